From an optimization exercise on the open Yosys and OpenROAD flow, aimed at small area, a short achievable clock period and few clock cycles; shortcuts taken in it are not production practice. RTL that was checked went through simulation tests only; none was proved equivalent to the original. Runs are listed by start time; runs that overlapped did not see each other's results, and the first one shown may already differ from the original design. Some runs may be left out. An edit can pass the tests and still lose a function that they never use. Function not checked in runs 2, 5 to 10, 12, 15 and 16: the RTL went through the layout flow alone. Power is estimated from default activity; no workload was simulated.

`flow/design.v`:
```
module woled_ctrl (
    input  wire        clk,
    input  wire        rst,
    input  wire        req_valid,
    output wire        req_ready,
    input  wire [95:0] req_desc,
    input  wire [15:0] req_len,        
    output reg         ev_valid,
    input  wire        ev_ready,
    output reg  [2:0]  ev_kind,
    output reg  [15:0] ev_data,
    input  wire [1:0]  ev_fail,
    output wire [6:0]  pix_x,
    output wire [5:0]  pix_y,
    input  wire        pix_color,
    output wire [15:0] buf_idx,
    input  wire        buf_color,
    output wire [15:0] str_idx,
    input  wire [7:0]  str_byte,
    output wire [7:0]  glyph_ch,
    output wire [2:0]  glyph_row,
    input  wire [7:0]  glyph_bits
);
    localparam [2:0] EV_DC = 3'd0, EV_CS = 3'd1, EV_XFER = 3'd2, EV_DELAY = 3'd3,
                     EV_RSP = 3'd4, EV_HALT = 3'd5;
    localparam [7:0] OP_INIT = 8'h01, OP_SFC = 8'h02, OP_SFB = 8'h03, OP_CLR = 8'h04,
                     OP_DSP = 8'h05, OP_TXT = 8'h06, OP_RDW = 8'h10, OP_RDH = 8'h11,
                     OP_RDP = 8'h12, OP_RDL = 8'h13, OP_RDD = 8'h14;
    localparam [7:0] F_BUS = 8'h01, F_PIN = 8'h02, F_PINU = 8'h03, F_REQ = 8'h10,
                     F_STATE = 8'h11, F_ARG = 8'h12, F_ADAPTER = 8'h20;
    localparam [7:0] WOLED_D1 = 8'd10, WOLED_D2 = 8'd100;
    localparam [1:0] SRC_FUNC = 2'd0, SRC_BUF = 2'd1, SRC_CONST = 2'd2, SRC_TEXT = 2'd3;
    localparam [4:0]
        S_IDLE     = 5'd0,
        S_CHECK    = 5'd1,
        S_HALT     = 5'd2,
        S_DEAD     = 5'd3,
        S_INIT_D1  = 5'd4,
        S_INIT_D2  = 5'd5,
        S_INIT_C   = 5'd6,
        S_RSP      = 5'd7,
        S_WR_SETUP = 5'd8,
        S_WR_COL   = 5'd9,
        S_WR_PAGE  = 5'd10,
        S_WR_LOOP  = 5'd11,
        S_WR_PIX   = 5'd12,
        S_WR_DATA  = 5'd13,
        S_WR_NEXT  = 5'd14,
        S_WR_DONE  = 5'd15,
        S_TXT_CHAR = 5'd16,
        S_TXT_STR  = 5'd17,
        S_TXT_GLY  = 5'd18,
        S_TXT_NEXT = 5'd19,
        S_TX       = 5'd20;
    localparam [1:0] T_DC = 2'd0, T_CSA = 2'd1, T_X = 2'd2, T_CSD = 2'd3;
    reg  [4:0]  state;
    reg         inited;             
    reg  [7:0]  halt_code;
    reg  [7:0]  op, c0, c1;
    reg  [15:0] rx, ry, rw, rh, rlen;
    reg  [4:0]  tx_ret;
    reg  [1:0]  tx_ph;
    reg         tx_data;            
    reg  [1:0]  tx_n;               
    reg  [1:0]  tx_i;
    reg  [7:0]  tx_b0, tx_b1, tx_b2;
    reg  [2:0]  init_step;
    reg  [1:0]  src;
    reg  [15:0] wx, wy, ww, wh;      
    reg  [15:0] wlen;
    reg  signed [17:0] xe;          
    reg  [12:0] pg;                 
    reg  signed [14:0] pe;          
    reg  [15:0] col;
    reg  [12:0] page;
    reg  [2:0]  off;
    reg  [7:0]  sr;
    reg         txt_mode;           
    reg  [15:0] cx;
    reg  [15:0] ti;
    reg  [7:0]  ch;
    reg  [2:0]  grow;
    reg  [63:0] tb;
    reg  [7:0]  chk_code;
    reg         chk_fault;
    wire        f_c0z = (c0 == 8'd0);
    wire        f_c1z = (c1 == 8'd0);
    wire        f_xz  = (rx == 16'd0);
    wire        f_yz  = (ry == 16'd0);
    wire        f_wz  = (rw == 16'd0);
    wire        f_hz  = (rh == 16'd0);
    reg  [7:0]  rsv;
    wire [16:0] sum_xw = {1'b0, rx} + {1'b0, rw};
    wire [16:0] sum_yh = {1'b0, ry} + {1'b0, rh};
    wire [19:0] sum_xn = {4'd0, rx} + {1'b0, rw, 3'd0};
    wire [16:0] sum_y8 = {1'b0, ry} + 17'd8;
    reg         op_ok, zero_ok, arg_ok;
    always @(*) begin
        op_ok   = 1'b1;
        zero_ok = (rsv == 8'd0);
        arg_ok  = 1'b1;
        case (op)
            OP_INIT: zero_ok = zero_ok & f_c0z & f_c1z & f_xz & f_yz & f_wz & f_hz;
            OP_SFC, OP_SFB: begin
                zero_ok = zero_ok & f_c0z & f_c1z;
                arg_ok  = (sum_xw <= 17'd65535) && (sum_yh <= 17'd65535);
            end
            OP_CLR: begin
                zero_ok = zero_ok & f_c1z & f_xz & f_yz & f_wz & f_hz;
                arg_ok  = (c0 <= 8'd1);
            end
            OP_TXT: begin
                zero_ok = zero_ok & f_hz;
                arg_ok  = (sum_xn <= 20'd65535) && (sum_y8 <= 17'd65535) &&
                          (c0 <= 8'd1) && (c1 <= 8'd1);
            end
            OP_DSP, OP_RDW, OP_RDH, OP_RDP, OP_RDL, OP_RDD:
                zero_ok = zero_ok & f_c0z & f_c1z & f_xz & f_yz & f_wz & f_hz;
            default: op_ok = 1'b0;
        endcase
        chk_fault = 1'b1;
        if (!op_ok || !zero_ok)
            chk_code = F_REQ;
        else if (inited == (op == OP_INIT))
            chk_code = F_STATE;
        else if (!arg_ok)
            chk_code = F_ARG;
        else begin
            chk_code  = 8'd0;
            chk_fault = 1'b0;
        end
    end
    wire [5:0]  py_full = {page[2:0], off};                 
    assign pix_x = col[6:0];
    assign pix_y = py_full;
    wire signed [17:0] a_row = $signed({12'd0, py_full}) - $signed({2'b00, wy});
    wire signed [17:0] a_col = $signed({2'b00, col}) - $signed({2'b00, wx});
    wire [31:0] a_idx = {16'd0, a_row[15:0]} * {16'd0, ww} + {16'd0, a_col[15:0]};
    wire        a_fault = (a_row < 0) || (a_row >= $signed({2'b00, wh})) ||
                          (a_col < 0) || (a_col >= $signed({2'b00, ww})) ||
                          (a_idx >= {16'd0, wlen});
    assign buf_idx = a_idx[15:0];
    reg         pix_bit;
    reg         pix_fault;
    always @(*) begin
        pix_fault = 1'b0;
        case (src)
            SRC_FUNC:  pix_bit = pix_color;
            SRC_CONST: pix_bit = c0[0];
            SRC_BUF: begin
                pix_bit   = buf_color;
                pix_fault = a_fault;
            end
            default: begin
                pix_bit   = tb[a_idx[5:0]];
                pix_fault = a_fault;
            end
        endcase
    end
    assign str_idx   = ti;
    assign glyph_ch  = ch;
    assign glyph_row = grow;
    always @(*) begin
        ev_valid = 1'b0;
        ev_kind  = EV_DC;
        ev_data  = 16'd0;
        case (state)
            S_HALT: begin
                ev_valid = 1'b1;
                ev_kind  = EV_HALT;
                ev_data  = {8'd0, halt_code};
            end
            S_INIT_D1: begin
                ev_valid = 1'b1;
                ev_kind  = EV_DELAY;
                ev_data  = {8'd0, WOLED_D1};
            end
            S_INIT_D2: begin
                ev_valid = 1'b1;
                ev_kind  = EV_DELAY;
                ev_data  = {8'd0, WOLED_D2};
            end
            S_RSP: begin
                ev_valid = 1'b1;
                ev_kind  = EV_RSP;
                case (op)
                    OP_RDW:  ev_data = 16'd128;
                    OP_RDH:  ev_data = 16'd64;
                    OP_RDP:  ev_data = 16'd8;
                    OP_RDL:  ev_data = 16'd1;
                    default: ev_data = 16'd0;
                endcase
            end
            S_TX: begin
                ev_valid = 1'b1;
                case (tx_ph)
                    T_DC:  begin ev_kind = EV_DC; ev_data = {15'd0, tx_data}; end
                    T_CSA: begin ev_kind = EV_CS; ev_data = 16'd1; end
                    T_X: begin
                        ev_kind = EV_XFER;
                        case (tx_i)
                            2'd0:    ev_data = {8'd0, tx_b0};
                            2'd1:    ev_data = {8'd0, tx_b1};
                            default: ev_data = {8'd0, tx_b2};
                        endcase
                    end
                    default: begin ev_kind = EV_CS; ev_data = 16'd0; end
                endcase
            end
            default: ;
        endcase
    end
    assign req_ready = (state == S_IDLE);
    wire signed [17:0] xe_raw = $signed({2'b00, wx}) + $signed({2'b00, ww}) - 18'sd1;
    wire [12:0]        pg_raw = wy[15:3];
    wire signed [14:0] pe_raw = $signed({2'b00, pg_raw}) + $signed({2'b00, wh[15:3]}) - 15'sd1;
    always @(posedge clk) begin
        if (rst) begin
            state     <= S_IDLE;
            inited    <= 1'b0;
            halt_code <= 8'd0;
            txt_mode  <= 1'b0;
            wx   <= 16'd0;
            wy   <= 16'd0;
            ww   <= 16'd0;
            wh   <= 16'd0;
            wlen <= 16'd0;
            ti   <= 16'd0;
            ch   <= 8'd0;
            grow <= 3'd0;
            col  <= 16'd0;
            page <= 13'd0;
            off  <= 3'd0;
        end else begin
            case (state)
                S_IDLE: begin
                    if (req_valid) begin
                        op   <= req_desc[7:0];
                        c0   <= req_desc[15:8];
                        c1   <= req_desc[23:16];
                        rsv  <= req_desc[31:24];
                        rx   <= req_desc[47:32];
                        ry   <= req_desc[63:48];
                        rw   <= req_desc[79:64];
                        rh   <= req_desc[95:80];
                        rlen <= req_len;
                        state <= S_CHECK;
                    end
                end
                S_CHECK: begin
                    if (chk_fault) begin
                        halt_code <= chk_code;
                        state     <= S_HALT;
                    end else begin
                        txt_mode <= 1'b0;
                        case (op)
                            OP_INIT: state <= S_INIT_D1;
                            OP_SFC: begin
                                src <= SRC_FUNC;
                                wx <= rx; wy <= ry; ww <= rw; wh <= rh; wlen <= rlen;
                                state <= S_WR_SETUP;
                            end
                            OP_SFB: begin
                                src <= SRC_BUF;
                                wx <= rx; wy <= ry; ww <= rw; wh <= rh; wlen <= rlen;
                                state <= S_WR_SETUP;
                            end
                            OP_CLR: begin
                                src <= SRC_CONST;
                                wx <= 16'd0; wy <= 16'd0; ww <= 16'd128; wh <= 16'd64;
                                wlen <= 16'd0;
                                state <= S_WR_SETUP;
                            end
                            OP_TXT: begin
                                cx <= rx;
                                ti <= 16'd0;
                                txt_mode <= 1'b1;
                                state <= S_TXT_CHAR;
                            end
                            OP_DSP: state <= S_IDLE;
                            default: state <= S_RSP;
                        endcase
                    end
                end
                S_HALT: begin
                    if (ev_ready) state <= S_DEAD;
                end
                S_DEAD: state <= S_DEAD;
                S_INIT_D1: if (ev_ready) state <= S_INIT_D2;
                S_INIT_D2: if (ev_ready) begin
                    init_step <= 3'd0;
                    state     <= S_INIT_C;
                end
                S_INIT_C: begin
                    tx_data <= 1'b0;
                    tx_ph   <= T_DC;
                    tx_i    <= 2'd0;
                    tx_ret  <= S_INIT_C;
                    tx_n    <= 2'd0;
                    case (init_step)
                        3'd0: begin tx_b0 <= 8'h20; tx_b1 <= 8'h00; tx_n <= 2'd1; end
                        3'd1: tx_b0 <= 8'hA1;
                        3'd2: tx_b0 <= 8'hC8;
                        default: tx_b0 <= 8'hAF;
                    endcase
                    init_step <= init_step + 3'd1;
                    if (init_step == 3'd4) begin
                        inited <= 1'b1;
                        state  <= S_IDLE;
                    end else
                        state  <= S_TX;
                end
                S_RSP: if (ev_ready) state <= S_IDLE;
                S_WR_SETUP: begin
                    xe <= (xe_raw > 18'sd127) ? 18'sd127 : xe_raw;
                    pg <= pg_raw;
                    pe <= (pe_raw > 15'sd7) ? 15'sd7 : pe_raw;
                    state <= S_WR_COL;
                end
                S_WR_COL: begin
                    tx_data <= 1'b0;
                    tx_ph   <= T_DC;
                    tx_i    <= 2'd0;
                    tx_n    <= 2'd2;
                    tx_b0   <= 8'h21;
                    tx_b1   <= wx[7:0];
                    tx_b2   <= xe[7:0];
                    tx_ret  <= S_WR_PAGE;
                    state   <= S_TX;
                end
                S_WR_PAGE: begin
                    tx_data <= 1'b0;
                    tx_ph   <= T_DC;
                    tx_i    <= 2'd0;
                    tx_n    <= 2'd2;
                    tx_b0   <= 8'h22;
                    tx_b1   <= pg[7:0];
                    tx_b2   <= pe[7:0];
                    tx_ret  <= S_WR_LOOP;
                    state   <= S_TX;
                end
                S_WR_LOOP: begin
                    col  <= wx;
                    page <= pg;
                    off  <= 3'd7;
                    sr   <= 8'd0;
                    if ($signed({2'b00, pg}) <= pe && $signed({2'b00, wx}) <= xe)
                        state <= S_WR_PIX;
                    else
                        state <= S_WR_DONE;
                end
                S_WR_PIX: begin
                    if (pix_fault) begin
                        halt_code <= F_ADAPTER;
                        state     <= S_HALT;
                    end else begin
                        sr  <= {sr[6:0], pix_bit};
                        off <= off - 3'd1;
                        if (off == 3'd0) state <= S_WR_DATA;
                    end
                end
                S_WR_DATA: begin
                    tx_data <= 1'b1;
                    tx_ph   <= T_DC;
                    tx_i    <= 2'd0;
                    tx_n    <= 2'd0;
                    tx_b0   <= sr;
                    tx_ret  <= S_WR_NEXT;
                    state   <= S_TX;
                end
                S_WR_NEXT: begin
                    off <= 3'd7;
                    sr  <= 8'd0;
                    if ($signed({2'b00, col}) == xe) begin
                        col <= wx;
                        if ($signed({2'b00, page}) == pe)
                            state <= S_WR_DONE;
                        else begin
                            page  <= page + 13'd1;
                            state <= S_WR_PIX;
                        end
                    end else begin
                        col   <= col + 16'd1;
                        state <= S_WR_PIX;
                    end
                end
                S_WR_DONE: state <= txt_mode ? S_TXT_NEXT : S_IDLE;
                S_TXT_CHAR: begin
                    if (ti == rw) state <= S_IDLE;
                    else          state <= S_TXT_STR;
                end
                S_TXT_STR: begin
                    ch    <= str_byte;
                    grow  <= 3'd0;
                    state <= S_TXT_GLY;
                end
                S_TXT_GLY: begin
                    tb[{grow, 3'b000} +: 8] <= (glyph_bits & {8{c0[0]}}) | (~glyph_bits & {8{c1[0]}});
                    grow <= grow + 3'd1;
                    if (grow == 3'd7) begin
                        src  <= SRC_TEXT;
                        wx   <= cx;
                        wy   <= ry;
                        ww   <= 16'd8;
                        wh   <= 16'd8;
                        wlen <= 16'd64;
                        state <= S_WR_SETUP;
                    end
                end
                S_TXT_NEXT: begin
                    cx    <= cx + 16'd8;
                    ti    <= ti + 16'd1;
                    state <= S_TXT_CHAR;
                end
                S_TX: begin
                    if (ev_ready) begin
                        if (tx_ph == T_X && ev_fail != 2'b00) begin
                            halt_code <= F_BUS;
                            state     <= S_HALT;
                        end else if (tx_ph != T_X && ev_fail != 2'b00) begin
                            halt_code <= ev_fail[1] ? F_PINU : F_PIN;
                            state     <= S_HALT;
                        end else begin
                            case (tx_ph)
                                T_DC:  tx_ph <= T_CSA;
                                T_CSA: tx_ph <= T_X;
                                T_X: begin
                                    if (tx_i == tx_n) tx_ph <= T_CSD;
                                    tx_i <= tx_i + 2'd1;
                                end
                                default: state <= tx_ret;
                            endcase
                        end
                    end
                end
                default: state <= S_IDLE;
            endcase
        end
    end
endmodule
```
`flow/run.sh`:
```
#!/bin/bash
# synth_recipe.tcl (not shown) runs the flow's synth.tcl, then flattens the netlist and writes it again
# the make line also repeats each setting of config.mk as NAME=value (left out here)
make -C /OpenROAD-flow-scripts/flow DESIGN_CONFIG=/design/flow/config.mk WORK_HOME=/design/flow/orfs CLKGATE_MAP_FILE= SYNTH_SCRIPT=/design/flow/synth_recipe.tcl finish
```
`flow/config.mk`:
```
export PLATFORM = sky130hd
export DESIGN_NAME = woled_ctrl
export DESIGN_NICKNAME = woled_ctrl
export VERILOG_FILES = /design/flow/design.v
export SDC_FILE = /design/flow/constraint.sdc
export NUM_CORES = 4
export LEC_CHECK = 0
export CAP_MARGIN = 20
export CORE_MARGIN = 2
export CORE_UTILIZATION = 40
export SLEW_MARGIN = 20
```
`flow/constraint.sdc`:
```
create_clock -name core_clock -period 12.0 [get_ports {clk}]
set_input_delay 2.4000 -clock core_clock [delete_from_list [all_inputs] [get_ports {clk}]]
set_output_delay 2.4000 -clock core_clock [all_outputs]
set_load 0.01 [all_outputs]
```
==> flow_results.xml, run 1 <==
<?xml version="1.0" encoding="UTF-8"?>
<metrics>
  <group name="logic_synthesis">
    <metric name="synth_top_area_cell" unit="">sky130_fd_sc_hd__edfxtp_1</metric>
    <metric name="yosys.cell_types.count" unit="">94</metric>
    <metric name="post_synth_instance_area" unit="um2">35060</metric>
    <metric name="ys_warn_count" unit="">1</metric>
    <metric name="synthesis.instances" unit="">3704</metric>
    <metric name="synth_comb_area_leader" unit="">adder cells</metric>
    <metric name="synth_flop_cell" unit="">sky130_fd_sc_hd__edfxtp_1</metric>
    <metric name="synth_largest_type_area_fraction" unit="">0.2441</metric>
    <metric name="synthSimpleGateAreaFrac" unit="">0.1629</metric>
    <metric name="ff_latch_count_synth" unit="">435</metric>
    <metric name="yosys.area_share.xor_xnor" unit="">0.03547</metric>
    <metric name="yosysSeqAreaShare" unit="">0.3297</metric>
    <metric name="synth_compound_area_frac" unit="">0.1362</metric>
    <metric name="count_of_flip_flops_with_a_built_in_enable_after_synthesis" unit="">285</metric>
    <metric name="postSynthAreaPerCell" unit="um2">9.466</metric>
    <metric name="synthAdderAreaFrac" unit="">0.2413</metric>
    <metric name="async_flop_share" unit="">0</metric>
    <metric name="synthMuxAreaShare" unit="">0.01945</metric>
    <metric name="yosys-top-cells-area" unit="">sky130_fd_sc_hd__edfxtp_1, sky130_fd_sc_hd__fa_1, sky130_fd_sc_hd__ha_1, sky130_fd_sc_hd__dfxtp_1, sky130_fd_sc_hd__inv_1</metric>
  </group>
  <group name="routing">
    <metric name="via_per_inst" unit="">5.558</metric>
    <metric name="dr_total_vias" unit="">27990</metric>
    <metric name="drcViolationCount" unit="">0</metric>
    <metric name="final_antenna_net_count" unit="">0</metric>
    <metric name="first_pass_iters" unit="">6</metric>
    <metric name="drt-initial-drc-count" unit="">2285</metric>
    <metric name="detail_route.wl_per_cell" unit="um">21.57</metric>
    <metric name="routed_wirelength" unit="um">108600</metric>
  </group>
  <group name="die">
    <metric name="fp.dieArea" unit="um2">90040</metric>
    <metric name="fp.dieH" unit="um">300.1</metric>
    <metric name="floorplan.io_pins" unit="">213</metric>
    <metric name="floorplan.die.width" unit="um">300.1</metric>
    <metric name="initial_core_utilization" unit="">0.4042</metric>
    <metric name="placeable_core_region" unit="um2">86750</metric>
    <metric name="floorplan.rows" unit="">108</metric>
  </group>
  <group name="cts">
    <metric name="cts.repair.resized" unit="">0</metric>
    <metric name="cts.hold.buffers_added" unit="">0</metric>
    <metric name="tritoncts_clock_tree" unit="">built</metric>
    <metric name="clock_sinks" unit="">435</metric>
    <metric name="clk_path_buf_depth" unit="">3</metric>
    <metric name="cts_made_buffers" unit="">47</metric>
    <metric name="clock_insertion_delay_worst_skew" unit="ps">600</metric>
    <metric name="postCtsSetupBuffers" unit="">0</metric>
    <metric name="ctsRootBufferMaster" unit="">sky130_fd_sc_hd__clkbuf_16</metric>
    <metric name="worst_setup_hold_path_clk_slew" unit="ps">60</metric>
    <metric name="cts.htree.levels" unit="">2</metric>
  </group>
  <group name="sta">
    <metric name="worst_clock_skew" unit="ps">24.25</metric>
    <metric name="tightest_slew" unit="ps">1078</metric>
    <metric name="max_freq" unit="MHz">88.52</metric>
    <metric name="slew_headroom" unit="">0.2816</metric>
    <metric name="rsz0062_at_grt" unit="">no</metric>
    <metric name="final_hold_viol_count" unit="">0</metric>
    <metric name="fin_setup_tns" unit="ps">0</metric>
    <metric name="finalCriticalPeriod" unit="ps">11300</metric>
    <metric name="finalCritPeriodShare" unit="">0.9414</metric>
    <metric name="setup_viol" unit="">0</metric>
    <metric name="finalMaxSlewViolations" unit="">0</metric>
  </group>
  <group name="placement">
    <metric name="placedInstanceArea" unit="um2">38220</metric>
    <metric name="dp.final_hpwl" unit="um">84160</metric>
    <metric name="number_of_buffers_added_on_ports" unit="">204</metric>
    <metric name="weighted_congestion_at_the_end_of_routability_driven_global_placement" unit="">0.9121</metric>
  </group>
  <group name="global_route">
    <metric name="grtUsageTotal" unit="">0.2410</metric>
    <metric name="first_global_vias" unit="">27820</metric>
    <metric name="antenna_found_initial" unit="">3</metric>
    <metric name="largest_net_degree_at_the_start_of_global_routing" unit="">80</metric>
    <metric name="grt_first_pass_wirelength" unit="um">167200</metric>
    <metric name="globalRoute.totalOverflow" unit="">0</metric>
  </group>
  <group name="critical_path">
    <metric name="crit_fanout" unit="">17</metric>
    <metric name="critical-path-max-stage-delay" unit="ps">600</metric>
    <metric name="critPathRequiredTime" unit="ps">9600</metric>
    <metric name="worst_ep_arrival_time" unit="ps">8900</metric>
    <metric name="crit_path_top_delay_cell" unit="">sky130_fd_sc_hd__clkdlybuf4s50_1</metric>
    <metric name="critPathLaunchType" unit="">flop</metric>
    <metric name="crit_type" unit="">flop to primary output</metric>
    <metric name="timing.critical_path.to_type" unit="">primary output</metric>
    <metric name="rrSetupSlack" unit="ps">1190</metric>
  </group>
  <group name="final_layout">
    <metric name="syn_to_final_growth" unit="%">13.35</metric>
    <metric name="layout-drive-gt1-share" unit="">0.04925</metric>
    <metric name="layout.cell_area.non_filler" unit="um2">39740</metric>
    <metric name="layout_common_cells" unit="">sky130_fd_sc_hd__inv_1, sky130_fd_sc_hd__nand2_1, sky130_fd_sc_hd__ha_1</metric>
    <metric name="num-nets-final" unit="">4522</metric>
    <metric name="layout.cells.most_common" unit="">sky130_fd_sc_hd__inv_1</metric>
    <metric name="post-route-util" unit="">0.4581</metric>
  </group>
  <group name="power_and_ir_drop">
    <metric name="max-vdd-ir-drop" unit="uV">97.79</metric>
    <metric name="static_leakage_power" unit="uW">0.01627</metric>
    <metric name="power-per-cell-area" unit="nW/um2">92.67</metric>
  </group>
  <group name="flow_run">
    <metric name="cap_viol_max_count" unit="">0</metric>
  </group>
  <group name="outcome">
    <metric name="status" unit="">timing/DRC/antenna clean</metric>
  </group>
  <group name="min_path">
    <metric name="min_path_type" unit="">flop to flop</metric>
  </group>
</metrics>
==> layout make-up <==
type	instances	area, um2
well taps	1155	1445
clock inverters	18	117.6
inverters	503	1888
flip-flops and latches	435	11560
fillers	8361	47010
multi-input cells	2605	20970
repair buffers	248	2370
diodes	3	7.507
clock buffers	69	1381
==> critical path, delay by kind of cell (launching register included) <==
kind	cells	cell delay [ps]
AOI/OAI and AO/OA	6	1400
xor gates and xnor gates	2	390
adders and majority gates	9	4000
buffers and inverters	9	1210
DFF	1	330
and+or+nand+nor	7	960
==> stage by stage <==
| step | power (uW) | cells | hold slack, ps | setup WS [ps] |
|---|---|---|---|---|
| final | 3683 | 5036 | 428.6 | 703.2 |
| after global routing | 3809 | 5036 | 437.0 | 122.2 |
| after CTS | 3698 | 5033 | 429.3 | 612.3 |
| after detailed placement | 2274 | 4946 | 417.5 | 1183 |
| after global placement | 2268 | 4946 | 410.6 | 1359 |
| after floorplan | 2054 | 3711 | 408.2 | 2699 |
==> layer usage <==
metal	wire [um]	vias to the layer above	GRT usage
met5	0	-	0
met4	2839	0	0.06202
met3	7618	147	0.03591
met2	50360	993	0.3932
met1	47820	13740	0.3352
li1	-	13110	-
==> power by group <==
part	switching, uW	internal [uW]	total [uW]	leakage, uW
sequential	116	1680	1790	0.00379
combinational	268	193	460	0.0118
clock	629	802	1430	0.000731
total	1010	2670	3680	0.0163
==> kinds of logic after synthesis <==
kind of cell / Yosys count
compound gates: 705
xor+xnor: 142
fa+ha+maj: 546
buf+inv: 671
flops: 435
mux: 40
other cells: 1
simple gates: 1164
==> cells in the mapped netlist, types with 7 or more instances <==
cell type,number
sky130_fd_sc_hd__a211oi_1,54
sky130_fd_sc_hd__o21bai_1,15
sky130_fd_sc_hd__nor2_1,213
sky130_fd_sc_hd__o211ai_1,18
sky130_fd_sc_hd__nor2b_1,30
sky130_fd_sc_hd__o21ai_0,109
sky130_fd_sc_hd__xnor2_1,88
sky130_fd_sc_hd__o22ai_1,11
sky130_fd_sc_hd__buf_4,21
sky130_fd_sc_hd__or3_1,13
sky130_fd_sc_hd__dfxtp_1,150
sky130_fd_sc_hd__nand2b_1,29
sky130_fd_sc_hd__a22oi_1,16
sky130_fd_sc_hd__ha_1,329
sky130_fd_sc_hd__nor4_1,66
sky130_fd_sc_hd__mux4_2,22
sky130_fd_sc_hd__a31o_2,7
sky130_fd_sc_hd__o21a_1,29
sky130_fd_sc_hd__a2111oi_0,7
sky130_fd_sc_hd__mux2i_1,13
sky130_fd_sc_hd__nand3_1,139
sky130_fd_sc_hd__a31oi_1,14
sky130_fd_sc_hd__nand2_1,363
sky130_fd_sc_hd__edfxtp_1,285
sky130_fd_sc_hd__nand4_1,38
sky130_fd_sc_hd__buf_2,15
sky130_fd_sc_hd__a21oi_1,194
sky130_fd_sc_hd__fa_1,217
sky130_fd_sc_hd__a22o_1,81
sky130_fd_sc_hd__clkbuf_1,127
sky130_fd_sc_hd__nor3_1,48
sky130_fd_sc_hd__inv_1,501
sky130_fd_sc_hd__xor2_1,54
sky130_fd_sc_hd__and2_1,124
sky130_fd_sc_hd__a21o_1,44
sky130_fd_sc_hd__and3_1,54
sky130_fd_sc_hd__o31ai_1,26
==> worst paths after layout <==
check | from | end | cells after the start
worst max-delay path | off[0]$_SDFFE_PP0N_ | buf_idx[14] | 33
worst max register to register | off[0]$_SDFFE_PP0N_ | sr[1]$_SDFFCE_PP0P_ | 43
worst min register to register | wy[3]$_SDFFE_PP0P_ | pg[0]$_DFFE_PP_ | 0
worst min-delay path | wy[3]$_SDFFE_PP0P_ | pg[0]$_DFFE_PP_ | 0
==> registers in the layout, summed over array words and instances (netlist names), 13 cells and up <==
| register | count |
|---|---|
| tb | 64 |
| xe | 18 |
| col | 16 |
| cx | 16 |
| rh | 16 |
| rlen | 16 |
| rw | 16 |
| rx | 16 |
| ry | 16 |
| ti | 16 |
| wh | 16 |
| wlen | 16 |
| ww | 16 |
| wx | 16 |
| wy | 16 |
| pe | 15 |
| page | 13 |
| pg | 13 |
Testbench counts, summed over its fixed seeds: cycles 866,430.
==> run 2: changes to the inputs <==
==> flow/design.v (replaced) <==
module woled_ctrl (
    input  wire        clk,
    input  wire        rst,
    input  wire        req_valid,
    output wire        req_ready,
    input  wire [95:0] req_desc,
    input  wire [15:0] req_len,        
    output reg         ev_valid,
    input  wire        ev_ready,
    output reg  [2:0]  ev_kind,
    output wire [15:0] ev_data,
    input  wire [1:0]  ev_fail,
    output wire [6:0]  pix_x,
    output wire [5:0]  pix_y,
    input  wire        pix_color,
    output wire [15:0] buf_idx,
    input  wire        buf_color,
    output wire [15:0] str_idx,
    input  wire [7:0]  str_byte,
    output wire [7:0]  glyph_ch,
    output wire [2:0]  glyph_row,
    input  wire [7:0]  glyph_bits
);
    localparam [2:0] EV_DC = 3'd0, EV_CS = 3'd1, EV_XFER = 3'd2, EV_DELAY = 3'd3,
                     EV_RSP = 3'd4, EV_HALT = 3'd5;
    localparam [7:0] OP_INIT = 8'h01, OP_SFC = 8'h02, OP_SFB = 8'h03, OP_CLR = 8'h04,
                     OP_DSP = 8'h05, OP_TXT = 8'h06, OP_RDW = 8'h10, OP_RDH = 8'h11,
                     OP_RDP = 8'h12, OP_RDL = 8'h13, OP_RDD = 8'h14;
    localparam [7:0] F_BUS = 8'h01, F_PIN = 8'h02, F_PINU = 8'h03, F_REQ = 8'h10,
                     F_STATE = 8'h11, F_ARG = 8'h12, F_ADAPTER = 8'h20;
    localparam [1:0] SRC_FUNC = 2'd0, SRC_BUF = 2'd1, SRC_CONST = 2'd2, SRC_TEXT = 2'd3;
    localparam [2:0] E_IDLE = 3'd0, E_CHECK = 3'd1, E_INIT = 3'd2, E_CMD = 3'd3,
                     E_DATA = 3'd4, E_DEAD = 3'd5;
    localparam [1:0] P_IDLE = 2'd0, P_GLY = 2'd1, P_RUN = 2'd2;
    reg  [2:0]  st;
    reg  [4:0]  ph;
    reg         inited;
    reg  [1:0]  src;
    reg  [7:0]  ev_d;
    assign ev_data = {8'd0, ev_d};
    reg  [7:0]  op;
    reg         c0b, c0h, c1b, c1h, rsvnz;
    reg  [15:0] rx, ry, rw, rh, rlen;
    reg  [15:0] ti;                 
    wire f_c0z = !c0b && !c0h;
    wire f_c1z = !c1b && !c1h;
    wire f_xz  = (rx == 16'd0);
    wire f_yz  = (ry == 16'd0);
    wire f_wz  = (rw == 16'd0);
    wire f_hz  = (rh == 16'd0);
    wire f_all = f_c0z & f_c1z & f_xz & f_yz & f_wz & f_hz;
    wire [16:0] sum_xw = {1'b0, rx} + {1'b0, rw};
    wire [16:0] sum_yh = {1'b0, ry} + {1'b0, rh};
    wire [19:0] sum_xn = {4'd0, rx} + {1'b0, rw, 3'd0};
    reg         op_ok, zero_ok, arg_ok;
    reg  [7:0]  chk_code;
    always @(*) begin
        op_ok   = 1'b1;
        zero_ok = !rsvnz;
        arg_ok  = 1'b1;
        case (op)
            OP_INIT: zero_ok = zero_ok & f_all;
            OP_SFC, OP_SFB: begin
                zero_ok = zero_ok & f_c0z & f_c1z;
                arg_ok  = !sum_xw[16] && !sum_yh[16];
            end
            OP_CLR: begin
                zero_ok = zero_ok & f_c1z & f_xz & f_yz & f_wz & f_hz;
                arg_ok  = !c0h;
            end
            OP_TXT: begin
                zero_ok = zero_ok & f_hz;
                arg_ok  = (sum_xn[19:16] == 4'd0) && (ry[15:3] != 13'h1fff) && !c0h && !c1h;
            end
            OP_DSP, OP_RDW, OP_RDH, OP_RDP, OP_RDL, OP_RDD:
                zero_ok = zero_ok & f_all;
            default: op_ok = 1'b0;
        endcase
        if (!op_ok || !zero_ok)
            chk_code = F_REQ;
        else if (inited == (op == OP_INIT))
            chk_code = F_STATE;
        else if (!arg_ok)
            chk_code = F_ARG;
        else
            chk_code = 8'd0;
    end
    reg  [7:0] rsp_val;
    always @(*) begin
        case (op[2:0])
            3'd0:    rsp_val = 8'd128;
            3'd1:    rsp_val = 8'd64;
            3'd2:    rsp_val = 8'd8;
            3'd3:    rsp_val = 8'd1;
            default: rsp_val = 8'd0;
        endcase
    end
    wire        txt    = (src == SRC_TEXT);
    wire [15:0] eff_w  = txt ? 16'd8 : rw;
    wire [16:0] xw     = {1'b0, rx} + {1'b0, eff_w};
    wire [16:0] xem1   = xw - 17'd1;
    wire        xe_cl  = (xem1[16:7] != 10'd0) && (xw != 17'd0);
    wire [7:0]  xe8    = xe_cl ? 8'd127 : xem1[7:0];
    wire        col_ne = (rx[15:7] == 9'd0) && (eff_w != 16'd0);
    wire [12:0] ph_w   = txt ? 13'd1 : rh[15:3];
    wire [13:0] pgph   = {1'b0, ry[15:3]} + {1'b0, ph_w};
    wire [13:0] pem1   = pgph - 14'd1;
    wire        pe_cl  = (pgph >= 14'd9);
    wire [7:0]  pe8    = pe_cl ? 8'd7 : pem1[7:0];
    wire        pg_ne  = (ry[15:6] == 10'd0) && (ph_w != 13'd0);
    wire        loop_ne = col_ne && pg_ne;
    wire        unal   = (ry[2:0] != 3'd0);
    reg  [1:0]  pst;
    reg         pstart;
    reg  [6:0]  col;
    reg  [2:0]  page;
    reg  [2:0]  off;
    reg         dir;                
    reg  [16:0] bi;                 
    reg  [16:0] ps;                 
    reg  [7:0]  sr;
    reg         sr_full, sr_fault, sr_last, cf;
    reg  [7:0]  hold;
    reg         hold_valid, hold_fault, hold_last;
    reg  [7:0]  ch;
    reg  [7:0]  tbr0, tbr1, tbr2, tbr3, tbr4, tbr5, tbr6, tbr7;
    assign pix_x     = col;
    assign pix_y     = {page, off};
    assign buf_idx   = bi[15:0];
    assign str_idx   = ti;
    assign glyph_ch  = ch;
    assign glyph_row = off;
    wire        imm      = src[1];
    wire        pix      = (src == SRC_BUF) ? buf_color : pix_color;
    wire        fnow     = src[0] && (unal || (!src[1] && ({1'b0, bi} >= {2'b00, rlen})));
    wire        col_end  = imm | (dir ? (off == 3'd0) : (off == 3'd7));
    wire        last     = (col == xe8[6:0]) && (page == pe8[2:0]);
    wire [2:0]  tc = col[2:0] - rx[2:0];
    wire [7:0]  gcol = {tbr7[tc], tbr6[tc], tbr5[tc], tbr4[tc],
                        tbr3[tc], tbr2[tc], tbr1[tc], tbr0[tc]};
    wire [7:0]  imm_byte = txt ? ((gcol & {8{c0b}}) | (~gcol & {8{c1b}})) : {8{c0b}};
    wire [17:0] bi_up  = {1'b0, bi} + {2'b00, rw};
    wire [19:0] ps_nx  = {3'd0, ps} + {1'b0, rw, 3'd0};
    wire [16:0] ps_sat = (ps_nx[19:17] != 3'd0) ? 17'h1ffff : ps_nx[16:0];
    wire        xfer_h = sr_full && !hold_valid;
    wire        pstep  = (pst == P_RUN) && (!sr_full || !hold_valid);
    wire        take;
    always @(posedge clk) begin
        if (rst) begin
            pst        <= P_IDLE;
            sr_full    <= 1'b0;
            hold_valid <= 1'b0;
            col        <= 7'd0;
            page       <= 3'd0;
            off        <= 3'd0;
            bi         <= 17'd0;
            ch         <= 8'd0;
        end else begin
            if (xfer_h) begin
                hold       <= sr;
                hold_fault <= sr_fault;
                hold_last  <= sr_last;
                hold_valid <= 1'b1;
                sr_full    <= 1'b0;
            end else if (take)
                hold_valid <= 1'b0;
            if (pstart) begin
                col  <= rx[6:0];
                page <= ry[5:3];
                off  <= 3'd0;
                dir  <= 1'b0;
                bi   <= 17'd0;
                ps   <= 17'd0;
                ch   <= str_byte;
                pst  <= !loop_ne ? P_IDLE : (txt ? P_GLY : P_RUN);
            end else if (pst == P_GLY) begin
                case (off)
                    3'd0: tbr0 <= glyph_bits;
                    3'd1: tbr1 <= glyph_bits;
                    3'd2: tbr2 <= glyph_bits;
                    3'd3: tbr3 <= glyph_bits;
                    3'd4: tbr4 <= glyph_bits;
                    3'd5: tbr5 <= glyph_bits;
                    3'd6: tbr6 <= glyph_bits;
                    default: tbr7 <= glyph_bits;
                endcase
                off <= off + 3'd1;
                if (off == 3'd7) pst <= P_RUN;
            end else if (pstep) begin
                if (imm)
                    sr <= imm_byte;
                else
                    sr[off] <= pix;
                if (off == 3'd7) cf <= fnow;
                if (col_end) begin
                    sr_full  <= 1'b1;
                    sr_fault <= (imm || off == 3'd7) ? fnow : cf;
                    sr_last  <= last;
                    if (col == xe8[6:0]) begin
                        if (page == pe8[2:0])
                            pst <= P_IDLE;
                        else begin
                            page <= page + 3'd1;
                            col  <= rx[6:0];
                            off  <= 3'd0;
                            dir  <= 1'b0;
                            ps   <= ps_sat;
                            bi   <= ps_sat;
                        end
                    end else begin
                        col <= col + 7'd1;
                        dir <= ~dir;
                        bi  <= bi + 17'd1;
                    end
                end else begin
                    off <= dir ? off - 3'd1 : off + 3'd1;
                    bi  <= dir ? bi - {1'b0, rw} : (bi_up[17] ? 17'h1ffff : bi_up[16:0]);
                end
            end
        end
    end
    wire free     = !ev_valid || ev_ready;
    wire fail_now = ev_valid && ev_ready && (ev_fail != 2'b00) && !ev_kind[2] && (ev_kind[1:0] != 2'b11);
    wire [7:0] fail_code = (ev_kind == EV_XFER) ? F_BUS : (ev_fail[1] ? F_PINU : F_PIN);
    assign req_ready = (st == E_IDLE) && !ev_valid;
    assign take      = (st == E_DATA) && (ph[1:0] == 2'd2) && free && !fail_now;
    reg [2:0] init_k;
    reg [7:0] init_d;
    always @(*) begin
        case (ph)
            5'd1:  begin init_k = EV_DELAY; init_d = 8'd100; end
            5'd2, 5'd7, 5'd11, 5'd15:
                   begin init_k = EV_DC;   init_d = 8'd0; end
            5'd3, 5'd8, 5'd12, 5'd16:
                   begin init_k = EV_CS;   init_d = 8'd1; end
            5'd4:  begin init_k = EV_XFER; init_d = 8'h20; end
            5'd5:  begin init_k = EV_XFER; init_d = 8'h00; end
            5'd9:  begin init_k = EV_XFER; init_d = 8'hA1; end
            5'd13: begin init_k = EV_XFER; init_d = 8'hC8; end
            5'd17: begin init_k = EV_XFER; init_d = 8'hAF; end
            default: begin init_k = EV_CS; init_d = 8'd0; end
        endcase
    end
    reg [2:0] cmd_k;
    reg [7:0] cmd_d;
    always @(*) begin
        case (ph[3:0])
            4'd0, 4'd6: begin cmd_k = EV_DC;   cmd_d = 8'd0; end
            4'd1, 4'd7: begin cmd_k = EV_CS;   cmd_d = 8'd1; end
            4'd2:       begin cmd_k = EV_XFER; cmd_d = 8'h21; end
            4'd3:       begin cmd_k = EV_XFER; cmd_d = rx[7:0]; end
            4'd4:       begin cmd_k = EV_XFER; cmd_d = xe8; end
            4'd8:       begin cmd_k = EV_XFER; cmd_d = 8'h22; end
            4'd9:       begin cmd_k = EV_XFER; cmd_d = ry[10:3]; end
            4'd10:      begin cmd_k = EV_XFER; cmd_d = pe8; end
            default:    begin cmd_k = EV_CS;   cmd_d = 8'd0; end
        endcase
    end
    reg dlast;
    wire more_chars = txt && ((ti + 16'd1) != rw);
    always @(posedge clk) begin
        if (rst) begin
            st       <= E_IDLE;
            ph       <= 5'd0;
            inited   <= 1'b0;
            ev_valid <= 1'b0;
            ev_kind  <= EV_DC;
            ev_d     <= 8'd0;
            pstart   <= 1'b0;
            src      <= SRC_FUNC;
            ti       <= 16'd0;
        end else begin
            pstart <= 1'b0;
            if (fail_now) begin
                ev_valid <= 1'b1;
                ev_kind  <= EV_HALT;
                ev_d     <= fail_code;
                st       <= E_DEAD;
            end else begin
                if (free) ev_valid <= 1'b0;
                case (st)
                    E_IDLE: begin
                        if (req_valid && req_ready) begin
                            op    <= req_desc[7:0];
                            c0b   <= req_desc[8];
                            c0h   <= |req_desc[15:9];
                            c1b   <= req_desc[16];
                            c1h   <= |req_desc[23:17];
                            rsvnz <= |req_desc[31:24];
                            rx    <= req_desc[47:32];
                            ry    <= req_desc[63:48];
                            rw    <= req_desc[79:64];
                            rh    <= req_desc[95:80];
                            rlen  <= req_len;
                            st    <= E_CHECK;
                        end
                    end
                    E_CHECK: begin
                        ph <= 5'd1;
                        ti <= 16'd0;
                        if (chk_code != 8'd0) begin
                            ev_valid <= 1'b1;
                            ev_kind  <= EV_HALT;
                            ev_d     <= chk_code;
                            st       <= E_DEAD;
                        end else begin
                            case (op)
                                OP_INIT: begin
                                    inited   <= 1'b1;
                                    ev_valid <= 1'b1;
                                    ev_kind  <= EV_DELAY;
                                    ev_d     <= 8'd10;
                                    st       <= E_INIT;
                                end
                                OP_SFC, OP_SFB, OP_CLR, OP_TXT: begin
                                    if (op == OP_CLR) begin
                                        rw <= 16'd128;
                                        rh <= 16'd64;
                                    end
                                    src <= (op == OP_SFC) ? SRC_FUNC :
                                           (op == OP_SFB) ? SRC_BUF :
                                           (op == OP_CLR) ? SRC_CONST : SRC_TEXT;
                                    if (op == OP_TXT && f_wz)
                                        st <= E_IDLE;
                                    else begin
                                        ev_valid <= 1'b1;
                                        ev_kind  <= EV_DC;
                                        ev_d     <= 8'd0;
                                        pstart   <= 1'b1;
                                        st       <= E_CMD;
                                    end
                                end
                                OP_DSP: st <= E_IDLE;
                                default: begin
                                    ev_valid <= 1'b1;
                                    ev_kind  <= EV_RSP;
                                    ev_d     <= rsp_val;
                                    st       <= E_IDLE;
                                end
                            endcase
                        end
                    end
                    E_INIT: if (free) begin
                        ev_valid <= 1'b1;
                        ev_kind  <= init_k;
                        ev_d     <= init_d;
                        ph       <= ph + 5'd1;
                        if (ph == 5'd18) st <= E_IDLE;
                    end
                    E_CMD: if (free) begin
                        ev_valid <= 1'b1;
                        ev_kind  <= cmd_k;
                        ev_d     <= cmd_d;
                        ph       <= ph + 5'd1;
                        if (ph == 5'd11) begin
                            ph <= 5'd0;
                            if (loop_ne)
                                st <= E_DATA;
                            else if (more_chars) begin
                                st     <= E_CMD;
                                ti     <= ti + 16'd1;
                                rx     <= rx + 16'd8;
                                pstart <= 1'b1;
                            end else
                                st <= E_IDLE;
                        end
                    end
                    E_DATA: if (free) begin
                        case (ph[1:0])
                            2'd0: if (hold_valid) begin
                                ev_valid <= 1'b1;
                                if (hold_fault) begin
                                    ev_kind <= EV_HALT;
                                    ev_d    <= F_ADAPTER;
                                    st      <= E_DEAD;
                                end else begin
                                    ev_kind <= EV_DC;
                                    ev_d    <= 8'd1;
                                    ph      <= 5'd1;
                                end
                            end
                            2'd1: begin
                                ev_valid <= 1'b1;
                                ev_kind  <= EV_CS;
                                ev_d     <= 8'd1;
                                ph       <= 5'd2;
                            end
                            2'd2: begin
                                ev_valid <= 1'b1;
                                ev_kind  <= EV_XFER;
                                ev_d     <= hold;
                                dlast    <= hold_last;
                                ph       <= 5'd3;
                            end
                            default: begin
                                ev_valid <= 1'b1;
                                ev_kind  <= EV_CS;
                                ev_d     <= 8'd0;
                                ph       <= 5'd0;
                                if (dlast) begin
                                    if (more_chars) begin
                                        st     <= E_CMD;
                                        ti     <= ti + 16'd1;
                                        rx     <= rx + 16'd8;
                                        pstart <= 1'b1;
                                    end else
                                        st <= E_IDLE;
                                end
                            end
                        endcase
                    end
                    default: ;   
                endcase
            end
        end
    end
endmodule
==> run 2 against run 1 <==
  * Die area fell by 42%
  * Total power fell by 1.1%
  * Flip-flop and latch count fell by 147
  * Critical path type is now flop to flop
  * Hold slack improved by 19 ps
  * Cell area fell by 40%
  * Cell count fell by 41%
  * Critical path depth fell by 17
  * Global-route usage rose by 0.20 points
  * Sequential share of layout area rose by 3.4 points
  * Still clean on timing, DRC and antenna
  * Non-clock buffer count fell by 24
==> flow_results.xml, run 2 <==
<?xml version="1.0" encoding="UTF-8"?>
<metrics>
  <group name="sta">
    <metric name="worst_clock_skew" unit="ps">32.13</metric>
    <metric name="finalCriticalPeriod" unit="ps">7577</metric>
    <metric name="finalMaxSlewViolations" unit="">0</metric>
    <metric name="fin_setup_tns" unit="ps">0</metric>
    <metric name="rsz0062_at_grt" unit="">no</metric>
    <metric name="slew_headroom" unit="">0.2940</metric>
    <metric name="hold_ws" unit="ps">447.6</metric>
    <metric name="tightest_slew" unit="ps">1050</metric>
    <metric name="final_hold_viol_count" unit="">0</metric>
    <metric name="setup_viol" unit="">0</metric>
    <metric name="max_freq" unit="MHz">132.0</metric>
    <metric name="finalCritPeriodShare" unit="">0.6314</metric>
  </group>
  <group name="critical_path">
    <metric name="worst_ep_arrival_time" unit="ps">8030</metric>
    <metric name="crit_fanout" unit="">25</metric>
    <metric name="timing.critical_path.buf_inv" unit="">0</metric>
    <metric name="startpoint" unit="">src[1]$_SDFFE_PP0P_</metric>
    <metric name="critPathRequiredTime" unit="ps">12460</metric>
    <metric name="critical-path-max-stage-delay" unit="ps">900</metric>
    <metric name="worst_path_most_repeated_cell" unit="">sky130_fd_sc_hd__o21ai_0</metric>
    <metric name="worst_path_dominant_cell_family" unit="">simple AND/OR/NAND/NOR gates</metric>
    <metric name="rrSetupSlack" unit="ps">4420</metric>
    <metric name="critical_path_depth" unit="">16</metric>
    <metric name="crit_path_top_delay_cell" unit="">sky130_fd_sc_hd__dfxtp_1</metric>
    <metric name="critical_path.cell_chain" unit="">nand2_1 &gt; and2_1 &gt; ha_1 &gt; fa_1 &gt; o21ai_0 &gt; o21a_1 &gt; o21ai_0 &gt; a211oi_1 &gt; mux2_2 &gt; o32a_1 &gt; nor4_2 &gt; o21bai_2 &gt; nand3_1 &gt; nor2_2 &gt; a31oi_2 &gt; a32o_1</metric>
    <metric name="timing.rr.end" unit="">bi[15]$_SDFFE_PN0P_</metric>
    <metric name="critPathLaunchType" unit="">flop</metric>
    <metric name="worst_r2r_path_depth" unit="">16</metric>
    <metric name="timing.critical_path.to_type" unit="">flop</metric>
    <metric name="startpoint_of_the_worst_register_to_register_path" unit="">src[1]$_SDFFE_PP0P_</metric>
    <metric name="crit_type" unit="">flop to flop</metric>
    <metric name="setup.worst_path.end" unit="">bi[15]$_SDFFE_PN0P_</metric>
  </group>
  <group name="min_path">
    <metric name="min_path_type" unit="">flop to flop</metric>
    <metric name="worstHoldStart" unit="">hold_last$_DFFE_PP_</metric>
  </group>
  <group name="routing">
    <metric name="via_per_inst" unit="">5.789</metric>
    <metric name="dr_total_vias" unit="">17330</metric>
    <metric name="routed_wirelength" unit="um">64870</metric>
    <metric name="first_pass_iters" unit="">6</metric>
    <metric name="drt-initial-drc-count" unit="">1670</metric>
    <metric name="final_antenna_net_count" unit="">0</metric>
    <metric name="drcViolationCount" unit="">0</metric>
    <metric name="detail_route.wl_per_cell" unit="um">21.67</metric>
  </group>
  <group name="logic_synthesis">
    <metric name="ys_warn_count" unit="">1</metric>
    <metric name="postSynthAreaPerCell" unit="um2">9.394</metric>
    <metric name="ff_latch_count_synth" unit="">288</metric>
    <metric name="async_flop_share" unit="">0</metric>
    <metric name="synthesis.instances" unit="">2141</metric>
    <metric name="synth_top_area_cell" unit="">sky130_fd_sc_hd__edfxtp_1</metric>
    <metric name="top_cell_types_by_occurrence_after_synthesis" unit="">sky130_fd_sc_hd__edfxtp_1, sky130_fd_sc_hd__nor2_1, sky130_fd_sc_hd__ha_1, sky130_fd_sc_hd__nand2_1, sky130_fd_sc_hd__a21oi_1</metric>
    <metric name="synth_flop_cell" unit="">sky130_fd_sc_hd__edfxtp_1</metric>
    <metric name="count_of_flip_flops_with_a_built_in_enable_after_synthesis" unit="">197</metric>
    <metric name="yosys-top-cells-area" unit="">sky130_fd_sc_hd__edfxtp_1, sky130_fd_sc_hd__ha_1, sky130_fd_sc_hd__dfxtp_1, sky130_fd_sc_hd__a21oi_1, sky130_fd_sc_hd__nor2_1</metric>
    <metric name="synth_largest_type_area_fraction" unit="">0.2941</metric>
    <metric name="post_synth_instance_area" unit="um2">20110</metric>
    <metric name="synth.most_common_cell" unit="">sky130_fd_sc_hd__edfxtp_1</metric>
    <metric name="yosysSeqAreaShare" unit="">0.3847</metric>
    <metric name="yosys.cell_types.count" unit="">91</metric>
  </group>
  <group name="placement">
    <metric name="number_of_buffers_added_on_ports" unit="">204</metric>
    <metric name="placedInstanceArea" unit="um2">22600</metric>
    <metric name="dp.final_hpwl" unit="um">48920</metric>
    <metric name="placedCellCount" unit="">2925</metric>
    <metric name="weighted_congestion_at_the_end_of_routability_driven_global_placement" unit="">0.9541</metric>
  </group>
  <group name="cts">
    <metric name="cts.repair.resized" unit="">0</metric>
    <metric name="cts.hold.buffers_added" unit="">0</metric>
    <metric name="worst_setup_hold_path_clk_slew" unit="ps">70</metric>
    <metric name="clock_sinks" unit="">288</metric>
    <metric name="clk_path_buf_depth" unit="">3</metric>
    <metric name="clock_insertion_delay_worst_skew" unit="ps">590</metric>
    <metric name="postCtsSetupBuffers" unit="">0</metric>
    <metric name="cts.htree.levels" unit="">2</metric>
    <metric name="cts_made_buffers" unit="">37</metric>
    <metric name="ctsRootBufferMaster" unit="">sky130_fd_sc_hd__clkbuf_16</metric>
    <metric name="tritoncts_clock_tree" unit="">built</metric>
  </group>
  <group name="final_layout">
    <metric name="post-route-util" unit="">0.4773</metric>
    <metric name="final.fill_count" unit="">4792</metric>
    <metric name="num-nets-final" unit="">2591</metric>
    <metric name="layoutNonFillerInstCount" unit="">2993</metric>
    <metric name="layout.cell_area.non_filler" unit="um2">23800</metric>
    <metric name="layout.cells.most_common" unit="">sky130_fd_sc_hd__clkdlybuf4s50_1</metric>
    <metric name="layout-drive-gt1-share" unit="">0.06333</metric>
    <metric name="ant_diodes" unit="">0</metric>
    <metric name="largestRegisters" unit="">bi (17), ps (17)</metric>
    <metric name="syn_to_final_growth" unit="%">18.33</metric>
    <metric name="layout_common_cells" unit="">sky130_fd_sc_hd__clkdlybuf4s50_1, sky130_fd_sc_hd__edfxtp_1, sky130_fd_sc_hd__nor2_1</metric>
  </group>
  <group name="die">
    <metric name="fp.dieArea" unit="um2">52090</metric>
    <metric name="floorplan.die.width" unit="um">228.2</metric>
    <metric name="placeable_core_region" unit="um2">49860</metric>
    <metric name="initial_core_utilization" unit="">0.4034</metric>
    <metric name="floorplan.io_pins" unit="">213</metric>
    <metric name="floorplan.rows" unit="">82</metric>
    <metric name="fp.dieH" unit="um">228.2</metric>
  </group>
  <group name="global_route">
    <metric name="globalRoute.totalOverflow" unit="">0</metric>
    <metric name="grt_first_pass_wirelength" unit="um">99160</metric>
    <metric name="first_global_vias" unit="">16710</metric>
    <metric name="largest_net_degree_at_the_start_of_global_routing" unit="">50</metric>
    <metric name="antenna_found_initial" unit="">0</metric>
    <metric name="grtUsageTotal" unit="">0.2429</metric>
  </group>
  <group name="power_and_ir_drop">
    <metric name="power-per-cell-area" unit="nW/um2">153.1</metric>
    <metric name="max-vdd-ir-drop" unit="uV">85.86</metric>
    <metric name="static_leakage_power" unit="uW">0.008887</metric>
  </group>
  <group name="flow_run">
    <metric name="cap_viol_max_count" unit="">0</metric>
  </group>
  <group name="outcome">
    <metric name="status" unit="">timing/DRC/antenna clean</metric>
  </group>
</metrics>
[run 2: per-stage QoR]
| step | setup WS [ps] | total power (uW) |
|---|---|---|
| floorplan | 5474 | 2127 |
| global placement | 4628 | 2534 |
| detailed placement | 4575 | 2546 |
| CTS | 4516 | 3647 |
| global route | 3879 | 3833 |
| finish | 4423 | 3644 |
[run 2: worst min-delay path by stage]
stage / endpoint / slack, ps / depth (start not counted)
after floorplan: dlast$_DFFE_PP_ / 400 / 0
after global placement: dlast$_DFFE_PP_ / 430 / 0
after detailed placement: hold_fault$_DFFE_PP_ / 440 / 0
after CTS: dlast$_DFFE_PP_ / 450 / 0
after global routing: dlast$_DFFE_PP_ / 450 / 0
final: dlast$_DFFE_PP_ / 450 / 0
[run 2: cells by family (layout without fill, tap and decap cells)]
| group | after synthesis | in the layout | share of synthesized area |
|---|---|---|---|
| adders and majority gates | 164 | 164 | 0.1041 |
| other | 1 | 8 | 0.0001864 |
| DFF | 288 | 288 | 0.3847 |
| xor gates and xnor gates | 116 | 116 | 0.05051 |
| buffers and inverters | 216 | 389 | 0.04753 |
| and+or+nand+nor | 748 | 748 | 0.1886 |
| AOI/OAI and AO/OA | 533 | 533 | 0.1761 |
| muxes | 75 | 75 | 0.04827 |
[run 2: final cells by class]
type,count,area [um2],area share
multi-input cells,1644,11470,0.4819
flip-flops and latches,288,7737,0.3251
repair buffers,224,2187,0.09190
clock buffers,45,997.2,0.04190
well taps,672,840.8,0.03533
inverters,97,364.1,0.01530
clock inverters,23,203.9,0.008569
[run 2: power breakdown]
part	switching (uW)	internal [uW]
sequential	150	1170
combinational	728	506
clock	469	626
[run 2: routing by layer]
| layer | up-vias | wire length [um] | global-route usage |
|---|---|---|---|
| met5 | - | 0 | 0 |
| met4 | 0 | 2444 | 0.08967 |
| met3 | 136 | 4541 | 0.05325 |
| met2 | 633 | 29230 | 0.3841 |
| met1 | 8339 | 28660 | 0.3262 |
| li1 | 8218 | - | - |
==> run 3: changes to the inputs <==
==> flow/design.v (replaced) <==
module woled_ctrl (
    input  wire        clk,
    input  wire        rst,
    input  wire        req_valid,
    output wire        req_ready,
    input  wire [95:0] req_desc,
    input  wire [15:0] req_len,        
    output reg         ev_valid,
    input  wire        ev_ready,
    output reg  [2:0]  ev_kind,
    output wire [15:0] ev_data,
    input  wire [1:0]  ev_fail,
    output wire [6:0]  pix_x,
    output wire [5:0]  pix_y,
    input  wire        pix_color,
    output wire [15:0] buf_idx,
    input  wire        buf_color,
    output wire [15:0] str_idx,
    input  wire [7:0]  str_byte,
    output wire [7:0]  glyph_ch,
    output wire [2:0]  glyph_row,
    input  wire [7:0]  glyph_bits
);
    localparam [2:0] EV_DC = 3'd0, EV_CS = 3'd1, EV_XFER = 3'd2, EV_DELAY = 3'd3,
                     EV_RSP = 3'd4, EV_HALT = 3'd5;
    localparam [3:0] C_BAD = 4'h0, C_INIT = 4'h1, C_SFC = 4'h2, C_SFB = 4'h3,
                     C_CLR = 4'h4, C_DSP = 4'h5, C_TXT = 4'h6;
    localparam [7:0] F_BUS = 8'h01, F_PIN = 8'h02, F_PINU = 8'h03, F_REQ = 8'h10,
                     F_STATE = 8'h11, F_ARG = 8'h12, F_ADAPTER = 8'h20;
    localparam [2:0] E_IDLE = 3'd0, E_CHECK = 3'd1, E_INIT = 3'd2, E_CMD = 3'd3,
                     E_DATA = 3'd4, E_DEAD = 3'd5;
    reg  [2:0]  st;
    reg  [4:0]  ph;
    reg         inited;
    reg         rdy;
    reg  [7:0]  ev_b;
    reg         e0, m;
    assign ev_data   = {8'd0, ev_b[7:1] & {7{m}}, e0};
    assign req_ready = rdy;
    reg  [3:0]  code;
    reg         c0b, c0h, c1b, c1h, rsvnz;
    reg  [15:0] rx, ry, rw, rh, rlen;
    reg  [12:0] ti;                 
    wire        is_sfb = (code == C_SFB);
    wire        is_clr = (code == C_CLR);
    wire        is_txt = (code == C_TXT);
    wire        chk    = (st == E_CHECK);
    wire [19:0] xop = is_txt ? (chk ? {1'b0, rw, 3'd0} : 20'd8) : {4'd0, rw};
    wire [19:0] xa  = {4'd0, rx} + xop;
    wire        xe_cl = (xa[19:8] != 12'd0) || (xa[7] && (xa[6:0] != 7'd0));
    wire [7:0]  xe8   = xe_cl ? 8'd127 : (xa[7:0] - 8'd1);
    wire        col_ne = (rx[15:7] == 9'd0) && (xa[19:0] != {4'd0, rx});
    wire [12:0] phw = is_txt ? 13'd1 : rh[15:3];
    wire [3:0]  ylo = {1'b0, ry[2:0]} + {1'b0, rh[2:0]};
    wire        ycin = chk && !is_txt && ylo[3];
    wire [14:0] ya2 = {1'b0, ry[15:3], 1'b1} + {1'b0, phw, ycin};
    wire [13:0] ya  = ya2[14:1];
    wire        pe_cl = (ya >= 14'd9);
    wire [7:0]  pe8   = pe_cl ? 8'd7 : (ya[7:0] - 8'd1);
    wire        pg_ne = (ry[15:6] == 10'd0) && (phw != 13'd0);
    wire        loop_ne = col_ne && pg_ne;
    wire        unal  = (ry[2:0] != 3'd0);
    wire f_c0z = !c0b && !c0h;
    wire f_c1z = !c1b && !c1h;
    wire f_xz  = (rx == 16'd0);
    wire f_yz  = (ry == 16'd0);
    wire f_wz  = (rw == 16'd0);
    wire f_hz  = (rh == 16'd0);
    wire f_xywh = f_xz & f_yz & f_wz & f_hz;
    reg         zero_ok, arg_ok;
    reg  [7:0]  chk_code;
    always @(*) begin
        zero_ok = !rsvnz && (code != C_BAD);
        arg_ok  = 1'b1;
        case (code)
            C_SFC, C_SFB: begin
                zero_ok = zero_ok & f_c0z & f_c1z;
                arg_ok  = (xa[19:16] == 4'd0) && !ya[13];
            end
            C_CLR: begin
                zero_ok = zero_ok & f_c1z & f_xywh;
                arg_ok  = !c0h;
            end
            C_TXT: begin
                zero_ok = zero_ok & f_hz;
                arg_ok  = (xa[19:16] == 4'd0) && !ya[13] && !c0h && !c1h;
            end
            default: zero_ok = zero_ok & f_c0z & f_c1z & f_xywh;
        endcase
        if (!zero_ok)
            chk_code = F_REQ;
        else if (inited == (code == C_INIT))
            chk_code = F_STATE;
        else if (!arg_ok)
            chk_code = F_ARG;
        else
            chk_code = 8'd0;
    end
    reg  [7:0] rsp_val;
    always @(*) begin
        case (code[2:0])
            3'd0:    rsp_val = 8'd128;
            3'd1:    rsp_val = 8'd64;
            3'd2:    rsp_val = 8'd8;
            3'd3:    rsp_val = 8'd1;
            default: rsp_val = 8'd0;
        endcase
    end
    reg         prun;
    reg         pstart;
    reg  [6:0]  col;
    reg  [2:0]  page;
    reg  [2:0]  off;
    reg         dir;                
    reg  [16:0] bi;                 
    reg  [16:0] ps;                 
    reg  [7:0]  sr;
    reg         cf;                 
    reg  [7:0]  ch;
    reg  [7:0]  xe8r, pe8r;         
    assign pix_x     = col;
    assign pix_y     = {page, off};
    assign buf_idx   = bi[15:0];
    assign str_idx   = {3'd0, ti};
    assign glyph_ch  = ch;
    assign glyph_row = off;
    wire [2:0]  tc   = col[2:0] - rx[2:0];
    wire        gpix = glyph_bits[tc] ? c0b : c1b;
    wire        pix  = is_txt ? gpix : (is_sfb ? buf_color : pix_color);
    wire        fnow = (is_sfb || is_txt) && (unal || (is_sfb && ({1'b0, bi} >= {2'b00, rlen})));
    wire        col_end  = is_clr || (dir ? (off == 3'd0) : (off == 3'd7));
    wire        col_last = (col == xe8r[6:0]);
    wire        pg_last  = (page == pe8r[2:0]);
    reg  [7:0]  byte_now;
    always @(*) begin
        byte_now = sr;
        byte_now[off] = pix;
        if (is_clr) byte_now = {8{c0b}};
    end
    wire        fault_now = !is_clr && ((off == 3'd7) ? fnow : cf);
    reg         bvalid;             
    wire        cap   = (st == E_DATA) && (ph[1:0] == 2'd0) && !bvalid && prun && col_end;
    wire        pstep = prun && (!col_end || cap);
    wire        pchg = col_end && col_last && !pg_last;
    wire        cchg = col_end && !col_last;
    wire        bsub = dir && !col_end;
    wire [16:0] bbase = pchg ? ps : bi;
    wire [19:0] bop = pchg ? {1'b0, rw, 3'd0} : cchg ? 20'd1 : bsub ? ~{4'd0, rw} : {4'd0, rw};
    wire [20:0] bs2 = {3'd0, bbase, 1'b1} + {bop, bsub};
    wire [19:0] bs  = bs2[20:1];
    wire [16:0] bnx = (!bsub && (bs[19:17] != 3'd0)) ? 17'h1ffff : bs[16:0];
    always @(posedge clk) begin
        if (rst) begin
            prun <= 1'b0;
            col  <= 7'd0;
            page <= 3'd0;
            off  <= 3'd0;
            bi   <= 17'd0;
            ch   <= 8'd0;
        end else if (pstart) begin
            col  <= rx[6:0];
            page <= ry[5:3];
            off  <= 3'd0;
            dir  <= 1'b0;
            bi   <= 17'd0;
            ps   <= 17'd0;
            ch   <= str_byte;
            xe8r <= xe8;
            pe8r <= pe8;
            prun <= loop_ne;
        end else if (pstep) begin
            sr[off] <= pix;
            if (off == 3'd7) cf <= fnow;
            bi <= bnx;
            if (col_end) begin
                if (col_last) begin
                    if (pg_last)
                        prun <= 1'b0;
                    else begin
                        page <= page + 3'd1;
                        col  <= rx[6:0];
                        off  <= 3'd0;
                        dir  <= 1'b0;
                        ps   <= bnx;
                    end
                end else begin
                    col <= col + 7'd1;
                    dir <= ~dir;
                end
            end else
                off <= dir ? off - 3'd1 : off + 3'd1;
        end
    end
    wire free     = !ev_valid || ev_ready;
    wire fail_now = ev_valid && ev_ready && (ev_fail != 2'b00) &&
                    !ev_kind[2] && (ev_kind[1:0] != 2'b11);
    wire [7:0] fail_code = (ev_kind == EV_XFER) ? F_BUS : (ev_fail[1] ? F_PINU : F_PIN);
    reg [2:0] init_k;
    reg [7:0] init_b;
    always @(*) begin
        init_b = 8'd0;
        case (ph)
            5'd1:  begin init_k = EV_DELAY; init_b = 8'd100; end
            5'd2, 5'd7, 5'd11, 5'd15:
                   init_k = EV_DC;
            5'd3, 5'd8, 5'd12, 5'd16:
                   begin init_k = EV_CS; init_b = 8'd1; end
            5'd4:  begin init_k = EV_XFER; init_b = 8'h20; end
            5'd5:  begin init_k = EV_XFER; init_b = 8'h00; end
            5'd9:  begin init_k = EV_XFER; init_b = 8'hA1; end
            5'd13: begin init_k = EV_XFER; init_b = 8'hC8; end
            5'd17: begin init_k = EV_XFER; init_b = 8'hAF; end
            default: init_k = EV_CS;
        endcase
    end
    reg [2:0] cmd_k;
    reg [7:0] cmd_b;
    always @(*) begin
        cmd_b = 8'd0;
        case (ph[3:0])
            4'd0, 4'd6: cmd_k = EV_DC;
            4'd1, 4'd7: begin cmd_k = EV_CS; cmd_b = 8'd1; end
            4'd2:       begin cmd_k = EV_XFER; cmd_b = 8'h21; end
            4'd3:       begin cmd_k = EV_XFER; cmd_b = rx[7:0]; end
            4'd4:       begin cmd_k = EV_XFER; cmd_b = xe8r; end
            4'd8:       begin cmd_k = EV_XFER; cmd_b = 8'h22; end
            4'd9:       begin cmd_k = EV_XFER; cmd_b = ry[10:3]; end
            4'd10:      begin cmd_k = EV_XFER; cmd_b = pe8r; end
            default:    cmd_k = EV_CS;
        endcase
    end
    reg  dlast, bfault, nxt;
    wire more_chars = is_txt && ((ti + 13'd1) != rw[12:0]);
    reg        n_valid, n_ld;       
    reg  [2:0] n_kind;
    reg  [7:0] n_b;
    reg  [2:0] n_st;
    reg  [4:0] n_ph;
    reg        n_nxt, n_pstart, n_inited;
    always @(*) begin
        n_valid  = ev_valid && !ev_ready;
        n_ld     = 1'b0;
        n_kind   = EV_HALT;
        n_b      = 8'd0;
        n_st     = st;
        n_ph     = ph;
        n_nxt    = 1'b0;
        n_pstart = 1'b0;
        n_inited = inited;
        if (fail_now) begin
            n_ld   = 1'b1;
            n_kind = EV_HALT;
            n_b    = fail_code;
            n_st   = E_DEAD;
        end else begin
            case (st)
                E_IDLE: if (rdy && req_valid) n_st = E_CHECK;
                E_CHECK: begin
                    n_ph = 5'd1;
                    if (chk_code != 8'd0) begin
                        n_ld   = 1'b1;
                        n_kind = EV_HALT;
                        n_b    = chk_code;
                        n_st   = E_DEAD;
                    end else if (code == C_INIT) begin
                        n_inited = 1'b1;
                        n_ld   = 1'b1;
                        n_kind = EV_DELAY;
                        n_b    = 8'd10;
                        n_st   = E_INIT;
                    end else if (code == C_DSP || (is_txt && f_wz)) begin
                        n_st = E_IDLE;
                    end else if (code[3]) begin
                        n_ld   = 1'b1;
                        n_kind = EV_RSP;
                        n_b    = rsp_val;
                        n_st   = E_IDLE;
                    end else begin
                        n_ld     = 1'b1;
                        n_kind   = EV_DC;
                        n_b      = 8'd0;
                        n_pstart = 1'b1;
                        n_st     = E_CMD;
                    end
                end
                E_INIT: if (free) begin
                    n_ld   = 1'b1;
                    n_kind = init_k;
                    n_b    = init_b;
                    n_ph   = ph + 5'd1;
                    if (ph == 5'd18) n_st = E_IDLE;
                end
                E_CMD: if (free) begin
                    n_ld   = 1'b1;
                    n_kind = cmd_k;
                    n_b    = cmd_b;
                    n_ph   = ph + 5'd1;
                    if (ph == 5'd11) begin
                        n_ph = 5'd0;
                        if (prun)
                            n_st = E_DATA;
                        else if (more_chars)
                            n_nxt = 1'b1;
                        else
                            n_st = E_IDLE;
                    end
                end
                E_DATA: if (free) begin
                    case (ph[1:0])
                        2'd0: if (bvalid || cap) begin
                            n_ld = 1'b1;
                            if (bvalid ? bfault : fault_now) begin
                                n_kind = EV_HALT;
                                n_b    = F_ADAPTER;
                                n_st   = E_DEAD;
                            end else begin
                                n_kind = EV_DC;
                                n_b    = 8'd1;
                                n_ph   = 5'd1;
                            end
                        end
                        2'd1: begin
                            n_ld   = 1'b1;
                            n_kind = EV_CS;
                            n_b    = 8'd1;
                            n_ph   = 5'd2;
                        end
                        2'd2: begin
                            n_ld   = 1'b1;
                            n_kind = EV_XFER;
                            n_b    = ev_b;
                            n_ph   = 5'd3;
                        end
                        default: begin
                            n_ld   = 1'b1;
                            n_kind = EV_CS;
                            n_b    = 8'd0;
                            n_ph   = 5'd0;
                            if (dlast) begin
                                if (more_chars) begin
                                    n_st  = E_CMD;
                                    n_nxt = 1'b1;
                                end else
                                    n_st = E_IDLE;
                            end
                        end
                    endcase
                end
                default: ;   
            endcase
        end
        if (n_ld) n_valid = 1'b1;
    end
    wire n_pin = !n_kind[2] && (n_kind[1:0] != 2'b11);
    always @(posedge clk) begin
        if (rst) begin
            st       <= E_IDLE;
            ph       <= 5'd0;
            inited   <= 1'b0;
            rdy      <= 1'b0;
            ev_valid <= 1'b0;
            ev_kind  <= EV_DC;
            ev_b     <= 8'd0;
            e0       <= 1'b0;
            m        <= 1'b0;
            bvalid   <= 1'b0;
            nxt      <= 1'b0;
            pstart   <= 1'b0;
            ti       <= 13'd0;
        end else begin
            st       <= n_st;
            ph       <= n_ph;
            inited   <= n_inited;
            ev_valid <= n_valid;
            rdy      <= (n_st == E_IDLE) && !n_valid;
            nxt      <= n_nxt;
            pstart   <= n_pstart | nxt;
            if (n_ld) begin
                ev_kind <= n_kind;
                m       <= !(n_pin && n_kind != EV_XFER);
                e0      <= n_b[0];
                if (!(n_pin && n_kind != EV_XFER)) ev_b <= n_b;
            end
            if (cap) begin
                if (!(n_ld && n_kind == EV_HALT)) ev_b <= byte_now;
                bfault <= fault_now;
                dlast  <= col_last && pg_last;
            end
            bvalid <= (bvalid || cap) && !(n_ld && st == E_DATA);
            if (chk) ti <= 13'd0;
            if (nxt) ti <= ti + 13'd1;
        end
    end
    always @(posedge clk) begin
        if (rdy) begin
            code  <= (req_desc[7:5] == 3'd0 && req_desc[3] == 1'b0 &&
                      (req_desc[4] ? (req_desc[2:0] <= 3'd4)
                                   : (req_desc[2:0] != 3'd0 && req_desc[2:0] != 3'd7)))
                     ? {req_desc[4], req_desc[2:0]} : C_BAD;
            c0b   <= req_desc[8];
            c0h   <= |req_desc[15:9];
            c1b   <= req_desc[16];
            c1h   <= |req_desc[23:17];
            rsvnz <= |req_desc[31:24];
            rx    <= req_desc[47:32];
            ry    <= req_desc[63:48];
            rw    <= req_desc[79:64];
            rh    <= req_desc[95:80];
            rlen  <= req_len;
        end else begin
            if (chk && is_clr) begin
                rw <= 16'd128;
                rh <= 16'd64;
            end
            if (nxt) rx <= rx + 16'd8;
        end
    end
endmodule
==> run 3 against run 2 <==
  * Flip-flop and latch count is 66 lower
  * Die area is 23% lower
  * Combinational power is 13% lower
  * Hold slack better by 43 ps
  * Synthesized area is 23% lower
  * Clock-buffer cell count is 15 lower
  * Register-to-register slack better by 2000 ps
  * Via count is 22% lower
  * Setup slack better by 2000 ps
  * Synthesized cell count is 19% lower
  * Largest cell class unchanged
==> flow_results.xml, run 3 <==
<?xml version="1.0" encoding="UTF-8"?>
<metrics>
  <group name="power_and_ir_drop">
    <metric name="max-vdd-ir-drop" unit="uV">116.8</metric>
    <metric name="power-per-cell-area" unit="nW/um2">159.3</metric>
    <metric name="static_leakage_power" unit="uW">0.006726</metric>
    <metric name="power" unit="uW">2965</metric>
  </group>
  <group name="cts">
    <metric name="tritoncts_clock_tree" unit="">built</metric>
    <metric name="clk_path_buf_depth" unit="">3</metric>
    <metric name="cts.hold.buffers_added" unit="">0</metric>
    <metric name="postCtsSetupBuffers" unit="">0</metric>
    <metric name="clock_sinks" unit="">222</metric>
    <metric name="cts_made_buffers" unit="">27</metric>
    <metric name="ctsRootBufferMaster" unit="">sky130_fd_sc_hd__clkbuf_16</metric>
    <metric name="cts.repair.resized" unit="">0</metric>
    <metric name="worst_setup_hold_path_clk_slew" unit="ps">60</metric>
    <metric name="clock_insertion_delay_worst_skew" unit="ps">550</metric>
    <metric name="cts.htree.levels" unit="">1</metric>
  </group>
  <group name="final_layout">
    <metric name="syn_to_final_growth" unit="%">20.31</metric>
    <metric name="layout.cells.most_common" unit="">sky130_fd_sc_hd__clkdlybuf4s50_1</metric>
    <metric name="seqCellArea" unit="um2">5789</metric>
    <metric name="num-nets-final" unit="">2096</metric>
    <metric name="final.fill_count" unit="">3746</metric>
    <metric name="layout_common_cells" unit="">sky130_fd_sc_hd__clkdlybuf4s50_1, sky130_fd_sc_hd__nand2_1, sky130_fd_sc_hd__nor2_1</metric>
    <metric name="largestRegisters" unit="">bi (17), ps (17)</metric>
    <metric name="layoutNonFillerInstCount" unit="">2412</metric>
    <metric name="layout-drive-gt1-share" unit="">0.06653</metric>
    <metric name="multi_input_area" unit="um2">8924</metric>
    <metric name="ant_diodes" unit="">0</metric>
  </group>
  <group name="routing">
    <metric name="first_pass_iters" unit="">5</metric>
    <metric name="routed_wirelength" unit="um">48150</metric>
    <metric name="final_antenna_net_count" unit="">0</metric>
    <metric name="drcViolationCount" unit="">0</metric>
    <metric name="dr_total_vias" unit="">13500</metric>
    <metric name="drt-initial-drc-count" unit="">949</metric>
    <metric name="detail_route.wl_per_cell" unit="um">19.96</metric>
    <metric name="via_per_inst" unit="">5.597</metric>
  </group>
  <group name="logic_synthesis">
    <metric name="count_of_flip_flops_with_a_built_in_enable_after_synthesis" unit="">134</metric>
    <metric name="yosys.cell_types.count" unit="">108</metric>
    <metric name="yosys-top-cells-area" unit="">sky130_fd_sc_hd__edfxtp_1, sky130_fd_sc_hd__dfxtp_1, sky130_fd_sc_hd__ha_1, sky130_fd_sc_hd__xnor2_1, sky130_fd_sc_hd__nand2_1</metric>
    <metric name="yosysSeqAreaShare" unit="">0.3741</metric>
    <metric name="synth.most_common_cell" unit="">sky130_fd_sc_hd__nand2_1</metric>
    <metric name="synth_largest_type_area_fraction" unit="">0.2602</metric>
    <metric name="synth_top_area_cell" unit="">sky130_fd_sc_hd__edfxtp_1</metric>
    <metric name="postSynthAreaPerCell" unit="um2">8.919</metric>
    <metric name="synth_flop_cell" unit="">sky130_fd_sc_hd__edfxtp_1</metric>
    <metric name="synthesis.instances" unit="">1734</metric>
    <metric name="async_flop_share" unit="">0</metric>
    <metric name="post_synth_instance_area" unit="um2">15470</metric>
    <metric name="ff_latch_count_synth" unit="">222</metric>
    <metric name="top_cell_types_by_occurrence_after_synthesis" unit="">sky130_fd_sc_hd__nand2_1, sky130_fd_sc_hd__nor2_1, sky130_fd_sc_hd__edfxtp_1</metric>
    <metric name="ys_warn_count" unit="">1</metric>
  </group>
  <group name="critical_path">
    <metric name="critPathRequiredTime" unit="ps">12270</metric>
    <metric name="crit_fanout" unit="">30</metric>
    <metric name="critPathLaunchType" unit="">flop</metric>
    <metric name="rrSetupSlack" unit="ps">6460</metric>
    <metric name="worst_ep_arrival_time" unit="ps">5810</metric>
    <metric name="crit_type" unit="">flop to flop</metric>
    <metric name="timing.critical_path.to_type" unit="">flop</metric>
  </group>
  <group name="die">
    <metric name="floorplan.rows" unit="">72</metric>
    <metric name="fp.dieArea" unit="um2">40250</metric>
    <metric name="floorplan.io_pins" unit="">213</metric>
    <metric name="fp.dieH" unit="um">200.6</metric>
    <metric name="placeable_core_region" unit="um2">38380</metric>
    <metric name="initial_core_utilization" unit="">0.4030</metric>
    <metric name="floorplan.die.width" unit="um">200.6</metric>
  </group>
  <group name="sta">
    <metric name="rsz0062_at_grt" unit="">no</metric>
    <metric name="worst_clock_skew" unit="ps">15.38</metric>
    <metric name="finalCritPeriodShare" unit="">0.4614</metric>
    <metric name="setup_viol" unit="">0</metric>
    <metric name="finalMaxSlewViolations" unit="">0</metric>
    <metric name="finalCriticalPeriod" unit="ps">5537</metric>
    <metric name="tightest_slew" unit="ps">1013</metric>
    <metric name="final_hold_viol_count" unit="">0</metric>
    <metric name="fin_setup_tns" unit="ps">0</metric>
    <metric name="max_freq" unit="MHz">180.6</metric>
    <metric name="timing.final.ws_setup" unit="ps">6463</metric>
    <metric name="slew_headroom" unit="">0.3238</metric>
  </group>
  <group name="placement">
    <metric name="dp.final_hpwl" unit="um">36540</metric>
    <metric name="placedCellCount" unit="">2363</metric>
    <metric name="weighted_congestion_at_the_end_of_routability_driven_global_placement" unit="">0.8905</metric>
    <metric name="number_of_buffers_added_on_ports" unit="">201</metric>
    <metric name="dp_worst_setup_slack" unit="ps">6556</metric>
  </group>
  <group name="min_path">
    <metric name="min_path_type" unit="">flop to flop</metric>
  </group>
  <group name="global_route">
    <metric name="first_global_vias" unit="">13160</metric>
    <metric name="grtUsageTotal" unit="">0.2346</metric>
    <metric name="largest_net_degree_at_the_start_of_global_routing" unit="">82</metric>
    <metric name="antenna_found_initial" unit="">0</metric>
    <metric name="globalRoute.totalOverflow" unit="">0</metric>
    <metric name="grt_first_pass_wirelength" unit="um">74950</metric>
  </group>
  <group name="outcome">
    <metric name="status" unit="">timing/DRC/antenna clean</metric>
  </group>
  <group name="flow_run">
    <metric name="cap_viol_max_count" unit="">0</metric>
  </group>
</metrics>
## run 3: changes by cell type in the layout (fill, tap and decap cells not counted), moves of 15 or more
cell and change:
sky130_fd_sc_hd__inv_1 -39, sky130_fd_sc_hd__a21oi_1 -38, sky130_fd_sc_hd__nand3_1 -18, sky130_fd_sc_hd__nor2_1 -41, sky130_fd_sc_hd__nor3_1 -19, sky130_fd_sc_hd__nand2_1 +15
sky130_fd_sc_hd__mux2i_1 -29, sky130_fd_sc_hd__edfxtp_1 -63, sky130_fd_sc_hd__a21o_1 -16, sky130_fd_sc_hd__a32o_1 -18, sky130_fd_sc_hd__ha_1 -76
## run 3: critical path, cell delays in order (launching register included)
cell and delay (ps):
sky130_fd_sc_hd__edfxtp_1 670, sky130_fd_sc_hd__nor4b_4 730, sky130_fd_sc_hd__nor2_1 270, sky130_fd_sc_hd__nor2_1 800
sky130_fd_sc_hd__o21ai_0 250, sky130_fd_sc_hd__ha_1 390, sky130_fd_sc_hd__a21o_1 210, sky130_fd_sc_hd__a21o_1 190
sky130_fd_sc_hd__a221oi_2 370, sky130_fd_sc_hd__o21a_1 170, sky130_fd_sc_hd__nor2_1 60, sky130_fd_sc_hd__o211a_1 250
sky130_fd_sc_hd__nor3_1 130, sky130_fd_sc_hd__a21oi_1 130, sky130_fd_sc_hd__o31ai_4 100, sky130_fd_sc_hd__buf_4 390
sky130_fd_sc_hd__a21oi_1 110
## run 3: per-layer routing
| metal | global-route usage | part of all wire |
|---|---|---|
| met4 | 0.07011 | 0.030 |
| met1 | 0.3178 | 0.45 |
| met3 | 0.03929 | 0.067 |
| met2 | 0.3834 | 0.46 |
| met5 | 0.01429 | 0.0017 |
## run 3: path summary, 6_finish.rpt
path / cells past startpoint / startpoint / to
worst max-delay path: 16 / code[2]$_SDFFCE_PN0P_ / ps[1]$_SDFFCE_PP0P_
worst min register to register: 2 / ch[7]$_SDFFE_PP0P_ / ch[7]$_SDFFE_PP0P_
worst max register to register: 16 / code[2]$_SDFFCE_PN0P_ / ps[1]$_SDFFCE_PP0P_
worst min-delay path: 2 / ch[7]$_SDFFE_PP0P_ / ch[7]$_SDFFE_PP0P_
## run 3: area by class of cell
| cell class | instances | share of cell area |
|---|---|---|
| clock buffers | 30 | 0.03692 |
| clock inverters | 19 | 0.01136 |
| inverters | 59 | 0.01190 |
| multi-input cells | 1347 | 0.4796 |
| flip-flops and latches | 222 | 0.3111 |
| well taps | 518 | 0.03483 |
| repair buffers | 217 | 0.1143 |
## run 3: cells by family after synthesis
kind of cell / synth area share
DFF: 0.3741
muxes: 0.01974
buffers and inverters: 0.05266
adders and majority gates: 0.07265
xor gates and xnor gates: 0.07305
and+or+nand+nor: 0.2133
AOI/OAI and AO/OA: 0.1943
other: 0.0002425
## run 3: where the power goes
part,switching [uW],leakage [uW],total (uW),internal [uW]
clock,340,0.000430,838,498
combinational,624,0.00437,1070,446
sequential,137,0.00192,1060,919
total,1100,0.00673,2960,1860
## run 3: stage by stage
stage	hold WS (ps)	utilization	area, um2
6_report	490.7	0.4849	18610
5_1_grt	527.4	0.4849	18610
4_1_cts	495.1	0.4849	18610
3_5_place_dp	481.6	0.4615	17710
3_3_place_gp	473.4	0.4615	17710
2_1_floorplan	456.2	-	15500
Testbench counts for the RTL of run 3, summed over its fixed seeds: cycles 340,122.
==> run 4: changes to the inputs <==
==> flow/flow/run.sh (new file) <==
#!/bin/bash
set -euo pipefail
MARGIN=${MARGIN:-8}
bash standard.sh SETUP_SLACK_MARGIN=$MARGIN finish > flow_standard.log 2>&1
==> flow/standard.sh (new file) <==
#!/bin/bash
# synth_recipe.tcl (not shown) runs the flow's synth.tcl, then flattens the netlist and writes it again
# the make line also repeats each setting of config.mk as NAME=value (left out here)
make -C /OpenROAD-flow-scripts/flow DESIGN_CONFIG=/design/flow/config.mk WORK_HOME=/design/flow/orfs CLKGATE_MAP_FILE= SYNTH_SCRIPT=/design/flow/synth_recipe.tcl "${@:-finish}"
removed: flow/run.sh
==> run 4 against run 3 <==
  * Still clean on timing, DRC and antenna
  * Routed wire length is 11% higher
  * Critical path depth is 9 higher
  * Utilization grew 6.9 points
  * Sequential power hardly changed
  * Via count up 7.7%
  * Synthesized cell count stayed put
  * Cell area rose by 14%
  * Total power up 15%
  * Highest routed layer is now met4
==> flow_results.xml, run 4 <==
<?xml version="1.0" encoding="UTF-8"?>
<metrics>
  <group name="sta">
    <metric name="worst_clock_skew" unit="ps">24.84</metric>
    <metric name="tightest_slew" unit="ps">974.4</metric>
    <metric name="final_hold_viol_count" unit="">0</metric>
    <metric name="rsz0062_at_grt" unit="">yes</metric>
    <metric name="finalMaxSlewViolations" unit="">0</metric>
    <metric name="setup_viol" unit="">0</metric>
    <metric name="max_freq" unit="MHz">237.0</metric>
    <metric name="finalCritPeriodShare" unit="">0.3515</metric>
    <metric name="slew_headroom" unit="">0.3497</metric>
    <metric name="finalCriticalPeriod" unit="ps">4219</metric>
    <metric name="fin_setup_tns" unit="ps">0</metric>
    <metric name="hold_ws" unit="ps">489.8</metric>
  </group>
  <group name="final_layout">
    <metric name="layout-drive-gt1-share" unit="">0.2388</metric>
    <metric name="layout.cells.most_common" unit="">sky130_fd_sc_hd__clkdlybuf4s50_1</metric>
    <metric name="layoutNonFillerInstCount" unit="">2553</metric>
    <metric name="layout_common_cells" unit="">sky130_fd_sc_hd__clkdlybuf4s50_1, sky130_fd_sc_hd__nand2_1, sky130_fd_sc_hd__edfxtp_1</metric>
    <metric name="final.fill_count" unit="">3352</metric>
    <metric name="ant_diodes" unit="">0</metric>
    <metric name="num-nets-final" unit="">2235</metric>
    <metric name="largestRegisters" unit="">bi (17), ps (17)</metric>
    <metric name="syn_to_final_growth" unit="%">37.50</metric>
  </group>
  <group name="flow_run">
    <metric name="cap_viol_max_count" unit="">0</metric>
  </group>
  <group name="power_and_ir_drop">
    <metric name="cell_internal_pwr" unit="uW">2174</metric>
    <metric name="combPwrFrac" unit="">0.418</metric>
    <metric name="max-vdd-ir-drop" unit="uV">108.7</metric>
    <metric name="switching_share" unit="">0.3647</metric>
    <metric name="switching_power" unit="uW">1248</metric>
    <metric name="power.clock.fraction" unit="">0.275</metric>
    <metric name="share_seq_of_total_power" unit="">0.307</metric>
    <metric name="static_leakage_power" unit="uW">0.007961</metric>
    <metric name="power-per-cell-area" unit="nW/um2">160.9</metric>
  </group>
  <group name="global_route">
    <metric name="largest_net_degree_at_the_start_of_global_routing" unit="">83</metric>
    <metric name="grtUsageTotal" unit="">0.2531</metric>
    <metric name="antenna_found_initial" unit="">1</metric>
    <metric name="first_global_vias" unit="">13930</metric>
    <metric name="globalRoute.totalOverflow" unit="">0</metric>
    <metric name="grt_first_pass_wirelength" unit="um">80760</metric>
  </group>
  <group name="routing">
    <metric name="routed_wirelength" unit="um">53680</metric>
    <metric name="detail_route.wl_per_cell" unit="um">21.03</metric>
    <metric name="drcViolationCount" unit="">0</metric>
    <metric name="routedLengthMet1" unit="um">22900</metric>
    <metric name="routed-wl-met2" unit="um">25630</metric>
    <metric name="via_per_inst" unit="">5.693</metric>
    <metric name="first_pass_iters" unit="">5</metric>
    <metric name="detailroute.wirelength.met3" unit="um">3774</metric>
    <metric name="drt-initial-drc-count" unit="">1171</metric>
    <metric name="final_antenna_net_count" unit="">0</metric>
    <metric name="dr_total_vias" unit="">14530</metric>
    <metric name="top_layer_used" unit="">met4</metric>
  </group>
  <group name="cts">
    <metric name="clk_path_buf_depth" unit="">3</metric>
    <metric name="ctsRootBufferMaster" unit="">sky130_fd_sc_hd__clkbuf_16</metric>
    <metric name="cts.hold.buffers_added" unit="">0</metric>
    <metric name="cts.htree.levels" unit="">1</metric>
    <metric name="cts_made_buffers" unit="">28</metric>
    <metric name="tritoncts_clock_tree" unit="">built</metric>
    <metric name="clock_sinks" unit="">222</metric>
    <metric name="clock_insertion_delay_worst_skew" unit="ps">560</metric>
    <metric name="worst_setup_hold_path_clk_slew" unit="ps">60</metric>
  </group>
  <group name="critical_path">
    <metric name="worst_path_dominant_cell_family" unit="">compound AO/OA/AOI/OAI gates</metric>
    <metric name="worst_r2r_path_depth" unit="">25</metric>
    <metric name="critPathLaunchType" unit="">flop</metric>
    <metric name="worst_ep_arrival_time" unit="ps">4630</metric>
    <metric name="timing.critical_path.buf_inv" unit="">6</metric>
    <metric name="crit_path_top_delay_cell" unit="">sky130_fd_sc_hd__o31ai_2</metric>
    <metric name="crit_type" unit="">flop to flop</metric>
    <metric name="critPathRequiredTime" unit="ps">12410</metric>
    <metric name="startpoint_of_the_worst_register_to_register_path" unit="">off[1]$_SDFFE_PP0P_</metric>
    <metric name="critical-path-max-stage-delay" unit="ps">400</metric>
    <metric name="crit_fanout" unit="">8</metric>
    <metric name="timing.rr.end" unit="">ps[4]$_SDFFCE_PP0P_</metric>
    <metric name="rrSetupSlack" unit="ps">7780</metric>
    <metric name="timing.critical_path.to_type" unit="">flop</metric>
  </group>
  <group name="die">
    <metric name="floorplan.rows" unit="">72</metric>
    <metric name="placeable_core_region" unit="um2">38380</metric>
    <metric name="fp.dieArea" unit="um2">40250</metric>
    <metric name="initial_core_utilization" unit="">0.4030</metric>
    <metric name="fp.dieH" unit="um">200.6</metric>
    <metric name="floorplan.die.width" unit="um">200.6</metric>
    <metric name="floorplan.io_pins" unit="">213</metric>
  </group>
  <group name="logic_synthesis">
    <metric name="synth_top_area_cell" unit="">sky130_fd_sc_hd__edfxtp_1</metric>
    <metric name="ff_latch_count_synth" unit="">222</metric>
    <metric name="synth_largest_type_area_fraction" unit="">0.2602</metric>
    <metric name="synth_flop_cell" unit="">sky130_fd_sc_hd__edfxtp_1</metric>
    <metric name="synth.most_common_cell" unit="">sky130_fd_sc_hd__nand2_1</metric>
    <metric name="ys_warn_count" unit="">1</metric>
    <metric name="yosys.cell_types.count" unit="">108</metric>
    <metric name="postSynthAreaPerCell" unit="um2">8.919</metric>
    <metric name="yosys-top-cells-area" unit="">sky130_fd_sc_hd__edfxtp_1, sky130_fd_sc_hd__dfxtp_1, sky130_fd_sc_hd__ha_1, sky130_fd_sc_hd__xnor2_1, sky130_fd_sc_hd__nand2_1</metric>
    <metric name="post_synth_instance_area" unit="um2">15470</metric>
    <metric name="synthesis.instances" unit="">1734</metric>
    <metric name="yosysSeqAreaShare" unit="">0.3741</metric>
    <metric name="async_flop_share" unit="">0</metric>
    <metric name="count_of_flip_flops_with_a_built_in_enable_after_synthesis" unit="">134</metric>
    <metric name="top_cell_types_by_occurrence_after_synthesis" unit="">sky130_fd_sc_hd__nand2_1, sky130_fd_sc_hd__nor2_1, sky130_fd_sc_hd__edfxtp_1</metric>
  </group>
  <group name="min_path">
    <metric name="holdPathStages" unit="">2</metric>
    <metric name="min_path_type" unit="">flop to flop</metric>
    <metric name="min_delay_worst_endpoint" unit="">ch[3]$_SDFFE_PP0P_</metric>
    <metric name="worstHoldStart" unit="">ch[3]$_SDFFE_PP0P_</metric>
  </group>
  <group name="placement">
    <metric name="number_of_buffers_added_on_ports" unit="">201</metric>
    <metric name="dp.final_hpwl" unit="um">37160</metric>
    <metric name="weighted_congestion_at_the_end_of_routability_driven_global_placement" unit="">0.9469</metric>
    <metric name="placedCellCount" unit="">2360</metric>
  </group>
  <group name="outcome">
    <metric name="status" unit="">timing/DRC/antenna clean</metric>
  </group>
</metrics>
-- run 4: changes by cell type in the layout (fill, tap and decap cells not counted), moves of 17 or more --
| cell | previous run | this run |
|---|---|---|
| sky130_fd_sc_hd__o21ai_0 | 107 | 86 |
| sky130_fd_sc_hd__clkdlybuf4s50_1 | 200 | 174 |
| sky130_fd_sc_hd__ha_1 | 81 | 59 |
| sky130_fd_sc_hd__dfxtp_1 | 87 | 50 |
| sky130_fd_sc_hd__ha_4 | 0 | 17 |
| sky130_fd_sc_hd__buf_4 | 16 | 121 |
| sky130_fd_sc_hd__dfxtp_2 | 0 | 30 |
| sky130_fd_sc_hd__a21oi_2 | 4 | 32 |
| sky130_fd_sc_hd__buf_6 | 0 | 18 |
| sky130_fd_sc_hd__a21oi_1 | 113 | 83 |
-- run 4: layout make-up --
cell class                 count  area (um2)  share of cell area
clock inverter                15       215.2             0.01012
sequential                   222        5853              0.2752
clock buffer                  37       827.0             0.03889
tap                          518       648.1             0.03048
multi-input combinational   1349       10040              0.4723
timing repair buffer         353        3458              0.1626
inverter                      59       221.5             0.01041
-- run 4: layer usage --
metal	global-route usage	vias up
met1	0.3371	7050
met4	0.07275	0
met3	0.04545	94
li1	-	6817
met5	0	-
met2	0.4215	572
-- run 4: worst min-delay path, delay by kind of cell, from the launching register on --
family        cells  cell delay, ps
flops             1             320
mux               1              60
simple gates      1              70
-- run 4: cell families after synthesis --
kind of cell    count (synthesis)  synth area share
buf+inv                       175           0.05266
flops                         222            0.3741
simple gates                  645            0.2133
fa+ha+maj                      87           0.07265
compound gates                448            0.1943
other cells                     1         0.0002425
xor+xnor                      129           0.07305
mux                            27           0.01974
-- run 4: worst max path at each step --
stage | cells past startpoint | slack, ps | end | from
after global placement | 11 | 6740 | ev_b[5]$_SDFF_PP0_ | ev_ready
final | 25 | 7780 | ps[4]$_SDFFCE_PP0P_ | off[1]$_SDFFE_PP0P_
after global routing | 21 | 7590 | ps[4]$_SDFFCE_PP0P_ | xe8r[4]$_SDFFCE_PP1P_
after CTS | 21 | 7870 | ps[4]$_SDFFCE_PP0P_ | xe8r[3]$_SDFFCE_PP1P_
after detailed placement | 11 | 6680 | ev_b[5]$_SDFF_PP0_ | ev_ready
after floorplan | 12 | 7740 | init_k[0]$_DFF_P_ | ev_ready
-- run 4: repair_timing --
action / 4_1_cts / 5_1_grt
setup endpoints to repair: 122 / 85
hold endpoints to repair: 0 / 0
cloned: 8 / 3
resized for setup: 194 / 133
setup buffers: 87 / 43
pin swaps: 55 / 69
-- run 4: stage by stage --
stage | setup slack (ps) | utilization | instance area [um2] | total power, uW
final | 7781 | 0.5542 | 21270 | 3422
after global routing | 7586 | 0.5542 | 21270 | 3595
after CTS | 7870 | 0.5286 | 20290 | 3284
after detailed placement | 6680 | 0.4632 | 17780 | 2142
after global placement | 6737 | 0.4632 | 17780 | 2135
after floorplan | 7736 | - | 15660 | 1846
-- run 4: power by group through the flow --
stage	registers (uW)	logic, uW	clock network (uW)
2_1_floorplan	989	857	0
3_3_place_gp	1070	1060	0
3_5_place_dp	1070	1070	0
4_1_cts	1040	1280	957
5_1_grt	1060	1550	982
6_report	1050	1430	940
==> run 5: changes to the inputs <==
--- a/flow/design.v
+++ b/flow/design.v
@@ -115,3 +115,3 @@
     reg  [16:0] bi;                 
-    reg  [16:0] ps;                 
+    reg  [16:0] pn;                 
     reg  [7:0]  sr;
@@ -119,3 +119,7 @@
     reg  [7:0]  ch;
-    reg  [7:0]  xe8r, pe8r;         
+    reg  [7:0]  xe8r;               
+    reg         pe_neg;             
+    reg  [2:0]  pe3;                
+    reg         col_end;            
+    reg         col_last, pg_last;  
     assign pix_x     = col;
@@ -130,5 +134,2 @@
     wire        fnow = (is_sfb || is_txt) && (unal || (is_sfb && ({1'b0, bi} >= {2'b00, rlen})));
-    wire        col_end  = is_clr || (dir ? (off == 3'd0) : (off == 3'd7));
-    wire        col_last = (col == xe8r[6:0]);
-    wire        pg_last  = (page == pe8r[2:0]);
     reg  [7:0]  byte_now;
@@ -143,10 +144,11 @@
     wire        pstep = prun && (!col_end || cap);
-    wire        pchg = col_end && col_last && !pg_last;
-    wire        cchg = col_end && !col_last;
+    wire        pchg = col_last && !pg_last;
     wire        bsub = dir && !col_end;
-    wire [16:0] bbase = pchg ? ps : bi;
-    wire [19:0] bop = pchg ? {1'b0, rw, 3'd0} : cchg ? 20'd1 : bsub ? ~{4'd0, rw} : {4'd0, rw};
-    wire [20:0] bs2 = {3'd0, bbase, 1'b1} + {bop, bsub};
-    wire [19:0] bs  = bs2[20:1];
-    wire [16:0] bnx = (!bsub && (bs[19:17] != 3'd0)) ? 17'h1ffff : bs[16:0];
+    wire [17:0] bop  = col_end ? 18'd1 : bsub ? ~{2'd0, rw} : {2'd0, rw};
+    wire [18:0] bs2  = {1'b0, bi, 1'b1} + {bop, bsub};
+    wire [17:0] bs   = bs2[18:1];
+    wire [16:0] bnx  = (!bsub && bs[17]) ? 17'h1ffff : bs[16:0];
+    wire [19:0] pn2  = {3'd0, pn} + {1'b0, rw, 3'd0};
+    wire [16:0] pnx  = (pn2[19:17] != 3'd0) ? 17'h1ffff : pn2[16:0];
+    wire [16:0] pn0  = (rw[15:13] != 3'd0) ? 17'h1ffff : {1'b0, rw[12:0], 3'd0};
     always @(posedge clk) begin
@@ -160,12 +162,14 @@
         end else if (pstart) begin
-            col  <= rx[6:0];
-            page <= ry[5:3];
-            off  <= 3'd0;
-            dir  <= 1'b0;
-            bi   <= 17'd0;
-            ps   <= 17'd0;
-            ch   <= str_byte;
-            xe8r <= xe8;
-            pe8r <= pe8;
-            prun <= loop_ne;
+            col     <= rx[6:0];
+            page    <= ry[5:3];
+            off     <= 3'd0;
+            dir     <= 1'b0;
+            col_end <= is_clr;
+            bi      <= 17'd0;
+            pn      <= pn0;
+            ch      <= str_byte;
+            xe8r    <= xe8;
+            pe_neg  <= (ya == 14'd0);
+            pe3     <= pe8[2:0];
+            prun    <= loop_ne;
         end else if (pstep) begin
@@ -173,3 +177,2 @@
             if (off == 3'd7) cf <= fnow;
-            bi <= bnx;
             if (col_end) begin
@@ -179,15 +182,24 @@
                     else begin
-                        page <= page + 3'd1;
-                        col  <= rx[6:0];
-                        off  <= 3'd0;
-                        dir  <= 1'b0;
-                        ps   <= bnx;
+                        page    <= page + 3'd1;
+                        col     <= rx[6:0];
+                        off     <= 3'd0;
+                        dir     <= 1'b0;
+                        col_end <= is_clr;
+                        bi      <= pn;
+                        pn      <= pnx;
                     end
                 end else begin
-                    col <= col + 7'd1;
-                    dir <= ~dir;
+                    col     <= col + 7'd1;
+                    dir     <= ~dir;
+                    col_end <= is_clr;
+                    bi      <= bnx;
                 end
-            end else
-                off <= dir ? off - 3'd1 : off + 3'd1;
+            end else begin
+                off     <= dir ? off - 3'd1 : off + 3'd1;
+                col_end <= dir ? (off == 3'd1) : (off == 3'd6);
+                bi      <= bnx;
+            end
         end
+        col_last <= (col == xe8r[6:0]);
+        pg_last  <= (page == pe3);
     end
@@ -227,3 +239,3 @@
             4'd9:       begin cmd_k = EV_XFER; cmd_b = ry[10:3]; end
-            4'd10:      begin cmd_k = EV_XFER; cmd_b = pe8r; end
+            4'd10:      begin cmd_k = EV_XFER; cmd_b = {{5{pe_neg}}, pe3}; end
             default:    cmd_k = EV_CS;
@@ -232,3 +244,3 @@
     reg  dlast, bfault, nxt;
-    wire more_chars = is_txt && ((ti + 13'd1) != rw[12:0]);
+    reg  more_chars;                
     reg        n_valid, n_ld;       
@@ -389,2 +401,3 @@
             bvalid <= (bvalid || cap) && !(n_ld && st == E_DATA);
+            more_chars <= is_txt && ((ti + 13'd1) != rw[12:0]);
             if (chk) ti <= 13'd0;
==> flow/flow/run.sh (replaced) <==
#!/bin/bash
set -euo pipefail
MARGIN=${MARGIN:-9}
bash standard.sh SETUP_SLACK_MARGIN=$MARGIN finish > flow_standard.log 2>&1
==> run 5 against run 4 <==
  * Non-clock buffer count increased by 41
  * First-iteration DRC count increased by 7.1%
  * Register-to-register slack improved by 230 ps
  * Clock-buffer cell count decreased by 4
  * Sequential share of layout area decreased by 1.3 points
  * Synthesized cell count increased by 2.0%
  * Via count increased by 4.6%
  * Clock power decreased by 8.1%
  * Synthesized area increased by 2.2%
  * Hold slack got worse by 16 ps
  * Largest power group unchanged
==> flow_results.xml, run 5 <==
<?xml version="1.0" encoding="UTF-8"?>
<metrics>
  <group name="placement">
    <metric name="placedCellCount" unit="">2399</metric>
    <metric name="dp.final_hpwl" unit="um">39270</metric>
    <metric name="weighted_congestion_at_the_end_of_routability_driven_global_placement" unit="">0.9205</metric>
    <metric name="number_of_buffers_added_on_ports" unit="">201</metric>
  </group>
  <group name="final_layout">
    <metric name="ant_diodes" unit="">0</metric>
    <metric name="syn_to_final_growth" unit="%">42.34</metric>
    <metric name="num-nets-final" unit="">2336</metric>
    <metric name="largest_register_ff_count" unit="">17</metric>
    <metric name="layoutNonFillerInstCount" unit="">2633</metric>
    <metric name="layout.cells.most_common" unit="">sky130_fd_sc_hd__nor2_1</metric>
    <metric name="layout_common_cells" unit="">sky130_fd_sc_hd__nor2_1, sky130_fd_sc_hd__buf_4, sky130_fd_sc_hd__nand2_1</metric>
    <metric name="regMostFlops" unit="">bi</metric>
    <metric name="layout-drive-gt1-share" unit="">0.3097</metric>
  </group>
  <group name="routing">
    <metric name="dr_total_vias" unit="">15200</metric>
    <metric name="first_pass_iters" unit="">5</metric>
    <metric name="drcViolationCount" unit="">0</metric>
    <metric name="final_antenna_net_count" unit="">0</metric>
    <metric name="routed_wirelength" unit="um">57330</metric>
    <metric name="drt-initial-drc-count" unit="">1254</metric>
    <metric name="detail_route.wl_per_cell" unit="um">21.77</metric>
    <metric name="via_per_inst" unit="">5.773</metric>
  </group>
  <group name="logic_synthesis">
    <metric name="synth_flop_cell" unit="">sky130_fd_sc_hd__edfxtp_1</metric>
    <metric name="synth_top_area_cell" unit="">sky130_fd_sc_hd__edfxtp_1</metric>
    <metric name="ff_latch_count_synth" unit="">220</metric>
    <metric name="async_flop_share" unit="">0</metric>
    <metric name="synth_largest_type_area_fraction" unit="">0.2469</metric>
    <metric name="yosysSeqAreaShare" unit="">0.3609</metric>
    <metric name="yosys.cell_types.count" unit="">108</metric>
    <metric name="ys_warn_count" unit="">1</metric>
    <metric name="count_of_flip_flops_with_a_built_in_enable_after_synthesis" unit="">130</metric>
    <metric name="postSynthAreaPerCell" unit="um2">8.942</metric>
    <metric name="synth.most_common_cell" unit="">sky130_fd_sc_hd__nor2_1</metric>
    <metric name="synthesis.instances" unit="">1768</metric>
    <metric name="yosys-top-cells-area" unit="">sky130_fd_sc_hd__edfxtp_1, sky130_fd_sc_hd__dfxtp_1, sky130_fd_sc_hd__ha_1, sky130_fd_sc_hd__xnor2_1, sky130_fd_sc_hd__nor2_1</metric>
    <metric name="post_synth_instance_area" unit="um2">15810</metric>
    <metric name="top_cell_types_by_occurrence_after_synthesis" unit="">sky130_fd_sc_hd__nor2_1, sky130_fd_sc_hd__nand2_1, sky130_fd_sc_hd__edfxtp_1</metric>
  </group>
  <group name="cts">
    <metric name="cts.htree.levels" unit="">1</metric>
    <metric name="clock_sinks" unit="">220</metric>
    <metric name="clk_path_buf_depth" unit="">3</metric>
    <metric name="ctsRootBufferMaster" unit="">sky130_fd_sc_hd__clkbuf_16</metric>
    <metric name="tritoncts_clock_tree" unit="">built</metric>
    <metric name="cts_made_buffers" unit="">28</metric>
    <metric name="clock_insertion_delay_worst_skew" unit="ps">560</metric>
    <metric name="worst_setup_hold_path_clk_slew" unit="ps">60</metric>
  </group>
  <group name="sta">
    <metric name="setup_viol" unit="">0</metric>
    <metric name="max_freq" unit="MHz">250.9</metric>
    <metric name="rsz0062_at_grt" unit="">yes</metric>
    <metric name="tightest_slew" unit="ps">1241</metric>
    <metric name="finalCritPeriodShare" unit="">0.3322</metric>
    <metric name="final_hold_viol_count" unit="">0</metric>
    <metric name="fin_setup_tns" unit="ps">0</metric>
    <metric name="finalCriticalPeriod" unit="ps">3986</metric>
    <metric name="worst_clock_skew" unit="ps">15.37</metric>
    <metric name="slew_headroom" unit="">0.1709</metric>
    <metric name="finalMaxSlewViolations" unit="">0</metric>
  </group>
  <group name="critical_path">
    <metric name="crit_type" unit="">flop to flop</metric>
    <metric name="critPathLaunchType" unit="">flop</metric>
    <metric name="crit_fanout" unit="">11</metric>
    <metric name="worst_ep_arrival_time" unit="ps">4460</metric>
    <metric name="rrSetupSlack" unit="ps">8010</metric>
    <metric name="startpoint_of_the_worst_register_to_register_path" unit="">code[3]$_SDFFCE_PN0P_</metric>
    <metric name="critPathRequiredTime" unit="ps">12470</metric>
    <metric name="worst_r2r_path_depth" unit="">15</metric>
    <metric name="timing.rr.end" unit="">ev_b[6]$_SDFF_PP0_</metric>
    <metric name="timing.critical_path.to_type" unit="">flop</metric>
  </group>
  <group name="min_path">
    <metric name="worstHoldStart" unit="">e0$_SDFFE_PP0N_</metric>
    <metric name="min_delay_worst_endpoint" unit="">e0$_SDFFE_PP0N_</metric>
    <metric name="holdPathStages" unit="">2</metric>
    <metric name="min_path_type" unit="">flop to flop</metric>
  </group>
  <group name="global_route">
    <metric name="globalRoute.totalOverflow" unit="">0</metric>
    <metric name="largest_net_degree_at_the_start_of_global_routing" unit="">85</metric>
    <metric name="grtUsageTotal" unit="">0.2695</metric>
    <metric name="grt_first_pass_wirelength" unit="um">86390</metric>
    <metric name="antenna_found_initial" unit="">3</metric>
    <metric name="first_global_vias" unit="">14860</metric>
  </group>
  <group name="die">
    <metric name="placeable_core_region" unit="um2">38830</metric>
    <metric name="floorplan.die.width" unit="um">202.8</metric>
    <metric name="floorplan.rows" unit="">72</metric>
    <metric name="fp.dieArea" unit="um2">41130</metric>
    <metric name="initial_core_utilization" unit="">0.4072</metric>
    <metric name="floorplan.io_pins" unit="">213</metric>
    <metric name="fp.dieH" unit="um">202.8</metric>
  </group>
  <group name="power_and_ir_drop">
    <metric name="max-vdd-ir-drop" unit="uV">102.2</metric>
    <metric name="power-per-cell-area" unit="nW/um2">164.1</metric>
    <metric name="static_leakage_power" unit="uW">0.008555</metric>
  </group>
  <group name="outcome">
    <metric name="status" unit="">timing/DRC/antenna clean</metric>
  </group>
  <group name="flow_run">
    <metric name="cap_viol_max_count" unit="">0</metric>
  </group>
</metrics>
-- run 5: changes by cell type after synthesis, sizes merged, moves of 10 or more --
cell    delta
o21ai     -21
o221ai    +17
nand2     -24
nor2b     -10
ha        +21
nor2      +22
-- run 5: worst max path at each step --
stage,slack (ps),cells after the start,from,to
after floorplan,7700,9,ev_ready,init_k[0]$_DFF_P_
after global placement,6900,10,glyph_bits[6],ev_b[2]$_SDFF_PP0_
after detailed placement,6820,8,ev_ready,ev_b[0]$_SDFF_PP0_
after CTS,7950,17,code[3]$_SDFFCE_PN0P_,ev_b[6]$_SDFF_PP0_
after global routing,7870,17,code[3]$_SDFFCE_PN0P_,ev_b[6]$_SDFF_PP0_
final,8010,15,code[3]$_SDFFCE_PN0P_,ev_b[6]$_SDFF_PP0_
-- run 5: final cells by class --
type	instances	area (um2)
timing repair buffer	394	3857
fill	3361	16320
inverter	67	260.3
sequential	220	5904
clock buffer	33	772.0
clock inverter	19	173.9
tap	518	648.1
multi-input combinational	1382	10890
-- run 5: per-layer routing --
metal	GRT usage	wire length, um
met1	0.3763	25270
met2	0.4380	26200
met3	0.03371	4118
met4	0.07690	1744
met5	0	0
-- run 5: timing repair --
item                       CTS  global route
setup endpoints to repair  214           174
hold buffers                 0             0
resized for setup          670           106
setup buffers              138            37
gates cloned                 4             3
pin swaps                   96            51
-- run 5: logic make-up after synthesis --
family,share of synthesized area
AO/OA/AOI/OAI,0.1978
XOR/XNOR,0.07312
adder cells (fa/ha/maj),0.08769
buffers and inverters,0.05247
flip-flops,0.3609
multiplexers,0.02065
other,0.0002372
AND/OR/NAND/NOR,0.2071
-- run 5: worst max-delay path, cell delays in order, from the launching register on --
cell and delay [ps]:
sky130_fd_sc_hd__edfxtp_1 400, sky130_fd_sc_hd__nand4bb_4 270, sky130_fd_sc_hd__buf_12 180, sky130_fd_sc_hd__and2_4 160
sky130_fd_sc_hd__ha_4 160, sky130_fd_sc_hd__fa_2 380, sky130_fd_sc_hd__a211oi_4 260, sky130_fd_sc_hd__o211ai_2 140
sky130_fd_sc_hd__a2111oi_2 310, sky130_fd_sc_hd__nor2_1 100, sky130_fd_sc_hd__mux2_4 330, sky130_fd_sc_hd__a21o_4 240
sky130_fd_sc_hd__a31o_4 240, sky130_fd_sc_hd__a31o_4 250, sky130_fd_sc_hd__o221a_1 270, sky130_fd_sc_hd__a311oi_2 180
-- run 5: through the flow --
step	hold slack (ps)	setup WS, ps	instance area (um2)	utilization	power, uW
global route	502.8	7869	22500	0.5796	3883
finish	473.8	8014	22500	0.5796	3693
global placement	447.9	6895	18630	0.4798	2397
CTS	471.8	7948	21690	0.5587	3569
floorplan	432.2	7696	16660	-	2057
detailed placement	452.3	6821	18630	0.4798	2414
-- run 5: where the power goes --
part | switching, uW | total [uW] | internal, uW
Clock | 358 | 864 | 506
Combinational | 962 | 1770 | 806
Sequential | 145 | 1060 | 917
==> run 6: changes to the inputs <==
==> flow/flow/run.sh (replaced) <==
#!/bin/bash
set -euo pipefail
MARGIN=${MARGIN:-8}
bash standard.sh SETUP_SLACK_MARGIN=$MARGIN finish > flow_standard.log 2>&1
==> run 6 against run 5 <==
  * Cell area fell by 8.0%
  * Clock-buffer cell count rose by 4
  * Clock skew rose by 8.8 ps
  * Synthesized area did not move
  * Register-to-register slack got worse by 150 ps
  * Critical path type unchanged
  * Largest power group unchanged
==> flow_results.xml, run 6 <==
<?xml version="1.0" encoding="UTF-8"?>
<metrics>
  <group name="routing">
    <metric name="first_pass_iters" unit="">5</metric>
    <metric name="detail_route.wl_per_cell" unit="um">20.90</metric>
    <metric name="final_antenna_net_count" unit="">0</metric>
    <metric name="dr_total_vias" unit="">14730</metric>
    <metric name="via_per_inst" unit="">5.781</metric>
    <metric name="drt-initial-drc-count" unit="">1086</metric>
    <metric name="drcViolationCount" unit="">0</metric>
    <metric name="routed_wirelength" unit="um">53260</metric>
  </group>
  <group name="cts">
    <metric name="clk_path_buf_depth" unit="">3</metric>
    <metric name="tritoncts_clock_tree" unit="">built</metric>
    <metric name="cts.hold.buffers_added" unit="">0</metric>
    <metric name="cts.htree.levels" unit="">1</metric>
    <metric name="clock_insertion_delay_worst_skew" unit="ps">570</metric>
    <metric name="ctsRootBufferMaster" unit="">sky130_fd_sc_hd__clkbuf_16</metric>
    <metric name="clock_sinks" unit="">220</metric>
    <metric name="worst_setup_hold_path_clk_slew" unit="ps">70</metric>
    <metric name="cts_made_buffers" unit="">26</metric>
  </group>
  <group name="die">
    <metric name="floorplan.rows" unit="">72</metric>
    <metric name="fp.dieH" unit="um">202.8</metric>
    <metric name="initial_core_utilization" unit="">0.4072</metric>
    <metric name="fp.dieArea" unit="um2">41130</metric>
    <metric name="floorplan.die.width" unit="um">202.8</metric>
    <metric name="placeable_core_region" unit="um2">38830</metric>
    <metric name="floorplan.io_pins" unit="">213</metric>
  </group>
  <group name="min_path">
    <metric name="min_path_type" unit="">flop to flop</metric>
    <metric name="holdPathStages" unit="">2</metric>
  </group>
  <group name="global_route">
    <metric name="gr-usage-met2" unit="">0.4097</metric>
    <metric name="busiest_grt_layer" unit="">met2</metric>
    <metric name="grtUsageTotal" unit="">0.2498</metric>
    <metric name="grt.met1_usage" unit="">0.3428</metric>
    <metric name="largest_net_degree_at_the_start_of_global_routing" unit="">68</metric>
    <metric name="antenna_found_initial" unit="">0</metric>
    <metric name="first_global_vias" unit="">14280</metric>
    <metric name="globalRoute.totalOverflow" unit="">0</metric>
    <metric name="grt.met3_usage" unit="">0.02873</metric>
    <metric name="grt_first_pass_wirelength" unit="um">80770</metric>
  </group>
  <group name="logic_synthesis">
    <metric name="synthesis.instances" unit="">1768</metric>
    <metric name="async_flop_share" unit="">0</metric>
    <metric name="top_cell_types_by_occurrence_after_synthesis" unit="">sky130_fd_sc_hd__nor2_1, sky130_fd_sc_hd__nand2_1, sky130_fd_sc_hd__edfxtp_1</metric>
    <metric name="count_of_flip_flops_with_a_built_in_enable_after_synthesis" unit="">130</metric>
    <metric name="ff_latch_count_synth" unit="">220</metric>
    <metric name="synth_largest_type_area_fraction" unit="">0.2469</metric>
    <metric name="yosys.cell_types.count" unit="">108</metric>
    <metric name="ys_warn_count" unit="">1</metric>
    <metric name="yosys-top-cells-area" unit="">sky130_fd_sc_hd__edfxtp_1, sky130_fd_sc_hd__dfxtp_1, sky130_fd_sc_hd__ha_1, sky130_fd_sc_hd__xnor2_1, sky130_fd_sc_hd__nor2_1</metric>
    <metric name="postSynthAreaPerCell" unit="um2">8.942</metric>
    <metric name="synth.most_common_cell" unit="">sky130_fd_sc_hd__nor2_1</metric>
    <metric name="synth_flop_cell" unit="">sky130_fd_sc_hd__edfxtp_1</metric>
    <metric name="post_synth_instance_area" unit="um2">15810</metric>
    <metric name="yosysSeqAreaShare" unit="">0.3609</metric>
    <metric name="synth_top_area_cell" unit="">sky130_fd_sc_hd__edfxtp_1</metric>
  </group>
  <group name="critical_path">
    <metric name="crit_type" unit="">flop to flop</metric>
    <metric name="worst_r2r_path_depth" unit="">17</metric>
    <metric name="critPathRequiredTime" unit="ps">12410</metric>
    <metric name="startpoint" unit="">code[3]$_SDFFCE_PN0P_</metric>
    <metric name="timing.rr.end" unit="">ev_b[4]$_SDFF_PP0_</metric>
    <metric name="timing.critical_path.to_type" unit="">flop</metric>
    <metric name="rrSetupSlack" unit="ps">7870</metric>
    <metric name="worst_ep_arrival_time" unit="ps">4540</metric>
    <metric name="startpoint_of_the_worst_register_to_register_path" unit="">code[3]$_SDFFCE_PN0P_</metric>
    <metric name="crit_fanout" unit="">5</metric>
    <metric name="setup.worst_path.end" unit="">ev_b[4]$_SDFF_PP0_</metric>
    <metric name="critPathLaunchType" unit="">flop</metric>
  </group>
  <group name="flow_run">
    <metric name="cap_viol_max_count" unit="">0</metric>
  </group>
  <group name="power_and_ir_drop">
    <metric name="power" unit="uW">3482</metric>
    <metric name="combPwrFrac" unit="">0.458</metric>
    <metric name="cell_internal_pwr" unit="uW">2127</metric>
    <metric name="max-vdd-ir-drop" unit="uV">115.0</metric>
    <metric name="share_seq_of_total_power" unit="">0.307</metric>
    <metric name="static_leakage_power" unit="uW">0.007849</metric>
    <metric name="power-per-cell-area" unit="nW/um2">168.1</metric>
    <metric name="power.clock.fraction" unit="">0.235</metric>
    <metric name="switching_share" unit="">0.3890</metric>
    <metric name="switching_power" unit="uW">1354</metric>
  </group>
  <group name="sta">
    <metric name="finalMaxSlewViolations" unit="">0</metric>
    <metric name="setup_viol" unit="">0</metric>
    <metric name="worst_clock_skew" unit="ps">24.20</metric>
    <metric name="finalCriticalPeriod" unit="ps">4132</metric>
    <metric name="finalCritPeriodShare" unit="">0.3444</metric>
    <metric name="max_freq" unit="MHz">242.0</metric>
    <metric name="final_hold_viol_count" unit="">0</metric>
    <metric name="rsz0062_at_grt" unit="">yes</metric>
    <metric name="fin_setup_tns" unit="ps">0</metric>
    <metric name="tightest_slew" unit="ps">1317</metric>
    <metric name="slew_headroom" unit="">0.1198</metric>
  </group>
  <group name="final_layout">
    <metric name="layout_common_cells" unit="">sky130_fd_sc_hd__clkdlybuf4s50_1, sky130_fd_sc_hd__nor2_1, sky130_fd_sc_hd__nand2_1</metric>
    <metric name="layout-drive-gt1-share" unit="">0.1778</metric>
    <metric name="layout.cells.most_common" unit="">sky130_fd_sc_hd__clkdlybuf4s50_1</metric>
    <metric name="num-nets-final" unit="">2253</metric>
    <metric name="ant_diodes" unit="">0</metric>
    <metric name="layout.cell_area.non_filler" unit="um2">20710</metric>
    <metric name="syn_to_final_growth" unit="%">30.99</metric>
    <metric name="largest_register_ff_count" unit="">17</metric>
    <metric name="regMostFlops" unit="">bi</metric>
  </group>
  <group name="placement">
    <metric name="placedInstanceArea" unit="um2">18090</metric>
    <metric name="number_of_buffers_added_on_ports" unit="">201</metric>
    <metric name="weighted_congestion_at_the_end_of_routability_driven_global_placement" unit="">0.9225</metric>
    <metric name="dp.final_hpwl" unit="um">37250</metric>
  </group>
  <group name="outcome">
    <metric name="status" unit="">timing/DRC/antenna clean</metric>
  </group>
</metrics>
[run 6: cell counts after synthesis]
No cell type changed its count.
[run 6: power by group through the flow]
stage                     clock, uW  combinational, uW  sequential [uW]
after floorplan                   0                967             1000
after global placement            0               1210             1100
after detailed placement          0               1220             1100
after CTS                       836               1440             1060
after global routing            862               1730             1070
final                           819               1590             1070
[run 6: worst min-delay path by stage]
stage,from,endpoint,slack [ps]
2_1_floorplan,e0$_SDFFE_PP0N_,e0$_SDFFE_PP0N_,430
3_3_place_gp,e0$_SDFFE_PP0N_,e0$_SDFFE_PP0N_,440
3_5_place_dp,e0$_SDFFE_PP0N_,e0$_SDFFE_PP0N_,460
4_1_cts,e0$_SDFFE_PP0N_,e0$_SDFFE_PP0N_,460
5_1_grt,e0$_SDFFE_PP0N_,e0$_SDFFE_PP0N_,480
6_report,e0$_SDFFE_PP0N_,e0$_SDFFE_PP0N_,460
[run 6: final cells by class]
type | count | area, um2
Fill cell | 3492 | 18120
Multi-Input combinational cell | 1380 | 10100
Sequential cell | 220 | 5774
Timing Repair Buffer | 315 | 3044
Clock buffer | 37 | 795.8
Tap cell | 518 | 648.1
Inverter | 67 | 251.5
Clock inverter | 11 | 92.59
[run 6: kinds of logic (layout without fill, tap and decap cells)]
| family | after synthesis | after routing | synth area share |
|---|---|---|---|
| multiplexers | 29 | 29 | 0.02065 |
| flip-flops | 220 | 220 | 0.3609 |
| adder cells (fa/ha/maj) | 108 | 108 | 0.08769 |
| AO/OA/AOI/OAI | 450 | 450 | 0.1978 |
| XOR/XNOR | 132 | 132 | 0.07312 |
| buffers and inverters | 180 | 430 | 0.05247 |
| AND/OR/NAND/NOR | 648 | 650 | 0.2071 |
| other | 1 | 11 | 0.0002372 |
[run 6: timing repair]
action,4_1_cts,5_1_grt
resized for setup,144,106
cloned,3,2
setup buffers,72,27
pin swaps,45,83
endpoints found under the setup margin,131,90
endpoints found under the hold margin,0,0
[run 6: metrics by stage]
stage / std cells / utilization / hold WS (ps) / worst slack (ps)
after detailed placement: 2396 / 0.4659 / 455.1 / 6700
after floorplan: 1778 / - / 432.2 / 7695
after global placement: 2396 / 0.4658 / 441.0 / 6692
after CTS: 2519 / 0.5132 / 464.2 / 7910
final: 2548 / 0.5334 / 461.4 / 7868
after global routing: 2548 / 0.5334 / 478.5 / 7691
[run 6: routing by layer]
layer,share of wire,vias up
li1,-,6931
met1,0.44,7117
met2,0.47,574
met3,0.066,109
met4,0.030,0
met5,0,-
[run 6: worst max-delay path, stage by stage, from the launching register on]
cell and delay (ps):
sky130_fd_sc_hd__edfxtp_1 440, sky130_fd_sc_hd__buf_6 160, sky130_fd_sc_hd__nor4bb_4 240, sky130_fd_sc_hd__buf_4 170, sky130_fd_sc_hd__nand2_2 50, sky130_fd_sc_hd__o22a_1 230
sky130_fd_sc_hd__ha_4 300, sky130_fd_sc_hd__o21a_1 160, sky130_fd_sc_hd__a21oi_2 90, sky130_fd_sc_hd__a221oi_2 290, sky130_fd_sc_hd__a221o_1 350, sky130_fd_sc_hd__a21oi_4 100
sky130_fd_sc_hd__o311ai_4 470, sky130_fd_sc_hd__nand4_1 270, sky130_fd_sc_hd__a21oi_4 290, sky130_fd_sc_hd__buf_6 140, sky130_fd_sc_hd__o221a_1 200, sky130_fd_sc_hd__a211oi_2 50
==> run 7: changes to the inputs <==
==> flow/flow/run.sh (replaced) <==
#!/bin/bash
set -euo pipefail
MARGIN=${MARGIN:-8}
PORTBUF=${PORTBUF:-sky130_fd_sc_hd__buf_1}
bash standard.sh SETUP_SLACK_MARGIN=$MARGIN "BUFFER_PORTS_ARGS=-buffer_cell $PORTBUF" finish > flow_standard.log 2>&1
==> run 7 against run 6 <==
  * Still clean on timing, DRC and antenna
  * Synthesized area unchanged
  * Via count down 1.7%
  * Flip-flop and latch count unchanged
  * Largest cell class unchanged
  * Highest routed layer unchanged
==> flow_results.xml, run 7 <==
<?xml version="1.0" encoding="UTF-8"?>
<metrics>
  <group name="outcome">
    <metric name="status" unit="">timing/DRC/antenna clean</metric>
  </group>
  <group name="logic_synthesis">
    <metric name="yosys-top-cells-area" unit="">sky130_fd_sc_hd__edfxtp_1, sky130_fd_sc_hd__dfxtp_1, sky130_fd_sc_hd__ha_1, sky130_fd_sc_hd__xnor2_1, sky130_fd_sc_hd__nor2_1</metric>
    <metric name="synthesis.instances" unit="">1768</metric>
    <metric name="yosysSeqAreaShare" unit="">0.3609</metric>
    <metric name="ys_warn_count" unit="">1</metric>
    <metric name="postSynthAreaPerCell" unit="um2">8.942</metric>
    <metric name="count_of_flip_flops_with_a_built_in_enable_after_synthesis" unit="">130</metric>
    <metric name="async_flop_share" unit="">0</metric>
    <metric name="yosys.cell_types.count" unit="">108</metric>
    <metric name="ff_latch_count_synth" unit="">220</metric>
    <metric name="top_cell_types_by_occurrence_after_synthesis" unit="">sky130_fd_sc_hd__nor2_1, sky130_fd_sc_hd__nand2_1, sky130_fd_sc_hd__edfxtp_1</metric>
    <metric name="post_synth_instance_area" unit="um2">15810</metric>
    <metric name="synth.most_common_cell" unit="">sky130_fd_sc_hd__nor2_1</metric>
    <metric name="synth_flop_cell" unit="">sky130_fd_sc_hd__edfxtp_1</metric>
    <metric name="synth_top_area_cell" unit="">sky130_fd_sc_hd__edfxtp_1</metric>
    <metric name="synth_largest_type_area_fraction" unit="">0.2469</metric>
  </group>
  <group name="routing">
    <metric name="dr_total_vias" unit="">14490</metric>
    <metric name="final_antenna_net_count" unit="">0</metric>
    <metric name="routed_wirelength" unit="um">50460</metric>
    <metric name="drcViolationCount" unit="">0</metric>
    <metric name="first_pass_iters" unit="">5</metric>
    <metric name="drt-initial-drc-count" unit="">1158</metric>
    <metric name="detail_route.wl_per_cell" unit="um">20.04</metric>
    <metric name="via_per_inst" unit="">5.753</metric>
  </group>
  <group name="cts">
    <metric name="cts_made_buffers" unit="">27</metric>
    <metric name="cts.htree.levels" unit="">1</metric>
    <metric name="ctsRootBufferMaster" unit="">sky130_fd_sc_hd__clkbuf_16</metric>
    <metric name="tritoncts_clock_tree" unit="">built</metric>
    <metric name="clk_path_buf_depth" unit="">3</metric>
    <metric name="clock_insertion_delay_worst_skew" unit="ps">570</metric>
    <metric name="clock_sinks" unit="">220</metric>
    <metric name="cts.hold.buffers_added" unit="">0</metric>
    <metric name="worst_setup_hold_path_clk_slew" unit="ps">60</metric>
  </group>
  <group name="critical_path">
    <metric name="timing.critical_path.to_type" unit="">flop</metric>
    <metric name="critPathLaunchType" unit="">flop</metric>
    <metric name="rrSetupSlack" unit="ps">7830</metric>
    <metric name="critPathRequiredTime" unit="ps">12470</metric>
    <metric name="crit_path_top_delay_cell" unit="">sky130_fd_sc_hd__edfxtp_1</metric>
    <metric name="timing.critical_path.buf_inv" unit="">1</metric>
    <metric name="worst_path_dominant_cell_family" unit="">compound AO/OA/AOI/OAI gates</metric>
    <metric name="crit_fanout" unit="">7</metric>
    <metric name="critical-path-max-stage-delay" unit="ps">440</metric>
    <metric name="worst_path_most_repeated_cell" unit="">sky130_fd_sc_hd__a31o_4</metric>
    <metric name="critical_path.cell_chain" unit="">nand4bb_4 &gt; buf_12 &gt; and2_4 &gt; ha_4 &gt; fa_2 &gt; a211oi_4 &gt; o211ai_2 &gt; a2111oi_4 &gt; nor2_2 &gt; mux2_4 &gt; a21o_4 &gt; a31o_4 &gt; a31o_4 &gt; o221a_1 &gt; a311oi_2</metric>
    <metric name="crit_type" unit="">flop to flop</metric>
    <metric name="worst_ep_arrival_time" unit="ps">4640</metric>
  </group>
  <group name="final_layout">
    <metric name="layout.cells.most_common" unit="">sky130_fd_sc_hd__buf_1</metric>
    <metric name="layout_common_cells" unit="">sky130_fd_sc_hd__buf_1, sky130_fd_sc_hd__nor2_1, sky130_fd_sc_hd__nand2_1</metric>
    <metric name="layout.cell_area.non_filler" unit="um2">19030</metric>
    <metric name="largest_register_ff_count" unit="">17</metric>
    <metric name="ant_diodes" unit="">0</metric>
    <metric name="regMostFlops" unit="">bi</metric>
    <metric name="syn_to_final_growth" unit="%">20.35</metric>
    <metric name="layoutNonFillerInstCount" unit="">2518</metric>
    <metric name="num-nets-final" unit="">2222</metric>
    <metric name="layout-drive-gt1-share" unit="">0.1345</metric>
  </group>
  <group name="sta">
    <metric name="final_hold_viol_count" unit="">0</metric>
    <metric name="finalCriticalPeriod" unit="ps">4166</metric>
    <metric name="finalCritPeriodShare" unit="">0.3472</metric>
    <metric name="rsz0062_at_grt" unit="">yes</metric>
    <metric name="setup_viol" unit="">0</metric>
    <metric name="tightest_slew" unit="ps">1123</metric>
    <metric name="finalMaxSlewViolations" unit="">0</metric>
    <metric name="max_freq" unit="MHz">240.0</metric>
    <metric name="slew_headroom" unit="">0.2498</metric>
    <metric name="fin_setup_tns" unit="ps">0</metric>
    <metric name="worst_clock_skew" unit="ps">18.13</metric>
  </group>
  <group name="power_and_ir_drop">
    <metric name="switching_power" unit="uW">1306</metric>
    <metric name="cell_internal_pwr" unit="uW">2010</metric>
    <metric name="max-vdd-ir-drop" unit="uV">103.2</metric>
    <metric name="combPwrFrac" unit="">0.431</metric>
    <metric name="static_leakage_power" unit="uW">0.006951</metric>
    <metric name="share_seq_of_total_power" unit="">0.328</metric>
    <metric name="power-per-cell-area" unit="nW/um2">174.3</metric>
    <metric name="power" unit="uW">3316</metric>
    <metric name="switching_share" unit="">0.3937</metric>
    <metric name="power.clock.fraction" unit="">0.242</metric>
  </group>
  <group name="die">
    <metric name="floorplan.rows" unit="">72</metric>
    <metric name="placeable_core_region" unit="um2">38830</metric>
    <metric name="fp.dieH" unit="um">202.8</metric>
    <metric name="floorplan.io_pins" unit="">213</metric>
    <metric name="floorplan.die.width" unit="um">202.8</metric>
    <metric name="fp.dieArea" unit="um2">41130</metric>
    <metric name="initial_core_utilization" unit="">0.4072</metric>
  </group>
  <group name="placement">
    <metric name="number_of_buffers_added_on_ports" unit="">201</metric>
    <metric name="dp.final_hpwl" unit="um">36170</metric>
    <metric name="placedInstanceArea" unit="um2">16830</metric>
    <metric name="placedCellCount" unit="">2395</metric>
    <metric name="weighted_congestion_at_the_end_of_routability_driven_global_placement" unit="">0.9122</metric>
  </group>
  <group name="global_route">
    <metric name="antenna_found_initial" unit="">1</metric>
    <metric name="largest_net_degree_at_the_start_of_global_routing" unit="">61</metric>
    <metric name="grtUsageTotal" unit="">0.2365</metric>
    <metric name="globalRoute.totalOverflow" unit="">0</metric>
    <metric name="first_global_vias" unit="">13690</metric>
    <metric name="grt_first_pass_wirelength" unit="um">76440</metric>
  </group>
  <group name="min_path">
    <metric name="min_path_type" unit="">flop to flop</metric>
  </group>
  <group name="flow_run">
    <metric name="cap_viol_max_count" unit="">0</metric>
  </group>
</metrics>
-- run 7: cell count changes in the layout (fill, tap and decap cells not counted), sizes merged --
cell / previous run / this run
clkdlybuf4s50: 171 / 0
dlygate4sd2: 16 / 0
clkinvlp: 0 / 1
clkbuf: 39 / 42
dlymetal6s2s: 4 / 0
buf: 121 / 281
bufinv: 1 / 0
nand2: 152 / 151
nor2: 169 / 168
-- run 7: metal layers --
layer / vias up / GRT usage / wire, um
li1: 6893 / - / -
met1: 6882 / 0.3182 / 21640
met2: 588 / 0.3768 / 22640
met3: 123 / 0.04093 / 4000
met4: 0 / 0.09645 / 2181
met5: - / 0 / 0
-- run 7: logic make-up (layout without fill, tap and decap cells) --
| group | Yosys count | after routing | synth area share |
|---|---|---|---|
| other cells | 1 | 11 | 0.0002372 |
| flops | 220 | 220 | 0.3609 |
| fa+ha+maj | 108 | 108 | 0.08769 |
| simple gates | 648 | 648 | 0.2071 |
| buf+inv | 180 | 402 | 0.05247 |
| xor+xnor | 132 | 132 | 0.07312 |
| compound gates | 450 | 450 | 0.1978 |
| mux | 29 | 29 | 0.02065 |
-- run 7: area by class of cell --
cell class	instances	area, um2
Fill cell	3677	19800
Tap cell	518	648.1
Timing Repair Buffer	285	1564
Inverter	67	251.5
Sequential cell	220	5718
Clock inverter	11	63.81
Clock buffer	39	803.3
Multi-Input combinational cell	1378	9980
-- run 7: worst paths after layout --
check / from / end / depth (start not counted)
worst max-delay path: code[3]$_SDFFCE_PN0P_ / ev_b[6]$_SDFF_PP0_ / 15
worst min-delay path: e0$_SDFFE_PP0N_ / e0$_SDFFE_PP0N_ / 2
worst max register to register: code[3]$_SDFFCE_PN0P_ / ev_b[6]$_SDFF_PP0_ / 15
worst min register to register: e0$_SDFFE_PP0N_ / e0$_SDFFE_PP0N_ / 2
-- run 7: worst register-to-register path, delay by kind of cell, from the launching register on --
family                     cells  cell delay, ps
muxes                          1             320
AOI/OAI and AO/OA              8            2090
DFF                            1             440
and+or+nand+nor                3             520
adders and majority gates      2             530
buffers and inverters          1             170
-- run 7: repair_timing --
item / in CTS / in global routing
setup endpoints to repair: 68 / 82
gates cloned: 1 / 2
hold endpoints to repair: 0 / 0
setup buffers: 47 / 23
gates resized for setup: 39 / 95
pin swaps: 27 / 37
-- run 7: power groups by stage --
stage               clock (uW)  sequential [uW]  combinational [uW]
finish                     802             1090                1430
global route               845             1100                1560
CTS                        820             1080                1290
detailed placement           0             1100                1170
global placement             0             1100                1160
floorplan                    0             1000                 967
-- run 7: per-stage QoR --
stage | hold WS [ps] | utilization | setup WS [ps]
detailed placement | 449.5 | 0.4335 | 7029
finish | 458.9 | 0.4901 | 7834
global route | 474.1 | 0.4901 | 7679
floorplan | 432.2 | - | 7695
CTS | 457.5 | 0.4705 | 7934
global placement | 440.9 | 0.4334 | 7078
==> run 8: changes to the inputs <==
==> flow/flow/run.sh (replaced) <==
#!/bin/bash
set -euo pipefail
MARGIN=${MARGIN:-8}
PORTBUF=${PORTBUF:-sky130_fd_sc_hd__buf_2}
bash standard.sh SETUP_SLACK_MARGIN=$MARGIN "BUFFER_PORTS_ARGS=-buffer_cell $PORTBUF" finish > flow_standard.log 2>&1
==> run 8 against run 7 <==
  * Still clean on timing, DRC and antenna
  * Maximum frequency up 0.65%
  * Via count up 0.28%
  * Total power up 0.19%
  * Routed wire length up 1.3%
  * Clock-buffer cell count down 3
  * Clock power down 2%
  * Synthesized area unchanged
  * Critical path type unchanged
  * Critical endpoint is now bi[13]$_SDFFE_PP0P_
  * Largest cell class unchanged
==> flow_results.xml, run 8 <==
<?xml version="1.0" encoding="UTF-8"?>
<metrics>
  <group name="outcome">
    <metric name="status" unit="">timing/DRC/antenna clean</metric>
  </group>
  <group name="final_layout">
    <metric name="final.fill_count" unit="">3688</metric>
    <metric name="layout.cell_area.non_filler" unit="um2">19220</metric>
    <metric name="largest_register_ff_count" unit="">17</metric>
    <metric name="seqCellArea" unit="um2">5718</metric>
    <metric name="syn_to_final_growth" unit="%">21.55</metric>
    <metric name="num-nets-final" unit="">2217</metric>
    <metric name="layoutNonFillerInstCount" unit="">2512</metric>
    <metric name="layout.cells.most_common" unit="">sky130_fd_sc_hd__buf_2</metric>
    <metric name="multi_input_area" unit="um2">10010</metric>
    <metric name="regMostFlops" unit="">bi</metric>
    <metric name="layout-drive-gt1-share" unit="">0.2357</metric>
    <metric name="layout_common_cells" unit="">sky130_fd_sc_hd__buf_2, sky130_fd_sc_hd__nor2_1, sky130_fd_sc_hd__nand2_1</metric>
    <metric name="ant_diodes" unit="">0</metric>
  </group>
  <group name="global_route">
    <metric name="busiest_grt_layer" unit="">met2</metric>
    <metric name="globalRoute.totalOverflow" unit="">0</metric>
    <metric name="antenna_found_initial" unit="">0</metric>
    <metric name="grt.met3_usage" unit="">0.02761</metric>
    <metric name="first_global_vias" unit="">13760</metric>
    <metric name="largest_net_degree_at_the_start_of_global_routing" unit="">72</metric>
    <metric name="grt.met1_usage" unit="">0.3305</metric>
    <metric name="grt_first_pass_wirelength" unit="um">77910</metric>
    <metric name="grtUsageTotal" unit="">0.2396</metric>
    <metric name="gr-usage-met2" unit="">0.3930</metric>
  </group>
  <group name="routing">
    <metric name="final_antenna_net_count" unit="">0</metric>
    <metric name="drt-initial-drc-count" unit="">1124</metric>
    <metric name="detail_route.wl_per_cell" unit="um">20.36</metric>
    <metric name="via_per_inst" unit="">5.783</metric>
    <metric name="routed_wirelength" unit="um">51140</metric>
    <metric name="drcViolationCount" unit="">0</metric>
    <metric name="first_pass_iters" unit="">6</metric>
    <metric name="dr_total_vias" unit="">14530</metric>
  </group>
  <group name="power_and_ir_drop">
    <metric name="switching_share" unit="">0.3932</metric>
    <metric name="share_seq_of_total_power" unit="">0.329</metric>
    <metric name="static_leakage_power" unit="uW">0.007585</metric>
    <metric name="power.clock.fraction" unit="">0.236</metric>
    <metric name="cell_internal_pwr" unit="uW">2016</metric>
    <metric name="power-per-cell-area" unit="nW/um2">172.9</metric>
    <metric name="max-vdd-ir-drop" unit="uV">102.7</metric>
    <metric name="combPwrFrac" unit="">0.435</metric>
    <metric name="switching_power" unit="uW">1306</metric>
  </group>
  <group name="logic_synthesis">
    <metric name="post_synth_instance_area" unit="um2">15810</metric>
    <metric name="top_cell_types_by_occurrence_after_synthesis" unit="">sky130_fd_sc_hd__nor2_1, sky130_fd_sc_hd__nand2_1, sky130_fd_sc_hd__edfxtp_1</metric>
    <metric name="postSynthAreaPerCell" unit="um2">8.942</metric>
    <metric name="synthSimpleGateAreaFrac" unit="">0.2071</metric>
    <metric name="synth_flop_cell" unit="">sky130_fd_sc_hd__edfxtp_1</metric>
    <metric name="synth_top_area_cell" unit="">sky130_fd_sc_hd__edfxtp_1</metric>
    <metric name="synth.most_common_cell" unit="">sky130_fd_sc_hd__nor2_1</metric>
    <metric name="synth_compound_area_frac" unit="">0.1978</metric>
    <metric name="synthMuxAreaShare" unit="">0.02066</metric>
    <metric name="yosys.area_share.xor_xnor" unit="">0.07312</metric>
    <metric name="yosys-top-cells-area" unit="">sky130_fd_sc_hd__edfxtp_1, sky130_fd_sc_hd__dfxtp_1, sky130_fd_sc_hd__ha_1, sky130_fd_sc_hd__xnor2_1, sky130_fd_sc_hd__nor2_1</metric>
    <metric name="yosysSeqAreaShare" unit="">0.3609</metric>
    <metric name="synth_largest_type_area_fraction" unit="">0.2469</metric>
    <metric name="yosys.cell_types.count" unit="">108</metric>
    <metric name="synthesis.instances" unit="">1768</metric>
    <metric name="synthAdderAreaFrac" unit="">0.08769</metric>
    <metric name="count_of_flip_flops_with_a_built_in_enable_after_synthesis" unit="">130</metric>
    <metric name="ff_latch_count_synth" unit="">220</metric>
    <metric name="synth_comb_area_leader" unit="">simple AND/OR/NAND/NOR gates</metric>
    <metric name="ys_warn_count" unit="">1</metric>
    <metric name="async_flop_share" unit="">0</metric>
  </group>
  <group name="placement">
    <metric name="dp.final_hpwl" unit="um">36820</metric>
    <metric name="number_of_buffers_added_on_ports" unit="">201</metric>
    <metric name="weighted_congestion_at_the_end_of_routability_driven_global_placement" unit="">0.9419</metric>
    <metric name="placedCellCount" unit="">2395</metric>
    <metric name="dp_worst_setup_slack" unit="ps">6985</metric>
    <metric name="placedInstanceArea" unit="um2">17080</metric>
  </group>
  <group name="cts">
    <metric name="cts.hold.buffers_added" unit="">0</metric>
    <metric name="cts.htree.levels" unit="">1</metric>
    <metric name="clk_path_buf_depth" unit="">3</metric>
    <metric name="worst_setup_hold_path_clk_slew" unit="ps">60</metric>
    <metric name="clock_sinks" unit="">220</metric>
    <metric name="tritoncts_clock_tree" unit="">built</metric>
    <metric name="cts_made_buffers" unit="">26</metric>
    <metric name="ctsRootBufferMaster" unit="">sky130_fd_sc_hd__clkbuf_16</metric>
    <metric name="clock_insertion_delay_worst_skew" unit="ps">570</metric>
  </group>
  <group name="sta">
    <metric name="timing.final.ws_setup" unit="ps">7861</metric>
    <metric name="finalCritPeriodShare" unit="">0.3449</metric>
    <metric name="tightest_slew" unit="ps">1216</metric>
    <metric name="rsz0062_at_grt" unit="">yes</metric>
    <metric name="worst_clock_skew" unit="ps">34.38</metric>
    <metric name="hold_ws" unit="ps">453.8</metric>
    <metric name="finalMaxSlewViolations" unit="">0</metric>
    <metric name="setup_viol" unit="">0</metric>
    <metric name="final_hold_viol_count" unit="">0</metric>
    <metric name="fin_setup_tns" unit="ps">0</metric>
    <metric name="max_freq" unit="MHz">241.6</metric>
    <metric name="slew_headroom" unit="">0.1892</metric>
    <metric name="finalCriticalPeriod" unit="ps">4139</metric>
  </group>
  <group name="critical_path">
    <metric name="timing.critical_path.buf_inv" unit="">0</metric>
    <metric name="timing.critical_path.to_type" unit="">flop</metric>
    <metric name="crit_type" unit="">flop to flop</metric>
    <metric name="critPathLaunchType" unit="">flop</metric>
    <metric name="crit_fanout" unit="">7</metric>
    <metric name="worst_ep_arrival_time" unit="ps">4570</metric>
    <metric name="crit_path_top_delay_cell" unit="">sky130_fd_sc_hd__edfxtp_1</metric>
    <metric name="critical_path.cell_chain" unit="">xnor2_1 &gt; nand2b_1 &gt; fa_2 &gt; a21o_1 &gt; a21oi_2 &gt; nor2b_1 &gt; o21a_1 &gt; o311a_1 &gt; nor3_4 &gt; o31ai_4 &gt; a21o_1 &gt; a21oi_2 &gt; o21ai_2 &gt; ha_2 &gt; nand2b_4 &gt; or3_4 &gt; o2111ai_2 &gt; a21oi_1</metric>
    <metric name="worst_path_dominant_cell_family" unit="">compound AO/OA/AOI/OAI gates</metric>
    <metric name="critPathRequiredTime" unit="ps">12430</metric>
    <metric name="critical-path-max-stage-delay" unit="ps">510</metric>
  </group>
  <group name="die">
    <metric name="fp.dieH" unit="um">202.8</metric>
    <metric name="floorplan.io_pins" unit="">213</metric>
    <metric name="placeable_core_region" unit="um2">38830</metric>
    <metric name="floorplan.die.width" unit="um">202.8</metric>
    <metric name="floorplan.rows" unit="">72</metric>
    <metric name="initial_core_utilization" unit="">0.4072</metric>
    <metric name="fp.dieArea" unit="um2">41130</metric>
  </group>
  <group name="min_path">
    <metric name="min_path_type" unit="">flop to flop</metric>
  </group>
  <group name="flow_run">
    <metric name="cap_viol_max_count" unit="">0</metric>
  </group>
</metrics>
-- run 8: path summary, 6_finish.rpt --
check | slack, ps | depth (start not counted) | end | from
max | 7860 | 18 | bi[13]$_SDFFE_PP0P_ | dir$_SDFFCE_PN0P_
min | 450 | 2 | e0$_SDFFE_PP0N_ | e0$_SDFFE_PP0N_
max reg2reg | 7860 | 18 | bi[13]$_SDFFE_PP0P_ | dir$_SDFFCE_PN0P_
min reg2reg | 450 | 2 | e0$_SDFFE_PP0N_ | e0$_SDFFE_PP0N_
-- run 8: worst reg2reg max path: stages, from the launching register on --
cell and delay, ps:
sky130_fd_sc_hd__edfxtp_1 510, sky130_fd_sc_hd__xnor2_1 220, sky130_fd_sc_hd__nand2b_1 120, sky130_fd_sc_hd__fa_2 390
sky130_fd_sc_hd__a21o_1 210, sky130_fd_sc_hd__a21oi_2 170, sky130_fd_sc_hd__nor2b_1 60, sky130_fd_sc_hd__o21a_1 200
sky130_fd_sc_hd__o311a_1 390, sky130_fd_sc_hd__nor3_4 280, sky130_fd_sc_hd__o31ai_4 100, sky130_fd_sc_hd__a21o_1 200
sky130_fd_sc_hd__a21oi_2 140, sky130_fd_sc_hd__o21ai_2 70, sky130_fd_sc_hd__ha_2 180, sky130_fd_sc_hd__nand2b_4 180
sky130_fd_sc_hd__or3_4 440, sky130_fd_sc_hd__o2111ai_2 70, sky130_fd_sc_hd__a21oi_1 100
-- run 8: area by class of cell --
type                            count  area share
Multi-Input combinational cell   1379      0.5209
Sequential cell                   220      0.2975
Timing Repair Buffer              280     0.09180
Clock buffer                       36     0.03685
Tap cell                          518     0.03373
Inverter                           67     0.01309
Clock inverter                     12    0.006120
-- run 8: cell families (layout without fill, tap and decap cells) --
family / count (synthesis) / in the layout
compound gates: 450 / 450
xor+xnor: 132 / 132
fa+ha+maj: 108 / 108
buf+inv: 180 / 395
flops: 220 / 220
mux: 29 / 29
other cells: 1 / 11
simple gates: 648 / 649
-- run 8: through the flow --
stage               total power, uW  utilization
floorplan                      1971            -
global placement               2282       0.4398
detailed placement             2290       0.4398
CTS                            3171       0.4758
global route                   3511       0.4949
finish                         3322       0.4949
-- run 8: timing repair --
action	in CTS	in global routing
pin swaps	33	73
setup endpoints to repair	80	78
setup buffers	42	24
hold endpoints to repair	0	0
resized for setup	39	103
gates cloned	2	1
-- run 8: metal layers --
metal / wire (um) / part of all wire
met5: 0 / 0
met4: 1535 / 0.030
met3: 3254 / 0.064
met2: 23330 / 0.46
met1: 23020 / 0.45
-- run 8: power groups by stage --
stage | combinational (uW) | clock [uW] | sequential [uW]
global placement | 1170 | 0 | 1110
CTS | 1280 | 800 | 1090
floorplan | 967 | 0 | 1000
detailed placement | 1180 | 0 | 1110
global route | 1580 | 827 | 1100
finish | 1440 | 786 | 1090
==> run 9: changes to the inputs <==
--- a/flow/design.v
+++ b/flow/design.v
@@ -42,3 +42,5 @@
     reg  [15:0] rx, ry, rw, rh, rlen;
-    reg  [12:0] ti;                 
+    wire [12:0] ti = rlen[12:0];    
+    wire [7:0]  ch = rh[7:0];       
+    wire [7:0]  sr = rh[15:8];      
     wire        is_sfb = (code == C_SFB);
@@ -116,5 +118,3 @@
     reg  [16:0] pn;                 
-    reg  [7:0]  sr;
     reg         cf;                 
-    reg  [7:0]  ch;
     reg  [7:0]  xe8r;               
@@ -160,3 +160,2 @@
             bi   <= 17'd0;
-            ch   <= 8'd0;
         end else if (pstart) begin
@@ -169,3 +168,2 @@
             pn      <= pn0;
-            ch      <= str_byte;
             xe8r    <= xe8;
@@ -175,3 +173,2 @@
         end else if (pstep) begin
-            sr[off] <= pix;
             if (off == 3'd7) cf <= fnow;
@@ -380,3 +377,2 @@
             pstart   <= 1'b0;
-            ti       <= 13'd0;
         end else begin
@@ -402,4 +398,2 @@
             more_chars <= is_txt && ((ti + 13'd1) != rw[12:0]);
-            if (chk) ti <= 13'd0;
-            if (nxt) ti <= ti + 13'd1;
         end
@@ -427,3 +421,11 @@
             end
-            if (nxt) rx <= rx + 16'd8;
+            if (chk && is_txt) rlen <= 16'd0;
+            if (nxt) begin
+                rx         <= rx + 16'd8;
+                rlen[12:0] <= ti + 13'd1;
+            end
+            if (pstart)
+                rh[7:0] <= str_byte;
+            else if (pstep)
+                rh[8 + off] <= pix;
         end
==> flow/flow/run.sh (replaced) <==
#!/bin/bash
# Own layout flow: the standard layout (standard synthesis, floorplan,
# placement, CTS, routing, via standard.sh) with these changes to how the
# layout is made; the SDC and the clock period are unchanged:
#  - every input and output port still gets its own buffer, but a plain
#    small buffer cell instead of the delay cell buffer_ports picks by default;
#  - CTS builds the clock tree from smaller clock buffers.
# make's output goes to flow_standard.log; each ORFS step logs under orfs/logs.
set -euo pipefail
MARGIN=${MARGIN:-8}
PORTBUF=${PORTBUF:-sky130_fd_sc_hd__buf_2}
CTSBUF=${CTSBUF:-sky130_fd_sc_hd__clkbuf_8}
bash standard.sh SETUP_SLACK_MARGIN=$MARGIN "BUFFER_PORTS_ARGS=-buffer_cell $PORTBUF" \
  CTS_BUF_LIST=$CTSBUF finish > flow_standard.log 2>&1
==> run 9 against run 8 <==
  * Still clean
  * Die area fell by 5.0%
  * Sequential share of layout area shrank 3.7 points
  * Hold slack better by 56 ps
  * Total power increased by 8.5%
  * Flip-flop and latch count down 29
  * Combinational power grew 42%
  * Clock skew is 16 ps lower
  * Register-to-register slack worse by 70 ps
  * Largest cell class unchanged
  * Highest routed layer unchanged
==> flow_results.xml, run 9 <==
<?xml version="1.0" encoding="UTF-8"?>
<metrics>
  <group name="critical_path">
    <metric name="crit_type" unit="">flop to flop</metric>
    <metric name="worst_ep_arrival_time" unit="ps">4620</metric>
    <metric name="startpoint" unit="">code[3]$_SDFFCE_PN0P_</metric>
    <metric name="critPathRequiredTime" unit="ps">12420</metric>
    <metric name="critPathLaunchType" unit="">flop</metric>
    <metric name="rrSetupSlack" unit="ps">7790</metric>
    <metric name="startpoint_of_the_worst_register_to_register_path" unit="">code[3]$_SDFFCE_PN0P_</metric>
    <metric name="timing.critical_path.to_type" unit="">flop</metric>
    <metric name="crit_fanout" unit="">6</metric>
  </group>
  <group name="routing">
    <metric name="dr_total_vias" unit="">14740</metric>
    <metric name="drcViolationCount" unit="">0</metric>
    <metric name="first_pass_iters" unit="">5</metric>
    <metric name="via_per_inst" unit="">5.871</metric>
    <metric name="detail_route.wl_per_cell" unit="um">21.52</metric>
    <metric name="routed_wirelength" unit="um">54040</metric>
    <metric name="final_antenna_net_count" unit="">0</metric>
    <metric name="drt-initial-drc-count" unit="">1266</metric>
  </group>
  <group name="final_layout">
    <metric name="regMostFlops" unit="">bi</metric>
    <metric name="final.fill_count" unit="">3494</metric>
    <metric name="syn_to_final_growth" unit="%">25.61</metric>
    <metric name="layout-drive-gt1-share" unit="">0.2805</metric>
    <metric name="largest_register_ff_count" unit="">17</metric>
    <metric name="ant_diodes" unit="">0</metric>
    <metric name="num-nets-final" unit="">2273</metric>
    <metric name="layout_common_cells" unit="">sky130_fd_sc_hd__buf_2, sky130_fd_sc_hd__nand2_1, sky130_fd_sc_hd__nor2_1</metric>
    <metric name="layout.cells.most_common" unit="">sky130_fd_sc_hd__buf_2</metric>
  </group>
  <group name="sta">
    <metric name="finalMaxSlewViolations" unit="">0</metric>
    <metric name="worst_clock_skew" unit="ps">17.94</metric>
    <metric name="finalCritPeriodShare" unit="">0.3506</metric>
    <metric name="tightest_slew" unit="ps">985.0</metric>
    <metric name="fin_setup_tns" unit="ps">0</metric>
    <metric name="hold_ws" unit="ps">509.4</metric>
    <metric name="setup_viol" unit="">0</metric>
    <metric name="timing.final.ws_setup" unit="ps">7793</metric>
    <metric name="rsz0062_at_grt" unit="">yes</metric>
    <metric name="max_freq" unit="MHz">237.7</metric>
    <metric name="finalCriticalPeriod" unit="ps">4207</metric>
    <metric name="slew_headroom" unit="">0.3386</metric>
    <metric name="final_hold_viol_count" unit="">0</metric>
  </group>
  <group name="logic_synthesis">
    <metric name="synth_flop_cell" unit="">sky130_fd_sc_hd__edfxtp_1</metric>
    <metric name="ff_latch_count_synth" unit="">191</metric>
    <metric name="synth.most_common_cell" unit="">sky130_fd_sc_hd__nand2_1</metric>
    <metric name="yosysSeqAreaShare" unit="">0.3261</metric>
    <metric name="yosys.cell_types.count" unit="">94</metric>
    <metric name="synth_largest_type_area_fraction" unit="">0.2140</metric>
    <metric name="top_cell_types_by_occurrence_after_synthesis" unit="">sky130_fd_sc_hd__nand2_1, sky130_fd_sc_hd__nor2_1, sky130_fd_sc_hd__a21oi_1</metric>
    <metric name="synth_compound_area_frac" unit="">0.2104</metric>
    <metric name="synthAdderAreaFrac" unit="">0.09235</metric>
    <metric name="ys_warn_count" unit="">1</metric>
    <metric name="synth_top_area_cell" unit="">sky130_fd_sc_hd__edfxtp_1</metric>
    <metric name="postSynthAreaPerCell" unit="um2">8.391</metric>
    <metric name="synthSimpleGateAreaFrac" unit="">0.2046</metric>
    <metric name="post_synth_instance_area" unit="um2">15010</metric>
    <metric name="async_flop_share" unit="">0</metric>
    <metric name="count_of_flip_flops_with_a_built_in_enable_after_synthesis" unit="">107</metric>
    <metric name="synth_comb_area_leader" unit="">compound AO/OA/AOI/OAI gates</metric>
    <metric name="synthesis.instances" unit="">1789</metric>
    <metric name="yosys-top-cells-area" unit="">sky130_fd_sc_hd__edfxtp_1, sky130_fd_sc_hd__dfxtp_1, sky130_fd_sc_hd__ha_1, sky130_fd_sc_hd__xnor2_1, sky130_fd_sc_hd__a21oi_1</metric>
    <metric name="yosys.area_share.xor_xnor" unit="">0.07818</metric>
    <metric name="synthMuxAreaShare" unit="">0.01950</metric>
  </group>
  <group name="cts">
    <metric name="clock_insertion_delay_worst_skew" unit="ps">510</metric>
    <metric name="cts.htree.levels" unit="">4</metric>
    <metric name="cts_made_buffers" unit="">17</metric>
    <metric name="clock_sinks" unit="">191</metric>
    <metric name="tritoncts_clock_tree" unit="">built</metric>
    <metric name="clk_path_buf_depth" unit="">2</metric>
    <metric name="ctsRootBufferMaster" unit="">sky130_fd_sc_hd__clkbuf_8</metric>
    <metric name="worst_setup_hold_path_clk_slew" unit="ps">100</metric>
  </group>
  <group name="global_route">
    <metric name="first_global_vias" unit="">13690</metric>
    <metric name="busiest_grt_layer" unit="">met2</metric>
    <metric name="grt.met1_usage" unit="">0.3584</metric>
    <metric name="grt_first_pass_wirelength" unit="um">79550</metric>
    <metric name="gr-usage-met2" unit="">0.4324</metric>
    <metric name="grt.met3_usage" unit="">0.04054</metric>
    <metric name="grtUsageTotal" unit="">0.2661</metric>
    <metric name="globalRoute.totalOverflow" unit="">0</metric>
    <metric name="largest_net_degree_at_the_start_of_global_routing" unit="">86</metric>
    <metric name="antenna_found_initial" unit="">0</metric>
  </group>
  <group name="die">
    <metric name="floorplan.die.width" unit="um">197.7</metric>
    <metric name="placeable_core_region" unit="um2">36790</metric>
    <metric name="floorplan.rows" unit="">70</metric>
    <metric name="fp.dieH" unit="um">197.7</metric>
    <metric name="initial_core_utilization" unit="">0.4081</metric>
    <metric name="floorplan.io_pins" unit="">213</metric>
    <metric name="fp.dieArea" unit="um2">39100</metric>
  </group>
  <group name="outcome">
    <metric name="status" unit="">timing/DRC/antenna clean</metric>
  </group>
  <group name="power_and_ir_drop">
    <metric name="power-per-cell-area" unit="nW/um2">191.1</metric>
    <metric name="static_leakage_power" unit="uW">0.007510</metric>
    <metric name="power" unit="uW">3604</metric>
    <metric name="max-vdd-ir-drop" unit="uV">136.1</metric>
  </group>
  <group name="placement">
    <metric name="dp.final_hpwl" unit="um">38050</metric>
    <metric name="dp_worst_setup_slack" unit="ps">6308</metric>
    <metric name="weighted_congestion_at_the_end_of_routability_driven_global_placement" unit="">0.9335</metric>
    <metric name="number_of_buffers_added_on_ports" unit="">201</metric>
  </group>
  <group name="min_path">
    <metric name="worstHoldStart" unit="">ev_b[6]$_SDFF_PP0_</metric>
    <metric name="min_path_type" unit="">flop to flop</metric>
  </group>
  <group name="flow_run">
    <metric name="cap_viol_max_count" unit="">0</metric>
  </group>
</metrics>
==> run 9: path summary, 6_finish.rpt <==
path | cells past startpoint | endpoint
setup reg to reg | 18 | ev_b[2]$_SDFF_PP0_
setup / recovery | 18 | ev_b[2]$_SDFF_PP0_
hold / removal | 2 | ev_b[6]$_SDFF_PP0_
hold reg to reg | 2 | ev_b[6]$_SDFF_PP0_
==> run 9: power by group <==
group | total (uW) | leakage (uW) | switching, uW | internal (uW)
logic | 2040 | 0.00563 | 1120 | 920
registers | 1050 | 0.00165 | 207 | 844
clock network | 509 | 0.000229 | 261 | 248
==> run 9: layout make-up <==
class / instances / area, um2 / area share
multi-input combinational: 1392 / 10230 / 0.5424
clock inverter: 15 / 214.0 / 0.01135
sequential: 191 / 4910 / 0.2604
clock buffer: 17 / 234.0 / 0.01241
inverter: 80 / 316.6 / 0.01679
tap: 468 / 585.6 / 0.03105
timing repair buffer: 348 / 2369 / 0.1256
==> run 9: worst max-delay path, cell delays in order, from the launching register on <==
cell	delay, ps
sky130_fd_sc_hd__edfxtp_1	490
sky130_fd_sc_hd__buf_4	180
sky130_fd_sc_hd__buf_4	130
sky130_fd_sc_hd__buf_4	150
sky130_fd_sc_hd__and4bb_4	380
sky130_fd_sc_hd__buf_6	130
sky130_fd_sc_hd__nor2b_1	50
sky130_fd_sc_hd__ha_1	320
sky130_fd_sc_hd__a21o_1	220
sky130_fd_sc_hd__a21oi_2	150
sky130_fd_sc_hd__o31ai_2	90
sky130_fd_sc_hd__a21oi_2	320
sky130_fd_sc_hd__a31oi_4	210
sky130_fd_sc_hd__o31a_1	380
sky130_fd_sc_hd__o22ai_4	340
sky130_fd_sc_hd__buf_4	170
sky130_fd_sc_hd__buf_6	90
sky130_fd_sc_hd__nand2_1	60
sky130_fd_sc_hd__a311oi_1	260
==> run 9: metal layers <==
layer,share of wire,up-vias
li1,-,6930
met1,0.43,6996
met2,0.46,701
met3,0.080,116
met4,0.036,0
met5,0,-
==> run 9: cell families (layout without fill, tap and decap cells) <==
| kind of cell | Yosys count | count (layout) |
|---|---|---|
| AND/OR/NAND/NOR | 633 | 636 |
| other | 1 | 11 |
| multiplexers | 26 | 26 |
| XOR/XNOR | 134 | 134 |
| adder cells (fa/ha/maj) | 108 | 108 |
| AO/OA/AOI/OAI | 476 | 477 |
| flip-flops | 191 | 191 |
| buffers and inverters | 220 | 460 |
==> run 9: timing repair <==
item / 4_1_cts / 5_1_grt
setup endpoints to repair: 62 / 47
pin swaps: 53 / 52
gates resized for setup: 144 / 114
setup buffers: 83 / 49
hold buffers: 0 / 0
cloned: 6 / 0
==> run 9: stage by stage <==
step                        util  cells  cell area [um2]
after global placement    0.4369   2341            16070
after floorplan                -   1799            15140
after global routing      0.5126   2511            18860
after detailed placement  0.4369   2341            16070
after CTS                 0.4889   2462            17980
final                     0.5126   2511            18860
==> run 10: changes to the inputs <==
--- a/flow/design.v
+++ b/flow/design.v
@@ -23,2 +23,14 @@
 );
+    function [20:0] radd;
+        input [20:0] a, b;
+        integer i;
+        reg c;
+        begin
+            c = 1'b0;
+            for (i = 0; i < 21; i = i + 1) begin
+                radd[i] = a[i] ^ b[i] ^ c;
+                c = (a[i] & b[i]) | (c & (a[i] ^ b[i]));
+            end
+        end
+    endfunction
     localparam [2:0] EV_DC = 3'd0, EV_CS = 3'd1, EV_XFER = 3'd2, EV_DELAY = 3'd3,
@@ -50,3 +62,4 @@
     wire [19:0] xop = is_txt ? (chk ? {1'b0, rw, 3'd0} : 20'd8) : {4'd0, rw};
-    wire [19:0] xa  = {4'd0, rx} + xop;
+    wire [20:0] xa_r = radd({5'd0, rx}, {1'b0, xop});
+    wire [19:0] xa  = xa_r[19:0];
     wire        xe_cl = (xa[19:8] != 12'd0) || (xa[7] && (xa[6:0] != 7'd0));
@@ -57,3 +70,4 @@
     wire        ycin = chk && !is_txt && ylo[3];
-    wire [14:0] ya2 = {1'b0, ry[15:3], 1'b1} + {1'b0, phw, ycin};
+    wire [20:0] ya_r = radd({7'd0, ry[15:3], 1'b1}, {7'd0, phw, ycin});
+    wire [14:0] ya2 = ya_r[14:0];
     wire [13:0] ya  = ya2[14:1];
@@ -150,3 +164,4 @@
     wire [16:0] bnx  = (!bsub && bs[17]) ? 17'h1ffff : bs[16:0];
-    wire [19:0] pn2  = {3'd0, pn} + {1'b0, rw, 3'd0};
+    wire [20:0] pn_r = radd({4'd0, pn}, {2'd0, rw, 3'd0});
+    wire [19:0] pn2  = pn_r[19:0];
     wire [16:0] pnx  = (pn2[19:17] != 3'd0) ? 17'h1ffff : pn2[16:0];
@@ -206,20 +221,12 @@
     wire [7:0] fail_code = (ev_kind == EV_XFER) ? F_BUS : (ev_fail[1] ? F_PINU : F_PIN);
-    reg [2:0] init_k;
-    reg [7:0] init_b;
-    always @(*) begin
-        init_b = 8'd0;
-        case (ph)
-            5'd1:  begin init_k = EV_DELAY; init_b = 8'd100; end
-            5'd2, 5'd7, 5'd11, 5'd15:
-                   init_k = EV_DC;
-            5'd3, 5'd8, 5'd12, 5'd16:
-                   begin init_k = EV_CS; init_b = 8'd1; end
-            5'd4:  begin init_k = EV_XFER; init_b = 8'h20; end
-            5'd5:  begin init_k = EV_XFER; init_b = 8'h00; end
-            5'd9:  begin init_k = EV_XFER; init_b = 8'hA1; end
-            5'd13: begin init_k = EV_XFER; init_b = 8'hC8; end
-            5'd17: begin init_k = EV_XFER; init_b = 8'hAF; end
-            default: init_k = EV_CS;
-        endcase
-    end
+    wire init_dc = (ph == 5'd2) || (ph == 5'd7) || (ph == 5'd11) || (ph == 5'd15);
+    wire init_cs = (ph == 5'd3) || (ph == 5'd8) || (ph == 5'd12) || (ph == 5'd16);
+    wire init_x  = (ph == 5'd4) || (ph == 5'd5) || (ph == 5'd9) || (ph == 5'd13) || (ph == 5'd17);
+    wire [2:0] init_k = (ph == 5'd1) ? EV_DELAY : init_dc ? EV_DC : init_x ? EV_XFER : EV_CS;
+    wire [7:0] init_b = (ph == 5'd1)  ? 8'd100 :
+                        (ph == 5'd4)  ? 8'h20 :
+                        (ph == 5'd9)  ? 8'hA1 :
+                        (ph == 5'd13) ? 8'hC8 :
+                        (ph == 5'd17) ? 8'hAF :
+                        {7'd0, init_cs};
     reg [2:0] cmd_k;
@@ -242,123 +249,115 @@
     reg  more_chars;                
-    reg        n_valid, n_ld;       
-    reg  [2:0] n_kind;
-    reg  [7:0] n_b;
-    reg  [2:0] n_st;
-    reg  [4:0] n_ph;
-    reg        n_nxt, n_pstart, n_inited;
+    reg        a_ld;                
+    reg  [2:0] a_kind;
+    reg  [7:0] a_b;
+    reg  [2:0] a_st;
+    reg  [4:0] a_ph;
+    reg        a_nxt, a_pstart, a_inited;
     always @(*) begin
-        n_valid  = ev_valid && !ev_ready;
-        n_ld     = 1'b0;
-        n_kind   = EV_HALT;
-        n_b      = 8'd0;
-        n_st     = st;
-        n_ph     = ph;
-        n_nxt    = 1'b0;
-        n_pstart = 1'b0;
-        n_inited = inited;
-        if (fail_now) begin
-            n_ld   = 1'b1;
-            n_kind = EV_HALT;
-            n_b    = fail_code;
-            n_st   = E_DEAD;
-        end else begin
-            case (st)
-                E_IDLE: if (rdy && req_valid) n_st = E_CHECK;
-                E_CHECK: begin
-                    n_ph = 5'd1;
-                    if (chk_code != 8'd0) begin
-                        n_ld   = 1'b1;
-                        n_kind = EV_HALT;
-                        n_b    = chk_code;
-                        n_st   = E_DEAD;
-                    end else if (code == C_INIT) begin
-                        n_inited = 1'b1;
-                        n_ld   = 1'b1;
-                        n_kind = EV_DELAY;
-                        n_b    = 8'd10;
-                        n_st   = E_INIT;
-                    end else if (code == C_DSP || (is_txt && f_wz)) begin
-                        n_st = E_IDLE;
-                    end else if (code[3]) begin
-                        n_ld   = 1'b1;
-                        n_kind = EV_RSP;
-                        n_b    = rsp_val;
-                        n_st   = E_IDLE;
-                    end else begin
-                        n_ld     = 1'b1;
-                        n_kind   = EV_DC;
-                        n_b      = 8'd0;
-                        n_pstart = 1'b1;
-                        n_st     = E_CMD;
-                    end
-                end
-                E_INIT: if (free) begin
-                    n_ld   = 1'b1;
-                    n_kind = init_k;
-                    n_b    = init_b;
-                    n_ph   = ph + 5'd1;
-                    if (ph == 5'd18) n_st = E_IDLE;
+        a_ld     = 1'b0;
+        a_kind   = EV_HALT;
+        a_b      = 8'd0;
+        a_st     = st;
+        a_ph     = ph;
+        a_nxt    = 1'b0;
+        a_pstart = 1'b0;
+        a_inited = inited;
+        case (st)
+            E_IDLE: if (rdy && req_valid) a_st = E_CHECK;
+            E_CHECK: begin
+                a_ph = 5'd1;
+                if (chk_code != 8'd0) begin
+                    a_ld   = 1'b1;
+                    a_kind = EV_HALT;
+                    a_b    = chk_code;
+                    a_st   = E_DEAD;
+                end else if (code == C_INIT) begin
+                    a_inited = 1'b1;
+                    a_ld   = 1'b1;
+                    a_kind = EV_DELAY;
+                    a_b    = 8'd10;
+                    a_st   = E_INIT;
+                end else if (code == C_DSP || (is_txt && f_wz)) begin
+                    a_st = E_IDLE;
+                end else if (code[3]) begin
+                    a_ld   = 1'b1;
+                    a_kind = EV_RSP;
+                    a_b    = rsp_val;
+                    a_st   = E_IDLE;
+                end else begin
+                    a_ld     = 1'b1;
+                    a_kind   = EV_DC;
+                    a_b      = 8'd0;
+                    a_pstart = 1'b1;
+                    a_st     = E_CMD;
                 end
-                E_CMD: if (free) begin
-                    n_ld   = 1'b1;
-                    n_kind = cmd_k;
-                    n_b    = cmd_b;
-                    n_ph   = ph + 5'd1;
-                    if (ph == 5'd11) begin
-                        n_ph = 5'd0;
-                        if (prun)
-                            n_st = E_DATA;
-                        else if (more_chars)
-                            n_nxt = 1'b1;
-                        else
-                            n_st = E_IDLE;
-                    end
+            end
+            E_INIT: begin
+                a_ld   = 1'b1;
+                a_kind = init_k;
+                a_b    = init_b;
+                a_ph   = ph + 5'd1;
+                if (ph == 5'd18) a_st = E_IDLE;
+            end
+            E_CMD: begin
+                a_ld   = 1'b1;
+                a_kind = cmd_k;
+                a_b    = cmd_b;
+                a_ph   = ph + 5'd1;
+                if (ph == 5'd11) begin
+                    a_ph = 5'd0;
+                    if (prun)
+                        a_st = E_DATA;
+                    else if (more_chars)
+                        a_nxt = 1'b1;
+                    else
+                        a_st = E_IDLE;
                 end
-                E_DATA: if (free) begin
-                    case (ph[1:0])
-                        2'd0: if (bvalid || cap) begin
-                            n_ld = 1'b1;
-                            if (bvalid ? bfault : fault_now) begin
-                                n_kind = EV_HALT;
-                                n_b    = F_ADAPTER;
-                                n_st   = E_DEAD;
-                            end else begin
-                                n_kind = EV_DC;
-                                n_b    = 8'd1;
-                                n_ph   = 5'd1;
-                            end
-                        end
-                        2'd1: begin
-                            n_ld   = 1'b1;
-                            n_kind = EV_CS;
-                            n_b    = 8'd1;
-                            n_ph   = 5'd2;
-                        end
-                        2'd2: begin
-                            n_ld   = 1'b1;
-                            n_kind = EV_XFER;
-                            n_b    = ev_b;
-                            n_ph   = 5'd3;
+            end
+            E_DATA: begin
+                case (ph[1:0])
+                    2'd0: if (bvalid || cap) begin
+                        a_ld = 1'b1;
+                        if (bvalid ? bfault : fault_now) begin
+                            a_kind = EV_HALT;
+                            a_b    = F_ADAPTER;
+                            a_st   = E_DEAD;
+                        end else begin
+                            a_kind = EV_DC;
+                            a_b    = 8'd1;
+                            a_ph   = 5'd1;
                         end
-                        default: begin
-                            n_ld   = 1'b1;
-                            n_kind = EV_CS;
-                            n_b    = 8'd0;
-                            n_ph   = 5'd0;
-                            if (dlast) begin
-                                if (more_chars) begin
-                                    n_st  = E_CMD;
-                                    n_nxt = 1'b1;
-                                end else
-                                    n_st = E_IDLE;
-                            end
+                    end
+                    2'd1: begin
+                        a_ld   = 1'b1;
+                        a_kind = EV_CS;
+                        a_b    = 8'd1;
+                        a_ph   = 5'd2;
+                    end
+                    2'd2: begin
+                        a_ld   = 1'b1;
+                        a_kind = EV_XFER;
+                        a_b    = ev_b;
+                        a_ph   = 5'd3;
+                    end
+                    default: begin
+                        a_ld   = 1'b1;
+                        a_kind = EV_CS;
+                        a_b    = 8'd0;
+                        a_ph   = 5'd0;
+                        if (dlast) begin
+                            if (more_chars) begin
+                                a_st  = E_CMD;
+                                a_nxt = 1'b1;
+                            end else
+                                a_st = E_IDLE;
                         end
-                    endcase
-                end
-                default: ;   
-            endcase
-        end
-        if (n_ld) n_valid = 1'b1;
+                    end
+                endcase
+            end
+            default: ;   
+        endcase
     end
-    wire n_pin = !n_kind[2] && (n_kind[1:0] != 2'b11);
+    wire a_pin = !a_kind[2] && (a_kind[1:0] != 2'b11);
+    wire go    = free && !fail_now;   
     always @(posedge clk) begin
@@ -378,17 +377,4 @@
         end else begin
-            st       <= n_st;
-            ph       <= n_ph;
-            inited   <= n_inited;
-            ev_valid <= n_valid;
-            rdy      <= (n_st == E_IDLE) && !n_valid;
-            nxt      <= n_nxt;
-            pstart   <= n_pstart | nxt;
-            if (n_ld) begin
-                ev_kind <= n_kind;
-                m       <= !(n_pin && n_kind != EV_XFER);
-                e0      <= n_b[0];
-                if (!(n_pin && n_kind != EV_XFER)) ev_b <= n_b;
-            end
             if (cap) begin
-                if (!(n_ld && n_kind == EV_HALT)) ev_b <= byte_now;
+                ev_b   <= byte_now;
                 bfault <= fault_now;
@@ -396,3 +382,25 @@
             end
-            bvalid <= (bvalid || cap) && !(n_ld && st == E_DATA);
+            if (fail_now) begin
+                ev_valid <= 1'b1;
+                ev_kind  <= EV_HALT;
+                ev_b     <= fail_code;
+                e0       <= fail_code[0];
+                m        <= 1'b1;
+                st       <= E_DEAD;
+            end else if (free) begin
+                st       <= a_st;
+                ph       <= a_ph;
+                inited   <= a_inited;
+                ev_valid <= a_ld;
+                if (a_ld) begin
+                    ev_kind <= a_kind;
+                    m       <= !(a_pin && a_kind != EV_XFER);
+                    e0      <= a_b[0];
+                    if (!(a_pin && a_kind != EV_XFER)) ev_b <= a_b;
+                end
+            end
+            rdy    <= go && (a_st == E_IDLE) && !a_ld;
+            nxt    <= go && a_nxt;
+            pstart <= (go && a_pstart) || nxt;
+            bvalid <= (bvalid || cap) && !(go && a_ld && st == E_DATA);
             more_chars <= is_txt && ((ti + 13'd1) != rw[12:0]);
--- a/flow/flow/run.sh
+++ b/flow/flow/run.sh
@@ -10,3 +10,3 @@
 MARGIN=${MARGIN:-8}
-PORTBUF=${PORTBUF:-sky130_fd_sc_hd__buf_2}
+PORTBUF=${PORTBUF:-sky130_fd_sc_hd__buf_1}
 CTSBUF=${CTSBUF:-sky130_fd_sc_hd__clkbuf_8}
==> run 10 against run 9 <==
  * Still clean on timing, DRC and antenna
  * Global-route usage fell by 1.0 points
  * First-iteration DRC count rose by 2.7%
  * Cell count fell by 12%
  * Utilization fell by 4.1 points
  * Cell area fell by 13%
  * Synthesized area fell by 5.9%
  * Total power fell by 6.9%
  * Critical path depth rose by 15
  * Sequential share of layout area rose by 2.9 points
  * Setup slack got worse by 4100 ps
  * Sequential power rose by 9%
  * Non-clock buffer count fell by 92
==> flow_results.xml, run 10 <==
<?xml version="1.0" encoding="UTF-8"?>
<metrics>
  <group name="routing">
    <metric name="drcViolationCount" unit="">0</metric>
    <metric name="final_antenna_net_count" unit="">0</metric>
    <metric name="via_per_inst" unit="">5.822</metric>
    <metric name="routed_wirelength" unit="um">48140</metric>
    <metric name="dr_total_vias" unit="">12810</metric>
    <metric name="detail_route.wl_per_cell" unit="um">21.88</metric>
    <metric name="first_pass_iters" unit="">6</metric>
    <metric name="drt-initial-drc-count" unit="">1300</metric>
  </group>
  <group name="min_path">
    <metric name="min_path_type" unit="">flop to flop</metric>
  </group>
  <group name="power_and_ir_drop">
    <metric name="static_leakage_power" unit="uW">0.005747</metric>
    <metric name="combPwrFrac" unit="">0.522</metric>
    <metric name="switching_power" unit="uW">1515</metric>
    <metric name="power-per-cell-area" unit="nW/um2">205.5</metric>
    <metric name="max-vdd-ir-drop" unit="uV">171.9</metric>
    <metric name="switching_share" unit="">0.4518</metric>
    <metric name="share_seq_of_total_power" unit="">0.339</metric>
    <metric name="power.clock.fraction" unit="">0.138</metric>
    <metric name="cell_internal_pwr" unit="uW">1839</metric>
    <metric name="power" unit="uW">3354</metric>
  </group>
  <group name="logic_synthesis">
    <metric name="synthesis.instances" unit="">1589</metric>
    <metric name="synth_flop_cell" unit="">sky130_fd_sc_hd__edfxtp_1</metric>
    <metric name="top_cell_types_by_occurrence_after_synthesis" unit="">sky130_fd_sc_hd__nand2_1, sky130_fd_sc_hd__nor2_1, sky130_fd_sc_hd__a21oi_1</metric>
    <metric name="yosysSeqAreaShare" unit="">0.3337</metric>
    <metric name="yosys-top-cells-area" unit="">sky130_fd_sc_hd__edfxtp_1, sky130_fd_sc_hd__dfxtp_1, sky130_fd_sc_hd__fa_1, sky130_fd_sc_hd__ha_1, sky130_fd_sc_hd__nand2_1</metric>
    <metric name="count_of_flip_flops_with_a_built_in_enable_after_synthesis" unit="">107</metric>
    <metric name="postSynthAreaPerCell" unit="um2">8.891</metric>
    <metric name="async_flop_share" unit="">0</metric>
    <metric name="ys_warn_count" unit="">1</metric>
    <metric name="yosys.cell_types.count" unit="">99</metric>
    <metric name="post_synth_instance_area" unit="um2">14130</metric>
    <metric name="ff_latch_count_synth" unit="">182</metric>
    <metric name="synth.most_common_cell" unit="">sky130_fd_sc_hd__nand2_1</metric>
    <metric name="synth_top_area_cell" unit="">sky130_fd_sc_hd__edfxtp_1</metric>
    <metric name="synth_largest_type_area_fraction" unit="">0.2274</metric>
  </group>
  <group name="die">
    <metric name="floorplan.rows" unit="">68</metric>
    <metric name="floorplan.io_pins" unit="">213</metric>
    <metric name="fp.dieArea" unit="um2">36840</metric>
    <metric name="placeable_core_region" unit="um2">34630</metric>
    <metric name="floorplan.die.width" unit="um">191.9</metric>
    <metric name="fp.dieH" unit="um">191.9</metric>
    <metric name="initial_core_utilization" unit="">0.4080</metric>
  </group>
  <group name="final_layout">
    <metric name="seqCellArea" unit="um2">4720</metric>
    <metric name="regMostFlops" unit="">bi</metric>
    <metric name="final.fill_count" unit="">3387</metric>
    <metric name="ant_diodes" unit="">0</metric>
    <metric name="layout_common_cells" unit="">sky130_fd_sc_hd__buf_1, sky130_fd_sc_hd__nand2_1, sky130_fd_sc_hd__nor2_1</metric>
    <metric name="layout.cells.most_common" unit="">sky130_fd_sc_hd__buf_1</metric>
    <metric name="multi_input_area" unit="um2">9041</metric>
    <metric name="syn_to_final_growth" unit="%">15.53</metric>
    <metric name="num-nets-final" unit="">1977</metric>
    <metric name="largest_register_ff_count" unit="">17</metric>
    <metric name="layout-drive-gt1-share" unit="">0.1438</metric>
  </group>
  <group name="placement">
    <metric name="number_of_buffers_added_on_ports" unit="">201</metric>
    <metric name="dp_worst_setup_slack" unit="ps">2380</metric>
    <metric name="weighted_congestion_at_the_end_of_routability_driven_global_placement" unit="">0.8989</metric>
    <metric name="dp.final_hpwl" unit="um">35250</metric>
  </group>
  <group name="cts">
    <metric name="cts.htree.levels" unit="">4</metric>
    <metric name="worst_setup_hold_path_clk_slew" unit="ps">110</metric>
    <metric name="clk_path_buf_depth" unit="">2</metric>
    <metric name="cts.hold.buffers_added" unit="">0</metric>
    <metric name="tritoncts_clock_tree" unit="">built</metric>
    <metric name="clock_sinks" unit="">182</metric>
    <metric name="clock_insertion_delay_worst_skew" unit="ps">510</metric>
    <metric name="cts_made_buffers" unit="">17</metric>
    <metric name="ctsRootBufferMaster" unit="">sky130_fd_sc_hd__clkbuf_8</metric>
  </group>
  <group name="global_route">
    <metric name="grt_first_pass_wirelength" unit="um">70780</metric>
    <metric name="largest_net_degree_at_the_start_of_global_routing" unit="">74</metric>
    <metric name="grtUsageTotal" unit="">0.2561</metric>
    <metric name="first_global_vias" unit="">11760</metric>
    <metric name="globalRoute.totalOverflow" unit="">0</metric>
    <metric name="antenna_found_initial" unit="">1</metric>
  </group>
  <group name="critical_path">
    <metric name="crit_fanout" unit="">7</metric>
    <metric name="timing.critical_path.to_type" unit="">flop</metric>
    <metric name="worst_path_dominant_cell_family" unit="">adder cells</metric>
    <metric name="timing.critical_path.buf_inv" unit="">5</metric>
    <metric name="worst_path_most_repeated_cell" unit="">sky130_fd_sc_hd__fa_2</metric>
    <metric name="worst_ep_arrival_time" unit="ps">8690</metric>
    <metric name="crit_type" unit="">flop to flop</metric>
    <metric name="critPathRequiredTime" unit="ps">12410</metric>
    <metric name="critPathLaunchType" unit="">flop</metric>
    <metric name="crit_path_top_delay_cell" unit="">sky130_fd_sc_hd__edfxtp_1</metric>
    <metric name="critical-path-max-stage-delay" unit="ps">440</metric>
  </group>
  <group name="flow_run">
    <metric name="cap_viol_max_count" unit="">0</metric>
  </group>
  <group name="sta">
    <metric name="fin_setup_tns" unit="ps">0</metric>
    <metric name="finalCriticalPeriod" unit="ps">8280</metric>
    <metric name="final_hold_viol_count" unit="">0</metric>
    <metric name="timing.final.ws_setup" unit="ps">3720</metric>
    <metric name="setup_viol" unit="">0</metric>
    <metric name="rsz0062_at_grt" unit="">yes</metric>
    <metric name="worst_clock_skew" unit="ps">24.49</metric>
    <metric name="slew_headroom" unit="">0.05809</metric>
    <metric name="finalMaxSlewViolations" unit="">0</metric>
    <metric name="tightest_slew" unit="ps">1395</metric>
    <metric name="finalCritPeriodShare" unit="">0.6900</metric>
    <metric name="max_freq" unit="MHz">120.8</metric>
  </group>
  <group name="outcome">
    <metric name="status" unit="">timing/DRC/antenna clean</metric>
  </group>
</metrics>
[run 10: stage by stage]
step | instance area, um2 | hold slack (ps) | utilization | std cells
2_1_floorplan | 14500 | 439.0 | - | 1599
3_5_place_dp | 15120 | 472.1 | 0.4366 | 2124
4_1_cts | 15990 | 483.9 | 0.4616 | 2185
5_1_grt | 16320 | 511.1 | 0.4713 | 2200
6_report | 16320 | 493.9 | 0.4713 | 2200
3_3_place_gp | 15120 | 471.2 | 0.4366 | 2124
[run 10: final timing paths]
path / startpoint / endpoint / slack [ps] / cells past startpoint
setup / recovery: code[3]$_SDFFCE_PN0P_ / ev_b[7]$_SDFFE_PP0P_ / 3720 / 33
hold / removal: e0$_SDFFE_PP0P_ / e0$_SDFFE_PP0P_ / 490 / 2
setup reg to reg: code[3]$_SDFFCE_PN0P_ / ev_b[7]$_SDFFE_PP0P_ / 3720 / 33
hold reg to reg: e0$_SDFFE_PP0P_ / e0$_SDFFE_PP0P_ / 490 / 2
[run 10: routing by layer]
| layer | part of all wire | wire, um | track usage |
|---|---|---|---|
| met1 | 0.47 | 22680 | 0.3832 |
| met3 | 0.073 | 3503 | 0.04678 |
| met2 | 0.43 | 20870 | 0.3714 |
| met4 | 0.022 | 1082 | 0.07811 |
| met5 | 0 | 0 | 0 |
[run 10: final cells by class]
class	count	area share
clock buffers	17	0.01433
multi-input cells	1194	0.5539
flip-flops and latches	182	0.2892
clock inverters	15	0.01127
well taps	455	0.03488
repair buffers	256	0.07765
inverters	81	0.01878
[run 10: worst reg2reg max path: cells and delay by family (launching register included)]
kind                       cells  cell delay, ps
adders and majority gates     18            5180
AOI/OAI and AO/OA              6            1360
and+or+nand+nor                4             850
DFF                            1             440
buffers and inverters          5             370
[run 10: repair_timing]
item,4_1_cts,5_1_grt
resized for setup,55,41
endpoints found under the hold margin,0,0
setup buffers,27,14
setup endpoints to repair,80,73
pin swaps,37,36
cloned,2,1
[run 10: cell families (layout without fill, tap and decap cells)]
logic type,Yosys count,in the layout,share of synthesized area
and+or+nand+nor,545,548,0.1943
AOI/OAI and AO/OA,404,404,0.1962
buffers and inverters,226,369,0.07581
DFF,182,182,0.3337
adders and majority gates,110,110,0.1201
xor gates and xnor gates,103,103,0.06483
muxes,18,18,0.01479
other,1,11,0.0002654
[run 10: power groups by stage]
stage	sequential, uW	clock, uW	combinational, uW
final	1140	464	1750
after detailed placement	1170	0	1470
after CTS	1140	469	1630
after global routing	1160	491	1920
after floorplan	988	0	1250
after global placement	1170	0	1450
==> run 11: changes to the inputs <==
--- a/flow/design.v
+++ b/flow/design.v
@@ -23,14 +23,2 @@
 );
-    function [20:0] radd;
-        input [20:0] a, b;
-        integer i;
-        reg c;
-        begin
-            c = 1'b0;
-            for (i = 0; i < 21; i = i + 1) begin
-                radd[i] = a[i] ^ b[i] ^ c;
-                c = (a[i] & b[i]) | (c & (a[i] ^ b[i]));
-            end
-        end
-    endfunction
     localparam [2:0] EV_DC = 3'd0, EV_CS = 3'd1, EV_XFER = 3'd2, EV_DELAY = 3'd3,
@@ -62,4 +50,3 @@
     wire [19:0] xop = is_txt ? (chk ? {1'b0, rw, 3'd0} : 20'd8) : {4'd0, rw};
-    wire [20:0] xa_r = radd({5'd0, rx}, {1'b0, xop});
-    wire [19:0] xa  = xa_r[19:0];
+    wire [19:0] xa  = {4'd0, rx} + xop;
     wire        xe_cl = (xa[19:8] != 12'd0) || (xa[7] && (xa[6:0] != 7'd0));
@@ -70,4 +57,3 @@
     wire        ycin = chk && !is_txt && ylo[3];
-    wire [20:0] ya_r = radd({7'd0, ry[15:3], 1'b1}, {7'd0, phw, ycin});
-    wire [14:0] ya2 = ya_r[14:0];
+    wire [14:0] ya2 = {1'b0, ry[15:3], 1'b1} + {1'b0, phw, ycin};
     wire [13:0] ya  = ya2[14:1];
@@ -164,4 +150,3 @@
     wire [16:0] bnx  = (!bsub && bs[17]) ? 17'h1ffff : bs[16:0];
-    wire [20:0] pn_r = radd({4'd0, pn}, {2'd0, rw, 3'd0});
-    wire [19:0] pn2  = pn_r[19:0];
+    wire [19:0] pn2  = {3'd0, pn} + {1'b0, rw, 3'd0};
     wire [16:0] pnx  = (pn2[19:17] != 3'd0) ? 17'h1ffff : pn2[16:0];
==> run 11 against run 10 <==
  * Critical path type is now primary input to flop
  * Flip-flop and latch count is the same
  * Total power grew 0.17%
  * Critical endpoint is now ev_b[4]$_SDFFE_PP0P_
  * Hold slack gained 21 ps
  * Largest power group unchanged
  * Clock-buffer cell count grew 2
==> flow_results.xml, run 11 <==
<?xml version="1.0" encoding="UTF-8"?>
<metrics>
  <group name="power_and_ir_drop">
    <metric name="max-vdd-ir-drop" unit="uV">94.60</metric>
    <metric name="power-per-cell-area" unit="nW/um2">189.2</metric>
    <metric name="static_leakage_power" unit="uW">0.006341</metric>
  </group>
  <group name="critical_path">
    <metric name="crit_type" unit="">primary input to flop</metric>
    <metric name="critPathLaunchType" unit="">primary input</metric>
    <metric name="worst_ep_arrival_time" unit="ps">4740</metric>
    <metric name="timing.critical_path.to_type" unit="">flop</metric>
    <metric name="critPathRequiredTime" unit="ps">12460</metric>
    <metric name="crit_fanout" unit="">5</metric>
  </group>
  <group name="sta">
    <metric name="tightest_slew" unit="ps">1220</metric>
    <metric name="setup_viol" unit="">0</metric>
    <metric name="fin_setup_tns" unit="ps">0</metric>
    <metric name="max_freq" unit="MHz">233.7</metric>
    <metric name="timing.final.ws_setup" unit="ps">7721</metric>
    <metric name="worst_clock_skew" unit="ps">18.60</metric>
    <metric name="final_hold_viol_count" unit="">0</metric>
    <metric name="rsz0062_at_grt" unit="">yes</metric>
    <metric name="finalMaxSlewViolations" unit="">0</metric>
    <metric name="hold_ws" unit="ps">514.5</metric>
    <metric name="slew_headroom" unit="">0.1844</metric>
    <metric name="finalCritPeriodShare" unit="">0.3566</metric>
    <metric name="finalCriticalPeriod" unit="ps">4279</metric>
  </group>
  <group name="placement">
    <metric name="placedInstanceArea" unit="um2">15820</metric>
    <metric name="dp_worst_setup_slack" unit="ps">6894</metric>
    <metric name="dp.final_hpwl" unit="um">39860</metric>
    <metric name="number_of_buffers_added_on_ports" unit="">201</metric>
    <metric name="weighted_congestion_at_the_end_of_routability_driven_global_placement" unit="">0.9563</metric>
  </group>
  <group name="logic_synthesis">
    <metric name="synthMuxAreaShare" unit="">0.008484</metric>
    <metric name="synth_comb_area_leader" unit="">compound AO/OA/AOI/OAI gates</metric>
    <metric name="post_synth_instance_area" unit="um2">15040</metric>
    <metric name="synth_compound_area_frac" unit="">0.2199</metric>
    <metric name="async_flop_share" unit="">0</metric>
    <metric name="synthSimpleGateAreaFrac" unit="">0.2155</metric>
    <metric name="synth_flop_cell" unit="">sky130_fd_sc_hd__edfxtp_1</metric>
    <metric name="synth.most_common_cell" unit="">sky130_fd_sc_hd__nand2_1</metric>
    <metric name="yosys-top-cells-area" unit="">sky130_fd_sc_hd__edfxtp_1, sky130_fd_sc_hd__dfxtp_1, sky130_fd_sc_hd__ha_1, sky130_fd_sc_hd__xnor2_1, sky130_fd_sc_hd__a21oi_1</metric>
    <metric name="count_of_flip_flops_with_a_built_in_enable_after_synthesis" unit="">107</metric>
    <metric name="synthesis.instances" unit="">1813</metric>
    <metric name="yosys.cell_types.count" unit="">96</metric>
    <metric name="postSynthAreaPerCell" unit="um2">8.297</metric>
    <metric name="synthAdderAreaFrac" unit="">0.09299</metric>
    <metric name="synth_top_area_cell" unit="">sky130_fd_sc_hd__edfxtp_1</metric>
    <metric name="synth_largest_type_area_fraction" unit="">0.2136</metric>
    <metric name="top_cell_types_by_occurrence_after_synthesis" unit="">sky130_fd_sc_hd__nand2_1, sky130_fd_sc_hd__nor2_1, sky130_fd_sc_hd__a21oi_1</metric>
    <metric name="ys_warn_count" unit="">1</metric>
    <metric name="yosys.area_share.xor_xnor" unit="">0.08068</metric>
    <metric name="yosysSeqAreaShare" unit="">0.3134</metric>
    <metric name="ff_latch_count_synth" unit="">182</metric>
  </group>
  <group name="routing">
    <metric name="drcViolationCount" unit="">0</metric>
    <metric name="detail_route.wl_per_cell" unit="um">22.10</metric>
    <metric name="first_pass_iters" unit="">5</metric>
    <metric name="via_per_inst" unit="">5.964</metric>
    <metric name="drt-initial-drc-count" unit="">1437</metric>
    <metric name="final_antenna_net_count" unit="">0</metric>
    <metric name="dr_total_vias" unit="">14750</metric>
    <metric name="routed_wirelength" unit="um">54650</metric>
  </group>
  <group name="final_layout">
    <metric name="layout.cell_area.non_filler" unit="um2">17750</metric>
    <metric name="post-route-util" unit="">0.4758</metric>
    <metric name="regMostFlops" unit="">bi</metric>
    <metric name="layout-drive-gt1-share" unit="">0.1356</metric>
    <metric name="seqCellArea" unit="um2">4731</metric>
    <metric name="multi_input_area" unit="um2">10290</metric>
    <metric name="layout_common_cells" unit="">sky130_fd_sc_hd__buf_1, sky130_fd_sc_hd__nand2_1, sky130_fd_sc_hd__nor2_1</metric>
    <metric name="largest_register_ff_count" unit="">17</metric>
    <metric name="num-nets-final" unit="">2229</metric>
    <metric name="layout.cells.most_common" unit="">sky130_fd_sc_hd__buf_1</metric>
    <metric name="final.fill_count" unit="">3633</metric>
    <metric name="syn_to_final_growth" unit="%">18.01</metric>
  </group>
  <group name="cts">
    <metric name="cts.htree.levels" unit="">4</metric>
    <metric name="cts_made_buffers" unit="">17</metric>
    <metric name="ctsRootBufferMaster" unit="">sky130_fd_sc_hd__clkbuf_8</metric>
    <metric name="clk_path_buf_depth" unit="">2</metric>
    <metric name="worst_setup_hold_path_clk_slew" unit="ps">90</metric>
    <metric name="clock_insertion_delay_worst_skew" unit="ps">530</metric>
    <metric name="tritoncts_clock_tree" unit="">built</metric>
    <metric name="clock_sinks" unit="">182</metric>
    <metric name="cts.hold.buffers_added" unit="">0</metric>
  </group>
  <group name="outcome">
    <metric name="status" unit="">timing/DRC/antenna clean</metric>
  </group>
  <group name="global_route">
    <metric name="grt_first_pass_wirelength" unit="um">81280</metric>
    <metric name="globalRoute.totalOverflow" unit="">0</metric>
    <metric name="grtUsageTotal" unit="">0.2731</metric>
    <metric name="antenna_found_initial" unit="">1</metric>
    <metric name="largest_net_degree_at_the_start_of_global_routing" unit="">54</metric>
    <metric name="first_global_vias" unit="">13700</metric>
  </group>
  <group name="die">
    <metric name="floorplan.rows" unit="">71</metric>
    <metric name="initial_core_utilization" unit="">0.4032</metric>
    <metric name="floorplan.io_pins" unit="">213</metric>
    <metric name="fp.dieArea" unit="um2">39170</metric>
    <metric name="floorplan.die.width" unit="um">197.9</metric>
    <metric name="fp.dieH" unit="um">197.9</metric>
    <metric name="placeable_core_region" unit="um2">37310</metric>
  </group>
  <group name="min_path">
    <metric name="min_path_type" unit="">flop to flop</metric>
  </group>
  <group name="flow_run">
    <metric name="cap_viol_max_count" unit="">0</metric>
  </group>
</metrics>
-- run 11: cell types whose count changed after synthesis, moves of 11 or more --
cell	before	now
sky130_fd_sc_hd__ha_1	66	103
sky130_fd_sc_hd__nor2_1	128	163
sky130_fd_sc_hd__fa_1	43	5
sky130_fd_sc_hd__xnor2_1	64	94
sky130_fd_sc_hd__and2_1	45	56
sky130_fd_sc_hd__o21ai_1	3	14
sky130_fd_sc_hd__nand2_1	159	185
sky130_fd_sc_hd__a21oi_1	110	141
sky130_fd_sc_hd__o21ai_0	71	103
-- run 11: path summary, 6_finish.rpt --
kind	start	endpoint	slack (ps)	cells past startpoint
max	glyph_bits[2]	ev_b[4]$_SDFFE_PP0P_	7720	10
min	ev_b[5]$_SDFFE_PP0P_	ev_b[5]$_SDFFE_PP0P_	510	1
max reg2reg	code[0]$_SDFFCE_PN0P_	xe8r[1]$_SDFFCE_PP1P_	7780	17
min reg2reg	ev_b[5]$_SDFFE_PP0P_	ev_b[5]$_SDFFE_PP0P_	510	1
-- run 11: where the power goes --
group          internal (uW)  switching [uW]  leakage [uW]
clock                    178             266      0.000201
combinational            822            1040       0.00458
sequential               803             250       0.00156
total                   1800            1560       0.00634
-- run 11: stage by stage --
step,std cells,total power [uW]
5_1_grt,2473,3557
3_3_place_gp,2367,2504
4_1_cts,2439,3158
6_report,2473,3360
3_5_place_dp,2367,2521
2_1_floorplan,1823,2104
-- run 11: critical path: stages --
cell and delay (ps):
sky130_fd_sc_hd__buf_1 70, sky130_fd_sc_hd__mux4_2 500, sky130_fd_sc_hd__mux2i_4 250, sky130_fd_sc_hd__mux2i_2 120, sky130_fd_sc_hd__a221o_2 480, sky130_fd_sc_hd__or3_1 350, sky130_fd_sc_hd__a311oi_2 220, sky130_fd_sc_hd__a21oi_1 70
sky130_fd_sc_hd__nor2_1 120, sky130_fd_sc_hd__a221o_1 160
-- run 11: what timing repair did --
item                       in CTS  in global routing
gates cloned                    3                  4
setup buffers                  37                 29
pin swaps                      37                 51
gates resized for setup        90                 86
setup endpoints to repair      62                 64
-- run 11: kinds of logic (layout without fill, tap and decap cells) --
kind of cell | Yosys count | after routing
fa+ha+maj | 109 | 109
mux | 10 | 10
buf+inv | 214 | 384
flops | 182 | 182
compound gates | 507 | 510
xor+xnor | 137 | 137
other cells | 1 | 12
simple gates | 653 | 655
-- run 11: layer usage --
metal  global-route usage  wire (um)
met1               0.3799      24130
met2               0.4249      24290
met3              0.04497       4389
met4               0.1030       1836
met5                    0          0
-- run 11: final cells by class --
cell class	instances	share of cell area
multi-input combinational	1432	0.5799
tap	474	0.03341
clock buffer	19	0.01473
sequential	182	0.2665
timing repair buffer	280	0.08324
clock inverter	13	0.006837
inverter	72	0.01522
antenna	1	0.0001410
Testbench counts for the RTL of run 11, summed over its fixed seeds: cycles 340,122.
==> run 12: changes to the inputs <==
--- a/flow/design.v
+++ b/flow/design.v
@@ -49,14 +49,19 @@
     wire        chk    = (st == E_CHECK);
-    wire [19:0] xop = is_txt ? (chk ? {1'b0, rw, 3'd0} : 20'd8) : {4'd0, rw};
-    wire [19:0] xa  = {4'd0, rx} + xop;
-    wire        xe_cl = (xa[19:8] != 12'd0) || (xa[7] && (xa[6:0] != 7'd0));
-    wire [7:0]  xe8   = xe_cl ? 8'd127 : (xa[7:0] - 8'd1);
-    wire        col_ne = (rx[15:7] == 9'd0) && (xa[19:0] != {4'd0, rx});
-    wire [12:0] phw = is_txt ? 13'd1 : rh[15:3];
-    wire [3:0]  ylo = {1'b0, ry[2:0]} + {1'b0, rh[2:0]};
-    wire        ycin = chk && !is_txt && ylo[3];
-    wire [14:0] ya2 = {1'b0, ry[15:3], 1'b1} + {1'b0, phw, ycin};
-    wire [13:0] ya  = ya2[14:1];
-    wire        pe_cl = (ya >= 14'd9);
-    wire [7:0]  pe8   = pe_cl ? 8'd7 : (ya[7:0] - 8'd1);
+    wire [15:0] xop   = is_txt ? {rw[12:0], 3'd0} : rw;
+    wire [16:0] xs    = {1'b0, rx} + {1'b0, xop};
+    wire        x_ovf = xs[16] || (is_txt && (rw[15:13] != 3'd0));
+    wire [16:0] ys    = {1'b0, ry} + {1'b0, (is_txt ? 16'd8 : rh)};
+    wire        y_ovf = ys[16];
+    wire [15:0] eff_w = is_txt ? 16'd8 : rw;
+    wire [8:0]  xs9   = {2'b00, rx[6:0]} + {1'b0, eff_w[7:0]};
+    wire        xe_cl = (rx[15:7] != 9'd0) || (eff_w[15:8] != 8'd0) ||
+                        (xs9[8:7] != 2'b00 && xs9[7:0] != 8'h80);
+    wire [7:0]  xm1   = xs9[7:0] - 8'd1;
+    wire [7:0]  xe8   = xe_cl ? 8'd127 : xm1;
+    wire        col_ne = (rx[15:7] == 9'd0) && (is_txt || (rw != 16'd0));
+    wire [12:0] phw   = is_txt ? 13'd1 : rh[15:3];
+    wire [3:0]  ps4   = {1'b0, ry[5:3]} + {1'b0, phw[2:0]};
+    wire        pe_cl = (ry[15:6] != 10'd0) || (phw[12:3] != 10'd0) || (ps4 >= 4'd9);
+    wire [2:0]  pe3n  = ps4[2:0] - 3'd1;
+    wire        pe_ng = !pe_cl && (ps4 == 4'd0);
     wire        pg_ne = (ry[15:6] == 10'd0) && (phw != 13'd0);
@@ -79,3 +84,3 @@
                 zero_ok = zero_ok & f_c0z & f_c1z;
-                arg_ok  = (xa[19:16] == 4'd0) && !ya[13];
+                arg_ok  = !x_ovf && !y_ovf;
             end
@@ -87,3 +92,3 @@
                 zero_ok = zero_ok & f_hz;
-                arg_ok  = (xa[19:16] == 4'd0) && !ya[13] && !c0h && !c1h;
+                arg_ok  = !x_ovf && !y_ovf && !c0h && !c1h;
             end
@@ -117,3 +122,3 @@
     reg  [16:0] bi;                 
-    reg  [16:0] pn;                 
+    reg         pgb;                
     reg         cf;                 
@@ -142,13 +147,16 @@
     reg         bvalid;             
-    wire        cap   = (st == E_DATA) && (ph[1:0] == 2'd0) && !bvalid && prun && col_end;
-    wire        pstep = prun && (!col_end || cap);
+    wire        cap   = (st == E_DATA) && (ph[1:0] == 2'd0) && !bvalid && prun && col_end && !pgb;
+    wire        pstep = prun && !pgb && (!col_end || cap);
     wire        pchg = col_last && !pg_last;
-    wire        bsub = dir && !col_end;
-    wire [17:0] bop  = col_end ? 18'd1 : bsub ? ~{2'd0, rw} : {2'd0, rw};
-    wire [18:0] bs2  = {1'b0, bi, 1'b1} + {bop, bsub};
-    wire [17:0] bs   = bs2[18:1];
-    wire [16:0] bnx  = (!bsub && bs[17]) ? 17'h1ffff : bs[16:0];
-    wire [19:0] pn2  = {3'd0, pn} + {1'b0, rw, 3'd0};
-    wire [16:0] pnx  = (pn2[19:17] != 3'd0) ? 17'h1ffff : pn2[16:0];
-    wire [16:0] pn0  = (rw[15:13] != 3'd0) ? 17'h1ffff : {1'b0, rw[12:0], 3'd0};
+    wire        bsub = dir && !col_end && !pgb;
+    wire        msub = col_end && pchg && !pgb;
+    wire [6:0]  mcol = col - rx[6:0];
+    wire [19:0] bop  = pgb  ? (dir ? {1'b0, rw, 3'd0} : {4'd0, rw}) :
+                       msub ? ~{13'd0, mcol} :
+                       col_end ? 20'd1 :
+                       bsub ? ~{4'd0, rw} : {4'd0, rw};
+    wire        bneg = bsub || msub;
+    wire [20:0] bs2  = {3'd0, bi, 1'b1} + {bop, bneg};
+    wire [19:0] bs   = bs2[20:1];
+    wire [16:0] bnx  = (!bneg && (bs[19:17] != 3'd0)) ? 17'h1ffff : bs[16:0];
     always @(posedge clk) begin
@@ -156,6 +164,3 @@
             prun <= 1'b0;
-            col  <= 7'd0;
-            page <= 3'd0;
-            off  <= 3'd0;
-            bi   <= 17'd0;
+            pgb  <= 1'b0;
         end else if (pstart) begin
@@ -167,7 +172,12 @@
             bi      <= 17'd0;
-            pn      <= pn0;
+            pgb     <= 1'b0;
             xe8r    <= xe8;
-            pe_neg  <= (ya == 14'd0);
-            pe3     <= pe8[2:0];
+            pe_neg  <= pe_ng;
+            pe3     <= pe_cl ? 3'd7 : pe3n;
             prun    <= loop_ne;
+        end else if (pgb) begin
+            pgb     <= 1'b0;
+            dir     <= 1'b0;
+            col_end <= is_clr;
+            bi      <= bnx;
         end else if (pstep) begin
@@ -182,6 +192,4 @@
                         off     <= 3'd0;
-                        dir     <= 1'b0;
-                        col_end <= is_clr;
-                        bi      <= pn;
-                        pn      <= pnx;
+                        pgb     <= 1'b1;
+                        bi      <= bnx;
                     end
@@ -205,3 +213,4 @@
                     !ev_kind[2] && (ev_kind[1:0] != 2'b11);
-    wire [7:0] fail_code = (ev_kind == EV_XFER) ? F_BUS : (ev_fail[1] ? F_PINU : F_PIN);
+    reg        failed;
+    reg  [1:0] fcode;               
     wire init_dc = (ph == 5'd2) || (ph == 5'd7) || (ph == 5'd11) || (ph == 5'd15);
@@ -249,3 +258,8 @@
         a_inited = inited;
-        case (st)
+        if (failed && st != E_DEAD) begin
+            a_ld   = 1'b1;
+            a_kind = EV_HALT;
+            a_b    = {6'd0, fcode};
+            a_st   = E_DEAD;
+        end else case (st)
             E_IDLE: if (rdy && req_valid) a_st = E_CHECK;
@@ -354,6 +368,3 @@
             ev_valid <= 1'b0;
-            ev_kind  <= EV_DC;
-            ev_b     <= 8'd0;
-            e0       <= 1'b0;
-            m        <= 1'b0;
+            failed   <= 1'b0;
             bvalid   <= 1'b0;
@@ -368,8 +379,5 @@
             if (fail_now) begin
-                ev_valid <= 1'b1;
-                ev_kind  <= EV_HALT;
-                ev_b     <= fail_code;
-                e0       <= fail_code[0];
-                m        <= 1'b1;
-                st       <= E_DEAD;
+                ev_valid <= 1'b0;
+                failed   <= 1'b1;
+                fcode    <= (ev_kind == EV_XFER) ? 2'b01 : {1'b1, ev_fail[1]};
             end else if (free) begin
==> run 12 against run 11 <==
  * Still clean
  * Non-clock buffer count decreased by 16
  * Synthesized area fell by 9.7%
  * Synthesized cell count shrank 14%
==> flow_results.xml, run 12 <==
<?xml version="1.0" encoding="UTF-8"?>
<metrics>
  <group name="outcome">
    <metric name="status" unit="">timing/DRC/antenna clean</metric>
  </group>
  <group name="power_and_ir_drop">
    <metric name="power" unit="uW">2692</metric>
    <metric name="static_leakage_power" unit="uW">0.005617</metric>
    <metric name="power-per-cell-area" unit="nW/um2">173.2</metric>
    <metric name="max-vdd-ir-drop" unit="uV">103.9</metric>
  </group>
  <group name="logic_synthesis">
    <metric name="synth.most_common_cell" unit="">sky130_fd_sc_hd__nand2_1</metric>
    <metric name="yosys.cell_types.count" unit="">95</metric>
    <metric name="post_synth_instance_area" unit="um2">13590</metric>
    <metric name="top_cell_types_by_occurrence_after_synthesis" unit="">sky130_fd_sc_hd__nand2_1, sky130_fd_sc_hd__edfxtp_1, sky130_fd_sc_hd__o21ai_0</metric>
    <metric name="postSynthAreaPerCell" unit="um2">8.722</metric>
    <metric name="synth_top_area_cell" unit="">sky130_fd_sc_hd__edfxtp_1</metric>
    <metric name="ys_warn_count" unit="">1</metric>
    <metric name="synthesis.instances" unit="">1558</metric>
    <metric name="ff_latch_count_synth" unit="">171</metric>
    <metric name="count_of_flip_flops_with_a_built_in_enable_after_synthesis" unit="">137</metric>
    <metric name="synth_largest_type_area_fraction" unit="">0.3027</metric>
    <metric name="synth_flop_cell" unit="">sky130_fd_sc_hd__edfxtp_1</metric>
    <metric name="yosys-top-cells-area" unit="">sky130_fd_sc_hd__edfxtp_1, sky130_fd_sc_hd__ha_1, sky130_fd_sc_hd__nand2_1, sky130_fd_sc_hd__dfxtp_1, sky130_fd_sc_hd__o21ai_0</metric>
    <metric name="async_flop_share" unit="">0</metric>
    <metric name="yosysSeqAreaShare" unit="">0.3528</metric>
  </group>
  <group name="global_route">
    <metric name="grtUsageTotal" unit="">0.2446</metric>
    <metric name="antenna_found_initial" unit="">0</metric>
    <metric name="first_global_vias" unit="">11640</metric>
    <metric name="largest_net_degree_at_the_start_of_global_routing" unit="">80</metric>
    <metric name="globalRoute.totalOverflow" unit="">0</metric>
    <metric name="grt_first_pass_wirelength" unit="um">67070</metric>
  </group>
  <group name="final_layout">
    <metric name="final.fill_count" unit="">3351</metric>
    <metric name="syn_to_final_growth" unit="%">14.38</metric>
    <metric name="multi_input_area" unit="um2">8254</metric>
    <metric name="largest_register_ff_count" unit="">17</metric>
    <metric name="seqCellArea" unit="um2">4800</metric>
    <metric name="regMostFlops" unit="">bi</metric>
    <metric name="layout-drive-gt1-share" unit="">0.1155</metric>
    <metric name="num-nets-final" unit="">1955</metric>
    <metric name="layout_common_cells" unit="">sky130_fd_sc_hd__buf_1, sky130_fd_sc_hd__nand2_1, sky130_fd_sc_hd__edfxtp_1</metric>
    <metric name="ant_diodes" unit="">0</metric>
    <metric name="layout.cells.most_common" unit="">sky130_fd_sc_hd__buf_1</metric>
  </group>
  <group name="cts">
    <metric name="clock_insertion_delay_worst_skew" unit="ps">510</metric>
    <metric name="cts.hold.buffers_added" unit="">0</metric>
    <metric name="ctsRootBufferMaster" unit="">sky130_fd_sc_hd__clkbuf_8</metric>
    <metric name="clock_sinks" unit="">171</metric>
    <metric name="worst_setup_hold_path_clk_slew" unit="ps">100</metric>
    <metric name="clk_path_buf_depth" unit="">2</metric>
    <metric name="cts.htree.levels" unit="">4</metric>
    <metric name="cts_made_buffers" unit="">17</metric>
    <metric name="tritoncts_clock_tree" unit="">built</metric>
  </group>
  <group name="routing">
    <metric name="dr_total_vias" unit="">12570</metric>
    <metric name="drcViolationCount" unit="">0</metric>
    <metric name="drt-initial-drc-count" unit="">1350</metric>
    <metric name="via_per_inst" unit="">5.765</metric>
    <metric name="first_pass_iters" unit="">7</metric>
    <metric name="routed_wirelength" unit="um">44070</metric>
    <metric name="detail_route.wl_per_cell" unit="um">20.22</metric>
    <metric name="final_antenna_net_count" unit="">0</metric>
  </group>
  <group name="die">
    <metric name="initial_core_utilization" unit="">0.4053</metric>
    <metric name="fp.dieArea" unit="um2">35460</metric>
    <metric name="floorplan.rows" unit="">67</metric>
    <metric name="floorplan.io_pins" unit="">213</metric>
    <metric name="floorplan.die.width" unit="um">188.3</metric>
    <metric name="placeable_core_region" unit="um2">33530</metric>
    <metric name="fp.dieH" unit="um">188.3</metric>
  </group>
  <group name="min_path">
    <metric name="holdPathStages" unit="">2</metric>
    <metric name="min_delay_worst_endpoint" unit="">ph[1]$_SDFFE_PP0P_</metric>
    <metric name="worstHoldStart" unit="">ph[1]$_SDFFE_PP0P_</metric>
    <metric name="min_path_type" unit="">flop to flop</metric>
  </group>
  <group name="critical_path">
    <metric name="timing.rr.end" unit="">bi[9]$_SDFFCE_PP0P_</metric>
    <metric name="critPathRequiredTime" unit="ps">12370</metric>
    <metric name="crit_type" unit="">primary input to flop</metric>
    <metric name="crit_fanout" unit="">8</metric>
    <metric name="rrSetupSlack" unit="ps">7990</metric>
    <metric name="timing.critical_path.to_type" unit="">flop</metric>
    <metric name="worst_ep_arrival_time" unit="ps">4430</metric>
    <metric name="worst_r2r_path_depth" unit="">20</metric>
    <metric name="startpoint_of_the_worst_register_to_register_path" unit="">col[0]$_DFFE_PP_</metric>
    <metric name="critPathLaunchType" unit="">primary input</metric>
  </group>
  <group name="placement">
    <metric name="number_of_buffers_added_on_ports" unit="">201</metric>
    <metric name="dp.final_hpwl" unit="um">32530</metric>
    <metric name="weighted_congestion_at_the_end_of_routability_driven_global_placement" unit="">0.9400</metric>
  </group>
  <group name="sta">
    <metric name="finalCriticalPeriod" unit="ps">4064</metric>
    <metric name="finalMaxSlewViolations" unit="">0</metric>
    <metric name="finalCritPeriodShare" unit="">0.3387</metric>
    <metric name="setup_viol" unit="">0</metric>
    <metric name="final_hold_viol_count" unit="">0</metric>
    <metric name="slew_headroom" unit="">0.3047</metric>
    <metric name="max_freq" unit="MHz">246.1</metric>
    <metric name="rsz0062_at_grt" unit="">yes</metric>
    <metric name="tightest_slew" unit="ps">1035</metric>
    <metric name="hold_ws" unit="ps">536.9</metric>
    <metric name="fin_setup_tns" unit="ps">0</metric>
    <metric name="worst_clock_skew" unit="ps">23.24</metric>
  </group>
  <group name="flow_run">
    <metric name="cap_viol_max_count" unit="">0</metric>
  </group>
</metrics>
-- run 12: report_power, final --
part	switching [uW]	total, uW	leakage, uW	internal [uW]
Sequential	222	1030	0.00155	807
Combinational	709	1250	0.00387	540
Clock	246	414	0.000199	168
-- run 12: kinds of logic after synthesis --
kind of cell               Yosys count  synth area share
DFF                                171            0.3528
muxes                               24           0.02072
and+or+nand+nor                    564            0.2054
AOI/OAI and AO/OA                  402            0.1941
other                                1         0.0002760
buffers and inverters              206           0.07430
adders and majority gates          101           0.09502
xor gates and xnor gates            89           0.05736
-- run 12: routing by layer --
layer | routed length (um) | vias to the layer above | global-route usage
met5 | 0 | - | 0
met1 | 20310 | 5955 | 0.3533
met3 | 3233 | 74 | 0.03371
met4 | 1359 | 0 | 0.08083
met2 | 19180 | 577 | 0.3767
li1 | - | 5961 | -
-- run 12: worst max path at each step --
stage                     startpoint                   end  slack (ps)  depth (start not counted)
2_1_floorplan          glyph_bits[6]     ev_b[0]$_DFFE_PN_        7840                          8
3_3_place_gp           glyph_bits[6]     ev_b[1]$_DFFE_PP_        7120                          9
3_5_place_dp   code[3]$_SDFFCE_PN0P_     ev_b[5]$_DFFE_PP_        7060                         13
4_1_cts                glyph_bits[2]     ev_b[1]$_DFFE_PP_        8000                          9
5_1_grt             col[0]$_DFFE_PP_  bi[13]$_SDFFCE_PP0P_        7790                         23
6_report               glyph_bits[2]         rh[4]$_DFF_P_        7940                         10
-- run 12: repair_timing --
action / 4_1_cts / 5_1_grt
endpoints found under the setup margin: 64 / 40
pin swaps: 22 / 27
gates cloned: 3 / 0
setup buffers: 38 / 17
gates resized for setup: 49 / 49
-- run 12: cell type report --
cell class                      count  area share
Tap cell                          448     0.03606
Clock inverter                     15    0.008533
Sequential cell                   171      0.3088
Multi-Input combinational cell   1194      0.5310
Timing Repair Buffer              264     0.08339
Inverter                           71     0.01715
Clock buffer                       17     0.01505
-- run 12: worst max-delay path: stages --
cell	delay [ps]
sky130_fd_sc_hd__buf_1	70
sky130_fd_sc_hd__mux4_2	490
sky130_fd_sc_hd__mux2i_4	280
sky130_fd_sc_hd__mux2i_2	300
sky130_fd_sc_hd__a21oi_4	110
sky130_fd_sc_hd__buf_12	170
sky130_fd_sc_hd__nand2_4	110
sky130_fd_sc_hd__nor3_1	70
sky130_fd_sc_hd__a311oi_1	320
sky130_fd_sc_hd__o31ai_1	110
-- run 12: stage by stage --
step                area (um2)  worst slack [ps]  cells  utilization
floorplan                13690              7844   1568            -
global placement         14310              7125   2090       0.4269
detailed placement       14310              7058   2090       0.4269
CTS                      15190              8002   2163       0.4529
global route             15540              7795   2180       0.4635
finish                   15540              7936   2180       0.4635
==> run 13: changes to the inputs <==
--- a/flow/design.v
+++ b/flow/design.v
@@ -136,3 +136,3 @@
     wire [2:0]  tc   = col[2:0] - rx[2:0];
-    wire        gpix = glyph_bits[tc] ? c0b : c1b;
+    wire        gpix = glyph_bits[tc];   
     wire        pix  = is_txt ? gpix : (is_sfb ? buf_color : pix_color);
@@ -152,3 +152,3 @@
     wire        msub = col_end && pchg && !pgb;
-    wire [6:0]  mcol = col - rx[6:0];
+    reg  [6:0]  mcol;               
     wire [19:0] bop  = pgb  ? (dir ? {1'b0, rw, 3'd0} : {4'd0, rw}) :
@@ -208,2 +208,3 @@
         col_last <= (col == xe8r[6:0]);
+        mcol     <= col - rx[6:0];
         pg_last  <= (page == pe3);
@@ -258,3 +259,3 @@
         a_inited = inited;
-        if (failed && st != E_DEAD) begin
+        if (failed) begin
             a_ld   = 1'b1;
@@ -338,3 +339,3 @@
                         a_kind = EV_XFER;
-                        a_b    = ev_b;
+                        a_b    = is_txt ? ((ev_b & {8{c0b}}) | (~ev_b & {8{c1b}})) : ev_b;
                         a_ph   = 5'd3;
@@ -378,7 +379,7 @@
             end
-            if (fail_now) begin
-                ev_valid <= 1'b0;
-                failed   <= 1'b1;
-                fcode    <= (ev_kind == EV_XFER) ? 2'b01 : {1'b1, ev_fail[1]};
-            end else if (free) begin
+            if (fail_now)
+                fcode <= (ev_kind == EV_XFER) ? 2'b01 : {1'b1, ev_fail[1]};
+            failed   <= fail_now || (failed && !free);
+            ev_valid <= !free || (a_ld && !fail_now);
+            if (free) begin
                 st       <= a_st;
@@ -386,3 +387,2 @@
                 inited   <= a_inited;
-                ev_valid <= a_ld;
                 if (a_ld) begin
@@ -395,5 +395,5 @@
             rdy    <= go && (a_st == E_IDLE) && !a_ld;
-            nxt    <= go && a_nxt;
-            pstart <= (go && a_pstart) || nxt;
-            bvalid <= (bvalid || cap) && !(go && a_ld && st == E_DATA);
+            nxt    <= free && a_nxt;
+            pstart <= (free && a_pstart) || nxt;
+            bvalid <= (bvalid || cap) && !(free && a_ld && st == E_DATA);
             more_chars <= is_txt && ((ti + 13'd1) != rw[12:0]);
--- a/flow/flow/run.sh
+++ b/flow/flow/run.sh
@@ -6,3 +6,4 @@
 #    small buffer cell instead of the delay cell buffer_ports picks by default;
-#  - CTS builds the clock tree from smaller clock buffers.
+#  - CTS builds the clock tree from smaller clock buffers;
+#  - the core is smaller and the placement denser, for shorter wires.
 # make's output goes to flow_standard.log; each ORFS step logs under orfs/logs.
@@ -13,2 +14,2 @@
 bash standard.sh SETUP_SLACK_MARGIN=$MARGIN "BUFFER_PORTS_ARGS=-buffer_cell $PORTBUF" \
-  CTS_BUF_LIST=$CTSBUF finish > flow_standard.log 2>&1
+  CTS_BUF_LIST=$CTSBUF CORE_UTILIZATION=${UTIL:-60} PLACE_DENSITY=${DENS:-0.75} finish > flow_standard.log 2>&1
==> run 13 against run 12 <==
  * Maximum frequency is 4.9% higher
  * Sequential share of layout area is 2.0 points higher
  * Via count is 0.70% lower
  * Cell count is 9.7% lower
  * Hold slack better by 51 ps
  * Highest routed layer is now met5
  * Synthesized area is 1.9% higher
  * Still clean
  * Largest power group is now sequential cells
  * Die area is 31% lower
  * Total power is 7.0% lower
==> flow_results.xml, run 13 <==
<?xml version="1.0" encoding="UTF-8"?>
<metrics>
  <group name="logic_synthesis">
    <metric name="postSynthAreaPerCell" unit="um2">8.967</metric>
    <metric name="yosysSeqAreaShare" unit="">0.3564</metric>
    <metric name="synth_flop_cell" unit="">sky130_fd_sc_hd__edfxtp_1</metric>
    <metric name="ff_latch_count_synth" unit="">178</metric>
    <metric name="synth.most_common_cell" unit="">sky130_fd_sc_hd__nand2_1</metric>
    <metric name="top_cell_types_by_occurrence_after_synthesis" unit="">sky130_fd_sc_hd__nand2_1, sky130_fd_sc_hd__edfxtp_1, sky130_fd_sc_hd__o21ai_0</metric>
    <metric name="ys_warn_count" unit="">1</metric>
    <metric name="post_synth_instance_area" unit="um2">13850</metric>
    <metric name="async_flop_share" unit="">0</metric>
    <metric name="synthesis.instances" unit="">1544</metric>
    <metric name="yosys.cell_types.count" unit="">95</metric>
    <metric name="yosys-top-cells-area" unit="">sky130_fd_sc_hd__edfxtp_1, sky130_fd_sc_hd__ha_1, sky130_fd_sc_hd__dfxtp_1, sky130_fd_sc_hd__o21ai_0, sky130_fd_sc_hd__nand2_1</metric>
    <metric name="count_of_flip_flops_with_a_built_in_enable_after_synthesis" unit="">137</metric>
    <metric name="synth_top_area_cell" unit="">sky130_fd_sc_hd__edfxtp_1</metric>
    <metric name="synth_largest_type_area_fraction" unit="">0.2971</metric>
  </group>
  <group name="power_and_ir_drop">
    <metric name="power.clock.fraction" unit="">0.175</metric>
    <metric name="static_leakage_power" unit="uW">0.005484</metric>
    <metric name="share_seq_of_total_power" unit="">0.424</metric>
    <metric name="power-per-cell-area" unit="nW/um2">166.6</metric>
    <metric name="switching_share" unit="">0.4168</metric>
    <metric name="cell_internal_pwr" unit="uW">1459</metric>
    <metric name="switching_power" unit="uW">1043</metric>
    <metric name="max-vdd-ir-drop" unit="uV">110.8</metric>
    <metric name="combPwrFrac" unit="">0.401</metric>
  </group>
  <group name="critical_path">
    <metric name="critPathRequiredTime" unit="ps">12370</metric>
    <metric name="timing.rr.end" unit="">bi[12]$_SDFFCE_PP0P_</metric>
    <metric name="startpoint_of_the_worst_register_to_register_path" unit="">col_end$_DFFE_PP_</metric>
    <metric name="timing.critical_path.to_type" unit="">flop</metric>
    <metric name="setup.worst_path.end" unit="">rh[2]$_DFF_P_</metric>
    <metric name="critPathLaunchType" unit="">primary input</metric>
    <metric name="rrSetupSlack" unit="ps">8150</metric>
    <metric name="worst_ep_arrival_time" unit="ps">4240</metric>
    <metric name="crit_type" unit="">primary input to flop</metric>
    <metric name="crit_fanout" unit="">7</metric>
    <metric name="worst_r2r_path_depth" unit="">16</metric>
    <metric name="startpoint" unit="">glyph_bits[2]</metric>
  </group>
  <group name="cts">
    <metric name="clock_sinks" unit="">178</metric>
    <metric name="ctsRootBufferMaster" unit="">sky130_fd_sc_hd__clkbuf_8</metric>
    <metric name="clk_path_buf_depth" unit="">2</metric>
    <metric name="worst_setup_hold_path_clk_slew" unit="ps">100</metric>
    <metric name="cts.htree.levels" unit="">4</metric>
    <metric name="clock_insertion_delay_worst_skew" unit="ps">490</metric>
    <metric name="cts_made_buffers" unit="">17</metric>
    <metric name="tritoncts_clock_tree" unit="">built</metric>
  </group>
  <group name="die">
    <metric name="initial_core_utilization" unit="">0.6116</metric>
    <metric name="placeable_core_region" unit="um2">22640</metric>
    <metric name="fp.dieArea" unit="um2">24310</metric>
    <metric name="floorplan.rows" unit="">55</metric>
    <metric name="floorplan.die.width" unit="um">155.9</metric>
    <metric name="fp.dieH" unit="um">155.9</metric>
    <metric name="floorplan.io_pins" unit="">213</metric>
  </group>
  <group name="placement">
    <metric name="dp_worst_setup_slack" unit="ps">7133</metric>
    <metric name="weighted_congestion_at_the_end_of_routability_driven_global_placement" unit="">0.9774</metric>
    <metric name="number_of_buffers_added_on_ports" unit="">201</metric>
    <metric name="placedInstanceArea" unit="um2">14280</metric>
    <metric name="dp.final_hpwl" unit="um">31450</metric>
  </group>
  <group name="routing">
    <metric name="detail_route.wl_per_cell" unit="um">21.02</metric>
    <metric name="drcViolationCount" unit="">0</metric>
    <metric name="final_antenna_net_count" unit="">0</metric>
    <metric name="drt-initial-drc-count" unit="">1483</metric>
    <metric name="first_pass_iters" unit="">6</metric>
    <metric name="dr_total_vias" unit="">12480</metric>
    <metric name="routed_wirelength" unit="um">41380</metric>
    <metric name="via_per_inst" unit="">6.338</metric>
  </group>
  <group name="sta">
    <metric name="finalMaxSlewViolations" unit="">0</metric>
    <metric name="tightest_slew" unit="ps">1073</metric>
    <metric name="finalCriticalPeriod" unit="ps">3875</metric>
    <metric name="worst_clock_skew" unit="ps">19.39</metric>
    <metric name="fin_setup_tns" unit="ps">0</metric>
    <metric name="timing.final.ws_setup" unit="ps">8125</metric>
    <metric name="setup_viol" unit="">0</metric>
    <metric name="finalCritPeriodShare" unit="">0.3230</metric>
    <metric name="final_hold_viol_count" unit="">0</metric>
    <metric name="max_freq" unit="MHz">258.0</metric>
    <metric name="slew_headroom" unit="">0.2664</metric>
    <metric name="rsz0062_at_grt" unit="">no</metric>
  </group>
  <group name="final_layout">
    <metric name="regMostFlops" unit="">bi</metric>
    <metric name="syn_to_final_growth" unit="%">8.458</metric>
    <metric name="post-route-util" unit="">0.6633</metric>
    <metric name="layout.cells.most_common" unit="">sky130_fd_sc_hd__buf_1</metric>
    <metric name="layout.cell_area.non_filler" unit="um2">15020</metric>
    <metric name="layout-drive-gt1-share" unit="">0.07660</metric>
    <metric name="num-nets-final" unit="">1907</metric>
    <metric name="layout_common_cells" unit="">sky130_fd_sc_hd__buf_1, sky130_fd_sc_hd__nand2_1, sky130_fd_sc_hd__edfxtp_1</metric>
    <metric name="largest_register_ff_count" unit="">17</metric>
    <metric name="ant_diodes" unit="">0</metric>
  </group>
  <group name="outcome">
    <metric name="status" unit="">timing/DRC/antenna clean</metric>
  </group>
  <group name="global_route">
    <metric name="grtUsageTotal" unit="">0.3371</metric>
    <metric name="largest_net_degree_at_the_start_of_global_routing" unit="">81</metric>
    <metric name="antenna_found_initial" unit="">1</metric>
    <metric name="first_global_vias" unit="">11180</metric>
    <metric name="globalRoute.totalOverflow" unit="">0</metric>
    <metric name="grt_first_pass_wirelength" unit="um">62690</metric>
  </group>
  <group name="min_path">
    <metric name="holdPathStages" unit="">3</metric>
    <metric name="min_path_type" unit="">flop to flop</metric>
  </group>
  <group name="flow_run">
    <metric name="cap_viol_max_count" unit="">0</metric>
  </group>
</metrics>
-- run 13: cell types whose count changed in the layout (fill, tap and decap cells not counted), moves of 12 or more --
cell and delta:
sky130_fd_sc_hd__o21ai_0 +37, sky130_fd_sc_hd__nand2_1 -30, sky130_fd_sc_hd__buf_4 -27, sky130_fd_sc_hd__and2_1 +20, sky130_fd_sc_hd__a21oi_1 +18, sky130_fd_sc_hd__mux2i_1 +14, sky130_fd_sc_hd__nor3_1 -14, sky130_fd_sc_hd__o211ai_1 -14
sky130_fd_sc_hd__nor2b_1 -12, sky130_fd_sc_hd__o21ai_1 -12
-- run 13: cells by family (layout without fill, tap and decap cells) --
logic type	Yosys count	count (layout)	share of synthesized area
and+or+nand+nor	529	530	0.1975
AOI/OAI and AO/OA	414	414	0.1927
buffers and inverters	194	323	0.07274
DFF	178	178	0.3564
adders and majority gates	101	101	0.09326
xor gates and xnor gates	90	90	0.05693
muxes	37	37	0.03018
other	1	11	0.0002708
-- run 13: what timing repair did --
action | CTS | global route
gates resized for setup | 7 | 21
hold buffers | 0 | 0
pin swaps | 3 | 4
setup buffers | 9 | 16
endpoints found under the setup margin | 57 | 66
gates cloned | 1 | 0
-- run 13: layout make-up --
cell class	count	area (um2)
clock inverter	14	153.9
multi-input combinational	1183	8077
inverter	60	225.2
timing repair buffer	231	1017
fill	1910	7624
clock buffer	18	247.7
tap	285	356.6
sequential	178	4940
-- run 13: power groups by stage --
stage	registers [uW]	clock network, uW	logic, uW
after floorplan	932	0	796
after CTS	1050	440	963
final	1060	438	1000
after global routing	1070	460	1120
after detailed placement	1060	0	938
after global placement	1060	0	915
-- run 13: metrics by stage --
stage	power [uW]	hold WS, ps	instances
floorplan	1728	497.7	1554
global placement	1976	562.5	1911
detailed placement	2001	568.5	1911
CTS	2450	591.6	1953
global route	2650	623.9	1969
finish	2503	588.3	1969
-- run 13: critical path, stage by stage --
cell and delay (ps):
sky130_fd_sc_hd__buf_1 110, sky130_fd_sc_hd__mux4_2 470, sky130_fd_sc_hd__mux2_4 280, sky130_fd_sc_hd__nand2_2 90, sky130_fd_sc_hd__o21ai_4 90, sky130_fd_sc_hd__nand2_2 140
sky130_fd_sc_hd__nor2_1 50, sky130_fd_sc_hd__a32o_1 230, sky130_fd_sc_hd__a222oi_1 250, sky130_fd_sc_hd__o21ai_0 120
-- run 13: routing by layer --
metal,GRT usage,wire [um]
met5,0,13
met4,0.1385,1566
met3,0.06194,4584
met2,0.4975,17590
met1,0.4890,17630
-- run 13: how the worst min path moves through the flow --
stage	start	endpoint
floorplan	rh[13]$_DFF_P_	rh[13]$_DFF_P_
global placement	more_chars$_DFFE_PN_	nxt$_SDFF_PP0_
detailed placement	more_chars$_DFFE_PN_	nxt$_SDFF_PP0_
CTS	xe8r[3]$_SDFFCE_PP1P_	col_last$_DFF_P_
global route	ev_kind[0]$_DFFE_PP_	fcode[1]$_DFFE_PP_
finish	xe8r[3]$_SDFFCE_PP1P_	col_last$_DFF_P_
Testbench counts for the RTL of run 13, summed over its fixed seeds: cycles 340,417.
==> run 14: changes to the inputs <==
--- a/flow/flow/run.sh
+++ b/flow/flow/run.sh
@@ -6,4 +6,3 @@
 #    small buffer cell instead of the delay cell buffer_ports picks by default;
-#  - CTS builds the clock tree from smaller clock buffers;
-#  - the core is smaller and the placement denser, for shorter wires.
+#  - CTS builds the clock tree from smaller clock buffers.
 # make's output goes to flow_standard.log; each ORFS step logs under orfs/logs.
@@ -14,2 +13,2 @@
 bash standard.sh SETUP_SLACK_MARGIN=$MARGIN "BUFFER_PORTS_ARGS=-buffer_cell $PORTBUF" \
-  CTS_BUF_LIST=$CTSBUF CORE_UTILIZATION=${UTIL:-60} PLACE_DENSITY=${DENS:-0.75} finish > flow_standard.log 2>&1
+  CTS_BUF_LIST=$CTSBUF finish > flow_standard.log 2>&1
==> run 14 against run 13 <==
  * Still clean
  * Flip-flop and latch count unchanged
  * Setup slack worse by 63 ps
  * Clock-buffer cell count shrank 1
  * Critical path depth rose by 6
  * First-iteration DRC count decreased by 29%
  * Critical endpoint is now ev_b[0]$_DFFE_PN_
==> flow_results.xml, run 14 <==
<?xml version="1.0" encoding="UTF-8"?>
<metrics>
  <group name="outcome">
    <metric name="status" unit="">timing/DRC/antenna clean</metric>
  </group>
  <group name="logic_synthesis">
    <metric name="synth.most_common_cell" unit="">sky130_fd_sc_hd__nand2_1</metric>
    <metric name="post_synth_instance_area" unit="um2">13850</metric>
    <metric name="async_flop_share" unit="">0</metric>
    <metric name="count_of_flip_flops_with_a_built_in_enable_after_synthesis" unit="">137</metric>
    <metric name="yosysSeqAreaShare" unit="">0.3564</metric>
    <metric name="top_cell_types_by_occurrence_after_synthesis" unit="">sky130_fd_sc_hd__nand2_1, sky130_fd_sc_hd__edfxtp_1, sky130_fd_sc_hd__o21ai_0</metric>
    <metric name="synth_top_area_cell" unit="">sky130_fd_sc_hd__edfxtp_1</metric>
    <metric name="ys_warn_count" unit="">1</metric>
    <metric name="yosys-top-cells-area" unit="">sky130_fd_sc_hd__edfxtp_1, sky130_fd_sc_hd__ha_1, sky130_fd_sc_hd__dfxtp_1, sky130_fd_sc_hd__o21ai_0, sky130_fd_sc_hd__nand2_1</metric>
    <metric name="postSynthAreaPerCell" unit="um2">8.967</metric>
    <metric name="synth_flop_cell" unit="">sky130_fd_sc_hd__edfxtp_1</metric>
    <metric name="yosys.cell_types.count" unit="">95</metric>
    <metric name="ff_latch_count_synth" unit="">178</metric>
    <metric name="synth_largest_type_area_fraction" unit="">0.2971</metric>
    <metric name="synthesis.instances" unit="">1544</metric>
  </group>
  <group name="final_layout">
    <metric name="num-nets-final" unit="">1914</metric>
    <metric name="syn_to_final_growth" unit="%">11.54</metric>
    <metric name="largest_register_ff_count" unit="">17</metric>
    <metric name="layout-drive-gt1-share" unit="">0.09166</metric>
    <metric name="seqCellArea" unit="um2">4940</metric>
    <metric name="layout_common_cells" unit="">sky130_fd_sc_hd__buf_1, sky130_fd_sc_hd__nand2_1, sky130_fd_sc_hd__edfxtp_1</metric>
    <metric name="layout.cells.most_common" unit="">sky130_fd_sc_hd__buf_1</metric>
    <metric name="final.fill_count" unit="">3386</metric>
    <metric name="regMostFlops" unit="">bi</metric>
    <metric name="multi_input_area" unit="um2">8187</metric>
  </group>
  <group name="placement">
    <metric name="weighted_congestion_at_the_end_of_routability_driven_global_placement" unit="">0.9463</metric>
    <metric name="dp.final_hpwl" unit="um">34390</metric>
    <metric name="number_of_buffers_added_on_ports" unit="">201</metric>
  </group>
  <group name="die">
    <metric name="fp.dieH" unit="um">190.1</metric>
    <metric name="floorplan.io_pins" unit="">213</metric>
    <metric name="placeable_core_region" unit="um2">34290</metric>
    <metric name="fp.dieArea" unit="um2">36120</metric>
    <metric name="initial_core_utilization" unit="">0.4038</metric>
    <metric name="floorplan.rows" unit="">68</metric>
    <metric name="floorplan.die.width" unit="um">190.1</metric>
  </group>
  <group name="cts">
    <metric name="clock_sinks" unit="">178</metric>
    <metric name="clk_path_buf_depth" unit="">2</metric>
    <metric name="clock_insertion_delay_worst_skew" unit="ps">520</metric>
    <metric name="cts.htree.levels" unit="">4</metric>
    <metric name="cts_made_buffers" unit="">17</metric>
    <metric name="tritoncts_clock_tree" unit="">built</metric>
    <metric name="ctsRootBufferMaster" unit="">sky130_fd_sc_hd__clkbuf_8</metric>
    <metric name="worst_setup_hold_path_clk_slew" unit="ps">100</metric>
    <metric name="cts.hold.buffers_added" unit="">0</metric>
  </group>
  <group name="sta">
    <metric name="setup_viol" unit="">0</metric>
    <metric name="rsz0062_at_grt" unit="">no</metric>
    <metric name="worst_clock_skew" unit="ps">20.21</metric>
    <metric name="final_hold_viol_count" unit="">0</metric>
    <metric name="max_freq" unit="MHz">253.9</metric>
    <metric name="finalCriticalPeriod" unit="ps">3938</metric>
    <metric name="tightest_slew" unit="ps">1078</metric>
    <metric name="slew_headroom" unit="">0.2755</metric>
    <metric name="hold_ws" unit="ps">607.2</metric>
    <metric name="fin_setup_tns" unit="ps">0</metric>
    <metric name="finalMaxSlewViolations" unit="">0</metric>
    <metric name="finalCritPeriodShare" unit="">0.3282</metric>
  </group>
  <group name="critical_path">
    <metric name="timing.rr.end" unit="">ev_b[0]$_DFFE_PN_</metric>
    <metric name="rrSetupSlack" unit="ps">8060</metric>
    <metric name="critPathRequiredTime" unit="ps">12270</metric>
    <metric name="crit_type" unit="">flop to flop</metric>
    <metric name="critPathLaunchType" unit="">flop</metric>
    <metric name="crit_path_top_delay_cell" unit="">sky130_fd_sc_hd__edfxtp_1</metric>
    <metric name="critical_path_depth" unit="">16</metric>
    <metric name="startpoint_of_the_worst_register_to_register_path" unit="">code[0]$_SDFFCE_PN0P_</metric>
    <metric name="timing.critical_path.to_type" unit="">flop</metric>
    <metric name="startpoint" unit="">code[0]$_SDFFCE_PN0P_</metric>
    <metric name="crit_fanout" unit="">6</metric>
    <metric name="critical_path.cell_chain" unit="">buf_6 &gt; nand4bb_4 &gt; buf_12 &gt; buf_4 &gt; and2_4 &gt; ha_4 &gt; and4_1 &gt; o21ai_1 &gt; o211ai_1 &gt; a221o_1 &gt; a21oi_4 &gt; nand4_4 &gt; a211oi_4 &gt; a211oi_4 &gt; buf_4 &gt; mux2_4</metric>
    <metric name="worst_r2r_path_depth" unit="">16</metric>
    <metric name="worst_path_dominant_cell_family" unit="">compound AO/OA/AOI/OAI gates</metric>
    <metric name="timing.critical_path.buf_inv" unit="">4</metric>
    <metric name="worst_ep_arrival_time" unit="ps">4210</metric>
    <metric name="critical-path-max-stage-delay" unit="ps">490</metric>
  </group>
  <group name="power_and_ir_drop">
    <metric name="static_leakage_power" unit="uW">0.005546</metric>
    <metric name="max-vdd-ir-drop" unit="uV">93.27</metric>
    <metric name="switching_power" unit="uW">1096</metric>
    <metric name="combPwrFrac" unit="">0.416</metric>
    <metric name="power.clock.fraction" unit="">0.165</metric>
    <metric name="switching_share" unit="">0.4314</metric>
    <metric name="power-per-cell-area" unit="nW/um2">164.4</metric>
    <metric name="share_seq_of_total_power" unit="">0.419</metric>
    <metric name="cell_internal_pwr" unit="uW">1444</metric>
  </group>
  <group name="routing">
    <metric name="detail_route.wl_per_cell" unit="um">21.07</metric>
    <metric name="routed_wirelength" unit="um">45240</metric>
    <metric name="drcViolationCount" unit="">0</metric>
    <metric name="dr_total_vias" unit="">12340</metric>
    <metric name="via_per_inst" unit="">5.747</metric>
    <metric name="final_antenna_net_count" unit="">0</metric>
    <metric name="drt-initial-drc-count" unit="">1051</metric>
    <metric name="first_pass_iters" unit="">6</metric>
  </group>
  <group name="min_path">
    <metric name="min_path_type" unit="">flop to flop</metric>
    <metric name="min_delay_worst_endpoint" unit="">ph[1]$_SDFFE_PP0P_</metric>
    <metric name="holdPathStages" unit="">2</metric>
    <metric name="worstHoldStart" unit="">ph[1]$_SDFFE_PP0P_</metric>
  </group>
  <group name="flow_run">
    <metric name="cap_viol_max_count" unit="">0</metric>
  </group>
  <group name="global_route">
    <metric name="largest_net_degree_at_the_start_of_global_routing" unit="">79</metric>
    <metric name="grt_first_pass_wirelength" unit="um">66530</metric>
    <metric name="first_global_vias" unit="">11210</metric>
    <metric name="globalRoute.totalOverflow" unit="">0</metric>
    <metric name="antenna_found_initial" unit="">0</metric>
    <metric name="grtUsageTotal" unit="">0.2431</metric>
  </group>
</metrics>
==> run 14: cells by family after synthesis <==
group / share of synthesized area
buf+inv: 0.07274
flops: 0.3564
simple gates: 0.1975
fa+ha+maj: 0.09326
mux: 0.03018
compound gates: 0.1927
other cells: 0.0002708
xor+xnor: 0.05693
==> run 14: area by class of cell <==
| class | instances | area share |
|---|---|---|
| antenna | 1 | 0.0001620 |
| clock buffer | 17 | 0.01515 |
| clock inverter | 15 | 0.009398 |
| inverter | 60 | 0.01458 |
| multi-input combinational | 1182 | 0.5301 |
| sequential | 178 | 0.3199 |
| tap | 455 | 0.03686 |
| timing repair buffer | 239 | 0.07389 |
==> run 14: stage by stage <==
stage               area, um2  total power [uW]  instances    util  setup slack [ps]
floorplan               13910              1728       1554       -              7924
global placement        14500              2010       2083  0.4230              7557
detailed placement      14510              2023       2083  0.4231              7416
CTS                     15090              2476       2137  0.4400              8010
global route            15440              2691       2146  0.4503              7995
finish                  15440              2539       2147  0.4504              8062
==> run 14: per-layer routing <==
| layer | GRT usage | vias to the layer above | share of wire |
|---|---|---|---|
| met5 | 0 | - | 0 |
| met4 | 0.06887 | 0 | 0.022 |
| met3 | 0.04519 | 56 | 0.079 |
| met2 | 0.3592 | 534 | 0.43 |
| met1 | 0.3602 | 5894 | 0.47 |
| li1 | - | 5855 | - |
==> run 14: what timing repair did <==
item | in CTS | in global routing
pin swaps | 4 | 12
gates resized for setup | 11 | 46
setup buffers | 22 | 6
endpoints found under the setup margin | 47 | 45
hold endpoints to repair | 0 | 0
gates cloned | 0 | 3
==> run 14: worst register-to-register path, stage by stage, from the launching register on <==
cell	delay (ps)
sky130_fd_sc_hd__edfxtp_1	490
sky130_fd_sc_hd__buf_6	170
sky130_fd_sc_hd__nand4bb_4	260
sky130_fd_sc_hd__buf_12	170
sky130_fd_sc_hd__buf_4	150
sky130_fd_sc_hd__and2_4	170
sky130_fd_sc_hd__ha_4	210
sky130_fd_sc_hd__and4_1	210
sky130_fd_sc_hd__o21ai_1	80
sky130_fd_sc_hd__o211ai_1	110
sky130_fd_sc_hd__a221o_1	370
sky130_fd_sc_hd__a21oi_4	260
sky130_fd_sc_hd__nand4_4	140
sky130_fd_sc_hd__a211oi_4	350
sky130_fd_sc_hd__a211oi_4	110
sky130_fd_sc_hd__buf_4	170
sky130_fd_sc_hd__mux2_4	280
==> run 14: power by group through the flow <==
| stage | registers, uW | clock network, uW | logic, uW |
|---|---|---|---|
| 6_report | 1060 | 419 | 1060 |
| 5_1_grt | 1070 | 445 | 1170 |
| 4_1_cts | 1050 | 428 | 997 |
| 3_5_place_dp | 1070 | 0 | 954 |
| 3_3_place_gp | 1070 | 0 | 941 |
| 2_1_floorplan | 932 | 0 | 796 |
==> run 14: worst max path at each step <==
stage,endpoint
4_1_cts,ev_b[7]$_DFFE_PP_
3_5_place_dp,bi[13]$_SDFFCE_PP0P_
5_1_grt,ev_b[2]$_DFFE_PP_
6_report,ev_b[0]$_DFFE_PN_
2_1_floorplan,ev_b[0]$_DFFE_PN_
3_3_place_gp,ev_b[5]$_DFFE_PP_
==> run 15: changes to the inputs <==
--- a/flow/design.v
+++ b/flow/design.v
@@ -30,3 +30,3 @@
     localparam [2:0] E_IDLE = 3'd0, E_CHECK = 3'd1, E_INIT = 3'd2, E_CMD = 3'd3,
-                     E_DATA = 3'd4, E_DEAD = 3'd5;
+                     E_DATA = 3'd4, E_DEAD = 3'd5, E_CHK0 = 3'd6;
     reg  [2:0]  st;
@@ -78,2 +78,3 @@
     reg  [7:0]  chk_code;
+    reg  [1:0]  chk_r;              
     always @(*) begin
@@ -135,4 +136,4 @@
     assign glyph_row = off;
-    wire [2:0]  tc   = col[2:0] - rx[2:0];
-    wire        gpix = glyph_bits[tc];   
+    reg  [7:0]  tcol;               
+    wire        gpix = |(glyph_bits & tcol);   
     wire        pix  = is_txt ? gpix : (is_sfb ? buf_color : pix_color);
@@ -166,2 +167,3 @@
         end else if (pstart) begin
+            tcol    <= 8'd1;
             col     <= rx[6:0];
@@ -197,2 +199,3 @@
                     col     <= col + 7'd1;
+                    tcol    <= {tcol[6:0], tcol[7]};
                     dir     <= ~dir;
@@ -265,9 +268,10 @@
         end else case (st)
-            E_IDLE: if (rdy && req_valid) a_st = E_CHECK;
+            E_IDLE: if (rdy && req_valid) a_st = E_CHK0;
+            E_CHK0: a_st = E_CHECK;    
             E_CHECK: begin
                 a_ph = 5'd1;
-                if (chk_code != 8'd0) begin
+                if (chk_r != 2'd3) begin
                     a_ld   = 1'b1;
                     a_kind = EV_HALT;
-                    a_b    = chk_code;
+                    a_b    = {6'b000100, chk_r};
                     a_st   = E_DEAD;
@@ -399,2 +403,3 @@
             more_chars <= is_txt && ((ti + 13'd1) != rw[12:0]);
+            chk_r      <= (chk_code == 8'd0) ? 2'd3 : chk_code[1:0];
         end
--- a/flow/flow/run.sh
+++ b/flow/flow/run.sh
@@ -6,3 +6,4 @@
 #    small buffer cell instead of the delay cell buffer_ports picks by default;
-#  - CTS builds the clock tree from smaller clock buffers.
+#  - CTS builds the clock tree from smaller clock buffers;
+#  - the core is smaller and the placement denser, for shorter wires.
 # make's output goes to flow_standard.log; each ORFS step logs under orfs/logs.
@@ -13,2 +14,2 @@
 bash standard.sh SETUP_SLACK_MARGIN=$MARGIN "BUFFER_PORTS_ARGS=-buffer_cell $PORTBUF" \
-  CTS_BUF_LIST=$CTSBUF finish > flow_standard.log 2>&1
+  CTS_BUF_LIST=$CTSBUF CORE_UTILIZATION=${UTIL:-60} PLACE_DENSITY=${DENS:-0.75} finish > flow_standard.log 2>&1
==> run 15 against run 14 <==
  * Sequential power is 4% higher
  * Still clean on timing, DRC and antenna
  * Clock-buffer cell count unchanged
  * Via count rose by 7.6%
  * Highest routed layer unchanged
  * Cell area increased by 0.92%
==> flow_results.xml, run 15 <==
<?xml version="1.0" encoding="UTF-8"?>
<metrics>
  <group name="cts">
    <metric name="clock_insertion_delay_worst_skew" unit="ps">500</metric>
    <metric name="cts_made_buffers" unit="">17</metric>
    <metric name="clock_sinks" unit="">188</metric>
    <metric name="clk_path_buf_depth" unit="">2</metric>
    <metric name="ctsRootBufferMaster" unit="">sky130_fd_sc_hd__clkbuf_8</metric>
    <metric name="worst_setup_hold_path_clk_slew" unit="ps">120</metric>
    <metric name="cts.htree.levels" unit="">4</metric>
    <metric name="tritoncts_clock_tree" unit="">built</metric>
  </group>
  <group name="outcome">
    <metric name="status" unit="">timing/DRC/antenna clean</metric>
  </group>
  <group name="sta">
    <metric name="slew_headroom" unit="">0.3154</metric>
    <metric name="finalCriticalPeriod" unit="ps">3877</metric>
    <metric name="final_hold_viol_count" unit="">0</metric>
    <metric name="finalMaxSlewViolations" unit="">0</metric>
    <metric name="setup_viol" unit="">0</metric>
    <metric name="rsz0062_at_grt" unit="">no</metric>
    <metric name="finalCritPeriodShare" unit="">0.3231</metric>
    <metric name="worst_clock_skew" unit="ps">19.52</metric>
    <metric name="timing.final.ws_setup" unit="ps">8123</metric>
    <metric name="max_freq" unit="MHz">257.9</metric>
    <metric name="tightest_slew" unit="ps">1019</metric>
    <metric name="fin_setup_tns" unit="ps">0</metric>
  </group>
  <group name="critical_path">
    <metric name="critical-path-max-stage-delay" unit="ps">820</metric>
    <metric name="critPathRequiredTime" unit="ps">12110</metric>
    <metric name="crit_path_top_delay_cell" unit="">sky130_fd_sc_hd__a41oi_2</metric>
    <metric name="worst_path_dominant_cell_family" unit="">compound AO/OA/AOI/OAI gates</metric>
    <metric name="critical_path.cell_chain" unit="">buf_1 &gt; buf_4 &gt; inv_1 &gt; nand2_1 &gt; a41oi_2</metric>
    <metric name="crit_fanout" unit="">27</metric>
    <metric name="timing.critical_path.buf_inv" unit="">3</metric>
    <metric name="worst_ep_arrival_time" unit="ps">3990</metric>
    <metric name="timing.critical_path.to_type" unit="">flop</metric>
    <metric name="critPathLaunchType" unit="">primary input</metric>
    <metric name="crit_type" unit="">primary input to flop</metric>
  </group>
  <group name="placement">
    <metric name="number_of_buffers_added_on_ports" unit="">201</metric>
    <metric name="weighted_congestion_at_the_end_of_routability_driven_global_placement" unit="">0.9693</metric>
    <metric name="dp.final_hpwl" unit="um">33410</metric>
    <metric name="dp_worst_setup_slack" unit="ps">7521</metric>
  </group>
  <group name="global_route">
    <metric name="first_global_vias" unit="">12210</metric>
    <metric name="busiest_grt_layer" unit="">met2</metric>
    <metric name="grtUsageTotal" unit="">0.3404</metric>
    <metric name="antenna_found_initial" unit="">0</metric>
    <metric name="grt_first_pass_wirelength" unit="um">68180</metric>
    <metric name="grt.met3_usage" unit="">0.04831</metric>
    <metric name="grt.met1_usage" unit="">0.4762</metric>
    <metric name="gr-usage-met2" unit="">0.5417</metric>
    <metric name="largest_net_degree_at_the_start_of_global_routing" unit="">69</metric>
    <metric name="globalRoute.totalOverflow" unit="">0</metric>
  </group>
  <group name="logic_synthesis">
    <metric name="ys_warn_count" unit="">1</metric>
    <metric name="synth_compound_area_frac" unit="">0.1956</metric>
    <metric name="yosys.area_share.xor_xnor" unit="">0.05200</metric>
    <metric name="synthesis.instances" unit="">1628</metric>
    <metric name="yosys.cell_types.count" unit="">104</metric>
    <metric name="synth_top_area_cell" unit="">sky130_fd_sc_hd__edfxtp_1</metric>
    <metric name="yosysSeqAreaShare" unit="">0.3590</metric>
    <metric name="synthSimpleGateAreaFrac" unit="">0.2111</metric>
    <metric name="synth_flop_cell" unit="">sky130_fd_sc_hd__edfxtp_1</metric>
    <metric name="synth_largest_type_area_fraction" unit="">0.3028</metric>
    <metric name="postSynthAreaPerCell" unit="um2">8.956</metric>
    <metric name="yosys-top-cells-area" unit="">sky130_fd_sc_hd__edfxtp_1, sky130_fd_sc_hd__ha_1, sky130_fd_sc_hd__dfxtp_1, sky130_fd_sc_hd__nand2_1, sky130_fd_sc_hd__nor2_1</metric>
    <metric name="top_cell_types_by_occurrence_after_synthesis" unit="">sky130_fd_sc_hd__nand2_1, sky130_fd_sc_hd__edfxtp_1, sky130_fd_sc_hd__nor2_1</metric>
    <metric name="ff_latch_count_synth" unit="">188</metric>
    <metric name="synthAdderAreaFrac" unit="">0.08856</metric>
    <metric name="count_of_flip_flops_with_a_built_in_enable_after_synthesis" unit="">147</metric>
    <metric name="synthMuxAreaShare" unit="">0.02266</metric>
    <metric name="synth_comb_area_leader" unit="">simple AND/OR/NAND/NOR gates</metric>
    <metric name="async_flop_share" unit="">0</metric>
    <metric name="post_synth_instance_area" unit="um2">14580</metric>
    <metric name="synth.most_common_cell" unit="">sky130_fd_sc_hd__nand2_1</metric>
  </group>
  <group name="die">
    <metric name="floorplan.rows" unit="">57</metric>
    <metric name="placeable_core_region" unit="um2">24110</metric>
    <metric name="fp.dieArea" unit="um2">25560</metric>
    <metric name="floorplan.io_pins" unit="">213</metric>
    <metric name="initial_core_utilization" unit="">0.6048</metric>
    <metric name="floorplan.die.width" unit="um">159.9</metric>
    <metric name="fp.dieH" unit="um">159.9</metric>
  </group>
  <group name="final_layout">
    <metric name="layout-drive-gt1-share" unit="">0.06047</metric>
    <metric name="syn_to_final_growth" unit="%">6.900</metric>
    <metric name="largest_register_ff_count" unit="">17</metric>
    <metric name="ant_diodes" unit="">0</metric>
    <metric name="layout_common_cells" unit="">sky130_fd_sc_hd__buf_1, sky130_fd_sc_hd__nand2_1, sky130_fd_sc_hd__edfxtp_1</metric>
    <metric name="regMostFlops" unit="">bi</metric>
    <metric name="layout.cells.most_common" unit="">sky130_fd_sc_hd__buf_1</metric>
    <metric name="num-nets-final" unit="">1976</metric>
  </group>
  <group name="power_and_ir_drop">
    <metric name="static_leakage_power" unit="uW">0.005705</metric>
    <metric name="power-per-cell-area" unit="nW/um2">169.7</metric>
    <metric name="cell_internal_pwr" unit="uW">1503</metric>
    <metric name="max-vdd-ir-drop" unit="uV">113.8</metric>
    <metric name="switching_share" unit="">0.4321</metric>
    <metric name="switching_power" unit="uW">1143</metric>
    <metric name="combPwrFrac" unit="">0.415</metric>
    <metric name="share_seq_of_total_power" unit="">0.415</metric>
    <metric name="power" unit="uW">2646</metric>
    <metric name="power.clock.fraction" unit="">0.170</metric>
  </group>
  <group name="routing">
    <metric name="detail_route.wl_per_cell" unit="um">21.45</metric>
    <metric name="drt-initial-drc-count" unit="">1398</metric>
    <metric name="final_antenna_net_count" unit="">0</metric>
    <metric name="first_pass_iters" unit="">5</metric>
    <metric name="routed_wirelength" unit="um">44550</metric>
    <metric name="via_per_inst" unit="">6.395</metric>
    <metric name="drcViolationCount" unit="">0</metric>
    <metric name="dr_total_vias" unit="">13280</metric>
  </group>
  <group name="flow_run">
    <metric name="cap_viol_max_count" unit="">0</metric>
  </group>
  <group name="min_path">
    <metric name="min_path_type" unit="">flop to flop</metric>
  </group>
</metrics>
## run 15: path summary, 6_finish.rpt
path | end | from | slack, ps | depth (start not counted)
worst max-delay path | bi[7]$_SDFFCE_PP0P_ | rst | 8120 | 5
worst min-delay path | tcol[0]$_SDFFCE_PP1P_ | tcol[7]$_SDFFCE_PP0P_ | 560 | 1
worst max register to register | tcol[5]$_SDFFCE_PP0P_ | ph[0]$_SDFFE_PP0P_ | 8230 | 7
worst min register to register | tcol[0]$_SDFFCE_PP1P_ | tcol[7]$_SDFFCE_PP0P_ | 560 | 1
## run 15: per-stage QoR
stage | hold slack [ps] | util | area [um2] | cells
2_1_floorplan | 475.1 | - | 14630 | 1638
3_3_place_gp | 532.6 | 0.6250 | 15070 | 2036
3_5_place_dp | 543.1 | 0.6250 | 15070 | 2036
4_1_cts | 561.9 | 0.6421 | 15480 | 2068
5_1_grt | 582.4 | 0.6466 | 15590 | 2077
6_report | 562.5 | 0.6466 | 15590 | 2077
## run 15: cells by family after synthesis
group                    count (synthesis)
AO/OA/AOI/OAI                          416
XOR/XNOR                                85
adder cells (fa/ha/maj)                101
buffers and inverters                  198
flip-flops                             188
multiplexers                            31
other                                    1
AND/OR/NAND/NOR                        608
## run 15: layout make-up
class | count | area (um2)
clock buffer | 17 | 234.0
inverter | 60 | 225.2
sequential | 188 | 5244
fill | 2109 | 8519
multi-input combinational | 1252 | 8389
tap | 324 | 405.4
clock inverter | 15 | 171.4
timing repair buffer | 221 | 917.1
## run 15: worst reg2reg max path, stage by stage (launching register included)
cell and delay, ps:
sky130_fd_sc_hd__dfxtp_1 390, sky130_fd_sc_hd__inv_1 130, sky130_fd_sc_hd__ha_1 750, sky130_fd_sc_hd__nor2b_1 320
sky130_fd_sc_hd__nand2_1 170, sky130_fd_sc_hd__a21oi_1 740, sky130_fd_sc_hd__a21oi_1 150, sky130_fd_sc_hd__nor2_1 760
## run 15: per-layer routing
| metal | wire (um) | share of wire |
|---|---|---|
| met1 | 18960 | 0.43 |
| met5 | 0 | 0 |
| met4 | 1561 | 0.035 |
| met3 | 4016 | 0.090 |
| met2 | 20020 | 0.45 |
## run 15: repair_timing
action,4_1_cts,5_1_grt
cloned,0,0
pin swaps,1,1
endpoints found under the setup margin,18,26
resized for setup,3,6
hold buffers,0,0
setup buffers,0,9
## run 15: power by group through the flow
stage	clock network, uW	registers (uW)	logic (uW)
final	450	1100	1100
after global routing	475	1110	1210
after CTS	449	1110	1050
after detailed placement	0	1120	1040
after global placement	0	1120	1010
after floorplan	0	984	888
==> run 16: changes to the inputs <==
--- a/flow/flow/run.sh
+++ b/flow/flow/run.sh
@@ -10,3 +10,3 @@
 set -euo pipefail
-MARGIN=${MARGIN:-8}
+MARGIN=${MARGIN:-8.3}
 PORTBUF=${PORTBUF:-sky130_fd_sc_hd__buf_1}
==> run 16 against run 15 <==
  * Utilization grew 0.78 points
  * Largest power group is now combinational cells
  * Synthesized cell count unchanged
  * Clock skew up 1.5 ps
  * Sequential power hardly changed
==> flow_results.xml, run 16 <==
<?xml version="1.0" encoding="UTF-8"?>
<metrics>
  <group name="power_and_ir_drop">
    <metric name="power-per-cell-area" unit="nW/um2">169.4</metric>
    <metric name="power.clock.fraction" unit="">0.168</metric>
    <metric name="switching_power" unit="uW">1141</metric>
    <metric name="static_leakage_power" unit="uW">0.005787</metric>
    <metric name="switching_share" unit="">0.4270</metric>
    <metric name="share_seq_of_total_power" unit="">0.409</metric>
    <metric name="max-vdd-ir-drop" unit="uV">111.9</metric>
    <metric name="combPwrFrac" unit="">0.423</metric>
    <metric name="power" unit="uW">2672</metric>
    <metric name="cell_internal_pwr" unit="uW">1531</metric>
  </group>
  <group name="placement">
    <metric name="weighted_congestion_at_the_end_of_routability_driven_global_placement" unit="">0.9667</metric>
    <metric name="dp.final_hpwl" unit="um">33770</metric>
    <metric name="placedInstanceArea" unit="um2">15110</metric>
    <metric name="number_of_buffers_added_on_ports" unit="">201</metric>
  </group>
  <group name="critical_path">
    <metric name="critPathLaunchType" unit="">flop</metric>
    <metric name="crit_fanout" unit="">7</metric>
    <metric name="timing.critical_path.to_type" unit="">primary output</metric>
    <metric name="crit_type" unit="">flop to primary output</metric>
    <metric name="worst_r2r_path_depth" unit="">12</metric>
    <metric name="critPathRequiredTime" unit="ps">9600</metric>
    <metric name="worst_ep_arrival_time" unit="ps">1360</metric>
  </group>
  <group name="global_route">
    <metric name="largest_net_degree_at_the_start_of_global_routing" unit="">67</metric>
    <metric name="grtUsageTotal" unit="">0.3504</metric>
    <metric name="grt_first_pass_wirelength" unit="um">69500</metric>
    <metric name="globalRoute.totalOverflow" unit="">0</metric>
    <metric name="grt.met1_usage" unit="">0.4818</metric>
    <metric name="antenna_found_initial" unit="">0</metric>
    <metric name="grt.met3_usage" unit="">0.07299</metric>
    <metric name="gr-usage-met2" unit="">0.5494</metric>
    <metric name="first_global_vias" unit="">12280</metric>
    <metric name="busiest_grt_layer" unit="">met2</metric>
  </group>
  <group name="final_layout">
    <metric name="num-nets-final" unit="">1987</metric>
    <metric name="layout.cell_area.non_filler" unit="um2">15770</metric>
    <metric name="final.fill_count" unit="">2104</metric>
    <metric name="syn_to_final_growth" unit="%">8.187</metric>
    <metric name="post-route-util" unit="">0.6544</metric>
    <metric name="regMostFlops" unit="">bi</metric>
    <metric name="ant_diodes" unit="">0</metric>
    <metric name="layout_common_cells" unit="">sky130_fd_sc_hd__buf_1, sky130_fd_sc_hd__nand2_1, sky130_fd_sc_hd__edfxtp_1</metric>
    <metric name="layout-drive-gt1-share" unit="">0.07544</metric>
    <metric name="largest_register_ff_count" unit="">17</metric>
    <metric name="layout.cells.most_common" unit="">sky130_fd_sc_hd__buf_1</metric>
  </group>
  <group name="sta">
    <metric name="slew_headroom" unit="">0.3635</metric>
    <metric name="final_hold_viol_count" unit="">0</metric>
    <metric name="fin_setup_tns" unit="ps">0</metric>
    <metric name="tightest_slew" unit="ps">954.8</metric>
    <metric name="finalCritPeriodShare" unit="">0.3135</metric>
    <metric name="finalCriticalPeriod" unit="ps">3762</metric>
    <metric name="worst_clock_skew" unit="ps">20.98</metric>
    <metric name="hold_ws" unit="ps">555.1</metric>
    <metric name="setup_viol" unit="">0</metric>
    <metric name="max_freq" unit="MHz">265.8</metric>
    <metric name="rsz0062_at_grt" unit="">yes</metric>
    <metric name="finalMaxSlewViolations" unit="">0</metric>
  </group>
  <group name="logic_synthesis">
    <metric name="synth_top_area_cell" unit="">sky130_fd_sc_hd__edfxtp_1</metric>
    <metric name="synth.most_common_cell" unit="">sky130_fd_sc_hd__nand2_1</metric>
    <metric name="yosys-top-cells-area" unit="">sky130_fd_sc_hd__edfxtp_1, sky130_fd_sc_hd__ha_1, sky130_fd_sc_hd__dfxtp_1, sky130_fd_sc_hd__nand2_1, sky130_fd_sc_hd__nor2_1</metric>
    <metric name="postSynthAreaPerCell" unit="um2">8.956</metric>
    <metric name="post_synth_instance_area" unit="um2">14580</metric>
    <metric name="synth_flop_cell" unit="">sky130_fd_sc_hd__edfxtp_1</metric>
    <metric name="ys_warn_count" unit="">1</metric>
    <metric name="yosys.cell_types.count" unit="">104</metric>
    <metric name="yosysSeqAreaShare" unit="">0.3590</metric>
    <metric name="top_cell_types_by_occurrence_after_synthesis" unit="">sky130_fd_sc_hd__nand2_1, sky130_fd_sc_hd__edfxtp_1, sky130_fd_sc_hd__nor2_1</metric>
    <metric name="ff_latch_count_synth" unit="">188</metric>
    <metric name="count_of_flip_flops_with_a_built_in_enable_after_synthesis" unit="">147</metric>
    <metric name="synth_largest_type_area_fraction" unit="">0.3028</metric>
    <metric name="synthesis.instances" unit="">1628</metric>
    <metric name="async_flop_share" unit="">0</metric>
  </group>
  <group name="flow_run">
    <metric name="cap_viol_max_count" unit="">0</metric>
  </group>
  <group name="outcome">
    <metric name="status" unit="">timing/DRC/antenna clean</metric>
  </group>
  <group name="die">
    <metric name="placeable_core_region" unit="um2">24110</metric>
    <metric name="floorplan.rows" unit="">57</metric>
    <metric name="fp.dieArea" unit="um2">25560</metric>
    <metric name="floorplan.io_pins" unit="">213</metric>
    <metric name="fp.dieH" unit="um">159.9</metric>
    <metric name="floorplan.die.width" unit="um">159.9</metric>
    <metric name="initial_core_utilization" unit="">0.6048</metric>
  </group>
  <group name="cts">
    <metric name="tritoncts_clock_tree" unit="">built</metric>
    <metric name="clock_sinks" unit="">188</metric>
    <metric name="clock_insertion_delay_worst_skew" unit="ps">490</metric>
    <metric name="ctsRootBufferMaster" unit="">sky130_fd_sc_hd__clkbuf_8</metric>
    <metric name="clk_path_buf_depth" unit="">2</metric>
    <metric name="cts_made_buffers" unit="">17</metric>
    <metric name="worst_setup_hold_path_clk_slew" unit="ps">120</metric>
    <metric name="cts.htree.levels" unit="">4</metric>
  </group>
  <group name="routing">
    <metric name="via_per_inst" unit="">6.347</metric>
    <metric name="dr_total_vias" unit="">13250</metric>
    <metric name="detail_route.wl_per_cell" unit="um">21.61</metric>
    <metric name="final_antenna_net_count" unit="">0</metric>
    <metric name="drt-initial-drc-count" unit="">1515</metric>
    <metric name="first_pass_iters" unit="">7</metric>
    <metric name="drcViolationCount" unit="">0</metric>
    <metric name="routed_wirelength" unit="um">45100</metric>
  </group>
  <group name="min_path">
    <metric name="holdPathStages" unit="">2</metric>
    <metric name="min_path_type" unit="">flop to flop</metric>
  </group>
</metrics>
run 16: cell types whose count changed in the layout (fill, tap and decap cells not counted), sizes merged:
cell      previous run  this run
buf                221       230
inv                 70        67
clkbuf              17        19
bufinv               0         1
clkinvlp             0         1
run 16: area by class of cell:
cell class	instances	area [um2]	share of cell area
multi-input combinational	1252	8457	0.5361
clock inverter	14	170.2	0.01079
sequential	188	5245	0.3325
tap	324	405.4	0.02570
clock buffer	17	234.0	0.01483
timing repair buffer	232	1037	0.06576
inverter	60	225.2	0.01428
run 16: power by group through the flow:
stage	registers (uW)	clock network, uW	logic [uW]
after CTS	1090	452	1110
after global routing	1110	473	1250
after global placement	1120	0	1030
after detailed placement	1120	0	1050
final	1090	449	1130
after floorplan	984	0	890
run 16: final timing paths:
path | start | to | slack, ps
max | m$_DFFE_PP_ | ev_data[1] | 8240
min | col_last$_DFF_P_ | pgb$_SDFF_PP0_ | 560
max reg2reg | code[3]$_SDFFCE_PN0P_ | chk_r[0]$_SDFFCE_PN1N_ | 8500
min reg2reg | col_last$_DFF_P_ | pgb$_SDFF_PP0_ | 560
run 16: cell families after synthesis:
| kind of cell | count (synthesis) | synth area share |
|---|---|---|
| flops | 188 | 0.3590 |
| fa+ha+maj | 101 | 0.08856 |
| buf+inv | 198 | 0.07080 |
| xor+xnor | 85 | 0.05200 |
| compound gates | 416 | 0.1956 |
| mux | 31 | 0.02266 |
| simple gates | 608 | 0.2111 |
| other cells | 1 | 0.0002572 |
run 16: through the flow:
step / setup WS, ps / std cells
finish: 8238 / 2087
CTS: 8224 / 2083
global placement: 7632 / 2039
floorplan: 8301 / 1638
global route: 8189 / 2087
detailed placement: 7526 / 2039
run 16: layer usage:
layer	up-vias	share of wire
met1	6158	0.41
met4	0	0.040
met3	133	0.10
met5	-	0
met2	772	0.44
li1	6183	-
run 16: timing repair:
| item | CTS | global route |
|---|---|---|
| endpoints found under the hold margin | 0 | 0 |
| pin swaps | 4 | 3 |
| setup endpoints to repair | 40 | 60 |
| hold buffers | 0 | 0 |
| setup buffers | 13 | 4 |
| gates resized for setup | 12 | 17 |
run 16: critical path: stages, from the launching register on:
cell and delay, ps:
sky130_fd_sc_hd__edfxtp_1 520, sky130_fd_sc_hd__and2_1 230, sky130_fd_sc_hd__buf_1 130
==> run 17: changes to the inputs <==
--- a/flow/design.v
+++ b/flow/design.v
@@ -136,4 +136,4 @@
     assign glyph_row = off;
-    reg  [7:0]  tcol;               
-    wire        gpix = |(glyph_bits & tcol);   
+    wire [2:0]  tc   = col[2:0] - rx[2:0];
+    wire        gpix = glyph_bits[tc];   
     wire        pix  = is_txt ? gpix : (is_sfb ? buf_color : pix_color);
@@ -167,3 +167,2 @@
         end else if (pstart) begin
-            tcol    <= 8'd1;
             col     <= rx[6:0];
@@ -199,3 +198,2 @@
                     col     <= col + 7'd1;
-                    tcol    <= {tcol[6:0], tcol[7]};
                     dir     <= ~dir;
--- a/flow/flow/run.sh
+++ b/flow/flow/run.sh
@@ -10,3 +10,3 @@
 set -euo pipefail
-MARGIN=${MARGIN:-8.3}
+MARGIN=${MARGIN:-8}
 PORTBUF=${PORTBUF:-sky130_fd_sc_hd__buf_1}
@@ -14,2 +14,2 @@
 bash standard.sh SETUP_SLACK_MARGIN=$MARGIN "BUFFER_PORTS_ARGS=-buffer_cell $PORTBUF" \
-  CTS_BUF_LIST=$CTSBUF CORE_UTILIZATION=${UTIL:-60} PLACE_DENSITY=${DENS:-0.75} finish > flow_standard.log 2>&1
+  CTS_BUF_LIST=$CTSBUF CORE_UTILIZATION=${UTIL:-70} PLACE_DENSITY=${DENS:-0.85} finish > flow_standard.log 2>&1
==> run 17 against run 16 <==
  * Still clean on timing, DRC and antenna
  * Clock skew increased by 0.56 ps
  * Flip-flop and latch count down 8
  * Routed wire length fell by 6.1%
  * First-iteration DRC count decreased by 9.0%
  * Die area shrank 18%
  * Synthesized cell count decreased by 4.7%
  * Largest power group unchanged
==> flow_results.xml, run 17 <==
<?xml version="1.0" encoding="UTF-8"?>
<metrics>
  <group name="sta">
    <metric name="hold_ws" unit="ps">559.4</metric>
    <metric name="finalCriticalPeriod" unit="ps">3885</metric>
    <metric name="final_hold_viol_count" unit="">0</metric>
    <metric name="timing.final.ws_setup" unit="ps">8115</metric>
    <metric name="tightest_slew" unit="ps">1211</metric>
    <metric name="worst_clock_skew" unit="ps">21.54</metric>
    <metric name="finalCritPeriodShare" unit="">0.3238</metric>
    <metric name="slew_headroom" unit="">0.1849</metric>
    <metric name="setup_viol" unit="">0</metric>
    <metric name="rsz0062_at_grt" unit="">yes</metric>
    <metric name="fin_setup_tns" unit="ps">0</metric>
    <metric name="finalMaxSlewViolations" unit="">0</metric>
    <metric name="max_freq" unit="MHz">257.4</metric>
  </group>
  <group name="final_layout">
    <metric name="layout_common_cells" unit="">sky130_fd_sc_hd__buf_1, sky130_fd_sc_hd__nand2_1, sky130_fd_sc_hd__edfxtp_1</metric>
    <metric name="regMostFlops" unit="">bi</metric>
    <metric name="final.fill_count" unit="">1459</metric>
    <metric name="num-nets-final" unit="">1900</metric>
    <metric name="layout.cell_area.non_filler" unit="um2">14810</metric>
    <metric name="largest_register_ff_count" unit="">17</metric>
    <metric name="multi_input_area" unit="um2">8003</metric>
    <metric name="ant_diodes" unit="">0</metric>
    <metric name="layout.cells.most_common" unit="">sky130_fd_sc_hd__buf_1</metric>
    <metric name="layout-drive-gt1-share" unit="">0.06619</metric>
    <metric name="syn_to_final_growth" unit="%">6.209</metric>
    <metric name="seqCellArea" unit="um2">5000</metric>
  </group>
  <group name="die">
    <metric name="initial_core_utilization" unit="">0.7141</metric>
    <metric name="placeable_core_region" unit="um2">19530</metric>
    <metric name="floorplan.die.width" unit="um">145.1</metric>
    <metric name="floorplan.io_pins" unit="">213</metric>
    <metric name="floorplan.rows" unit="">51</metric>
    <metric name="fp.dieArea" unit="um2">21070</metric>
    <metric name="fp.dieH" unit="um">145.1</metric>
  </group>
  <group name="global_route">
    <metric name="globalRoute.totalOverflow" unit="">0</metric>
    <metric name="grt.met1_usage" unit="">0.5346</metric>
    <metric name="antenna_found_initial" unit="">0</metric>
    <metric name="busiest_grt_layer" unit="">met2</metric>
    <metric name="gr-usage-met2" unit="">0.6131</metric>
    <metric name="grtUsageTotal" unit="">0.3954</metric>
    <metric name="grt_first_pass_wirelength" unit="um">65550</metric>
    <metric name="first_global_vias" unit="">12010</metric>
    <metric name="largest_net_degree_at_the_start_of_global_routing" unit="">58</metric>
    <metric name="grt.met3_usage" unit="">0.1009</metric>
  </group>
  <group name="placement">
    <metric name="weighted_congestion_at_the_end_of_routability_driven_global_placement" unit="">1.022</metric>
    <metric name="placedInstanceArea" unit="um2">14340</metric>
    <metric name="dp.final_hpwl" unit="um">31770</metric>
    <metric name="dp_worst_setup_slack" unit="ps">7436</metric>
    <metric name="number_of_buffers_added_on_ports" unit="">201</metric>
  </group>
  <group name="cts">
    <metric name="ctsRootBufferMaster" unit="">sky130_fd_sc_hd__clkbuf_8</metric>
    <metric name="tritoncts_clock_tree" unit="">built</metric>
    <metric name="worst_setup_hold_path_clk_slew" unit="ps">110</metric>
    <metric name="cts.hold.buffers_added" unit="">0</metric>
    <metric name="clock_sinks" unit="">180</metric>
    <metric name="cts.htree.levels" unit="">4</metric>
    <metric name="cts_made_buffers" unit="">17</metric>
    <metric name="clock_insertion_delay_worst_skew" unit="ps">500</metric>
    <metric name="clk_path_buf_depth" unit="">2</metric>
  </group>
  <group name="critical_path">
    <metric name="crit_path_top_delay_cell" unit="">sky130_fd_sc_hd__edfxtp_1</metric>
    <metric name="critical_path.cell_chain" unit="">nand4bb_1 &gt; buf_4 &gt; and2_1 &gt; ha_1 &gt; fa_1 &gt; a21o_1 &gt; a21oi_1 &gt; o21bai_1 &gt; a21o_1 &gt; xor2_1 &gt; nand4bb_1 &gt; a21oi_2 &gt; nand2_1</metric>
    <metric name="timing.critical_path.to_type" unit="">flop</metric>
    <metric name="crit_fanout" unit="">39</metric>
    <metric name="critical-path-max-stage-delay" unit="ps">610</metric>
    <metric name="startpoint" unit="">code[0]$_SDFFCE_PN0P_</metric>
    <metric name="startpoint_of_the_worst_register_to_register_path" unit="">code[0]$_SDFFCE_PN0P_</metric>
    <metric name="timing.critical_path.buf_inv" unit="">1</metric>
    <metric name="worst_ep_arrival_time" unit="ps">4130</metric>
    <metric name="critPathLaunchType" unit="">flop</metric>
    <metric name="worst_path_dominant_cell_family" unit="">compound AO/OA/AOI/OAI gates</metric>
    <metric name="crit_type" unit="">flop to flop</metric>
    <metric name="critPathRequiredTime" unit="ps">12240</metric>
  </group>
  <group name="logic_synthesis">
    <metric name="ys_warn_count" unit="">1</metric>
    <metric name="yosysSeqAreaShare" unit="">0.3582</metric>
    <metric name="top_cell_types_by_occurrence_after_synthesis" unit="">sky130_fd_sc_hd__nand2_1, sky130_fd_sc_hd__edfxtp_1, sky130_fd_sc_hd__a21oi_1</metric>
    <metric name="yosys.cell_types.count" unit="">103</metric>
    <metric name="async_flop_share" unit="">0</metric>
    <metric name="ff_latch_count_synth" unit="">180</metric>
    <metric name="postSynthAreaPerCell" unit="um2">8.985</metric>
    <metric name="synth_largest_type_area_fraction" unit="">0.2993</metric>
    <metric name="synth.most_common_cell" unit="">sky130_fd_sc_hd__nand2_1</metric>
    <metric name="synth_flop_cell" unit="">sky130_fd_sc_hd__edfxtp_1</metric>
    <metric name="synthesis.instances" unit="">1552</metric>
    <metric name="count_of_flip_flops_with_a_built_in_enable_after_synthesis" unit="">139</metric>
    <metric name="synth_top_area_cell" unit="">sky130_fd_sc_hd__edfxtp_1</metric>
    <metric name="yosys-top-cells-area" unit="">sky130_fd_sc_hd__edfxtp_1, sky130_fd_sc_hd__ha_1, sky130_fd_sc_hd__dfxtp_1, sky130_fd_sc_hd__nand2_1, sky130_fd_sc_hd__a21oi_1</metric>
    <metric name="post_synth_instance_area" unit="um2">13940</metric>
  </group>
  <group name="routing">
    <metric name="dr_total_vias" unit="">12870</metric>
    <metric name="drcViolationCount" unit="">0</metric>
    <metric name="drt-initial-drc-count" unit="">1378</metric>
    <metric name="final_antenna_net_count" unit="">0</metric>
    <metric name="detail_route.wl_per_cell" unit="um">21.81</metric>
    <metric name="via_per_inst" unit="">6.629</metric>
    <metric name="routed_wirelength" unit="um">42360</metric>
    <metric name="first_pass_iters" unit="">6</metric>
  </group>
  <group name="power_and_ir_drop">
    <metric name="static_leakage_power" unit="uW">0.005376</metric>
    <metric name="max-vdd-ir-drop" unit="uV">150.1</metric>
    <metric name="power-per-cell-area" unit="nW/um2">190.8</metric>
  </group>
  <group name="min_path">
    <metric name="min_path_type" unit="">flop to flop</metric>
    <metric name="worstHoldStart" unit="">ph[1]$_SDFFE_PP0P_</metric>
  </group>
  <group name="flow_run">
    <metric name="cap_viol_max_count" unit="">0</metric>
  </group>
  <group name="outcome">
    <metric name="status" unit="">timing/DRC/antenna clean</metric>
  </group>
</metrics>
-- run 17: changes by cell type after synthesis, sizes merged, moves of 8 or more --
| cell | delta |
|---|---|
| a32oi | +10 |
| nand2 | -14 |
| o211ai | -13 |
| clkbuf | -11 |
| o21ai | +21 |
| and2 | -8 |
| nor2 | -31 |
| a31oi | -13 |
| edfxtp | -8 |
| nand2b | -9 |
| o21a | +9 |
| a21oi | +29 |
-- run 17: per-stage QoR --
step	utilization	power, uW	std cells
after detailed placement	0.7344	2367	1903
after CTS	0.7554	2776	1938
after global placement	0.7344	2326	1903
final	0.7585	2825	1942
after global routing	0.7585	2983	1942
after floorplan	-	2023	1562
-- run 17: where the power goes --
part	internal, uW	switching, uW	total [uW]	leakage (uW)
registers	870	295	1170	0.00163
logic	529	718	1250	0.00356
clock network	153	260	413	0.000190
total	1550	1270	2830	0.00538
-- run 17: worst paths after layout --
| kind | to | slack (ps) | depth (start not counted) |
|---|---|---|---|
| hold / removal | ph[1]$_SDFFE_PP0P_ | 560 | 2 |
| hold reg to reg | ph[1]$_SDFFE_PP0P_ | 560 | 2 |
| setup reg to reg | xe8r[6]$_SDFFCE_PP1P_ | 8110 | 13 |
| setup / recovery | xe8r[6]$_SDFFCE_PP1P_ | 8110 | 13 |
-- run 17: logic make-up after synthesis --
family,share of synthesized area
mux,0.03042
other cells,0.0002689
fa+ha+maj,0.09260
buf+inv,0.07367
flops,0.3582
simple gates,0.2024
xor+xnor,0.05213
compound gates,0.1903
-- run 17: tightest hold or removal path: stages, from the launching register on --
cell	delay [ps]
sky130_fd_sc_hd__dfxtp_1	380
sky130_fd_sc_hd__nand2_1	80
sky130_fd_sc_hd__a21oi_1	60
-- run 17: repair_timing --
action,4_1_cts,5_1_grt
pin swaps,2,1
setup buffers,3,4
endpoints found under the setup margin,17,43
resized for setup,4,4
-- run 17: layer usage --
metal / share of wire / vias up
li1: - / 5861
met1: 0.38 / 6015
met2: 0.44 / 867
met3: 0.13 / 130
met4: 0.040 / 0
met5: 0 / -
-- run 17: area by class of cell --
type / instances / area share
Inverter: 63 / 0.01597
Multi-Input combinational cell: 1188 / 0.5403
Clock buffer: 17 / 0.01580
Clock inverter: 15 / 0.009546
Tap cell: 265 / 0.02239
Timing Repair Buffer: 214 / 0.05838
Sequential cell: 180 / 0.3376
Testbench counts for the RTL of run 17, summed over its fixed seeds: cycles 340,745.
==> run 18: changes to the inputs <==
--- a/flow/flow/run.sh
+++ b/flow/flow/run.sh
@@ -14,2 +14,2 @@
 bash standard.sh SETUP_SLACK_MARGIN=$MARGIN "BUFFER_PORTS_ARGS=-buffer_cell $PORTBUF" \
-  CTS_BUF_LIST=$CTSBUF CORE_UTILIZATION=${UTIL:-70} PLACE_DENSITY=${DENS:-0.85} finish > flow_standard.log 2>&1
+  CTS_BUF_LIST=$CTSBUF CORE_UTILIZATION=${UTIL:-60} PLACE_DENSITY=${DENS:-0.75} finish > flow_standard.log 2>&1
==> run 18 against run 17 <==
  * Still clean on timing, DRC and antenna
  * Maximum frequency grew 0.52%
  * Setup slack gained 20 ps
  * Synthesized area is the same
  * Sequential power is essentially flat
  * Hold slack gained 27 ps
  * Sequential share of layout area shrank 0.16 points
  * First-iteration DRC count shrank 0.73%
  * Critical path depth shrank 12
  * Cell count grew 1.3%
  * Non-clock buffer count grew 5
  * Routed wire length grew 1.7%
  * Critical path type is now flop to primary output
  * Highest routed layer unchanged
==> flow_results.xml, run 18 <==
<?xml version="1.0" encoding="UTF-8"?>
<metrics>
  <group name="cts">
    <metric name="worst_setup_hold_path_clk_slew" unit="ps">110</metric>
    <metric name="clock_sinks" unit="">180</metric>
    <metric name="cts.hold.buffers_added" unit="">0</metric>
    <metric name="ctsRootBufferMaster" unit="">sky130_fd_sc_hd__clkbuf_8</metric>
    <metric name="clk_path_buf_depth" unit="">2</metric>
    <metric name="cts.htree.levels" unit="">4</metric>
    <metric name="clock_insertion_delay_worst_skew" unit="ps">500</metric>
    <metric name="cts_made_buffers" unit="">17</metric>
    <metric name="tritoncts_clock_tree" unit="">built</metric>
  </group>
  <group name="critical_path">
    <metric name="critical_path.cell_chain" unit="">buf_1</metric>
    <metric name="rrSetupSlack" unit="ps">8220</metric>
    <metric name="crit_fanout" unit="">17</metric>
    <metric name="worst_r2r_path_depth" unit="">13</metric>
    <metric name="timing.rr.end" unit="">bi[0]$_SDFFCE_PP0P_</metric>
    <metric name="timing.critical_path.buf_inv" unit="">1</metric>
    <metric name="worst_ep_arrival_time" unit="ps">1470</metric>
    <metric name="critPathLaunchType" unit="">flop</metric>
    <metric name="crit_path_top_delay_cell" unit="">sky130_fd_sc_hd__edfxtp_1</metric>
    <metric name="crit_type" unit="">flop to primary output</metric>
    <metric name="startpoint_of_the_worst_register_to_register_path" unit="">col_end$_DFFE_PP_</metric>
    <metric name="critPathRequiredTime" unit="ps">9600</metric>
    <metric name="timing.critical_path.to_type" unit="">primary output</metric>
    <metric name="worst_path_dominant_cell_family" unit="">flip-flops</metric>
    <metric name="critical-path-max-stage-delay" unit="ps">770</metric>
  </group>
  <group name="global_route">
    <metric name="antenna_found_initial" unit="">0</metric>
    <metric name="grt_first_pass_wirelength" unit="um">65650</metric>
    <metric name="first_global_vias" unit="">11490</metric>
    <metric name="grtUsageTotal" unit="">0.3528</metric>
    <metric name="globalRoute.totalOverflow" unit="">0</metric>
    <metric name="largest_net_degree_at_the_start_of_global_routing" unit="">77</metric>
  </group>
  <group name="final_layout">
    <metric name="post-route-util" unit="">0.6552</metric>
    <metric name="largest_register_ff_count" unit="">17</metric>
    <metric name="layoutNonFillerInstCount" unit="">1967</metric>
    <metric name="final.fill_count" unit="">1953</metric>
    <metric name="regMostFlops" unit="">bi</metric>
    <metric name="layout.cells.most_common" unit="">sky130_fd_sc_hd__buf_1</metric>
    <metric name="layout.cell_area.non_filler" unit="um2">14880</metric>
    <metric name="layout-drive-gt1-share" unit="">0.06956</metric>
    <metric name="syn_to_final_growth" unit="%">6.703</metric>
    <metric name="num-nets-final" unit="">1905</metric>
    <metric name="layout_common_cells" unit="">sky130_fd_sc_hd__buf_1, sky130_fd_sc_hd__nand2_1, sky130_fd_sc_hd__edfxtp_1</metric>
    <metric name="ant_diodes" unit="">0</metric>
  </group>
  <group name="power_and_ir_drop">
    <metric name="power.clock.fraction" unit="">0.151</metric>
    <metric name="combPwrFrac" unit="">0.441</metric>
    <metric name="static_leakage_power" unit="uW">0.005403</metric>
    <metric name="switching_share" unit="">0.4527</metric>
    <metric name="max-vdd-ir-drop" unit="uV">142.7</metric>
    <metric name="switching_power" unit="uW">1290</metric>
    <metric name="power-per-cell-area" unit="nW/um2">191.5</metric>
    <metric name="share_seq_of_total_power" unit="">0.408</metric>
    <metric name="cell_internal_pwr" unit="uW">1559</metric>
  </group>
  <group name="die">
    <metric name="floorplan.die.width" unit="um">156.5</metric>
    <metric name="fp.dieH" unit="um">156.5</metric>
    <metric name="fp.dieArea" unit="um2">24480</metric>
    <metric name="placeable_core_region" unit="um2">22710</metric>
    <metric name="initial_core_utilization" unit="">0.6140</metric>
    <metric name="floorplan.io_pins" unit="">213</metric>
    <metric name="floorplan.rows" unit="">55</metric>
  </group>
  <group name="routing">
    <metric name="final_antenna_net_count" unit="">0</metric>
    <metric name="drt-initial-drc-count" unit="">1368</metric>
    <metric name="via_per_inst" unit="">6.404</metric>
    <metric name="first_pass_iters" unit="">5</metric>
    <metric name="dr_total_vias" unit="">12600</metric>
    <metric name="drcViolationCount" unit="">0</metric>
    <metric name="detail_route.wl_per_cell" unit="um">21.90</metric>
    <metric name="routed_wirelength" unit="um">43080</metric>
  </group>
  <group name="logic_synthesis">
    <metric name="synth_largest_type_area_fraction" unit="">0.2993</metric>
    <metric name="ff_latch_count_synth" unit="">180</metric>
    <metric name="synth_flop_cell" unit="">sky130_fd_sc_hd__edfxtp_1</metric>
    <metric name="yosys.area_share.xor_xnor" unit="">0.05213</metric>
    <metric name="synthSimpleGateAreaFrac" unit="">0.2024</metric>
    <metric name="yosys.cell_types.count" unit="">103</metric>
    <metric name="postSynthAreaPerCell" unit="um2">8.985</metric>
    <metric name="synthesis.instances" unit="">1552</metric>
    <metric name="synth_top_area_cell" unit="">sky130_fd_sc_hd__edfxtp_1</metric>
    <metric name="synthMuxAreaShare" unit="">0.03042</metric>
    <metric name="count_of_flip_flops_with_a_built_in_enable_after_synthesis" unit="">139</metric>
    <metric name="synth.most_common_cell" unit="">sky130_fd_sc_hd__nand2_1</metric>
    <metric name="post_synth_instance_area" unit="um2">13940</metric>
    <metric name="synthAdderAreaFrac" unit="">0.09260</metric>
    <metric name="synth_compound_area_frac" unit="">0.1903</metric>
    <metric name="yosysSeqAreaShare" unit="">0.3582</metric>
    <metric name="async_flop_share" unit="">0</metric>
    <metric name="top_cell_types_by_occurrence_after_synthesis" unit="">sky130_fd_sc_hd__nand2_1, sky130_fd_sc_hd__edfxtp_1, sky130_fd_sc_hd__a21oi_1</metric>
    <metric name="ys_warn_count" unit="">1</metric>
    <metric name="synth_comb_area_leader" unit="">simple AND/OR/NAND/NOR gates</metric>
    <metric name="yosys-top-cells-area" unit="">sky130_fd_sc_hd__edfxtp_1, sky130_fd_sc_hd__ha_1, sky130_fd_sc_hd__dfxtp_1, sky130_fd_sc_hd__nand2_1, sky130_fd_sc_hd__a21oi_1</metric>
  </group>
  <group name="sta">
    <metric name="fin_setup_tns" unit="ps">0</metric>
    <metric name="slew_headroom" unit="">0.3314</metric>
    <metric name="finalCriticalPeriod" unit="ps">3865</metric>
    <metric name="max_freq" unit="MHz">258.7</metric>
    <metric name="setup_viol" unit="">0</metric>
    <metric name="finalCritPeriodShare" unit="">0.3221</metric>
    <metric name="worst_clock_skew" unit="ps">22.33</metric>
    <metric name="final_hold_viol_count" unit="">0</metric>
    <metric name="finalMaxSlewViolations" unit="">0</metric>
    <metric name="rsz0062_at_grt" unit="">no</metric>
    <metric name="tightest_slew" unit="ps">999.2</metric>
  </group>
  <group name="placement">
    <metric name="dp.final_hpwl" unit="um">32770</metric>
    <metric name="weighted_congestion_at_the_end_of_routability_driven_global_placement" unit="">1.008</metric>
    <metric name="placedInstanceArea" unit="um2">14370</metric>
    <metric name="placedCellCount" unit="">1924</metric>
    <metric name="number_of_buffers_added_on_ports" unit="">201</metric>
  </group>
  <group name="min_path">
    <metric name="min_delay_worst_endpoint" unit="">ph[1]$_SDFFE_PP0P_</metric>
    <metric name="min_path_type" unit="">flop to flop</metric>
    <metric name="worstHoldStart" unit="">ph[1]$_SDFFE_PP0P_</metric>
    <metric name="holdPathStages" unit="">2</metric>
  </group>
  <group name="flow_run">
    <metric name="cap_viol_max_count" unit="">0</metric>
  </group>
  <group name="outcome">
    <metric name="status" unit="">timing/DRC/antenna clean</metric>
  </group>
</metrics>
## run 18: cell families (layout without fill, tap and decap cells)
family,after synthesis,count (layout)
and+or+nand+nor,547,547
AOI/OAI and AO/OA,408,408
DFF,180,180
muxes,38,38
buffers and inverters,194,314
adders and majority gates,101,101
other,1,11
xor gates and xnor gates,83,83
## run 18: worst max path at each step
stage	startpoint	endpoint	slack, ps	cells past startpoint
CTS	code[3]$_SDFFCE_PN0P_	xe8r[3]$_SDFFCE_PP1P_	8080	13
global placement	pgb$_SDFF_PP0_	bi[16]$_SDFFCE_PP0P_	7530	13
floorplan	glyph_bits[6]	ev_b[0]$_DFFE_PN_	7930	7
detailed placement	pgb$_SDFF_PP0_	bi[16]$_SDFFCE_PP0P_	7410	13
finish	off[0]$_SDFFCE_PN0P_	glyph_row[0]	8130	1
global route	col_end$_DFFE_PP_	bi[0]$_SDFFCE_PP0P_	8020	15
## run 18: power groups by stage
stage                     registers [uW]  logic [uW]  clock network [uW]
after floorplan                      987        1040                   0
after global placement              1170        1190                   0
after detailed placement            1170        1220                   0
after CTS                           1160        1220                 431
after global routing                1170        1400                 455
final                               1160        1260                 429
## run 18: repair_timing
action                                  CTS  global route
setup buffers                             5             6
gates resized for setup                   6             3
pin swaps                                 2             0
endpoints found under the setup margin   24            27
## run 18: layout make-up
class	instances	area, um2	area share
clock buffer	17	234.0	0.01572
clock inverter	15	157.7	0.01060
inverter	63	236.5	0.01589
multi-input combinational	1188	8005	0.5380
sequential	180	5000	0.3360
tap	285	356.6	0.02397
timing repair buffer	219	889.6	0.05979
## run 18: metal layers
metal	wire, um	GRT usage	vias to the layer above	share of wire
met5	0	0	-	0
met4	1319	0.1223	0	0.031
met3	4542	0.07533	82	0.11
met2	19010	0.5358	688	0.44
met1	18210	0.4999	5960	0.42
li1	-	-	5866	-
## run 18: per-stage QoR
| stage | total power [uW] | hold slack [ps] | setup slack, ps |
|---|---|---|---|
| after floorplan | 2023 | 478.5 | 7926 |
| after global placement | 2356 | 515.6 | 7526 |
| after detailed placement | 2384 | 542.5 | 7409 |
| after CTS | 2811 | 573.3 | 8077 |
| after global routing | 3024 | 586.9 | 8024 |
| final | 2849 | 586.6 | 8135 |
==> run 19: changes to the inputs <==
--- a/flow/flow/run.sh
+++ b/flow/flow/run.sh
@@ -10,3 +10,3 @@
 set -euo pipefail
-MARGIN=${MARGIN:-8}
+MARGIN=${MARGIN:-8.3}
 PORTBUF=${PORTBUF:-sky130_fd_sc_hd__buf_1}
==> run 19 against run 18 <==
  * Clock power down 3%
  * Via count up 1.7%
  * Critical path depth up 7
  * Clock-buffer cell count unchanged
  * Cell count up 1.3%
  * Flip-flop and latch count unchanged
  * Sequential power about the same
  * Utilization up 1.1 points
  * Critical endpoint is now ev_b[0]$_DFFE_PN_
  * Maximum frequency up 2.3%
  * Synthesized cell count unchanged
  * Largest cell class unchanged
==> flow_results.xml, run 19 <==
<?xml version="1.0" encoding="UTF-8"?>
<metrics>
  <group name="logic_synthesis">
    <metric name="ff_latch_count_synth" unit="">180</metric>
    <metric name="synthSimpleGateAreaFrac" unit="">0.2024</metric>
    <metric name="synthAdderAreaFrac" unit="">0.09260</metric>
    <metric name="synth_flop_cell" unit="">sky130_fd_sc_hd__edfxtp_1</metric>
    <metric name="synth_top_area_cell" unit="">sky130_fd_sc_hd__edfxtp_1</metric>
    <metric name="post_synth_instance_area" unit="um2">13940</metric>
    <metric name="top_cell_types_by_occurrence_after_synthesis" unit="">sky130_fd_sc_hd__nand2_1, sky130_fd_sc_hd__edfxtp_1, sky130_fd_sc_hd__a21oi_1</metric>
    <metric name="synth.most_common_cell" unit="">sky130_fd_sc_hd__nand2_1</metric>
    <metric name="yosys.cell_types.count" unit="">103</metric>
    <metric name="count_of_flip_flops_with_a_built_in_enable_after_synthesis" unit="">139</metric>
    <metric name="yosys.area_share.xor_xnor" unit="">0.05213</metric>
    <metric name="ys_warn_count" unit="">1</metric>
    <metric name="synth_compound_area_frac" unit="">0.1903</metric>
    <metric name="yosysSeqAreaShare" unit="">0.3582</metric>
    <metric name="postSynthAreaPerCell" unit="um2">8.985</metric>
    <metric name="synth_comb_area_leader" unit="">simple AND/OR/NAND/NOR gates</metric>
    <metric name="synth_largest_type_area_fraction" unit="">0.2993</metric>
    <metric name="async_flop_share" unit="">0</metric>
    <metric name="yosys-top-cells-area" unit="">sky130_fd_sc_hd__edfxtp_1, sky130_fd_sc_hd__ha_1, sky130_fd_sc_hd__dfxtp_1, sky130_fd_sc_hd__nand2_1, sky130_fd_sc_hd__a21oi_1</metric>
    <metric name="synthMuxAreaShare" unit="">0.03042</metric>
    <metric name="synthesis.instances" unit="">1552</metric>
  </group>
  <group name="final_layout">
    <metric name="layout-drive-gt1-share" unit="">0.08841</metric>
    <metric name="largest_register_ff_count" unit="">17</metric>
    <metric name="layout_common_cells" unit="">sky130_fd_sc_hd__buf_1, sky130_fd_sc_hd__nand2_1, sky130_fd_sc_hd__edfxtp_1</metric>
    <metric name="num-nets-final" unit="">1931</metric>
    <metric name="post-route-util" unit="">0.6663</metric>
    <metric name="syn_to_final_growth" unit="%">8.515</metric>
    <metric name="layout.cell_area.non_filler" unit="um2">15130</metric>
    <metric name="layout.cells.most_common" unit="">sky130_fd_sc_hd__buf_1</metric>
    <metric name="regMostFlops" unit="">bi</metric>
    <metric name="ant_diodes" unit="">0</metric>
  </group>
  <group name="sta">
    <metric name="hold_ws" unit="ps">556.6</metric>
    <metric name="timing.final.ws_setup" unit="ps">8222</metric>
    <metric name="finalCriticalPeriod" unit="ps">3778</metric>
    <metric name="rsz0062_at_grt" unit="">yes</metric>
    <metric name="slew_headroom" unit="">0.1964</metric>
    <metric name="setup_viol" unit="">0</metric>
    <metric name="max_freq" unit="MHz">264.7</metric>
    <metric name="finalMaxSlewViolations" unit="">0</metric>
    <metric name="fin_setup_tns" unit="ps">0</metric>
    <metric name="tightest_slew" unit="ps">1194</metric>
    <metric name="final_hold_viol_count" unit="">0</metric>
    <metric name="finalCritPeriodShare" unit="">0.3148</metric>
    <metric name="worst_clock_skew" unit="ps">16.57</metric>
  </group>
  <group name="cts">
    <metric name="clock_sinks" unit="">180</metric>
    <metric name="ctsRootBufferMaster" unit="">sky130_fd_sc_hd__clkbuf_8</metric>
    <metric name="clk_path_buf_depth" unit="">2</metric>
    <metric name="cts_made_buffers" unit="">17</metric>
    <metric name="worst_setup_hold_path_clk_slew" unit="ps">110</metric>
    <metric name="cts.hold.buffers_added" unit="">0</metric>
    <metric name="cts.htree.levels" unit="">4</metric>
    <metric name="tritoncts_clock_tree" unit="">built</metric>
    <metric name="clock_insertion_delay_worst_skew" unit="ps">500</metric>
  </group>
  <group name="routing">
    <metric name="detail_route.wl_per_cell" unit="um">21.76</metric>
    <metric name="final_antenna_net_count" unit="">0</metric>
    <metric name="via_per_inst" unit="">6.428</metric>
    <metric name="drt-initial-drc-count" unit="">1464</metric>
    <metric name="dr_total_vias" unit="">12810</metric>
    <metric name="drcViolationCount" unit="">0</metric>
    <metric name="first_pass_iters" unit="">6</metric>
    <metric name="routed_wirelength" unit="um">43370</metric>
  </group>
  <group name="critical_path">
    <metric name="critPathRequiredTime" unit="ps">12260</metric>
    <metric name="worst_ep_arrival_time" unit="ps">4030</metric>
    <metric name="startpoint" unit="">glyph_bits[6]</metric>
    <metric name="timing.rr.end" unit="">ev_b[0]$_DFFE_PN_</metric>
    <metric name="startpoint_of_the_worst_register_to_register_path" unit="">ph[0]$_SDFFE_PP0P_</metric>
    <metric name="worst_r2r_path_depth" unit="">9</metric>
    <metric name="crit_fanout" unit="">5</metric>
    <metric name="critPathLaunchType" unit="">primary input</metric>
    <metric name="crit_type" unit="">primary input to flop</metric>
    <metric name="timing.critical_path.to_type" unit="">flop</metric>
    <metric name="rrSetupSlack" unit="ps">8330</metric>
  </group>
  <group name="placement">
    <metric name="dp_worst_setup_slack" unit="ps">7478</metric>
    <metric name="dp.final_hpwl" unit="um">32210</metric>
    <metric name="number_of_buffers_added_on_ports" unit="">201</metric>
    <metric name="weighted_congestion_at_the_end_of_routability_driven_global_placement" unit="">1.011</metric>
    <metric name="placedInstanceArea" unit="um2">14360</metric>
  </group>
  <group name="die">
    <metric name="fp.dieArea" unit="um2">24480</metric>
    <metric name="initial_core_utilization" unit="">0.6140</metric>
    <metric name="placeable_core_region" unit="um2">22710</metric>
    <metric name="fp.dieH" unit="um">156.5</metric>
    <metric name="floorplan.rows" unit="">55</metric>
    <metric name="floorplan.io_pins" unit="">213</metric>
    <metric name="floorplan.die.width" unit="um">156.5</metric>
  </group>
  <group name="global_route">
    <metric name="largest_net_degree_at_the_start_of_global_routing" unit="">78</metric>
    <metric name="antenna_found_initial" unit="">0</metric>
    <metric name="grt_first_pass_wirelength" unit="um">64470</metric>
    <metric name="globalRoute.totalOverflow" unit="">0</metric>
    <metric name="first_global_vias" unit="">11300</metric>
    <metric name="grtUsageTotal" unit="">0.3480</metric>
  </group>
  <group name="min_path">
    <metric name="min_delay_worst_endpoint" unit="">ph[1]$_SDFFE_PP0P_</metric>
    <metric name="worstHoldStart" unit="">ph[1]$_SDFFE_PP0P_</metric>
    <metric name="holdPathStages" unit="">2</metric>
    <metric name="min_path_type" unit="">flop to flop</metric>
  </group>
  <group name="power_and_ir_drop">
    <metric name="power-per-cell-area" unit="nW/um2">188.8</metric>
    <metric name="max-vdd-ir-drop" unit="uV">124.3</metric>
    <metric name="static_leakage_power" unit="uW">0.005539</metric>
  </group>
  <group name="flow_run">
    <metric name="cap_viol_max_count" unit="">0</metric>
  </group>
  <group name="outcome">
    <metric name="status" unit="">timing/DRC/antenna clean</metric>
  </group>
</metrics>
-- run 19: cell counts after synthesis --
No cell type changed its count.
-- run 19: critical path: stages --
cell,delay [ps]
sky130_fd_sc_hd__buf_1,70
sky130_fd_sc_hd__mux4_2,460
sky130_fd_sc_hd__mux2i_2,210
sky130_fd_sc_hd__mux2i_4,150
sky130_fd_sc_hd__mux2_4,290
sky130_fd_sc_hd__a21oi_2,110
sky130_fd_sc_hd__a21oi_1,50
sky130_fd_sc_hd__mux2_4,280
-- run 19: area by class of cell --
| type | instances | area, um2 |
|---|---|---|
| flip-flops and latches | 180 | 5000 |
| inverters | 63 | 236.5 |
| clock buffers | 17 | 234.0 |
| fillers | 1972 | 7577 |
| well taps | 285 | 356.6 |
| clock inverters | 15 | 138.9 |
| repair buffers | 244 | 1091 |
| multi-input cells | 1189 | 8075 |
-- run 19: timing repair --
item | CTS | global route
gates cloned | 0 | 1
gates resized for setup | 10 | 13
setup buffers | 19 | 19
pin swaps | 2 | 4
setup endpoints to repair | 56 | 38
-- run 19: worst max-delay path by stage --
stage	end	depth (start not counted)
2_1_floorplan	ev_b[0]$_DFFE_PN_	7
3_3_place_gp	bi[16]$_SDFFCE_PP0P_	13
3_5_place_dp	bi[16]$_SDFFCE_PP0P_	12
4_1_cts	ev_b[0]$_DFFE_PN_	8
5_1_grt	rh[6]$_DFF_P_	9
6_report	ev_b[0]$_DFFE_PN_	8
-- run 19: report_power, final --
group / leakage (uW) / internal (uW) / switching [uW]
clock: 0.000185 / 153 / 263
combinational: 0.00373 / 544 / 750
sequential: 0.00163 / 871 / 275
total: 0.00554 / 1570 / 1290
-- run 19: metrics by stage --
stage,instances,power (uW)
global route,1993,3027
CTS,1973,2820
finish,1993,2856
floorplan,1562,2023
global placement,1922,2346
detailed placement,1922,2374
-- run 19: per-layer routing --
metal / vias up / GRT usage / wire length, um / share of wire
li1: 5904 / - / - / -
met2: 779 / 0.5309 / 19190 / 0.44
met3: 86 / 0.04708 / 4683 / 0.11
met1: 6042 / 0.5104 / 18130 / 0.42
met4: 0 / 0.1180 / 1373 / 0.032
met5: - / 0 / 0 / 0
-- run 19: cells by family after synthesis --
kind of cell | after synthesis
flops | 180
xor+xnor | 83
simple gates | 547
compound gates | 408
fa+ha+maj | 101
other cells | 1
mux | 38
buf+inv | 194
==> run 20: changes to the inputs <==
--- a/flow/flow/run.sh
+++ b/flow/flow/run.sh
@@ -12,4 +12,4 @@
 PORTBUF=${PORTBUF:-sky130_fd_sc_hd__buf_1}
-CTSBUF=${CTSBUF:-sky130_fd_sc_hd__clkbuf_8}
+CTSBUF="${CTSBUF:-sky130_fd_sc_hd__clkbuf_4 sky130_fd_sc_hd__clkbuf_8}"
 bash standard.sh SETUP_SLACK_MARGIN=$MARGIN "BUFFER_PORTS_ARGS=-buffer_cell $PORTBUF" \
-  CTS_BUF_LIST=$CTSBUF CORE_UTILIZATION=${UTIL:-60} PLACE_DENSITY=${DENS:-0.75} finish > flow_standard.log 2>&1
+  "CTS_BUF_LIST=$CTSBUF" CORE_UTILIZATION=${UTIL:-60} PLACE_DENSITY=${DENS:-0.75} finish > flow_standard.log 2>&1
==> run 20 against run 19 <==
  * Still clean
  * Synthesized cell count unchanged
  * Sequential share of layout area unchanged
  * Register-to-register slack about the same
  * Non-clock buffer count did not move
  * Total power is the same
  * First-iteration DRC count is the same
  * Clock power is essentially flat
  * Flip-flop and latch count stayed put
  * Critical path type unchanged
  * Largest power group unchanged
==> flow_results.xml, run 20 <==
<?xml version="1.0" encoding="UTF-8"?>
<metrics>
  <group name="critical_path">
    <metric name="critPathLaunchType" unit="">primary input</metric>
    <metric name="crit_type" unit="">primary input to flop</metric>
    <metric name="critical_path.cell_chain" unit="">buf_1 &gt; mux4_2 &gt; mux2i_2 &gt; mux2i_4 &gt; mux2_4 &gt; a21oi_2 &gt; a21oi_1 &gt; mux2_4</metric>
    <metric name="critical-path-max-stage-delay" unit="ps">460</metric>
    <metric name="worst_ep_arrival_time" unit="ps">4030</metric>
    <metric name="worst_r2r_path_depth" unit="">9</metric>
    <metric name="startpoint_of_the_worst_register_to_register_path" unit="">ph[0]$_SDFFE_PP0P_</metric>
    <metric name="worst_path_most_repeated_cell" unit="">sky130_fd_sc_hd__mux2_4</metric>
    <metric name="timing.critical_path.to_type" unit="">flop</metric>
    <metric name="timing.rr.end" unit="">ev_b[0]$_DFFE_PN_</metric>
    <metric name="rrSetupSlack" unit="ps">8330</metric>
    <metric name="crit_path_top_delay_cell" unit="">sky130_fd_sc_hd__mux4_2</metric>
    <metric name="critPathRequiredTime" unit="ps">12260</metric>
    <metric name="crit_fanout" unit="">5</metric>
  </group>
  <group name="global_route">
    <metric name="antenna_found_initial" unit="">0</metric>
    <metric name="first_global_vias" unit="">11300</metric>
    <metric name="globalRoute.totalOverflow" unit="">0</metric>
    <metric name="grtUsageTotal" unit="">0.3480</metric>
    <metric name="largest_net_degree_at_the_start_of_global_routing" unit="">78</metric>
    <metric name="grt_first_pass_wirelength" unit="um">64470</metric>
  </group>
  <group name="power_and_ir_drop">
    <metric name="combPwrFrac" unit="">0.453</metric>
    <metric name="static_leakage_power" unit="uW">0.005539</metric>
    <metric name="power" unit="uW">2856</metric>
    <metric name="share_seq_of_total_power" unit="">0.401</metric>
    <metric name="cell_internal_pwr" unit="uW">1568</metric>
    <metric name="max-vdd-ir-drop" unit="uV">124.3</metric>
    <metric name="switching_power" unit="uW">1288</metric>
    <metric name="power-per-cell-area" unit="nW/um2">188.8</metric>
    <metric name="power.clock.fraction" unit="">0.146</metric>
    <metric name="switching_share" unit="">0.4511</metric>
  </group>
  <group name="sta">
    <metric name="finalCriticalPeriod" unit="ps">3778</metric>
    <metric name="max_freq" unit="MHz">264.7</metric>
    <metric name="timing.final.ws_setup" unit="ps">8222</metric>
    <metric name="slew_headroom" unit="">0.1964</metric>
    <metric name="final_hold_viol_count" unit="">0</metric>
    <metric name="setup_viol" unit="">0</metric>
    <metric name="worst_clock_skew" unit="ps">16.57</metric>
    <metric name="finalCritPeriodShare" unit="">0.3148</metric>
    <metric name="hold_ws" unit="ps">556.6</metric>
    <metric name="fin_setup_tns" unit="ps">0</metric>
    <metric name="tightest_slew" unit="ps">1194</metric>
    <metric name="finalMaxSlewViolations" unit="">0</metric>
    <metric name="rsz0062_at_grt" unit="">yes</metric>
  </group>
  <group name="die">
    <metric name="placeable_core_region" unit="um2">22710</metric>
    <metric name="initial_core_utilization" unit="">0.6140</metric>
    <metric name="floorplan.die.width" unit="um">156.5</metric>
    <metric name="floorplan.io_pins" unit="">213</metric>
    <metric name="fp.dieH" unit="um">156.5</metric>
    <metric name="floorplan.rows" unit="">55</metric>
    <metric name="fp.dieArea" unit="um2">24480</metric>
  </group>
  <group name="cts">
    <metric name="cts.htree.levels" unit="">4</metric>
    <metric name="worst_setup_hold_path_clk_slew" unit="ps">110</metric>
    <metric name="ctsRootBufferMaster" unit="">sky130_fd_sc_hd__clkbuf_8</metric>
    <metric name="cts_made_buffers" unit="">17</metric>
    <metric name="clk_path_buf_depth" unit="">2</metric>
    <metric name="clock_insertion_delay_worst_skew" unit="ps">500</metric>
    <metric name="tritoncts_clock_tree" unit="">built</metric>
    <metric name="clock_sinks" unit="">180</metric>
  </group>
  <group name="routing">
    <metric name="drcViolationCount" unit="">0</metric>
    <metric name="drt-initial-drc-count" unit="">1464</metric>
    <metric name="detail_route.wl_per_cell" unit="um">21.76</metric>
    <metric name="first_pass_iters" unit="">6</metric>
    <metric name="via_per_inst" unit="">6.428</metric>
    <metric name="dr_total_vias" unit="">12810</metric>
    <metric name="final_antenna_net_count" unit="">0</metric>
    <metric name="routed_wirelength" unit="um">43370</metric>
  </group>
  <group name="final_layout">
    <metric name="largest_register_ff_count" unit="">17</metric>
    <metric name="syn_to_final_growth" unit="%">8.515</metric>
    <metric name="layout-drive-gt1-share" unit="">0.08841</metric>
    <metric name="regMostFlops" unit="">bi</metric>
    <metric name="ant_diodes" unit="">0</metric>
    <metric name="layout.cell_area.non_filler" unit="um2">15130</metric>
    <metric name="layout.cells.most_common" unit="">sky130_fd_sc_hd__buf_1</metric>
    <metric name="num-nets-final" unit="">1931</metric>
    <metric name="layout_common_cells" unit="">sky130_fd_sc_hd__buf_1, sky130_fd_sc_hd__nand2_1, sky130_fd_sc_hd__edfxtp_1</metric>
  </group>
  <group name="placement">
    <metric name="dp.final_hpwl" unit="um">32210</metric>
    <metric name="number_of_buffers_added_on_ports" unit="">201</metric>
    <metric name="placedInstanceArea" unit="um2">14360</metric>
    <metric name="dp_worst_setup_slack" unit="ps">7478</metric>
    <metric name="weighted_congestion_at_the_end_of_routability_driven_global_placement" unit="">1.011</metric>
  </group>
  <group name="logic_synthesis">
    <metric name="synth_flop_cell" unit="">sky130_fd_sc_hd__edfxtp_1</metric>
    <metric name="count_of_flip_flops_with_a_built_in_enable_after_synthesis" unit="">139</metric>
    <metric name="ys_warn_count" unit="">1</metric>
    <metric name="async_flop_share" unit="">0</metric>
    <metric name="synth_top_area_cell" unit="">sky130_fd_sc_hd__edfxtp_1</metric>
    <metric name="ff_latch_count_synth" unit="">180</metric>
    <metric name="yosys-top-cells-area" unit="">sky130_fd_sc_hd__edfxtp_1, sky130_fd_sc_hd__ha_1, sky130_fd_sc_hd__dfxtp_1, sky130_fd_sc_hd__nand2_1, sky130_fd_sc_hd__a21oi_1</metric>
    <metric name="synthesis.instances" unit="">1552</metric>
    <metric name="synth_largest_type_area_fraction" unit="">0.2993</metric>
    <metric name="yosysSeqAreaShare" unit="">0.3582</metric>
    <metric name="synth.most_common_cell" unit="">sky130_fd_sc_hd__nand2_1</metric>
    <metric name="top_cell_types_by_occurrence_after_synthesis" unit="">sky130_fd_sc_hd__nand2_1, sky130_fd_sc_hd__edfxtp_1, sky130_fd_sc_hd__a21oi_1</metric>
    <metric name="post_synth_instance_area" unit="um2">13940</metric>
    <metric name="postSynthAreaPerCell" unit="um2">8.985</metric>
    <metric name="yosys.cell_types.count" unit="">103</metric>
  </group>
  <group name="flow_run">
    <metric name="cap_viol_max_count" unit="">0</metric>
  </group>
  <group name="min_path">
    <metric name="min_delay_worst_endpoint" unit="">ph[1]$_SDFFE_PP0P_</metric>
    <metric name="worstHoldStart" unit="">ph[1]$_SDFFE_PP0P_</metric>
    <metric name="holdPathStages" unit="">2</metric>
    <metric name="min_path_type" unit="">flop to flop</metric>
  </group>
  <group name="outcome">
    <metric name="status" unit="">timing/DRC/antenna clean</metric>
  </group>
</metrics>
run 20: cell counts after synthesis:
Identical to the previous run, type by type.
run 20: what timing repair did:
action / in CTS / in global routing
hold buffers: 0 / 0
setup buffers: 19 / 19
pin swaps: 2 / 4
resized for setup: 10 / 13
setup endpoints to repair: 56 / 38
gates cloned: 0 / 1
run 20: how the worst max path moves through the flow:
| stage | startpoint | endpoint | slack, ps | cells after the start |
|---|---|---|---|---|
| global placement | pgb$_SDFF_PP0_ | bi[16]$_SDFFCE_PP0P_ | 7680 | 13 |
| finish | glyph_bits[6] | ev_b[0]$_DFFE_PN_ | 8220 | 8 |
| floorplan | glyph_bits[6] | ev_b[0]$_DFFE_PN_ | 7930 | 7 |
| detailed placement | pgb$_SDFF_PP0_ | bi[16]$_SDFFCE_PP0P_ | 7480 | 12 |
| global route | glyph_bits[6] | rh[6]$_DFF_P_ | 8160 | 9 |
| CTS | glyph_bits[6] | ev_b[0]$_DFFE_PN_ | 8200 | 8 |
run 20: critical path: cells and delay by family:
kind	cells	cell delay (ps)
buffers and inverters	1	70
AO/OA/AOI/OAI	2	160
multiplexers	5	1390
run 20: power by group through the flow:
stage                     clock, uW  sequential [uW]  combinational (uW)
after detailed placement          0             1160                1210
final                           416             1150                1290
after global placement            0             1160                1180
after floorplan                   0              987                1040
after global routing            438             1150                1430
after CTS                       417             1130                1270
run 20: layout make-up:
type                       instances  area [um2]
multi-input combinational       1189        8075
fill                            1972        7577
sequential                       180        5000
timing repair buffer             244        1091
tap                              285       356.6
inverter                          63       236.5
clock buffer                      17       234.0
clock inverter                    15       138.9
run 20: stage by stage:
stage,util,std cells
finish,0.6663,1993
global route,0.6663,1993
CTS,0.6571,1973
detailed placement,0.6323,1922
global placement,0.6323,1922
floorplan,-,1562
run 20: routing by layer:
metal,global-route usage,vias to the layer above,share of wire
li1,-,5904,-
met1,0.5104,6042,0.42
met2,0.5309,779,0.44
met3,0.04708,86,0.11
met4,0.1180,0,0.032
met5,0,-,0
run 20: kinds of logic after synthesis:
group | after synthesis | share of synthesized area
other | 1 | 0.0002689
buffers and inverters | 194 | 0.07367
flip-flops | 180 | 0.3582
AND/OR/NAND/NOR | 547 | 0.2024
multiplexers | 38 | 0.03042
AO/OA/AOI/OAI | 408 | 0.1903
adder cells (fa/ha/maj) | 101 | 0.09260
XOR/XNOR | 83 | 0.05213

[static timing again, ports no longer ideal]
Ports are ideal in the flow. The routed layouts listed here were re-timed in OpenROAD. Step 1 (the two cells are an assumption about what drives the block):
set clk [get_ports {clk}]
set_driving_cell -lib_cell sky130_fd_sc_hd__clkbuf_16 $clk
set_driving_cell -lib_cell sky130_fd_sc_hd__buf_2 [delete_from_list [all_inputs] $clk]
Step 2 times the ports against the registers' clock, not the clock port: input delays grow and output delays shrink by t, the midpoint of the rising clock arrivals with the driver on. Slacks: ideal / step 1 / step 2; pairs: ideal / step 1.
| run | t (ns) | slack for setup (ns) | latest minus earliest clock arrival (ns) |
|---|---|---|---|
| run 1 | 0.649 | 0.703 / 0.638 / 1.193 | 0.024 / 0.025 |
| run 2 | 0.625 | 4.423 / 4.423 / 4.423 | 0.032 / 0.033 |
| run 3 | 0.600 | 6.463 / 6.463 / 6.463 | 0.015 / 0.016 |
| run 4 | 0.603 | 7.781 / 7.781 / 7.337 | 0.025 / 0.025 |
| run 5 | 0.612 | 8.014 / 8.014 / 7.440 | 0.015 / 0.016 |
| run 6 | 0.611 | 7.868 / 7.868 / 7.308 | 0.025 / 0.024 |
| run 7 | 0.611 | 7.834 / 7.834 / 7.354 | 0.021 / 0.021 |
| run 8 | 0.607 | 7.861 / 7.861 / 7.315 | 0.035 / 0.035 |
| run 9 | 0.548 | 7.793 / 7.793 / 7.294 | 0.020 / 0.021 |
| run 10 | 0.546 | 3.720 / 3.720 / 3.720 | 0.025 / 0.025 |
| run 11 | 0.567 | 7.721 / 7.746 / 7.179 | 0.019 / 0.018 |
| run 12 | 0.548 | 7.936 / 7.960 / 7.413 | 0.025 / 0.025 |
| run 13 | 0.524 | 8.125 / 8.107 / 7.624 | 0.019 / 0.019 |
| run 14 | 0.553 | 8.062 / 8.047 / 7.599 | 0.021 / 0.020 |
| run 15 | 0.536 | 8.123 / 8.076 / 7.612 | 0.020 / 0.019 |
| run 16 | 0.530 | 8.238 / 8.191 / 7.899 | 0.021 / 0.021 |
| run 17 | 0.536 | 8.115 / 8.076 / 7.605 | 0.021 / 0.022 |
| run 18 | 0.530 | 8.135 / 8.090 / 7.630 | 0.023 / 0.023 |
| run 19 | 0.534 | 8.222 / 8.245 / 7.712 | 0.017 / 0.017 |
| run 20 | 0.534 | 8.222 / 8.245 / 7.712 | 0.017 / 0.017 |
After both steps setup and hold are still met in every run listed. For run 5, which loses most, drivers alone change the setup slack by 0.000 ns; drivers and shift together by -0.574 ns.
